From an optimization exercise on the open Yosys and OpenROAD flow, aimed at small area, a short achievable clock period and few clock cycles per item; shortcuts taken in it are not production practice. Where RTL was checked, it was by simulation tests only, not by an equivalence proof against the original. Order is by start time. A run may have started before the one above it ended, and the first run may already hold edits. The series may have gaps, and a smaller design here may also do less where the tests do not look. Function not checked in runs 2 to 5, 10, 11, 32 and 34: the RTL went through the layout flow alone. In runs 32 to 37 the design's own scripts or RTL, not TritonCTS, make the clock network. No driver is modelled on the clock port, so clock power and skew are understated where the tree is cut down; a real chip needs a root buffer or a tree. Power figures rest on the tool's default switching activity, not on a simulated workload.

[flow/design.v]
module sfd_rx (
    input  wire        clk,
    input  wire        rst,
    input  wire        rx_valid,
    input  wire        rx_eof,
    input  wire [7:0]  rx_byte,
    output wire        rx_ready,
    output wire        dout_valid,
    output wire [7:0]  dout_byte,
    input  wire        dout_ready,
    output wire        ctl_valid,
    output wire [15:0] ctl_seq,
    output wire [7:0]  ctl_op,
    output wire [7:0]  ctl_dest,
    output wire [7:0]  ctl_byte,
    output wire        ctl_last,
    input  wire        ctl_ready,
    output wire        tx_valid,
    output wire [7:0]  tx_byte,
    input  wire        tx_ready,
    output wire        anom_opc,
    output wire        anom_eof,
    output wire        irq
);
    localparam [7:0] MARKER       = 8'h1B;
    localparam [7:0] LIT_SENTINEL = 8'h1C;
    localparam [7:0] OP_DATA      = 8'h44;
    localparam [7:0] OP_ACK       = 8'h41;
    localparam [7:0] ACK_DEST     = 8'h00;
    localparam [1:0] RH = 2'd0;   
    localparam [1:0] RP = 2'd1;   
    localparam [1:0] RD = 2'd2;   
    localparam [1:0] DS_NORMAL = 2'd0;
    localparam [1:0] DS_SAW1   = 2'd1;
    localparam [1:0] DS_SAW2   = 2'd2;
    function in_catalog(input [7:0] op);
        case (op)
            8'h01, 8'h02, 8'h10, 8'h11, 8'h12, 8'h13, 8'h14, 8'h15,
            8'h16, 8'h17, 8'h18, 8'h20, 8'h21, 8'h22, 8'h23,
            OP_ACK, OP_DATA: in_catalog = 1'b1;
            default:         in_catalog = 1'b0;
        endcase
    endfunction
    reg  [1:0]  fsm;
    reg  [1:0]  match;
    reg  [2:0]  pcount;
    reg  [7:0]  pbuf [0:5];
    reg  [7:0]  hdr_rsv;
    reg  [15:0] hdr_seq;
    reg  [7:0]  hdr_op;
    reg  [7:0]  hdr_dest;
    reg  [15:0] hdr_len;
    reg  [15:0] dcount;
    reg  [1:0]  ds;
    reg         rx_live;
    reg         opc_flag;
    reg         eof_flag;
    reg  [7:0]  dq_mem [0:3];
    reg  [1:0]  dq_rd;
    reg  [1:0]  dq_wr;
    reg  [2:0]  dq_cnt;
    reg  [40:0] cq_mem [0:1];
    reg         cq_rd;
    reg         cq_wr;
    reg  [1:0]  cq_cnt;
    reg  [31:0] aq_mem [0:3];
    reg  [1:0]  aq_rd;
    reg  [1:0]  aq_wr;
    reg  [2:0]  aq_cnt;
    wire        rd_data  = (fsm == RD) && (hdr_op == OP_DATA);
    wire        rd_ctrl  = (fsm == RD) && (hdr_op != OP_DATA);
    wire [15:0] dcount_n = dcount + 16'd1;
    wire        pkt_end  = (dcount_n == hdr_len);
    reg  [1:0]  dq_need;
    always @(*) begin
        dq_need = 2'd0;
        if (fsm == RP && pcount == 3'd6)
            dq_need = ds;
        else if (rd_data)
            dq_need = (ds == DS_NORMAL) ? 2'd1 : 2'd2;
    end
    wire dq_ok = ({1'b0, dq_need} + dq_cnt) <= 3'd4;
    wire cq_ok = !rd_ctrl || (cq_cnt != 2'd2);
    wire aq_ok = !(rd_data && pkt_end) || (aq_cnt != 3'd4);
    assign rx_ready = rx_live && dq_ok && cq_ok && aq_ok;
    wire fire     = rx_valid && rx_ready;
    wire fire_eof = fire && rx_eof;
    wire fire_b   = fire && !rx_eof;
    wire [7:0] b  = rx_byte;
    reg  [1:0]  dq_push_n;
    reg  [7:0]  dq_w0;
    reg  [7:0]  dq_w1;
    reg         cq_push;
    reg         aq_push;
    always @(*) begin
        dq_push_n = 2'd0;
        dq_w0     = MARKER;
        dq_w1     = MARKER;
        cq_push   = 1'b0;
        aq_push   = 1'b0;
        if (fire_b) begin
            case (fsm)
                RP: if (pcount == 3'd6) dq_push_n = ds;   
                RD: begin
                    if (hdr_op == OP_DATA) begin
                        case (ds)
                            DS_NORMAL: if (b != MARKER) begin
                                dq_push_n = 2'd1;
                                dq_w0     = b;
                            end
                            DS_SAW1: if (b != MARKER) begin
                                dq_push_n = 2'd2;
                                dq_w1     = b;
                            end
                            default: if (b == LIT_SENTINEL) dq_push_n = 2'd2;
                        endcase
                        aq_push = pkt_end;
                    end else begin
                        cq_push = 1'b1;
                    end
                end
                default: ;
            endcase
        end
    end
    integer i;
    always @(posedge clk) begin
        if (rst) begin
            fsm      <= RH;
            match    <= 2'd0;
            pcount   <= 3'd0;
            for (i = 0; i < 6; i = i + 1) pbuf[i] <= 8'h00;
            hdr_rsv  <= 8'h00;
            hdr_seq  <= 16'h0000;
            hdr_op   <= 8'h00;
            hdr_dest <= 8'h00;
            hdr_len  <= 16'h0000;
            dcount   <= 16'h0000;
            ds       <= DS_NORMAL;
            rx_live  <= 1'b1;
            opc_flag <= 1'b0;
            eof_flag <= 1'b0;
        end else if (fire_eof) begin
            rx_live  <= 1'b0;
            eof_flag <= 1'b1;
        end else if (fire_b) begin
            case (fsm)
                RH: begin
                    if (b == MARKER) begin
                        if (match == 2'd2) begin
                            match  <= 2'd0;
                            pcount <= 3'd0;
                            fsm    <= RP;
                        end else begin
                            match <= match + 2'd1;
                        end
                    end else begin
                        match <= 2'd0;
                    end
                end
                RP: begin
                    if (pcount != 3'd6) begin
                        pbuf[pcount] <= b;
                        pcount       <= pcount + 3'd1;
                    end else begin
                        hdr_rsv  <= pbuf[0];
                        hdr_seq  <= {pbuf[1], pbuf[2]};
                        hdr_op   <= pbuf[3];
                        hdr_dest <= pbuf[4];
                        hdr_len  <= {pbuf[5], b};
                        pcount   <= 3'd0;
                        ds       <= DS_NORMAL;
                        if (!in_catalog(pbuf[3]))
                            opc_flag <= 1'b1;
                        if ({pbuf[5], b} == 16'h0000) begin
                            fsm <= RH;
                        end else begin
                            fsm    <= RD;
                            dcount <= 16'h0000;
                        end
                    end
                end
                RD: begin
                    if (hdr_op == OP_DATA) begin
                        case (ds)
                            DS_NORMAL: ds <= (b == MARKER) ? DS_SAW1 : DS_NORMAL;
                            DS_SAW1:   ds <= (b == MARKER) ? DS_SAW2 : DS_NORMAL;
                            default:   ds <= DS_NORMAL;
                        endcase
                    end
                    if (pkt_end) begin
                        fsm    <= RH;
                        dcount <= 16'h0000;
                    end else begin
                        dcount <= dcount_n;
                    end
                end
                default: fsm <= RH;
            endcase
        end
    end
    wire dq_pop = dout_valid && dout_ready;
    always @(posedge clk) begin
        if (rst) begin
            dq_rd  <= 2'd0;
            dq_wr  <= 2'd0;
            dq_cnt <= 3'd0;
            for (i = 0; i < 4; i = i + 1) dq_mem[i] <= 8'h00;
        end else begin
            if (dq_push_n != 2'd0) dq_mem[dq_wr]         <= dq_w0;
            if (dq_push_n == 2'd2) dq_mem[dq_wr + 2'd1]  <= dq_w1;
            dq_wr  <= dq_wr + dq_push_n;
            dq_rd  <= dq_rd + {1'b0, dq_pop};
            dq_cnt <= dq_cnt + {1'b0, dq_push_n} - {2'b00, dq_pop};
        end
    end
    assign dout_valid = (dq_cnt != 3'd0);
    assign dout_byte  = dq_mem[dq_rd];
    wire cq_pop = ctl_valid && ctl_ready;
    always @(posedge clk) begin
        if (rst) begin
            cq_rd  <= 1'b0;
            cq_wr  <= 1'b0;
            cq_cnt <= 2'd0;
            cq_mem[0] <= 41'd0;
            cq_mem[1] <= 41'd0;
        end else begin
            if (cq_push) cq_mem[cq_wr] <= {hdr_seq, hdr_op, hdr_dest, b, pkt_end};
            cq_wr  <= cq_wr ^ cq_push;
            cq_rd  <= cq_rd ^ cq_pop;
            cq_cnt <= cq_cnt + {1'b0, cq_push} - {1'b0, cq_pop};
        end
    end
    assign ctl_valid = (cq_cnt != 2'd0);
    assign {ctl_seq, ctl_op, ctl_dest, ctl_byte, ctl_last} = cq_mem[cq_rd];
    reg  tx_busy;
    wire aq_pop = !tx_busy && (aq_cnt != 3'd0);
    always @(posedge clk) begin
        if (rst) begin
            aq_rd  <= 2'd0;
            aq_wr  <= 2'd0;
            aq_cnt <= 3'd0;
            for (i = 0; i < 4; i = i + 1) aq_mem[i] <= 32'd0;
        end else begin
            if (aq_push) aq_mem[aq_wr] <= {hdr_seq, hdr_len};
            aq_wr  <= aq_wr + {1'b0, aq_push};
            aq_rd  <= aq_rd + {1'b0, aq_pop};
            aq_cnt <= aq_cnt + {2'b00, aq_push} - {2'b00, aq_pop};
        end
    end
    reg  [3:0]  tx_idx;
    reg  [15:0] tx_seq;
    reg  [15:0] ack_seq;
    reg  [15:0] ack_len;
    reg  [7:0]  tx_mux;
    always @(*) begin
        case (tx_idx)
            4'd0, 4'd1, 4'd2: tx_mux = MARKER;
            4'd3:  tx_mux = 8'h00;             
            4'd4:  tx_mux = tx_seq[15:8];
            4'd5:  tx_mux = tx_seq[7:0];
            4'd6:  tx_mux = OP_ACK;
            4'd7:  tx_mux = ACK_DEST;
            4'd8:  tx_mux = 8'h00;             
            4'd9:  tx_mux = 8'h04;             
            4'd10: tx_mux = ack_seq[15:8];
            4'd11: tx_mux = ack_seq[7:0];
            4'd12: tx_mux = ack_len[15:8];
            default: tx_mux = ack_len[7:0];
        endcase
    end
    always @(posedge clk) begin
        if (rst) begin
            tx_busy <= 1'b0;
            tx_idx  <= 4'd0;
            tx_seq  <= 16'h0000;
            ack_seq <= 16'h0000;
            ack_len <= 16'h0000;
        end else if (!tx_busy) begin
            if (aq_pop) begin
                tx_busy <= 1'b1;
                tx_idx  <= 4'd0;
                {ack_seq, ack_len} <= aq_mem[aq_rd];
            end
        end else if (tx_ready) begin
            if (tx_idx == 4'd13) begin
                tx_busy <= 1'b0;
                tx_idx  <= 4'd0;
                tx_seq  <= (tx_seq == 16'hFFFE) ? 16'h0000 : tx_seq + 16'd1;
            end else begin
                tx_idx <= tx_idx + 4'd1;
            end
        end
    end
    assign tx_valid = tx_busy;
    assign tx_byte  = tx_mux;
    assign anom_opc = opc_flag;
    assign anom_eof = eof_flag;
    assign irq      = opc_flag | eof_flag;
endmodule
[flow/run.sh]
#!/bin/bash
# synth_recipe.tcl (not shown) runs the flow's synth.tcl, then flattens the netlist and writes it again
# the make line also repeats each setting of config.mk as NAME=value (left out here)
make -C /OpenROAD-flow-scripts/flow DESIGN_CONFIG=/design/flow/config.mk WORK_HOME=/design/flow/orfs CLKGATE_MAP_FILE= SYNTH_SCRIPT=/design/flow/synth_recipe.tcl finish
[flow/config.mk]
export PLATFORM = sky130hd
export DESIGN_NAME = sfd_rx
export DESIGN_NICKNAME = sfd_rx
export VERILOG_FILES = /design/flow/design.v
export SDC_FILE = /design/flow/constraint.sdc
export NUM_CORES = 4
export LEC_CHECK = 0
export CAP_MARGIN = 20
export CORE_MARGIN = 2
export CORE_UTILIZATION = 40
export PLACE_DENSITY = 0.6
export SLEW_MARGIN = 20
[flow/constraint.sdc]
create_clock -name core_clock -period 6.0 [get_ports {clk}]
set_input_delay 1.2000 -clock core_clock [delete_from_list [all_inputs] [get_ports {clk}]]
set_output_delay 1.2000 -clock core_clock [all_outputs]
set_load 0.01 [all_outputs]
==> impl_results.md, run 1 <==
- Post-Route Utilization: 0.465
- WHS Endpoint: ack_seq[14]
- Hold Violations, Final: 0
- Die ar.: a little over 50000 µm²
- Share of post-route cells with drive strength above 1: 0.124
- Ys flop type: edfxtp_1
- Net Count, Synth: around 1800
- Final Critical Period: 5.29 ns
- Routed len/inst: approximately 19 µm
- Worst Hold Launch: ack_seq[14]
- Number of synthesized register bits: 429
- RSZ-0062 raised after global routing: no
- Nets: 1829
- Slew Limit Headroom: 0.279
- # rows: 81
- Post-DP Area: ~21000 µm²
- Finished Cell Area: ~23000 µm²
- Post-synth EDFFs: around 280
- Worst EP required: between 4 and 5 ns
- Sequential-to-total area share from yosys stat: 0.579
- WS Path Type: flop to output pin
- Synth warn: 1
- Ys async rst share: 0
- Critical Path AT: just over 4 ns
- # IOs: between 70 and 80
- CTS Sinks: 429
- Routed vias/inst: 5.36
- Clock Skew: 0.0139 ns
- DRT Wirelength: 48300 µm
- Setup crit start kind: flop
- Core Area: 48700 µm²
- Worst R2R Start: fsm[1]
- DR DRC count: 0
- Tightest Hold Check Type: flop to flop
- Worst-Skew Late Latency: ~0.58 ns
- F_max: between 150 and 200 MHz
- Worst Path Max Fanout: 12
- Max-Cap Viols: 0
- PD cells: 339 nW/µm²
- Synth-to-Final Area Change: 15.0%
- Initial Util: 0.404
- Crit path depth: 8
- Worst-path cell with the longest stage delay: nor4_2
- Setup Total Neg Slack: 0 ns
- Yosys top cell area share: 0.430
- Antenna-violating nets left: 0
- CP top delay family: simple AND/OR/NAND/NOR gates
- Cell count after synthesis: between 1500 and 2000
- Worst-path cell chain: ha_1 > nand3_2 > nor4_2 > o22ai_1 > nor4_1 > nand4_1 > nor3b_1 > clkdlybuf4s50_1
- Leak Pwr: about 0.0077 µW
- PortBufs: between 70 and 80
- Worst Path Buf+Inv: 1
- Iteration-0 DRC count of the detailed router: 1154
- Synth top area cells: edfxtp_1 43%, dfxtp_1 15%, and2_1 6.0%
- Largest area contributor in the netlist: edfxtp_1
- Critical R2R Capture: aq_cnt[2]
- CTS Buf Count: 45
- Syn avg cell area: between 10 and 15 µm²
- TritonCTS clock tree: done
- Peak VDD IR: around 220 µV
- R2R setup slack: around 0.74 ns
- Clock buffer depth: 3
- Mapped cell area: 19700 µm²
- Slew @ Worst Pin: roughly 1.1 ns
- GP Congestion: 0.937
- Die Width: around 230 µm
- Drt pass-1 iters: 5
- Die Ht: 226 µm
- DP HPWL: ~32000 µm
- # setup viols final: 0
- WHS: 0.455 ns
- Grt total ovfl: 0
- Fin crit share: 0.882
- Clk root buf: clkbuf_16
- Global Route Usage Sum: 0.193
- Status: timing/DRC/antenna clean
- First-pass GRT wire length: 76400 µm
- Initial antenna violation count: 0
- Diode count: 0
- Vias in the first global route: ~13000
- Clk slew on worst S/H paths: about 0.060 ns
- Slew Limit Fails: 0
- Hold path cells: 2
- R2r worst-path depth: 20
- Critical path capture point type: output pin
- Largest net degree at the start of global routing: between 70 and 80
- FILL cells: roughly 4400
- Vias: between 10000 and 15000
- Number of unique standard cell types used by synthesis: 77
- Maximum level of the CTS H-tree: 2
- Crit-path max cell delay: 0.62 ns
## where the power goes
group	internal (µW)	total, µW	switching (µW)
Combinational	615	1270	656
Clock	1730	2910	1170
Sequential	3350	3500	143
Total	5700	7670	1970
## worst min-delay path, delay by kind of cell, from the launching register on
family	cells	cell delay [ns]
simple gates	1	0.05
flops	1	0.31
compound gates	1	0.05
## synth_stat cells, types with 31 or more instances
library cell and n:
nand2_1 245, nor2_1 107, clkbuf_1 86, o21ai_0 42, edfxtp_1 282, a21oi_1 110
nor3_1 33, and3_1 48, mux2_2 45, xnor2_1 31, mux4_2 40, and2_1 190
nand3_1 32, dfxtp_1 147
## metal layers
layer / global-route usage / share of wire / vias to the layer above
met5: 0 / 0 / -
met4: 0.0598 / 0.024 / 0
met3: 0.0251 / 0.043 / 78
met2: 0.317 / 0.48 / 320
met1: 0.265 / 0.45 / 6581
li1: - / - / 6373
## layout by cell type, fill, tap and decap left out, types with 14 or more instances in the layout
| cell type | instances |
|---|---|
| nor2_1 | 106 |
| and3_1 | 48 |
| xor2_1 | 14 |
| nor4_1 | 26 |
| nor3_1 | 31 |
| clkdlybuf4s50_1 | 77 |
| mux2_2 | 45 |
| nor2b_1 | 17 |
| nand3_1 | 31 |
| clkbuf_16 | 47 |
| xnor2_1 | 31 |
| inv_1 | 27 |
| mux4_2 | 40 |
| nand4_1 | 18 |
| o21ai_0 | 40 |
| edfxtp_1 | 282 |
| and2_1 | 190 |
| dfxtp_1 | 145 |
| a21oi_1 | 110 |
| nand2_1 | 245 |
| ha_1 | 18 |
| buf_4 | 35 |
## area by class of cell
cell class / count / area (µm²) / area share
clock buffers: 69 / 1360 / 0.0600
clock inverters: 14 / 189 / 0.00834
inverters: 28 / 105 / 0.00464
multi-input cells: 1176 / 7710 / 0.340
flip-flops and latches: 429 / 11400 / 0.504
well taps: 664 / 831 / 0.0367
repair buffers: 113 / 1060 / 0.0468
## worst max path at each step
| stage | startpoint | to | slack, ns |
|---|---|---|---|
| 3_3_place_gp | fsm[1] | aq_cnt[2] | 0.54 |
| 5_1_grt | fsm[1] | aq_cnt[2] | 0.26 |
| 2_1_floorplan | hdr_op[3] | aq_mem[3][0] | 0.12 |
| 4_1_cts | fsm[1] | aq_cnt[2] | 0.45 |
| 3_5_place_dp | fsm[1] | aq_cnt[2] | 0.47 |
| 6_report | dcount[0] | rx_ready | 0.71 |
## stage by stage
stage,worst slack (ns),total power [µW],std cells
after floorplan,0.120,4370,1753
after global placement,0.540,4840,2409
after detailed placement,0.469,4850,2410
after CTS,0.454,7760,2493
after global routing,0.263,8000,2493
final,0.710,7670,2493
## logic make-up after synthesis
group | Yosys count | share of synthesized area
AND/OR/NAND/NOR | 783 | 0.206
flip-flops | 429 | 0.579
AO/OA/AOI/OAI | 235 | 0.0735
buffers and inverters | 148 | 0.0318
multiplexers | 92 | 0.0750
XOR/XNOR | 45 | 0.0200
adder cells (fa/ha/maj) | 21 | 0.0145
## registers in the layout, summed over array words and instances (netlist names), 3 cells and up
signal,flops
ack_len,16
dq_mem,32
ack_seq,16
dq_cnt,3
tx_idx,4
pcount,3
hdr_len,16
hdr_dest,8
cq_mem,82
aq_mem,128
pbuf,40
hdr_seq,16
dcount,16
aq_cnt,3
hdr_op,8
tx_seq,16
## timing repair
action                                  in CTS  in global routing
setup buffers                                0                  0
hold buffers                                 0                  0
endpoints found under the setup margin       0                  1
hold endpoints to repair                     0                  0
gates resized for setup                      0                  1
Testbench counts, summed over its fixed seeds: cycles 35,194, bytes 35,116.
==> run 2, diff against run 1 <==
==> flow/design.v (replaced) <==
module sfd_rx (
    input  wire        clk,
    input  wire        rst,
    input  wire        rx_valid,
    input  wire        rx_eof,
    input  wire [7:0]  rx_byte,
    output wire        rx_ready,
    output wire        dout_valid,
    output wire [7:0]  dout_byte,
    input  wire        dout_ready,
    output wire        ctl_valid,
    output wire [15:0] ctl_seq,
    output wire [7:0]  ctl_op,
    output wire [7:0]  ctl_dest,
    output wire [7:0]  ctl_byte,
    output wire        ctl_last,
    input  wire        ctl_ready,
    output wire        tx_valid,
    output wire [7:0]  tx_byte,
    input  wire        tx_ready,
    output wire        anom_opc,
    output wire        anom_eof,
    output wire        irq
);
    localparam [7:0] MARKER       = 8'h1B;
    localparam [7:0] LIT_SENTINEL = 8'h1C;
    localparam [7:0] OP_DATA      = 8'h44;
    localparam [7:0] OP_ACK       = 8'h41;
    localparam [3:0] ST_P0 = 4'd3;
    localparam [3:0] ST_P6 = 4'd9;
    localparam [3:0] ST_RD = 4'd10;
    localparam [1:0] DS_NORMAL = 2'd0;
    localparam [1:0] DS_SAW1   = 2'd1;
    localparam [1:0] DS_SAW2   = 2'd2;
    function in_catalog(input [7:0] op);
        case (op)
            8'h01, 8'h02, 8'h10, 8'h11, 8'h12, 8'h13, 8'h14, 8'h15,
            8'h16, 8'h17, 8'h18, 8'h20, 8'h21, 8'h22, 8'h23,
            OP_ACK, OP_DATA: in_catalog = 1'b1;
            default:         in_catalog = 1'b0;
        endcase
    endfunction
    reg  [3:0]  st;
    reg  [15:0] hdr_seq;
    reg  [7:0]  hdr_op;
    reg  [7:0]  hdr_dest;
    reg  [15:0] hdr_len;
    reg  [15:0] rem;
    reg         is_data;
    reg  [1:0]  ds;
    reg         rx_live;
    reg         opc_flag;
    reg         eof_flag;
    reg  [7:0]  d0, d1, d2;
    reg  [1:0]  dcnt;
    reg  [8:0]  c0, c1;
    reg  [1:0]  ccnt;
    reg         tx_busy;
    reg  [3:0]  tx_idx;
    reg  [15:0] tx_seq;
    reg  [15:0] ack_seq;
    reg  [15:0] ack_len;
    wire in_rd   = (st == ST_RD);
    wire in_rp   = (st >= ST_P0) && (st <= ST_P6);
    wire p_last  = (st == ST_P6);
    wire rd_data = in_rd && is_data;
    wire rd_ctrl = in_rd && !is_data;
    wire last    = (rem == 16'd1);
    reg dq_ok;
    always @(*) begin
        if (p_last)
            dq_ok = (ds == DS_SAW2) ? (dcnt <= 2'd1) :
                    (ds == DS_SAW1) ? (dcnt <= 2'd2) : 1'b1;
        else if (rd_data)
            dq_ok = (ds == DS_NORMAL) ? (dcnt <= 2'd2) : (dcnt <= 2'd1);
        else
            dq_ok = 1'b1;
    end
    wire cq_ok = rd_ctrl ? (ccnt != 2'd2) : in_rp ? (ccnt == 2'd0) : 1'b1;
    wire aq_ok = !(rd_data && last && tx_busy);
    assign rx_ready = rx_live && dq_ok && cq_ok && aq_ok;
    wire fire   = rx_valid && rx_ready;
    wire fire_b = fire && !rx_eof;
    wire [7:0] b = rx_byte;
    wire b_mk    = (b == MARKER);
    reg  [1:0] dpush;
    reg  [7:0] dw0, dw1;
    always @(*) begin
        dpush = 2'd0;
        dw0   = MARKER;
        dw1   = MARKER;
        if (fire_b) begin
            if (p_last)
                dpush = ds;
            else if (rd_data) begin
                case (ds)
                    DS_NORMAL: if (!b_mk) begin dpush = 2'd1; dw0 = b; end
                    DS_SAW1:   if (!b_mk) begin dpush = 2'd2; dw1 = b; end
                    default:   if (b == LIT_SENTINEL) dpush = 2'd2;
                endcase
            end
        end
    end
    wire cpush     = fire_b && rd_ctrl;
    wire ack_start = fire_b && rd_data && last;
    always @(posedge clk) begin
        if (rst) begin
            st       <= 4'd0;
            ds       <= DS_NORMAL;
            rx_live  <= 1'b1;
            opc_flag <= 1'b0;
            eof_flag <= 1'b0;
        end else if (fire && rx_eof) begin
            rx_live  <= 1'b0;
            eof_flag <= 1'b1;
        end else if (fire_b) begin
            if (in_rd) begin
                if (is_data) begin
                    case (ds)
                        DS_NORMAL: ds <= b_mk ? DS_SAW1 : DS_NORMAL;
                        DS_SAW1:   ds <= b_mk ? DS_SAW2 : DS_NORMAL;
                        default:   ds <= DS_NORMAL;
                    endcase
                end
                if (last) st <= 4'd0;
            end else if (p_last) begin
                ds <= DS_NORMAL;
                if (!in_catalog(hdr_op)) opc_flag <= 1'b1;
                st <= ({hdr_len[15:8], b} == 16'h0000) ? 4'd0 : ST_RD;
            end else if (in_rp) begin
                st <= st + 4'd1;
            end else begin
                st <= b_mk ? st + 4'd1 : 4'd0;
            end
        end
    end
    always @(posedge clk) begin
        if (fire_b) begin
            case (st)
                4'd4: hdr_seq[15:8] <= b;
                4'd5: hdr_seq[7:0]  <= b;
                4'd6: begin hdr_op <= b; is_data <= (b == OP_DATA); end
                4'd7: hdr_dest <= b;
                4'd8: hdr_len[15:8] <= b;
                4'd9: begin hdr_len[7:0] <= b; rem <= {hdr_len[15:8], b}; end
                ST_RD: rem <= rem - 16'd1;
                default: ;
            endcase
        end
    end
    wire       dpop  = dout_valid && dout_ready;
    wire [1:0] dbase = dcnt - {1'b0, dpop};
    always @(posedge clk) begin
        if (rst) dcnt <= 2'd0;
        else     dcnt <= dcnt + dpush - {1'b0, dpop};
    end
    always @(posedge clk) begin
        if (dpush != 2'd0 && dbase == 2'd0)      d0 <= dw0;
        else if (dpop)                            d0 <= d1;
        if (dpush != 2'd0 && dbase == 2'd1)      d1 <= dw0;
        else if (dpush == 2'd2 && dbase == 2'd0) d1 <= dw1;
        else if (dpop)                            d1 <= d2;
        if (dpush != 2'd0 && dbase == 2'd2)      d2 <= dw0;
        else if (dpush == 2'd2 && dbase == 2'd1) d2 <= dw1;
    end
    assign dout_valid = (dcnt != 2'd0);
    assign dout_byte  = d0;
    wire cpop  = ctl_valid && ctl_ready;
    wire cbase = ccnt[1] | (ccnt[0] & !cpop);    
    always @(posedge clk) begin
        if (rst) ccnt <= 2'd0;
        else     ccnt <= ccnt + {1'b0, cpush} - {1'b0, cpop};
    end
    always @(posedge clk) begin
        if (cpush && !cbase) c0 <= {b, last};
        else if (cpop)       c0 <= c1;
        if (cpush && cbase)  c1 <= {b, last};
    end
    assign ctl_valid = (ccnt != 2'd0);
    assign ctl_seq   = hdr_seq;
    assign ctl_op    = hdr_op;
    assign ctl_dest  = hdr_dest;
    assign ctl_byte  = c0[8:1];
    assign ctl_last  = c0[0];
    always @(posedge clk) begin
        if (ack_start) begin
            ack_seq <= hdr_seq;
            ack_len <= hdr_len;
        end
    end
    always @(posedge clk) begin
        if (rst) begin
            tx_busy <= 1'b0;
            tx_idx  <= 4'd0;
            tx_seq  <= 16'h0000;
        end else if (ack_start) begin
            tx_busy <= 1'b1;
            tx_idx  <= 4'd0;
        end else if (tx_busy && tx_ready) begin
            if (tx_idx == 4'd13) begin
                tx_busy <= 1'b0;
                tx_seq  <= (tx_seq == 16'hFFFE) ? 16'h0000 : tx_seq + 16'd1;
            end
            tx_idx <= tx_idx + 4'd1;
        end
    end
    reg [7:0] tx_mux;
    always @(*) begin
        case (tx_idx)
            4'd0, 4'd1, 4'd2: tx_mux = MARKER;
            4'd4:  tx_mux = tx_seq[15:8];
            4'd5:  tx_mux = tx_seq[7:0];
            4'd6:  tx_mux = OP_ACK;
            4'd9:  tx_mux = 8'h04;
            4'd10: tx_mux = ack_seq[15:8];
            4'd11: tx_mux = ack_seq[7:0];
            4'd12: tx_mux = ack_len[15:8];
            4'd13: tx_mux = ack_len[7:0];
            default: tx_mux = 8'h00;
        endcase
    end
    assign tx_valid = tx_busy;
    assign tx_byte  = tx_mux;
    assign anom_opc = opc_flag;
    assign anom_eof = eof_flag;
    assign irq      = opc_flag | eof_flag;
endmodule
==> run 2 against run 1 <==
Against the previous run:
- still clean on timing, DRC and antenna
- critical path depth fell by 1
- first-iteration DRC count fell by 52%
- clock skew fell by 0.00077 ns
- final area fell by 56%
- sequential share of layout area fell by 1.8 points
- critical endpoint unchanged
- largest power group unchanged
==> impl_results.md, run 2 <==
- Sequential-to-total area share from yosys stat: 0.582
- Die ar.: 22000 µm²
- DR DRC count: 0
- Synth top area cells: edfxtp_1 50%, dfxtp_1 8.2%, nand2_1 2.7%
- Share of post-route cells with drive strength above 1: 0.0968
- CTS Buf Count: 17
- Worst EP required: around 4.8 ns
- Critical path capture point type: output pin
- FILL cells: ~1800
- Syn avg cell area: roughly 12 µm²
- Largest area contributor in the netlist: edfxtp_1
- Critical Path AT: slightly above 3 ns
- # IOs: slightly below 80
- Final Critical Period: 4.24 ns
- Clock buffer depth: 2
- Setup bufs post-CTS: 0
- GP Congestion: 0.947
- Top-count cell post-synth: edfxtp_1
- Worst Path Max Fanout: 7
- WS Path Type: flop to output pin
- Synth top cells by count: 139 x edfxtp_1, 59 x nand2_1, 59 x nor2_1, 34 x dfxtp_1, 33 x a21oi_1
- TritonCTS clock tree: done
- Ys flop type: edfxtp_1
- Nets: between 800 and 900
- Max-Cap Viols: 0
- Number of unique standard cell types used by synthesis: 71
- Global Route Usage Sum: 0.204
- Initial Util: 0.410
- Setup crit start kind: flop
- RSZ-0062 raised after global routing: no
- DP Worst Slack: approximately 1.6 ns
- DRT Wirelength: around 22000 µm
- Most frequent cells in the layout: 139 x edfxtp_1, 78 x clkdlybuf4s50_1, 59 x nand2_1, 59 x nor2_1, 34 x dfxtp_1
- Worst Setup Slack, final: approximately 1.8 ns
- Tightest Hold Check Type: flop to flop
- Drt pass-1 iters: 5
- PD cells: between 200 and 300 nW/µm²
- Number of synthesized register bits: 173
- Maximum level of the CTS H-tree: 4
- Clk slew on worst S/H paths: ~0.070 ns
- CTS resizes: 0
- Worst-path cell with the longest stage delay: or4bb_1
- Routed len/inst: 20.3 µm
- Net Count, Synth: between 700 and 800
- Post-Route Utilization: 0.491
- Post-CTS Hold Fix Bufs: 0
- Ys async rst share: 0
- # setup viols final: 0
- Placed cells: about 1100
- Worst Path Buf+Inv: 2
- Synth-to-Final Area Change: 19.8%
- Peak VDD IR: about 210 µV
- Mapped cell area: between 8000 and 9000 µm²
- Slew Limit Headroom: 0.390
- Antenna-violating nets left: 0
- PortBufs: 78
- Cell count after synthesis: slightly above 700
- CTS Sinks: between 150 and 200
- DP HPWL: around 16000 µm
- Initial antenna violation count: 0
- Non-filler cells, final: roughly 1100
- Yosys top cell area share: 0.500
- Die Width: approximately 150 µm
- Largest net degree at the start of global routing: 33
- Routed vias/inst: about 5.7
- Worst-path cell chain: inv_1 > ha_1 > or4bb_1 > o221a_2 > o22a_1 > and3_1 > clkdlybuf4s50_1
- Slew @ Worst Pin: approximately 0.9 ns
- Hold Violations, Final: 0
- # rows: 52
- Leak Pwr: 0.00341 µW
- Fin crit share: 0.707
- Core Area: around 20000 µm²
- Post-synth EDFFs: 139
- Status: timing/DRC/antenna clean
- Die Ht: between 100 and 150 µm
- Setup Total Neg Slack: 0 ns
- Vias in the first global route: approximately 6000
- R2R setup slack: ~2.4 ns
- First-pass GRT wire length: about 34000 µm
- Iteration-0 DRC count of the detailed router: 555
- Clock Skew: ~0.013 ns
- Worst-Skew Late Latency: between 0.4 and 0.5 ns
- CP top delay family: simple AND/OR/NAND/NOR gates
- Crit-path max cell delay: roughly 0.6 ns
- Grt total ovfl: 0
- Synth warn: 1
- F_max: roughly 240 MHz
- Commonest non-fill, non-tap cell in the layout: edfxtp_1
- Slew Limit Fails: 0
- WHS: 0.420 ns
- Clk root buf: clkbuf_16
- Vias: a little over 6000
- Diode count: 0
run 2: final timing paths:
kind	from	endpoint	cells after the start
min reg2reg	hdr_len[7]	ack_len[7]	0
max reg2reg	st[0]	dcnt[1]	15
max	st[0]	rx_ready	7
min	hdr_len[7]	ack_len[7]	0
run 2: cell families (layout without fill, tap and decap cells):
logic type | after synthesis | after routing | share of synthesized area
buffers and inverters | 57 | 149 | 0.0288
AO/OA/AOI/OAI | 147 | 147 | 0.126
adder cells (fa/ha/maj) | 17 | 17 | 0.0255
AND/OR/NAND/NOR | 275 | 275 | 0.174
XOR/XNOR | 30 | 30 | 0.0315
flip-flops | 173 | 173 | 0.582
multiplexers | 25 | 25 | 0.0325
run 2: cell type report:
type,count,area (µm²),share of cell area
clock inverters,15,148,0.0148
clock buffers,17,425,0.0426
repair buffers,93,893,0.0894
flip-flops and latches,173,4850,0.486
multi-input cells,494,3250,0.325
well taps,270,338,0.0338
inverters,24,90.1,0.00901
run 2: metal layers:
metal / global-route usage / vias up / wire, µm
met5: 0 / - / 0
met4: 0.0614 / 0 / 384
met3: 0.0448 / 24 / 1370
met2: 0.318 / 232 / 10200
met1: 0.286 / 3070 / 10100
li1: - / 2897 / -
run 2: where the power goes:
part           switching [µW]  leakage, µW  internal [µW]  total (µW)
Sequential               9.54      0.00154           1300        1310
Combinational            84.5      0.00160           63.1         148
Clock                     510     0.000271            551        1060
Total                     604      0.00341           1920        2520
run 2: stage by stage:
stage / power [µW] / cell area (µm²)
after floorplan: 1400 / 8340
after global placement: 1490 / 9420
after detailed placement: 1490 / 9420
after CTS: 2550 / 10000
after global routing: 2610 / 10000
final: 2520 / 10000
==> run 3, diff against run 2 <==
==> flow/design.v (replaced) <==
module sfd_rx (
    input  wire        clk,
    input  wire        rst,
    input  wire        rx_valid,
    input  wire        rx_eof,
    input  wire [7:0]  rx_byte,
    output wire        rx_ready,
    output wire        dout_valid,
    output wire [7:0]  dout_byte,
    input  wire        dout_ready,
    output wire        ctl_valid,
    output wire [15:0] ctl_seq,
    output wire [7:0]  ctl_op,
    output wire [7:0]  ctl_dest,
    output wire [7:0]  ctl_byte,
    output wire        ctl_last,
    input  wire        ctl_ready,
    output wire        tx_valid,
    output wire [7:0]  tx_byte,
    input  wire        tx_ready,
    output wire        anom_opc,
    output wire        anom_eof,
    output wire        irq
);
    localparam [7:0] MARKER       = 8'h1B;
    localparam [7:0] LIT_SENTINEL = 8'h1C;
    localparam [7:0] OP_DATA      = 8'h44;
    localparam [7:0] OP_ACK       = 8'h41;
    localparam [3:0] ST_P0 = 4'd3;
    localparam [3:0] ST_P5 = 4'd8;
    localparam [3:0] ST_P6 = 4'd9;
    localparam [3:0] ST_RD = 4'd10;
    localparam [1:0] DS_NORMAL = 2'd0;
    localparam [1:0] DS_SAW1   = 2'd1;
    localparam [1:0] DS_SAW2   = 2'd2;
    function in_catalog(input [7:0] op);
        case (op)
            8'h01, 8'h02, 8'h10, 8'h11, 8'h12, 8'h13, 8'h14, 8'h15,
            8'h16, 8'h17, 8'h18, 8'h20, 8'h21, 8'h22, 8'h23,
            OP_ACK, OP_DATA: in_catalog = 1'b1;
            default:         in_catalog = 1'b0;
        endcase
    endfunction
    function dq_room(input p_last, input rd_data, input [1:0] d, input [1:0] n);
        if (p_last)
            dq_room = (d == DS_SAW2) ? (n <= 2'd1) :
                      (d == DS_SAW1) ? (n <= 2'd2) : 1'b1;
        else if (rd_data)
            dq_room = (d == DS_NORMAL) ? (n <= 2'd2) : (n <= 2'd1);
        else
            dq_room = 1'b1;
    endfunction
    reg         rdy;             
    reg         sv;              
    reg  [7:0]  sb;
    reg         rx_live;
    reg         opc_flag;
    reg         eof_flag;
    reg         irq_r;
    reg  [3:0]  st;
    reg  [15:0] hdr_seq;
    reg  [7:0]  hdr_op;
    reg  [7:0]  hdr_dest;
    reg  [15:0] hdr_len;
    reg  [15:0] rem;
    reg         is_data;
    reg  [1:0]  ds;
    reg  [7:0]  d0, d1, d2;      
    reg  [1:0]  dcnt;
    reg         dv;
    reg  [8:0]  c0, c1;          
    reg  [1:0]  ccnt;
    reg         cv;
    reg         tx_busy;
    reg  [3:0]  tx_idx;
    reg  [7:0]  txb;
    reg  [15:0] tx_seq;
    reg  [15:0] ack_seq;
    reg  [15:0] ack_len;
    wire in_rd   = (st == ST_RD);
    wire in_rp   = (st >= ST_P0) && (st <= ST_P6);
    wire p_last  = (st == ST_P6);
    wire rd_data = in_rd && is_data;
    wire rd_ctrl = in_rd && !is_data;
    wire last    = (rem == 16'd1);
    wire ok = dq_room(p_last, rd_data, ds, dcnt)
            && (rd_ctrl ? (ccnt != 2'd2) : in_rp ? (ccnt == 2'd0) : 1'b1)
            && !(rd_data && last && tx_busy);
    wire proc = sv && ok;                  
    wire [7:0] b = sb;
    wire b_mk = (b == MARKER);
    wire fire     = rx_valid && rdy;
    wire fire_eof = fire && rx_eof;
    wire fire_b   = fire && !rx_eof;
    wire port_p6  = sv ? (st == ST_P5) : p_last;
    reg  [1:0] dpush;
    reg  [7:0] dw0, dw1;
    always @(*) begin
        dpush = 2'd0;
        dw0   = MARKER;
        dw1   = MARKER;
        if (proc) begin
            if (p_last)
                dpush = ds;
            else if (rd_data) begin
                case (ds)
                    DS_NORMAL: if (!b_mk) begin dpush = 2'd1; dw0 = b; end
                    DS_SAW1:   if (!b_mk) begin dpush = 2'd2; dw1 = b; end
                    default:   if (b == LIT_SENTINEL) dpush = 2'd2;
                endcase
            end
        end
    end
    wire cpush     = proc && rd_ctrl;
    wire ack_start = proc && rd_data && last;
    reg [3:0] st_n;
    reg [1:0] ds_n;
    reg       is_data_n;
    reg       last_n;
    always @(*) begin
        st_n      = st;
        ds_n      = ds;
        is_data_n = is_data;
        last_n    = last;
        if (proc) begin
            if (in_rd) begin
                if (is_data) begin
                    case (ds)
                        DS_NORMAL: ds_n = b_mk ? DS_SAW1 : DS_NORMAL;
                        DS_SAW1:   ds_n = b_mk ? DS_SAW2 : DS_NORMAL;
                        default:   ds_n = DS_NORMAL;
                    endcase
                end
                if (last) st_n = 4'd0;
                last_n = (rem == 16'd2);
            end else if (p_last) begin
                ds_n   = DS_NORMAL;
                st_n   = ({hdr_len[15:8], b} == 16'h0000) ? 4'd0 : ST_RD;
                last_n = ({hdr_len[15:8], b} == 16'h0001);
            end else if (in_rp) begin
                st_n = st + 4'd1;
                if (st == 4'd6) is_data_n = (b == OP_DATA);
            end else begin
                st_n = b_mk ? st + 4'd1 : 4'd0;
            end
        end
    end
    wire dpop = dv && dout_ready;
    wire cpop = cv && ctl_ready;
    wire tx_fin = tx_busy && tx_ready && (tx_idx == 4'd13);
    wire [1:0] dcnt_p  = dcnt + dpush;             
    wire [1:0] ccnt_p  = ccnt + {1'b0, cpush};
    wire       busy_p  = tx_busy || ack_start;     
    wire rd_n      = (st_n == ST_RD);
    wire rd_data_n = rd_n && is_data_n;
    wire rd_ctrl_n = rd_n && !is_data_n;
    wire rp_n      = (st_n >= ST_P0) && (st_n <= ST_P6);
    wire p_last_n  = (st_n == ST_P6);
    wire dq_ok_0 = dq_room(p_last_n, rd_data_n, ds_n, dcnt_p);
    wire dq_ok_1 = dq_room(p_last_n, rd_data_n, ds_n, dcnt_p - 2'd1);
    wire cq_ok_0 = rd_ctrl_n ? (ccnt_p != 2'd2) : rp_n ? (ccnt_p == 2'd0) : 1'b1;
    wire cq_ok_1 = rd_ctrl_n ? 1'b1             : rp_n ? (ccnt_p == 2'd1) : 1'b1;
    wire aq_ok_0 = !(rd_data_n && last_n && busy_p);
    wire aq_ok_1 = !(rd_data_n && last_n && ack_start);
    wire ok_n = (dpop ? dq_ok_1 : dq_ok_0)
              && (cpop ? cq_ok_1 : cq_ok_0)
              && (tx_fin ? aq_ok_1 : aq_ok_0);
    wire sv_n = fire_b || (sv && !proc);
    always @(posedge clk) begin
        if (rst) begin
            rdy      <= 1'b1;
            sv       <= 1'b0;
            rx_live  <= 1'b1;
            opc_flag <= 1'b0;
            eof_flag <= 1'b0;
            irq_r    <= 1'b0;
        end else begin
            rdy <= rx_live && !fire_eof && (!sv_n || ok_n);
            sv  <= sv_n;
            if (fire_eof) begin
                rx_live  <= 1'b0;
                eof_flag <= 1'b1;
                irq_r    <= 1'b1;
            end
            if (fire_b && port_p6 && !in_catalog(hdr_op)) begin
                opc_flag <= 1'b1;
                irq_r    <= 1'b1;
            end
        end
    end
    always @(posedge clk)
        if (fire_b) sb <= rx_byte;
    always @(posedge clk) begin
        if (rst) begin
            st <= 4'd0;
            ds <= DS_NORMAL;
        end else begin
            st <= st_n;
            ds <= ds_n;
        end
    end
    always @(posedge clk) begin
        is_data <= is_data_n;
        if (proc) begin
            case (st)
                4'd4: hdr_seq[15:8] <= b;
                4'd5: hdr_seq[7:0]  <= b;
                4'd6: hdr_op        <= b;
                4'd7: hdr_dest      <= b;
                4'd8: hdr_len[15:8] <= b;
                4'd9: begin hdr_len[7:0] <= b; rem <= {hdr_len[15:8], b}; end
                ST_RD: rem <= rem - 16'd1;
                default: ;
            endcase
        end
    end
    wire [1:0] dbase = dcnt - {1'b0, dpop};
    always @(posedge clk) begin
        if (rst) begin
            dcnt <= 2'd0;
            dv   <= 1'b0;
        end else begin
            dcnt <= dcnt_p - {1'b0, dpop};
            dv   <= (dcnt_p - {1'b0, dpop}) != 2'd0;
        end
    end
    always @(posedge clk) begin
        if (dpush != 2'd0 && dbase == 2'd0)      d0 <= dw0;
        else if (dpop)                            d0 <= d1;
        if (dpush != 2'd0 && dbase == 2'd1)      d1 <= dw0;
        else if (dpush == 2'd2 && dbase == 2'd0) d1 <= dw1;
        else if (dpop)                            d1 <= d2;
        if (dpush != 2'd0 && dbase == 2'd2)      d2 <= dw0;
        else if (dpush == 2'd2 && dbase == 2'd1) d2 <= dw1;
    end
    assign rx_ready   = rdy;
    assign dout_valid = dv;
    assign dout_byte  = d0;
    wire cbase = ccnt[1] | (ccnt[0] & !cpop);    
    always @(posedge clk) begin
        if (rst) begin
            ccnt <= 2'd0;
            cv   <= 1'b0;
        end else begin
            ccnt <= ccnt_p - {1'b0, cpop};
            cv   <= (ccnt_p - {1'b0, cpop}) != 2'd0;
        end
    end
    always @(posedge clk) begin
        if (cpush && !cbase) c0 <= {b, last};
        else if (cpop)       c0 <= c1;
        if (cpush && cbase)  c1 <= {b, last};
    end
    assign ctl_valid = cv;
    assign ctl_seq   = hdr_seq;
    assign ctl_op    = hdr_op;
    assign ctl_dest  = hdr_dest;
    assign ctl_byte  = c0[8:1];
    assign ctl_last  = c0[0];
    always @(posedge clk) begin
        if (ack_start) begin
            ack_seq <= hdr_seq;
            ack_len <= hdr_len;
        end
    end
    wire [3:0] idx_inc = tx_idx + 4'd1;
    reg  [7:0] tx_nxt;
    always @(*) begin
        case (idx_inc)
            4'd1, 4'd2: tx_nxt = MARKER;
            4'd4:  tx_nxt = tx_seq[15:8];
            4'd5:  tx_nxt = tx_seq[7:0];
            4'd6:  tx_nxt = OP_ACK;
            4'd9:  tx_nxt = 8'h04;
            4'd10: tx_nxt = ack_seq[15:8];
            4'd11: tx_nxt = ack_seq[7:0];
            4'd12: tx_nxt = ack_len[15:8];
            4'd13: tx_nxt = ack_len[7:0];
            default: tx_nxt = 8'h00;
        endcase
    end
    always @(posedge clk) begin
        if (rst) begin
            tx_busy <= 1'b0;
            tx_seq  <= 16'h0000;
        end else if (ack_start) begin
            tx_busy <= 1'b1;
        end else if (tx_fin) begin
            tx_busy <= 1'b0;
            tx_seq  <= (tx_seq == 16'hFFFE) ? 16'h0000 : tx_seq + 16'd1;
        end
    end
    always @(posedge clk) begin
        if (ack_start) begin
            tx_idx <= 4'd0;
            txb    <= MARKER;
        end else if (tx_busy && tx_ready) begin
            tx_idx <= idx_inc;
            txb    <= tx_nxt;
        end
    end
    assign tx_valid = tx_busy;
    assign tx_byte  = txb;
    assign anom_opc = opc_flag;
    assign anom_eof = eof_flag;
    assign irq      = irq_r;
endmodule
==> run 3 against run 2 <==
Against the previous run:
- register-to-register slack worse by 0.98 ns
- via count is 0.76% higher
- synthesized cell count increased by 6.8%
- fmax shrank 8.4%
- count of clock-buffer cells in the layout is 5 higher
- hold slack better by 0.0070 ns
- final cell count rose by 4.9%
- critical path depth grew 3
- sequential power is 12% higher
- worst setup slack worse by 0.39 ns
- routed wire length shrank 3.6%
- critical path type is now flop to flop
- critical endpoint is now d0[1]
- highest routed layer unchanged
==> impl_results.md, run 3 <==
- Status: timing/DRC/antenna clean
- WHS: 0.427 ns
- Syn avg cell area: roughly 11 µm²
- Initial Util: 0.406
- Number of synthesized register bits: 194
- Reg power frac: 0.534
- # rows: 54
- Clk slew on worst S/H paths: 0.08 ns
- Commonest non-fill, non-tap cell in the layout: edfxtp_1
- Multi-input gate area: about 3200 µm²
- Crit. Startpoint: st[1]
- Share of post-route cells with drive strength above 1: 0.0687
- Final Critical Period: 4.63 ns
- Die Width: approximately 150 µm
- Cell count after synthesis: ~770
- Die ar.: 23200 µm²
- Die Ht: ~150 µm
- Global Route Usage Sum: 0.187
- Vias: approximately 6300
- Setup Total Neg Slack: 0 ns
- Ys flop type: edfxtp_1
- Slew Limit Fails: 0
- Largest net degree at the start of global routing: 31
- Post-CTS Hold Fix Bufs: 0
- Synth-to-Final Area Change: 18.9%
- Worst EP required: 6.20 ns
- Routed vias/inst: between 5 and 6
- # setup viols final: 0
- Clk network pwr share: 0.426
- Net Sw Power: between 500 and 600 µW
- Critical Path AT: roughly 4.8 ns
- Fin crit share: 0.772
- Iteration-0 DRC count of the detailed router: between 400 and 500
- Top-count cell post-synth: edfxtp_1
- Core Area: ~22000 µm²
- F_max: about 220 MHz
- Setup bufs post-CTS: 0
- Number of unique standard cell types used by synthesis: slightly below 70
- Setup crit start kind: flop
- Critical path capture point type: flop
- Clock buffer depth: 2
- CTS Buf Count: 17
- PortBufs: just under 80
- Most frequent cells in the layout: 146 x edfxtp_1, 86 x nand2_1, 82 x nor2_1
- Ys async rst share: 0
- Worst Hold Launch: hdr_len[7]
- Power Internal: about 2200 µW
- Net Count, Synth: approximately 810
- Peak VDD IR: 186 µV
- Maximum level of the CTS H-tree: 4
- DP HPWL: about 15000 µm
- Leak Pwr: roughly 0.0036 µW
- Vias in the first global route: slightly above 6000
- CTS resizes: 0
- Yosys top cell area share: 0.498
- Nets: ~880
- GP Congestion: between 0.9 and 1
- DR DRC count: 0
- RSZ-0062 raised after global routing: no
- WS Path Type: flop to flop
- Sequential-to-total area share from yosys stat: 0.607
- Synth warn: 1
- Worst R2R Start: st[1]
- Max-Cap Viols: 0
- Antenna-violating nets left: 0
- Initial antenna violation count: 0
- FF+latch area: 5350 µm²
- Net Sw Frac: 0.209
- Slew @ Worst Pin: 0.993 ns
- Mapped cell area: 8800 µm²
- FILL cells: between 1500 and 2000
- Worst Path Max Fanout: 13
- Hold Violations, Final: 0
- Diode count: 0
- Clock Skew: roughly 0.013 ns
- TritonCTS clock tree: done
- First-pass GRT wire length: 34200 µm
- Gate power share: 0.040
- Routed len/inst: 18.7 µm
- R2r worst-path depth: 10
- # IOs: 79
- Post-synth EDFFs: roughly 150
- Synth top area cells: edfxtp_1 50%, dfxtp_1 11%, nand2_1 3.7%
- Worst-Skew Late Latency: 0.44 ns
- Hold path cells: 0
- DRT Wirelength: about 21000 µm
- Clk root buf: clkbuf_16
- Drt pass-1 iters: 5
- Tightest Hold Check Type: flop to flop
- Synth top cells by count: 146 x edfxtp_1, 86 x nand2_1, 82 x nor2_1, 51 x o21ai_0, 48 x dfxtp_1
- PD cells: 263 nW/µm²
- Largest area contributor in the netlist: edfxtp_1
- Grt total ovfl: 0
- Slew Limit Headroom: 0.336
- CTS Sinks: 194
-- run 3: cell count changes after synthesis, sizes merged, moves of 8 or more --
cell,delta
nand2,+27
nor2,+23
o21ai,+18
nor3,-15
dfxtp,+14
xor2,+14
and2,-12
mux2,-9
and3,-8
inv,+8
xnor2,-8
-- run 3: area by class of cell --
cell class	instances	area share
clock inverter	10	0.0142
multi-input combinational	513	0.305
inverter	32	0.0115
timing repair buffer	88	0.0817
clock buffer	22	0.0434
tap	280	0.0335
sequential	194	0.511
-- run 3: power by group through the flow --
| stage | clock (µW) | sequential [µW] | combinational [µW] |
|---|---|---|---|
| 4_1_cts | 1200 | 1470 | 109 |
| 6_report | 1170 | 1470 | 109 |
| 5_1_grt | 1250 | 1470 | 119 |
| 3_3_place_gp | 0 | 1500 | 108 |
| 3_5_place_dp | 0 | 1500 | 109 |
| 2_1_floorplan | 0 | 1500 | 55.7 |
-- run 3: logic make-up after synthesis --
family,synth area share
AND/OR/NAND/NOR,0.162
multiplexers,0.0114
flip-flops,0.607
adder cells (fa/ha/maj),0.0298
AO/OA/AOI/OAI,0.123
buffers and inverters,0.0308
XOR/XNOR,0.0358
-- run 3: critical path, stage by stage (launching register included) --
cell,delay (ns)
dfxtp_1,0.41
inv_1,0.10
ha_1,0.30
or2_2,0.34
a2111oi_0,0.41
o221ai_1,0.49
nor2_1,0.84
nand2_1,0.51
or4_1,0.78
nor2_1,0.15
nor2_1,0.05
-- run 3: per-stage QoR --
step	total power [µW]	setup WS [ns]	instance area (µm²)	cells	util
2_1_floorplan	1550	2.11	8800	773	-
3_5_place_dp	1610	1.41	9860	1107	0.455
3_3_place_gp	1610	1.54	9860	1107	0.455
5_1_grt	2840	0.877	10500	1139	0.483
6_report	2750	1.37	10500	1139	0.483
4_1_cts	2770	1.41	10500	1139	0.482
-- run 3: per-layer routing --
layer	vias up	GRT usage	part of all wire
li1	3005	-	-
met1	3058	0.244	0.44
met2	182	0.318	0.50
met3	25	0.0375	0.046
met4	0	0.0525	0.015
met5	-	0	0
-- run 3: worst paths after layout --
path,endpoint,slack (ns)
setup / recovery,d0[1],1.37
hold / removal,ack_len[7],0.43
setup reg to reg,d0[1],1.37
hold reg to reg,ack_len[7],0.43
==> run 4, diff against run 3 <==
--- a/flow/config.mk
+++ b/flow/config.mk
@@ -10,3 +10,4 @@
 export CORE_UTILIZATION = 40
 export PLACE_DENSITY = 0.6
+export SETUP_SLACK_MARGIN = 3.5
 export SLEW_MARGIN = 20
==> run 4 against run 3 <==
Against the previous run:
- critical path type unchanged
- fmax is 33% higher
- routed wire length increased by 11%
- area after synthesis stayed put
- via count up 7.8%
- sequential power about the same
- die area unchanged
==> impl_results.md, run 4 <==
- Sequential-to-total area share from yosys stat: 0.607
- Fin crit share: 0.580
- Slew Limit Fails: 0
- Largest family of logic cells by synthesized area: simple AND/OR/NAND/NOR gates
- CTS Sinks: a little under 200
- Post-DP Area: just under 10000 µm²
- Most frequent cells in the layout: 146 x edfxtp_1, 69 x nand2_1, 67 x nor2_1
- PD cells: between 200 and 250 nW/µm²
- Number of synthesized register bits: 194
- Status: timing/DRC/antenna clean
- Worst-path cell chain: or3_4 > or3_4 > o41ai_4 > or2_4 > nor2_4 > ha_4 > xor2_2 > xnor2_2 > inv_2 > ha_4 > mux2i_4 > a22oi_1 > o21ai_1 > o32ai_2
- Worst R2R Start: rem[10]
- Post-synthesis compound-gate area fraction: 0.123
- Die ar.: between 20000 and 25000 µm²
- R2r worst-path depth: 14
- Post-CTS Hold Fix Bufs: 0
- Slew Limit Headroom: 0.318
- Clock buffer depth: 2
- WS Path Type: flop to flop
- TritonCTS clock tree: done
- Leak Pwr: about 0.0043 µW
- Worst EP required: about 6.4 ns
- Worst Path Max Fanout: 5
- Synth warn: 1
- Drt pass-1 iters: 6
- Critical path capture point type: flop
- First-pass GRT wire length: between 30000 and 40000 µm
- Clk slew on worst S/H paths: about 0.08 ns
- # IOs: 79
- DRT Wirelength: between 20000 and 25000 µm
- Finished Cell Area: roughly 12000 µm²
- PortBufs: 78
- Post-Route Utilization: 0.557
- Clock Skew: ~0.017 ns
- Adder-cell share of the synthesized area: 0.0298
- Xor and xnor area share after synthesis: 0.0358
- WHS: between 0.4 and 0.5 ns
- Hold Violations, Final: 0
- Tightest Hold Check Type: flop to flop
- Cell count after synthesis: slightly below 800
- F_max: 288 MHz
- Share of post-route cells with drive strength above 1: 0.283
- Yosys top cell area share: 0.498
- Net Count, Synth: 809
- Routed vias/inst: 5.48
- CTS Buf Count: 17
- Nets: around 980
- Final Critical Period: approximately 3.5 ns
- GP Congestion: slightly above 0.9
- R2R setup slack: roughly 2.5 ns
- Routed len/inst: roughly 19 µm
- Global Route Usage Sum: 0.198
- Synth top cells by count: 146 x edfxtp_1, 86 x nand2_1, 82 x nor2_1, 51 x o21ai_0, 48 x dfxtp_1
- Mux contribution to synthesized area: 0.0114
- Number of unique standard cell types used by synthesis: 69
- Die Ht: ~150 µm
- Clk root buf: clkbuf_16
- Critical R2R Capture: rdy
- Hold path cells: 0
- Setup crit start kind: flop
- Syn avg cell area: 11.4 µm²
- Synth-to-Final Area Change: 37.2%
- Diode count: 0
- Commonest non-fill, non-tap cell in the layout: edfxtp_1
- Antenna-violating nets left: 0
- # setup viols final: 0
- WHS Endpoint: ack_len[6]
- Initial Util: 0.406
- Core Area: 21700 µm²
- Top-count cell post-synth: edfxtp_1
- Worst Hold Launch: hdr_len[6]
- Initial antenna violation count: 1
- Largest net degree at the start of global routing: 31
- Mapped cell area: ~9000 µm²
- Largest area contributor in the netlist: edfxtp_1
- Peak VDD IR: approximately 170 µV
- Ys async rst share: 0
- Worst-Skew Late Latency: about 0.44 ns
- Final Total Pwr: 2680 µW
- Vias in the first global route: 6455
- Grt total ovfl: 0
- Ys flop type: edfxtp_1
- Iteration-0 DRC count of the detailed router: approximately 570
- Setup Total Neg Slack: 0 ns
- Synth top area cells: edfxtp_1 50%, dfxtp_1 11%, nand2_1 3.7%
- Critical Path AT: about 3.8 ns
- Crit-path max cell delay: about 0.44 ns
- Post-synth EDFFs: between 100 and 150
- DR DRC count: 0
- Slew @ Worst Pin: about 1.0 ns
- RSZ-0062 raised after global routing: yes
- Simple-gate share of the synthesized area: 0.162
- Maximum level of the CTS H-tree: 4
- Vias: a little under 7000
- Die Width: 152 µm
- Worst-path cell with the longest stage delay: o41ai_4
- DP HPWL: 14700 µm
- # rows: between 50 and 60
- Max-Cap Viols: 0
[run 4: changes by cell type in the layout (fill, tap and decap cells not counted), sizes merged]
cell and change:
clkdlybuf4s50 -66, inv +2, bufinv -3, dlygate4sd2 +66, clkinv +2, clkinvlp +2
buf +90, nand2 +1
[run 4: worst max-delay path by stage]
stage	startpoint	cells after the start	slack, ns	to
2_1_floorplan	st[0]	19	2.26	rdy
3_3_place_gp	st[0]	16	1.77	rdy
5_1_grt	st[3]	14	2.41	rdy
4_1_cts	rem[4]	14	2.48	rdy
6_report	rem[10]	14	2.52	rdy
3_5_place_dp	st[0]	16	1.59	rdy
[run 4: worst max-delay path, delay by kind of cell, from the launching register on]
kind            cells  cell delay [ns]
compound gates      4             0.98
xor+xnor            2             0.36
fa+ha+maj           2             0.45
buf+inv             1             0.08
flops               1             0.39
mux                 1             0.06
simple gates        4             1.09
[run 4: area by class of cell]
cell class / count / area, µm²
fill: 1789 / 9610
sequential: 194 / 5360
multi-input combinational: 514 / 3970
timing repair buffer: 180 / 1730
clock buffer: 20 / 437
tap: 280 / 350
inverter: 32 / 129
clock inverter: 12 / 96.3
timing repair inverter: 1 / 7.51
[run 4: cell families (layout without fill, tap and decap cells)]
group / after synthesis / in the layout
AND/OR/NAND/NOR: 291 / 292
flip-flops: 194 / 194
adder cells (fa/ha/maj): 21 / 21
multiplexers: 9 / 9
buffers and inverters: 66 / 245
XOR/XNOR: 36 / 36
AO/OA/AOI/OAI: 156 / 156
[run 4: power breakdown]
part / internal, µW / switching (µW)
sequential: 1450 / 13.9
combinational: 71.3 / 84.6
clock: 539 / 519
[run 4: metal layers]
metal / up-vias / GRT usage / routed length, µm
met2: 240 / 0.326 / 11300
met3: 62 / 0.0395 / 1230
met5: - / 0 / 0
met1: 3251 / 0.256 / 10100
met4: 0 / 0.0841 / 898
li1: 3206 / - / -
[run 4: repair_timing]
item | in CTS | in global routing
setup buffers | 61 | 30
resized for setup | 195 | 80
pin swaps | 40 | 34
setup endpoints to repair | 279 | 201
hold endpoints to repair | 0 | 0
cloned | 3 | 2
[run 4: through the flow]
step / std cells / setup slack [ns]
finish: 1233 / 2.52
global route: 1233 / 2.41
CTS: 1201 / 2.48
detailed placement: 1105 / 1.59
global placement: 1105 / 1.77
floorplan: 773 / 2.26
==> run 5, diff against run 4 <==
--- a/flow/config.mk
+++ b/flow/config.mk
@@ -6,4 +6,5 @@
 export NUM_CORES = 4
 export LEC_CHECK = 0
+export ABC_CLOCK_PERIOD_IN_PS = 2500
 export CAP_MARGIN = 20
 export CORE_MARGIN = 2
==> run 5 against run 4 <==
Against the previous run:
- still clean
- critical path depth unchanged
- synthesized cell count did not move
- count of clock-buffer cells in the layout stayed put
- total power is the same
- register-to-register slack about the same
- clock power hardly changed
- sequential power about the same
- fmax unchanged
- critical path type unchanged
==> impl_results.md, run 5 <==
- Initial antenna violation count: 1
- R2r worst-path depth: 14
- PortBufs: about 80
- DRT Wirelength: 23500 µm
- Die Ht: between 150 and 200 µm
- # IOs: between 70 and 80
- F_max: between 200 and 300 MHz
- R2R setup slack: 2.52 ns
- Critical Path AT: 3.84 ns
- Setup crit start kind: flop
- Syn avg cell area: ~11 µm²
- # setup viols final: 0
- Post-Route Utilization: 0.557
- Hold path cells: 0
- Ys async rst share: 0
- Final Critical Period: around 3.5 ns
- Global Route Usage Sum: 0.198
- GR peak layer: met2
- Slew Limit Fails: 0
- CTS Buf Count: 17
- Fin crit share: 0.580
- Cell count after synthesis: 773
- Core Area: approximately 22000 µm²
- M2 GR Usage: 0.326
- DR DRC count: 0
- Die Width: around 150 µm
- Sequential-to-total area share from yosys stat: 0.607
- Status: timing/DRC/antenna clean
- M3 GR Usage: 0.0395
- Worst EP required: around 6.4 ns
- PD cells: around 220 nW/µm²
- Net Count, Synth: between 800 and 900
- WHS Endpoint: ack_len[6]
- Drt pass-1 iters: 6
- Yosys top cell area share: 0.498
- Antenna-violating nets left: 0
- WHS: 0.426 ns
- Peak VDD IR: between 150 and 200 µV
- Clock Skew: approximately 0.017 ns
- GR Layer Usage met1: 0.256
- Commonest non-fill, non-tap cell in the layout: edfxtp_1
- Synth top area cells: edfxtp_1 50%, dfxtp_1 11%, nand2_1 3.7%
- Share of post-route cells with drive strength above 1: 0.283
- Die ar.: about 23000 µm²
- DP Worst Slack: 1.59 ns
- Grt total ovfl: 0
- Largest area contributor in the netlist: edfxtp_1
- TritonCTS clock tree: done
- Clk slew on worst S/H paths: about 0.080 ns
- Vias in the first global route: roughly 6500
- Routed len/inst: approximately 19 µm
- Number of unique standard cell types used by synthesis: 69
- CTS Sinks: 194
- Diode count: 0
- Ys flop type: edfxtp_1
- Top-count cell post-synth: edfxtp_1
- DP HPWL: approximately 15000 µm
- Largest net degree at the start of global routing: 31
- WS Path Type: flop to flop
- Tightest Hold Check Type: flop to flop
- Setup Total Neg Slack: 0 ns
- Maximum level of the CTS H-tree: 4
- GP Congestion: around 0.91
- Worst-Skew Late Latency: roughly 0.44 ns
- Most frequent cells in the layout: 146 x edfxtp_1, 69 x nand2_1, 67 x nor2_1
- Number of synthesized register bits: 194
- Vias: 6759
- Hold Violations, Final: 0
- Leak Pwr: approximately 0.0043 µW
- Worst Setup Slack, final: 2.52 ns
- Worst Path Max Fanout: 5
- RSZ-0062 raised after global routing: yes
- Critical path capture point type: flop
- Synth warn: 1
- Initial Util: 0.406
- Nets: slightly below 1000
- Routed vias/inst: between 5 and 6
- # rows: 54
- Clk root buf: clkbuf_16
- Post-synth EDFFs: 146
- FILL cells: roughly 1800
- Max-Cap Viols: 0
- Worst Hold Launch: hdr_len[6]
- Synth-to-Final Area Change: 37.2%
- Multi-input gate area: ~4000 µm²
- Critical R2R Capture: rdy
- Synth top cells by count: 146 x edfxtp_1, 86 x nand2_1, 82 x nor2_1, 51 x o21ai_0, 48 x dfxtp_1
- FF+latch area: approximately 5400 µm²
- Iteration-0 DRC count of the detailed router: around 570
- Clock buffer depth: 2
- Mapped cell area: a little under 9000 µm²
- Slew @ Worst Pin: around 1 ns
- Post-CTS Hold Fix Bufs: 0
- First-pass GRT wire length: 35900 µm
- Worst R2R Start: rem[10]
- Slew Limit Headroom: 0.318
-- run 5: cell counts after synthesis --
No cell type changed its count.
-- run 5: area by class of cell --
| class | count | share of cell area |
|---|---|---|
| Clock inverter | 12 | 0.00798 |
| Tap cell | 280 | 0.0290 |
| Multi-Input combinational cell | 514 | 0.329 |
| Inverter | 32 | 0.0107 |
| Clock buffer | 20 | 0.0362 |
| Sequential cell | 194 | 0.444 |
| Timing Repair inverter | 1 | 0.000622 |
| Timing Repair Buffer | 180 | 0.143 |
-- run 5: routing by layer --
layer / up-vias / part of all wire
met1: 3251 / 0.43
met2: 240 / 0.48
met5: - / 0
li1: 3206 / -
met4: 0 / 0.038
met3: 62 / 0.052
-- run 5: how the worst max path moves through the flow --
stage | from | endpoint | slack, ns | cells past startpoint
finish | rem[10] | rdy | 2.52 | 14
global route | st[3] | rdy | 2.41 | 14
CTS | rem[4] | rdy | 2.48 | 14
detailed placement | st[0] | rdy | 1.59 | 16
global placement | st[0] | rdy | 1.77 | 16
floorplan | st[0] | rdy | 2.26 | 19
-- run 5: cells by family after synthesis --
logic type,share of synthesized area
AO/OA/AOI/OAI,0.123
XOR/XNOR,0.0358
adder cells (fa/ha/maj),0.0298
buffers and inverters,0.0308
flip-flops,0.607
multiplexers,0.0114
AND/OR/NAND/NOR,0.162
-- run 5: metrics by stage --
| step | cells | total power, µW | instance area, µm² |
|---|---|---|---|
| 2_1_floorplan | 773 | 1560 | 8930 |
| 3_3_place_gp | 1105 | 1610 | 9940 |
| 5_1_grt | 1233 | 2760 | 12100 |
| 4_1_cts | 1201 | 2690 | 11500 |
| 3_5_place_dp | 1105 | 1610 | 9940 |
| 6_report | 1233 | 2680 | 12100 |
-- run 5: timing repair --
action	CTS	global route
setup buffers	61	30
setup endpoints to repair	279	201
hold endpoints to repair	0	0
gates cloned	3	2
pin swaps	40	34
resized for setup	195	80
-- run 5: where the power goes --
part           total (µW)  internal, µW  leakage, µW  switching, µW
registers            1460          1450      0.00173           13.9
clock network        1060           539     0.000256            519
logic                 156          71.3      0.00229           84.6
total                2680          2060      0.00428            617
-- run 5: critical path, cell delays in order, from the launching register on --
cell and delay, ns:
edfxtp_1 0.39, or3_4 0.42, or3_4 0.39, o41ai_4 0.44, or2_4 0.24, nor2_4 0.04
ha_4 0.17, xor2_2 0.15, xnor2_2 0.21, inv_2 0.08, ha_4 0.28, mux2i_4 0.06
a22oi_1 0.19, o21ai_1 0.11, o32ai_2 0.24
==> run 6, diff against run 5 <==
--- a/flow/design.v
+++ b/flow/design.v
@@ -42,16 +42,10 @@
         endcase
     endfunction
-    function dq_room(input p_last, input rd_data, input [1:0] d, input [1:0] n);
-        if (p_last)
-            dq_room = (d == DS_SAW2) ? (n <= 2'd1) :
-                      (d == DS_SAW1) ? (n <= 2'd2) : 1'b1;
-        else if (rd_data)
-            dq_room = (d == DS_NORMAL) ? (n <= 2'd2) : (n <= 2'd1);
-        else
-            dq_room = 1'b1;
-    endfunction
     reg         rdy;             
     reg         sv;              
     reg  [7:0]  sb;
+    reg         sb_mk;           
+    reg         sb_s;            
+    reg         ok_r;            
     reg         rx_live;
     reg         opc_flag;
@@ -59,4 +53,8 @@
     reg         irq_r;
     reg  [3:0]  st;
+    reg         in_rd;           
+    reg         in_rp;           
+    reg         p_last;          
+    reg         p_pre;           
     reg  [15:0] hdr_seq;
     reg  [7:0]  hdr_op;
@@ -64,4 +62,5 @@
     reg  [15:0] hdr_len;
     reg  [15:0] rem;
+    reg         last;            
     reg         is_data;
     reg  [1:0]  ds;
@@ -78,20 +77,12 @@
     reg  [15:0] ack_seq;
     reg  [15:0] ack_len;
-    wire in_rd   = (st == ST_RD);
-    wire in_rp   = (st >= ST_P0) && (st <= ST_P6);
-    wire p_last  = (st == ST_P6);
     wire rd_data = in_rd && is_data;
     wire rd_ctrl = in_rd && !is_data;
-    wire last    = (rem == 16'd1);
-    wire ok = dq_room(p_last, rd_data, ds, dcnt)
-            && (rd_ctrl ? (ccnt != 2'd2) : in_rp ? (ccnt == 2'd0) : 1'b1)
-            && !(rd_data && last && tx_busy);
-    wire proc = sv && ok;                  
+    wire proc = sv && ok_r;                
     wire [7:0] b = sb;
-    wire b_mk = (b == MARKER);
     wire fire     = rx_valid && rdy;
     wire fire_eof = fire && rx_eof;
     wire fire_b   = fire && !rx_eof;
-    wire port_p6  = sv ? (st == ST_P5) : p_last;
+    wire port_p6  = sv ? p_pre : p_last;
     reg  [1:0] dpush;
     reg  [7:0] dw0, dw1;
@@ -105,7 +96,7 @@
             else if (rd_data) begin
                 case (ds)
-                    DS_NORMAL: if (!b_mk) begin dpush = 2'd1; dw0 = b; end
-                    DS_SAW1:   if (!b_mk) begin dpush = 2'd2; dw1 = b; end
-                    default:   if (b == LIT_SENTINEL) dpush = 2'd2;
+                    DS_NORMAL: if (!sb_mk) begin dpush = 2'd1; dw0 = b; end
+                    DS_SAW1:   if (!sb_mk) begin dpush = 2'd2; dw1 = b; end
+                    default:   if (sb_s) dpush = 2'd2;
                 endcase
             end
@@ -114,4 +105,5 @@
     wire cpush     = proc && rd_ctrl;
     wire ack_start = proc && rd_data && last;
+    wire [15:0] plen = {hdr_len[15:8], b};
     reg [3:0] st_n;
     reg [1:0] ds_n;
@@ -127,6 +119,6 @@
                 if (is_data) begin
                     case (ds)
-                        DS_NORMAL: ds_n = b_mk ? DS_SAW1 : DS_NORMAL;
-                        DS_SAW1:   ds_n = b_mk ? DS_SAW2 : DS_NORMAL;
+                        DS_NORMAL: ds_n = sb_mk ? DS_SAW1 : DS_NORMAL;
+                        DS_SAW1:   ds_n = sb_mk ? DS_SAW2 : DS_NORMAL;
                         default:   ds_n = DS_NORMAL;
                     endcase
@@ -136,31 +128,30 @@
             end else if (p_last) begin
                 ds_n   = DS_NORMAL;
-                st_n   = ({hdr_len[15:8], b} == 16'h0000) ? 4'd0 : ST_RD;
-                last_n = ({hdr_len[15:8], b} == 16'h0001);
+                st_n   = (plen == 16'h0000) ? 4'd0 : ST_RD;
+                last_n = (plen == 16'h0001);
             end else if (in_rp) begin
                 st_n = st + 4'd1;
                 if (st == 4'd6) is_data_n = (b == OP_DATA);
             end else begin
-                st_n = b_mk ? st + 4'd1 : 4'd0;
+                st_n = sb_mk ? st + 4'd1 : 4'd0;
             end
         end
     end
-    wire dpop = dv && dout_ready;
-    wire cpop = cv && ctl_ready;
+    wire dpop   = dv && dout_ready;
+    wire cpop   = cv && ctl_ready;
     wire tx_fin = tx_busy && tx_ready && (tx_idx == 4'd13);
-    wire [1:0] dcnt_p  = dcnt + dpush;             
-    wire [1:0] ccnt_p  = ccnt + {1'b0, cpush};
-    wire       busy_p  = tx_busy || ack_start;     
+    wire [1:0] dcnt_p = dcnt + dpush;             
+    wire [1:0] ccnt_p = ccnt + {1'b0, cpush};
+    wire       busy_p = tx_busy || ack_start;     
     wire rd_n      = (st_n == ST_RD);
-    wire rd_data_n = rd_n && is_data_n;
-    wire rd_ctrl_n = rd_n && !is_data_n;
     wire rp_n      = (st_n >= ST_P0) && (st_n <= ST_P6);
     wire p_last_n  = (st_n == ST_P6);
-    wire dq_ok_0 = dq_room(p_last_n, rd_data_n, ds_n, dcnt_p);
-    wire dq_ok_1 = dq_room(p_last_n, rd_data_n, ds_n, dcnt_p - 2'd1);
-    wire cq_ok_0 = rd_ctrl_n ? (ccnt_p != 2'd2) : rp_n ? (ccnt_p == 2'd0) : 1'b1;
-    wire cq_ok_1 = rd_ctrl_n ? 1'b1             : rp_n ? (ccnt_p == 2'd1) : 1'b1;
-    wire aq_ok_0 = !(rd_data_n && last_n && busy_p);
-    wire aq_ok_1 = !(rd_data_n && last_n && ack_start);
+    wire [1:0] dcnt_q = dcnt_p - 2'd1;
+    wire dq_ok_0 = !dcnt_p[1] || (dcnt_p == 2'd2 && ds_n == DS_NORMAL);
+    wire dq_ok_1 = !dcnt_q[1] || (dcnt_q == 2'd2 && ds_n == DS_NORMAL);
+    wire cq_ok_0 = (ccnt_p == 2'd0) || (ccnt_p == 2'd1 && !rp_n);
+    wire cq_ok_1 = (ccnt_p == 2'd1) || (ccnt_p == 2'd2 && !rp_n);
+    wire aq_ok_0 = !(is_data_n && last_n && busy_p);
+    wire aq_ok_1 = !(is_data_n && last_n && ack_start);
     wire ok_n = (dpop ? dq_ok_1 : dq_ok_0)
               && (cpop ? cq_ok_1 : cq_ok_0)
@@ -171,4 +162,5 @@
             rdy      <= 1'b1;
             sv       <= 1'b0;
+            ok_r     <= 1'b1;
             rx_live  <= 1'b1;
             opc_flag <= 1'b0;
@@ -176,6 +168,7 @@
             irq_r    <= 1'b0;
         end else begin
-            rdy <= rx_live && !fire_eof && (!sv_n || ok_n);
-            sv  <= sv_n;
+            rdy  <= rx_live && !fire_eof && (!sv_n || ok_n);
+            sv   <= sv_n;
+            ok_r <= ok_n;
             if (fire_eof) begin
                 rx_live  <= 1'b0;
@@ -189,17 +182,31 @@
         end
     end
-    always @(posedge clk)
-        if (fire_b) sb <= rx_byte;
+    always @(posedge clk) begin
+        if (fire_b) begin
+            sb    <= rx_byte;
+            sb_mk <= (rx_byte == MARKER);
+            sb_s  <= (rx_byte == LIT_SENTINEL);
+        end
+    end
     always @(posedge clk) begin
         if (rst) begin
-            st <= 4'd0;
-            ds <= DS_NORMAL;
+            st     <= 4'd0;
+            in_rd  <= 1'b0;
+            in_rp  <= 1'b0;
+            p_last <= 1'b0;
+            p_pre  <= 1'b0;
+            ds     <= DS_NORMAL;
         end else begin
-            st <= st_n;
-            ds <= ds_n;
+            st     <= st_n;
+            in_rd  <= rd_n;
+            in_rp  <= rp_n;
+            p_last <= p_last_n;
+            p_pre  <= (st_n == ST_P5);
+            ds     <= ds_n;
         end
     end
     always @(posedge clk) begin
         is_data <= is_data_n;
+        last    <= last_n;
         if (proc) begin
             case (st)
@@ -209,5 +216,5 @@
                 4'd7: hdr_dest      <= b;
                 4'd8: hdr_len[15:8] <= b;
-                4'd9: begin hdr_len[7:0] <= b; rem <= {hdr_len[15:8], b}; end
+                4'd9: begin hdr_len[7:0] <= b; rem <= plen; end
                 ST_RD: rem <= rem - 16'd1;
                 default: ;
@@ -215,5 +222,9 @@
         end
     end
-    wire [1:0] dbase = dcnt - {1'b0, dpop};
+    wire [7:0] d0_p = (dpush != 2'd0 && dcnt == 2'd0) ? dw0 : d0;
+    wire [7:0] d1_p = (dpush != 2'd0 && dcnt == 2'd1) ? dw0 :
+                      (dpush == 2'd2 && dcnt == 2'd0) ? dw1 : d1;
+    wire [7:0] d2_p = (dpush != 2'd0 && dcnt == 2'd2) ? dw0 :
+                      (dpush == 2'd2 && dcnt == 2'd1) ? dw1 : d2;
     always @(posedge clk) begin
         if (rst) begin
@@ -222,20 +233,18 @@
         end else begin
             dcnt <= dcnt_p - {1'b0, dpop};
-            dv   <= (dcnt_p - {1'b0, dpop}) != 2'd0;
+            dv   <= dpop ? dcnt_p[1] : (dcnt_p != 2'd0);
         end
     end
     always @(posedge clk) begin
-        if (dpush != 2'd0 && dbase == 2'd0)      d0 <= dw0;
-        else if (dpop)                            d0 <= d1;
-        if (dpush != 2'd0 && dbase == 2'd1)      d1 <= dw0;
-        else if (dpush == 2'd2 && dbase == 2'd0) d1 <= dw1;
-        else if (dpop)                            d1 <= d2;
-        if (dpush != 2'd0 && dbase == 2'd2)      d2 <= dw0;
-        else if (dpush == 2'd2 && dbase == 2'd1) d2 <= dw1;
+        d0 <= dpop ? d1_p : d0_p;
+        d1 <= dpop ? d2_p : d1_p;
+        d2 <= d2_p;
     end
     assign rx_ready   = rdy;
     assign dout_valid = dv;
     assign dout_byte  = d0;
-    wire cbase = ccnt[1] | (ccnt[0] & !cpop);    
+    wire [8:0] cw   = {b, last};
+    wire [8:0] c0_p = (cpush && ccnt == 2'd0) ? cw : c0;
+    wire [8:0] c1_p = (cpush && ccnt == 2'd1) ? cw : c1;
     always @(posedge clk) begin
         if (rst) begin
@@ -244,11 +253,10 @@
         end else begin
             ccnt <= ccnt_p - {1'b0, cpop};
-            cv   <= (ccnt_p - {1'b0, cpop}) != 2'd0;
+            cv   <= cpop ? ccnt_p[1] : (ccnt_p != 2'd0);
         end
     end
     always @(posedge clk) begin
-        if (cpush && !cbase) c0 <= {b, last};
-        else if (cpop)       c0 <= c1;
-        if (cpush && cbase)  c1 <= {b, last};
+        c0 <= cpop ? c1_p : c0_p;
+        c1 <= c1_p;
     end
     assign ctl_valid = cv;
--- a/flow/config.mk
+++ b/flow/config.mk
@@ -6,5 +6,4 @@
 export NUM_CORES = 4
 export LEC_CHECK = 0
-export ABC_CLOCK_PERIOD_IN_PS = 2500
 export CAP_MARGIN = 20
 export CORE_MARGIN = 2
==> run 6 against run 5 <==
Against the previous run:
- sequential cell count grew 8
- sequential share of layout area rose by 4.6 points
- die area about the same
- count of clock-buffer cells in the layout is 11 higher
- final cell count is 7.1% lower
- routed wire length decreased by 12%
- critical endpoint is now tx_seq[10]
==> impl_results.md, run 6 <==
- Clk root buf: clkbuf_16
- Crit. Startpoint: tx_ready
- Setup crit start kind: input pin
- Status: timing/DRC/antenna clean
- Largest area contributor in the netlist: edfxtp_1
- Worst EP required: roughly 6.4 ns
- Cell count after synthesis: 752
- Drt pass-1 iters: 4
- Net Sw Frac: 0.199
- Critical path capture point type: flop
- Setup Total Neg Slack: 0 ns
- Slew Limit Headroom: 0.471
- Yosys top cell area share: 0.419
- Post-Route Utilization: 0.497
- RSZ-0062 raised after global routing: yes
- Core Area: between 20000 and 25000 µm²
- Mapped cell area: 8810 µm²
- Clock buffer depth: 3
- Leak Pwr: about 0.0039 µW
- WS Path Type: input pin to flop
- PD cells: 275 nW/µm²
- Vias: just over 6000
- First-pass GRT wire length: approximately 32000 µm
- Reg power frac: 0.508
- Die Ht: roughly 150 µm
- Ys flop type: edfxtp_1
- Post-synth EDFFs: about 120
- DP HPWL: about 14000 µm
- Number of unique standard cell types used by synthesis: 84
- Net Sw Power: 591 µW
- # IOs: 79
- Final Critical Period: between 2 and 2.5 ns
- FF+latch area: 5290 µm²
- # setup viols final: 0
- Antenna-violating nets left: 0
- Synth-to-Final Area Change: 22.6%
- Top-count cell post-synth: edfxtp_1
- Peak VDD IR: roughly 170 µV
- Largest net degree at the start of global routing: 38
- Non-filler cells, final: about 1100
- CTS Buf Count: 23
- Initial antenna violation count: 1
- Worst Path Max Fanout: 7
- Die Width: roughly 150 µm
- Commonest non-fill, non-tap cell in the layout: edfxtp_1
- Ys async rst share: 0
- Number of synthesized register bits: roughly 200
- Grt total ovfl: 0
- Initial Util: 0.405
- PortBufs: 78
- Worst Hold Launch: hdr_len[0]
- Maximum level of the CTS H-tree: 1
- Final Total Pwr: a little under 3000 µW
- Gate power share: 0.021
- Syn avg cell area: between 10 and 15 µm²
- Routed len/inst: between 15 and 20 µm
- Vias in the first global route: between 5000 and 6000
- Nets: roughly 900
- Tightest Hold Check Type: flop to flop
- Worst R2R Start: ds[0]
- Synth warn: 1
- Global Route Usage Sum: 0.174
- DRT Wirelength: 20700 µm
- Power Internal: about 2400 µW
- CTS Sinks: ~200
- FILL cells: 1994
- Routed vias/inst: 5.32
- GP Congestion: ~0.84
- WHS: around 0.42 ns
- Worst-Skew Late Latency: between 0.4 and 0.5 ns
- TritonCTS clock tree: done
- Multi-input gate area: around 3400 µm²
- Most frequent cells in the layout: 123 x edfxtp_1, 73 x dfxtp_1, 71 x nand2_1
- Post-CTS Hold Fix Bufs: 0
- # rows: 54
- Clk slew on worst S/H paths: 0.06 ns
- Share of post-route cells with drive strength above 1: 0.149
- Hold Violations, Final: 0
- Sequential-to-total area share from yosys stat: 0.599
- Max-Cap Viols: 0
- F_max: roughly 410 MHz
- Slew @ Worst Pin: roughly 0.8 ns
- Synth top cells by count: 123 x edfxtp_1, 79 x dfxtp_1, 74 x nand2_1, 66 x nor2_1, 37 x o21ai_0
- Diode count: 0
- DR DRC count: 0
- Clock Skew: about 0.0095 ns
- Placed cells: 1090
- Synth top area cells: edfxtp_1 42%, dfxtp_1 18%, nand2_1 3.2%
- Slew Limit Fails: 0
- Critical Path AT: between 2 and 3 ns
- Fin crit share: 0.409
- Die ar.: roughly 23000 µm²
- Iteration-0 DRC count of the detailed router: slightly above 400
- Net Count, Synth: approximately 800
- Clk network pwr share: 0.471
## run 6: worst max-delay path, cell delays in order
cell	delay, ns
clkdlybuf4s50_1	0.49
and4_1	0.27
o211ai_4	0.15
nor3_4	0.17
nand2_2	0.12
or3_1	0.32
a21oi_1	0.14
## run 6: cell families after synthesis
| family | synth area share |
|---|---|
| AO/OA/AOI/OAI | 0.138 |
| XOR/XNOR | 0.0386 |
| adder cells (fa/ha/maj) | 0.0298 |
| buffers and inverters | 0.0264 |
| flip-flops | 0.599 |
| multiplexers | 0.0229 |
| AND/OR/NAND/NOR | 0.146 |
## run 6: layout make-up
cell class | instances | share of cell area
Clock inverter | 10 | 0.0122
Multi-Input combinational cell | 497 | 0.318
Tap cell | 280 | 0.0324
Inverter | 26 | 0.00903
Sequential cell | 202 | 0.490
Clock buffer | 31 | 0.0579
Timing Repair Buffer | 100 | 0.0807
## run 6: metrics by stage
stage                     area (µm²)  worst slack [ns]
after global placement          9880              2.89
after CTS                      10600              3.46
after detailed placement        9880              2.85
after floorplan                 8820              3.54
after global routing           10800              3.45
final                          10800              3.55
## run 6: path summary, 6_finish.rpt
kind	endpoint	slack, ns	cells past startpoint
setup / recovery	tx_seq[10]	3.55	7
hold / removal	ack_len[0]	0.42	0
setup reg to reg	rdy	3.61	12
hold reg to reg	ack_len[0]	0.42	0
## run 6: timing repair
action | 4_1_cts | 5_1_grt
endpoints found under the setup margin | 94 | 29
resized for setup | 79 | 25
setup buffers | 2 | 12
hold endpoints to repair | 0 | 0
pin swaps | 2 | 6
## run 6: power groups by stage
stage                     Combinational [µW]  Sequential, µW  Clock [µW]
final                                   62.0            1510        1400
after global routing                    68.2            1510        1490
after CTS                               61.1            1510        1430
after detailed placement                60.8            1540           0
after global placement                  60.4            1540           0
after floorplan                         38.7            1530           0
## run 6: metal layers
| metal | GRT usage | part of all wire |
|---|---|---|
| met1 | 0.227 | 0.45 |
| met5 | 0 | 0 |
| met2 | 0.297 | 0.48 |
| met4 | 0.0582 | 0.030 |
| met3 | 0.0265 | 0.043 |
Testbench counts for the RTL of run 6, summed over its fixed seeds: cycles 35,278, bytes 35,116.
==> run 7, diff against run 6 <==
--- a/flow/config.mk
+++ b/flow/config.mk
@@ -9,5 +9,6 @@
 export CORE_MARGIN = 2
 export CORE_UTILIZATION = 40
+export CTS_BUF_LIST = sky130_fd_sc_hd__clkbuf_4 sky130_fd_sc_hd__clkbuf_8
 export PLACE_DENSITY = 0.6
-export SETUP_SLACK_MARGIN = 3.5
+export SETUP_SLACK_MARGIN = 4.0
 export SLEW_MARGIN = 20
==> run 7 against run 6 <==
Against the previous run:
- register-to-register slack gained 0.11 ns
- routed wire length grew 8.5%
- global-route usage grew 1.5 points
- first-iteration DRC count shrank 5.4%
- total power grew 1.4%
- final cell count grew 7.9%
- fmax grew 4.8%
- via count grew 7.7%
- clock skew grew 0.0091 ns
- worst setup slack gained 0.11 ns
- critical path type is now flop to output pin
- largest power group unchanged
==> impl_results.md, run 7 <==
- Crit-path max cell delay: 0.44 ns
- Clk root buf: clkbuf_8
- Max-Cap Viols: 0
- CP top delay family: flip-flops
- DP HPWL: about 14000 µm
- Diode count: 0
- Ys flop type: edfxtp_1
- TritonCTS clock tree: done
- Ys async rst share: 0
- Top-count cell post-synth: edfxtp_1
- Global Route Usage Sum: 0.189
- Leak Pwr: roughly 0.0043 µW
- Setup crit start kind: flop
- DRT Wirelength: 22500 µm
- Tightest Hold Check Type: flop to flop
- Antenna-violating nets left: 0
- # rows: between 50 and 60
- Setup Total Neg Slack: 0 ns
- Clock Skew: 0.0186 ns
- Critical path capture point type: output pin
- Nets: 963
- Slew Limit Headroom: 0.493
- Cell count after synthesis: about 750
- Hold Violations, Final: 0
- Net Count, Synth: between 700 and 800
- Post-Route Utilization: 0.533
- Largest net degree at the start of global routing: 23
- # setup viols final: 0
- Post-CTS Hold Fix Bufs: 0
- Status: timing/DRC/antenna clean
- Mapped cell area: about 8800 µm²
- WHS: 0.416 ns
- Worst EP required: about 4.8 ns
- F_max: ~430 MHz
- Commonest non-fill, non-tap cell in the layout: edfxtp_1
- Slew @ Worst Pin: ~0.76 ns
- Fin crit share: 0.390
- Synth top cells by count: 123 x edfxtp_1, 79 x dfxtp_1, 74 x nand2_1, 66 x nor2_1, 37 x o21ai_0
- Share of post-route cells with drive strength above 1: 0.358
- Worst-Skew Late Latency: around 0.52 ns
- Synth-to-Final Area Change: 31.5%
- RSZ-0062 raised after global routing: yes
- Number of unique standard cell types used by synthesis: 84
- Clock buffer depth: 3
- Routed len/inst: 18.2 µm
- Slew Limit Fails: 0
- PortBufs: 78
- Critical Path AT: 1.14 ns
- Sequential-to-total area share from yosys stat: 0.599
- Vias in the first global route: roughly 6400
- # IOs: 79
- WS Path Type: flop to output pin
- Worst Path Buf+Inv: 1
- PD cells: about 260 nW/µm²
- Vias: between 6000 and 7000
- DR DRC count: 0
- Core Area: 21800 µm²
- Die Ht: around 150 µm
- CTS Buf Count: 37
- Synth top area cells: edfxtp_1 42%, dfxtp_1 18%, nand2_1 3.2%
- First-pass GRT wire length: between 30000 and 40000 µm
- Final Critical Period: around 2.3 ns
- Maximum level of the CTS H-tree: 2
- Die Width: ~150 µm
- Syn avg cell area: between 10 and 15 µm²
- Routed vias/inst: about 5.3
- Post-synth EDFFs: 123
- Worst Path Max Fanout: 2
- Worst-path cell with the longest stage delay: edfxtp_1
- GP Congestion: about 0.82
- Initial Util: 0.405
- Synth warn: 1
- Most frequent cells in the layout: 123 x edfxtp_1, 79 x buf_4, 69 x nand2_1
- Clk slew on worst S/H paths: ~0.060 ns
- Iteration-0 DRC count of the detailed router: 389
- Post-DP Area: ~10000 µm²
- Yosys top cell area share: 0.419
- Drt pass-1 iters: 5
- Die ar.: roughly 23000 µm²
- Number of synthesized register bits: around 200
- Peak VDD IR: around 220 µV
- Largest area contributor in the netlist: edfxtp_1
- Worst-path cell chain: buf_2
- Finished Cell Area: approximately 12000 µm²
- Initial antenna violation count: 0
- CTS Sinks: approximately 200
- Grt total ovfl: 0
run 7: changes by cell type in the layout (fill, tap and decap cells not counted), sizes merged:
cell           previous run  this run
bufinv                    3         4
clkbuf                   31        50
a41o                      1         2
clkdlybuf4s15             2         0
clkinv                    6        13
nand3b                    2         3
clkinvlp                  0         4
dlygate4sd2              62         3
buf                      22       147
clkdlybuf4s50            14         6
dlymetal6s2s              0         3
inv                      27        25
run 7: stage by stage:
stage	worst slack, ns	total power [µW]	cells
2_1_floorplan	3.69	1570	752
3_3_place_gp	2.94	1600	1086
3_5_place_dp	2.88	1600	1087
4_1_cts	3.64	3040	1214
5_1_grt	3.62	3120	1236
6_report	3.66	3010	1236
run 7: area by class of cell:
| type | count | area, µm² |
|---|---|---|
| Sequential cell | 202 | 5330 |
| Inverter | 26 | 101 |
| Timing Repair inverter | 1 | 7.51 |
| Clock inverter | 19 | 193 |
| Timing Repair Buffer | 160 | 1190 |
| Multi-Input combinational cell | 499 | 3780 |
| Tap cell | 280 | 350 |
| Fill cell | 1899 | 10200 |
| Clock buffer | 49 | 624 |
run 7: worst paths after layout:
path | from | end | slack, ns | cells after the start
worst max-delay path | hdr_seq[7] | ctl_seq[7] | 3.66 | 1
worst min-delay path | hdr_len[1] | ack_len[1] | 0.42 | 0
worst max register to register | p_last | rdy | 3.72 | 13
worst min register to register | hdr_len[1] | ack_len[1] | 0.42 | 0
run 7: cells by family (layout without fill, tap and decap cells):
group | after synthesis | count (layout) | share of synthesized area
compound gates | 168 | 169 | 0.138
buf+inv | 53 | 255 | 0.0264
fa+ha+maj | 21 | 21 | 0.0298
mux | 18 | 18 | 0.0229
xor+xnor | 38 | 38 | 0.0386
simple gates | 252 | 253 | 0.146
flops | 202 | 202 | 0.599
run 7: where the power goes:
group	internal, µW	switching [µW]
Clock	855	575
Combinational	41.8	42.0
Sequential	1480	16.6
run 7: per-layer routing:
| metal | GRT usage | share of wire | vias up |
|---|---|---|---|
| li1 | - | - | 3135 |
| met2 | 0.324 | 0.50 | 168 |
| met1 | 0.238 | 0.43 | 3207 |
| met5 | 0 | 0 | - |
| met4 | 0.0758 | 0.033 | 0 |
| met3 | 0.0330 | 0.042 | 51 |
run 7: repair_timing:
item                                   in CTS  in global routing
pin swaps                                  21                 22
endpoints found under the hold margin       0                  0
setup endpoints to repair                 218                176
gates resized for setup                   345                 40
setup buffers                              56                 22
cloned                                      3                  0
==> run 8, diff against run 7 <==
--- a/flow/config.mk
+++ b/flow/config.mk
@@ -6,8 +6,8 @@
 export NUM_CORES = 4
 export LEC_CHECK = 0
+export ABC_AREA = 1
 export CAP_MARGIN = 20
 export CORE_MARGIN = 2
 export CORE_UTILIZATION = 40
-export CTS_BUF_LIST = sky130_fd_sc_hd__clkbuf_4 sky130_fd_sc_hd__clkbuf_8
 export PLACE_DENSITY = 0.6
 export SETUP_SLACK_MARGIN = 4.0
==> run 8 against run 7 <==
Against the previous run:
- fmax increased by 1.3%
- critical path depth increased by 17
- final area decreased by 1.3%
- first-iteration DRC count increased by 9.8%
- combinational power decreased by 23%
- synthesized cell count increased by 26%
==> impl_results.md, run 8 <==
- Die Ht: 153 µm
- Critical path capture point type: flop
- Clock Skew: approximately 0.019 ns
- TritonCTS clock tree: done
- Synth top area cells: edfxtp_1 42%, dfxtp_1 18%, nand2_1 9.6%
- Hold path cells: 0
- Slew Limit Fails: 0
- Synth warn: 1
- Final Critical Period: around 2.3 ns
- R2r worst-path depth: 18
- Largest net degree at the start of global routing: 44
- Routed len/inst: between 15 and 20 µm
- Ys flop type: edfxtp_1
- Cell count after synthesis: around 940
- Yosys top cell area share: 0.416
- Crit path depth: 18
- Vias in the first global route: 6472
- Initial Util: 0.407
- Diode count: 0
- Fin crit share: 0.385
- Grt total ovfl: 0
- GP Congestion: 0.839
- CTS Sinks: slightly above 200
- Post-synth EDFFs: ~120
- Net Count, Synth: about 1000
- Top-count cell post-synth: nand2_1
- Drt pass-1 iters: 7
- Leak Pwr: between 0.004 and 0.005 µW
- Initial antenna violation count: 0
- Most frequent cells in the layout: 212 x nand2_1, 123 x edfxtp_1, 95 x inv_1
- Ys async rst share: 0
- Crit-path max cell delay: about 0.36 ns
- Mapped cell area: between 8000 and 9000 µm²
- # rows: 54
- First-pass GRT wire length: between 30000 and 40000 µm
- Die ar.: ~23000 µm²
- Status: timing/DRC/antenna clean
- Worst-path cell with the longest stage delay: dfxtp_2
- CP top delay family: simple AND/OR/NAND/NOR gates
- Setup Total Neg Slack: 0 ns
- # setup viols final: 0
- DR DRC count: 0
- Placed cells: around 1300
- Commonest non-fill, non-tap cell in the layout: nand2_1
- Slew @ Worst Pin: ~0.78 ns
- Global Route Usage Sum: 0.175
- F_max: 433 MHz
- Worst Setup Slack, final: 3.69 ns
- Vias: slightly below 7000
- Routed vias/inst: just under 5
- Synth-to-Final Area Change: 28.7%
- Hold Violations, Final: 0
- Post-CTS Hold Fix Bufs: 0
- PD cells: approximately 250 nW/µm²
- Worst path most repeated cell: nand2_4
- Critical Path AT: between 2 and 3 ns
- RSZ-0062 raised after global routing: yes
- Worst EP required: approximately 6.4 ns
- Worst Path Buf+Inv: 2
- Clk slew on worst S/H paths: roughly 0.060 ns
- Die Width: around 150 µm
- DP HPWL: roughly 14000 µm
- WS Path Type: flop to flop
- Synth top cells by count: 227 x nand2_1, 123 x edfxtp_1, 104 x nor2_1, 101 x inv_1, 79 x dfxtp_1
- Number of unique standard cell types used by synthesis: 50
- Iteration-0 DRC count of the detailed router: around 430
- Syn avg cell area: roughly 9.4 µm²
- Post-Route Utilization: 0.524
- Nets: between 1000 and 1500
- Setup crit start kind: flop
- Maximum level of the CTS H-tree: 1
- DRT Wirelength: between 20000 and 25000 µm
- # IOs: 79
- Finished Cell Area: between 10000 and 15000 µm²
- Share of post-route cells with drive strength above 1: 0.250
- Worst Path Max Fanout: 3
- Sequential-to-total area share from yosys stat: 0.593
- CTS Buf Count: 22
- Non-filler cells, final: 1400
- Number of synthesized register bits: 202
- Tightest Hold Check Type: flop to flop
- Core Area: 21800 µm²
- PortBufs: between 70 and 80
- Worst-path cell chain: nand2_4 > inv_4 > nand2_4 > nor2_4 > a21oi_4 > nor2_4 > ha_4 > xor2_2 > inv_1 > nand2_2 > nand2_4 > ha_4 > nor2_2 > a21oi_1 > nand3_1 > nor2_1 > nand2_2 > a21oi_2
- Clk root buf: clkbuf_16
- Clock buffer depth: 3
- Max-Cap Viols: 0
- Peak VDD IR: 159 µV
- DP Worst Slack: about 2.8 ns
- Post-DP Area: 10100 µm²
- Antenna-violating nets left: 0
- Worst-Skew Late Latency: ~0.5 ns
- Slew Limit Headroom: 0.478
- Largest area contributor in the netlist: edfxtp_1
[run 8: what timing repair did]
item,CTS,global route
resized for setup,318,47
setup endpoints to repair,189,163
cloned,2,1
setup buffers,29,40
pin swaps,14,22
[run 8: per-stage QoR]
step / hold WS [ns] / power [µW]
3_5_place_dp: 0.405 / 1560
4_1_cts: 0.417 / 2840
3_3_place_gp: 0.402 / 1560
2_1_floorplan: 0.400 / 1530
6_report: 0.413 / 2830
5_1_grt: 0.426 / 2920
[run 8: logic make-up (layout without fill, tap and decap cells)]
kind of cell / after synthesis / after routing / synth area share
compound gates: 166 / 166 / 0.105
fa+ha+maj: 21 / 21 / 0.0296
buf+inv: 127 / 301 / 0.0567
flops: 202 / 202 / 0.593
simple gates: 410 / 412 / 0.198
xor+xnor: 18 / 18 / 0.0177
[run 8: cell type report]
cell class / instances / area (µm²)
clock inverter: 12 / 88.8
fill: 2017 / 10400
timing repair inverter: 1 / 7.51
sequential: 202 / 5320
clock buffer: 28 / 594
inverter: 110 / 459
timing repair buffer: 150 / 1110
multi-input combinational: 617 / 3510
tap: 280 / 350
[run 8: path summary, 6_finish.rpt]
kind	end	slack, ns	from
hold / removal	ack_len[1]	0.41	hdr_len[1]
setup / recovery	rdy	3.69	is_data
setup reg to reg	rdy	3.69	is_data
hold reg to reg	ack_len[1]	0.41	hdr_len[1]
[run 8: routing by layer]
layer  up-vias  track usage  wire length [µm]
met1      3219        0.230              9630
li1       3483            -                 -
met2       118        0.299             10400
met3        36       0.0255               699
met4         0       0.0520               488
met5         -            0                 0
[run 8: report_power, final]
| part | internal [µW] | switching (µW) | total [µW] | leakage, µW |
|---|---|---|---|---|
| sequential | 1470 | 9.29 | 1480 | 0.00175 |
| combinational | 28.2 | 36.8 | 65.0 | 0.00244 |
| clock | 745 | 545 | 1290 | 0.000328 |
==> run 9, diff against run 8 <==
--- a/flow/config.mk
+++ b/flow/config.mk
@@ -6,5 +6,4 @@
 export NUM_CORES = 4
 export LEC_CHECK = 0
-export ABC_AREA = 1
 export CAP_MARGIN = 20
 export CORE_MARGIN = 2
==> run 9 against run 8 <==
Against the previous run:
- largest cell class unchanged
- critical endpoint is now ctl_op[0]
- sequential cell count unchanged
- clock skew shrank 0.012 ns
- critical path depth decreased by 17
==> impl_results.md, run 9 <==
- Status: timing/DRC/antenna clean
- Reg power frac: 0.511
- Clk slew on worst S/H paths: 0.06 ns
- Worst Path Max Fanout: 4
- Setup Total Neg Slack: 0 ns
- Gate power share: 0.028
- Diode count: 0
- Synth-to-Final Area Change: 29.6%
- Slew @ Worst Pin: ~1.1 ns
- Hold Violations, Final: 0
- Worst EP required: between 4 and 5 ns
- Final Critical Period: 2.31 ns
- Commonest non-fill, non-tap cell in the layout: edfxtp_1
- GR Layer Usage met1: 0.247
- DRT Wirelength: 22300 µm
- Max-Cap Viols: 0
- Grt total ovfl: 0
- CTS Sinks: between 200 and 250
- Initial Util: 0.405
- Worst-path cell with the longest stage delay: edfxtp_1
- Syn avg cell area: around 12 µm²
- Net Sw Frac: 0.208
- Clock buffer depth: 3
- GR peak layer: met2
- PortBufs: between 70 and 80
- Core Area: between 20000 and 25000 µm²
- Fin crit share: 0.384
- First-pass GRT wire length: 34800 µm
- Synth top cells by count: 123 x edfxtp_1, 79 x dfxtp_1, 74 x nand2_1, 66 x nor2_1, 37 x o21ai_0
- Ys async rst share: 0
- Routed len/inst: 18.5 µm
- Synth top area cells: edfxtp_1 42%, dfxtp_1 18%, nand2_1 3.2%
- Die Width: 152 µm
- F_max: between 400 and 500 MHz
- Vias: roughly 6400
- Cell count after synthesis: approximately 750
- Net Sw Power: roughly 610 µW
- # setup viols final: 0
- Sequential-to-total area share from yosys stat: 0.599
- GP Congestion: between 0.8 and 0.9
- Clk root buf: clkbuf_16
- Initial antenna violation count: 0
- WS Path Type: flop to output pin
- Routed vias/inst: roughly 5.3
- Vias in the first global route: around 6400
- Setup crit start kind: flop
- M3 GR Usage: 0.0250
- Maximum level of the CTS H-tree: 1
- Peak VDD IR: 172 µV
- # rows: 54
- Global Route Usage Sum: 0.188
- Yosys top cell area share: 0.419
- FILL cells: 1931
- DP HPWL: 13700 µm
- Net Count, Synth: between 700 and 800
- Power Internal: roughly 2300 µW
- Leak Pwr: about 0.0042 µW
- Critical Path AT: about 1.1 ns
- M2 GR Usage: 0.320
- Crit-path max cell delay: around 0.44 ns
- Nets: 942
- Post-DP Area: about 10000 µm²
- Die ar.: between 20000 and 25000 µm²
- TritonCTS clock tree: done
- Worst Path Buf+Inv: 1
- Worst-Skew Late Latency: around 0.50 ns
- Worst Hold Launch: hdr_len[7]
- Mapped cell area: a little under 9000 µm²
- Share of post-route cells with drive strength above 1: 0.333
- Die Ht: around 150 µm
- Clk network pwr share: 0.461
- Worst-path cell chain: buf_2
- Iteration-0 DRC count of the detailed router: around 420
- Most frequent cells in the layout: 123 x edfxtp_1, 72 x buf_4, 69 x nand2_1
- RSZ-0062 raised after global routing: yes
- Largest net degree at the start of global routing: 23
- Finished Cell Area: 11400 µm²
- Slew Limit Fails: 0
- Antenna-violating nets left: 0
- # IOs: between 70 and 80
- CTS Buf Count: 22
- Number of synthesized register bits: just over 200
- Clock Skew: ~0.007 ns
- Tightest Hold Check Type: flop to flop
- Synth warn: 1
- Worst R2R Start: is_data
- Crit. Startpoint: hdr_op[0]
- Slew Limit Headroom: 0.291
- DR DRC count: 0
- CP top delay family: flip-flops
- Top-count cell post-synth: edfxtp_1
- Drt pass-1 iters: 6
- Largest area contributor in the netlist: edfxtp_1
- PD cells: between 200 and 300 nW/µm²
- Ys flop type: edfxtp_1
- Critical path capture point type: output pin
- Number of unique standard cell types used by synthesis: between 80 and 90
- Post-synth EDFFs: approximately 120
[run 9: path summary, 6_finish.rpt]
| kind | cells past startpoint | slack [ns] | end |
|---|---|---|---|
| min | 0 | 0.42 | ack_len[7] |
| min reg2reg | 0 | 0.42 | ack_len[7] |
| max reg2reg | 12 | 3.76 | rdy |
| max | 1 | 3.69 | ctl_op[0] |
[run 9: layout make-up]
cell class | count | area [µm²] | share of cell area
inverters | 26 | 101 | 0.00887
clock inverters | 13 | 123 | 0.0107
clock buffers | 27 | 601 | 0.0526
flip-flops and latches | 202 | 5330 | 0.467
repair inverters | 1 | 7.51 | 0.000657
repair buffers | 154 | 1150 | 0.101
multi-input cells | 499 | 3750 | 0.329
well taps | 280 | 350 | 0.0307
[run 9: metrics by stage]
stage	cells	util	total power, µW	hold WS, ns	setup slack [ns]
after floorplan	752	-	1570	0.400	3.69
final	1202	0.525	2930	0.417	3.69
after global placement	1086	0.459	1600	0.402	2.94
after detailed placement	1087	0.460	1600	0.405	2.88
after CTS	1188	0.515	2960	0.418	3.64
after global routing	1202	0.525	3030	0.426	3.66
[run 9: routing by layer]
layer  vias to the layer above  share of wire
met5                         -              0
met4                         0          0.038
met3                        51          0.039
met2                       173           0.49
met1                      3112           0.44
li1                       3079              -
[run 9: power by group through the flow]
| stage | combinational (µW) | clock [µW] | sequential [µW] |
|---|---|---|---|
| 2_1_floorplan | 41.5 | 0 | 1530 |
| 3_5_place_dp | 61.8 | 0 | 1540 |
| 5_1_grt | 90.3 | 1440 | 1500 |
| 6_report | 82.7 | 1350 | 1500 |
| 3_3_place_gp | 61.5 | 0 | 1540 |
| 4_1_cts | 82.4 | 1380 | 1500 |
[run 9: cell families (layout without fill, tap and decap cells)]
| logic type | after synthesis | count (layout) | synth area share |
|---|---|---|---|
| AO/OA/AOI/OAI | 168 | 169 | 0.138 |
| XOR/XNOR | 38 | 38 | 0.0386 |
| adder cells (fa/ha/maj) | 21 | 21 | 0.0298 |
| buffers and inverters | 53 | 221 | 0.0264 |
| flip-flops | 202 | 202 | 0.599 |
| multiplexers | 18 | 18 | 0.0229 |
| AND/OR/NAND/NOR | 252 | 253 | 0.146 |
[run 9: what timing repair did]
action                                  in CTS  in global routing
resized for setup                          352                 28
gates cloned                                 3                  0
endpoints found under the setup margin     219                169
setup buffers                               58                 14
pin swaps                                   24                 16
hold buffers                                 0                  0
==> run 10, diff against run 9 <==
--- a/flow/design.v
+++ b/flow/design.v
@@ -47,4 +47,6 @@
     reg         sb_mk;           
     reg         sb_s;            
+    reg         sb_z;            
+    reg         sb_1;            
     reg         ok_r;            
     reg         rx_live;
@@ -62,4 +64,6 @@
     reg  [15:0] hdr_len;
     reg  [15:0] rem;
+    reg         hi_z;            
+    reg         op_bad;          
     reg         last;            
     reg         is_data;
@@ -75,4 +79,5 @@
     reg  [7:0]  txb;
     reg  [15:0] tx_seq;
+    reg         tx_inc;          
     reg  [15:0] ack_seq;
     reg  [15:0] ack_len;
@@ -106,4 +111,6 @@
     wire ack_start = proc && rd_data && last;
     wire [15:0] plen = {hdr_len[15:8], b};
+    wire plen_z = hi_z && sb_z;
+    wire plen_1 = hi_z && sb_1;
     reg [3:0] st_n;
     reg [1:0] ds_n;
@@ -128,6 +135,6 @@
             end else if (p_last) begin
                 ds_n   = DS_NORMAL;
-                st_n   = (plen == 16'h0000) ? 4'd0 : ST_RD;
-                last_n = (plen == 16'h0001);
+                st_n   = plen_z ? 4'd0 : ST_RD;
+                last_n = plen_1;
             end else if (in_rp) begin
                 st_n = st + 4'd1;
@@ -140,11 +147,12 @@
     wire dpop   = dv && dout_ready;
     wire cpop   = cv && ctl_ready;
-    wire tx_fin = tx_busy && tx_ready && (tx_idx == 4'd13);
+    wire tx_fin = tx_busy && tx_ready && (tx_idx == 4'd14);
     wire [1:0] dcnt_p = dcnt + dpush;             
     wire [1:0] ccnt_p = ccnt + {1'b0, cpush};
     wire       busy_p = tx_busy || ack_start;     
-    wire rd_n      = (st_n == ST_RD);
-    wire rp_n      = (st_n >= ST_P0) && (st_n <= ST_P6);
-    wire p_last_n  = (st_n == ST_P6);
+    wire rd_n     = proc ? ((p_last && !plen_z) || (in_rd && !last)) : in_rd;
+    wire rp_n     = proc ? ((st == 4'd2 && sb_mk) || (in_rp && !p_last)) : in_rp;
+    wire p_last_n = proc ? p_pre : p_last;
+    wire p_pre_n  = proc ? (st == 4'd7) : p_pre;
     wire [1:0] dcnt_q = dcnt_p - 2'd1;
     wire dq_ok_0 = !dcnt_p[1] || (dcnt_p == 2'd2 && ds_n == DS_NORMAL);
@@ -176,5 +184,5 @@
                 irq_r    <= 1'b1;
             end
-            if (fire_b && port_p6 && !in_catalog(hdr_op)) begin
+            if (fire_b && port_p6 && op_bad) begin
                 opc_flag <= 1'b1;
                 irq_r    <= 1'b1;
@@ -187,4 +195,6 @@
             sb_mk <= (rx_byte == MARKER);
             sb_s  <= (rx_byte == LIT_SENTINEL);
+            sb_z  <= (rx_byte == 8'h00);
+            sb_1  <= (rx_byte == 8'h01);
         end
     end
@@ -202,5 +212,5 @@
             in_rp  <= rp_n;
             p_last <= p_last_n;
-            p_pre  <= (st_n == ST_P5);
+            p_pre  <= p_pre_n;
             ds     <= ds_n;
         end
@@ -213,7 +223,7 @@
                 4'd4: hdr_seq[15:8] <= b;
                 4'd5: hdr_seq[7:0]  <= b;
-                4'd6: hdr_op        <= b;
+                4'd6: begin hdr_op <= b; op_bad <= !in_catalog(b); end
                 4'd7: hdr_dest      <= b;
-                4'd8: hdr_len[15:8] <= b;
+                4'd8: begin hdr_len[15:8] <= b; hi_z <= sb_z; end
                 4'd9: begin hdr_len[7:0] <= b; rem <= plen; end
                 ST_RD: rem <= rem - 16'd1;
@@ -272,8 +282,7 @@
         end
     end
-    wire [3:0] idx_inc = tx_idx + 4'd1;
     reg  [7:0] tx_nxt;
     always @(*) begin
-        case (idx_inc)
+        case (tx_idx)
             4'd1, 4'd2: tx_nxt = MARKER;
             4'd4:  tx_nxt = tx_seq[15:8];
@@ -291,18 +300,22 @@
         if (rst) begin
             tx_busy <= 1'b0;
+            tx_inc  <= 1'b0;
             tx_seq  <= 16'h0000;
-        end else if (ack_start) begin
-            tx_busy <= 1'b1;
-        end else if (tx_fin) begin
-            tx_busy <= 1'b0;
-            tx_seq  <= (tx_seq == 16'hFFFE) ? 16'h0000 : tx_seq + 16'd1;
+        end else begin
+            tx_inc <= tx_fin;
+            if (tx_inc)
+                tx_seq <= (tx_seq == 16'hFFFE) ? 16'h0000 : tx_seq + 16'd1;
+            if (ack_start)
+                tx_busy <= 1'b1;
+            else if (tx_fin)
+                tx_busy <= 1'b0;
         end
     end
     always @(posedge clk) begin
         if (ack_start) begin
-            tx_idx <= 4'd0;
+            tx_idx <= 4'd1;
             txb    <= MARKER;
         end else if (tx_busy && tx_ready) begin
-            tx_idx <= idx_inc;
+            tx_idx <= tx_idx + 4'd1;
             txb    <= tx_nxt;
         end
--- a/flow/config.mk
+++ b/flow/config.mk
@@ -10,4 +10,4 @@
 export CORE_UTILIZATION = 40
 export PLACE_DENSITY = 0.6
-export SETUP_SLACK_MARGIN = 4.0
+export SETUP_SLACK_MARGIN = 3.5
 export SLEW_MARGIN = 20
==> run 10 against run 9 <==
Against the previous run:
- first-iteration DRC count is 5.0% lower
- largest cell class unchanged
- area after synthesis down 0.28%
- critical endpoint is now rdy
- global-route usage fell by 1.8 points
- synthesized cell count is 1.7% lower
- total power is 3.1% higher
- register-to-register slack got worse by 0.42 ns
- critical path type is now flop to flop
- sequential power grew 3%
- still clean
- final cell count down 6.5%
- core utilization fell by 2.7 points
- critical path depth is 11 higher
- clock skew grew 0.013 ns
- fmax is 13% lower
==> impl_results.md, run 10 <==
- Leak Pwr: between 0.004 and 0.005 µW
- Global Route Usage Sum: 0.170
- Clk slew on worst S/H paths: roughly 0.060 ns
- Worst Path Max Fanout: 8
- Post-synthesis compound-gate area fraction: 0.121
- Top-count cell post-synth: edfxtp_1
- FF+latch area: 5440 µm²
- Synth-to-Final Area Change: 23.0%
- Cell count after synthesis: between 700 and 800
- Mux contribution to synthesized area: 0.0352
- Mapped cell area: between 8000 and 9000 µm²
- Metal-1 WL: between 8000 and 9000 µm
- DR top layer: met4
- PD cells: approximately 280 nW/µm²
- # rows: 54
- Status: timing/DRC/antenna clean
- Routed vias/inst: ~5.4
- Post-Route Utilization: 0.498
- Vias in the first global route: between 6000 and 7000
- FILL cells: about 1900
- WS Path Type: flop to flop
- Vias: just over 6000
- Die ar.: between 20000 and 25000 µm²
- Max-Cap Viols: 0
- Setup Total Neg Slack: 0 ns
- Largest family of logic cells by synthesized area: simple AND/OR/NAND/NOR gates
- Hold path cells: 0
- Adder-cell share of the synthesized area: 0.0271
- Number of synthesized register bits: just over 200
- Drt pass-1 iters: 5
- Synth top cells by count: 127 x edfxtp_1, 80 x dfxtp_1, 63 x nor2_1, 56 x nand2_1, 31 x clkbuf_1
- DP HPWL: ~14000 µm
- Antenna-violating nets left: 0
- Share of post-route cells with drive strength above 1: 0.115
- DRT Wirelength: 20200 µm
- Largest net degree at the start of global routing: 41
- # IOs: 79
- Critical Path AT: slightly above 3 ns
- Worst EP required: about 6.4 ns
- Slew Limit Headroom: 0.466
- Synth warn: 1
- Grt total ovfl: 0
- Simple-gate share of the synthesized area: 0.133
- Ys flop type: edfxtp_1
- Final Critical Period: 2.66 ns
- Die Ht: between 150 and 200 µm
- DR DRC count: 0
- Die Width: approximately 150 µm
- WL met3: between 900 and 1000 µm
- Critical path capture point type: flop
- Setup crit start kind: flop
- Multi-input gate area: 3280 µm²
- Xor and xnor area share after synthesis: 0.0396
- Largest area contributor in the netlist: edfxtp_1
- Initial Util: 0.405
- Syn avg cell area: between 10 and 15 µm²
- Hold Violations, Final: 0
- Maximum level of the CTS H-tree: 1
- Routed len/inst: ~18 µm
- RSZ-0062 raised after global routing: yes
- Fin crit share: 0.443
- Commonest non-fill, non-tap cell in the layout: edfxtp_1
- TritonCTS clock tree: done
- Ys async rst share: 0
- Slew @ Worst Pin: about 0.8 ns
- Peak VDD IR: 227 µV
- Clock buffer depth: 3
- Most frequent cells in the layout: 127 x edfxtp_1, 73 x dfxtp_1, 64 x dlygate4sd2_1
- Yosys top cell area share: 0.434
- Post-synth EDFFs: between 100 and 150
- Diode count: 0
- CTS Sinks: 207
- Number of unique standard cell types used by synthesis: approximately 70
- Clock Skew: between 0.02 and 0.025 ns
- Synth top area cells: edfxtp_1 43%, dfxtp_1 18%, ha_1 2.7%
- Slew Limit Fails: 0
- First-pass GRT wire length: roughly 32000 µm
- Nets: roughly 860
- # setup viols final: 0
- Clk root buf: clkbuf_16
- PortBufs: 78
- CTS Buf Count: 22
- GP Congestion: around 0.85
- Net Count, Synth: 773
- Tightest Hold Check Type: flop to flop
- Initial antenna violation count: 0
- Iteration-0 DRC count of the detailed router: 400
- Core Area: 21700 µm²
- Sequential-to-total area share from yosys stat: 0.616
- R2r worst-path depth: 12
- Worst-Skew Late Latency: between 0.5 and 0.6 ns
- Met2 wire length: between 10000 and 15000 µm
- F_max: ~380 MHz
[run 10: repair_timing]
action                     in CTS  in global routing
resized for setup              76                 17
hold buffers                    0                  0
pin swaps                       1                  6
setup endpoints to repair      78                 20
setup buffers                   7                 11
[run 10: path summary, 6_finish.rpt]
check	startpoint	slack [ns]	to
setup reg to reg	ok_r	3.34	rdy
hold reg to reg	hdr_len[1]	0.42	ack_len[1]
setup / recovery	ok_r	3.34	rdy
hold / removal	hdr_len[1]	0.42	ack_len[1]
[run 10: layout make-up]
| type | count | share of cell area |
|---|---|---|
| clock buffers | 25 | 0.0538 |
| inverters | 29 | 0.0101 |
| clock inverters | 15 | 0.0159 |
| flip-flops and latches | 207 | 0.503 |
| repair buffers | 101 | 0.0811 |
| multi-input cells | 467 | 0.304 |
| well taps | 280 | 0.0324 |
[run 10: logic make-up after synthesis]
group,Yosys count
flops,207
compound gates,152
xor+xnor,38
fa+ha+maj,19
buf+inv,65
simple gates,230
mux,28
[run 10: power by group]
part	leakage (µW)	total, µW	switching, µW	internal, µW
logic	0.00187	80.7	38.2	42.5
registers	0.00179	1550	24.6	1530
clock network	0.000361	1390	559	831
[run 10: routing by layer]
| metal | track usage | vias up |
|---|---|---|
| li1 | - | 2924 |
| met4 | 0.0579 | 0 |
| met2 | 0.298 | 158 |
| met5 | 0 | - |
| met1 | 0.214 | 2932 |
| met3 | 0.0284 | 44 |
[run 10: stage by stage]
step / hold slack, ns / power, µW / area [µm²] / setup slack (ns) / instances
CTS: 0.419 / 3050 / 10600 / 3.31 / 1112
global route: 0.439 / 3120 / 10800 / 3.21 / 1124
floorplan: 0.400 / 1630 / 8830 / 3.25 / 739
detailed placement: 0.405 / 1660 / 9860 / 2.65 / 1065
finish: 0.416 / 3020 / 10800 / 3.34 / 1124
global placement: 0.401 / 1660 / 9860 / 2.75 / 1065
[run 10: critical path, cell delays in order (launching register included)]
cell	delay, ns
dfxtp_4	0.38
nand4_1	0.15
or4_4	0.47
o21ai_4	0.16
ha_4	0.17
xor2_4	0.19
xor2_2	0.19
inv_2	0.07
buf_4	0.13
ha_1	0.17
a32o_1	0.24
o21ai_0	0.16
o21ai_1	0.07
==> run 11, diff against run 10 <==
--- a/flow/config.mk
+++ b/flow/config.mk
@@ -10,4 +10,4 @@
 export CORE_UTILIZATION = 40
 export PLACE_DENSITY = 0.6
-export SETUP_SLACK_MARGIN = 3.5
+export SETUP_SLACK_MARGIN = 4.0
 export SLEW_MARGIN = 20
==> run 11 against run 10 <==
Against the previous run:
- sequential share of layout area shrank 1.7 points
- critical endpoint is now ok_r
- worst setup slack lost 0.024 ns
- final area grew 3.9%
- synthesized cell count is the same
- critical path type unchanged
- clock skew shrank 0.014 ns
- first-iteration DRC count shrank 12%
==> impl_results.md, run 11 <==
- Worst R2R Start: sb_mk
- Multi-input gate area: approximately 3500 µm²
- Clk slew on worst S/H paths: ~0.06 ns
- Top-count cell post-synth: edfxtp_1
- PortBufs: 78
- TritonCTS clock tree: done
- Number of synthesized register bits: around 210
- Setup crit start kind: flop
- Setup Total Neg Slack: 0 ns
- Grt total ovfl: 0
- DRT Wirelength: 21600 µm
- Synth warn: 1
- Core Area: ~22000 µm²
- Largest net degree at the start of global routing: 41
- Ys flop type: edfxtp_1
- WHS: about 0.42 ns
- Antenna-violating nets left: 0
- Clock Skew: around 0.0066 ns
- Slew @ Worst Pin: 0.863 ns
- Commonest non-fill, non-tap cell in the layout: edfxtp_1
- Routed len/inst: around 18 µm
- Synth-to-Final Area Change: 27.9%
- Die Ht: 152 µm
- F_max: 373 MHz
- Initial Util: 0.405
- DR DRC count: 0
- Critical Path AT: 3.08 ns
- # rows: 54
- WS Path Type: flop to flop
- Worst EP required: 6.40 ns
- Clk root buf: clkbuf_16
- Peak VDD IR: roughly 170 µV
- FILL cells: around 1800
- Diode count: 0
- Nets: a little over 900
- Fin crit share: 0.447
- Cell count after synthesis: 739
- FF+latch area: 5460 µm²
- Mapped cell area: approximately 8800 µm²
- Share of post-route cells with drive strength above 1: 0.279
- Initial antenna violation count: 0
- # setup viols final: 0
- Synth top cells by count: 127 x edfxtp_1, 80 x dfxtp_1, 63 x nor2_1, 56 x nand2_1, 31 x clkbuf_1
- CTS Sinks: between 200 and 250
- Routed vias/inst: 5.40
- DP Worst Slack: 2.65 ns
- Die ar.: about 23000 µm²
- CTS Buf Count: 23
- Worst Setup Slack, final: roughly 3.3 ns
- Leak Pwr: approximately 0.0042 µW
- Max-Cap Viols: 0
- Post-CTS Hold Fix Bufs: 0
- GP Congestion: 0.911
- Slew Limit Fails: 0
- Global Route Usage Sum: 0.180
- Worst-Skew Late Latency: a little over 0.5 ns
- Yosys top cell area share: 0.434
- Vias in the first global route: 6251
- Slew Limit Headroom: 0.424
- Final Critical Period: between 2 and 3 ns
- Synth top area cells: edfxtp_1 43%, dfxtp_1 18%, ha_1 2.7%
- CP Capture Point: ok_r
- Post-synth EDFFs: ~130
- Iteration-0 DRC count of the detailed router: ~350
- Maximum level of the CTS H-tree: 1
- Syn avg cell area: about 12 µm²
- Clock buffer depth: 3
- Critical R2R Capture: ok_r
- Post-Route Utilization: 0.518
- Hold Violations, Final: 0
- Critical path capture point type: flop
- Die Width: between 150 and 200 µm
- First-pass GRT wire length: approximately 34000 µm
- Net Count, Synth: roughly 770
- Number of unique standard cell types used by synthesis: 68
- Tightest Hold Check Type: flop to flop
- PD cells: 273 nW/µm²
- Ys async rst share: 0
- Status: timing/DRC/antenna clean
- R2R setup slack: about 3.3 ns
- R2r worst-path depth: 10
- # IOs: 79
- Sequential-to-total area share from yosys stat: 0.616
- Crit. Startpoint: sb_mk
- Largest area contributor in the netlist: edfxtp_1
- Most frequent cells in the layout: 127 x edfxtp_1, 61 x nor2_1, 57 x dfxtp_1, 57 x buf_4, 51 x nand2_1
- RSZ-0062 raised after global routing: yes
- Drt pass-1 iters: 5
- Worst Path Max Fanout: 5
- DP HPWL: 13500 µm
- Vias: between 6000 and 7000
-- run 11: changes by cell type in the layout (fill, tap and decap cells not counted), sizes merged, moves of 2 or more --
cell and change:
clkdlybuf4s50 -2, buf +102, clkbuf +4, clkinvlp -2, dlygate4sd2 -63
-- run 11: per-stage QoR --
stage,std cells,area (µm²),power (µW)
5_1_grt,1168,11200,3170
3_5_place_dp,1065,9950,1670
4_1_cts,1149,11000,3090
6_report,1168,11200,3060
2_1_floorplan,739,8920,1630
3_3_place_gp,1065,9940,1660
-- run 11: area by class of cell --
| class | instances | share of cell area |
|---|---|---|
| Sequential cell | 207 | 0.486 |
| Multi-Input combinational cell | 470 | 0.309 |
| Timing Repair Buffer | 140 | 0.0954 |
| Clock buffer | 29 | 0.0568 |
| Tap cell | 280 | 0.0312 |
| Clock inverter | 13 | 0.0114 |
| Inverter | 29 | 0.0104 |
-- run 11: power breakdown --
| part | internal [µW] | switching, µW | total [µW] |
|---|---|---|---|
| Clock | 842 | 568 | 1410 |
| Sequential | 1530 | 21.7 | 1550 |
| Combinational | 54.1 | 51.2 | 105 |
-- run 11: how the worst min path moves through the flow --
stage                     startpoint         end  slack (ns)  cells after the start
after floorplan           hdr_len[0]  ack_len[0]        0.40                      0
after detailed placement  hdr_len[2]  ack_len[2]        0.40                      0
after global routing      hdr_len[0]  ack_len[0]        0.43                      0
after global placement    hdr_len[0]  ack_len[0]        0.40                      0
final                     hdr_len[2]  ack_len[2]        0.42                      0
after CTS                 hdr_len[2]  ack_len[2]        0.42                      0
-- run 11: kinds of logic (layout without fill, tap and decap cells) --
| kind of cell | Yosys count | count (layout) | synth area share |
|---|---|---|---|
| mux | 28 | 28 | 0.0352 |
| compound gates | 152 | 153 | 0.121 |
| flops | 207 | 207 | 0.616 |
| fa+ha+maj | 19 | 19 | 0.0271 |
| buf+inv | 65 | 211 | 0.0282 |
| simple gates | 230 | 232 | 0.133 |
| xor+xnor | 38 | 38 | 0.0396 |
-- run 11: what timing repair did --
item / in CTS / in global routing
setup buffers: 41 / 17
endpoints found under the setup margin: 202 / 116
pin swaps: 10 / 8
gates resized for setup: 315 / 25
gates cloned: 1 / 2
-- run 11: critical path: stages, from the launching register on --
cell and delay (ns):
edfxtp_1 0.46, or4_4 0.57, o21ai_4 0.16, ha_4 0.17, xor2_4 0.18, xor2_2 0.17
inv_1 0.08, ha_1 0.27, a311o_1 0.30, o311ai_2 0.11, o21bai_1 0.09
-- run 11: metal layers --
layer / vias to the layer above / track usage / routed length, µm
li1: 3017 / - / -
met1: 3112 / 0.238 / 9350
met2: 153 / 0.317 / 11100
met3: 29 / 0.0262 / 893
met4: 0 / 0.0369 / 277
met5: - / 0 / 0
==> run 12, diff against run 11 <==
--- a/flow/design.v
+++ b/flow/design.v
@@ -27,7 +27,4 @@
     localparam [7:0] OP_DATA      = 8'h44;
     localparam [7:0] OP_ACK       = 8'h41;
-    localparam [3:0] ST_P0 = 4'd3;
-    localparam [3:0] ST_P5 = 4'd8;
-    localparam [3:0] ST_P6 = 4'd9;
     localparam [3:0] ST_RD = 4'd10;
     localparam [1:0] DS_NORMAL = 2'd0;
@@ -43,4 +40,5 @@
     endfunction
     reg         rdy;             
+    reg         ok_r;            
     reg         sv;              
     reg  [7:0]  sb;
@@ -49,5 +47,4 @@
     reg         sb_z;            
     reg         sb_1;            
-    reg         ok_r;            
     reg         rx_live;
     reg         opc_flag;
@@ -63,18 +60,16 @@
     reg  [7:0]  hdr_dest;
     reg  [15:0] hdr_len;
-    reg  [15:0] rem;
     reg         hi_z;            
     reg         op_bad;          
+    reg         is_data;         
+    reg  [15:0] rem;             
     reg         last;            
-    reg         is_data;
     reg  [1:0]  ds;
     reg  [7:0]  d0, d1, d2;      
-    reg  [1:0]  dcnt;
-    reg         dv;
+    reg         dq1, dq2, dq3;   
     reg  [8:0]  c0, c1;          
-    reg  [1:0]  ccnt;
-    reg         cv;
+    reg         cq1, cq2;        
     reg         tx_busy;
-    reg  [3:0]  tx_idx;
+    reg  [3:0]  tx_idx;          
     reg  [7:0]  txb;
     reg  [15:0] tx_seq;
@@ -90,25 +85,15 @@
     wire fire_b   = fire && !rx_eof;
     wire port_p6  = sv ? p_pre : p_last;
-    reg  [1:0] dpush;
-    reg  [7:0] dw0, dw1;
-    always @(*) begin
-        dpush = 2'd0;
-        dw0   = MARKER;
-        dw1   = MARKER;
-        if (proc) begin
-            if (p_last)
-                dpush = ds;
-            else if (rd_data) begin
-                case (ds)
-                    DS_NORMAL: if (!sb_mk) begin dpush = 2'd1; dw0 = b; end
-                    DS_SAW1:   if (!sb_mk) begin dpush = 2'd2; dw1 = b; end
-                    default:   if (sb_s) dpush = 2'd2;
-                endcase
-            end
-        end
-    end
+    wire ds_n0 = (ds == DS_NORMAL);
+    wire ds_s1 = (ds == DS_SAW1);
+    wire ds_s2 = (ds == DS_SAW2);
+    wire e1 = proc && ((rd_data && ds_n0 && !sb_mk) || (p_last && ds_s1));
+    wire e2 = proc && ((rd_data && ds_s1 && !sb_mk) || (rd_data && ds_s2 && sb_s) ||
+                       (p_last && ds_s2));
+    wire ek = e1 || e2;
+    wire [7:0] dw0 = (rd_data && ds_n0) ? b : MARKER;
+    wire [7:0] dw1 = (rd_data && ds_s1) ? b : MARKER;
     wire cpush     = proc && rd_ctrl;
     wire ack_start = proc && rd_data && last;
-    wire [15:0] plen = {hdr_len[15:8], b};
     wire plen_z = hi_z && sb_z;
     wire plen_1 = hi_z && sb_1;
@@ -145,24 +130,25 @@
         end
     end
-    wire dpop   = dv && dout_ready;
-    wire cpop   = cv && ctl_ready;
-    wire tx_fin = tx_busy && tx_ready && (tx_idx == 4'd14);
-    wire [1:0] dcnt_p = dcnt + dpush;             
-    wire [1:0] ccnt_p = ccnt + {1'b0, cpush};
-    wire       busy_p = tx_busy || ack_start;     
     wire rd_n     = proc ? ((p_last && !plen_z) || (in_rd && !last)) : in_rd;
     wire rp_n     = proc ? ((st == 4'd2 && sb_mk) || (in_rp && !p_last)) : in_rp;
     wire p_last_n = proc ? p_pre : p_last;
     wire p_pre_n  = proc ? (st == 4'd7) : p_pre;
-    wire [1:0] dcnt_q = dcnt_p - 2'd1;
-    wire dq_ok_0 = !dcnt_p[1] || (dcnt_p == 2'd2 && ds_n == DS_NORMAL);
-    wire dq_ok_1 = !dcnt_q[1] || (dcnt_q == 2'd2 && ds_n == DS_NORMAL);
-    wire cq_ok_0 = (ccnt_p == 2'd0) || (ccnt_p == 2'd1 && !rp_n);
-    wire cq_ok_1 = (ccnt_p == 2'd1) || (ccnt_p == 2'd2 && !rp_n);
-    wire aq_ok_0 = !(is_data_n && last_n && busy_p);
-    wire aq_ok_1 = !(is_data_n && last_n && ack_start);
-    wire ok_n = (dpop ? dq_ok_1 : dq_ok_0)
-              && (cpop ? cq_ok_1 : cq_ok_0)
-              && (tx_fin ? aq_ok_1 : aq_ok_0);
+    wire dpop   = dq1 && dout_ready;
+    wire cpop   = cq1 && ctl_ready;
+    wire tx_fin = tx_busy && tx_ready && (tx_idx == 4'd14);
+    wire dp1 = dq1 || ek;
+    wire dp2 = dq2 || (ek && dq1) || e2;
+    wire dp3 = dq3 || (ek && dq2) || (e2 && dq1);
+    wire dn1 = dpop ? dp2 : dp1;
+    wire dn2 = dpop ? dp3 : dp2;
+    wire dn3 = dpop ? 1'b0 : dp3;
+    wire cp1 = cq1 || cpush;
+    wire cp2 = cq2 || (cpush && cq1);
+    wire cn1 = cpop ? cp2 : cp1;
+    wire cn2 = cpop ? 1'b0 : cp2;
+    wire busy_n = ack_start || (tx_busy && !tx_fin);
+    wire ok_n = (!dn2 || (!dn3 && ds_n == DS_NORMAL))
+             && (!cn1 || (!cn2 && !rp_n))
+             && !(is_data_n && last_n && busy_n);
     wire sv_n = fire_b || (sv && !proc);
     always @(posedge clk) begin
@@ -224,7 +210,7 @@
                 4'd5: hdr_seq[7:0]  <= b;
                 4'd6: begin hdr_op <= b; op_bad <= !in_catalog(b); end
-                4'd7: hdr_dest      <= b;
+                4'd7: hdr_dest <= b;
                 4'd8: begin hdr_len[15:8] <= b; hi_z <= sb_z; end
-                4'd9: begin hdr_len[7:0] <= b; rem <= plen; end
+                4'd9: begin hdr_len[7:0] <= b; rem <= {hdr_len[15:8], b}; end
                 ST_RD: rem <= rem - 16'd1;
                 default: ;
@@ -232,16 +218,19 @@
         end
     end
-    wire [7:0] d0_p = (dpush != 2'd0 && dcnt == 2'd0) ? dw0 : d0;
-    wire [7:0] d1_p = (dpush != 2'd0 && dcnt == 2'd1) ? dw0 :
-                      (dpush == 2'd2 && dcnt == 2'd0) ? dw1 : d1;
-    wire [7:0] d2_p = (dpush != 2'd0 && dcnt == 2'd2) ? dw0 :
-                      (dpush == 2'd2 && dcnt == 2'd1) ? dw1 : d2;
+    wire at0 = !dq1;
+    wire at1 = dq1 && !dq2;
+    wire at2 = dq2 && !dq3;
+    wire [7:0] d0_p = (ek && at0) ? dw0 : d0;
+    wire [7:0] d1_p = (ek && at1) ? dw0 : (e2 && at0) ? dw1 : d1;
+    wire [7:0] d2_p = (ek && at2) ? dw0 : (e2 && at1) ? dw1 : d2;
     always @(posedge clk) begin
         if (rst) begin
-            dcnt <= 2'd0;
-            dv   <= 1'b0;
+            dq1 <= 1'b0;
+            dq2 <= 1'b0;
+            dq3 <= 1'b0;
         end else begin
-            dcnt <= dcnt_p - {1'b0, dpop};
-            dv   <= dpop ? dcnt_p[1] : (dcnt_p != 2'd0);
+            dq1 <= dn1;
+            dq2 <= dn2;
+            dq3 <= dn3;
         end
     end
@@ -252,16 +241,16 @@
     end
     assign rx_ready   = rdy;
-    assign dout_valid = dv;
+    assign dout_valid = dq1;
     assign dout_byte  = d0;
     wire [8:0] cw   = {b, last};
-    wire [8:0] c0_p = (cpush && ccnt == 2'd0) ? cw : c0;
-    wire [8:0] c1_p = (cpush && ccnt == 2'd1) ? cw : c1;
+    wire [8:0] c0_p = (cpush && !cq1) ? cw : c0;
+    wire [8:0] c1_p = (cpush && cq1)  ? cw : c1;
     always @(posedge clk) begin
         if (rst) begin
-            ccnt <= 2'd0;
-            cv   <= 1'b0;
+            cq1 <= 1'b0;
+            cq2 <= 1'b0;
         end else begin
-            ccnt <= ccnt_p - {1'b0, cpop};
-            cv   <= cpop ? ccnt_p[1] : (ccnt_p != 2'd0);
+            cq1 <= cn1;
+            cq2 <= cn2;
         end
     end
@@ -270,5 +259,5 @@
         c1 <= c1_p;
     end
-    assign ctl_valid = cv;
+    assign ctl_valid = cq1;
     assign ctl_seq   = hdr_seq;
     assign ctl_op    = hdr_op;
@@ -282,5 +271,5 @@
         end
     end
-    reg  [7:0] tx_nxt;
+    reg [7:0] tx_nxt;
     always @(*) begin
         case (tx_idx)
@@ -306,8 +295,5 @@
             if (tx_inc)
                 tx_seq <= (tx_seq == 16'hFFFE) ? 16'h0000 : tx_seq + 16'd1;
-            if (ack_start)
-                tx_busy <= 1'b1;
-            else if (tx_fin)
-                tx_busy <= 1'b0;
+            tx_busy <= busy_n;
         end
     end
==> run 12 against run 11 <==
Against the previous run:
- combinational power is 22% higher
- first-iteration DRC count grew 17%
- via count is 2.0% lower
- area after synthesis decreased by 2.2%
- fmax up 18%
- core utilization is 0.86 points lower
- critical path type is now flop to output pin
- die area down 2.1%
- register-to-register slack better by 0.48 ns
- largest power group unchanged
==> impl_results.md, run 12 <==
- Slew Limit Headroom: 0.563
- Mapped cell area: 8600 µm²
- M2 GR Usage: 0.316
- Syn avg cell area: between 10 and 15 µm²
- Peak VDD IR: ~170 µV
- Most frequent cells in the layout: 127 x edfxtp_1, 69 x nor2_1, 66 x nand2_1
- WS Path Type: flop to output pin
- Worst-path cell chain: buf_2
- Routed vias/inst: around 5.4
- Nets: between 800 and 900
- Critical Path AT: 1.07 ns
- Global Route Usage Sum: 0.181
- Share of post-route cells with drive strength above 1: 0.273
- Initial Util: 0.408
- Die Ht: roughly 150 µm
- CTS Sinks: 206
- Setup crit start kind: flop
- Slew @ Worst Pin: around 0.66 ns
- Routed len/inst: 18.1 µm
- Iteration-0 DRC count of the detailed router: a little over 400
- # rows: 53
- Worst Path Max Fanout: 2
- Initial antenna violation count: 0
- CTS Buf Count: 22
- Grt total ovfl: 0
- Worst-Skew Late Latency: 0.50 ns
- Final Critical Period: about 2.3 ns
- Synth warn: 1
- Top-count cell post-synth: edfxtp_1
- M3 GR Usage: 0.0255
- Worst EP required: between 4 and 5 ns
- Largest area contributor in the netlist: edfxtp_1
- Net Count, Synth: 771
- Number of synthesized register bits: 206
- Maximum level of the CTS H-tree: 1
- Die Width: about 150 µm
- Post-Route Utilization: 0.509
- GR peak layer: met2
- Mux contribution to synthesized area: 0.0234
- DRT Wirelength: 20800 µm
- DR DRC count: 0
- Max-Cap Viols: 0
- # setup viols final: 0
- Post-CTS Hold Fix Bufs: 0
- First-pass GRT wire length: roughly 32000 µm
- Clock buffer depth: 3
- Sequential-to-total area share from yosys stat: 0.627
- Vias in the first global route: 6050
- Tightest Hold Check Type: flop to flop
- F_max: around 440 MHz
- Core Area: roughly 21000 µm²
- PortBufs: 78
- GR Layer Usage met1: 0.234
- GP Congestion: around 0.84
- Clk root buf: clkbuf_16
- Commonest non-fill, non-tap cell in the layout: edfxtp_1
- Ys async rst share: 0
- Antenna-violating nets left: 0
- Vias: slightly above 6000
- Largest family of logic cells by synthesized area: simple AND/OR/NAND/NOR gates
- Adder-cell share of the synthesized area: 0.0175
- TritonCTS clock tree: done
- Yosys top cell area share: 0.444
- CP top delay family: flip-flops
- Post-synthesis compound-gate area fraction: 0.128
- Diode count: 0
- Hold Violations, Final: 0
- Drt pass-1 iters: 5
- Worst Path Buf+Inv: 1
- Ys flop type: edfxtp_1
- Setup Total Neg Slack: 0 ns
- PD cells: ~280 nW/µm²
- Synth top area cells: edfxtp_1 44%, dfxtp_1 18%, nor2_1 3.1%
- Clk slew on worst S/H paths: ~0.060 ns
- DP HPWL: approximately 14000 µm
- Post-synth EDFFs: between 100 and 150
- Cell count after synthesis: 744
- Clock Skew: between 0.015 and 0.02 ns
- Fin crit share: 0.379
- Slew Limit Fails: 0
- Status: timing/DRC/antenna clean
- Synth-to-Final Area Change: 24.9%
- Synth top cells by count: 127 x edfxtp_1, 79 x dfxtp_1, 72 x nor2_1, 70 x nand2_1, 41 x o21ai_0
- RSZ-0062 raised after global routing: yes
- Number of unique standard cell types used by synthesis: 67
- Worst-path cell with the longest stage delay: edfxtp_1
- Simple-gate share of the synthesized area: 0.142
- # IOs: 79
- Leak Pwr: around 0.0039 µW
- Largest net degree at the start of global routing: 40
- Critical path capture point type: output pin
- Die ar.: roughly 23000 µm²
- Crit-path max cell delay: roughly 0.42 ns
- Xor and xnor area share after synthesis: 0.0326
-- run 12: cell types whose count changed in the layout (fill, tap and decap cells not counted), sizes merged, moves of 6 or more --
cell	change
o21ai	+17
buf	-6
ha	-7
a21oi	+7
nand2	+13
inv	-7
nor2	+8
mux2	-6
nand3	-6
-- run 12: timing repair --
item	CTS	global route
setup buffers	33	19
resized for setup	322	27
pin swaps	8	10
gates cloned	0	0
endpoints found under the setup margin	222	115
hold endpoints to repair	0	0
-- run 12: worst reg2reg max path: stages (launching register included) --
cell and delay, ns:
edfxtp_1 0.39, or4_4 0.55, or4_4 0.44, or3_4 0.35, xor2_2 0.14, o21ai_2 0.06
-- run 12: layout make-up --
| type | count | area, µm² |
|---|---|---|
| fill | 1838 | 10300 |
| sequential | 206 | 5430 |
| multi-input combinational | 476 | 3160 |
| timing repair buffer | 131 | 958 |
| clock buffer | 29 | 659 |
| tap | 275 | 344 |
| inverter | 24 | 103 |
| clock inverter | 11 | 83.8 |
-- run 12: kinds of logic (layout without fill, tap and decap cells) --
logic type               count (synthesis)  after routing
AND/OR/NAND/NOR                        247            247
XOR/XNOR                                32             32
multiplexers                            18             18
AO/OA/AOI/OAI                          167            167
buffers and inverters                   62            195
adder cells (fa/ha/maj)                 12             12
flip-flops                             206            206
-- run 12: metal layers --
metal / part of all wire / wire [µm] / vias up
li1: - / - / 2978
met2: 0.50 / 10300 / 148
met3: 0.037 / 772 / 34
met1: 0.44 / 9150 / 3024
met4: 0.028 / 576 / 0
met5: 0 / 0 / -
-- run 12: power breakdown --
part / total (µW) / switching (µW) / internal (µW)
sequential: 1530 / 17.5 / 1510
combinational: 128 / 71.9 / 56.5
clock: 1350 / 536 / 815
total: 3010 / 626 / 2380
-- run 12: final timing paths --
check / start / to / slack, ns / depth (start not counted)
setup / recovery: hdr_seq[14] / ctl_seq[14] / 3.73 / 1
hold / removal: hdr_len[3] / ack_len[3] / 0.41 / 0
setup reg to reg: rem[1] / rem[9] / 3.80 / 5
hold reg to reg: hdr_len[3] / ack_len[3] / 0.41 / 0
-- run 12: through the flow --
step                      hold WS [ns]  power (µW)  cells  area, µm²  setup slack [ns]
after floorplan                  0.400        1620    744       8700              3.82
final                            0.415        3010   1152      10700              3.73
after global routing             0.421        3090   1152      10700              3.70
after CTS                        0.417        3020   1133      10500              3.70
after detailed placement         0.405        1670   1060       9640              2.78
after global placement           0.401        1670   1060       9640              2.90
Testbench counts for the RTL of run 12, summed over its fixed seeds: cycles 35,278, bytes 35,116.
==> run 13, diff against run 12 <==
--- a/flow/config.mk
+++ b/flow/config.mk
@@ -10,4 +10,4 @@
 export CORE_UTILIZATION = 40
 export PLACE_DENSITY = 0.6
-export SETUP_SLACK_MARGIN = 4.0
+export SETUP_SLACK_MARGIN = 3.5
 export SLEW_MARGIN = 20
==> run 13 against run 12 <==
Against the previous run:
- routed wire length fell by 5.6%
- highest routed layer unchanged
- fmax fell by 7.3%
- register-to-register slack got worse by 0.13 ns
==> impl_results.md, run 13 <==
- Status: timing/DRC/antenna clean
- DRT Wirelength: about 20000 µm
- Routed len/inst: between 15 and 20 µm
- Post-synthesis compound-gate area fraction: 0.128
- Post-synth EDFFs: 127
- Setup bufs post-CTS: 0
- Maximum level of the CTS H-tree: 1
- Ys flop type: edfxtp_1
- Clk network pwr share: 0.477
- Slew Limit Headroom: 0.287
- Die Width: ~150 µm
- Initial Util: 0.408
- Cell count after synthesis: around 740
- DR DRC count: 0
- Power Internal: approximately 2500 µW
- Leak Pwr: 0.00372 µW
- CTS Sinks: approximately 210
- Reg power frac: 0.491
- Diode count: 0
- Synth-to-Final Area Change: 20.3%
- Net Sw Power: between 600 and 700 µW
- Synth warn: 1
- Net Sw Frac: 0.199
- Ys async rst share: 0
- Syn avg cell area: around 12 µm²
- Fin crit share: 0.409
- WS Path Type: input pin to flop
- WHS: ~0.42 ns
- GP Congestion: ~0.85
- Clk root buf: clkbuf_16
- Top-count cell post-synth: edfxtp_1
- Commonest non-fill, non-tap cell in the layout: edfxtp_1
- Critical Path AT: around 2.8 ns
- F_max: roughly 400 MHz
- Most frequent cells in the layout: 127 x edfxtp_1, 76 x dfxtp_1, 71 x nor2_1
- Nets: 836
- # setup viols final: 0
- Clock buffer depth: 3
- Final Critical Period: between 2 and 2.5 ns
- Antenna-violating nets left: 0
- Mux contribution to synthesized area: 0.0234
- Largest area contributor in the netlist: edfxtp_1
- Vias in the first global route: ~5900
- Net Count, Synth: 771
- Clock Skew: approximately 0.011 ns
- Synth top area cells: edfxtp_1 44%, dfxtp_1 18%, nor2_1 3.1%
- Number of unique standard cell types used by synthesis: between 60 and 70
- Yosys top cell area share: 0.444
- Setup Total Neg Slack: 0 ns
- Simple-gate share of the synthesized area: 0.142
- Grt total ovfl: 0
- Routed vias/inst: ~5.4
- Largest family of logic cells by synthesized area: simple AND/OR/NAND/NOR gates
- First-pass GRT wire length: about 31000 µm
- Peak VDD IR: 189 µV
- Worst EP required: between 6 and 7 ns
- Critical path capture point type: flop
- TritonCTS clock tree: done
- Number of synthesized register bits: 206
- Die ar.: roughly 23000 µm²
- Slew @ Worst Pin: ~1.1 ns
- R2R setup slack: between 3 and 4 ns
- Clk slew on worst S/H paths: 0.06 ns
- Share of post-route cells with drive strength above 1: 0.0885
- CTS Buf Count: 22
- Largest net degree at the start of global routing: 33
- Worst-Skew Late Latency: roughly 0.5 ns
- PD cells: slightly above 300 nW/µm²
- DP HPWL: around 13000 µm
- Synth top cells by count: 127 x edfxtp_1, 79 x dfxtp_1, 72 x nor2_1, 70 x nand2_1, 41 x o21ai_0
- Initial antenna violation count: 0
- Worst Path Max Fanout: 7
- PortBufs: between 70 and 80
- Xor and xnor area share after synthesis: 0.0326
- Hold Violations, Final: 0
- # rows: 53
- # IOs: just under 80
- Vias: 5934
- Core Area: ~21000 µm²
- Iteration-0 DRC count of the detailed router: between 300 and 400
- Slew Limit Fails: 0
- Mapped cell area: between 8000 and 9000 µm²
- Die Ht: ~150 µm
- Max-Cap Viols: 0
- Tightest Hold Check Type: flop to flop
- RSZ-0062 raised after global routing: yes
- Adder-cell share of the synthesized area: 0.0175
- Sequential-to-total area share from yosys stat: 0.627
- Global Route Usage Sum: 0.175
- Drt pass-1 iters: 4
- Setup crit start kind: input pin
- Gate power share: 0.032
-- run 13: cell counts after synthesis --
No cell type changed its count.
-- run 13: final timing paths --
path	from	cells past startpoint	endpoint
max	dout_ready	7	rdy
max reg2reg	rem[1]	5	rem[9]
min reg2reg	hdr_len[0]	0	ack_len[0]
min	hdr_len[0]	0	ack_len[0]
-- run 13: per-stage QoR --
step	util	worst slack (ns)	total power (µW)	instance area, µm²	instances
after floorplan	-	3.63	1620	8600	744
after global placement	0.454	2.89	1670	9570	1060
after detailed placement	0.454	2.82	1670	9570	1060
after CTS	0.489	3.31	3150	10300	1100
after global routing	0.490	3.49	3220	10300	1100
final	0.490	3.55	3130	10300	1100
-- run 13: timing repair --
action | in CTS | in global routing
hold buffers | 0 | 0
resized for setup | 73 | 5
setup endpoints to repair | 131 | 43
-- run 13: cell type report --
cell class / count / area [µm²]
clock buffers: 30 / 632
clock inverters: 10 / 181
flip-flops and latches: 206 / 5400
well taps: 275 / 344
multi-input cells: 476 / 2980
fillers: 1903 / 10700
inverters: 24 / 91.3
repair buffers: 79 / 711
-- run 13: cells by family (layout without fill, tap and decap cells) --
logic type | count (synthesis) | count (layout)
AO/OA/AOI/OAI | 167 | 167
XOR/XNOR | 32 | 32
adder cells (fa/ha/maj) | 12 | 12
buffers and inverters | 62 | 143
flip-flops | 206 | 206
multiplexers | 18 | 18
AND/OR/NAND/NOR | 247 | 247
-- run 13: per-layer routing --
layer,share of wire,global-route usage,vias up
li1,-,-,2881
met1,0.43,0.222,2891
met2,0.49,0.304,129
met3,0.040,0.0273,33
met4,0.032,0.0664,0
met5,0,0,-
-- run 13: worst max-delay path, stage by stage --
cell             delay, ns
clkdlybuf4s50_1       0.62
or2_2                 0.17
nand2_1               0.05
a311oi_1              0.35
o22ai_1               0.16
o21ai_1               0.18
a21boi_1              0.09
-- run 13: power by group through the flow --
stage	registers (µW)	clock network, µW	logic, µW
final	1540	1490	101
after global routing	1540	1570	113
after CTS	1540	1520	101
after detailed placement	1570	0	104
after global placement	1570	0	102
after floorplan	1550	0	65.7
==> run 14, diff against run 13 <==
--- a/flow/config.mk
+++ b/flow/config.mk
@@ -10,4 +10,4 @@
 export CORE_UTILIZATION = 40
 export PLACE_DENSITY = 0.6
-export SETUP_SLACK_MARGIN = 3.5
+export SETUP_SLACK_MARGIN = 4.3
 export SLEW_MARGIN = 20
==> run 14 against run 13 <==
Against the previous run:
- first-iteration DRC count up 12%
- largest cell class unchanged
- highest routed layer unchanged
- die area did not move
- critical path depth is 6 lower
- clock power down 9%
- total power down 2.5%
- hold slack improved by 0.00089 ns
- clock skew rose by 0.024 ns
- sequential power about the same
- synthesized cell count did not move
- register-to-register slack better by 0.10 ns
- via count is 10% higher
- final cell count rose by 9.0%
==> impl_results.md, run 14 <==
- Multi-input gate area: 3650 µm²
- Clock Skew: approximately 0.034 ns
- Worst-path cell with the longest stage delay: edfxtp_1
- Critical R2R Capture: rem[9]
- Yosys top cell area share: 0.444
- GP Congestion: between 0.8 and 0.9
- RSZ-0062 raised after global routing: yes
- CP top delay family: flip-flops
- FILL cells: between 1500 and 2000
- Slew Limit Fails: 0
- Leak Pwr: roughly 0.0043 µW
- Top-count cell post-synth: edfxtp_1
- F_max: 435 MHz
- GR Layer Usage met1: 0.235
- Diode count: 0
- Slew Limit Headroom: 0.589
- R2r worst-path depth: 5
- Worst EP required: around 4.8 ns
- FF+latch area: 5440 µm²
- Slew @ Worst Pin: 0.617 ns
- Sequential-to-total area share from yosys stat: 0.627
- Antenna-violating nets left: 0
- Worst Path Buf+Inv: 1
- Critical path capture point type: output pin
- Ys async rst share: 0
- Routed len/inst: between 15 and 20 µm
- Worst Path Max Fanout: 2
- Vias in the first global route: 6213
- M2 GR Usage: 0.327
- Post-Route Utilization: 0.552
- Clk slew on worst S/H paths: about 0.06 ns
- First-pass GRT wire length: about 34000 µm
- DP HPWL: 13300 µm
- # IOs: between 70 and 80
- Placed cells: between 1000 and 1500
- R2R setup slack: approximately 3.8 ns
- Vias: around 6500
- Post-synth EDFFs: ~130
- TritonCTS clock tree: done
- PD cells: between 200 and 300 nW/µm²
- Hold Violations, Final: 0
- Nets: around 930
- CTS Sinks: between 200 and 250
- M3 GR Usage: 0.0312
- DR DRC count: 0
- Commonest non-fill, non-tap cell in the layout: edfxtp_1
- Fin crit share: 0.383
- Max-Cap Viols: 0
- Worst R2R Start: rem[1]
- Synth-to-Final Area Change: 35.4%
- Initial antenna violation count: 0
- Number of unique standard cell types used by synthesis: 67
- GR peak layer: met2
- Net Count, Synth: 771
- Die ar.: 22700 µm²
- Share of post-route cells with drive strength above 1: 0.382
- DRT Wirelength: roughly 22000 µm
- Synth warn: 1
- Status: timing/DRC/antenna clean
- Final Critical Period: 2.30 ns
- Clock buffer depth: 3
- Largest area contributor in the netlist: edfxtp_1
- Die Ht: 151 µm
- Post-CTS Hold Fix Bufs: 0
- Largest net degree at the start of global routing: 40
- Setup crit start kind: flop
- WHS: about 0.42 ns
- Iteration-0 DRC count of the detailed router: between 400 and 500
- Initial Util: 0.408
- Crit. Startpoint: hdr_seq[9]
- Clk root buf: clkbuf_16
- Cell count after synthesis: about 740
- Syn avg cell area: 11.6 µm²
- Mapped cell area: 8600 µm²
- Synth top cells by count: 127 x edfxtp_1, 79 x dfxtp_1, 72 x nor2_1, 70 x nand2_1, 41 x o21ai_0
- Drt pass-1 iters: 5
- Setup Total Neg Slack: 0 ns
- Worst-path cell chain: buf_2
- Number of synthesized register bits: roughly 210
- Peak VDD IR: ~210 µV
- Synth top area cells: edfxtp_1 44%, dfxtp_1 18%, nor2_1 3.1%
- Most frequent cells in the layout: 127 x edfxtp_1, 80 x buf_4, 59 x nor2_1
- Global Route Usage Sum: 0.188
- WS Path Type: flop to output pin
- Non-filler cells, final: 1199
- Die Width: about 150 µm
- Tightest Hold Check Type: flop to flop
- Routed vias/inst: 5.45
- Crit path depth: 1
- Core Area: 21100 µm²
- Crit-path max cell delay: ~0.4 ns
- Grt total ovfl: 0
- Ys flop type: edfxtp_1
- Maximum level of the CTS H-tree: 1
- Worst-Skew Late Latency: around 0.53 ns
- CP Capture Point: ctl_seq[9]
- PortBufs: 78
- # rows: between 50 and 60
- Critical Path AT: roughly 1.1 ns
- # setup viols final: 0
- CTS Buf Count: 23
==> run 14: cell types whose count changed in the layout (fill, tap and decap cells not counted), sizes merged, moves of 2 or more <==
cell,change
bufinv,-3
clkdlybuf4s50,-13
clkdlybuf4s15,+3
buf,+159
dlygate4sd2,-56
inv,+2
clkinv,+3
clkbuf,+3
==> run 14: kinds of logic (layout without fill, tap and decap cells) <==
| group | after synthesis | after routing | synth area share |
|---|---|---|---|
| AND/OR/NAND/NOR | 247 | 248 | 0.142 |
| AO/OA/AOI/OAI | 167 | 168 | 0.128 |
| buffers and inverters | 62 | 240 | 0.0288 |
| XOR/XNOR | 32 | 32 | 0.0326 |
| multiplexers | 18 | 18 | 0.0234 |
| adder cells (fa/ha/maj) | 12 | 12 | 0.0175 |
| flip-flops | 206 | 206 | 0.627 |
==> run 14: metal layers <==
metal | up-vias | routed length (µm)
met3 | 61 | 1010
met5 | - | 0
met4 | 0 | 725
li1 | 3079 | -
met1 | 3219 | 9100
met2 | 175 | 11400
==> run 14: stage by stage <==
step	power [µW]	setup WS, ns	instance area [µm²]
after floorplan	1630	3.82	8910
after global placement	1680	3.11	9820
after detailed placement	1680	3.08	9820
after CTS	3060	3.68	11100
after global routing	3150	3.68	11600
final	3050	3.70	11600
==> run 14: layout make-up <==
cell class                      count  share of cell area
Multi-Input combinational cell    478               0.314
Sequential cell                   206               0.468
Clock inverter                     11             0.00967
Inverter                           24             0.00881
Timing Repair Buffer              174               0.118
Clock buffer                       31              0.0529
Tap cell                          275              0.0296
==> run 14: repair_timing <==
| item | in CTS | in global routing |
|---|---|---|
| endpoints found under the hold margin | 0 | 0 |
| endpoints found under the setup margin | 267 | 164 |
| pin swaps | 24 | 39 |
| gates resized for setup | 385 | 76 |
| gates cloned | 3 | 0 |
| setup buffers | 53 | 38 |
==> run 14: worst min-delay path by stage <==
stage	from	endpoint	slack [ns]	depth (start not counted)
finish	hdr_len[7]	ack_len[7]	0.42	0
global route	hdr_len[1]	ack_len[1]	0.43	0
CTS	hdr_len[7]	ack_len[7]	0.42	0
detailed placement	hdr_len[7]	ack_len[7]	0.40	0
global placement	hdr_len[3]	ack_len[3]	0.40	0
floorplan	hdr_len[0]	ack_len[0]	0.40	0
==> run 14: power breakdown <==
part,switching (µW),internal (µW),total [µW]
clock,554,808,1360
sequential,19.6,1510,1530
combinational,84.9,75.2,160
==> run 15, diff against run 14 <==
--- a/flow/config.mk
+++ b/flow/config.mk
@@ -9,5 +9,7 @@
 export CORE_MARGIN = 2
 export CORE_UTILIZATION = 40
+export CTS_CLUSTER_DIAMETER = 60
+export CTS_CLUSTER_SIZE = 25
 export PLACE_DENSITY = 0.6
-export SETUP_SLACK_MARGIN = 4.3
+export SETUP_SLACK_MARGIN = 4.0
 export SLEW_MARGIN = 20
==> run 15 against run 14 <==
Against the previous run:
- synthesized cell count did not move
- count of clock-buffer cells in the layout fell by 14
- area after synthesis did not move
- critical path type unchanged
- largest power group unchanged
==> impl_results.md, run 15 <==
- Drt pass-1 iters: 5
- Share of post-route cells with drive strength above 1: 0.274
- Nets: ~890
- RSZ-0062 raised after global routing: yes
- WS Path Type: flop to output pin
- Core Area: between 20000 and 25000 µm²
- Fin crit share: 0.379
- Tightest Hold Check Type: flop to flop
- Critical path capture point type: output pin
- Post-DP Area: roughly 9600 µm²
- Mapped cell area: between 8000 and 9000 µm²
- Worst EP required: around 4.8 ns
- Worst Path Buf+Inv: 1
- Clk slew on worst S/H paths: approximately 0.09 ns
- Net Sw Frac: 0.232
- Net Count, Synth: roughly 770
- Final Critical Period: about 2.3 ns
- CTS Sinks: ~210
- Grt total ovfl: 0
- GP Congestion: ~0.84
- Reg power frac: 0.540
- Die Ht: 151 µm
- Critical Path AT: 1.07 ns
- DRT Wirelength: between 20000 and 25000 µm
- Clock Skew: 0.0290 ns
- Number of synthesized register bits: just over 200
- Syn avg cell area: around 12 µm²
- DP Worst Slack: around 2.8 ns
- Non-filler cells, final: roughly 1100
- Die ar.: between 20000 and 25000 µm²
- Initial antenna violation count: 0
- Crit-path max cell delay: 0.43 ns
- Number of unique standard cell types used by synthesis: 67
- Largest area contributor in the netlist: edfxtp_1
- Hold Violations, Final: 0
- Die Width: roughly 150 µm
- First-pass GRT wire length: 32200 µm
- DR DRC count: 0
- PortBufs: 78
- # IOs: 79
- Routed len/inst: between 15 and 20 µm
- # rows: 53
- Maximum level of the CTS H-tree: 1
- Routed vias/inst: approximately 5.4
- Vias in the first global route: 5972
- Yosys top cell area share: 0.444
- Slew Limit Headroom: 0.559
- Slew Limit Fails: 0
- Clock buffer depth: 3
- Worst-path cell chain: buf_2
- Max-Cap Viols: 0
- FILL cells: 1860
- Sequential-to-total area share from yosys stat: 0.627
- Synth-to-Final Area Change: 23.7%
- Most frequent cells in the layout: 127 x edfxtp_1, 69 x nor2_1, 65 x nand2_1
- Largest net degree at the start of global routing: 40
- Synth top cells by count: 127 x edfxtp_1, 79 x dfxtp_1, 72 x nor2_1, 70 x nand2_1, 41 x o21ai_0
- Worst-path cell with the longest stage delay: edfxtp_1
- Ys flop type: edfxtp_1
- Peak VDD IR: ~220 µV
- CP top delay family: flip-flops
- Slew @ Worst Pin: 0.661 ns
- Worst Path Max Fanout: 2
- Clk root buf: clkbuf_16
- Iteration-0 DRC count of the detailed router: 452
- Clk network pwr share: 0.414
- WHS: roughly 0.42 ns
- Leak Pwr: ~0.0039 µW
- Top-count cell post-synth: edfxtp_1
- Commonest non-fill, non-tap cell in the layout: edfxtp_1
- DP HPWL: around 14000 µm
- # setup viols final: 0
- F_max: roughly 440 MHz
- Antenna-violating nets left: 0
- PD cells: ~270 nW/µm²
- Diode count: 0
- Worst-Skew Late Latency: ~0.49 ns
- Ys async rst share: 0
- Placed cells: ~1100
- Gate power share: 0.046
- Finished Cell Area: around 11000 µm²
- Worst Setup Slack, final: ~3.7 ns
- Net Sw Power: about 650 µW
- Post-synth EDFFs: ~130
- Synth top area cells: edfxtp_1 44%, dfxtp_1 18%, nor2_1 3.1%
- Status: timing/DRC/antenna clean
- Setup Total Neg Slack: 0 ns
- Power Internal: 2170 µW
- Setup crit start kind: flop
- Initial Util: 0.408
- Global Route Usage Sum: 0.182
- Vias: 6176
- Synth warn: 1
- Post-CTS Hold Fix Bufs: 0
- Cell count after synthesis: between 700 and 800
- CTS Buf Count: 16
- TritonCTS clock tree: done
[run 15: cell count changes in the layout (fill, tap and decap cells not counted), moves of 6 or more]
cell and change:
clkbuf_16 -6, buf_6 -10, o21ai_1 -13, o21ai_0 +17, nor2_1 +10, clkdlybuf4s50_1 +10
nand2_1 +8, dlygate4sd2_1 -6, clkbuf_1 -7, buf_4 -26
[run 15: area by class of cell]
cell class	instances	area, µm²	area share
clock inverters	11	164	0.0154
repair buffers	134	993	0.0934
inverters	24	103	0.00965
clock buffers	17	425	0.0400
multi-input cells	476	3170	0.298
flip-flops and latches	206	5440	0.511
well taps	275	344	0.0324
[run 15: cells by family (layout without fill, tap and decap cells)]
family | after synthesis | after routing | share of synthesized area
AND/OR/NAND/NOR | 247 | 247 | 0.142
adder cells (fa/ha/maj) | 12 | 12 | 0.0175
XOR/XNOR | 32 | 32 | 0.0326
multiplexers | 18 | 18 | 0.0234
buffers and inverters | 62 | 186 | 0.0288
flip-flops | 206 | 206 | 0.627
AO/OA/AOI/OAI | 167 | 167 | 0.128
[run 15: final timing paths]
check | start | to | slack, ns | depth (start not counted)
worst max-delay path | hdr_seq[8] | ctl_seq[8] | 3.73 | 1
worst min-delay path | hdr_len[2] | ack_len[2] | 0.42 | 0
worst max register to register | rem[2] | rem[9] | 3.77 | 5
worst min register to register | hdr_len[2] | ack_len[2] | 0.42 | 0
[run 15: timing repair]
action / CTS / global route
pin swaps: 7 / 10
cloned: 0 / 0
endpoints found under the setup margin: 215 / 117
gates resized for setup: 319 / 34
endpoints found under the hold margin: 0 / 0
setup buffers: 33 / 22
[run 15: per-layer routing]
| metal | share of wire | global-route usage | vias up | routed length [µm] |
|---|---|---|---|---|
| met2 | 0.50 | 0.317 | 138 | 10400 |
| met3 | 0.040 | 0.0267 | 31 | 818 |
| met4 | 0.023 | 0.0500 | 0 | 479 |
| met1 | 0.43 | 0.237 | 3041 | 8980 |
| met5 | 0 | 0 | - | 0 |
| li1 | - | - | 2966 | - |
[run 15: metrics by stage]
| stage | total power, µW | util |
|---|---|---|
| 5_1_grt | 2920 | 0.504 |
| 2_1_floorplan | 1620 | - |
| 3_3_place_gp | 1670 | 0.457 |
| 6_report | 2820 | 0.504 |
| 4_1_cts | 2850 | 0.492 |
| 3_5_place_dp | 1670 | 0.457 |
[run 15: power groups by stage]
stage | registers (µW) | clock network (µW) | logic [µW]
6_report | 1530 | 1170 | 129
5_1_grt | 1530 | 1250 | 143
4_1_cts | 1530 | 1190 | 125
3_5_place_dp | 1570 | 0 | 108
3_3_place_gp | 1570 | 0 | 106
2_1_floorplan | 1550 | 0 | 67.2
==> run 16, diff against run 15 <==
--- a/flow/config.mk
+++ b/flow/config.mk
@@ -9,6 +9,6 @@
 export CORE_MARGIN = 2
 export CORE_UTILIZATION = 40
-export CTS_CLUSTER_DIAMETER = 60
-export CTS_CLUSTER_SIZE = 25
+export CTS_CLUSTER_DIAMETER = 80
+export CTS_CLUSTER_SIZE = 30
 export PLACE_DENSITY = 0.6
 export SETUP_SLACK_MARGIN = 4.0
==> run 16 against run 15 <==
Against the previous run:
- worst setup slack got worse by 0.0041 ns
- final cell count fell by 0.26%
- sequential share of layout area rose by 0.78 points
- area after synthesis did not move
- sequential power barely moved
- first-iteration DRC count fell by 10%
- core utilization fell by 0.75 points
- register-to-register slack barely moved
- critical endpoint unchanged
- die area did not move
- synthesized cell count did not move
- combinational power barely moved
- count of clock-buffer cells in the layout fell by 3
==> impl_results.md, run 16 <==
- Ys flop type: edfxtp_1
- First-pass GRT wire length: 31800 µm
- # setup viols final: 0
- Core Area: 21100 µm²
- Number of unique standard cell types used by synthesis: 67
- Mapped cell area: between 8000 and 9000 µm²
- Diode count: 0
- Worst Path Max Fanout: 2
- Die Ht: 151 µm
- Slew @ Worst Pin: between 0.6 and 0.7 ns
- CTS Buf Count: 12
- Largest net degree at the start of global routing: 40
- Worst Setup Slack, final: about 3.7 ns
- Clk root buf: clkbuf_16
- Antenna-violating nets left: 0
- Vias: around 6000
- Worst-path cell with the longest stage delay: edfxtp_1
- Syn avg cell area: between 10 and 15 µm²
- Global Route Usage Sum: 0.179
- Hold Violations, Final: 0
- Max-Cap Viols: 0
- Final Critical Period: between 2 and 2.5 ns
- Status: timing/DRC/antenna clean
- Crit-path max cell delay: around 0.44 ns
- Critical path capture point type: output pin
- Post-Route Utilization: 0.497
- Grt total ovfl: 0
- Worst-Skew Late Latency: roughly 0.48 ns
- Vias in the first global route: roughly 6000
- Routed len/inst: about 18 µm
- Most frequent cells in the layout: 127 x edfxtp_1, 70 x nor2_1, 66 x nand2_1
- Worst-path cell chain: buf_2
- Fin crit share: 0.380
- Net Count, Synth: between 700 and 800
- Critical Path AT: about 1.1 ns
- Top-count cell post-synth: edfxtp_1
- Die Width: 151 µm
- PD cells: 246 nW/µm²
- CTS Sinks: 206
- # rows: 53
- CP top delay family: flip-flops
- # IOs: around 80
- Yosys top cell area share: 0.444
- Leak Pwr: between 0.003 and 0.004 µW
- Synth top area cells: edfxtp_1 44%, dfxtp_1 18%, nor2_1 3.1%
- Synth top cells by count: 127 x edfxtp_1, 79 x dfxtp_1, 72 x nor2_1, 70 x nand2_1, 41 x o21ai_0
- Initial antenna violation count: 0
- Maximum level of the CTS H-tree: 1
- Die ar.: 22700 µm²
- Sequential-to-total area share from yosys stat: 0.627
- Tightest Hold Check Type: flop to flop
- Setup crit start kind: flop
- Drt pass-1 iters: 4
- Peak VDD IR: between 100 and 150 µV
- WS Path Type: flop to output pin
- Slew Limit Fails: 0
- Synth warn: 1
- DRT Wirelength: ~21000 µm
- Clock Skew: 0.0167 ns
- Slew Limit Headroom: 0.562
- Placed cells: ~1100
- Commonest non-fill, non-tap cell in the layout: edfxtp_1
- Initial Util: 0.408
- Clock buffer depth: 3
- Non-filler cells, final: roughly 1100
- Iteration-0 DRC count of the detailed router: about 410
- F_max: ~440 MHz
- Share of post-route cells with drive strength above 1: 0.268
- Largest area contributor in the netlist: edfxtp_1
- Worst EP required: about 4.8 ns
- Number of synthesized register bits: slightly above 200
- DR DRC count: 0
- PortBufs: 78
- FILL cells: about 1900
- Worst Path Buf+Inv: 1
- Routed vias/inst: around 5.3
- TritonCTS clock tree: done
- DP HPWL: approximately 14000 µm
- DP Worst Slack: 2.78 ns
- Setup Total Neg Slack: 0 ns
- Synth-to-Final Area Change: 21.8%
- Clk slew on worst S/H paths: about 0.10 ns
- RSZ-0062 raised after global routing: yes
- Cell count after synthesis: around 740
- GP Congestion: approximately 0.84
- Nets: around 890
- Post-synth EDFFs: between 100 and 150
- Ys async rst share: 0
- Final Total Pwr: ~2600 µW
run 16: cell counts after synthesis:
Identical to the previous run, type by type.
run 16: metrics by stage:
step | hold WS (ns) | area [µm²]
5_1_grt | 0.432 | 10500
6_report | 0.428 | 10500
4_1_cts | 0.428 | 10100
3_3_place_gp | 0.401 | 9640
3_5_place_dp | 0.405 | 9640
2_1_floorplan | 0.400 | 8700
run 16: what timing repair did:
action / 4_1_cts / 5_1_grt
resized for setup: 322 / 27
hold buffers: 0 / 0
setup buffers: 25 / 35
gates cloned: 0 / 0
setup endpoints to repair: 211 / 114
pin swaps: 6 / 14
run 16: path summary, 6_finish.rpt:
check | from | endpoint | slack [ns] | cells past startpoint
max | hdr_seq[8] | ctl_seq[8] | 3.72 | 1
min | hdr_len[7] | ack_len[7] | 0.43 | 0
max reg2reg | rem[1] | rem[9] | 3.77 | 5
min reg2reg | hdr_len[7] | ack_len[7] | 0.43 | 0
run 16: final cells by class:
type	instances	area, µm²	share of cell area
Multi-Input combinational cell	476	3160	0.301
Clock inverter	6	76.3	0.00729
Tap cell	275	344	0.0328
Timing Repair Buffer	139	1030	0.0984
Inverter	24	103	0.00979
Clock buffer	14	329	0.0314
Sequential cell	206	5440	0.519
run 16: cells by family after synthesis:
kind of cell,synth area share
DFF,0.627
AOI/OAI and AO/OA,0.128
xor gates and xnor gates,0.0326
and+or+nand+nor,0.142
muxes,0.0234
buffers and inverters,0.0288
adders and majority gates,0.0175
run 16: per-layer routing:
metal  global-route usage  wire, µm  vias to the layer above
li1                     -         -                     2967
met1                0.232      8790                     2962
met2                0.303     10300                      131
met3               0.0273       833                       29
met4               0.0706       550                        0
met5                    0         0                        -
run 16: where the power goes:
group          internal [µW]  switching, µW  total, µW
clock network            424            495        919
logic                   58.8           71.7        130
registers               1510           18.1       1530
total                   1990            585       2580
==> run 17, diff against run 16 <==
--- a/flow/config.mk
+++ b/flow/config.mk
@@ -12,4 +12,4 @@
 export CTS_CLUSTER_SIZE = 30
 export PLACE_DENSITY = 0.6
-export SETUP_SLACK_MARGIN = 4.0
+export SETUP_SLACK_MARGIN = 3.8
 export SLEW_MARGIN = 20
==> run 17 against run 16 <==
Against the previous run:
- final cell count fell by 2.5%
- count of clock-buffer cells in the layout fell by 1
- largest cell class unchanged
- register-to-register slack improved by 0.04 ns
- hold slack got worse by 0.00067 ns
- sequential power barely moved
- via count fell by 0.82%
- total power fell by 0.16%
- first-iteration DRC count rose by 19%
- critical endpoint is now ctl_seq[7]
- still clean
- fmax rose by 0.37%
- clock power rose by 1%
==> impl_results.md, run 17 <==
- TritonCTS clock tree: done
- Synth top cells by count: 127 x edfxtp_1, 79 x dfxtp_1, 72 x nor2_1, 70 x nand2_1, 41 x o21ai_0
- DP HPWL: 13700 µm
- Nets: 859
- Share of post-route cells with drive strength above 1: 0.219
- Number of unique standard cell types used by synthesis: 67
- Routed len/inst: roughly 18 µm
- Vias: ~6000
- DR DRC count: 0
- CTS Buf Count: 12
- Fin crit share: 0.378
- PortBufs: 78
- CTS Sinks: roughly 210
- Synth top area cells: edfxtp_1 44%, dfxtp_1 18%, nor2_1 3.1%
- CP top delay family: flip-flops
- Setup crit start kind: flop
- Simple-gate share of the synthesized area: 0.142
- Die Ht: roughly 150 µm
- Syn avg cell area: roughly 12 µm²
- Routed vias/inst: roughly 5.4
- Largest area contributor in the netlist: edfxtp_1
- RSZ-0062 raised after global routing: yes
- Antenna-violating nets left: 0
- Status: timing/DRC/antenna clean
- # setup viols final: 0
- Max-Cap Viols: 0
- Ys async rst share: 0
- M3 GR Usage: 0.0185
- Final Critical Period: about 2.3 ns
- Initial Util: 0.408
- Mapped cell area: between 8000 and 9000 µm²
- Die Width: around 150 µm
- DP Worst Slack: between 3 and 4 ns
- Initial antenna violation count: 0
- Peak VDD IR: roughly 190 µV
- Synth warn: 1
- Clock Skew: between 0.015 and 0.02 ns
- Critical path capture point type: output pin
- Hold Violations, Final: 0
- Slew Limit Fails: 0
- Post-synthesis compound-gate area fraction: 0.128
- # IOs: around 80
- Leak Pwr: 0.00362 µW
- GR peak layer: met2
- Yosys top cell area share: 0.444
- WHS: between 0.4 and 0.5 ns
- Number of synthesized register bits: around 210
- Maximum level of the CTS H-tree: 1
- Clk slew on worst S/H paths: 0.11 ns
- Clock buffer depth: 3
- Critical Path AT: 1.07 ns
- Worst Setup Slack, final: between 3 and 4 ns
- Core Area: between 20000 and 25000 µm²
- DRT Wirelength: between 20000 and 25000 µm
- Largest family of logic cells by synthesized area: simple AND/OR/NAND/NOR gates
- Largest net degree at the start of global routing: 40
- Xor and xnor area share after synthesis: 0.0326
- Commonest non-fill, non-tap cell in the layout: edfxtp_1
- Cell count after synthesis: 744
- Tightest Hold Check Type: flop to flop
- Worst-path cell with the longest stage delay: edfxtp_1
- Post-synth EDFFs: about 130
- Most frequent cells in the layout: 127 x edfxtp_1, 71 x nor2_1, 66 x nand2_1
- Setup Total Neg Slack: 0 ns
- Global Route Usage Sum: 0.180
- # rows: 53
- Diode count: 0
- PD cells: between 200 and 300 nW/µm²
- Iteration-0 DRC count of the detailed router: around 480
- F_max: approximately 440 MHz
- Worst Path Buf+Inv: 1
- Grt total ovfl: 0
- GP Congestion: between 0.8 and 0.9
- Worst EP required: ~4.8 ns
- Crit-path max cell delay: approximately 0.43 ns
- Top-count cell post-synth: edfxtp_1
- WS Path Type: flop to output pin
- M2 GR Usage: 0.308
- R2R setup slack: around 3.8 ns
- Worst Path Max Fanout: 2
- Worst-path cell chain: buf_2
- Drt pass-1 iters: 5
- GR Layer Usage met1: 0.237
- Synth-to-Final Area Change: 16.7%
- Slew Limit Headroom: 0.461
- Slew @ Worst Pin: between 0.8 and 0.9 ns
- Die ar.: 22700 µm²
- Vias in the first global route: 5884
- Mux contribution to synthesized area: 0.0234
- First-pass GRT wire length: ~32000 µm
- Net Count, Synth: between 700 and 800
- Adder-cell share of the synthesized area: 0.0175
- Ys flop type: edfxtp_1
- Sequential-to-total area share from yosys stat: 0.627
- Worst-Skew Late Latency: about 0.48 ns
- Clk root buf: clkbuf_16
run 17: worst paths after layout:
path,from,endpoint,depth (start not counted)
worst max-delay path,hdr_seq[7],ctl_seq[7],1
worst min-delay path,hdr_len[2],ack_len[2],0
worst max register to register,rem[3],rem[9],5
worst min register to register,hdr_len[2],ack_len[2],0
run 17: per-layer routing:
metal	vias to the layer above	part of all wire
li1	2912	-
met1	2957	0.44
met3	42	0.030
met5	-	0
met2	128	0.49
met4	0	0.036
run 17: area by class of cell:
type | count | area, µm²
clock buffers | 13 | 325
clock inverters | 6 | 80.1
fillers | 1943 | 11100
inverters | 24 | 95.1
multi-input cells | 476 | 3040
flip-flops and latches | 206 | 5420
well taps | 275 | 344
repair buffers | 112 | 722
run 17: what timing repair did:
item,CTS,global route
endpoints found under the hold margin,0,0
hold buffers,0,0
endpoints found under the setup margin,142,104
pin swaps,1,3
gates resized for setup,281,23
setup buffers,15,15
run 17: per-stage QoR:
step                      utilization  total power (µW)  area (µm²)  std cells
final                           0.476              2570       10000       1112
after global routing            0.476              2660       10000       1112
after CTS                       0.467              2590        9850       1097
after detailed placement        0.455              1670        9600       1063
after global placement          0.455              1670        9600       1063
after floorplan                     -              1620        8610        744
run 17: cells by family (layout without fill, tap and decap cells):
family / after synthesis / count (layout)
compound gates: 167 / 167
xor+xnor: 32 / 32
fa+ha+maj: 12 / 12
buf+inv: 62 / 155
flops: 206 / 206
mux: 18 / 18
simple gates: 247 / 247
run 17: report_power, final:
group	leakage (µW)	total (µW)	internal, µW	switching, µW
logic	0.00163	111	45.8	65.3
clock network	0.000198	931	423	507
registers	0.00178	1530	1510	20.1
==> run 18, diff against run 17 <==
--- a/flow/design.v
+++ b/flow/design.v
@@ -64,4 +64,5 @@
     reg         is_data;         
     reg  [15:0] rem;             
+    reg         lo_z;            
     reg         last;            
     reg  [1:0]  ds;
@@ -212,6 +213,14 @@
                 4'd7: hdr_dest <= b;
                 4'd8: begin hdr_len[15:8] <= b; hi_z <= sb_z; end
-                4'd9: begin hdr_len[7:0] <= b; rem <= {hdr_len[15:8], b}; end
-                ST_RD: rem <= rem - 16'd1;
+                4'd9: begin
+                    hdr_len[7:0] <= b;
+                    rem  <= {hdr_len[15:8], b};
+                    lo_z <= sb_z;
+                end
+                ST_RD: begin
+                    rem[7:0] <= rem[7:0] - 8'd1;
+                    if (lo_z) rem[15:8] <= rem[15:8] - 8'd1;
+                    lo_z <= (rem[7:0] == 8'd1);
+                end
                 default: ;
             endcase
==> run 18 against run 17 <==
Against the previous run:
- still clean on timing, DRC and antenna
- combinational power is 54% lower
- core utilization decreased by 0.37 points
- via count is 2.6% lower
- total power shrank 0.72%
- sequential cell count increased by 1
- critical path depth is the same
- register-to-register slack lost 0.02 ns
- clock power up 4.7%
- critical endpoint is now ctl_byte[5]
- area after synthesis increased by 1.8%
- non-clock buffer count is 9 lower
==> impl_results.md, run 18 <==
- Status: timing/DRC/antenna clean
- # IOs: ~80
- Vias: slightly below 6000
- # setup viols final: 0
- DRT Wirelength: approximately 20000 µm
- Ys flop type: edfxtp_1
- Leak Pwr: between 0.003 and 0.004 µW
- Hold path cells: 0
- Ys async rst share: 0
- Vias in the first global route: 5898
- Die ar.: 23100 µm²
- Post-Route Utilization: 0.472
- Finished Cell Area: ~10000 µm²
- Critical Path AT: 1.08 ns
- PortBufs: 78
- Initial Util: 0.404
- Yosys top cell area share: 0.439
- Tightest Hold Check Type: flop to flop
- Critical path capture point type: output pin
- Clock Skew: ~0.023 ns
- Die Width: 152 µm
- Slew Limit Fails: 0
- Synth-to-Final Area Change: 16.9%
- Top-count cell post-synth: edfxtp_1
- Most frequent cells in the layout: 128 x edfxtp_1, 66 x nor2_1, 62 x nand2_1
- Post-DP Area: just under 10000 µm²
- CP top delay family: flip-flops
- Diode count: 0
- Die Ht: around 150 µm
- PD cells: about 250 nW/µm²
- Net Count, Synth: slightly below 800
- Syn avg cell area: 11.7 µm²
- Net Sw Power: between 500 and 600 µW
- Routed len/inst: about 18 µm
- CTS Sinks: 207
- Core Area: ~22000 µm²
- Share of post-route cells with drive strength above 1: 0.244
- Fin crit share: 0.380
- Setup crit start kind: flop
- TritonCTS clock tree: done
- Slew Limit Headroom: 0.378
- Critical R2R Capture: d1[4]
- Number of synthesized register bits: roughly 210
- Peak VDD IR: 171 µV
- Antenna-violating nets left: 0
- Setup Total Neg Slack: 0 ns
- Crit-path max cell delay: around 0.43 ns
- Final Critical Period: 2.28 ns
- R2r worst-path depth: 6
- Clock buffer depth: 3
- Nets: between 800 and 900
- Iteration-0 DRC count of the detailed router: approximately 350
- Net Sw Frac: 0.225
- Clk root buf: clkbuf_16
- Largest net degree at the start of global routing: 40
- Synth top cells by count: 128 x edfxtp_1, 79 x dfxtp_1, 67 x nor2_1, 66 x nand2_1, 44 x o21ai_0
- Worst Path Max Fanout: 1
- Post-synth EDFFs: 128
- Worst-path cell chain: buf_2
- Largest area contributor in the netlist: edfxtp_1
- First-pass GRT wire length: about 32000 µm
- DR DRC count: 0
- Number of unique standard cell types used by synthesis: 79
- Cell count after synthesis: about 750
- Post-CTS Hold Fix Bufs: 0
- Worst-Skew Late Latency: 0.48 ns
- F_max: 439 MHz
- Synth top area cells: edfxtp_1 44%, dfxtp_1 18%, nor2_1 2.9%
- Worst-path cell with the longest stage delay: edfxtp_1
- Worst Path Buf+Inv: 1
- Maximum level of the CTS H-tree: 1
- Slew @ Worst Pin: 0.932 ns
- Clk network pwr share: 0.382
- Sequential-to-total area share from yosys stat: 0.620
- RSZ-0062 raised after global routing: yes
- Worst Setup Slack, final: roughly 3.7 ns
- Grt total ovfl: 0
- Worst Hold Launch: hdr_len[0]
- Worst EP required: 4.80 ns
- Gate power share: 0.020
- Max-Cap Viols: 0
- CTS Buf Count: 13
- Reg power frac: 0.598
- Commonest non-fill, non-tap cell in the layout: edfxtp_1
- Synth warn: 1
- # rows: 54
- Clk slew on worst S/H paths: about 0.11 ns
- GP Congestion: slightly below 0.8
- Initial antenna violation count: 0
- Worst R2R Start: sb_mk
- WHS Endpoint: ack_len[0]
- R2R setup slack: 3.79 ns
- DP Worst Slack: around 2.9 ns
- Routed vias/inst: between 5 and 6
- Drt pass-1 iters: 5
- DP HPWL: 13600 µm
- Global Route Usage Sum: 0.173
- Mapped cell area: a little under 9000 µm²
- Hold Violations, Final: 0
- Power Internal: 1980 µW
- WHS: ~0.43 ns
- WS Path Type: flop to output pin
[run 18: cell families after synthesis]
family | share of synthesized area
simple gates | 0.131
flops | 0.620
compound gates | 0.136
buf+inv | 0.0327
xor+xnor | 0.0290
mux | 0.0317
fa+ha+maj | 0.0200
[run 18: worst max path at each step]
stage	start	endpoint	slack [ns]	cells past startpoint
2_1_floorplan	rx_valid	rdy	3.80	5
3_3_place_gp	rst	tx_seq[1]	2.93	4
3_5_place_dp	rst	tx_seq[6]	2.88	4
4_1_cts	dq1	dout_valid	3.69	1
5_1_grt	hdr_seq[3]	ctl_seq[3]	3.69	1
6_report	c0[6]	ctl_byte[5]	3.72	1
[run 18: final cells by class]
| cell class | instances | area [µm²] |
|---|---|---|
| Fill cell | 1963 | 11500 |
| Clock buffer | 14 | 339 |
| Clock inverter | 7 | 103 |
| Multi-Input combinational cell | 471 | 3200 |
| Tap cell | 280 | 350 |
| Sequential cell | 207 | 5460 |
| Inverter | 29 | 121 |
| Timing Repair Buffer | 103 | 664 |
[run 18: routing by layer]
metal	GRT usage	wire length [µm]	up-vias
li1	-	-	2884
met1	0.248	9430	2840
met2	0.281	9430	134
met3	0.0234	985	25
met4	0.0392	348	0
met5	0	0	-
[run 18: stage by stage]
step	power [µW]	std cells
floorplan	1580	747
global placement	1610	1068
detailed placement	1610	1068
CTS	2570	1103
global route	2630	1111
finish	2550	1111
[run 18: power groups by stage]
stage / sequential (µW) / clock, µW / combinational, µW
floorplan: 1550 / 0 / 31.5
global placement: 1560 / 0 / 47.8
detailed placement: 1560 / 0 / 48.6
CTS: 1530 / 996 / 49.9
global route: 1530 / 1050 / 56.8
finish: 1530 / 975 / 50.8
[run 18: what timing repair did]
item                       CTS  global route
cloned                       0             0
pin swaps                    2             5
resized for setup          290            35
setup endpoints to repair  180           100
hold endpoints to repair     0             0
setup buffers               14             8
Testbench counts for the RTL of run 18, summed over its fixed seeds: cycles 35,278, bytes 35,116.
==> run 19, diff against run 18 <==
--- a/flow/config.mk
+++ b/flow/config.mk
@@ -12,4 +12,4 @@
 export CTS_CLUSTER_SIZE = 30
 export PLACE_DENSITY = 0.6
-export SETUP_SLACK_MARGIN = 3.8
+export SETUP_SLACK_MARGIN = 4.0
 export SLEW_MARGIN = 20
==> run 19 against run 18 <==
Against the previous run:
- still clean
- critical endpoint is now ctl_seq[3]
- global-route usage about the same
- area after synthesis is the same
- register-to-register slack improved by 0.24 ns
==> impl_results.md, run 19 <==
- Status: timing/DRC/antenna clean
- Die Ht: about 150 µm
- Routed vias/inst: 5.32
- DRT Wirelength: 20700 µm
- Maximum level of the CTS H-tree: 1
- DP HPWL: roughly 14000 µm
- Vias in the first global route: 5734
- Setup Total Neg Slack: 0 ns
- Synth top area cells: edfxtp_1 44%, dfxtp_1 18%, nor2_1 2.9%
- Routed len/inst: ~18 µm
- CTS Buf Count: 13
- Fin crit share: 0.379
- Slew @ Worst Pin: about 0.85 ns
- Max-Cap Viols: 0
- Core Area: ~22000 µm²
- Diode count: 0
- F_max: ~440 MHz
- Number of unique standard cell types used by synthesis: 79
- Antenna-violating nets left: 0
- Post-synth EDFFs: ~130
- Synth top cells by count: 128 x edfxtp_1, 79 x dfxtp_1, 67 x nor2_1, 66 x nand2_1, 44 x o21ai_0
- # IOs: between 70 and 80
- Ys flop type: edfxtp_1
- Crit. Startpoint: hdr_seq[3]
- Hold Violations, Final: 0
- Largest net degree at the start of global routing: 40
- # setup viols final: 0
- Worst-Skew Late Latency: about 0.48 ns
- Cell count after synthesis: 747
- Slew Limit Fails: 0
- Ys async rst share: 0
- Crit-path max cell delay: around 0.43 ns
- Critical Path AT: 1.08 ns
- First-pass GRT wire length: roughly 32000 µm
- Clock buffer depth: 3
- Sequential-to-total area share from yosys stat: 0.620
- PD cells: 238 nW/µm²
- Non-filler cells, final: roughly 1100
- Nets: a little under 900
- Clk root buf: clkbuf_16
- Clock Skew: around 0.018 ns
- Yosys top cell area share: 0.439
- Grt total ovfl: 0
- Leak Pwr: around 0.0038 µW
- Drt pass-1 iters: 5
- Worst Path Buf+Inv: 1
- Share of post-route cells with drive strength above 1: 0.284
- PortBufs: 78
- Synth-to-Final Area Change: 20.5%
- Tightest Hold Check Type: flop to flop
- Worst R2R Start: sb_mk
- R2R setup slack: between 4 and 5 ns
- WHS: ~0.43 ns
- Largest area contributor in the netlist: edfxtp_1
- Net Count, Synth: approximately 780
- Die ar.: 23100 µm²
- Critical path capture point type: output pin
- Syn avg cell area: between 10 and 15 µm²
- Global Route Usage Sum: 0.173
- Number of synthesized register bits: between 200 and 250
- Most frequent cells in the layout: 128 x edfxtp_1, 65 x nor2_1, 61 x nand2_1
- Commonest non-fill, non-tap cell in the layout: edfxtp_1
- CP top delay family: flip-flops
- Die Width: approximately 150 µm
- Worst EP required: 4.80 ns
- Worst Path Max Fanout: 2
- CP Capture Point: ctl_seq[3]
- Worst-path cell chain: buf_2
- Iteration-0 DRC count of the detailed router: around 360
- Setup crit start kind: flop
- DR DRC count: 0
- TritonCTS clock tree: done
- Clk slew on worst S/H paths: roughly 0.11 ns
- Top-count cell post-synth: edfxtp_1
- Critical R2R Capture: d1[3]
- GP Congestion: ~0.84
- Placed cells: ~1100
- Synth warn: 1
- R2r worst-path depth: 6
- Post-CTS Hold Fix Bufs: 0
- Final Critical Period: ~2.3 ns
- Peak VDD IR: 146 µV
- Initial Util: 0.404
- WS Path Type: flop to output pin
- Crit path depth: 1
- RSZ-0062 raised after global routing: yes
- Slew Limit Headroom: 0.434
- CTS Sinks: ~210
- Worst-path cell with the longest stage delay: edfxtp_1
- # rows: between 50 and 60
- Initial antenna violation count: 0
- Vias: 6042
- Mapped cell area: approximately 8800 µm²
[run 19: cell counts after synthesis]
No cell type changed its count.
[run 19: worst min path at each step]
stage	cells past startpoint	startpoint	slack, ns	end
5_1_grt	0	hdr_len[6]	0.43	ack_len[6]
3_5_place_dp	0	hdr_len[1]	0.41	ack_len[1]
3_3_place_gp	0	hdr_len[1]	0.40	ack_len[1]
4_1_cts	0	hdr_len[6]	0.43	ack_len[6]
6_report	0	hdr_len[1]	0.43	ack_len[1]
2_1_floorplan	0	hdr_len[0]	0.40	ack_len[0]
[run 19: area by class of cell]
cell class | count | area (µm²)
Fill cell | 1948 | 11100
Sequential cell | 207 | 5470
Multi-Input combinational cell | 472 | 3280
Timing Repair Buffer | 127 | 932
Tap cell | 280 | 350
Clock buffer | 13 | 325
Inverter | 29 | 121
Clock inverter | 7 | 75.1
[run 19: power by group]
group	switching (µW)	internal, µW	total (µW)
sequential	10.1	1510	1520
clock	503	423	926
combinational	40.5	30.1	70.6
total	554	1960	2510
[run 19: through the flow]
| stage | worst slack [ns] | power, µW | instance area [µm²] | utilization |
|---|---|---|---|---|
| after CTS | 3.71 | 2540 | 10200 | 0.472 |
| after detailed placement | 2.90 | 1610 | 9780 | 0.451 |
| final | 3.72 | 2510 | 10600 | 0.487 |
| after global routing | 3.69 | 2590 | 10600 | 0.487 |
| after global placement | 2.95 | 1610 | 9770 | 0.451 |
| after floorplan | 3.92 | 1580 | 8810 | - |
[run 19: what timing repair did]
item / 4_1_cts / 5_1_grt
endpoints found under the setup margin: 219 / 133
gates cloned: 1 / 0
pin swaps: 6 / 14
resized for setup: 325 / 36
setup buffers: 20 / 25
[run 19: per-layer routing]
metal,routed length (µm),vias to the layer above,global-route usage,share of wire
met5,0,-,0,0
met4,345,0,0.0441,0.017
met3,881,26,0.0242,0.043
met2,10000,126,0.284,0.48
met1,9430,2944,0.244,0.46
li1,-,2946,-,-
[run 19: kinds of logic (layout without fill, tap and decap cells)]
kind of cell	count (synthesis)	count (layout)	synth area share
AO/OA/AOI/OAI	169	169	0.136
AND/OR/NAND/NOR	234	235	0.131
multiplexers	25	25	0.0317
adder cells (fa/ha/maj)	14	14	0.0200
flip-flops	207	207	0.620
XOR/XNOR	29	29	0.0290
buffers and inverters	69	176	0.0327
==> run 20, diff against run 19 <==
--- a/flow/design.v
+++ b/flow/design.v
@@ -64,5 +64,4 @@
     reg         is_data;         
     reg  [15:0] rem;             
-    reg         lo_z;            
     reg         last;            
     reg  [1:0]  ds;
@@ -213,14 +212,6 @@
                 4'd7: hdr_dest <= b;
                 4'd8: begin hdr_len[15:8] <= b; hi_z <= sb_z; end
-                4'd9: begin
-                    hdr_len[7:0] <= b;
-                    rem  <= {hdr_len[15:8], b};
-                    lo_z <= sb_z;
-                end
-                ST_RD: begin
-                    rem[7:0] <= rem[7:0] - 8'd1;
-                    if (lo_z) rem[15:8] <= rem[15:8] - 8'd1;
-                    lo_z <= (rem[7:0] == 8'd1);
-                end
+                4'd9: begin hdr_len[7:0] <= b; rem <= {hdr_len[15:8], b}; end
+                ST_RD: rem <= rem - 16'd1;
                 default: ;
             endcase
==> flow/flow/run.sh (new file) <==
#!/bin/bash
set -euo pipefail
bash standard.sh \
  'CTS_ARGS=-sink_clustering_size 30 -sink_clustering_max_diameter 80 -repair_clock_nets' \
  finish > standard.log 2>&1
==> flow/standard.sh (new file) <==
#!/bin/bash
# synth_recipe.tcl (not shown) runs the flow's synth.tcl, then flattens the netlist and writes it again
# the make line also repeats each setting of config.mk as NAME=value (left out here)
make -C /OpenROAD-flow-scripts/flow DESIGN_CONFIG=/design/flow/config.mk WORK_HOME=/design/flow/orfs CLKGATE_MAP_FILE= SYNTH_SCRIPT=/design/flow/synth_recipe.tcl "${@:-finish}"
--- a/flow/config.mk
+++ b/flow/config.mk
@@ -12,4 +12,4 @@
 export CTS_CLUSTER_SIZE = 30
 export PLACE_DENSITY = 0.6
-export SETUP_SLACK_MARGIN = 4.0
+export SETUP_SLACK_MARGIN = 3.8
 export SLEW_MARGIN = 20
removed: flow/run.sh
==> run 20 against run 19 <==
Against the previous run:
- critical path depth increased by 4
- core utilization decreased by 0.24 points
- sequential cell count decreased by 1
- clock skew decreased by 0.00076 ns
- non-clock buffer count decreased by 18
- sequential share of layout area increased by 1.2 points
- largest power group unchanged
- total power increased by 11%
- area after synthesis decreased by 1.8%
- combinational power increased by 57%
- highest routed layer unchanged
- die area decreased by 1.8%
- count of clock-buffer cells in the layout increased by 8
==> impl_results.md, run 20 <==
- Cell count after synthesis: approximately 740
- First-pass GRT wire length: 32400 µm
- Peak VDD IR: ~170 µV
- CTS Sinks: between 200 and 250
- Tightest Hold Check Type: flop to flop
- Setup Total Neg Slack: 0 ns
- Max-Cap Viols: 0
- Iteration-0 DRC count of the detailed router: between 400 and 500
- Die Ht: 151 µm
- Slew @ Worst Pin: roughly 0.8 ns
- PD cells: 272 nW/µm²
- Antenna-violating nets left: 0
- Number of unique standard cell types used by synthesis: 67
- Final Total Pwr: ~2800 µW
- Commonest non-fill, non-tap cell in the layout: edfxtp_1
- Setup crit start kind: flop
- Vias in the first global route: roughly 6000
- Clock Skew: 0.0170 ns
- PortBufs: 78
- Grt total ovfl: 0
- Worst EP required: just over 6 ns
- Nets: approximately 860
- Net Count, Synth: 771
- # rows: 53
- Critical Path AT: 2.39 ns
- Core Area: about 21000 µm²
- Global Route Usage Sum: 0.186
- WS Path Type: flop to flop
- Power Internal: approximately 2200 µW
- Yosys top cell area share: 0.444
- F_max: between 400 and 500 MHz
- Post-synth EDFFs: ~130
- Worst Path Max Fanout: 2
- Leak Pwr: between 0.003 and 0.004 µW
- Net Sw Frac: 0.224
- Fin crit share: 0.370
- Hold Violations, Final: 0
- Initial Util: 0.408
- DP HPWL: about 14000 µm
- Clk root buf: clkbuf_16
- Share of post-route cells with drive strength above 1: 0.220
- Vias: 6046
- CP top delay family: simple AND/OR/NAND/NOR gates
- # IOs: 79
- Top-count cell post-synth: edfxtp_1
- Clk slew on worst S/H paths: about 0.070 ns
- Syn avg cell area: 11.6 µm²
- Clk network pwr share: 0.410
- Maximum level of the CTS H-tree: 4
- FILL cells: 1922
- Slew Limit Fails: 0
- Sequential-to-total area share from yosys stat: 0.627
- Die ar.: ~23000 µm²
- Synth warn: 1
- Reg power frac: 0.550
- DR DRC count: 0
- Net Sw Power: between 600 and 700 µW
- Final Critical Period: 2.22 ns
- Drt pass-1 iters: 6
- Crit-path max cell delay: 0.55 ns
- Worst-Skew Late Latency: about 0.44 ns
- Critical path capture point type: flop
- Largest net degree at the start of global routing: 40
- Slew Limit Headroom: 0.466
- Initial antenna violation count: 0
- Synth-to-Final Area Change: 18.7%
- Post-CTS Hold Fix Bufs: 0
- GP Congestion: around 0.86
- Worst Path Buf+Inv: 0
- Die Width: ~150 µm
- # setup viols final: 0
- Number of synthesized register bits: slightly above 200
- Ys async rst share: 0
- DRT Wirelength: between 20000 and 25000 µm
- Worst-path cell chain: or4_4 > or4_4 > or3_4 > xor2_1 > o21ai_2
- Routed len/inst: around 18 µm
- Ys flop type: edfxtp_1
- RSZ-0062 raised after global routing: yes
- Worst path most repeated cell: or4_4
- Most frequent cells in the layout: 127 x edfxtp_1, 71 x nor2_1, 66 x nand2_1, 66 x dfxtp_1, 62 x buf_2
- Diode count: 0
- Gate power share: 0.040
- Synth top cells by count: 127 x edfxtp_1, 79 x dfxtp_1, 72 x nor2_1, 70 x nand2_1, 41 x o21ai_0
- Status: timing/DRC/antenna clean
- TritonCTS clock tree: done
- Routed vias/inst: between 5 and 6
- Clock buffer depth: 2
- Mapped cell area: between 8000 and 9000 µm²
- Worst-path cell with the longest stage delay: or4_4
- Synth top area cells: edfxtp_1 44%, dfxtp_1 18%, nor2_1 3.1%
- CTS Buf Count: 17
- Largest area contributor in the netlist: edfxtp_1
run 20: cell count changes in the layout (fill, tap and decap cells not counted), moves of 5 or more:
cell | previous run | this run
nand2_1 | 61 | 66
clkbuf_16 | 13 | 19
dfxtp_1 | 54 | 66
buf_4 | 46 | 31
dfxtp_2 | 19 | 10
o32a_1 | 0 | 6
clkinv_4 | 1 | 6
buf_6 | 16 | 0
o21ai_1 | 2 | 8
buf_2 | 51 | 62
nor2_1 | 65 | 71
run 20: what timing repair did:
action,in CTS,in global routing
resized for setup,273,26
setup buffers,14,13
endpoints found under the setup margin,153,89
pin swaps,1,2
run 20: per-stage QoR:
stage	instances	hold WS [ns]	utilization	setup slack, ns	area [µm²]
3_3_place_gp	1063	0.401	0.455	3.08	9600
4_1_cts	1109	0.432	0.476	3.71	10000
2_1_floorplan	744	0.400	-	3.80	8610
5_1_grt	1122	0.436	0.484	3.75	10200
3_5_place_dp	1063	0.414	0.455	3.05	9600
6_report	1122	0.424	0.484	3.78	10200
run 20: cells by family after synthesis:
logic type      after synthesis  synth area share
compound gates              167             0.128
simple gates                247             0.142
buf+inv                      62            0.0288
xor+xnor                     32            0.0326
fa+ha+maj                    12            0.0175
flops                       206             0.627
mux                          18            0.0234
run 20: final cells by class:
class / instances / area (µm²) / area share
inverter: 24 / 95.1 / 0.00931
multi-input combinational: 476 / 3050 / 0.299
tap: 275 / 344 / 0.0337
clock inverter: 11 / 100 / 0.00981
clock buffer: 21 / 493 / 0.0483
sequential: 206 / 5420 / 0.531
timing repair buffer: 109 / 704 / 0.0690
run 20: worst paths after layout:
kind              start    endpoint  slack (ns)  depth (start not counted)
min reg2reg  hdr_len[3]  ack_len[3]        0.42                          0
min          hdr_len[3]  ack_len[3]        0.42                          0
max              rem[2]      rem[9]        3.78                          5
max reg2reg      rem[2]      rem[9]        3.78                          5
run 20: per-layer routing:
layer  GRT usage  routed length, µm  up-vias
li1            -                  -     2917
met1       0.236               8700     2937
met2       0.315              10300      153
met3      0.0339                707       39
met4      0.0766                651        0
met5           0                  0        -
run 20: power groups by stage:
stage	logic [µW]	clock network (µW)	registers, µW
floorplan	65.9	0	1550
global placement	107	0	1560
detailed placement	108	0	1560
CTS	106	1160	1530
global route	124	1210	1530
finish	111	1140	1530
run 20: worst reg2reg max path, cell delays in order, from the launching register on:
cell and delay (ns):
edfxtp_1 0.41, or4_4 0.55, or4_4 0.44, or3_4 0.34
xor2_1 0.17, o21ai_2 0.06
Testbench counts for the RTL of run 20, summed over its fixed seeds: cycles 35,278, bytes 35,116.
==> run 21, diff against run 20 <==
--- a/flow/design.v
+++ b/flow/design.v
@@ -64,4 +64,5 @@
     reg         is_data;         
     reg  [15:0] rem;             
+    reg         lo_z;            
     reg         last;            
     reg  [1:0]  ds;
@@ -212,6 +213,14 @@
                 4'd7: hdr_dest <= b;
                 4'd8: begin hdr_len[15:8] <= b; hi_z <= sb_z; end
-                4'd9: begin hdr_len[7:0] <= b; rem <= {hdr_len[15:8], b}; end
-                ST_RD: rem <= rem - 16'd1;
+                4'd9: begin
+                    hdr_len[7:0] <= b;
+                    rem  <= {hdr_len[15:8], b};
+                    lo_z <= sb_z;
+                end
+                ST_RD: begin
+                    rem[7:0] <= rem[7:0] - 8'd1;
+                    if (lo_z) rem[15:8] <= rem[15:8] - 8'd1;
+                    lo_z <= (rem[7:0] == 8'd1);
+                end
                 default: ;
             endcase
==> flow/run.sh (new file) <==
#!/bin/bash
# synth_recipe.tcl (not shown) runs the flow's synth.tcl, then flattens the netlist and writes it again
# the make line also repeats each setting of config.mk as NAME=value (left out here)
make -C /OpenROAD-flow-scripts/flow DESIGN_CONFIG=/design/flow/config.mk WORK_HOME=/design/flow/orfs CLKGATE_MAP_FILE= SYNTH_SCRIPT=/design/flow/synth_recipe.tcl finish
--- a/flow/config.mk
+++ b/flow/config.mk
@@ -12,4 +12,4 @@
 export CTS_CLUSTER_SIZE = 30
 export PLACE_DENSITY = 0.6
-export SETUP_SLACK_MARGIN = 3.8
+export SETUP_SLACK_MARGIN = 3.6
 export SLEW_MARGIN = 20
removed: flow/flow/run.sh
removed: flow/standard.sh
==> run 21 against run 20 <==
Against the previous run:
- first-iteration DRC count is 3.3% higher
- total power is 9.1% lower
- routed wire length is 2.3% lower
- synthesized cell count is 0.40% higher
- hold slack lost 0.0077 ns
- via count decreased by 2.4%
- final area about the same
- count of clock-buffer cells in the layout shrank 7
- largest cell class unchanged
- highest routed layer unchanged
==> impl_results.md, run 21 <==
- # IOs: ~80
- Setup crit start kind: flop
- CP top delay family: buffers and inverters
- First-pass GRT wire length: between 30000 and 40000 µm
- Peak VDD IR: 179 µV
- Worst Path Buf+Inv: 1
- Number of unique standard cell types used by synthesis: 79
- Hold Violations, Final: 0
- Setup Total Neg Slack: 0 ns
- DP Worst Slack: 2.86 ns
- Top-count cell post-synth: edfxtp_1
- Die ar.: 23100 µm²
- Largest net degree at the start of global routing: 39
- Worst-path cell with the longest stage delay: clkdlybuf4s50_1
- WHS Endpoint: ack_len[2]
- # rows: between 50 and 60
- Worst-path cell chain: clkdlybuf4s50_1
- Final Total Pwr: about 2500 µW
- Iteration-0 DRC count of the detailed router: 464
- # setup viols final: 0
- CTS Sinks: 207
- DR DRC count: 0
- Tightest Hold Check Type: flop to flop
- TritonCTS clock tree: done
- GP Congestion: 0.814
- Worst Hold Launch: hdr_len[2]
- DRT Wirelength: 19900 µm
- Diode count: 0
- Hold path cells: 0
- Slew Limit Fails: 0
- Global Route Usage Sum: 0.169
- Max-Cap Viols: 0
- Routed vias/inst: ~5.4
- PD cells: between 200 and 250 nW/µm²
- Ys async rst share: 0
- Worst R2R Start: sb_mk
- Post-Route Utilization: 0.471
- Slew @ Worst Pin: around 0.84 ns
- Synth top area cells: edfxtp_1 44%, dfxtp_1 18%, nor2_1 2.9%
- Number of synthesized register bits: ~210
- Initial Util: 0.404
- Post-synth EDFFs: 128
- Cell count after synthesis: about 750
- Die Width: between 150 and 200 µm
- R2R setup slack: about 3.8 ns
- Die Ht: between 150 and 200 µm
- Clock buffer depth: 3
- Clk root buf: clkbuf_16
- Antenna-violating nets left: 0
- Routed len/inst: about 18 µm
- RSZ-0062 raised after global routing: yes
- PortBufs: slightly below 80
- F_max: 395 MHz
- Leak Pwr: ~0.0036 µW
- Sequential-to-total area share from yosys stat: 0.620
- Largest area contributor in the netlist: edfxtp_1
- Fin crit share: 0.422
- Synth top cells by count: 128 x edfxtp_1, 79 x dfxtp_1, 67 x nor2_1, 66 x nand2_1, 44 x o21ai_0
- Initial antenna violation count: 0
- Most frequent cells in the layout: 128 x edfxtp_1, 74 x dfxtp_1, 66 x nor2_1
- Synth warn: 1
- Worst-Skew Late Latency: roughly 0.5 ns
- Drt pass-1 iters: 4
- Critical Path AT: ~1.3 ns
- Worst Setup Slack, final: 3.47 ns
- Core Area: ~22000 µm²
- Clk slew on worst S/H paths: around 0.10 ns
- Grt total ovfl: 0
- Ys flop type: edfxtp_1
- Status: timing/DRC/antenna clean
- Commonest non-fill, non-tap cell in the layout: edfxtp_1
- Vias in the first global route: 5692
- Final Critical Period: about 2.5 ns
- Critical R2R Capture: d1[0]
- Net Count, Synth: slightly below 800
- DP HPWL: 13600 µm
- Nets: around 840
- WS Path Type: flop to output pin
- Syn avg cell area: 11.7 µm²
- Yosys top cell area share: 0.439
- Maximum level of the CTS H-tree: 1
- Crit-path max cell delay: approximately 0.52 ns
- CTS Buf Count: 13
- Mapped cell area: 8760 µm²
- Worst EP required: 4.80 ns
- R2r worst-path depth: 6
- Worst Path Max Fanout: 2
- Vias: 5898
- Share of post-route cells with drive strength above 1: 0.126
- Clock Skew: 0.0396 ns
- Slew Limit Headroom: 0.442
- Synth-to-Final Area Change: 16.6%
- Critical path capture point type: output pin
-- run 21: cell count changes after synthesis, moves of 4 or more --
cell | before | now
o21ai_1 | 10 | 1
o32a_1 | 6 | 0
mux2_2 | 17 | 22
nor2_1 | 72 | 67
a221oi_1 | 8 | 4
and4b_1 | 4 | 0
inv_1 | 23 | 27
nand2_1 | 70 | 66
o2bb2ai_1 | 0 | 4
xor2_1 | 20 | 16
-- run 21: cells by family after synthesis --
| kind of cell | after synthesis | synth area share |
|---|---|---|
| AO/OA/AOI/OAI | 169 | 0.136 |
| AND/OR/NAND/NOR | 234 | 0.131 |
| multiplexers | 25 | 0.0317 |
| XOR/XNOR | 29 | 0.0290 |
| adder cells (fa/ha/maj) | 14 | 0.0200 |
| buffers and inverters | 69 | 0.0327 |
| flip-flops | 207 | 0.620 |
-- run 21: through the flow --
| stage | cells | hold WS [ns] | cell area, µm² |
|---|---|---|---|
| 2_1_floorplan | 747 | 0.400 | 8760 |
| 3_3_place_gp | 1068 | 0.401 | 9740 |
| 3_5_place_dp | 1068 | 0.406 | 9740 |
| 4_1_cts | 1093 | 0.412 | 10200 |
| 5_1_grt | 1100 | 0.430 | 10200 |
| 6_report | 1100 | 0.417 | 10200 |
-- run 21: routing by layer --
layer	share of wire	track usage
met4	0.016	0.0427
met2	0.46	0.267
met5	0	0
met3	0.048	0.0220
met1	0.48	0.248
-- run 21: where the power goes --
part	total (µW)	internal (µW)	switching, µW
logic	50.3	23.6	26.7
registers	1530	1510	19.0
clock network	949	432	516
-- run 21: layout make-up --
| cell class | count | area [µm²] |
|---|---|---|
| clock buffers | 14 | 329 |
| inverters | 29 | 109 |
| multi-input cells | 471 | 3090 |
| well taps | 280 | 350 |
| fillers | 1997 | 11500 |
| flip-flops and latches | 207 | 5440 |
| repair buffers | 91 | 792 |
| clock inverters | 8 | 105 |
-- run 21: repair_timing --
action,in CTS,in global routing
pin swaps,0,2
setup buffers,3,7
resized for setup,94,36
setup endpoints to repair,118,68
hold buffers,0,0
-- run 21: worst max-delay path by stage --
stage          start         end  slack [ns]  cells after the start
2_1_floorplan  in_rd         rdy        3.64                      8
3_3_place_gp     rst   tx_seq[1]        2.90                      4
3_5_place_dp     rst   tx_seq[6]        2.86                      4
4_1_cts          dq1  dout_valid        3.36                      1
5_1_grt          dq1  dout_valid        3.43                      1
6_report         dq1  dout_valid        3.47                      1
Testbench counts for the RTL of run 21, summed over its fixed seeds: cycles 35,278, bytes 35,116.
==> run 22, diff against run 21 <==
==> flow/flow/run.sh (new file) <==
#!/bin/bash
set -euo pipefail
bash standard.sh \
  'CTS_ARGS=-sink_clustering_size 30 -sink_clustering_max_diameter 80 -repair_clock_nets' \
  'BUFFER_PORTS_ARGS=-buffer_cell sky130_fd_sc_hd__buf_2' \
  finish > standard.log 2>&1
==> flow/standard.sh (new file) <==
#!/bin/bash
# synth_recipe.tcl (not shown) runs the flow's synth.tcl, then flattens the netlist and writes it again
# the make line also repeats each setting of config.mk as NAME=value (left out here)
make -C /OpenROAD-flow-scripts/flow DESIGN_CONFIG=/design/flow/config.mk WORK_HOME=/design/flow/orfs CLKGATE_MAP_FILE= SYNTH_SCRIPT=/design/flow/synth_recipe.tcl "${@:-finish}"
--- a/flow/config.mk
+++ b/flow/config.mk
@@ -8,8 +8,8 @@
 export CAP_MARGIN = 20
 export CORE_MARGIN = 2
-export CORE_UTILIZATION = 40
+export CORE_UTILIZATION = 60
 export CTS_CLUSTER_DIAMETER = 80
 export CTS_CLUSTER_SIZE = 30
-export PLACE_DENSITY = 0.6
-export SETUP_SLACK_MARGIN = 3.6
+export PLACE_DENSITY = 0.75
+export SETUP_SLACK_MARGIN = 3.8
 export SLEW_MARGIN = 20
removed: flow/run.sh
==> run 22 against run 21 <==
Against the previous run:
- still clean on timing, DRC and antenna
- sequential share of layout area is 1.1 points higher
- final cell count down 7.5%
- hold slack got worse by 0.0055 ns
- fmax increased by 13%
- sequential cell count did not move
- global-route usage up 8.7 points
- critical path depth is the same
- area after synthesis unchanged
- synthesized cell count stayed put
- critical path type unchanged
- critical endpoint is now ctl_seq[10]
==> impl_results.md, run 22 <==
- Share of post-route cells with drive strength above 1: 0.229
- Worst Path Buf+Inv: 1
- PD cells: 273 nW/µm²
- Ys flop type: edfxtp_1
- Sequential-to-total area share from yosys stat: 0.620
- Final Critical Period: approximately 2.2 ns
- Synth warn: 1
- Max-Cap Viols: 0
- Clk root buf: clkbuf_16
- Mux contribution to synthesized area: 0.0317
- Worst Setup Slack, final: roughly 3.8 ns
- Worst EP required: approximately 4.8 ns
- Post-CTS Hold Fix Bufs: 0
- Critical Path AT: about 1.0 ns
- Clk slew on worst S/H paths: approximately 0.08 ns
- Slew Limit Headroom: 0.454
- WS Path Type: flop to output pin
- Nets: 850
- Vias in the first global route: between 5000 and 6000
- F_max: about 450 MHz
- Post-synthesis compound-gate area fraction: 0.136
- Grt total ovfl: 0
- WHS Endpoint: ack_len[0]
- Commonest non-fill, non-tap cell in the layout: edfxtp_1
- Diode count: 0
- Largest family of logic cells by synthesized area: compound AO/OA/AOI/OAI gates
- WHS: 0.411 ns
- Worst-path cell chain: buf_2
- Crit-path max cell delay: approximately 0.44 ns
- First-pass GRT wire length: roughly 31000 µm
- Fin crit share: 0.373
- Maximum level of the CTS H-tree: 4
- Largest net degree at the start of global routing: 40
- Reg power frac: 0.558
- CTS Buf Count: 17
- Core Area: 14400 µm²
- Post-DP Area: between 9000 and 10000 µm²
- Clk network pwr share: 0.425
- Net Sw Frac: 0.210
- DR DRC count: 0
- Slew Limit Fails: 0
- Initial Util: 0.609
- DRT Wirelength: 20000 µm
- Routed len/inst: just under 20 µm
- Xor and xnor area share after synthesis: 0.0290
- Synth-to-Final Area Change: 14.3%
- Setup crit start kind: flop
- Die ar.: approximately 16000 µm²
- Crit. Startpoint: hdr_seq[10]
- Synth top area cells: edfxtp_1 44%, dfxtp_1 18%, nor2_1 2.9%
- Finished Cell Area: 10000 µm²
- Worst Hold Launch: hdr_len[0]
- CP top delay family: flip-flops
- Top-count cell post-synth: edfxtp_1
- CTS Sinks: slightly above 200
- PortBufs: 78
- Most frequent cells in the layout: 128 x edfxtp_1, 77 x buf_2, 72 x dfxtp_1
- Gate power share: 0.017
- Ys async rst share: 0
- DP HPWL: around 14000 µm
- Power Internal: ~2200 µW
- Worst-Skew Late Latency: around 0.44 ns
- GP Congestion: just over 0.9
- Largest area contributor in the netlist: edfxtp_1
- Status: timing/DRC/antenna clean
- Hold path cells: 0
- Adder-cell share of the synthesized area: 0.0200
- # setup viols final: 0
- Global Route Usage Sum: 0.256
- Peak VDD IR: roughly 240 µV
- Yosys top cell area share: 0.439
- Slew @ Worst Pin: between 0.8 and 0.9 ns
- R2R setup slack: about 3.8 ns
- Final Total Pwr: about 2700 µW
- TritonCTS clock tree: done
- Leak Pwr: ~0.0036 µW
- Routed vias/inst: approximately 6
- Die Width: approximately 120 µm
- Tightest Hold Check Type: flop to flop
- Critical R2R Capture: txb[5]
- Clock buffer depth: 2
- Net Count, Synth: a little under 800
- Post-synth EDFFs: between 100 and 150
- DP Worst Slack: about 3.3 ns
- Worst-path cell with the longest stage delay: edfxtp_1
- Number of synthesized register bits: 207
- Clock Skew: a little over 0.009 ns
- # IOs: 79
- Syn avg cell area: between 10 and 15 µm²
- Vias: 6173
- Synth top cells by count: 128 x edfxtp_1, 79 x dfxtp_1, 67 x nor2_1, 66 x nand2_1, 44 x o21ai_0
- Initial antenna violation count: 0
- Worst R2R Start: tx_idx[1]
- Setup Total Neg Slack: 0 ns
- Antenna-violating nets left: 0
- Drt pass-1 iters: 7
- Net Sw Power: between 500 and 600 µW
- RSZ-0062 raised after global routing: yes
- R2r worst-path depth: 7
- Cell count after synthesis: around 750
- # rows: 44
- Worst Path Max Fanout: 2
- Number of unique standard cell types used by synthesis: between 70 and 80
- Die Ht: around 120 µm
- Mapped cell area: ~9000 µm²
- Critical path capture point type: output pin
- Iteration-0 DRC count of the detailed router: 633
- Simple-gate share of the synthesized area: 0.131
- Hold Violations, Final: 0
run 22: cell count changes in the layout (fill, tap and decap cells not counted), moves of 5 or more:
| cell | before | now |
|---|---|---|
| buf_4 | 12 | 17 |
| dlygate4sd2_1 | 31 | 0 |
| clkdlybuf4s15_1 | 21 | 0 |
| clkbuf_2 | 10 | 0 |
| buf_2 | 2 | 77 |
| clkinv_4 | 0 | 5 |
| clkdlybuf4s50_1 | 14 | 0 |
run 22: worst max-delay path by stage:
stage               slack (ns)  cells past startpoint          end
floorplan                 3.80                      5          rdy
global placement          3.43                      6          rdy
detailed placement        3.32                      6          rdy
CTS                       3.76                      1   ctl_seq[6]
global route              3.74                      7          rdy
finish                    3.76                      1  ctl_seq[10]
run 22: what timing repair did:
item	CTS	global route
resized for setup	14	13
setup buffers	4	12
cloned	0	0
pin swaps	0	3
endpoints found under the setup margin	54	54
run 22: kinds of logic after synthesis:
group                      count (synthesis)
adders and majority gates                 14
buffers and inverters                     69
DFF                                      207
and+or+nand+nor                          234
muxes                                     25
AOI/OAI and AO/OA                        169
xor gates and xnor gates                  29
run 22: power groups by stage:
stage          Clock (µW)  Combinational, µW  Sequential, µW
2_1_floorplan           0               31.5            1550
3_3_place_gp            0               38.2            1560
3_5_place_dp            0               40.3            1560
4_1_cts              1170               41.0            1530
5_1_grt              1220               51.3            1530
6_report             1160               46.1            1530
run 22: per-stage QoR:
stage               utilization  instances
finish                    0.697       1018
global route              0.697       1018
detailed placement        0.641        970
global placement          0.641        970
CTS                       0.687       1006
floorplan                     -        747
run 22: cell type report:
cell class,instances,area [µm²]
tap,184,230
fill,987,4360
clock buffer,18,439
inverter,29,114
multi-input combinational,471,3110
clock inverter,14,159
sequential,207,5440
timing repair buffer,95,524
run 22: routing by layer:
metal	vias up	wire length [µm]	global-route usage
met4	0	572	0.103
li1	2881	-	-
met2	244	9950	0.426
met5	-	0	0
met1	2993	8370	0.330
met3	55	1080	0.0533
==> run 23, diff against run 22 <==
==> flow/run.sh (new file) <==
#!/bin/bash
# synth_recipe.tcl (not shown) runs the flow's synth.tcl, then flattens the netlist and writes it again
# the make line also repeats each setting of config.mk as NAME=value (left out here)
make -C /OpenROAD-flow-scripts/flow DESIGN_CONFIG=/design/flow/config.mk WORK_HOME=/design/flow/orfs CLKGATE_MAP_FILE= SYNTH_SCRIPT=/design/flow/synth_recipe.tcl finish
removed: flow/flow/run.sh
removed: flow/standard.sh
==> run 23 against run 22 <==
Against the previous run:
- fmax is 0.38% lower
- final cell count is 0.49% lower
- sequential power about the same
==> impl_results.md, run 23 <==
- Worst Path Buf+Inv: 1
- Syn avg cell area: between 10 and 15 µm²
- Vias: between 6000 and 7000
- Worst-Skew Late Latency: about 0.46 ns
- Die Width: between 100 and 150 µm
- Synth top area cells: edfxtp_1 44%, dfxtp_1 18%, nor2_1 2.9%
- PD cells: between 200 and 250 nW/µm²
- Initial Util: 0.609
- Number of synthesized register bits: slightly above 200
- Slew Limit Headroom: 0.472
- Net Count, Synth: 776
- Clock buffer depth: 3
- Maximum level of the CTS H-tree: 1
- Critical path capture point type: output pin
- Synth-to-Final Area Change: 13.9%
- CP top delay family: flip-flops
- Critical Path AT: 1.05 ns
- Max-Cap Viols: 0
- # rows: 44
- Leak Pwr: 0.00356 µW
- Cell count after synthesis: 747
- Tightest Hold Check Type: flop to flop
- Die Ht: roughly 120 µm
- Vias in the first global route: 5988
- DR DRC count: 0
- DP HPWL: 13400 µm
- Largest area contributor in the netlist: edfxtp_1
- Slew Limit Fails: 0
- Commonest non-fill, non-tap cell in the layout: edfxtp_1
- Die ar.: about 16000 µm²
- Iteration-0 DRC count of the detailed router: 449
- WHS: about 0.44 ns
- Grt total ovfl: 0
- Routed len/inst: 19.6 µm
- GP Congestion: between 0.8 and 0.9
- Ys flop type: edfxtp_1
- Synth warn: 1
- Worst-path cell with the longest stage delay: edfxtp_1
- Post-synth EDFFs: ~130
- # IOs: 79
- Number of unique standard cell types used by synthesis: 79
- CTS Sinks: between 200 and 250
- Core Area: 14400 µm²
- RSZ-0062 raised after global routing: yes
- DRT Wirelength: between 15000 and 20000 µm
- Antenna-violating nets left: 0
- R2R setup slack: 3.88 ns
- Worst Path Max Fanout: 2
- # setup viols final: 0
- Placed cells: approximately 970
- Sequential-to-total area share from yosys stat: 0.620
- FILL cells: 1032
- Setup crit start kind: flop
- Yosys top cell area share: 0.439
- Routed vias/inst: between 6 and 7
- Final Critical Period: around 2.2 ns
- Mapped cell area: 8760 µm²
- WS Path Type: flop to output pin
- Setup Total Neg Slack: 0 ns
- Crit-path max cell delay: approximately 0.43 ns
- Worst EP required: between 4 and 5 ns
- Hold Violations, Final: 0
- TritonCTS clock tree: done
- Synth top cells by count: 128 x edfxtp_1, 79 x dfxtp_1, 67 x nor2_1, 66 x nand2_1, 44 x o21ai_0
- Global Route Usage Sum: 0.246
- PortBufs: a little under 80
- F_max: roughly 440 MHz
- Nets: between 800 and 900
- Most frequent cells in the layout: 128 x edfxtp_1, 66 x nor2_1, 63 x nand2_1
- First-pass GRT wire length: a little over 30000 µm
- Slew @ Worst Pin: approximately 0.79 ns
- Clk root buf: clkbuf_16
- Status: timing/DRC/antenna clean
- Peak VDD IR: roughly 200 µV
- Post-Route Utilization: 0.694
- Initial antenna violation count: 0
- Largest net degree at the start of global routing: 40
- Non-filler cells, final: roughly 1000
- CTS Buf Count: 11
- Drt pass-1 iters: 7
- Diode count: 0
- Ys async rst share: 0
- Clock Skew: 0.0151 ns
- Clk slew on worst S/H paths: 0.11 ns
- Worst-path cell chain: buf_2
- Share of post-route cells with drive strength above 1: 0.234
- Fin crit share: 0.375
- Top-count cell post-synth: edfxtp_1
## run 23: cell counts after synthesis
No cell type changed its count.
## run 23: area by class of cell
| class | count | area, µm² | area share |
|---|---|---|---|
| clock inverter | 6 | 65.1 | 0.00653 |
| multi-input combinational | 472 | 3150 | 0.316 |
| clock buffer | 11 | 275 | 0.0276 |
| sequential | 207 | 5460 | 0.547 |
| inverter | 29 | 123 | 0.0123 |
| tap | 184 | 230 | 0.0231 |
| timing repair buffer | 104 | 668 | 0.0670 |
## run 23: what timing repair did
item / 4_1_cts / 5_1_grt
setup endpoints to repair: 150 / 95
setup buffers: 10 / 16
hold buffers: 0 / 0
gates resized for setup: 289 / 27
cloned: 1 / 0
pin swaps: 3 / 1
## run 23: path summary, 6_finish.rpt
kind         startpoint         end  cells after the start
min reg2reg  hdr_len[0]  ack_len[0]                      0
max reg2reg   tx_idx[1]      txb[5]                      7
max          hdr_seq[1]  ctl_seq[1]                      1
min          hdr_len[0]  ack_len[0]                      0
## run 23: per-stage QoR
step	area (µm²)	setup slack, ns	total power (µW)
after floorplan	8760	3.80	1580
after global placement	9590	3.03	1600
after detailed placement	9590	2.93	1610
after CTS	9770	3.71	2420
after global routing	9970	3.71	2480
final	9970	3.75	2410
## run 23: logic make-up after synthesis
family,count (synthesis),synth area share
muxes,25,0.0317
buffers and inverters,69,0.0327
AOI/OAI and AO/OA,169,0.136
xor gates and xnor gates,29,0.0290
and+or+nand+nor,234,0.131
DFF,207,0.620
adders and majority gates,14,0.0200
## run 23: per-layer routing
layer  global-route usage  routed length, µm
met5                    0                  0
met3               0.0348               1150
met2                0.413               9760
met1                0.328               8330
met4               0.0915                582
## run 23: worst reg2reg max path, stage by stage (launching register included)
cell and delay, ns:
dfxtp_1 0.41, inv_1 0.09, ha_2 0.26, and2_2 0.29, a222oi_1 0.60, a211oi_1 0.16
a21oi_1 0.15, nor2_1 0.05
## run 23: power breakdown
group | leakage (µW) | internal, µW | total (µW) | switching (µW)
logic | 0.00161 | 26.7 | 58.0 | 31.3
registers | 0.00179 | 1510 | 1520 | 14.9
clock network | 0.000164 | 389 | 832 | 443
==> run 24, diff against run 23 <==
--- a/flow/design.v
+++ b/flow/design.v
@@ -64,5 +64,4 @@
     reg         is_data;         
     reg  [15:0] rem;             
-    reg         lo_z;            
     reg         last;            
     reg  [1:0]  ds;
@@ -213,14 +212,6 @@
                 4'd7: hdr_dest <= b;
                 4'd8: begin hdr_len[15:8] <= b; hi_z <= sb_z; end
-                4'd9: begin
-                    hdr_len[7:0] <= b;
-                    rem  <= {hdr_len[15:8], b};
-                    lo_z <= sb_z;
-                end
-                ST_RD: begin
-                    rem[7:0] <= rem[7:0] - 8'd1;
-                    if (lo_z) rem[15:8] <= rem[15:8] - 8'd1;
-                    lo_z <= (rem[7:0] == 8'd1);
-                end
+                4'd9: begin hdr_len[7:0] <= b; rem <= {hdr_len[15:8], b}; end
+                ST_RD: rem <= rem - 16'd1;
                 default: ;
             endcase
--- a/flow/config.mk
+++ b/flow/config.mk
@@ -12,4 +12,4 @@
 export CTS_CLUSTER_SIZE = 30
 export PLACE_DENSITY = 0.75
-export SETUP_SLACK_MARGIN = 3.8
+export SETUP_SLACK_MARGIN = 4.0
 export SLEW_MARGIN = 20
==> run 24 against run 23 <==
Against the previous run:
- still clean on timing, DRC and antenna
- critical path depth unchanged
- clock power about the same
- combinational power up 110%
- routed wire length down 0.51%
- count of clock-buffer cells in the layout up 3
- critical endpoint is now ctl_seq[10]
- largest cell class unchanged
==> impl_results.md, run 24 <==
- # setup viols final: 0
- Grt total ovfl: 0
- R2R setup slack: 3.73 ns
- Antenna-violating nets left: 0
- WS Path Type: flop to output pin
- Mapped cell area: 8600 µm²
- Commonest non-fill, non-tap cell in the layout: edfxtp_1
- Tightest Hold Check Type: flop to flop
- Critical R2R Capture: rem[9]
- Post-DP Area: between 9000 and 10000 µm²
- Net Sw Frac: 0.218
- Reg power frac: 0.617
- Synth warn: 1
- TritonCTS clock tree: done
- CTS Buf Count: 11
- # rows: 43
- F_max: approximately 440 MHz
- Critical Path AT: approximately 1.1 ns
- RSZ-0062 raised after global routing: yes
- CP top delay family: flip-flops
- Finished Cell Area: between 10000 and 15000 µm²
- # IOs: around 80
- PortBufs: 78
- Gate power share: 0.048
- Synth top cells by count: 127 x edfxtp_1, 79 x dfxtp_1, 72 x nor2_1, 70 x nand2_1, 41 x o21ai_0
- Iteration-0 DRC count of the detailed router: between 600 and 700
- CTS Sinks: between 200 and 250
- Fin crit share: 0.379
- Number of synthesized register bits: a little over 200
- Yosys top cell area share: 0.444
- Critical path capture point type: output pin
- Clk network pwr share: 0.335
- Initial antenna violation count: 0
- Worst Hold Launch: hdr_len[6]
- Slew Limit Headroom: 0.516
- Final Total Pwr: 2490 µW
- Post-CTS Hold Fix Bufs: 0
- Vias: ~6100
- Drt pass-1 iters: 5
- Worst R2R Start: rem[2]
- DRT Wirelength: approximately 20000 µm
- Core Area: approximately 14000 µm²
- PD cells: around 240 nW/µm²
- Worst-path cell with the longest stage delay: edfxtp_1
- Power Internal: 1940 µW
- Max-Cap Viols: 0
- Status: timing/DRC/antenna clean
- Worst-path cell chain: buf_2
- Final Critical Period: 2.28 ns
- Worst Path Buf+Inv: 1
- Nets: around 860
- Slew Limit Fails: 0
- Routed len/inst: just under 20 µm
- Cell count after synthesis: roughly 740
- Global Route Usage Sum: 0.262
- Peak VDD IR: approximately 250 µV
- DP HPWL: 13100 µm
- Hold path cells: 0
- Number of unique standard cell types used by synthesis: 67
- Worst EP required: ~4.8 ns
- Leak Pwr: roughly 0.0037 µW
- Sequential-to-total area share from yosys stat: 0.627
- Net Count, Synth: 771
- Ys flop type: edfxtp_1
- DR DRC count: 0
- Diode count: 0
- Slew @ Worst Pin: slightly above 0.7 ns
- Clk slew on worst S/H paths: between 0.1 and 0.15 ns
- Worst-Skew Late Latency: approximately 0.46 ns
- R2r worst-path depth: 5
- Syn avg cell area: between 10 and 15 µm²
- Share of post-route cells with drive strength above 1: 0.251
- First-pass GRT wire length: ~31000 µm
- Synth-to-Final Area Change: 18.1%
- Initial Util: 0.617
- Die Width: between 100 and 150 µm
- Post-synth EDFFs: 127
- Die ar.: around 15000 µm²
- Setup Total Neg Slack: 0 ns
- Routed vias/inst: around 6
- GP Congestion: just under 0.9
- Largest area contributor in the netlist: edfxtp_1
- Synth top area cells: edfxtp_1 44%, dfxtp_1 18%, nor2_1 3.1%
- Maximum level of the CTS H-tree: 1
- Worst Path Max Fanout: 2
- Largest net degree at the start of global routing: 40
- Clk root buf: clkbuf_16
- Clock buffer depth: 3
- FILL cells: about 940
- Top-count cell post-synth: edfxtp_1
- Die Ht: around 120 µm
- Net Sw Power: 543 µW
- WHS Endpoint: ack_len[6]
- Most frequent cells in the layout: 127 x edfxtp_1, 67 x nor2_1, 65 x nand2_1
- Vias in the first global route: 6035
- Clock Skew: ~0.020 ns
- Hold Violations, Final: 0
- Ys async rst share: 0
- Setup crit start kind: flop
- Crit-path max cell delay: roughly 0.45 ns
## run 24: worst max path at each step
| stage | startpoint | to | slack (ns) | cells past startpoint |
|---|---|---|---|---|
| global placement | rst | tx_seq[1] | 2.91 | 3 |
| global route | rem[2] | rem[9] | 3.68 | 5 |
| CTS | rem[2] | rem[9] | 3.72 | 5 |
| finish | hdr_seq[10] | ctl_seq[10] | 3.72 | 1 |
| detailed placement | rst | tx_seq[1] | 2.84 | 3 |
| floorplan | rem[1] | rem[9] | 3.82 | 5 |
## run 24: kinds of logic (layout without fill, tap and decap cells)
logic type      after synthesis  count (layout)  share of synthesized area
simple gates                247             247                      0.142
flops                       206             206                      0.627
compound gates              167             168                      0.128
buf+inv                      62             157                     0.0288
xor+xnor                     32              32                     0.0326
mux                          18              18                     0.0234
fa+ha+maj                    12              12                     0.0175
## run 24: through the flow
stage	util	hold WS (ns)	setup slack, ns	instances
after CTS	0.715	0.431	3.72	1008
after global routing	0.729	0.439	3.68	1020
after detailed placement	0.683	0.405	2.84	965
final	0.729	0.429	3.72	1020
after global placement	0.683	0.402	2.91	965
after floorplan	-	0.400	3.82	744
## run 24: cell type report
type                       count  area [µm²]  area share
clock buffer                  14         308      0.0303
clock inverter                 3        36.3     0.00357
inverter                      24         103      0.0101
multi-input combinational    477        3200       0.315
sequential                   206        5430       0.535
tap                          180         225      0.0222
timing repair buffer         116         852      0.0839
## run 24: power by group through the flow
stage	Sequential, µW	Combinational [µW]	Clock, µW
floorplan	1550	67.2	0
global placement	1570	102	0
detailed placement	1570	106	0
CTS	1530	115	846
global route	1540	132	890
finish	1530	120	833
## run 24: metal layers
metal,vias to the layer above,share of wire,track usage
li1,2909,-,-
met2,195,0.51,0.467
met1,2981,0.41,0.328
met5,-,0,0
met3,54,0.041,0.0261
met4,0,0.037,0.101
## run 24: what timing repair did
item	CTS	global route
gates resized for setup	320	32
setup endpoints to repair	214	136
setup buffers	26	11
cloned	0	1
pin swaps	9	3
Testbench counts for the RTL of run 24, summed over its fixed seeds: cycles 35,278, bytes 35,116.
==> run 25, diff against run 24 <==
--- a/flow/config.mk
+++ b/flow/config.mk
@@ -12,4 +12,4 @@
 export CTS_CLUSTER_SIZE = 30
 export PLACE_DENSITY = 0.75
-export SETUP_SLACK_MARGIN = 4.0
+export SETUP_SLACK_MARGIN = 3.8
 export SLEW_MARGIN = 20
==> run 25 against run 24 <==
Against the previous run:
- still clean on timing, DRC and antenna
- clock skew rose by 0.0035 ns
- hold slack lost 0.011 ns
- routed wire length is 2.0% lower
- sequential cell count stayed put
- core utilization shrank 2.1 points
- sequential share of layout area up 1.5 points
==> impl_results.md, run 25 <==
- Routed vias/inst: ~6
- Vias: between 6000 and 7000
- Worst Path Max Fanout: 2
- Share of post-route cells with drive strength above 1: 0.211
- Fin crit share: 0.376
- Slew Limit Fails: 0
- Max-Cap Viols: 0
- Clk slew on worst S/H paths: ~0.1 ns
- Nets: ~860
- DRT Wirelength: about 19000 µm
- # rows: 43
- Clock buffer depth: 3
- M3 GR Usage: 0.0302
- M2 GR Usage: 0.438
- Synth-to-Final Area Change: 14.6%
- Initial antenna violation count: 0
- Synth top area cells: edfxtp_1 44%, dfxtp_1 18%, nor2_1 3.1%
- Commonest non-fill, non-tap cell in the layout: edfxtp_1
- Peak VDD IR: between 150 and 200 µV
- Die ar.: roughly 15000 µm²
- Syn avg cell area: 11.6 µm²
- Post-CTS Hold Fix Bufs: 0
- Leak Pwr: ~0.0036 µW
- Clk root buf: clkbuf_16
- # setup viols final: 0
- Antenna-violating nets left: 0
- Routed len/inst: roughly 19 µm
- Vias in the first global route: a little under 6000
- Global Route Usage Sum: 0.251
- Setup crit start kind: flop
- Sequential-to-total area share from yosys stat: 0.627
- # IOs: 79
- Tightest Hold Check Type: flop to flop
- CTS Buf Count: 11
- GR Layer Usage met1: 0.320
- Final Critical Period: approximately 2.3 ns
- WS Path Type: flop to output pin
- Diode count: 0
- DR DRC count: 0
- Setup Total Neg Slack: 0 ns
- F_max: 443 MHz
- First-pass GRT wire length: approximately 30000 µm
- Synth warn: 1
- Clock Skew: 0.0233 ns
- Slew @ Worst Pin: just under 0.9 ns
- Worst R2R Start: rem[3]
- Grt total ovfl: 0
- RSZ-0062 raised after global routing: yes
- PortBufs: 78
- Cell count after synthesis: 744
- Initial Util: 0.617
- Die Width: about 120 µm
- Status: timing/DRC/antenna clean
- WHS Endpoint: ack_len[5]
- Ys flop type: edfxtp_1
- DP HPWL: approximately 13000 µm
- Worst EP required: 4.80 ns
- Maximum level of the CTS H-tree: 1
- Finished Cell Area: 9860 µm²
- Net Count, Synth: a little under 800
- PD cells: 251 nW/µm²
- Iteration-0 DRC count of the detailed router: 480
- Largest net degree at the start of global routing: 40
- Critical path capture point type: output pin
- Crit-path max cell delay: ~0.44 ns
- Worst-Skew Late Latency: 0.47 ns
- Worst Hold Launch: hdr_len[5]
- Core Area: approximately 14000 µm²
- Yosys top cell area share: 0.444
- Worst Path Buf+Inv: 1
- Post-DP Area: around 9500 µm²
- Hold path cells: 0
- Top-count cell post-synth: edfxtp_1
- Die Ht: about 120 µm
- Critical Path AT: between 1 and 1.5 ns
- Ys async rst share: 0
- Number of synthesized register bits: approximately 210
- Hold Violations, Final: 0
- Synth top cells by count: 127 x edfxtp_1, 79 x dfxtp_1, 72 x nor2_1, 70 x nand2_1, 41 x o21ai_0
- Drt pass-1 iters: 5
- GP Congestion: 0.877
- CP top delay family: flip-flops
- Post-Route Utilization: 0.707
- WHS: approximately 0.42 ns
- Number of unique standard cell types used by synthesis: 67
- Most frequent cells in the layout: 127 x edfxtp_1, 71 x nor2_1, 67 x nand2_1
- Worst-path cell chain: buf_2
- Post-synth EDFFs: around 130
- CTS Sinks: just over 200
- Largest area contributor in the netlist: edfxtp_1
- Critical R2R Capture: rem[9]
- TritonCTS clock tree: done
- GR peak layer: met2
- R2r worst-path depth: 5
- Slew Limit Headroom: 0.410
- Worst-path cell with the longest stage delay: edfxtp_1
- Mapped cell area: ~8600 µm²
- R2R setup slack: ~3.8 ns
==> run 25: cell counts after synthesis <==
No cell type changed its count.
==> run 25: worst max path at each step <==
stage,endpoint,startpoint,cells past startpoint
floorplan,c0[5],ctl_ready,4
global placement,tx_seq[1],rst,3
detailed placement,tx_seq[1],rst,3
CTS,dout_valid,dq1,1
global route,ctl_seq[13],hdr_seq[13],1
finish,ctl_seq[13],hdr_seq[13],1
==> run 25: layout make-up <==
class                      count  area [µm²]
sequential                   206        5420
inverter                      24        95.1
clock inverter                 6        72.6
timing repair buffer         110         713
fill                        1023        4080
clock buffer                  11         275
tap                          180         225
multi-input combinational    476        3050
==> run 25: kinds of logic (layout without fill, tap and decap cells) <==
group | Yosys count | count (layout) | share of synthesized area
compound gates | 167 | 167 | 0.128
xor+xnor | 32 | 32 | 0.0326
fa+ha+maj | 12 | 12 | 0.0175
buf+inv | 62 | 151 | 0.0288
flops | 206 | 206 | 0.627
mux | 18 | 18 | 0.0234
simple gates | 247 | 247 | 0.142
==> run 25: where the power goes <==
| group | switching [µW] | internal (µW) | leakage (µW) |
|---|---|---|---|
| registers | 25.8 | 1510 | 0.00178 |
| clock network | 443 | 390 | 0.000167 |
| logic | 60.6 | 46.1 | 0.00162 |
| total | 529 | 1950 | 0.00357 |
==> run 25: stage by stage <==
| stage | cells | power (µW) | setup WS [ns] |
|---|---|---|---|
| after global routing | 1013 | 2540 | 3.72 |
| after CTS | 997 | 2480 | 3.68 |
| after floorplan | 744 | 1620 | 3.80 |
| after detailed placement | 964 | 1670 | 2.84 |
| after global placement | 964 | 1670 | 2.90 |
| final | 1013 | 2470 | 3.74 |
==> run 25: per-layer routing <==
layer | up-vias | wire length [µm]
li1 | 2896 | -
met1 | 2935 | 8030
met2 | 186 | 9710
met3 | 47 | 903
met4 | 0 | 681
met5 | - | 0
==> run 25: repair_timing <==
item | 4_1_cts | 5_1_grt
setup buffers | 16 | 16
setup endpoints to repair | 171 | 118
resized for setup | 286 | 15
pin swaps | 1 | 5
==> run 26, diff against run 25 <==
--- a/flow/config.mk
+++ b/flow/config.mk
@@ -8,8 +8,8 @@
 export CAP_MARGIN = 20
 export CORE_MARGIN = 2
-export CORE_UTILIZATION = 60
+export CORE_UTILIZATION = 70
 export CTS_CLUSTER_DIAMETER = 80
 export CTS_CLUSTER_SIZE = 30
-export PLACE_DENSITY = 0.75
+export PLACE_DENSITY = 0.8
 export SETUP_SLACK_MARGIN = 3.8
 export SLEW_MARGIN = 20
==> run 26 against run 25 <==
Against the previous run:
- sequential power about the same
- total power down 0.26%
- combinational power barely moved
- sequential share of layout area up 0.51 points
- final cell count is 3.6% lower
- die area fell by 14%
- sequential cell count unchanged
- count of clock-buffer cells in the layout up 4
- first-iteration DRC count up 46%
- critical path depth grew 6
- largest power group unchanged
==> impl_results.md, run 26 <==
- Status: timing/DRC/antenna clean
- First-pass GRT wire length: 30300 µm
- Routed len/inst: around 20 µm
- Diode count: 0
- Die Ht: about 110 µm
- Finished Cell Area: about 9800 µm²
- Tightest Hold Check Type: flop to flop
- Slew Limit Fails: 0
- Net Count, Synth: 771
- Synth-to-Final Area Change: 13.6%
- Non-filler cells, final: roughly 980
- Share of post-route cells with drive strength above 1: 0.201
- Worst Path Max Fanout: 3
- Post-synth EDFFs: 127
- Post-DP Area: roughly 9400 µm²
- Clock buffer depth: 3
- Setup Total Neg Slack: 0 ns
- Top-count cell post-synth: edfxtp_1
- Clk slew on worst S/H paths: around 0.12 ns
- Setup crit start kind: input pin
- GP Congestion: around 0.9
- Clock Skew: just under 0.03 ns
- Syn avg cell area: 11.6 µm²
- Largest net degree at the start of global routing: 40
- Synth top cells by count: 127 x edfxtp_1, 79 x dfxtp_1, 72 x nor2_1, 70 x nand2_1, 41 x o21ai_0
- Mapped cell area: between 8000 and 9000 µm²
- DR DRC count: 0
- Nets: between 800 and 900
- Critical Path AT: between 2 and 3 ns
- Core Area: 12000 µm²
- Slew Limit Headroom: 0.350
- Post-CTS Hold Fix Bufs: 0
- Commonest non-fill, non-tap cell in the layout: edfxtp_1
- Ys async rst share: 0
- Final Critical Period: approximately 2.3 ns
- DRT Wirelength: between 15000 and 20000 µm
- Drt pass-1 iters: 7
- Initial antenna violation count: 0
- # IOs: 79
- Cell count after synthesis: roughly 740
- # setup viols final: 0
- Ys flop type: edfxtp_1
- # rows: 40
- Die ar.: 13200 µm²
- TritonCTS clock tree: done
- Vias in the first global route: slightly below 6000
- Hold Violations, Final: 0
- WS Path Type: input pin to flop
- PortBufs: 78
- Slew @ Worst Pin: ~0.97 ns
- CTS Buf Count: 11
- Largest area contributor in the netlist: edfxtp_1
- Worst EP required: roughly 6.4 ns
- Most frequent cells in the layout: 127 x edfxtp_1, 71 x nor2_1, 67 x nand2_1
- Number of unique standard cell types used by synthesis: 67
- Sequential-to-total area share from yosys stat: 0.627
- Global Route Usage Sum: 0.292
- Yosys top cell area share: 0.444
- F_max: about 440 MHz
- Clk root buf: clkbuf_16
- Initial Util: 0.716
- Routed vias/inst: roughly 6.4
- Die Width: about 110 µm
- Grt total ovfl: 0
- Synth top area cells: edfxtp_1 44%, dfxtp_1 18%, nor2_1 3.1%
- Fin crit share: 0.377
- Antenna-violating nets left: 0
- Iteration-0 DRC count of the detailed router: 699
- Synth warn: 1
- Peak VDD IR: approximately 220 µV
- Placed cells: 933
- Leak Pwr: ~0.0035 µW
- FILL cells: slightly above 700
- RSZ-0062 raised after global routing: yes
- DP HPWL: ~13000 µm
- PD cells: between 200 and 300 nW/µm²
- CTS Sinks: 206
- Worst-Skew Late Latency: about 0.47 ns
- Post-Route Utilization: 0.813
- Max-Cap Viols: 0
- Critical path capture point type: flop
- Vias: slightly above 6000
- Number of synthesized register bits: 206
- Maximum level of the CTS H-tree: 1
-- run 26: cell counts after synthesis --
No cell type changed its count.
-- run 26: cell families (layout without fill, tap and decap cells) --
| group | count (synthesis) | count (layout) | share of synthesized area |
|---|---|---|---|
| AND/OR/NAND/NOR | 247 | 247 | 0.142 |
| AO/OA/AOI/OAI | 167 | 167 | 0.128 |
| XOR/XNOR | 32 | 32 | 0.0326 |
| adder cells (fa/ha/maj) | 12 | 12 | 0.0175 |
| flip-flops | 206 | 206 | 0.627 |
| buffers and inverters | 62 | 148 | 0.0288 |
| multiplexers | 18 | 18 | 0.0234 |
-- run 26: cell type report --
type                            instances  area, µm²  share of cell area
Inverter                               24       95.1             0.00974
Timing Repair Buffer                  107        691              0.0707
Tap cell                              147        184              0.0188
Multi-Input combinational cell        476       3030               0.310
Clock buffer                           15        312              0.0319
Clock inverter                          2       36.3             0.00372
Sequential cell                       206       5420               0.555
-- run 26: repair_timing --
action	4_1_cts	5_1_grt
resized for setup	282	14
setup buffers	18	9
setup endpoints to repair	153	90
pin swaps	1	2
-- run 26: report_power, final --
| part | internal, µW | switching [µW] |
|---|---|---|
| Sequential | 1510 | 24.2 |
| Combinational | 45.9 | 62.2 |
| Clock | 382 | 444 |
-- run 26: worst max-delay path, stage by stage --
cell and delay [ns]:
clkdlybuf4s50_1 0.50, nand4_1 0.11, nand2_1 0.17, nand2_1 0.14
a31oi_1 0.23, o21ai_1 0.11, a21boi_1 0.18
-- run 26: path summary, 6_finish.rpt --
| kind | to | cells past startpoint | slack (ns) | start |
|---|---|---|---|---|
| min reg2reg | ack_len[7] | 0 | 0.41 | hdr_len[7] |
| min | ack_len[7] | 0 | 0.41 | hdr_len[7] |
| max | rdy | 7 | 3.74 | tx_ready |
| max reg2reg | rem[9] | 5 | 3.75 | rem[1] |
-- run 26: metrics by stage --
step | total power (µW) | hold slack, ns | worst slack (ns)
final | 2470 | 0.409 | 3.74
after detailed placement | 1670 | 0.405 | 3.02
after global placement | 1660 | 0.404 | 3.10
after global routing | 2530 | 0.433 | 3.69
after floorplan | 1620 | 0.400 | 3.80
after CTS | 2470 | 0.406 | 3.69
-- run 26: routing by layer --
layer  GRT usage  share of wire  vias to the layer above  wire, µm
met2       0.532           0.53                      267     10400
li1            -              -                     2899         -
met3      0.0322          0.056                       43      1100
met5           0              0                        -         0
met1       0.368           0.39                     3021      7560
met4      0.0932          0.026                        0       504
==> run 27, diff against run 26 <==
--- a/flow/config.mk
+++ b/flow/config.mk
@@ -8,8 +8,8 @@
 export CAP_MARGIN = 20
 export CORE_MARGIN = 2
-export CORE_UTILIZATION = 70
+export CORE_UTILIZATION = 60
 export CTS_CLUSTER_DIAMETER = 80
 export CTS_CLUSTER_SIZE = 30
-export PLACE_DENSITY = 0.8
-export SETUP_SLACK_MARGIN = 3.8
+export PLACE_DENSITY = 0.75
+export SETUP_SLACK_MARGIN = 3.7
 export SLEW_MARGIN = 20
==> run 27 against run 26 <==
Against the previous run:
- still clean
- die area rose by 16%
- global-route usage shrank 4.3 points
- count of clock-buffer cells in the layout fell by 2
- final cell count increased by 2.1%
- non-clock buffer count decreased by 12
- critical endpoint is now dout_valid
- largest power group unchanged
==> impl_results.md, run 27 <==
- DP HPWL: between 10000 and 15000 µm
- Synth top cells by count: 127 x edfxtp_1, 79 x dfxtp_1, 72 x nor2_1, 70 x nand2_1, 41 x o21ai_0
- Critical Path AT: 1.09 ns
- Worst R2R Start: rem[3]
- Core Area: between 10000 and 15000 µm²
- Clk root buf: clkbuf_16
- # IOs: between 70 and 80
- Initial Util: 0.617
- CTS Sinks: roughly 210
- # rows: between 40 and 50
- Yosys top cell area share: 0.444
- Worst-path cell chain: dlymetal6s2s_1
- R2R setup slack: roughly 3.8 ns
- Max-Cap Viols: 0
- Share of post-route cells with drive strength above 1: 0.163
- Net Sw Frac: 0.219
- Crit path depth: 1
- Worst Path Max Fanout: 13
- RSZ-0062 raised after global routing: yes
- Clk network pwr share: 0.329
- Worst Path Buf+Inv: 1
- Largest area contributor in the netlist: edfxtp_1
- First-pass GRT wire length: between 20000 and 30000 µm
- Crit. Startpoint: dq1
- Post-synth EDFFs: approximately 130
- WS Path Type: flop to output pin
- Grt total ovfl: 0
- Hold Violations, Final: 0
- Post-CTS Hold Fix Bufs: 0
- GP Congestion: roughly 0.87
- PortBufs: 78
- Leak Pwr: around 0.0035 µW
- Routed vias/inst: ~6
- Worst-Skew Late Latency: between 0.4 and 0.5 ns
- CP top delay family: flip-flops
- Tightest Hold Check Type: flop to flop
- Synth top area cells: edfxtp_1 44%, dfxtp_1 18%, nor2_1 3.1%
- Mapped cell area: about 8600 µm²
- Net Sw Power: about 530 µW
- Peak VDD IR: roughly 180 µV
- Iteration-0 DRC count of the detailed router: between 500 and 600
- Number of synthesized register bits: roughly 210
- Power Internal: around 1900 µW
- Maximum level of the CTS H-tree: 1
- Top-count cell post-synth: edfxtp_1
- FILL cells: just over 1000
- Syn avg cell area: 11.6 µm²
- # setup viols final: 0
- Slew Limit Headroom: 0.360
- DR DRC count: 0
- Vias in the first global route: 5701
- Non-filler cells, final: ~1000
- DP Worst Slack: ~2.8 ns
- Antenna-violating nets left: 0
- CP Capture Point: dout_valid
- Die ar.: 15300 µm²
- CTS Buf Count: 11
- Worst EP required: around 4.8 ns
- R2r worst-path depth: 5
- Finished Cell Area: roughly 10000 µm²
- Setup Total Neg Slack: 0 ns
- Commonest non-fill, non-tap cell in the layout: edfxtp_1
- Critical R2R Capture: rem[9]
- Critical path capture point type: output pin
- Net Count, Synth: a little under 800
- Most frequent cells in the layout: 127 x edfxtp_1, 75 x dfxtp_1, 71 x nor2_1
- PD cells: roughly 250 nW/µm²
- Initial antenna violation count: 0
- Nets: ~840
- DRT Wirelength: between 15000 and 20000 µm
- Status: timing/DRC/antenna clean
- Routed len/inst: approximately 19 µm
- Reg power frac: 0.629
- Clk slew on worst S/H paths: 0.11 ns
- Placed cells: 965
- Post-DP Area: roughly 9500 µm²
- Slew @ Worst Pin: 0.959 ns
- Vias: approximately 6000
- Gate power share: 0.042
- Synth warn: 1
- TritonCTS clock tree: done
- Number of unique standard cell types used by synthesis: 67
- Diode count: 0
- Worst-path cell with the longest stage delay: dfxtp_4
- Ys flop type: edfxtp_1
- Global Route Usage Sum: 0.249
- Die Ht: 124 µm
- Clock Skew: ~0.026 ns
- Worst Setup Slack, final: around 3.7 ns
- Post-Route Utilization: 0.697
- F_max: 436 MHz
- Sequential-to-total area share from yosys stat: 0.627
- Cell count after synthesis: around 740
- Synth-to-Final Area Change: 13.0%
- Die Width: ~120 µm
- Slew Limit Fails: 0
- Largest net degree at the start of global routing: 40
- Final Critical Period: around 2.3 ns
- Ys async rst share: 0
- Drt pass-1 iters: 5
- Setup crit start kind: flop
- Clock buffer depth: 3
- Crit-path max cell delay: 0.45 ns
- Fin crit share: 0.382
[run 27: worst min path at each step]
stage	start	to	slack (ns)	cells past startpoint
detailed placement	hdr_len[7]	ack_len[7]	0.41	0
global route	hdr_len[6]	ack_len[6]	0.44	0
global placement	hdr_len[3]	ack_len[3]	0.40	0
CTS	hdr_len[7]	ack_len[7]	0.41	0
finish	hdr_len[7]	ack_len[7]	0.43	0
floorplan	hdr_len[0]	ack_len[0]	0.40	0
[run 27: final cells by class]
cell class	instances	area, µm²	share of cell area
clock buffers	13	283	0.0291
clock inverters	4	41.3	0.00425
inverters	24	90.1	0.00927
multi-input cells	476	3030	0.312
flip-flops and latches	206	5410	0.556
well taps	180	225	0.0232
repair buffers	95	641	0.0659
[run 27: kinds of logic (layout without fill, tap and decap cells)]
kind of cell    Yosys count  count (layout)  share of synthesized area
compound gates          167             167                      0.128
xor+xnor                 32              32                     0.0326
fa+ha+maj                12              12                     0.0175
buf+inv                  62             136                     0.0288
flops                   206             206                      0.627
mux                      18              18                     0.0234
simple gates            247             247                      0.142
[run 27: layer usage]
metal	global-route usage	part of all wire	routed length, µm	vias up
met5	0	0	0	-
met4	0.0966	0.033	634	0
met3	0.0403	0.053	1000	42
met2	0.438	0.51	9680	196
met1	0.307	0.41	7740	2983
li1	-	-	-	2855
[run 27: timing repair]
action | in CTS | in global routing
setup buffers | 10 | 6
setup endpoints to repair | 163 | 129
gates resized for setup | 176 | 59
pin swaps | 0 | 1
gates cloned | 0 | 0
[run 27: power groups by stage]
stage	sequential, µW	clock [µW]	combinational (µW)
floorplan	1550	0	65.7
global placement	1570	0	101
detailed placement	1570	0	104
CTS	1530	817	103
global route	1540	864	113
finish	1530	801	104
[run 27: stage by stage]
stage | total power, µW | hold WS, ns
after floorplan | 1620 | 0.400
after global placement | 1670 | 0.401
after detailed placement | 1670 | 0.405
after CTS | 2450 | 0.412
after global routing | 2510 | 0.437
final | 2440 | 0.429
==> run 28, diff against run 27 <==
==> flow/flow/run.sh (new file) <==
#!/bin/bash
set -euo pipefail
here=$(pwd)
bash standard.sh \
  'CTS_ARGS=-clk_nets clk' \
  "PRE_CTS_TCL=$here/flow/clock_tree.tcl" \
  'BUFFER_PORTS_ARGS=-buffer_cell sky130_fd_sc_hd__buf_2' \
  finish > standard.log 2>&1
==> flow/flow/clock_tree.tcl (new file) <==
# Sourced by ORFS's cts.tcl before clock_tree_synthesis (PRE_CTS_TCL).
# Builds a two-level clock tree by hand: the clock port drives one root
# clkbuf_16, which drives one clkbuf_16 per cluster of nearby flip-flops.
# Clusters come from k-means on the placed flip-flop positions, about 22
# flip-flops each, so every leaf buffer sees a similar load and every
# flip-flop the same two buffers. clock_tree_synthesis is then told to
# look only at the port net, which has one sink, so it adds nothing.
set block [ord::get_db_block]
set clknet [$block findNet clk]
set sinks [$clknet getITerms]
set n [llength $sinks]
set K [expr {max(1, int(ceil($n / 22.0)))}]
puts "manual clock tree: $n sinks, $K leaf buffers"

set pts {}
foreach it $sinks {
  set b [[$it getInst] getBBox]
  lappend pts [list [expr {([$b xMin] + [$b xMax]) / 2.0}] [expr {([$b yMin] + [$b yMax]) / 2.0}]]
}
set srt [lsort -real -index 0 $pts]
set cent {}
for {set k 0} {$k < $K} {incr k} {
  lappend cent [lindex $srt [expr {int(($k + 0.5) * $n / $K)}]]
}
for {set iter 0} {$iter < 40} {incr iter} {
  set asg {}
  foreach p $pts {
    set best 0
    set bd 1e30
    for {set k 0} {$k < $K} {incr k} {
      set c [lindex $cent $k]
      set dd [expr {abs([lindex $p 0] - [lindex $c 0]) + abs([lindex $p 1] - [lindex $c 1])}]
      if {$dd < $bd} { set bd $dd; set best $k }
    }
    lappend asg $best
  }
  set nc {}
  for {set k 0} {$k < $K} {incr k} {
    set sx 0.0; set sy 0.0; set cnt 0
    foreach p $pts a $asg {
      if {$a == $k} { set sx [expr {$sx + [lindex $p 0]}]; set sy [expr {$sy + [lindex $p 1]}]; incr cnt }
    }
    if {$cnt} { lappend nc [list [expr {$sx / $cnt}] [expr {$sy / $cnt}]] } else { lappend nc [lindex $cent $k] }
  }
  set cent $nc
}

set master [[ord::get_db] findMaster sky130_fd_sc_hd__clkbuf_16]
set root [odb::dbInst_create $block $master clkbuf_root]
set rootnet [odb::dbNet_create $block clknet_root]
$rootnet setSigType CLOCK
set sx 0.0; set sy 0.0
foreach c $cent { set sx [expr {$sx + [lindex $c 0]}]; set sy [expr {$sy + [lindex $c 1]}] }
$root setLocation [expr {int($sx / $K)}] [expr {int($sy / $K)}]
$root setPlacementStatus PLACED
for {set k 0} {$k < $K} {incr k} {
  set bi [odb::dbInst_create $block $master clkbuf_leaf_$k]
  set net [odb::dbNet_create $block clknet_leaf_$k]
  $net setSigType CLOCK
  set c [lindex $cent $k]
  $bi setLocation [expr {int([lindex $c 0])}] [expr {int([lindex $c 1])}]
  $bi setPlacementStatus PLACED
  [$bi findITerm A] connect $rootnet
  [$bi findITerm X] connect $net
  set cnt 0
  foreach it $sinks a $asg {
    if {$a == $k} { $it disconnect; $it connect $net; incr cnt }
  }
  puts "leaf $k: $cnt flip-flops"
}
[$root findITerm A] connect $clknet
[$root findITerm X] connect $rootnet
set_propagated_clock [all_clocks]
==> flow/standard.sh (new file) <==
#!/bin/bash
# synth_recipe.tcl (not shown) runs the flow's synth.tcl, then flattens the netlist and writes it again
# the make line also repeats each setting of config.mk as NAME=value (left out here)
make -C /OpenROAD-flow-scripts/flow DESIGN_CONFIG=/design/flow/config.mk WORK_HOME=/design/flow/orfs CLKGATE_MAP_FILE= SYNTH_SCRIPT=/design/flow/synth_recipe.tcl "${@:-finish}"
--- a/flow/config.mk
+++ b/flow/config.mk
@@ -12,4 +12,4 @@
 export CTS_CLUSTER_SIZE = 30
 export PLACE_DENSITY = 0.75
-export SETUP_SLACK_MARGIN = 3.7
+export SETUP_SLACK_MARGIN = 3.8
 export SLEW_MARGIN = 20
removed: flow/run.sh
==> run 28 against run 27 <==
Against the previous run:
- clock power fell by 8.5%
- core utilization fell by 1.2 points
- register-to-register slack improved by 0.06 ns
- combinational power fell by 7%
- largest power group unchanged
- final area fell by 1.7%
- final cell count fell by 0.60%
- via count fell by 1.7%
- total power fell by 3.1%
- first-iteration DRC count rose by 3.9%
- area after synthesis did not move
==> impl_results.md, run 28 <==
- Initial Util: 0.617
- Antenna-violating nets left: 0
- WS Path Type: flop to flop
- Worst Path Max Fanout: 2
- DRT Wirelength: between 15000 and 20000 µm
- Syn avg cell area: roughly 12 µm²
- Reg power frac: 0.649
- R2R setup slack: between 3 and 4 ns
- F_max: 456 MHz
- Critical path capture point type: flop
- DR DRC count: 0
- Commonest non-fill, non-tap cell in the layout: edfxtp_1
- Vias: between 5000 and 6000
- Die ar.: 15300 µm²
- Routed len/inst: between 15 and 20 µm
- Net Sw Power: 489 µW
- Worst Hold Launch: hdr_len[4]
- Clk network pwr share: 0.310
- First-pass GRT wire length: between 20000 and 30000 µm
- Vias in the first global route: roughly 5600
- Tightest Hold Check Type: flop to flop
- Critical R2R Capture: rem[9]
- Routed vias/inst: ~6
- Crit-path max cell delay: between 0.5 and 0.6 ns
- Global Route Usage Sum: 0.238
- Worst-path cell chain: or4_4 > or4_4 > or3_4 > xor2_2 > o21ai_2
- Clock Skew: between 0.02 and 0.03 ns
- PortBufs: about 80
- Post-synth EDFFs: 127
- Worst R2R Start: rem[2]
- CP top delay family: simple AND/OR/NAND/NOR gates
- DP HPWL: 12800 µm
- R2r worst-path depth: 5
- Synth-to-Final Area Change: 11.0%
- Most frequent cells in the layout: 127 x edfxtp_1, 78 x buf_2, 74 x dfxtp_1
- Synth warn: 1
- Largest area contributor in the netlist: edfxtp_1
- Post-CTS Hold Fix Bufs: 0
- Gate power share: 0.041
- Worst path most repeated cell: or4_4
- Synth top cells by count: 127 x edfxtp_1, 79 x dfxtp_1, 72 x nor2_1, 70 x nand2_1, 41 x o21ai_0
- # rows: 43
- Slew Limit Headroom: 0.493
- Mapped cell area: 8600 µm²
- Hold path cells: 0
- Net Count, Synth: around 770
- Yosys top cell area share: 0.444
- Die Width: around 120 µm
- Net Sw Frac: 0.207
- Max-Cap Viols: 0
- Setup Total Neg Slack: 0 ns
- Slew Limit Fails: 0
- Largest net degree at the start of global routing: 40
- Top-count cell post-synth: edfxtp_1
- Worst EP required: 6.17 ns
- Fin crit share: 0.366
- Initial antenna violation count: 0
- Power Internal: ~1900 µW
- PD cells: 247 nW/µm²
- Status: timing/DRC/antenna clean
- Hold Violations, Final: 0
- Iteration-0 DRC count of the detailed router: approximately 540
- Worst-Skew Late Latency: roughly 0.42 ns
- Synth top area cells: edfxtp_1 44%, dfxtp_1 18%, nor2_1 3.1%
- RSZ-0062 raised after global routing: yes
- Critical Path AT: roughly 2.4 ns
- WHS Endpoint: ack_len[4]
- Cell count after synthesis: 744
- # setup viols final: 0
- Worst Path Buf+Inv: 0
- Peak VDD IR: 206 µV
- Nets: ~840
- Number of synthesized register bits: about 210
- Number of unique standard cell types used by synthesis: 67
- Diode count: 0
- WHS: 0.422 ns
- Grt total ovfl: 0
- Die Ht: 124 µm
- Slew @ Worst Pin: between 0.7 and 0.8 ns
- Share of post-route cells with drive strength above 1: 0.191
- GP Congestion: between 0.9 and 1
- Final Critical Period: around 2.2 ns
- Worst-path cell with the longest stage delay: or4_4
- Setup crit start kind: flop
- Sequential-to-total area share from yosys stat: 0.627
- Leak Pwr: roughly 0.0035 µW
- Ys async rst share: 0
- Core Area: 13900 µm²
- Ys flop type: edfxtp_1
- Clk slew on worst S/H paths: 0.10 ns
- Drt pass-1 iters: 5
- # IOs: ~80
## run 28: cell counts after synthesis
Identical to the previous run, type by type.
## run 28: cell families (layout without fill, tap and decap cells)
group	count (synthesis)	after routing	synth area share
AO/OA/AOI/OAI	167	167	0.128
XOR/XNOR	32	32	0.0326
adder cells (fa/ha/maj)	12	12	0.0175
buffers and inverters	62	130	0.0288
flip-flops	206	206	0.627
multiplexers	18	18	0.0234
AND/OR/NAND/NOR	247	247	0.142
## run 28: worst register-to-register path: stages (launching register included)
cell	delay [ns]
edfxtp_1	0.41
or4_4	0.56
or4_4	0.44
or3_4	0.35
xor2_2	0.15
o21ai_2	0.06
## run 28: layout make-up
cell class                      instances  area [µm²]
Buffer                                 11         275
Fill cell                            1011        4390
Inverter                               24        95.1
Multi-Input combinational cell        476        3030
Sequential cell                       206        5410
Tap cell                              180         225
Timing Repair Buffer                   95         518
## run 28: repair_timing
action	4_1_cts	5_1_grt
setup buffers	4	12
pin swaps	1	0
gates resized for setup	9	17
setup endpoints to repair	69	41
## run 28: power groups by stage
stage / clock (µW) / sequential, µW / combinational [µW]
after global routing: 793 / 1530 / 106
after detailed placement: 0 / 1570 / 94.8
after CTS: 741 / 1530 / 95.8
after floorplan: 0 / 1550 / 65.9
after global placement: 0 / 1560 / 92.4
final: 733 / 1530 / 96.9
## run 28: how the worst max path moves through the flow
stage               cells after the start  slack, ns  startpoint     end
finish                                  5       3.81      rem[2]  rem[9]
floorplan                               4       3.80   ctl_ready   c0[5]
global placement                        4       3.52       in_rd   d0[4]
detailed placement                      4       3.37       in_rd   d0[4]
global route                            6       3.75       sb[1]     rdy
CTS                                     5       3.80      rem[2]  rem[9]
## run 28: per-stage QoR
step	std cells	setup WS [ns]	cell area, µm²	utilization	total power (µW)
after floorplan	744	3.80	8610	-	1620
after global placement	965	3.52	9070	0.651	1660
after detailed placement	965	3.37	9070	0.651	1660
after CTS	980	3.80	9400	0.674	2370
after global routing	992	3.75	9550	0.685	2430
final	992	3.81	9550	0.685	2360
## run 28: per-layer routing
layer | part of all wire | up-vias | routed length, µm | global-route usage
met4 | 0.038 | 0 | 706 | 0.0859
li1 | - | 2857 | - | -
met5 | 0 | - | 0 | 0
met1 | 0.41 | 2860 | 7600 | 0.315
met3 | 0.053 | 52 | 975 | 0.0192
met2 | 0.50 | 201 | 9170 | 0.413
==> run 29, diff against run 28 <==
==> flow/flow/run.sh (replaced) <==
#!/bin/bash
set -euo pipefail
here=$(pwd)
bash standard.sh \
  'CTS_ARGS=-clk_nets clk' \
  "PRE_CTS_TCL=$here/flow/clock_tree.tcl" \
  finish > standard.log 2>&1
--- a/flow/flow/clock_tree.tcl
+++ b/flow/flow/clock_tree.tcl
@@ -2,5 +2,5 @@
 # Builds a two-level clock tree by hand: the clock port drives one root
 # clkbuf_16, which drives one clkbuf_16 per cluster of nearby flip-flops.
-# Clusters come from k-means on the placed flip-flop positions, about 22
+# Clusters come from k-means on the placed flip-flop positions, about 28
 # flip-flops each, so every leaf buffer sees a similar load and every
 # flip-flop the same two buffers. clock_tree_synthesis is then told to
@@ -10,5 +10,5 @@
 set sinks [$clknet getITerms]
 set n [llength $sinks]
-set K [expr {max(1, int(ceil($n / 22.0)))}]
+set K [expr {max(1, int(ceil($n / 28.0)))}]
 puts "manual clock tree: $n sinks, $K leaf buffers"
 
==> run 29 against run 28 <==
Against the previous run:
- core utilization grew 1.5 points
- synthesized cell count is the same
- clock power shrank 9.4%
- highest routed layer unchanged
==> impl_results.md, run 29 <==
- Drt pass-1 iters: 6
- Synth-to-Final Area Change: 13.5%
- Worst EP required: 4.80 ns
- Critical path capture point type: output pin
- Reg power frac: 0.666
- PD cells: 236 nW/µm²
- Post-DP Area: 9450 µm²
- Worst Path Buf+Inv: 1
- Critical R2R Capture: rem[9]
- GP Congestion: between 0.8 and 0.9
- Sequential-to-total area share from yosys stat: 0.627
- Worst-path cell with the longest stage delay: edfxtp_1
- Post-synth EDFFs: 127
- Worst-path cell chain: buf_2
- R2R setup slack: 3.83 ns
- DRT Wirelength: about 19000 µm
- Antenna-violating nets left: 0
- Finished Cell Area: a little under 10000 µm²
- Routed vias/inst: around 6
- Worst R2R Start: rem[1]
- Die Ht: 124 µm
- Largest net degree at the start of global routing: 40
- Routed len/inst: between 15 and 20 µm
- Final Critical Period: 2.21 ns
- Synth warn: 1
- Critical Path AT: around 1 ns
- DR DRC count: 0
- Clk network pwr share: 0.288
- # IOs: 79
- Syn avg cell area: between 10 and 15 µm²
- Core Area: approximately 14000 µm²
- Worst Hold Launch: hdr_len[3]
- Number of synthesized register bits: ~200
- Die Width: ~120 µm
- Clk slew on worst S/H paths: 0.11 ns
- Hold path cells: 0
- WHS: around 0.43 ns
- First-pass GRT wire length: 28900 µm
- WS Path Type: flop to output pin
- DP Worst Slack: ~2.8 ns
- Gate power share: 0.046
- Fin crit share: 0.368
- Worst-Skew Late Latency: around 0.41 ns
- Top-count cell post-synth: edfxtp_1
- Nets: around 850
- Slew Limit Headroom: 0.422
- CP top delay family: flip-flops
- Number of unique standard cell types used by synthesis: between 60 and 70
- Mapped cell area: 8600 µm²
- Cell count after synthesis: between 700 and 800
- Commonest non-fill, non-tap cell in the layout: edfxtp_1
- GR Layer Usage met1: 0.317
- Most frequent cells in the layout: 127 x edfxtp_1, 71 x nor2_1, 70 x dfxtp_1
- R2r worst-path depth: 5
- Max-Cap Viols: 0
- Vias: about 6000
- Net Sw Power: roughly 480 µW
- Status: timing/DRC/antenna clean
- Clock Skew: 0.0320 ns
- M3 GR Usage: 0.0156
- Share of post-route cells with drive strength above 1: 0.189
- # setup viols final: 0
- Crit-path max cell delay: about 0.44 ns
- WHS Endpoint: ack_len[3]
- Yosys top cell area share: 0.444
- # rows: 43
- Net Count, Synth: around 770
- PortBufs: 78
- Die ar.: ~15000 µm²
- GR peak layer: met2
- Worst Path Max Fanout: 2
- DP HPWL: around 13000 µm
- Hold Violations, Final: 0
- Slew @ Worst Pin: 0.868 ns
- Ys async rst share: 0
- Setup Total Neg Slack: 0 ns
- Global Route Usage Sum: 0.240
- M2 GR Usage: 0.421
- Worst Setup Slack, final: approximately 3.8 ns
- Iteration-0 DRC count of the detailed router: ~530
- Net Sw Frac: 0.207
- Grt total ovfl: 0
- Synth top area cells: edfxtp_1 44%, dfxtp_1 18%, nor2_1 3.1%
- Slew Limit Fails: 0
- Vias in the first global route: 5683
- Largest area contributor in the netlist: edfxtp_1
- Initial Util: 0.617
- Diode count: 0
- Tightest Hold Check Type: flop to flop
- Power Internal: ~1800 µW
- Initial antenna violation count: 0
- Leak Pwr: about 0.0035 µW
- F_max: 453 MHz
- Ys flop type: edfxtp_1
- Setup crit start kind: flop
- RSZ-0062 raised after global routing: yes
- Synth top cells by count: 127 x edfxtp_1, 79 x dfxtp_1, 72 x nor2_1, 70 x nand2_1, 41 x o21ai_0
- Peak VDD IR: just under 200 µV
-- run 29: area by class of cell --
type	count	area [µm²]
inverter	24	95.1
multi-input combinational	476	3070
sequential	206	5410
fill	1026	4180
timing repair buffer	105	732
tap	180	225
buffer	9	225
-- run 29: logic make-up (layout without fill, tap and decap cells) --
logic type | count (synthesis) | count (layout) | synth area share
buffers and inverters | 62 | 138 | 0.0288
DFF | 206 | 206 | 0.627
AOI/OAI and AO/OA | 167 | 167 | 0.128
adders and majority gates | 12 | 12 | 0.0175
and+or+nand+nor | 247 | 247 | 0.142
muxes | 18 | 18 | 0.0234
xor gates and xnor gates | 32 | 32 | 0.0326
-- run 29: how the worst max path moves through the flow --
stage	start	to	cells after the start
2_1_floorplan	ctl_ready	c0[5]	4
3_3_place_gp	rst	tx_seq[1]	3
3_5_place_dp	rst	tx_seq[1]	3
4_1_cts	dq1	dout_valid	1
5_1_grt	rem[9]	rdy	6
6_report	hdr_seq[2]	ctl_seq[2]	1
-- run 29: routing by layer --
layer | wire length (µm) | share of wire
met5 | 0 | 0
met4 | 659 | 0.035
met3 | 835 | 0.045
met2 | 9340 | 0.50
met1 | 7770 | 0.42
-- run 29: metrics by stage --
step,util,total power (µW),std cells
final,0.700,2300,1000
after global placement,0.678,1670,964
after detailed placement,0.678,1670,964
after floorplan,-,1620,744
after global routing,0.700,2370,1000
after CTS,0.690,2310,984
-- run 29: power groups by stage --
stage / registers, µW / clock network, µW / logic, µW
2_1_floorplan: 1550 / 0 / 65.9
3_3_place_gp: 1570 / 0 / 100
3_5_place_dp: 1570 / 0 / 103
4_1_cts: 1530 / 675 / 102
5_1_grt: 1540 / 712 / 117
6_report: 1530 / 664 / 106
-- run 29: timing repair --
action	in CTS	in global routing
pin swaps	3	5
setup buffers	11	16
hold buffers	0	0
resized for setup	246	36
endpoints found under the setup margin	179	106
cloned	0	0
==> run 30, diff against run 29 <==
--- a/flow/design.v
+++ b/flow/design.v
@@ -64,5 +64,7 @@
     reg         is_data;         
     reg  [15:0] rem;             
+    reg         lo_z;            
     reg         last;            
+    reg         last2;           
     reg  [1:0]  ds;
     reg  [7:0]  d0, d1, d2;      
@@ -117,5 +119,5 @@
                 end
                 if (last) st_n = 4'd0;
-                last_n = (rem == 16'd2);
+                last_n = last2;
             end else if (p_last) begin
                 ds_n   = DS_NORMAL;
@@ -212,6 +214,16 @@
                 4'd7: hdr_dest <= b;
                 4'd8: begin hdr_len[15:8] <= b; hi_z <= sb_z; end
-                4'd9: begin hdr_len[7:0] <= b; rem <= {hdr_len[15:8], b}; end
-                ST_RD: rem <= rem - 16'd1;
+                4'd9: begin
+                    hdr_len[7:0] <= b;
+                    rem  <= {hdr_len[15:8], b};
+                    lo_z <= sb_z;
+                    last2 <= hi_z && (b == 8'd2);
+                end
+                ST_RD: begin
+                    rem[7:0] <= rem[7:0] - 8'd1;
+                    if (lo_z) rem[15:8] <= rem[15:8] - 8'd1;
+                    lo_z <= (rem[7:0] == 8'd1);
+                    last2 <= (rem == 16'd3);
+                end
                 default: ;
             endcase
==> flow/flow/run.sh (replaced) <==
#!/bin/bash
set -euo pipefail
here=$(pwd)
bash standard.sh \
  'CTS_ARGS=-clk_nets clk' \
  "PRE_CTS_TCL=$here/flow/clock_tree.tcl" \
  'BUFFER_PORTS_ARGS=-buffer_cell sky130_fd_sc_hd__buf_2' \
  finish > standard.log 2>&1
--- a/flow/flow/clock_tree.tcl
+++ b/flow/flow/clock_tree.tcl
@@ -2,5 +2,5 @@
 # Builds a two-level clock tree by hand: the clock port drives one root
 # clkbuf_16, which drives one clkbuf_16 per cluster of nearby flip-flops.
-# Clusters come from k-means on the placed flip-flop positions, about 28
+# Clusters come from k-means on the placed flip-flop positions, about 20
 # flip-flops each, so every leaf buffer sees a similar load and every
 # flip-flop the same two buffers. clock_tree_synthesis is then told to
@@ -10,5 +10,5 @@
 set sinks [$clknet getITerms]
 set n [llength $sinks]
-set K [expr {max(1, int(ceil($n / 28.0)))}]
+set K [expr {max(1, int(ceil($n / 20.0)))}]
 puts "manual clock tree: $n sinks, $K leaf buffers"
 
==> run 30 against run 29 <==
Against the previous run:
- clock skew is 0.0059 ns lower
- sequential share of layout area grew 1.4 points
- hold slack worse by 0.010 ns
- synthesized cell count shrank 2.0%
- critical path type unchanged
- routed wire length down 1.5%
- largest cell class unchanged
- area after synthesis grew 1.4%
==> impl_results.md, run 30 <==
- Diode count: 0
- Post-synth EDFFs: 129
- DRT Wirelength: roughly 18000 µm
- Hold path cells: 0
- PD cells: roughly 250 nW/µm²
- Most frequent cells in the layout: 129 x edfxtp_1, 78 x buf_2, 77 x nand2_1
- RSZ-0062 raised after global routing: yes
- Core Area: approximately 14000 µm²
- Vias in the first global route: a little under 6000
- Ys flop type: edfxtp_1
- DP Worst Slack: around 3.2 ns
- Critical R2R Capture: rdy
- FF+latch area: ~5500 µm²
- Top-count cell post-synth: edfxtp_1
- Die Width: 125 µm
- Drt pass-1 iters: 5
- Final Total Pwr: 2420 µW
- GR Layer Usage met1: 0.296
- Worst Setup Slack, final: roughly 3.8 ns
- Cell count after synthesis: 729
- Crit-path max cell delay: 0.42 ns
- Slew @ Worst Pin: approximately 0.85 ns
- Die ar.: between 15000 and 20000 µm²
- R2r worst-path depth: 6
- Worst-path cell chain: buf_2
- Largest area contributor in the netlist: edfxtp_1
- Critical path capture point type: output pin
- Final Critical Period: 2.20 ns
- Ys async rst share: 0
- Fin crit share: 0.366
- Routed len/inst: 18.8 µm
- Status: timing/DRC/antenna clean
- Adder-cell share of the synthesized area: 0.0212
- Clk slew on worst S/H paths: roughly 0.080 ns
- Synth-to-Final Area Change: 10.2%
- WS Path Type: flop to output pin
- Crit. Startpoint: hdr_seq[2]
- Synth top cells by count: 129 x edfxtp_1, 79 x dfxtp_1, 79 x nand2_1, 54 x nor2_1, 37 x o21ai_0
- Xor and xnor area share after synthesis: 0.0311
- R2R setup slack: slightly below 4 ns
- Mux contribution to synthesized area: 0.0409
- M3 GR Usage: 0.0168
- Share of post-route cells with drive strength above 1: 0.201
- Post-synthesis compound-gate area fraction: 0.115
- Number of unique standard cell types used by synthesis: 72
- Global Route Usage Sum: 0.230
- # IOs: approximately 80
- Synth warn: 1
- Worst-path cell with the longest stage delay: edfxtp_1
- Mapped cell area: 8720 µm²
- Multi-input gate area: about 3100 µm²
- Worst-Skew Late Latency: between 0.4 and 0.5 ns
- Commonest non-fill, non-tap cell in the layout: edfxtp_1
- M2 GR Usage: 0.423
- Hold Violations, Final: 0
- Syn avg cell area: ~12 µm²
- Net Count, Synth: around 760
- Initial Util: 0.607
- Post-Route Utilization: 0.668
- Worst Path Max Fanout: 2
- # rows: 44
- Worst R2R Start: sb[3]
- Die Ht: between 100 and 150 µm
- Grt total ovfl: 0
- FILL cells: approximately 1100
- Yosys top cell area share: 0.444
- Largest net degree at the start of global routing: 38
- Routed vias/inst: 5.98
- Post-CTS Hold Fix Bufs: 0
- Largest family of logic cells by synthesized area: simple AND/OR/NAND/NOR gates
- Clock Skew: roughly 0.026 ns
- Critical Path AT: 1.00 ns
- # setup viols final: 0
- CP top delay family: flip-flops
- DP HPWL: about 13000 µm
- Vias: 5835
- Antenna-violating nets left: 0
- DR DRC count: 0
- Worst Hold Launch: hdr_len[1]
- Simple-gate share of the synthesized area: 0.139
- Leak Pwr: 0.00348 µW
- Nets: 823
- WHS: ~0.42 ns
- GR peak layer: met2
- Setup crit start kind: flop
- Slew Limit Fails: 0
- Iteration-0 DRC count of the detailed router: 527
- First-pass GRT wire length: approximately 30000 µm
- Peak VDD IR: about 170 µV
- GP Congestion: slightly below 0.9
- Max-Cap Viols: 0
- Tightest Hold Check Type: flop to flop
- F_max: about 460 MHz
- Worst EP required: 4.80 ns
- Initial antenna violation count: 0
- Sequential-to-total area share from yosys stat: 0.626
- Number of synthesized register bits: around 210
- Setup Total Neg Slack: 0 ns
- Synth top area cells: edfxtp_1 44%, dfxtp_1 18%, mux2_2 3.7%
- Slew Limit Headroom: 0.436
- Worst Path Buf+Inv: 1
- WHS Endpoint: ack_len[1]
- PortBufs: 78
[run 30: changes by cell type after synthesis, moves of 7 or more]
cell      delta
o21ai_1     -10
inv_1        -8
nor2_1      -18
clkbuf_1     -8
nor3_1       +7
a22o_1       +8
nand2_1      +9
mux2_2      +12
[run 30: layout make-up]
type                       instances  share of cell area
sequential                       208               0.569
multi-input combinational        467               0.318
timing repair buffer              88              0.0506
buffer                            12              0.0313
tap                              184              0.0240
inverter                          17             0.00717
[run 30: repair_timing]
action | 4_1_cts | 5_1_grt
pin swaps | 1 | 0
setup buffers | 4 | 4
endpoints found under the setup margin | 68 | 39
endpoints found under the hold margin | 0 | 0
resized for setup | 12 | 5
[run 30: through the flow]
| stage | std cells | area, µm² |
|---|---|---|
| floorplan | 729 | 8720 |
| global placement | 955 | 9180 |
| detailed placement | 956 | 9210 |
| CTS | 972 | 9560 |
| global route | 976 | 9600 |
| finish | 976 | 9600 |
[run 30: where the power goes]
group          internal, µW  total, µW  switching [µW]
logic                  38.3       98.0            59.7
clock network           355        771             416
registers              1520       1550            24.8
[run 30: worst max path at each step]
stage                       end  slack, ns  cells after the start
finish               ctl_seq[2]       3.80                      1
CTS                  ctl_seq[2]       3.79                      1
global route             txb[0]       3.77                      7
floorplan                 d0[0]       3.83                      3
global placement         txb[1]       3.10                      5
detailed placement  ack_seq[11]       3.21                      4
[run 30: cell families after synthesis]
logic type	Yosys count
buf+inv	54
simple gates	245
compound gates	144
xor+xnor	31
fa+ha+maj	15
flops	208
mux	32
[run 30: metal layers]
layer / wire [µm] / vias to the layer above
met3: 613 / 40
met5: 0 / -
met1: 7550 / 2863
li1: - / 2800
met4: 488 / 0
met2: 9670 / 132
Testbench counts for the RTL of run 30, summed over its fixed seeds: cycles 35,278, bytes 35,116.
==> run 31, diff against run 30 <==
==> flow/flow/clock_tree.tcl (replaced) <==
# flip-flops per leaf buffer, and the most root buffers the port drives
set ::LEAF_SIZE 20.0
set ::ROOTS 4

proc bisect {pts np} {
  if {$np <= 1} { return [list $pts] }
  set xs {}; set ys {}
  foreach p $pts { lappend xs [lindex $p 0]; lappend ys [lindex $p 1] }
  set xs [lsort -real $xs]; set ys [lsort -real $ys]
  set dx [expr {[lindex $xs end] - [lindex $xs 0]}]
  set dy [expr {[lindex $ys end] - [lindex $ys 0]}]
  set ix [expr {$dx >= $dy ? 0 : 1}]
  set srt [lsort -real -index $ix $pts]
  set nl [expr {$np / 2}]
  set cut [expr {int(round([llength $pts] * double($nl) / $np))}]
  return [concat [bisect [lrange $srt 0 [expr {$cut - 1}]] $nl] \
                 [bisect [lrange $srt $cut end] [expr {$np - $nl}]]]
}

proc centroid {grp} {
  set sx 0.0; set sy 0.0
  foreach p $grp { set sx [expr {$sx + [lindex $p 0]}]; set sy [expr {$sy + [lindex $p 1]}] }
  set m [llength $grp]
  return [list [expr {$sx / $m}] [expr {$sy / $m}]]
}

set block [ord::get_db_block]
set clknet [$block findNet clk]
set sinks [$clknet getITerms]
set n [llength $sinks]
set K [expr {max(1, int(ceil($n / $::LEAF_SIZE)))}]
set R [expr {min($::ROOTS, $K)}]
puts "manual clock tree: $n sinks, $K leaf buffers, $R root buffers"

set pts {}
set i 0
foreach it $sinks {
  set b [[$it getInst] getBBox]
  lappend pts [list [expr {([$b xMin] + [$b xMax]) / 2.0}] [expr {([$b yMin] + [$b yMax]) / 2.0}] $i]
  incr i
}
set leaves [bisect $pts $K]
set lpts {}
set k 0
foreach g $leaves { lappend lpts [concat [centroid $g] $k]; incr k }
set roots [bisect $lpts $R]

set master [[ord::get_db] findMaster sky130_fd_sc_hd__clkbuf_16]
set rootnets {}
set r 0
foreach rg $roots {
  set ri [odb::dbInst_create $block $master clkbuf_root_$r]
  set rn [odb::dbNet_create $block clknet_root_$r]
  $rn setSigType CLOCK
  set c [centroid $rg]
  $ri setLocation [expr {int([lindex $c 0])}] [expr {int([lindex $c 1])}]
  $ri setPlacementStatus PLACED
  [$ri findITerm A] connect $clknet
  [$ri findITerm X] connect $rn
  foreach lp $rg {
    set k [lindex $lp 2]
    set g [lindex $leaves $k]
    set bi [odb::dbInst_create $block $master clkbuf_leaf_$k]
    set net [odb::dbNet_create $block clknet_leaf_$k]
    $net setSigType CLOCK
    $bi setLocation [expr {int([lindex $lp 0])}] [expr {int([lindex $lp 1])}]
    $bi setPlacementStatus PLACED
    [$bi findITerm A] connect $rn
    [$bi findITerm X] connect $net
    foreach p $g {
      set it [lindex $sinks [lindex $p 2]]
      $it disconnect
      $it connect $net
    }
    puts "leaf $k (root $r): [llength $g] flip-flops"
  }
  incr r
}
set_propagated_clock [all_clocks]
==> run 31 against run 30 <==
Against the previous run:
- core utilization rose by 2.6 points
- routed wire length rose by 4.1%
- sequential share of layout area fell by 2.0 points
- via count rose by 3.8%
- highest routed layer unchanged
- global-route usage rose by 1.1 points
==> impl_results.md, run 31 <==
- Tightest Hold Check Type: flop to flop
- Most frequent cells in the layout: 129 x edfxtp_1, 78 x nand2_1, 65 x buf_2
- First-pass GRT wire length: around 30000 µm
- Mapped cell area: roughly 8700 µm²
- Mux contribution to synthesized area: 0.0409
- Slew Limit Fails: 0
- Critical path capture point type: output pin
- Commonest non-fill, non-tap cell in the layout: edfxtp_1
- Number of synthesized register bits: 208
- TritonCTS clock tree: done
- Largest area contributor in the netlist: edfxtp_1
- Routed vias/inst: slightly above 6
- Nets: 846
- Synth top area cells: edfxtp_1 44%, dfxtp_1 18%, mux2_2 3.7%
- Die Ht: between 100 and 150 µm
- Slew Limit Headroom: 0.428
- Slew @ Worst Pin: between 0.8 and 0.9 ns
- Critical R2R Capture: rdy
- Crit. Startpoint: hdr_seq[2]
- Drt pass-1 iters: 5
- Top-count cell post-synth: edfxtp_1
- Adder-cell share of the synthesized area: 0.0212
- Worst Path Max Fanout: 2
- Crit path depth: 1
- CTS Buf Count: 3
- RSZ-0062 raised after global routing: yes
- Net Count, Synth: 758
- Synth top cells by count: 129 x edfxtp_1, 79 x dfxtp_1, 79 x nand2_1, 54 x nor2_1, 37 x o21ai_0
- Iteration-0 DRC count of the detailed router: 486
- Worst-path cell chain: buf_2
- Initial antenna violation count: 0
- Initial Util: 0.607
- Worst-path cell with the longest stage delay: edfxtp_1
- Die Width: between 100 and 150 µm
- # rows: 44
- F_max: about 430 MHz
- Worst R2R Start: sb[3]
- Post-synthesis compound-gate area fraction: 0.115
- Post-Route Utilization: 0.695
- # setup viols final: 0
- Worst EP required: 4.80 ns
- Final Total Pwr: approximately 2700 µW
- Hold Violations, Final: 0
- Fin crit share: 0.388
- Vias: slightly above 6000
- DR DRC count: 0
- PortBufs: 78
- Share of post-route cells with drive strength above 1: 0.240
- Largest net degree at the start of global routing: 38
- # IOs: 79
- R2R setup slack: 3.85 ns
- Sequential-to-total area share from yosys stat: 0.626
- Diode count: 0
- Clock Skew: 0.0275 ns
- CP top delay family: flip-flops
- Clk slew on worst S/H paths: ~0.08 ns
- Setup Total Neg Slack: 0 ns
- Number of unique standard cell types used by synthesis: 72
- Routed len/inst: approximately 19 µm
- Peak VDD IR: between 200 and 250 µV
- Ys flop type: edfxtp_1
- Yosys top cell area share: 0.444
- DP HPWL: ~13000 µm
- GP Congestion: around 0.87
- Cell count after synthesis: approximately 730
- Leak Pwr: roughly 0.0037 µW
- Xor and xnor area share after synthesis: 0.0311
- Antenna-violating nets left: 0
- FILL cells: roughly 1000
- Synth-to-Final Area Change: 14.5%
- Setup crit start kind: flop
- Die ar.: between 15000 and 20000 µm²
- Ys async rst share: 0
- Simple-gate share of the synthesized area: 0.139
- Crit-path max cell delay: about 0.42 ns
- Vias in the first global route: roughly 6000
- DRT Wirelength: 19100 µm
- Worst-Skew Late Latency: around 0.55 ns
- Largest family of logic cells by synthesized area: simple AND/OR/NAND/NOR gates
- WS Path Type: flop to output pin
- CP Capture Point: ctl_seq[2]
- R2r worst-path depth: 6
- Grt total ovfl: 0
- Post-synth EDFFs: ~130
- Syn avg cell area: approximately 12 µm²
- Final Critical Period: ~2.3 ns
- Max-Cap Viols: 0
- Critical Path AT: 1.13 ns
- Status: timing/DRC/antenna clean
- Post-CTS Hold Fix Bufs: 0
- Synth warn: 1
- PD cells: 266 nW/µm²
- Core Area: ~14000 µm²
- Global Route Usage Sum: 0.241
- Worst Path Buf+Inv: 1
## run 31: cell counts after synthesis
No cell type changed its count.
## run 31: cell families after synthesis
group | count (synthesis)
AOI/OAI and AO/OA | 144
xor gates and xnor gates | 31
adders and majority gates | 15
buffers and inverters | 54
DFF | 208
muxes | 32
and+or+nand+nor | 245
## run 31: per-layer routing
metal	part of all wire	GRT usage
met1	0.40	0.297
met4	0.025	0.0740
met3	0.041	0.0284
met5	0	0
met2	0.54	0.442
## run 31: through the flow
stage          std cells  cell area [µm²]  setup WS (ns)  hold WS, ns
6_report             999             9980           3.67        0.423
5_1_grt              999             9980           3.65        0.434
4_1_cts              991             9900           3.66        0.423
3_5_place_dp         956             9210           3.21        0.405
3_3_place_gp         955             9180           3.10        0.409
2_1_floorplan        729             8720           3.83        0.400
## run 31: report_power, final
| group | total (µW) | switching, µW | internal (µW) |
|---|---|---|---|
| sequential | 1550 | 27.1 | 1520 |
| combinational | 117 | 64.7 | 52.0 |
| clock | 984 | 451 | 533 |
## run 31: timing repair
item                                    CTS  global route
setup buffers                            17             8
pin swaps                                 1             0
gates resized for setup                  35             9
endpoints found under the setup margin  128            94
## run 31: worst min-delay path by stage
| stage | to | from | depth (start not counted) | slack (ns) |
|---|---|---|---|---|
| after global routing | ack_len[2] | hdr_len[2] | 0 | 0.43 |
| after CTS | ack_len[1] | hdr_len[1] | 0 | 0.42 |
| after global placement | ack_len[6] | hdr_len[6] | 0 | 0.41 |
| after detailed placement | ack_len[1] | hdr_len[1] | 0 | 0.41 |
| after floorplan | ack_len[0] | hdr_len[0] | 0 | 0.40 |
| final | ack_len[4] | hdr_len[4] | 0 | 0.42 |
## run 31: cell type report, clock buffers not listed
type	instances	area, µm²	area share
sequential	208	5480	0.549
buffer	15	375	0.0376
tap	184	230	0.0231
inverter	17	68.8	0.00689
multi-input combinational	467	3060	0.306
timing repair buffer	105	694	0.0696
==> run 32, diff against run 31 <==
--- a/flow/design.v
+++ b/flow/design.v
@@ -47,4 +47,6 @@
     reg         sb_z;            
     reg         sb_1;            
+    reg         sb_dt;           
+    reg         sb_bad;          
     reg         rx_live;
     reg         opc_flag;
@@ -126,5 +128,5 @@
             end else if (in_rp) begin
                 st_n = st + 4'd1;
-                if (st == 4'd6) is_data_n = (b == OP_DATA);
+                if (st == 4'd6) is_data_n = sb_dt;
             end else begin
                 st_n = sb_mk ? st + 4'd1 : 4'd0;
@@ -185,4 +187,6 @@
             sb_z  <= (rx_byte == 8'h00);
             sb_1  <= (rx_byte == 8'h01);
+            sb_dt <= (rx_byte == OP_DATA);
+            sb_bad <= !in_catalog(rx_byte);
         end
     end
@@ -211,5 +215,5 @@
                 4'd4: hdr_seq[15:8] <= b;
                 4'd5: hdr_seq[7:0]  <= b;
-                4'd6: begin hdr_op <= b; op_bad <= !in_catalog(b); end
+                4'd6: begin hdr_op <= b; op_bad <= sb_bad; end
                 4'd7: hdr_dest <= b;
                 4'd8: begin hdr_len[15:8] <= b; hi_z <= sb_z; end
==> flow/flow/run.sh (replaced) <==
#!/bin/bash
set -euo pipefail
here=$(pwd)
bash standard.sh \
  "PRE_CTS_TCL=$here/flow/clock_tree.tcl" \
  'BUFFER_PORTS_ARGS=-buffer_cell sky130_fd_sc_hd__buf_2' \
  finish > standard.log 2>&1
--- a/flow/flow/clock_tree.tcl
+++ b/flow/flow/clock_tree.tcl
@@ -78,2 +78,7 @@
 }
 set_propagated_clock [all_clocks]
+
+rename clock_tree_synthesis orfs_clock_tree_synthesis
+proc clock_tree_synthesis {args} {
+  puts "clock_tree_synthesis skipped: the clock tree was built by clock_tree.tcl"
+}
==> run 32 against run 31 <==
Against the previous run:
- still clean
- core utilization shrank 1.4 points
- critical path depth unchanged
- register-to-register slack about the same
- hold slack worse by 0.0015 ns
- clock skew shrank 0.0051 ns
- sequential cell count is 2 higher
- synthesized cell count rose by 0.41%
- via count up 1.0%
- highest routed layer unchanged
==> impl_results.md, run 32 <==
- Worst-Skew Late Latency: 0.29 ns
- Number of unique standard cell types used by synthesis: 71
- Yosys top cell area share: 0.450
- Fin crit share: 0.371
- CP top delay family: flip-flops
- Post-synth EDFFs: 131
- Share of post-route cells with drive strength above 1: 0.190
- Drt pass-1 iters: 6
- Most frequent cells in the layout: 131 x edfxtp_1, 78 x buf_2, 75 x dfxtp_1
- Post-synthesis compound-gate area fraction: 0.125
- Slew @ Worst Pin: approximately 0.75 ns
- Xor and xnor area share after synthesis: 0.0290
- Cell count after synthesis: between 700 and 800
- Grt total ovfl: 0
- Peak VDD IR: 144 µV
- Mapped cell area: around 8800 µm²
- Multi-input gate area: just over 3000 µm²
- Core Area: between 10000 and 15000 µm²
- Synth-to-Final Area Change: 11.8%
- Die ar.: between 15000 and 20000 µm²
- Top-count cell post-synth: edfxtp_1
- Post-DP Area: 9260 µm²
- Mux contribution to synthesized area: 0.0317
- DP HPWL: between 10000 and 15000 µm
- RSZ-0062 raised after global routing: yes
- Global Route Usage Sum: 0.238
- FF+latch area: 5520 µm²
- Finished Cell Area: between 9000 and 10000 µm²
- # IOs: 79
- Max-Cap Viols: 0
- Synth warn: 1
- GR Layer Usage met1: 0.315
- Setup Total Neg Slack: 0 ns
- Worst Path Buf+Inv: 1
- M3 GR Usage: 0.0271
- Setup crit start kind: flop
- Slew Limit Fails: 0
- GR peak layer: met2
- Routed len/inst: around 20 µm
- Status: timing/DRC/antenna clean
- Crit-path max cell delay: approximately 0.53 ns
- Net Count, Synth: about 760
- Ys async rst share: 0
- Final Critical Period: 2.22 ns
- Leak Pwr: 0.00346 µW
- Critical path capture point type: output pin
- Clk slew on worst S/H paths: 0.08 ns
- Diode count: 0
- Die Width: between 100 and 150 µm
- Ys flop type: edfxtp_1
- Tightest Hold Check Type: flop to flop
- WS Path Type: flop to output pin
- Worst EP required: between 4 and 5 ns
- DR DRC count: 0
- Syn avg cell area: ~12 µm²
- M2 GR Usage: 0.419
- Adder-cell share of the synthesized area: 0.0200
- Routed vias/inst: 6.19
- Nets: roughly 840
- DRT Wirelength: a little under 20000 µm
- # rows: 44
- PD cells: roughly 260 nW/µm²
- F_max: about 450 MHz
- Number of synthesized register bits: 210
- FILL cells: between 1000 and 1500
- Worst-path cell with the longest stage delay: dfxtp_1
- Hold Violations, Final: 0
- GP Congestion: ~0.93
- Slew Limit Headroom: 0.502
- WHS: around 0.42 ns
- Initial Util: 0.609
- Vias: slightly above 6000
- Sequential-to-total area share from yosys stat: 0.630
- # setup viols final: 0
- Post-CTS Hold Fix Bufs: 0
- Worst-path cell chain: buf_2
- Synth top cells by count: 131 x edfxtp_1, 79 x dfxtp_1, 67 x nand2_1, 55 x nor2_1, 44 x o21ai_0
- Synth top area cells: edfxtp_1 45%, dfxtp_1 18%, nand2_1 2.9%
- Largest family of logic cells by synthesized area: simple AND/OR/NAND/NOR gates
- Simple-gate share of the synthesized area: 0.138
- R2R setup slack: around 3.9 ns
- Largest area contributor in the netlist: edfxtp_1
- Largest net degree at the start of global routing: 22
- Commonest non-fill, non-tap cell in the layout: edfxtp_1
- Antenna-violating nets left: 0
- Worst Path Max Fanout: 9
- Die Ht: 125 µm
- Clock Skew: between 0.02 and 0.025 ns
- Critical Path AT: between 1 and 1.5 ns
- Iteration-0 DRC count of the detailed router: between 600 and 700
- Initial antenna violation count: 0
- PortBufs: between 70 and 80
- First-pass GRT wire length: 30400 µm
- Vias in the first global route: 5824
run 32: area by class of cell:
cell class | instances | share of cell area
well taps | 184 | 0.0235
inverters | 28 | 0.0111
repair buffers | 85 | 0.0465
multi-input cells | 465 | 0.316
repair inverters | 1 | 0.000767
flip-flops and latches | 210 | 0.564
plain buffers | 15 | 0.0384
run 32: path summary, 6_finish.rpt:
path	startpoint	end	cells after the start
setup / recovery	dq1	dout_valid	1
hold / removal	hdr_len[0]	ack_len[0]	0
setup reg to reg	tx_idx[0]	txb[0]	8
hold reg to reg	hdr_len[0]	ack_len[0]	0
run 32: metrics by stage:
step	power (µW)	setup slack (ns)	instances	utilization
after floorplan	1660	3.82	732	-
after global placement	1700	3.39	964	0.644
after detailed placement	1700	3.28	964	0.644
after CTS	2540	3.65	983	0.676
after global routing	2610	3.63	988	0.681
final	2540	3.78	988	0.681
run 32: repair_timing:
| item | CTS | global route |
|---|---|---|
| setup endpoints to repair | 95 | 26 |
| setup buffers | 2 | 5 |
| gates resized for setup | 14 | 12 |
| gates cloned | 2 | 0 |
| pin swaps | 1 | 2 |
run 32: kinds of logic (layout without fill, tap and decap cells):
family	count (synthesis)	count (layout)
multiplexers	24	24
buffers and inverters	58	129
flip-flops	210	210
AND/OR/NAND/NOR	235	236
adder cells (fa/ha/maj)	14	14
XOR/XNOR	29	29
AO/OA/AOI/OAI	162	162
run 32: report_power, final:
group	leakage, µW	internal (µW)	switching, µW
clock network	0.000185	447	414
logic	0.00146	45.1	66.4
registers	0.00182	1540	26.9
total	0.00346	2030	507
run 32: layer usage:
layer,part of all wire,routed length [µm],up-vias
met3,0.062,1200,48
met4,0.031,598,0
met5,0,0,-
li1,-,-,2843
met2,0.50,9710,254
met1,0.40,7770,2975
==> run 33, diff against run 32 <==
--- a/flow/design.v
+++ b/flow/design.v
@@ -47,6 +47,4 @@
     reg         sb_z;            
     reg         sb_1;            
-    reg         sb_dt;           
-    reg         sb_bad;          
     reg         rx_live;
     reg         opc_flag;
@@ -128,5 +126,5 @@
             end else if (in_rp) begin
                 st_n = st + 4'd1;
-                if (st == 4'd6) is_data_n = sb_dt;
+                if (st == 4'd6) is_data_n = (b == OP_DATA);
             end else begin
                 st_n = sb_mk ? st + 4'd1 : 4'd0;
@@ -187,6 +185,4 @@
             sb_z  <= (rx_byte == 8'h00);
             sb_1  <= (rx_byte == 8'h01);
-            sb_dt <= (rx_byte == OP_DATA);
-            sb_bad <= !in_catalog(rx_byte);
         end
     end
@@ -215,5 +211,5 @@
                 4'd4: hdr_seq[15:8] <= b;
                 4'd5: hdr_seq[7:0]  <= b;
-                4'd6: begin hdr_op <= b; op_bad <= sb_bad; end
+                4'd6: begin hdr_op <= b; op_bad <= !in_catalog(b); end
                 4'd7: hdr_dest <= b;
                 4'd8: begin hdr_len[15:8] <= b; hi_z <= sb_z; end
==> run 33 against run 32 <==
Against the previous run:
- critical path type unchanged
- sequential share of layout area up 0.20 points
- total power is 1.5% lower
- largest cell class unchanged
- clock skew barely moved
- still clean on timing, DRC and antenna
- core utilization decreased by 0.96 points
- routed wire length is 3.2% lower
- combinational power shrank 8%
- largest power group unchanged
- register-to-register slack better by 0.06 ns
- fmax grew 5.9%
- final area is 1.4% lower
- worst setup slack better by 0.12 ns
- highest routed layer unchanged
- hold slack lost 0.0061 ns
- global-route usage decreased by 0.55 points
==> impl_results.md, run 33 <==
- FILL cells: approximately 1000
- Ys flop type: edfxtp_1
- Crit. Startpoint: dq1
- Net Count, Synth: about 760
- Hold Violations, Final: 0
- Worst R2R Start: is_data
- Worst-Skew Late Latency: 0.29 ns
- R2r worst-path depth: 6
- Cell count after synthesis: 729
- Largest net degree at the start of global routing: 38
- Nets: 820
- Post-CTS Hold Fix Bufs: 0
- Tightest Hold Check Type: flop to flop
- Syn avg cell area: around 12 µm²
- Post-synth EDFFs: between 100 and 150
- Mapped cell area: between 8000 and 9000 µm²
- # IOs: 79
- Leak Pwr: approximately 0.0035 µW
- Slew @ Worst Pin: approximately 0.85 ns
- WHS: roughly 0.42 ns
- Worst-path cell chain: buf_2
- Final Total Pwr: 2500 µW
- Critical path capture point type: output pin
- Synth top cells by count: 129 x edfxtp_1, 79 x dfxtp_1, 79 x nand2_1, 54 x nor2_1, 37 x o21ai_0
- Worst-path cell with the longest stage delay: dfxtp_4
- # rows: between 40 and 50
- Synth top area cells: edfxtp_1 44%, dfxtp_1 18%, mux2_2 3.7%
- Vias in the first global route: between 5000 and 6000
- Ys async rst share: 0
- Largest area contributor in the netlist: edfxtp_1
- Slew Limit Headroom: 0.433
- Setup Total Neg Slack: 0 ns
- DR DRC count: 0
- Worst Setup Slack, final: 3.90 ns
- Crit-path max cell delay: between 0.4 and 0.5 ns
- GP Congestion: ~0.87
- Fin crit share: 0.350
- Peak VDD IR: 229 µV
- DRT Wirelength: ~19000 µm
- Top-count cell post-synth: edfxtp_1
- Number of unique standard cell types used by synthesis: 72
- PD cells: approximately 260 nW/µm²
- DP Worst Slack: approximately 3.2 ns
- Number of synthesized register bits: about 210
- Initial antenna violation count: 0
- Clk slew on worst S/H paths: 0.08 ns
- Routed vias/inst: around 6
- Initial Util: 0.607
- WS Path Type: flop to output pin
- Routed len/inst: between 15 and 20 µm
- Yosys top cell area share: 0.444
- RSZ-0062 raised after global routing: yes
- Crit path depth: 1
- CP Capture Point: dout_valid
- Core Area: about 14000 µm²
- Post-Route Utilization: 0.671
- Vias: slightly below 6000
- Most frequent cells in the layout: 129 x edfxtp_1, 78 x buf_2, 77 x nand2_1
- Final Critical Period: around 2.1 ns
- CP top delay family: flip-flops
- Critical R2R Capture: d1[4]
- Max-Cap Viols: 0
- R2R setup slack: 3.91 ns
- Commonest non-fill, non-tap cell in the layout: edfxtp_1
- DP HPWL: approximately 13000 µm
- Synth warn: 1
- Grt total ovfl: 0
- Clock Skew: ~0.022 ns
- # setup viols final: 0
- Diode count: 0
- Die Width: ~120 µm
- Die ar.: 15500 µm²
- Iteration-0 DRC count of the detailed router: approximately 500
- Die Ht: around 120 µm
- Sequential-to-total area share from yosys stat: 0.626
- F_max: ~480 MHz
- PortBufs: a little under 80
- Worst Path Max Fanout: 13
- Synth-to-Final Area Change: 10.7%
- Worst Path Buf+Inv: 1
- Global Route Usage Sum: 0.232
- Worst EP required: between 4 and 5 ns
- Antenna-violating nets left: 0
- Status: timing/DRC/antenna clean
- First-pass GRT wire length: 29900 µm
- Setup crit start kind: flop
- Slew Limit Fails: 0
- Drt pass-1 iters: 5
- Critical Path AT: 0.90 ns
- Share of post-route cells with drive strength above 1: 0.200
[run 33: cell types whose count changed in the layout (fill, tap and decap cells not counted), sizes merged, moves of 9 or more]
cell,delta
a21oi,-11
and3,+9
inv,-11
mux2,+9
nand2,+14
o21ai,-11
[run 33: layout make-up]
class / instances / area, µm² / area share
inverter: 17 / 68.8 / 0.00713
sequential: 208 / 5460 / 0.566
timing repair buffer: 82 / 440 / 0.0456
tap: 184 / 230 / 0.0239
multi-input combinational: 467 / 3070 / 0.318
buffer: 15 / 375 / 0.0389
[run 33: worst min path at each step]
stage,startpoint,end,slack (ns),cells after the start
after CTS,hdr_len[4],ack_len[4],0.42,0
after global routing,hdr_len[4],ack_len[4],0.43,0
after detailed placement,hdr_len[1],ack_len[1],0.41,0
final,hdr_len[4],ack_len[4],0.42,0
after global placement,hdr_len[6],ack_len[6],0.41,0
after floorplan,hdr_len[0],ack_len[0],0.40,0
[run 33: logic make-up after synthesis]
logic type / Yosys count / synth area share
multiplexers: 32 / 0.0409
XOR/XNOR: 31 / 0.0311
buffers and inverters: 54 / 0.0267
flip-flops: 208 / 0.626
adder cells (fa/ha/maj): 15 / 0.0212
AND/OR/NAND/NOR: 245 / 0.139
AO/OA/AOI/OAI: 144 / 0.115
[run 33: timing repair]
action / in CTS / in global routing
hold endpoints to repair: 0 / 0
setup buffers: 2 / 0
setup endpoints to repair: 75 / 34
resized for setup: 11 / 11
cloned: 0 / 0
[run 33: report_power, final]
group	internal [µW]	switching [µW]	leakage [µW]
clock network	446	407	0.000185
logic	39.7	62.6	0.00151
registers	1520	25.3	0.00180
[run 33: through the flow]
| step | instance area (µm²) | instances |
|---|---|---|
| floorplan | 8720 | 729 |
| global placement | 9180 | 955 |
| detailed placement | 9210 | 956 |
| CTS | 9620 | 973 |
| global route | 9650 | 973 |
| finish | 9650 | 973 |
[run 33: routing by layer]
metal / routed length, µm / up-vias / share of wire / track usage
li1: - / 2801 / - / -
met1: 7570 / 2874 / 0.41 / 0.296
met2: 9850 / 190 / 0.53 / 0.429
met3: 797 / 34 / 0.043 / 0.0176
met4: 458 / 0 / 0.025 / 0.0595
met5: 0 / - / 0 / 0
Testbench counts for the RTL of run 33, summed over its fixed seeds: cycles 35,278, bytes 35,116.
==> run 34, diff against run 33 <==
--- a/flow/design.v
+++ b/flow/design.v
@@ -47,4 +47,6 @@
     reg         sb_z;            
     reg         sb_1;            
+    reg         sb_dt;           
+    reg         sb_bad;          
     reg         rx_live;
     reg         opc_flag;
@@ -126,5 +128,5 @@
             end else if (in_rp) begin
                 st_n = st + 4'd1;
-                if (st == 4'd6) is_data_n = (b == OP_DATA);
+                if (st == 4'd6) is_data_n = sb_dt;
             end else begin
                 st_n = sb_mk ? st + 4'd1 : 4'd0;
@@ -185,4 +187,6 @@
             sb_z  <= (rx_byte == 8'h00);
             sb_1  <= (rx_byte == 8'h01);
+            sb_dt <= (rx_byte == OP_DATA);
+            sb_bad <= !in_catalog(rx_byte);
         end
     end
@@ -211,5 +215,5 @@
                 4'd4: hdr_seq[15:8] <= b;
                 4'd5: hdr_seq[7:0]  <= b;
-                4'd6: begin hdr_op <= b; op_bad <= !in_catalog(b); end
+                4'd6: begin hdr_op <= b; op_bad <= sb_bad; end
                 4'd7: hdr_dest <= b;
                 4'd8: begin hdr_len[15:8] <= b; hi_z <= sb_z; end
--- a/flow/config.mk
+++ b/flow/config.mk
@@ -12,4 +12,4 @@
 export CTS_CLUSTER_SIZE = 30
 export PLACE_DENSITY = 0.75
-export SETUP_SLACK_MARGIN = 3.8
+export SETUP_SLACK_MARGIN = 4.0
 export SLEW_MARGIN = 20
==> run 34 against run 33 <==
Against the previous run:
- still clean on timing, DRC and antenna
- final area is 7.8% higher
- synthesized cell count is 0.41% higher
- global-route usage is 1.1 points higher
- register-to-register slack better by 0.08 ns
- critical path depth stayed put
- first-iteration DRC count is 10% higher
- critical path type unchanged
- largest power group unchanged
- highest routed layer unchanged
==> impl_results.md, run 34 <==
- Routed len/inst: slightly below 20 µm
- WHS Endpoint: op_bad
- Synth top area cells: edfxtp_1 45%, dfxtp_1 18%, nand2_1 2.9%
- # IOs: 79
- Die Ht: 125 µm
- Vias: around 6400
- R2R setup slack: roughly 4.0 ns
- DP Worst Slack: ~3.4 ns
- Diode count: 0
- Core Area: ~14000 µm²
- GP Congestion: about 0.9
- Sequential-to-total area share from yosys stat: 0.630
- Iteration-0 DRC count of the detailed router: 554
- Commonest non-fill, non-tap cell in the layout: edfxtp_1
- Crit-path max cell delay: approximately 0.44 ns
- First-pass GRT wire length: 31000 µm
- Tightest Hold Check Type: flop to flop
- Worst Hold Launch: sb_bad
- Vias in the first global route: about 6000
- Syn avg cell area: 12.0 µm²
- FILL cells: around 940
- Placed cells: a little under 1000
- Initial Util: 0.609
- Worst EP required: roughly 4.8 ns
- Largest area contributor in the netlist: edfxtp_1
- Drt pass-1 iters: 5
- Number of synthesized register bits: between 200 and 250
- Worst Path Max Fanout: 2
- Die Width: about 120 µm
- PD cells: roughly 250 nW/µm²
- Worst-path cell with the longest stage delay: edfxtp_1
- Setup crit start kind: flop
- Ys async rst share: 0
- Antenna-violating nets left: 0
- Clock Skew: approximately 0.023 ns
- Yosys top cell area share: 0.450
- Post-CTS Hold Fix Bufs: 0
- Most frequent cells in the layout: 131 x edfxtp_1, 73 x buf_2, 65 x dfxtp_1
- Die ar.: between 15000 and 20000 µm²
- Initial antenna violation count: 0
- Routed vias/inst: approximately 6
- Critical path capture point type: output pin
- Share of post-route cells with drive strength above 1: 0.270
- Critical R2R Capture: ok_r
- Mapped cell area: between 8000 and 9000 µm²
- Global Route Usage Sum: 0.243
- Fin crit share: 0.350
- Finished Cell Area: between 10000 and 15000 µm²
- Slew @ Worst Pin: ~0.75 ns
- Post-synth EDFFs: between 100 and 150
- DRT Wirelength: about 20000 µm
- Leak Pwr: between 0.003 and 0.004 µW
- Hold Violations, Final: 0
- Synth-to-Final Area Change: 18.9%
- Synth top cells by count: 131 x edfxtp_1, 79 x dfxtp_1, 67 x nand2_1, 55 x nor2_1, 44 x o21ai_0
- F_max: 476 MHz
- Final Critical Period: about 2.1 ns
- CP top delay family: flip-flops
- PortBufs: 78
- Net Count, Synth: approximately 760
- DP HPWL: approximately 13000 µm
- Grt total ovfl: 0
- Synth warn: 1
- Slew Limit Fails: 0
- Max-Cap Viols: 0
- Top-count cell post-synth: edfxtp_1
- # setup viols final: 0
- Crit. Startpoint: hdr_seq[14]
- WHS: roughly 0.42 ns
- Slew Limit Headroom: 0.499
- WS Path Type: flop to output pin
- Setup Total Neg Slack: 0 ns
- Worst-Skew Late Latency: ~0.29 ns
- Peak VDD IR: roughly 160 µV
- Worst-path cell chain: buf_2
- Critical Path AT: roughly 0.90 ns
- R2r worst-path depth: 9
- Post-DP Area: 9310 µm²
- # rows: between 40 and 50
- Ys flop type: edfxtp_1
- Nets: 879
- Status: timing/DRC/antenna clean
- Clk slew on worst S/H paths: roughly 0.08 ns
- Non-filler cells, final: between 1000 and 1500
- Worst Setup Slack, final: between 3 and 4 ns
- Worst R2R Start: st[0]
- Number of unique standard cell types used by synthesis: 71
- RSZ-0062 raised after global routing: yes
- Cell count after synthesis: between 700 and 800
- DR DRC count: 0
- Worst Path Buf+Inv: 1
- Largest net degree at the start of global routing: 22
- Hold path cells: 0
==> run 34: metal layers <==
| metal | track usage | wire [µm] | up-vias |
|---|---|---|---|
| met4 | 0.0820 | 762 | 0 |
| met2 | 0.428 | 10400 | 232 |
| li1 | - | - | 2931 |
| met3 | 0.0193 | 1070 | 51 |
| met5 | 0 | 0 | - |
| met1 | 0.321 | 8160 | 3139 |
==> run 34: power by group <==
part | switching (µW) | internal [µW]
Combinational | 71.9 | 54.0
Clock | 424 | 447
Sequential | 27.9 | 1540
Total | 523 | 2040
==> run 34: worst max path at each step <==
stage | slack, ns | cells past startpoint | to
3_3_place_gp | 3.53 | 7 | rdy
6_report | 3.90 | 1 | ctl_seq[14]
2_1_floorplan | 3.94 | 6 | rdy
4_1_cts | 3.91 | 1 | ctl_seq[8]
3_5_place_dp | 3.41 | 7 | rdy
5_1_grt | 3.80 | 6 | txb[0]
==> run 34: final cells by class <==
cell class	count	area, µm²	area share
repair inverters	1	7.51	0.000722
plain buffers	15	375	0.0361
well taps	184	230	0.0221
repair buffers	129	833	0.0801
multi-input cells	465	3300	0.317
flip-flops and latches	210	5550	0.533
inverters	28	113	0.0108
==> run 34: logic make-up (layout without fill, tap and decap cells) <==
logic type	after synthesis	after routing	share of synthesized area
and+or+nand+nor	235	236	0.138
DFF	210	210	0.630
AOI/OAI and AO/OA	162	162	0.125
buffers and inverters	58	173	0.0269
xor gates and xnor gates	29	29	0.0290
muxes	24	24	0.0317
adders and majority gates	14	14	0.0200
==> run 34: timing repair <==
item | in CTS | in global routing
endpoints found under the setup margin | 161 | 157
setup buffers | 25 | 26
pin swaps | 7 | 18
cloned | 2 | 0
resized for setup | 31 | 49
==> run 34: through the flow <==
step | util | total power [µW]
2_1_floorplan | - | 1660
3_3_place_gp | 0.648 | 1700
3_5_place_dp | 0.648 | 1710
4_1_cts | 0.697 | 2550
5_1_grt | 0.724 | 2630
6_report | 0.724 | 2560
==> run 35, diff against run 34 <==
--- a/flow/design.v
+++ b/flow/design.v
@@ -47,6 +47,4 @@
     reg         sb_z;            
     reg         sb_1;            
-    reg         sb_dt;           
-    reg         sb_bad;          
     reg         rx_live;
     reg         opc_flag;
@@ -128,5 +126,5 @@
             end else if (in_rp) begin
                 st_n = st + 4'd1;
-                if (st == 4'd6) is_data_n = sb_dt;
+                if (st == 4'd6) is_data_n = (b == OP_DATA);
             end else begin
                 st_n = sb_mk ? st + 4'd1 : 4'd0;
@@ -187,6 +185,4 @@
             sb_z  <= (rx_byte == 8'h00);
             sb_1  <= (rx_byte == 8'h01);
-            sb_dt <= (rx_byte == OP_DATA);
-            sb_bad <= !in_catalog(rx_byte);
         end
     end
@@ -215,5 +211,5 @@
                 4'd4: hdr_seq[15:8] <= b;
                 4'd5: hdr_seq[7:0]  <= b;
-                4'd6: begin hdr_op <= b; op_bad <= sb_bad; end
+                4'd6: begin hdr_op <= b; op_bad <= !in_catalog(b); end
                 4'd7: hdr_dest <= b;
                 4'd8: begin hdr_len[15:8] <= b; hi_z <= sb_z; end
==> run 35 against run 34 <==
Against the previous run:
- via count fell by 4.1%
- first-iteration DRC count fell by 8.1%
- die area fell by 0.37%
- routed wire length fell by 5.9%
- clock power fell by 0.9%
- core utilization fell by 2.7 points
- largest power group unchanged
- still clean
- fmax rose by 0.59%
- final cell count fell by 2.5%
- combinational power fell by 5%
- synthesized cell count fell by 0.41%
==> impl_results.md, run 35 <==
- Die ar.: 15500 µm²
- Vias in the first global route: 5978
- Synth top cells by count: 129 x edfxtp_1, 79 x dfxtp_1, 79 x nand2_1, 54 x nor2_1, 37 x o21ai_0
- Crit path depth: 1
- Worst Path Buf+Inv: 1
- WS Path Type: flop to output pin
- Die Ht: approximately 120 µm
- R2R setup slack: approximately 4.0 ns
- Setup Total Neg Slack: 0 ns
- Initial antenna violation count: 0
- Worst EP required: about 4.8 ns
- Core Area: 14400 µm²
- Fin crit share: 0.348
- Diode count: 0
- Routed vias/inst: 6.05
- Worst-Skew Late Latency: ~0.29 ns
- WHS: around 0.42 ns
- Post-CTS Hold Fix Bufs: 0
- CP top delay family: flip-flops
- Placed cells: 955
- DR DRC count: 0
- Slew Limit Fails: 0
- Drt pass-1 iters: 5
- PD cells: around 250 nW/µm²
- DP HPWL: 12600 µm
- R2r worst-path depth: 8
- GP Congestion: between 0.9 and 1
- Mapped cell area: 8720 µm²
- Share of post-route cells with drive strength above 1: 0.253
- Synth-to-Final Area Change: 14.9%
- F_max: between 400 and 500 MHz
- Final Critical Period: between 2 and 2.5 ns
- Largest net degree at the start of global routing: 38
- Clock Skew: around 0.019 ns
- Grt total ovfl: 0
- PortBufs: 78
- Cell count after synthesis: between 700 and 800
- Hold Violations, Final: 0
- Tightest Hold Check Type: flop to flop
- Initial Util: 0.607
- Slew @ Worst Pin: 0.670 ns
- Worst-path cell chain: buf_2
- First-pass GRT wire length: about 30000 µm
- RSZ-0062 raised after global routing: yes
- Post-Route Utilization: 0.697
- Critical R2R Capture: rdy
- # rows: 44
- Worst R2R Start: tx_idx[0]
- # IOs: 79
- Critical path capture point type: output pin
- Synth top area cells: edfxtp_1 44%, dfxtp_1 18%, mux2_2 3.7%
- Peak VDD IR: about 170 µV
- Ys async rst share: 0
- Setup crit start kind: flop
- Most frequent cells in the layout: 129 x edfxtp_1, 76 x buf_2, 75 x nand2_1
- Non-filler cells, final: slightly above 1000
- Syn avg cell area: about 12 µm²
- Yosys top cell area share: 0.444
- Max-Cap Viols: 0
- Antenna-violating nets left: 0
- Iteration-0 DRC count of the detailed router: a little over 500
- Ys flop type: edfxtp_1
- Worst Path Max Fanout: 1
- Number of unique standard cell types used by synthesis: 72
- Sequential-to-total area share from yosys stat: 0.626
- Largest area contributor in the netlist: edfxtp_1
- Post-synth EDFFs: approximately 130
- Commonest non-fill, non-tap cell in the layout: edfxtp_1
- Top-count cell post-synth: edfxtp_1
- Clk slew on worst S/H paths: approximately 0.08 ns
- Net Count, Synth: about 760
- Routed len/inst: 19.0 µm
- Critical Path AT: 0.89 ns
- Nets: 853
- Slew Limit Headroom: 0.553
- Status: timing/DRC/antenna clean
- Crit-path max cell delay: around 0.44 ns
- Global Route Usage Sum: 0.232
- DRT Wirelength: 19200 µm
- CP Capture Point: ctl_last
- Vias: about 6000
- Number of synthesized register bits: 208
- Synth warn: 1
- # setup viols final: 0
- Worst-path cell with the longest stage delay: edfxtp_1
- Die Width: 125 µm
- Crit. Startpoint: c0[0]
- Leak Pwr: between 0.003 and 0.004 µW
[run 35: cell types whose count changed in the layout (fill, tap and decap cells not counted), sizes merged, moves of 9 or more]
cell / previous run / this run
mux2: 20 / 29
and3: 1 / 10
buf: 129 / 111
inv: 25 / 15
a21oi: 41 / 30
o21ai: 48 / 37
nand2: 67 / 81
[run 35: per-stage QoR]
step           worst slack (ns)  total power, µW  instance area [µm²]
2_1_floorplan              3.95             1640                 8820
3_3_place_gp               3.44             1680                 9250
3_5_place_dp               3.32             1680                 9250
4_1_cts                    3.88             2520                 9820
5_1_grt                    3.89             2590                10000
6_report                   3.91             2520                10000
[run 35: how the worst min path moves through the flow]
| stage | from | end | slack, ns | cells after the start |
|---|---|---|---|---|
| 2_1_floorplan | hdr_len[0] | ack_len[0] | 0.40 | 0 |
| 3_3_place_gp | hdr_len[7] | ack_len[7] | 0.41 | 0 |
| 3_5_place_dp | hdr_len[0] | ack_len[0] | 0.40 | 0 |
| 4_1_cts | hdr_len[2] | ack_len[2] | 0.42 | 0 |
| 5_1_grt | hdr_len[0] | ack_len[0] | 0.44 | 0 |
| 6_report | hdr_len[2] | ack_len[2] | 0.42 | 0 |
[run 35: final cells by class]
| type | count | area [µm²] |
|---|---|---|
| Sequential cell | 208 | 5480 |
| Fill cell | 970 | 4360 |
| Multi-Input combinational cell | 468 | 3180 |
| Timing Repair Buffer | 113 | 674 |
| Buffer | 15 | 375 |
| Tap cell | 184 | 230 |
| Inverter | 17 | 70.1 |
| Timing Repair inverter | 1 | 5.00 |
[run 35: cells by family after synthesis]
group | synth area share
multiplexers | 0.0409
AO/OA/AOI/OAI | 0.115
buffers and inverters | 0.0267
XOR/XNOR | 0.0311
adder cells (fa/ha/maj) | 0.0212
AND/OR/NAND/NOR | 0.139
flip-flops | 0.626
[run 35: metal layers]
metal  vias to the layer above  track usage  share of wire  routed length [µm]
li1                       2876            -              -                   -
met2                       209        0.432           0.53               10200
met4                         0       0.0549          0.020                 386
met5                         -            0              0                   0
met3                        27       0.0163          0.045                 857
met1                      2979        0.296           0.40                7690
[run 35: power breakdown]
| part | total [µW] | switching (µW) | internal, µW |
|---|---|---|---|
| combinational | 120 | 72.5 | 47.9 |
| clock | 863 | 416 | 447 |
| sequential | 1540 | 18.0 | 1520 |
| total | 2520 | 506 | 2020 |
[run 35: what timing repair did]
action                                  in CTS  in global routing
pin swaps                                    1                  3
cloned                                       1                  1
endpoints found under the setup margin     227                 86
setup buffers                               18                 16
resized for setup                           27                 17
Testbench counts for the RTL of run 35, summed over its fixed seeds: cycles 35,278, bytes 35,116.
==> run 36, diff against run 35 <==
==> flow/config.mk (replaced) <==
export PLATFORM = sky130hd
export DESIGN_NAME = sfd_rx
export DESIGN_NICKNAME = sfd_rx
export VERILOG_FILES = /design/flow/design.v
export SDC_FILE = /design/flow/constraint.sdc
export NUM_CORES = 4
export LEC_CHECK = 0
export CAP_MARGIN = 20
export CORE_MARGIN = 2
export CORE_UTILIZATION = 70
export PLACE_DENSITY = 0.8
export SETUP_SLACK_MARGIN = 3.8
export SLEW_MARGIN = 20
==> run 36 against run 35 <==
Against the previous run:
- via count decreased by 2.0%
- worst setup slack got worse by 0.088 ns
- final area decreased by 3.9%
- core utilization increased by 10 points
- critical path type unchanged
- critical endpoint is now dout_valid
- largest cell class unchanged
- highest routed layer unchanged
==> impl_results.md, run 36 <==
- DR DRC count: 0
- Crit. Startpoint: dq1
- PortBufs: slightly below 80
- Reg power frac: 0.620
- Top-count cell post-synth: edfxtp_1
- Worst-path cell with the longest stage delay: dfxtp_2
- Power Internal: 2010 µW
- Peak VDD IR: between 200 and 300 µV
- Share of post-route cells with drive strength above 1: 0.202
- Worst R2R Start: tx_idx[0]
- Grt total ovfl: 0
- Die ar.: about 13000 µm²
- Leak Pwr: between 0.003 and 0.004 µW
- Net Count, Synth: between 700 and 800
- Commonest non-fill, non-tap cell in the layout: edfxtp_1
- DP HPWL: 12400 µm
- Synth top area cells: edfxtp_1 44%, dfxtp_1 18%, mux2_2 3.7%
- Slew Limit Fails: 0
- DRT Wirelength: around 19000 µm
- Setup crit start kind: flop
- WS Path Type: flop to output pin
- Synth-to-Final Area Change: 10.4%
- Largest net degree at the start of global routing: 38
- Mapped cell area: 8720 µm²
- Synth warn: 1
- Critical path capture point type: output pin
- Drt pass-1 iters: 5
- Post-Route Utilization: 0.798
- Net Sw Frac: 0.197
- Setup Total Neg Slack: 0 ns
- FILL cells: 770
- FF+latch area: between 5000 and 6000 µm²
- Fin crit share: 0.362
- Yosys top cell area share: 0.444
- Slew Limit Headroom: 0.464
- # setup viols final: 0
- PD cells: around 260 nW/µm²
- Core Area: about 12000 µm²
- Number of unique standard cell types used by synthesis: a little over 70
- Routed vias/inst: just over 6
- Worst Setup Slack, final: 3.83 ns
- Max-Cap Viols: 0
- Antenna-violating nets left: 0
- CP top delay family: flip-flops
- Worst EP required: 4.80 ns
- Multi-input gate area: about 3100 µm²
- Gate power share: 0.041
- Worst-path cell chain: buf_2
- Most frequent cells in the layout: 129 x edfxtp_1, 78 x buf_2, 77 x nand2_1
- Critical R2R Capture: rdy
- R2r worst-path depth: 8
- Ys async rst share: 0
- Clock Skew: approximately 0.027 ns
- Worst-Skew Late Latency: a little under 0.3 ns
- Tightest Hold Check Type: flop to flop
- Routed len/inst: 19.4 µm
- Slew @ Worst Pin: about 0.80 ns
- # rows: 40
- Vias in the first global route: about 5700
- Clk slew on worst S/H paths: approximately 0.07 ns
- Die Ht: 116 µm
- CP Capture Point: dout_valid
- Vias: 5968
- Diode count: 0
- Clk network pwr share: 0.339
- Global Route Usage Sum: 0.273
- Cell count after synthesis: ~730
- Crit path depth: 1
- Hold Violations, Final: 0
- Sequential-to-total area share from yosys stat: 0.626
- Worst Path Max Fanout: 13
- Ys flop type: edfxtp_1
- Die Width: 116 µm
- Synth top cells by count: 129 x edfxtp_1, 79 x dfxtp_1, 79 x nand2_1, 54 x nor2_1, 37 x o21ai_0
- F_max: 460 MHz
- Critical Path AT: 0.97 ns
- Syn avg cell area: 12.0 µm²
- Iteration-0 DRC count of the detailed router: 532
- R2R setup slack: 3.93 ns
- Post-synth EDFFs: about 130
- Nets: 822
- Largest area contributor in the netlist: edfxtp_1
- Number of synthesized register bits: between 200 and 250
- GP Congestion: 0.854
- DP Worst Slack: approximately 3.2 ns
- Worst Path Buf+Inv: 1
- First-pass GRT wire length: about 29000 µm
- Crit-path max cell delay: approximately 0.50 ns
- Status: timing/DRC/antenna clean
- Net Sw Power: a little under 500 µW
- Initial antenna violation count: 0
- Final Critical Period: 2.17 ns
- Initial Util: 0.723
- # IOs: around 80
- RSZ-0062 raised after global routing: yes
==> run 36: cell types whose count changed in the layout (fill, tap and decap cells not counted), sizes merged <==
cell    delta
and2       -1
buf       -27
clkbuf     -2
clkinv     -2
inv        +1
==> run 36: through the flow <==
| step | std cells | area (µm²) | total power (µW) | hold WS [ns] |
|---|---|---|---|---|
| 5_1_grt | 959 | 9620 | 2560 | 0.431 |
| 3_3_place_gp | 940 | 9170 | 1670 | 0.405 |
| 6_report | 959 | 9620 | 2500 | 0.422 |
| 4_1_cts | 955 | 9560 | 2500 | 0.423 |
| 3_5_place_dp | 940 | 9170 | 1680 | 0.405 |
| 2_1_floorplan | 729 | 8720 | 1640 | 0.400 |
==> run 36: how the worst min path moves through the flow <==
stage | from | to | slack (ns) | depth (start not counted)
after floorplan | hdr_len[0] | ack_len[0] | 0.40 | 0
after global placement | hdr_len[6] | ack_len[6] | 0.41 | 0
after detailed placement | hdr_len[7] | ack_len[7] | 0.41 | 0
after CTS | hdr_len[7] | ack_len[7] | 0.42 | 0
after global routing | hdr_len[2] | ack_len[2] | 0.43 | 0
final | hdr_len[7] | ack_len[7] | 0.42 | 0
==> run 36: area by class of cell <==
type	count	share of cell area
sequential	208	0.568
multi-input combinational	467	0.319
timing repair buffer	84	0.0453
buffer	15	0.0390
tap	168	0.0218
inverter	17	0.00689
==> run 36: logic make-up (layout without fill, tap and decap cells) <==
| logic type | count (synthesis) | count (layout) | synth area share |
|---|---|---|---|
| fa+ha+maj | 15 | 15 | 0.0212 |
| simple gates | 245 | 245 | 0.139 |
| buf+inv | 54 | 116 | 0.0267 |
| mux | 32 | 32 | 0.0409 |
| xor+xnor | 31 | 31 | 0.0311 |
| compound gates | 144 | 144 | 0.115 |
| flops | 208 | 208 | 0.626 |
==> run 36: routing by layer <==
metal,vias up,global-route usage,share of wire
met2,212,0.489,0.52
met1,2918,0.372,0.41
met3,26,0.0204,0.053
met5,-,0,0
met4,0,0.0554,0.019
li1,2812,-,-
==> run 36: what timing repair did <==
item | CTS | global route
setup buffers | 0 | 4
gates resized for setup | 10 | 11
pin swaps | 0 | 1
gates cloned | 0 | 0
endpoints found under the setup margin | 75 | 63
hold buffers | 0 | 0
==> run 36: power groups by stage <==
stage	Sequential, µW	Combinational, µW	Clock (µW)
final	1550	103	848
after global routing	1550	113	897
after CTS	1550	101	855
after detailed placement	1580	99.8	0
after global placement	1580	93.9	0
after floorplan	1570	69.2	0
==> run 37, diff against run 36 <==
--- a/flow/config.mk
+++ b/flow/config.mk
@@ -8,6 +8,6 @@
 export CAP_MARGIN = 20
 export CORE_MARGIN = 2
-export CORE_UTILIZATION = 70
-export PLACE_DENSITY = 0.8
+export CORE_UTILIZATION = 50
+export PLACE_DENSITY = 0.7
 export SETUP_SLACK_MARGIN = 3.8
 export SLEW_MARGIN = 20
==> run 37 against run 36 <==
Against the previous run:
- clock skew fell by 0.0045 ns
- fmax rose by 3.5%
- critical endpoint is now rdy
- clock power rose by 1%
- total power rose by 0.21%
- core utilization fell by 23 points
- synthesized cell count did not move
- final cell count rose by 5.7%
- largest cell class unchanged
- worst setup slack improved by 0.074 ns
==> impl_results.md, run 37 <==
- Post-synth EDFFs: ~130
- Slew Limit Headroom: 0.436
- DP Worst Slack: 3.32 ns
- Finished Cell Area: about 9700 µm²
- Nets: 820
- Vias in the first global route: a little under 6000
- Global Route Usage Sum: 0.195
- DRT Wirelength: approximately 18000 µm
- Antenna-violating nets left: 0
- Number of unique standard cell types used by synthesis: ~70
- Post-DP Area: just over 9000 µm²
- Post-CTS Hold Fix Bufs: 0
- Ys flop type: edfxtp_1
- DR DRC count: 0
- Worst Path Max Fanout: 3
- Die Ht: 136 µm
- Final Critical Period: between 2 and 2.5 ns
- Drt pass-1 iters: 5
- Initial antenna violation count: 0
- Slew Limit Fails: 0
- Slew @ Worst Pin: between 0.8 and 0.9 ns
- Final Total Pwr: around 2500 µW
- Critical path capture point type: flop
- Synth top area cells: edfxtp_1 44%, dfxtp_1 18%, mux2_2 3.7%
- Synth-to-Final Area Change: 11.0%
- Iteration-0 DRC count of the detailed router: between 300 and 400
- Tightest Hold Check Type: flop to flop
- Hold Violations, Final: 0
- Clock Skew: approximately 0.023 ns
- # IOs: about 80
- Syn avg cell area: 12.0 µm²
- Synth top cells by count: 129 x edfxtp_1, 79 x dfxtp_1, 79 x nand2_1, 54 x nor2_1, 37 x o21ai_0
- WL met3: ~910 µm
- Routed len/inst: 17.9 µm
- Core Area: roughly 17000 µm²
- Routed vias/inst: 5.69
- Setup crit start kind: input pin
- Commonest non-fill, non-tap cell in the layout: edfxtp_1
- Top-count cell post-synth: edfxtp_1
- R2r worst-path depth: 7
- PD cells: about 260 nW/µm²
- DR top layer: met4
- Diode count: 0
- Max-Cap Viols: 0
- Status: timing/DRC/antenna clean
- Worst-Skew Late Latency: a little under 0.3 ns
- Most frequent cells in the layout: 129 x edfxtp_1, 78 x buf_2, 77 x nand2_1
- WS Path Type: input pin to flop
- Synth warn: 1
- Sequential-to-total area share from yosys stat: 0.626
- Share of post-route cells with drive strength above 1: 0.199
- Peak VDD IR: about 170 µV
- Largest area contributor in the netlist: edfxtp_1
- Hold path cells: 0
- Vias: 5772
- Initial Util: 0.508
- RSZ-0062 raised after global routing: yes
- PortBufs: 78
- F_max: roughly 480 MHz
- First-pass GRT wire length: ~30000 µm
- Leak Pwr: around 0.0035 µW
- Mapped cell area: 8720 µm²
- Net Count, Synth: 758
- Met2 wire length: 9170 µm
- Number of synthesized register bits: 208
- Cell count after synthesis: between 700 and 800
- Setup Total Neg Slack: 0 ns
- Die Width: about 140 µm
- Clk slew on worst S/H paths: about 0.080 ns
- Die ar.: between 15000 and 20000 µm²
- Fin crit share: 0.350
- Largest net degree at the start of global routing: 40
- Grt total ovfl: 0
- GP Congestion: 0.839
- Ys async rst share: 0
- # setup viols final: 0
- Worst Setup Slack, final: between 3 and 4 ns
- Critical Path AT: ~2.3 ns
- Metal-1 WL: between 7000 and 8000 µm
- DP HPWL: ~13000 µm
- Yosys top cell area share: 0.444
- Worst EP required: 6.22 ns
- # rows: 48
-- run 37: cell counts after synthesis --
No cell type changed its count.
-- run 37: worst max-delay path, stage by stage --
cell and delay, ns:
buf_2 0.10, nand2_1 0.05, o21ai_0 0.27, nand2_1 0.18, a32oi_1 0.23, o21ai_1 0.12
a21boi_0 0.17
-- run 37: layout make-up --
type                            instances  area, µm²
Tap cell                              225        282
Multi-Input combinational cell        467       3060
Sequential cell                       208       5470
Fill cell                            1435       7500
Timing Repair Buffer                   82        420
Buffer                                 15        375
Inverter                               17       68.8
-- run 37: final timing paths --
check | startpoint | end | slack [ns]
min | hdr_len[3] | ack_len[3] | 0.42
min reg2reg | hdr_len[3] | ack_len[3] | 0.42
max | tx_ready | rdy | 3.90
max reg2reg | tx_idx[1] | txb[0] | 3.90
-- run 37: cells by family after synthesis --
logic type                 after synthesis  synth area share
and+or+nand+nor                        245             0.139
DFF                                    208             0.626
AOI/OAI and AO/OA                      144             0.115
buffers and inverters                   54            0.0267
muxes                                   32            0.0409
xor gates and xnor gates                31            0.0311
adders and majority gates               15            0.0212
-- run 37: repair_timing --
action	CTS	global route
gates resized for setup	8	11
setup buffers	2	1
endpoints found under the setup margin	75	32
pin swaps	0	0
-- run 37: metal layers --
metal / GRT usage / up-vias
met3: 0.0198 / 48
met5: 0 / -
met1: 0.243 / 2777
li1: - / 2800
met2: 0.350 / 147
met4: 0.0764 / 0
-- run 37: power breakdown --
group	total, µW	switching (µW)	internal [µW]
Clock	860	413	447
Sequential	1550	24.0	1520
Combinational	99.6	61.0	38.6
-- run 37: stage by stage --
stage,cells,utilization,hold WS [ns]
2_1_floorplan,729,-,0.400
3_3_place_gp,996,0.537,0.409
3_5_place_dp,996,0.537,0.405
4_1_cts,1013,0.561,0.423
5_1_grt,1014,0.563,0.430
6_report,1014,0.563,0.424

[static timing again, ports no longer ideal]
In the flow no input, the clock included, has a driving cell. The finished layouts below were timed again as built, in two steps. Step 1 assumes that a clkbuf_16 drives the clock port and a buf_2 every other input. Step 2, shift: input delay + t, output delay - t, t = (earliest + latest rising clock arrival at the registers) / 2. This alone moves slack from input paths to output paths. a / b / c = no drivers / after step 1 / after step 2; a / b = the first two.
run | t, ns | slack for setup (ns) | worst setup path at the end | pins driven straight from the clock port
run 1 | 0.625 | 0.710 / 0.655 / 0.745 | register to register | 1
run 2 | 0.475 | 1.759 / 1.709 / 1.548 | input to register | 1
run 3 | 0.474 | 1.370 / 1.370 / 1.370 | register to register | 1
run 4 | 0.480 | 2.522 / 2.522 / 2.353 | input to register | 1
run 5 | 0.480 | 2.522 / 2.522 / 2.353 | input to register | 1
run 6 | 0.535 | 3.546 / 3.500 / 3.034 | input to register | 1
run 7 | 0.558 | 3.659 / 3.615 / 3.439 | input to register | 1
run 8 | 0.535 | 3.690 / 3.652 / 3.298 | input to register | 1
run 9 | 0.541 | 3.694 / 3.648 / 3.443 | input to register | 1
run 10 | 0.544 | 3.345 / 3.345 / 3.070 | input to register | 1
run 11 | 0.559 | 3.321 / 3.321 / 3.321 | register to register | 1
run 12 | 0.540 | 3.725 / 3.679 / 3.470 | input to register | 1
run 13 | 0.540 | 3.546 / 3.524 / 3.029 | input to register | 1
run 14 | 0.557 | 3.699 / 3.653 / 3.587 | input to register | 1
run 15 | 0.526 | 3.727 / 3.680 / 3.478 | input to register | 1
run 16 | 0.521 | 3.723 / 3.675 / 3.464 | input to register | 1
run 17 | 0.517 | 3.731 / 3.689 / 3.361 | input to register | 1
run 18 | 0.516 | 3.721 / 3.676 / 3.393 | input to register | 1
run 19 | 0.519 | 3.723 / 3.676 / 3.551 | input to register | 1
run 20 | 0.477 | 3.778 / 3.743 / 3.394 | input to register | 1
run 21 | 0.520 | 3.467 / 3.422 / 3.228 | input to register | 1
run 22 | 0.476 | 3.760 / 3.717 / 3.528 | input to register | 1
run 23 | 0.494 | 3.752 / 3.709 / 3.380 | input to register | 1
run 24 | 0.494 | 3.723 / 3.683 / 3.525 | input to register | 1
run 25 | 0.497 | 3.743 / 3.702 / 3.340 | input to register | 1
run 26 | 0.492 | 3.740 / 3.703 / 3.263 | input to register | 1
run 27 | 0.494 | 3.706 / 3.663 / 3.308 | input to register | 1
run 28 | 0.448 | 3.806 / 3.780 / 3.534 | input to register | 1
run 29 | 0.431 | 3.794 / 3.754 / 3.457 | input to register | 1
run 30 | 0.443 | 3.804 / 3.763 / 3.459 | input to register | 1
run 31 | 0.583 | 3.673 / 3.628 / 3.285 | input to register | 1
run 32 | 0.378 | 3.776 / 3.681 / 3.591 | input to register | 4
run 33 | 0.366 | 3.900 / 3.812 / 3.640 | input to register | 4
run 34 | 0.369 | 3.901 / 3.811 / 3.683 | input to register | 4
run 35 | 0.369 | 3.913 / 3.824 / 3.657 | input to register | 4
run 36 | 0.370 | 3.825 / 3.733 / 3.546 | input to register | 4
run 37 | 0.376 | 3.899 / 3.811 / 3.588 | input to register | 4
After both steps every run listed still meets setup and hold. The setup slack of run 13, which loses most, moves by -0.022 ns with the drivers and by -0.517 ns with both steps.
